What follows belongs to an exercise in optimizing a design on an open flow for small area, a short achievable clock period and few clock cycles; a production flow would make more cautious choices.
RTL that was checked went through simulation tests only; none was proved equivalent to the original.
Runs are listed by start time; runs that overlapped did not see each other's results, and the first one shown may already differ from the original design.
Not every run is shown, and edits may drop behaviour that the tests do not exercise.
Function not checked in runs 3, 4, 7 to 10, 13 to 17, 21, 22, 27, 28, 32 and 33: the RTL went through the layout flow alone.
Power figures rest on the tool's default switching activity, not on a simulated workload.

[flow/run.sh]
#!/bin/bash
# synth_recipe.tcl (not shown) runs the flow's synth.tcl, then flattens the netlist and writes it again
# the make line also repeats each setting of config.mk as NAME=value (left out here)
make -C /OpenROAD-flow-scripts/flow DESIGN_CONFIG=/design/flow/config.mk WORK_HOME=/design/flow/orfs CLKGATE_MAP_FILE= SYNTH_SCRIPT=/design/flow/synth_recipe.tcl finish
[flow/config.mk]
export PLATFORM = sky130hd
export DESIGN_NAME = lufft_rx
export DESIGN_NICKNAME = lufft_rx
export VERILOG_FILES = /design/flow/design.v
export SDC_FILE = /design/flow/constraint.sdc
export NUM_CORES = 4
export LEC_CHECK = 0
export CAP_MARGIN = 20
export CORE_MARGIN = 2
export CORE_UTILIZATION = 40
export SLEW_MARGIN = 20
[flow/constraint.sdc]
create_clock -name core_clock -period 8.5 [get_ports {clk}]
set_input_delay 1.7000 -clock core_clock [delete_from_list [all_inputs] [get_ports {clk}]]
set_output_delay 1.7000 -clock core_clock [all_outputs]
set_load 0.01 [all_outputs]
[flow/design.v]
module lufft_rx (
    input  wire        clk,
    input  wire        rst,
    input  wire        start,
    input  wire [2:0]  mode,
    input  wire [15:0] len,
    input  wire [7:0]  ecmd,
    input  wire [7:0]  ever,
    output wire        idle,
    input  wire        in_valid,
    input  wire [7:0]  in_data,
    output wire        in_ready,
    output reg         pay_valid,
    output reg  [7:0]  pay_data,
    output reg         ent_valid,
    output wire [63:0] ent_value,
    output wire        ent_recog,
    output wire [1:0]  ent_kind,
    output wire        done,
    output reg  [7:0]  res_err,
    output wire [7:0]  res_len,
    output reg  [63:0] res_value,
    output reg         res_recog,
    output reg  [1:0]  res_kind
);
    localparam [2:0] M_FRAME = 3'd0, M_VALUE = 3'd1, M_MULTI = 3'd2,
                     M_STATUS = 3'd3, M_TIME = 3'd4;
    localparam [2:0] S_IDLE = 3'd0, S_HEAD = 3'd1, S_REPLAY = 3'd2,
                     S_STREAM = 3'd3, S_DONE = 3'd4;
    function [15:0] crc_step(input [15:0] c, input [7:0] b);
        integer i;
        reg [15:0] r;
        reg [7:0]  d;
        begin
            r = c;
            d = b;
            for (i = 0; i < 8; i = i + 1) begin
                if (r[0] ^ d[0]) r = (r >> 1) ^ 16'h8408;
                else             r = r >> 1;
                d = d >> 1;
            end
            crc_step = r;
        end
    endfunction
    function tag_known(input [7:0] t);
        tag_known = (t[7:3] == 5'b00010);
    endfunction
    function [3:0] tag_width(input [7:0] t);
        case (t[2:0])
            3'd0, 3'd1:       tag_width = 4'd1;
            3'd2, 3'd3:       tag_width = 4'd2;
            3'd4, 3'd5, 3'd6: tag_width = 4'd4;
            default:          tag_width = 4'd8;
        endcase
    endfunction
    function [63:0] tag_value(input [7:0] t, input [63:0] raw);
        if (!tag_known(t)) tag_value = 64'd0;
        else case (t[2:0])
            3'd0: tag_value = {56'd0, raw[7:0]};
            3'd1: tag_value = {{56{raw[7]}}, raw[7:0]};
            3'd2: tag_value = {48'd0, raw[15:0]};
            3'd3: tag_value = {{48{raw[15]}}, raw[15:0]};
            3'd4: tag_value = {32'd0, raw[31:0]};
            3'd5: tag_value = {{32{raw[31]}}, raw[31:0]};
            3'd6: tag_value = {32'd0, raw[31:0]};
            default: tag_value = raw;
        endcase
    endfunction
    function [1:0] tag_kind(input [7:0] t);
        if (t == 8'h16)      tag_kind = 2'd1;
        else if (t == 8'h17) tag_kind = 2'd2;
        else                 tag_kind = 2'd0;
    endfunction
    reg [2:0]  state;
    reg [2:0]  op_mode;
    reg [15:0] n_bytes;
    reg [7:0]  exp_cmd, exp_ver;
    reg [15:0] idx;           
    reg [7:0]  L;
    reg [15:0] skip;          
    reg [2:0]  rptr;          
    reg [7:0]  hbuf [0:6];    
    reg        illegal, nodata, len_err;
    reg [15:0] crc;
    reg [15:0] rx_crc;
    reg        bad_start, bad_ver, bad_inner, bad_cmd, bad_cver;
    reg        p_err;
    reg [63:0] val;
    reg [7:0]  tag;
    reg [7:0]  e_s;           
    reg [8:0]  e_r;           
    reg        e_begin;       
    reg [7:0]  m_left;        
    wire [7:0] plen = L - 8'd2;
    assign idle     = (state == S_IDLE);
    assign in_ready = (state == S_HEAD) || (state == S_STREAM);
    assign done     = (state == S_DONE);
    assign res_len  = plen;
    wire xfer = in_valid && in_ready;
    reg        proc;
    reg [7:0]  pb;
    reg [15:0] pf;            
    always @(*) begin
        proc = 1'b0;
        pb   = 8'd0;
        pf   = 16'd0;
        if (state == S_REPLAY) begin
            proc = 1'b1;
            pb   = hbuf[rptr];
            pf   = {13'd0, rptr} - skip;
        end else if (state == S_STREAM && xfer && !len_err && idx >= skip) begin
            proc = 1'b1;
            pb   = in_data;
            pf   = idx - skip;
        end
    end
    wire [15:0] L16      = {8'd0, L};
    wire        in_pay   = proc && (pf >= 16'd10) && (pf < L16 + 16'd8);
    wire [8:0]  q        = pf[8:0] - 9'd10;   
    wire [16:0] need     = {9'd0, in_data} + 17'd12;
    wire        hdr_bad  = (in_data < 8'd2) || ({1'b0, n_bytes} < need);
    wire [15:0] hdr_skip = n_bytes - need[15:0];
    wire       ent_mode  = (op_mode == M_VALUE) || (op_mode == M_MULTI);
    wire [7:0] cur_s     = e_begin ? ((op_mode == M_VALUE) ? plen - 8'd1 : pb) : e_s;
    wire [8:0] cur_r     = e_begin ? 9'd0 : e_r;
    wire [7:0] cur_tag   = (cur_r == 9'd2) ? pb : tag;
    wire       ent_act   = ent_mode && in_pay && (m_left != 8'd0) && !p_err &&
                           (e_begin || (op_mode == M_VALUE) || (q >= 9'd2));
    wire       ent_end   = ent_act && (cur_r == {1'b0, cur_s});
    wire       ent_bad   = (cur_s < 8'd2) ||
                           (tag_known(cur_tag) && ({4'd0, cur_s} != 8'd2 + {4'd0, tag_width(cur_tag)}));
    always @(posedge clk) begin
        ent_valid <= 1'b0;
        pay_valid <= 1'b0;
        if (rst) begin
            state <= S_IDLE;
        end else begin
            case (state)
            S_IDLE: if (start) begin
                op_mode   <= mode;
                n_bytes   <= len;
                exp_cmd   <= ecmd;
                exp_ver   <= ever;
                idx       <= 16'd0;
                L         <= 8'd0;
                skip      <= 16'd0;
                illegal   <= (mode > M_TIME);
                nodata    <= (len == 16'd0);
                len_err   <= 1'b0;
                crc       <= 16'hFFFF;
                rx_crc    <= 16'd0;
                bad_start <= 1'b0;
                bad_ver   <= 1'b0;
                bad_inner <= 1'b0;
                bad_cmd   <= 1'b0;
                bad_cver  <= 1'b0;
                p_err     <= 1'b0;
                val       <= 64'd0;
                tag       <= 8'd0;
                e_s       <= 8'd0;
                e_r       <= 9'd0;
                e_begin   <= (mode == M_VALUE);
                m_left    <= (mode == M_VALUE) ? 8'd1 : 8'd0;
                if (mode > M_TIME || len == 16'd0) state <= S_DONE;
                else                               state <= S_HEAD;
            end
            S_HEAD: if (xfer) begin
                hbuf[idx[2:0]] <= in_data;
                idx <= idx + 16'd1;
                if (idx == 16'd6) begin
                    L <= in_data;
                    if (hdr_bad) begin
                        len_err <= 1'b1;
                        state   <= (n_bytes == 16'd7) ? S_DONE : S_STREAM;
                    end else begin
                        skip <= hdr_skip;
                        if (hdr_skip <= 16'd6) begin
                            rptr  <= hdr_skip[2:0];
                            state <= S_REPLAY;
                        end else begin
                            state <= S_STREAM;
                        end
                    end
                end else if (idx + 16'd1 == n_bytes) begin
                    len_err <= 1'b1;         
                    state   <= S_DONE;
                end
            end
            S_REPLAY: begin
                rptr <= rptr + 3'd1;
                if (rptr == 3'd6) state <= S_STREAM;
            end
            S_STREAM: if (xfer) begin
                idx <= idx + 16'd1;
                if (idx == L16 + 16'd8 && in_data != 8'h03) len_err <= 1'b1;
                if (idx + 16'd1 == n_bytes) state <= S_DONE;
            end
            S_DONE: state <= S_IDLE;
            default: state <= S_IDLE;
            endcase
            if (proc) begin
                if (pf < L16 + 16'd9) crc <= crc_step(crc, pb);
                if (pf == L16 + 16'd9)  rx_crc[7:0]  <= pb;
                if (pf == L16 + 16'd10) rx_crc[15:8] <= pb;
                if (pf == 16'd0 && pb != 8'h01)   bad_start <= 1'b1;
                if (pf == 16'd1 && pb != 8'h10)   bad_ver   <= 1'b1;
                if (pf == 16'd7 && pb != 8'h02)   bad_inner <= 1'b1;
                if (pf == 16'd8 && pb != exp_cmd) bad_cmd   <= 1'b1;
                if (pf == 16'd9 && pb != exp_ver) bad_cver  <= 1'b1;
            end
            if (in_pay) begin
                pay_valid <= 1'b1;
                pay_data  <= pb;
                if (op_mode == M_STATUS && q == 9'd1) val[7:0] <= pb;
                if (op_mode == M_TIME) begin
                    if (q == 9'd1) val[7:0]   <= pb;
                    if (q == 9'd2) val[15:8]  <= pb;
                    if (q == 9'd3) val[23:16] <= pb;
                end
                if (op_mode == M_MULTI && q == 9'd1) begin
                    m_left  <= pb;
                    e_begin <= (pb != 8'd0);
                end
                if (ent_act) begin
                    if (e_begin) begin
                        e_s     <= cur_s;
                        e_begin <= 1'b0;
                        val     <= 64'd0;
                    end
                    e_r <= cur_r + 9'd1;
                    if (cur_r == 9'd2) tag <= pb;
                    if (cur_r >= 9'd3 && cur_r < 9'd11)
                        val[(cur_r - 9'd3) * 8 +: 8] <= pb;
                    if (ent_end) begin
                        m_left  <= m_left - 8'd1;
                        e_begin <= 1'b1;
                        if (ent_bad) p_err <= 1'b1;
                        else if (op_mode == M_MULTI) ent_valid <= 1'b1;
                    end
                end
            end
        end
    end
    assign ent_value = tag_value(tag, val);
    assign ent_recog = tag_known(tag);
    assign ent_kind  = tag_kind(tag);
    always @(*) begin
        res_value = 64'd0;
        res_recog = 1'b0;
        res_kind  = 2'd0;
        if (illegal)                      res_err = 8'h30;
        else if (nodata)                  res_err = 8'h01;
        else if (len_err)                 res_err = 8'h10;
        else if (crc != rx_crc)           res_err = 8'h11;
        else if (bad_start)               res_err = 8'h12;
        else if (bad_ver)                 res_err = 8'h13;
        else if (bad_inner)               res_err = 8'h14;
        else if (bad_cmd)                 res_err = 8'h15;
        else if (bad_cver)                res_err = 8'h16;
        else if (p_err)                   res_err = 8'h17;
        else if (op_mode == M_VALUE && m_left != 8'd0)         res_err = 8'h17;
        else if (op_mode == M_MULTI && (plen < 8'd2 || m_left != 8'd0)) res_err = 8'h17;
        else if (op_mode == M_STATUS && plen < 8'd2)           res_err = 8'h17;
        else if (op_mode == M_TIME && plen < 8'd4)             res_err = 8'h17;
        else                              res_err = 8'h00;
        case (op_mode)
            M_VALUE: begin
                res_value = tag_value(tag, val);
                res_recog = tag_known(tag);
                res_kind  = tag_kind(tag);
            end
            M_STATUS: res_value = {56'd0, val[7:0]};
            M_TIME:   res_value = {40'd0, val[23:0]};
            default:  ;
        endcase
    end
endmodule
==> impl_metrics.csv, run 1 <==
group,metric,value,unit
global_routing,grt_antenna_before_repair,2,
setup_path,critPathSlowestCell,"o311ai_0",
setup_path,end_kind,"primary output",
power_and_ir_drop,p_clk_frac,0.395,
setup_path,crit_path_start,"L[1]",
place,io_buffers,206,
status,run_status,"complete, no violations",
global_routing,grt_pass1_wl,94800,um
floorplanning,die_x,227,um
yosys,netlist.top_cell.by_area,"edfxtp_1",
yosys,synthArstFlopShare,0,
yosys,synth_xor_area_frac,0.0735,
sta,max_slew.worst_pin.slew,1.18,ns
routing,vias_per_cell,5.84,
sta,fin_crit_sh,0.802,
yosys,synth_warnings,1,
sta,period_needed,6.82,ns
setup_path,worst_ep_arrival_time,5.12,ns
routing,drt-initial-drc-count,1548,
clocking,clk_latency,0.55,ns
power_and_ir_drop,seq_power_share,0.426,
routing,drc,0,
power_and_ir_drop,powerDensity,174,mW/mm^2
setup_path,critical_path_required,6.80,ns
setup_path,start_kind,"register",
yosys,syn_inst,2029,
global_routing,grt-ovfl-total,0,
clocking,cts_resized,0,
clocking,path_clk_slew,0.07,ns
floorplanning,fp.dieH,227,um
routing,vias,16800,
yosys,synth_seq_area_share,0.432,
power_and_ir_drop,internal_power,2.96,mW
global_routing,grt.total_usage,0.240,
power_and_ir_drop,p_leak,8.58,nW
floorplanning,start_util,0.406,
sta,final_hold_viol_count,0,
sta,relSlewSlack,0.201,
floorplanning,dieArea,0.0515,sq mm
sta,setup_slack,1.68,ns
power_and_ir_drop,p_comb_frac,0.178,
yosys,synth-compound-area-share,0.179,
setup_path,r2r_slack,1.99,ns
clocking,cts_sinks,289,
yosys,synthTopCellsByCount,"edfxtp_1 (281), nand2_1 (149), nor2_1 (133), a21oi_1 (116), xnor2_1 (92)",
setup_path,crit_fanout,14,
finish,layoutNonFillerInstCount,2872,
power_and_ir_drop,power.share.switching,0.285,
floorplanning,rows,81,
place,place_inst,2808,
job,maxCapViolCount,0,
power_and_ir_drop,vdd_ir_drop_max,130,uV
setup_path,r2r_start,"e_r[1]",
sta,setup_tns,0,ns
yosys,synthMuxAreaShare,0.0368,
finish,n_fill_cell,4599,
sta,rsz0062_at_grt,"no",
sta,max_freq,147,MHz
floorplanning,io_pins,210,
place,dp_slack,1.45,ns
clocking,cts_setup_buffers,0,
yosys,yosysMostFrequentCell,"edfxtp_1",
clocking,cts_buffers,35,
yosys,synth_edf_count,281,
yosys,synth_comb_area_leader,"simple AND/OR/NAND/NOR gates",
routing,ant_nets,0,
worst_hold_path,hold_path_startpoint,"val[39]",
routing,wirelength,63200,um
floorplanning,core_area,0.0491,sq mm
finish,layout-drive-gt1-share,0.0734,
place,gp_congestion,0.899,
yosys,ys.flop_type,"edfxtp_1",
setup_path,crit_type,"reg -> out",
sta,finalSetupViolations,0,
clocking,cts_tree,"done",
setup_path,ff2ff_path_depth,23,
finish,area_growth,19.9,%
clocking,h-tree-depth,2,
sta,slew_violations,0,
setup_path,max_stage_delay,0.96,ns
finish,diodes,0,
yosys,syn_area_per_cell,9.80,sq um
yosys,ys_types,101,
setup_path,crit_buf_inv,2,
sta,clock_skew,0.0251,ns
yosys,yosys.area_share.simple,0.185,
sta,holdWs,0.578,ns
place,hpwlAfterDp,46700,um
clocking,cts_root_buffer,"clkbuf_16",
setup_path,path_delay_family,"compound AO/OA/AOI/OAI gates",
power_and_ir_drop,p_sw,1.18,mW
finish,final_nets,2306,
yosys,synth_seq_cells,289,
setup_path,crit_top_cell,"nor4_1",
global_routing,grt_start_max_net_pins,82,
yosys,netlist.area_leader.share,0.424,
power_and_ir_drop,finalPower,4.14,mW
clocking,clockBufferDepth,3,
yosys,synth.area.top_cells,"edfxtp_1 (42%), ha_1 (4.7%), xnor2_1 (4.1%)",
setup_path,worst-path-stages,9,
routing,wl_per_cell,22.0,um
yosys,syn_area,0.0199,sq mm
routing,drt-pass1-iter-count,7,
worst_hold_path,hold_class,"reg -> reg",
yosys,synthAdderAreaFrac,0.0502,
clocking,cts_hold_buf,0,
setup_path,crit_path_end,"res_err[2]",
setup_path,reg2reg_to,"val[21]",
setup_path,path_cells,"inv_1 -> ha_1 -> nor4bb_1 -> xor2_1 -> a211o_1 -> o311ai_0 -> nor4_1 -> nor4_1 -> clkdlybuf4s50_1",
global_routing,grt_pass1_vias,15800,
[final cells by class]
cell class,count,area [sq um],share of cell area
Clock inverter,26,353,0.0148
Timing Repair Buffer,239,2320,0.0973
Sequential cell,289,8600,0.360
Tap cell,664,831,0.0348
Multi-Input combinational cell,1528,10500,0.441
Inverter,88,333,0.0140
Clock buffer,38,908,0.0381
[per-stage QoR]
stage | cell area (sq um) | utilization
3_3_place_gp | 22600 | 0.460
4_1_cts | 23900 | 0.486
2_1_floorplan | 19900 | -
6_report | 23900 | 0.486
5_1_grt | 23900 | 0.486
3_5_place_dp | 22600 | 0.461
[cell families (layout without fill, tap and decap cells)]
| logic type | Yosys count | in the layout |
|---|---|---|
| AO/OA/AOI/OAI | 508 | 508 |
| XOR/XNOR | 167 | 167 |
| adder cells (fa/ha/maj) | 78 | 78 |
| buffers and inverters | 214 | 391 |
| flip-flops | 289 | 289 |
| multiplexers | 71 | 71 |
| other | 1 | 3 |
| AND/OR/NAND/NOR | 701 | 701 |
[power groups by stage]
stage / combinational [mW] / sequential [mW] / clock [mW]
after detailed placement: 0.728 / 1.79 / 0
after CTS: 0.731 / 1.76 / 1.66
final: 0.739 / 1.77 / 1.64
after floorplan: 0.530 / 1.74 / 0
after global placement: 0.714 / 1.79 / 0
after global routing: 0.808 / 1.78 / 1.72
[sequential cells by signal, summed over array words and instances, names as in the netlist, 9 cells and up, named ones only]
signal,cells
val,64
hbuf,56
crc,16
idx,16
n_bytes,16
rx_crc,16
skip,16
e_r,9
[cell usage in the layout (no fill, tap or decap), types with 16 or more instances in the layout]
| cell type | netlist | routed |
|---|---|---|
| ha_1 | 75 | 75 |
| inv_1 | 84 | 83 |
| a22o_1 | 32 | 32 |
| xor2_1 | 75 | 75 |
| xnor2_1 | 92 | 92 |
| clkbuf_16 | 0 | 36 |
| and2_1 | 77 | 77 |
| nand2_1 | 149 | 148 |
| edfxtp_1 | 281 | 281 |
| nand4_1 | 33 | 33 |
| nor2_1 | 133 | 132 |
| buf_4 | 5 | 32 |
| nand2b_1 | 20 | 20 |
| o21ai_0 | 75 | 75 |
| nor4_1 | 37 | 37 |
| o21a_1 | 44 | 44 |
| nor2b_1 | 16 | 16 |
| mux2i_1 | 57 | 57 |
| o22ai_1 | 32 | 32 |
| o2bb2ai_1 | 36 | 36 |
| nor3_1 | 61 | 61 |
| o211ai_1 | 18 | 18 |
| a21oi_1 | 116 | 111 |
| a21o_1 | 22 | 22 |
| clkdlybuf4s50_1 | 0 | 206 |
| nand3_1 | 67 | 66 |
[metal layers]
layer  track usage  vias up  part of all wire  wire [um]
li1              -     7881                 -          -
met1         0.321     8216              0.43      27400
met2         0.404      572              0.48      30300
met3        0.0356       98             0.059       3710
met4        0.0723        0             0.028       1780
met5             0        -                 0          0
[worst min-delay path by stage]
stage              end  slack [ns]  cells past startpoint
4_1_cts        val[39]        0.58                      1
2_1_floorplan  val[32]        0.53                      1
6_report       val[39]        0.58                      1
3_5_place_dp   val[39]        0.56                      1
3_3_place_gp   val[38]        0.56                      1
5_1_grt        val[39]        0.60                      1
Testbench counts, summed over its fixed seeds: cycles 18,789.
==> inputs of run 2 (changes only) <==
==> flow/design.v (replaced) <==
module lufft_rx (
    input  wire        clk,
    input  wire        rst,
    input  wire        start,
    input  wire [2:0]  mode,
    input  wire [15:0] len,
    input  wire [7:0]  ecmd,
    input  wire [7:0]  ever,
    output wire        idle,
    input  wire        in_valid,
    input  wire [7:0]  in_data,
    output wire        in_ready,
    output wire        pay_valid,
    output wire [7:0]  pay_data,
    output reg         ent_valid,
    output wire [63:0] ent_value,
    output wire        ent_recog,
    output wire [1:0]  ent_kind,
    output reg         done,
    output reg  [7:0]  res_err,
    output wire [7:0]  res_len,
    output wire [63:0] res_value,
    output wire        res_recog,
    output wire [1:0]  res_kind
);
    function [15:0] crc_step(input [15:0] c, input [7:0] b);
        integer i;
        reg [15:0] r;
        reg [7:0]  d;
        begin
            r = c;
            d = b;
            for (i = 0; i < 8; i = i + 1) begin
                if (r[0] ^ d[0]) r = (r >> 1) ^ 16'h8408;
                else             r = r >> 1;
                d = d >> 1;
            end
            crc_step = r;
        end
    endfunction
    reg        idle_r;        
    reg        rdy;           
    reg        first;         
    reg        rep;           
    reg [2:0]  md;
    reg [7:0]  x_cmd, x_ver;
    reg        ill, nod, lerr;
    reg [15:0] rem;           
    reg [7:0]  iq;            
    reg        iv;
    reg [2:0]  hidx;          
    reg [39:0] hb;            
    reg [2:0]  dd;            
    reg        pre;           
    reg [3:0]  fpos;          
    reg [15:0] crc;
    reg        clo, chi;      
    reg [2:0]  ecode;         
    reg [7:0]  plen;          
    reg        pshort;        
    reg [8:0]  mk;            
    reg        pwin;          
    reg [3:0]  ej;            
    reg        ine, ebeg;     
    reg [7:0]  erem;          
    reg [7:0]  m_left;        
    reg        sgn;
    reg        recog;
    reg [1:0]  kind;
    reg [63:0] val;
    wire act  = ~idle_r;
    wire acc  = start & idle_r;
    wire xfer = in_valid & rdy & act;
    wire rem1 = (rem == 16'd1);
    wire done_d = act & ((xfer & rem1) | (first & (ill | nod)));
    assign idle     = idle_r;
    assign in_ready = rdy;
    wire nv   = iv & act & ~rep;
    wire h6   = nv & (hidx == 3'd6);
    wire       remhi = |rem[15:9];
    wire [9:0] e     = {1'b0, rem[8:0]} - {2'b0, iq} - 10'd5;
    wire       lerr6 = (iq < 8'd2) || (!remhi && e[9]);
    wire       d_z   = !remhi && (e == 10'd0);
    wire       d_sm  = !remhi && !e[9] && (e[9:3] == 7'd0) && (e[2:0] != 3'd0) && (e[2:0] != 3'd7);
    wire       d_big = !d_z && !d_sm;    
    wire       rst_f = h6 && !d_z;       
    wire [8:0] f0pos = {1'b0, plen} + 9'd13;
    wire       f0hit = pre && !remhi && (rem[8:0] == f0pos);
    wire       rp_on = rep && (hidx >= dd);
    wire [7:0] pb    = rep ? ((hidx == 3'd6) ? plen + 8'd2 : hb[7:0]) : iq;
    wire       fp    = (nv && (!pre || f0hit) && !rst_f) || rp_on;
    wire       pp    = fp && pwin;
    wire rem_ge3 = (|rem[15:2]) || (rem[1:0] == 2'd3);
    wire rem2    = (rem == 16'd2);
    wire rem4    = (rem == 16'd4);
    wire hi_now = nv && rem1;
    wire hi_ok  = hi_now ? (iq == crc[15:8]) : chi;
    reg        hbad;
    reg [2:0]  hcode;
    always @(*) begin
        hbad  = 1'b0;
        hcode = 3'd0;
        case (fpos)
            4'd0: begin hbad = (pb != 8'h01); hcode = 3'd2; end
            4'd1: begin hbad = (pb != 8'h10); hcode = 3'd3; end
            4'd7: begin hbad = (pb != 8'h02); hcode = 3'd4; end
            4'd8: begin hbad = (pb != x_cmd); hcode = 3'd5; end
            4'd9: begin hbad = (pb != x_ver); hcode = 3'd6; end
            default: ;
        endcase
    end
    wire m1 = (md == 3'd1), m2 = (md == 3'd2), m3 = (md == 3'd3), m4 = (md == 3'd4);
    wire known = (pb[7:3] == 5'b00010);
    reg [7:0] wp1;    
    always @(*) begin
        case (pb[2:0])
            3'd0, 3'd1:       wp1 = 8'd2;
            3'd2, 3'd3:       wp1 = 8'd3;
            3'd4, 3'd5, 3'd6: wp1 = 8'd5;
            default:          wp1 = 8'd9;
        endcase
    end
    wire tg    = pp && (ej == 4'd2) && (m1 || (m2 && ine));
    wire sbyte = pp && m2 && ebeg && (m_left != 8'd0);
    wire eend  = pp && m2 && ine && (erem == 8'd1);
    wire tagbad = known && (m1 ? (plen != wp1 + 8'd2) : (erem != wp1));
    wire perr  = (sbyte && (pb < 8'd2)) || (tg && tagbad);
    wire       inv   = (ej >= 4'd3) && (ej <= 4'd10);
    wire       vw    = pp && inv && (((m1 || (m2 && ine)) && recog) ||
                                     (m3 && ej == 4'd3) || (m4 && ej <= 4'd5));
    wire [2:0] vj    = ej[2:0] - 3'd3;
    wire       fill  = vw && sgn && pb[7];
    wire       vclr  = tg && !known;
    integer k;
    always @(posedge clk) begin
        ent_valid <= 1'b0;
        done      <= done_d;
        first     <= 1'b0;
        if (rdy) begin
            iq <= in_data;
            iv <= in_valid & act;
        end
        if (xfer) rem <= rem - 16'd1;
        if (nv && hidx != 3'd7) hidx <= hidx + 3'd1;
        if (nv && hidx != 3'd0 && hidx < 3'd6) hb <= {iq, hb[39:8]};
        if (fp && fpos != 4'd10) fpos <= fpos + 4'd1;
        if (fp && rem_ge3) crc <= crc_step(crc, pb);
        if (fp && ecode == 3'd0 && hbad) ecode <= hcode;
        if (perr && ecode == 3'd0) ecode <= 3'd7;
        if (nv && rem2) clo <= (iq == crc[7:0]);
        if (hi_now)     chi <= (iq == crc[15:8]);
        if (nv && mk != 9'd0) begin
            mk <= mk - 9'd1;
            if (mk == 9'd1 && iq != 8'h03) lerr <= 1'b1;
        end
        if (f0hit && nv) pre <= 1'b0;
        if (h6) begin
            plen <= iq - 8'd2;
            mk   <= {1'b0, iq} + 9'd2;
            dd   <= e[2:0];
            case (md)
                3'd1:       pshort <= (iq < 8'd5);
                3'd2, 3'd3: pshort <= (iq < 8'd4);
                3'd4:       pshort <= (iq < 8'd6);
                default:    pshort <= 1'b0;
            endcase
            if (lerr6) lerr <= 1'b1;
            if (rst_f) begin
                fpos  <= 4'd0;
                crc   <= 16'hFFFF;
                ecode <= 3'd0;
            end
            if (!lerr6 && d_sm) begin
                rep  <= 1'b1;
                rdy  <= 1'b0;
                hidx <= 3'd1;
            end
            if (!lerr6 && d_big) pre <= 1'b1;
        end
        if (rep) begin
            hb   <= {iq, hb[39:8]};
            hidx <= hidx + 3'd1;
            if (hidx == 3'd6) begin
                rep  <= 1'b0;
                rdy  <= 1'b1;
                hidx <= 3'd7;
            end
        end
        if (fp && fpos == 4'd9) begin
            pwin <= (plen != 8'd0);
            ej   <= (m3 || m4) ? 4'd2 : 4'd0;
            ine  <= 1'b0;
            ebeg <= 1'b0;
            sgn  <= 1'b0;
        end
        if (pp) begin
            if (rem4) pwin <= 1'b0;
            if (ej != 4'd15) ej <= ej + 4'd1;
            if (m2 && !ine && !ebeg && ej == 4'd1) begin
                m_left <= pb;
                ebeg   <= 1'b1;
            end
            if (sbyte) begin
                erem <= pb;
                ej   <= 4'd1;
                ine  <= 1'b1;
                ebeg <= 1'b0;
            end
            if (m2 && ine) erem <= erem - 8'd1;
            if (eend) begin
                ine       <= 1'b0;
                ebeg      <= 1'b1;
                m_left    <= m_left - 8'd1;
                ent_valid <= 1'b1;
            end
        end
        if (tg) begin
            recog <= known;
            kind  <= (pb == 8'h16) ? 2'd1 : (pb == 8'h17) ? 2'd2 : 2'd0;
            sgn   <= known && pb[0] && !(pb[2] && pb[1]);
        end
        for (k = 0; k < 8; k = k + 1) begin
            if (vclr || (vw && vj <= k))
                val[k*8 +: 8] <= (vw && vj == k) ? pb : {8{fill}};
        end
        if (ill)                    res_err <= 8'h30;
        else if (nod)               res_err <= 8'h01;
        else if (lerr)              res_err <= 8'h10;
        else if (!(clo && hi_ok))   res_err <= 8'h11;
        else if (ecode != 3'd0)     res_err <= {5'b00010, ecode};
        else if (pshort || (m2 && m_left != 8'd0)) res_err <= 8'h17;
        else                        res_err <= 8'h00;
        if (acc) begin
            idle_r <= 1'b0;
            first  <= 1'b1;
            md     <= mode;
            x_cmd  <= ecmd;
            x_ver  <= ever;
            rem    <= len;
            ill    <= mode[2] & (mode[1] | mode[0]);
            nod    <= (len == 16'd0);
            lerr   <= (len < 16'd14);
            hidx   <= 3'd0;
            fpos   <= 4'd0;
            pre    <= 1'b0;
            crc    <= 16'hFFFF;
            ecode  <= 3'd0;
            mk     <= 9'd0;
            pwin   <= 1'b0;
        end
        if (done_d) idle_r <= 1'b1;
        if (rst) begin
            idle_r    <= 1'b1;
            rdy       <= 1'b1;
            rep       <= 1'b0;
            first     <= 1'b0;
            done      <= 1'b0;
            ent_valid <= 1'b0;
            iv        <= 1'b0;
        end
    end
    assign pay_valid = iv & pwin;
    assign pay_data  = iq;
    assign ent_value = val;
    assign ent_recog = recog;
    assign ent_kind  = kind;
    assign res_len   = plen;
    assign res_value = val;
    assign res_recog = recog;
    assign res_kind  = kind;
endmodule
==> run 2 against run 1 <==
Against the previous run: clock power is 27% lower; synthesized area is 34% lower; highest routed layer unchanged; sequential share of layout area is 5.3 points higher; still clean; count of clock-buffer cells in the layout is 4 lower; non-clock buffer count is 19 lower; critical endpoint is now val[20]; combinational power is 59% lower; fmax is 23% higher.
==> impl_metrics.csv, run 2 <==
group,metric,value,unit
setup_path,r2r_slack,2.95,ns
floorplanning,io_pins,210,
sta,rsz0062_at_grt,"no",
clocking,cts_tree,"done",
sta,max_freq,180,MHz
clocking,cts_root_buffer,"clkbuf_16",
status,run_status,"complete, no violations",
clocking,path_clk_slew,0.06,ns
job,maxCapViolCount,0,
clocking,clk_latency,0.55,ns
floorplanning,core_area,0.0325,sq mm
floorplanning,fp.dieH,185,um
sta,max_slew.worst_pin.slew,1.05,ns
yosys,netlist.top_cell.by_area,"edfxtp_1",
power_and_ir_drop,vdd_ir_drop_max,154,uV
yosys,synth_seq_area_share,0.503,
power_and_ir_drop,powerDensity,176,mW/mm^2
global_routing,top_usage_layer,"met2",
routing,wirelength,34700,um
global_routing,met3_usage,0.0309,
finish,seqCellArea,0.00661,sq mm
routing,vias_per_cell,5.34,
clocking,cts_sinks,239,
sta,slew_violations,0,
finish,fin_area,0.0160,sq mm
finish,final_common_cell,"clkdlybuf4s50_1",
finish,largest_reg_flops,64,
clocking,cts_buffers,27,
sta,finalSetupViolations,0,
yosys,synth_edf_count,182,
finish,area_growth,21.6,%
routing,drt-initial-drc-count,658,
routing,vias,9990,
yosys,synthTopCellsByCount,"edfxtp_1 (182), nor2_1 (116), a21oi_1 (107), nand2_1 (90), xnor2_1 (76)",
setup_path,ff2ff_path_depth,13,
setup_path,crit_type,"reg -> reg",
sta,holdWs,0.419,ns
sta,period_needed,5.55,ns
global_routing,use_met2,0.344,
place,gp_congestion,0.880,
sta,fin_crit_sh,0.653,
clocking,h-tree-depth,1,
yosys,syn_area,0.0131,sq mm
finish,multi_input_comb_area,0.00550,sq mm
yosys,syn_inst,1295,
routing,ant_nets,0,
finish,largest_register,"val",
finish,utilization,0.492,
global_routing,grt_pass1_vias,9443,
worst_hold_path,hold_class,"reg -> reg",
yosys,ys_types,76,
setup_path,start_kind,"register",
power_and_ir_drop,p_leak,5.64,nW
finish,diodes,0,
global_routing,grt_pass1_wl,53100,um
routing,wl_per_cell,18.6,um
finish,n_fill_cell,3069,
finish,layoutNonFillerInstCount,1870,
yosys,synthArstFlopShare,0,
setup_path,r2r_start,"iq[1]",
place,hpwlAfterDp,25200,um
place,place_inst,1820,
global_routing,grt_antenna_before_repair,0,
floorplanning,rows,66,
setup_path,crit_fanout,62,
setup_path,worst_ep_arrival_time,5.72,ns
yosys,ys.flop_type,"edfxtp_1",
global_routing,use_met1,0.255,
setup_path,end_kind,"register",
yosys,synth_warnings,1,
clocking,clockBufferDepth,3,
place,place_area,0.0151,sq mm
yosys,yosysMostFrequentCell,"edfxtp_1",
yosys,syn_area_per_cell,10.1,sq um
sta,clock_skew,0.0229,ns
clocking,cts_setup_buffers,0,
sta,final_hold_viol_count,0,
place,io_buffers,206,
finish,final_nets,1507,
yosys,netlist.area_leader.share,0.416,
yosys,synth.area.top_cells,"edfxtp_1 (42%), dfxtp_1 (8.7%), xnor2_1 (5.1%)",
floorplanning,die_x,185,um
yosys,synth_seq_cells,239,
routing,drt-pass1-iter-count,5,
setup_path,crit_path_start,"iq[1]",
global_routing,grt.total_usage,0.199,
clocking,cts_resized,0,
global_routing,grt_start_max_net_pins,63,
sta,setup_tns,0,ns
clocking,cts_hold_buf,0,
finish,layout_common_cells,"clkdlybuf4s50_1 (206), edfxtp_1 (182), nor2_1 (116)",
setup_path,critical_path_required,8.67,ns
setup_path,reg2reg_to,"val[20]",
setup_path,crit_path_end,"val[20]",
global_routing,grt-ovfl-total,0,
floorplanning,dieArea,0.0343,sq mm
finish,layout-drive-gt1-share,0.0574,
floorplanning,start_util,0.405,
routing,drc,0,
sta,relSlewSlack,0.298,
## run 2: how the worst min path moves through the flow
stage,start,to,slack [ns],cells past startpoint
after CTS,hb[35],hb[27],0.42,0
after detailed placement,hb[35],hb[27],0.40,0
after global routing,hb[25],hb[17],0.42,0
after global placement,hb[12],hb[4],0.40,0
after floorplan,hb[8],hb[0],0.40,0
final,hb[25],hb[17],0.42,0
## run 2: layout make-up
cell class	instances	area share
clock inverters	16	0.0128
multi-input cells	855	0.344
well taps	442	0.0346
clock buffers	34	0.0439
flip-flops and latches	239	0.414
repair buffers	220	0.136
inverters	64	0.0151
## run 2: power by group
part | internal [mW] | switching, mW | total, mW
logic | 0.130 | 0.175 | 0.305
registers | 1.28 | 0.0359 | 1.31
clock network | 0.710 | 0.482 | 1.19
total | 2.12 | 0.693 | 2.81
## run 2: cells by family after synthesis
logic type,share of synthesized area
simple gates,0.152
compound gates,0.128
flops,0.503
buf+inv,0.0796
xor+xnor,0.0727
fa+ha+maj,0.0510
mux,0.0133
other cells,0.000285
## run 2: critical path, cell delays in order, from the launching register on
cell and delay [ns]:
edfxtp_1 0.69, inv_1 0.18, ha_1 0.34, ha_1 0.25, fa_1 0.44, a211o_1 0.31, a31oi_1 0.26, mux2i_1 0.14
or2_1 0.23, o21ai_2 0.22, a21o_1 0.46, nand3_4 0.58, or2_1 0.47, o21ai_1 0.59
## run 2: per-stage QoR
| stage | total power, mW | setup slack (ns) |
|---|---|---|
| 4_1_cts | 2.84 | 3.01 |
| 5_1_grt | 2.92 | 2.61 |
| 6_report | 2.81 | 2.95 |
| 3_5_place_dp | 1.64 | 3.04 |
| 2_1_floorplan | 1.54 | 4.07 |
| 3_3_place_gp | 1.64 | 3.19 |
## run 2: metal layers
metal  part of all wire  up-vias
met2               0.47      386
met3              0.063       77
li1                   -     4792
met1               0.44     4735
met5                  0        -
met4              0.032        0
Testbench counts for the RTL of run 2, summed over its fixed seeds: cycles 15,909.
==> inputs of run 3 (changes only) <==
--- a/flow/design.v
+++ b/flow/design.v
@@ -48,6 +48,7 @@
     reg [15:0] rem;           
     reg [7:0]  iq;            
     reg        iv;
+    reg        f0q;           
     reg [2:0]  hidx;          
     reg [39:0] hb;            
     reg [2:0]  dd;            
@@ -82,13 +83,15 @@
     wire       lerr6 = (iq < 8'd2) || (!remhi && e[9]);
     wire       d_z   = !remhi && (e == 10'd0);
     wire       d_sm  = !remhi && !e[9] && (e[9:3] == 7'd0) && (e[2:0] != 3'd0) && (e[2:0] != 3'd7);
-    wire       d_big = !d_z && !d_sm;    
+    wire       d_7   = !remhi && (e == 10'd7);
+    wire       d_big = !d_z && !d_sm && !d_7;    
     wire       rst_f = h6 && !d_z;       
-    wire [8:0] f0pos = {1'b0, plen} + 9'd13;
-    wire       f0hit = pre && !remhi && (rem[8:0] == f0pos);
+    wire [8:0] f0pos = {1'b0, plen} + 9'd14;
+    wire       f0in  = (hidx == 3'd7) && !remhi && (rem[8:0] == f0pos);
+    wire       f0hit = pre && f0q;
     wire       rp_on = rep && (hidx >= dd);
     wire [7:0] pb    = rep ? ((hidx == 3'd6) ? plen + 8'd2 : hb[7:0]) : iq;
-    wire       fp    = (nv && (!pre || f0hit) && !rst_f) || rp_on;
+    wire       fp    = (nv && (!pre || f0hit)) || rp_on;
     wire       pp    = fp && pwin;
     wire rem_ge3 = (|rem[15:2]) || (rem[1:0] == 2'd3);
     wire rem2    = (rem == 16'd2);
@@ -137,8 +140,9 @@
         done      <= done_d;
         first     <= 1'b0;
         if (rdy) begin
-            iq <= in_data;
-            iv <= in_valid & act;
+            iq  <= in_data;
+            iv  <= in_valid & act;
+            f0q <= f0in;
         end
         if (xfer) rem <= rem - 16'd1;
         if (nv && hidx != 3'd7) hidx <= hidx + 3'd1;
==> run 3 against run 2 <==
Against the previous run: cell area is 1.2% lower; global-route usage is 0.29 points lower; register-to-register slack better by 1.6 ns; sequential share of layout area is 0.71 points higher; total power is 2.7% lower; utilization is 0.52 points higher; setup slack better by 1.6 ns; via count is 3.5% lower; synthesized cell count is 4.7% lower; sequential power hardly changed; highest routed layer unchanged.
==> impl_metrics.csv, run 3 <==
group,metric,value,unit
yosys,ys.flop_type,"edfxtp_1",
place,place_area,0.0149,sq mm
finish,largest_register,"val",
finish,fin_area,0.0158,sq mm
setup_path,critical_path_required,8.63,ns
sta,period_needed,3.96,ns
finish,utilization,0.497,
power_and_ir_drop,vdd_ir_drop_max,144,uV
global_routing,grt-ovfl-total,0,
sta,clock_skew,0.0200,ns
power_and_ir_drop,power.share.switching,0.240,
clocking,cts_hold_buf,0,
setup_path,crit_fanout,11,
sta,final_hold_viol_count,0,
clocking,clockBufferDepth,3,
power_and_ir_drop,p_leak,5.59,nW
power_and_ir_drop,p_comb_frac,0.106,
place,hpwlAfterDp,25000,um
clocking,clk_latency,0.54,ns
routing,ant_nets,0,
routing,vias_per_cell,5.39,
floorplanning,start_util,0.409,
clocking,cts_setup_buffers,0,
global_routing,grt_antenna_before_repair,0,
clocking,cts_sinks,240,
yosys,syn_area_per_cell,10.5,sq um
yosys,synth_seq_cells,240,
finish,layout-drive-gt1-share,0.0541,
finish,area_growth,21.6,%
routing,met2_length,16700,um
global_routing,grt.total_usage,0.197,
yosys,synthTopCellsByCount,"edfxtp_1 (183), nor2_1 (94), nand2_1 (90), o21ai_0 (90), xnor2_1 (78)",
setup_path,worst_ep_arrival_time,4.10,ns
global_routing,grt_pass1_vias,9100,
power_and_ir_drop,p_clk_frac,0.414,
power_and_ir_drop,p_sw,0.657,mW
routing,drt-pass1-iter-count,6,
sta,rsz0062_at_grt,"no",
clocking,cts_tree,"done",
sta,finalSetupViolations,0,
routing,wirelength,34000,um
sta,setup_tns,0,ns
routing,wl_per_cell,19.0,um
status,run_status,"complete, no violations",
finish,final_common_cell,"clkdlybuf4s50_1",
floorplanning,dieArea,0.0339,sq mm
global_routing,grt_pass1_wl,51500,um
sta,slew_violations,0,
setup_path,crit_type,"reg -> reg",
power_and_ir_drop,powerDensity,173,mW/mm^2
clocking,h-tree-depth,1,
routing,drc,0,
yosys,syn_inst,1234,
finish,seqCellArea,0.00664,sq mm
place,gp_congestion,0.865,
finish,diodes,0,
yosys,ys_types,86,
routing,top_layer,"met4",
setup_path,start_kind,"register",
floorplanning,fp.dieH,184,um
finish,n_fill_cell,2888,
yosys,synth_edf_count,183,
clocking,cts_root_buffer,"clkbuf_16",
global_routing,grt_start_max_net_pins,41,
yosys,netlist.top_cell.by_area,"edfxtp_1",
yosys,synth.area.top_cells,"edfxtp_1 (42%), dfxtp_1 (8.8%), xnor2_1 (5.3%)",
place,io_buffers,206,
yosys,synthArstFlopShare,0,
yosys,syn_area,0.0130,sq mm
finish,layout_common_cells,"clkdlybuf4s50_1 (206), edfxtp_1 (183), nor2_1 (94)",
job,maxCapViolCount,0,
clocking,cts_buffers,26,
routing,wl_met1,14500,um
routing,vias,9637,
finish,final_nets,1466,
sta,max_slew.worst_pin.slew,1.08,ns
floorplanning,rows,65,
finish,largest_reg_flops,64,
routing,met3_length,2140,um
yosys,synth_seq_area_share,0.512,
worst_hold_path,hold_class,"reg -> reg",
floorplanning,io_pins,210,
yosys,synth_warnings,1,
yosys,yosysMostFrequentCell,"edfxtp_1",
routing,drt-initial-drc-count,660,
floorplanning,core_area,0.0317,sq mm
clocking,path_clk_slew,0.07,ns
clocking,cts_resized,0,
floorplanning,die_x,184,um
sta,relSlewSlack,0.273,
power_and_ir_drop,seq_power_share,0.480,
sta,max_freq,252,MHz
finish,multi_input_comb_area,0.00538,sq mm
power_and_ir_drop,internal_power,2.08,mW
sta,fin_crit_sh,0.466,
setup_path,end_kind,"register",
yosys,netlist.area_leader.share,0.424,
-- run 3: cell count changes in the layout (fill, tap and decap cells not counted), sizes merged, moves of 4 or more --
cell    delta
o21bai    +14
nor2b      -5
nand3b     +4
o211ai     -8
nor2      -22
a21oi     -60
nand3     -17
nor3       -7
o21ai     +51
nor4b      -4
xor2       -7
o22ai      -6
-- run 3: worst max-delay path, stage by stage, from the launching register on --
cell and delay, ns:
dfxtp_1 0.31, inv_1 0.17, ha_1 0.40, and3_1 0.33, o31ai_1 0.14, o21ai_2 0.55
o2111ai_1 0.52, o21ai_1 0.58, o21ai_0 0.54
-- run 3: routing by layer --
metal / GRT usage / up-vias
met5: 0 / -
li1: - / 4675
met2: 0.357 / 339
met4: 0.0454 / 0
met3: 0.0254 / 49
met1: 0.248 / 4574
-- run 3: logic make-up after synthesis --
group                      count (synthesis)  share of synthesized area
muxes                                     13                     0.0101
DFF                                      240                      0.512
AOI/OAI and AO/OA                        277                      0.139
and+or+nand+nor                          364                      0.139
buffers and inverters                    181                     0.0744
other                                      1                   0.000289
adders and majority gates                 51                     0.0498
xor gates and xnor gates                 107                     0.0754
-- run 3: path summary, 6_finish.rpt --
kind                            startpoint      end  slack [ns]  depth (start not counted)
worst max-delay path               hidx[0]  val[24]        4.54                          8
worst min-delay path                hb[29]   hb[21]        0.41                          0
worst max register to register     hidx[0]  val[24]        4.54                          8
worst min register to register      hb[29]   hb[21]        0.41                          0
-- run 3: layout make-up --
| type | count | area share |
|---|---|---|
| clock buffers | 32 | 0.0440 |
| clock inverters | 14 | 0.00983 |
| inverters | 65 | 0.0155 |
| multi-input cells | 815 | 0.341 |
| flip-flops and latches | 240 | 0.421 |
| well taps | 402 | 0.0319 |
| repair buffers | 220 | 0.137 |
-- run 3: power groups by stage --
stage	combinational [mW]	sequential, mW	clock (mW)
after CTS	0.290	1.31	1.16
final	0.290	1.31	1.13
after global placement	0.285	1.34	0
after global routing	0.319	1.31	1.20
after detailed placement	0.288	1.34	0
after floorplan	0.197	1.33	0
-- run 3: per-stage QoR --
step                hold WS [ns]  setup slack [ns]  std cells  total power [mW]
global route               0.426              4.33       1788              2.84
CTS                        0.413              4.53       1788              2.76
detailed placement         0.405              4.12       1742              1.62
finish                     0.413              4.54       1788              2.74
floorplan                  0.386              5.13       1236              1.53
global placement           0.401              4.22       1742              1.62
==> inputs of run 4 (changes only) <==
--- a/flow/config.mk
+++ b/flow/config.mk
@@ -7,5 +7,6 @@
 export LEC_CHECK = 0
 export CAP_MARGIN = 20
 export CORE_MARGIN = 2
-export CORE_UTILIZATION = 40
+export CORE_UTILIZATION = 60
+export SETUP_SLACK_MARGIN = 5
 export SLEW_MARGIN = 20
==> run 4 against run 3 <==
Against the previous run: largest power group unchanged; utilization increased by 26 points; synthesized area did not move; total power is 3.2% lower; routed wire length shrank 0.73%; sequential power hardly changed; flip-flop and latch count did not move; critical path depth is 6 lower; worst hold slack improved by 0.0051 ns; critical path type is now reg -> out; non-clock buffer count increased by 29; first-iteration DRC count increased by 31%.
==> impl_metrics.csv, run 4 <==
group,metric,value,unit
status,run_status,"complete, no violations",
routing,vias_per_cell,6.02,
yosys,synthTopCellsByCount,"edfxtp_1 (183), nor2_1 (94), nand2_1 (90), o21ai_0 (90), xnor2_1 (78)",
place,io_buffers,206,
sta,max_slew.worst_pin.slew,1.14,ns
clocking,path_clk_slew,0.06,ns
yosys,ys_types,86,
finish,layout_common_cells,"clkdlybuf4s50_1 (206), edfxtp_1 (183), nor2_1 (94)",
finish,final_nets,1496,
setup_path,critical_path_required,6.80,ns
clocking,cts_tree,"done",
routing,wl_per_cell,20.0,um
place,hpwlAfterDp,23900,um
yosys,synthArstFlopShare,0,
power_and_ir_drop,power.share.switching,0.248,
sta,fin_crit_sh,0.409,
job,maxCapViolCount,0,
yosys,syn_area_per_cell,10.5,sq um
routing,wirelength,33700,um
floorplanning,start_util,0.615,
global_routing,grt_antenna_before_repair,0,
routing,drc,0,
yosys,synth_seq_area_share,0.512,
routing,vias,10200,
global_routing,grt_pass1_vias,9298,
global_routing,grt-ovfl-total,0,
setup_path,worst_ep_arrival_time,1.78,ns
finish,largest_register,"val",
setup_path,ff2ff_path_depth,12,
power_and_ir_drop,internal_power,1.99,mW
setup_path,start_kind,"register",
yosys,synth_warnings,1,
setup_path,crit_fanout,11,
clocking,cts_sinks,240,
floorplanning,io_pins,210,
clocking,cts_hold_buf,0,
sta,finalSetupViolations,0,
finish,diodes,0,
power_and_ir_drop,powerDensity,166,mW/mm^2
yosys,netlist.area_leader.share,0.424,
finish,largest_reg_flops,64,
setup_path,r2r_start,"rem[1]",
worst_hold_path,hold_end,"hb[16]",
finish,layout-drive-gt1-share,0.0833,
sta,rsz0062_at_grt,"yes",
yosys,yosysMostFrequentCell,"edfxtp_1",
yosys,synth_seq_cells,240,
power_and_ir_drop,p_sw,0.657,mW
routing,drt-pass1-iter-count,5,
sta,clock_skew,0.0183,ns
worst_hold_path,hold_class,"reg -> reg",
sta,max_freq,288,MHz
power_and_ir_drop,vdd_ir_drop_max,150,uV
global_routing,grt.total_usage,0.289,
setup_path,reg2reg_to,"crc[13]",
global_routing,grt_start_max_net_pins,57,
sta,slew_violations,0,
finish,final_common_cell,"clkdlybuf4s50_1",
power_and_ir_drop,p_clk_frac,0.386,
yosys,netlist.top_cell.by_area,"edfxtp_1",
power_and_ir_drop,p_leak,5.72,nW
floorplanning,die_x,151,um
floorplanning,rows,53,
floorplanning,dieArea,0.0228,sq mm
setup_path,crit_type,"reg -> out",
place,gp_congestion,0.887,
global_routing,grt_pass1_wl,50700,um
yosys,ys.flop_type,"edfxtp_1",
clocking,h-tree-depth,1,
floorplanning,core_area,0.0211,sq mm
sta,setup_slack,5.02,ns
finish,area_growth,22.8,%
place,dp_slack,4.36,ns
power_and_ir_drop,seq_power_share,0.495,
sta,setup_tns,0,ns
sta,final_hold_viol_count,0,
setup_path,r2r_slack,5.10,ns
sta,relSlewSlack,0.238,
yosys,syn_inst,1234,
clocking,clk_latency,0.53,ns
yosys,synth_edf_count,183,
routing,drt-initial-drc-count,862,
routing,ant_nets,0,
yosys,syn_area,0.0130,sq mm
worst_hold_path,whs_path_depth,0,
floorplanning,fp.dieH,151,um
power_and_ir_drop,p_comb_frac,0.119,
clocking,cts_root_buffer,"clkbuf_16",
yosys,synth.area.top_cells,"edfxtp_1 (42%), dfxtp_1 (8.8%), xnor2_1 (5.3%)",
worst_hold_path,hold_path_startpoint,"hb[24]",
sta,period_needed,3.48,ns
setup_path,end_kind,"primary output",
clocking,cts_buffers,25,
clocking,clockBufferDepth,3,
-- run 4: cell counts after synthesis --
Identical to the previous run, type by type.
-- run 4: per-stage QoR --
step | instance area (sq um) | utilization | cells | hold WS (ns) | total power, mW
2_1_floorplan | 13000 | - | 1236 | 0.386 | 1.53
3_3_place_gp | 14800 | 0.700 | 1614 | 0.400 | 1.62
3_5_place_dp | 14800 | 0.700 | 1614 | 0.405 | 1.62
4_1_cts | 15600 | 0.741 | 1664 | 0.417 | 2.63
5_1_grt | 15900 | 0.755 | 1691 | 0.422 | 2.73
6_report | 15900 | 0.755 | 1691 | 0.418 | 2.65
-- run 4: power groups by stage --
stage               Clock (mW)  Combinational, mW  Sequential (mW)
floorplan                    0              0.197             1.33
global placement             0              0.282             1.33
detailed placement           0              0.285             1.34
CTS                       1.03              0.293             1.31
global route              1.07              0.344             1.31
finish                    1.02              0.315             1.31
-- run 4: layout make-up --
class | count | area [sq um]
clock buffer | 29 | 641
inverter | 65 | 249
fill | 1510 | 5170
sequential | 240 | 6640
timing repair buffer | 249 | 2410
tap | 275 | 344
multi-input combinational | 817 | 5530
clock inverter | 16 | 115
-- run 4: worst max path at each step --
stage	startpoint	endpoint	slack, ns	cells after the start
finish	iq[1]	pay_data[1]	5.02	2
detailed placement	start	crc[3]	4.36	6
global route	rem[1]	fpos[1]	4.98	12
global placement	start	crc[15]	4.38	6
floorplan	iq[1]	rdy	5.13	13
CTS	rem[1]	crc[3]	5.00	11
-- run 4: repair_timing --
item                       CTS  global route
gates cloned                 0             2
setup endpoints to repair  113           131
pin swaps                    1             8
setup buffers                5            25
gates resized for setup     17            17
-- run 4: worst max-delay path: stages (launching register included) --
cell	delay (ns)
edfxtp_1	0.42
buf_4	0.25
clkdlybuf4s50_1	0.59
-- run 4: cell families (layout without fill, tap and decap cells) --
family	after synthesis	in the layout	share of synthesized area
compound gates	277	279	0.139
xor+xnor	107	107	0.0754
fa+ha+maj	51	51	0.0498
buf+inv	181	359	0.0744
flops	240	240	0.512
mux	13	13	0.0101
other cells	1	3	0.000289
simple gates	364	364	0.139
-- run 4: metal layers --
layer	up-vias	wire length [um]	GRT usage	share of wire
met4	0	818	0.0874	0.024
li1	4736	-	-	-
met2	480	16000	0.480	0.48
met5	-	0	0	0
met3	65	2800	0.0413	0.083
met1	4892	14100	0.397	0.42
==> inputs of run 5 (changes only) <==
--- a/flow/design.v
+++ b/flow/design.v
@@ -89,7 +89,7 @@
     wire [8:0] f0pos = {1'b0, plen} + 9'd14;
     wire       f0in  = (hidx == 3'd7) && !remhi && (rem[8:0] == f0pos);
     wire       f0hit = pre && f0q;
-    wire       rp_on = rep && (hidx >= dd);
+    wire       rp_on = rep && (dd == 3'd0);
     wire [7:0] pb    = rep ? ((hidx == 3'd6) ? plen + 8'd2 : hb[7:0]) : iq;
     wire       fp    = (nv && (!pre || f0hit)) || rp_on;
     wire       pp    = fp && pwin;
@@ -123,13 +123,13 @@
             default:          wp1 = 8'd9;
         endcase
     end
-    wire tg    = pp && (ej == 4'd2) && (m1 || (m2 && ine));
+    wire tg    = pp && (ej == 4'd2) && ine;
     wire sbyte = pp && m2 && ebeg && (m_left != 8'd0);
-    wire eend  = pp && m2 && ine && (erem == 8'd1);
-    wire tagbad = known && (m1 ? (plen != wp1 + 8'd2) : (erem != wp1));
+    wire eend  = pp && ine && (erem == 8'd1);
+    wire tagbad = known && (erem != wp1);
     wire perr  = (sbyte && (pb < 8'd2)) || (tg && tagbad);
     wire       inv   = (ej >= 4'd3) && (ej <= 4'd10);
-    wire       vw    = pp && inv && (((m1 || (m2 && ine)) && recog) ||
+    wire       vw    = pp && inv && ((ine && recog) ||
                                      (m3 && ej == 4'd3) || (m4 && ej <= 4'd5));
     wire [2:0] vj    = ej[2:0] - 3'd3;
     wire       fill  = vw && sgn && pb[7];
@@ -161,7 +161,7 @@
         if (h6) begin
             plen <= iq - 8'd2;
             mk   <= {1'b0, iq} + 9'd2;
-            dd   <= e[2:0];
+            dd   <= e[2:0] - 3'd1;
             case (md)
                 3'd1:       pshort <= (iq < 8'd5);
                 3'd2, 3'd3: pshort <= (iq < 8'd4);
@@ -182,6 +182,7 @@
             if (!lerr6 && d_big) pre <= 1'b1;
         end
         if (rep) begin
+            if (dd != 3'd0) dd <= dd - 3'd1;
             hb   <= {iq, hb[39:8]};
             hidx <= hidx + 3'd1;
             if (hidx == 3'd6) begin
@@ -193,7 +194,8 @@
         if (fp && fpos == 4'd9) begin
             pwin <= (plen != 8'd0);
             ej   <= (m3 || m4) ? 4'd2 : 4'd0;
-            ine  <= 1'b0;
+            ine  <= m1;
+            erem <= plen;
             ebeg <= 1'b0;
             sgn  <= 1'b0;
         end
@@ -210,12 +212,12 @@
                 ine  <= 1'b1;
                 ebeg <= 1'b0;
             end
-            if (m2 && ine) erem <= erem - 8'd1;
+            if (ine) erem <= erem - 8'd1;
             if (eend) begin
                 ine       <= 1'b0;
+                ent_valid <= m2;
                 ebeg      <= 1'b1;
                 m_left    <= m_left - 8'd1;
-                ent_valid <= 1'b1;
             end
         end
         if (tg) begin
==> run 5 against run 4 <==
Against the previous run: clock power up 16%; combinational power down 8.6%; non-clock buffer count fell by 4; largest power group unchanged; worst hold slack barely moved.
==> impl_metrics.csv, run 5 <==
group,metric,value,unit
yosys,ys_types,88,
place,gp_congestion,0.920,
routing,wirelength,34200,um
setup_path,start_kind,"register",
setup_path,crit_fanout,7,
yosys,synth.area.top_cells,"edfxtp_1 (40%), dfxtp_1 (11%), xnor2_1 (5.8%)",
sta,rsz0062_at_grt,"no",
sta,max_slew.worst_pin.slew,0.982,ns
finish,layout_common_cells,"clkdlybuf4s50_1 (206), edfxtp_1 (172), nand2_1 (105)",
power_and_ir_drop,p_comb_frac,0.104,
sta,finalSetupViolations,0,
finish,largest_register,"val",
yosys,netlist.top_cell.by_area,"edfxtp_1",
global_routing,grt_pass1_vias,9392,
yosys,synth_warnings,1,
finish,final_nets,1505,
yosys,synthArstFlopShare,0,
yosys,synthTopCellsByCount,"edfxtp_1 (172), nand2_1 (106), o21ai_0 (91), nor2_1 (90), xnor2_1 (85)",
finish,layout-drive-gt1-share,0.0898,
sta,setup_tns,0,ns
global_routing,grt_antenna_before_repair,0,
yosys,synth_edf_count,172,
clocking,path_clk_slew,0.06,ns
clocking,cts_root_buffer,"clkbuf_16",
yosys,syn_area_per_cell,10.3,sq um
setup_path,crit_buf_inv,1,
power_and_ir_drop,power.share.switching,0.238,
routing,drc,0,
routing,drt-pass1-iter-count,5,
floorplanning,start_util,0.612,
setup_path,crit_type,"reg -> out",
clocking,cts_hold_buf,0,
power_and_ir_drop,seq_power_share,0.471,
clocking,cts_buffers,26,
global_routing,grt_start_max_net_pins,41,
global_routing,grt_pass1_wl,51400,um
yosys,ys.flop_type,"edfxtp_1",
job,maxCapViolCount,0,
routing,vias_per_cell,5.96,
setup_path,max_stage_delay,0.62,ns
power_and_ir_drop,powerDensity,174,mW/mm^2
yosys,syn_inst,1249,
clocking,clockBufferDepth,3,
routing,ant_nets,0,
status,run_status,"complete, no violations",
floorplanning,die_x,151,um
worst_hold_path,hold_class,"reg -> reg",
routing,drt-initial-drc-count,831,
finish,diodes,0,
sta,clock_skew,0.0111,ns
setup_path,end_kind,"primary output",
floorplanning,dieArea,0.0227,sq mm
yosys,netlist.area_leader.share,0.400,
sta,final_hold_viol_count,0,
sta,period_needed,3.47,ns
yosys,synth_seq_cells,240,
finish,area_growth,23.2,%
place,hpwlAfterDp,25000,um
finish,final_common_cell,"clkdlybuf4s50_1",
sta,relSlewSlack,0.345,
floorplanning,core_area,0.0211,sq mm
place,dp_slack,4.36,ns
global_routing,grt.total_usage,0.295,
clocking,h-tree-depth,1,
clocking,cts_tree,"done",
clocking,clk_latency,0.54,ns
routing,vias,10100,
yosys,syn_area,0.0129,sq mm
place,io_buffers,206,
power_and_ir_drop,p_clk_frac,0.425,
floorplanning,rows,53,
setup_path,critical_path_required,6.80,ns
sta,max_freq,288,MHz
global_routing,grt-ovfl-total,0,
sta,holdWs,0.418,ns
power_and_ir_drop,vdd_ir_drop_max,178,uV
power_and_ir_drop,internal_power,2.11,mW
setup_path,path_delay_family,"buffers and inverters",
finish,largest_reg_flops,64,
sta,setup_slack,5.03,ns
floorplanning,io_pins,210,
setup_path,critPathSlowestCell,"clkdlybuf4s50_1",
clocking,cts_sinks,240,
floorplanning,fp.dieH,151,um
sta,slew_violations,0,
setup_path,path_cells,"clkdlybuf4s50_1",
power_and_ir_drop,p_leak,5.93,nW
setup_path,worst_ep_arrival_time,1.77,ns
yosys,synth_seq_area_share,0.506,
routing,wl_per_cell,20.1,um
yosys,yosysMostFrequentCell,"edfxtp_1",
sta,fin_crit_sh,0.408,
power_and_ir_drop,p_sw,0.660,mW
[run 5: changes by cell type after synthesis, sizes merged, moves of 8 or more]
cell / before / now
edfxtp: 183 / 172
nand2b: 12 / 22
xor2: 26 / 14
nand2: 91 / 107
a21o: 9 / 1
o21bai: 16 / 8
buf: 83 / 91
xnor2: 78 / 86
dfxtp: 57 / 68
[run 5: routing by layer]
metal | vias up | track usage | share of wire
met1 | 4805 | 0.365 | 0.39
met4 | 0 | 0.108 | 0.038
met2 | 492 | 0.526 | 0.50
li1 | 4762 | - | -
met5 | - | 0 | 0
met3 | 87 | 0.0400 | 0.076
[run 5: logic make-up (layout without fill, tap and decap cells)]
| group | Yosys count | after routing | share of synthesized area |
|---|---|---|---|
| simple gates | 378 | 378 | 0.144 |
| compound gates | 277 | 277 | 0.141 |
| flops | 240 | 240 | 0.506 |
| buf+inv | 186 | 361 | 0.0776 |
| xor+xnor | 100 | 100 | 0.0685 |
| fa+ha+maj | 52 | 52 | 0.0510 |
| mux | 15 | 15 | 0.0117 |
| other cells | 1 | 3 | 0.000291 |
[run 5: power by group through the flow]
| stage | clock network (mW) | logic (mW) | registers [mW] |
|---|---|---|---|
| 4_1_cts | 1.19 | 0.276 | 1.30 |
| 3_5_place_dp | 0 | 0.269 | 1.33 |
| 2_1_floorplan | 0 | 0.187 | 1.32 |
| 5_1_grt | 1.23 | 0.315 | 1.30 |
| 6_report | 1.18 | 0.288 | 1.30 |
| 3_3_place_gp | 0 | 0.267 | 1.33 |
[run 5: worst paths after layout]
kind | slack [ns] | cells past startpoint | to | from
setup / recovery | 5.03 | 1 | res_len[7] | plen[7]
hold / removal | 0.42 | 0 | hb[1] | hb[9]
setup reg to reg | 5.10 | 12 | rdy | rem[1]
hold reg to reg | 0.42 | 0 | hb[1] | hb[9]
[run 5: area by class of cell]
class	count	area [sq um]
Tap cell	275	344
Clock buffer	32	693
Timing Repair inverter	1	5.00
Timing Repair Buffer	245	2390
Clock inverter	16	206
Inverter	67	255
Multi-Input combinational cell	825	5480
Sequential cell	240	6530
Fill cell	1511	5190
[run 5: per-stage QoR]
step	total power [mW]	instances	area (sq um)	util
3_5_place_dp	1.60	1629	14700	0.697
6_report	2.77	1701	15900	0.754
3_3_place_gp	1.59	1629	14700	0.697
4_1_cts	2.77	1685	15700	0.745
5_1_grt	2.85	1701	15900	0.754
2_1_floorplan	1.50	1251	12900	-
[run 5: what timing repair did]
action,in CTS,in global routing
endpoints found under the setup margin,92,182
pin swaps,0,4
setup buffers,8,13
gates cloned,0,1
gates resized for setup,10,16
hold endpoints to repair,0,0
Testbench counts for the RTL of run 5, summed over its fixed seeds: cycles 15,909.
==> inputs of run 6 (changes only) <==
==> flow/flow/run.sh (new file) <==
#!/bin/bash
# The standard ORFS flow, with the smallest buffer (buf_1) on the ports
# instead of the one buffer_ports picks by default.
set -euo pipefail
bash standard.sh BUFFER_PORTS_ARGS="-buffer_cell sky130_fd_sc_hd__buf_1" finish > standard.log 2>&1
==> flow/standard.sh (new file) <==
#!/bin/bash
# synth_recipe.tcl (not shown) runs the flow's synth.tcl, then flattens the netlist and writes it again
# the make line also repeats each setting of config.mk as NAME=value (left out here)
make -C /OpenROAD-flow-scripts/flow DESIGN_CONFIG=/design/flow/config.mk WORK_HOME=/design/flow/orfs CLKGATE_MAP_FILE= SYNTH_SCRIPT=/design/flow/synth_recipe.tcl "${@:-finish}"
removed: flow/run.sh
==> run 6 against run 5 <==
Against the previous run: critical endpoint is now hidx[0]; utilization decreased by 7.1 points; routed wire length down 2.2%; die area did not move; critical path depth grew 11; still clean; fmax is 3.8% higher.
==> impl_metrics.csv, run 6 <==
group,metric,value,unit
global_routing,grt_start_max_net_pins,59,
routing,vias,9933,
routing,drc,0,
floorplanning,die_x,151,um
finish,layoutNonFillerInstCount,1681,
routing,drt-pass1-iter-count,5,
sta,clock_skew,0.00876,ns
floorplanning,dieArea,0.0227,sq mm
yosys,ys_types,88,
routing,wl_per_cell,19.9,um
sta,rsz0062_at_grt,"no",
yosys,syn_inst,1249,
finish,largest_reg_flops,64,
routing,drt-initial-drc-count,742,
finish,seqCellArea,0.00653,sq mm
setup_path,critPathSlowestCell,"edfxtp_1",
setup_path,path_delay_family,"compound AO/OA/AOI/OAI gates",
clocking,h-tree-depth,1,
setup_path,crit_type,"reg -> reg",
finish,final_common_cell,"buf_1",
setup_path,start_kind,"register",
floorplanning,start_util,0.612,
clocking,cts_buffers,25,
yosys,ys.flop_type,"edfxtp_1",
global_routing,top_usage_layer,"met2",
yosys,synthTopCellsByCount,"edfxtp_1 (172), nand2_1 (106), o21ai_0 (91), nor2_1 (90), xnor2_1 (85)",
clocking,clk_latency,0.53,ns
routing,vias_per_cell,5.91,
floorplanning,rows,53,
finish,layout_common_cells,"buf_1 (206), edfxtp_1 (172), nand2_1 (106)",
sta,max_slew.worst_pin.slew,0.958,ns
routing,wirelength,33400,um
power_and_ir_drop,vdd_ir_drop_max,189,uV
yosys,netlist.area_leader.share,0.400,
finish,layout-drive-gt1-share,0.0725,
job,maxCapViolCount,0,
floorplanning,io_pins,210,
finish,diodes,0,
sta,period_needed,3.34,ns
finish,largest_register,"val",
setup_path,max_stage_delay,0.47,ns
routing,ant_nets,0,
sta,finalSetupViolations,0,
global_routing,grt_pass1_vias,9093,
place,hpwlAfterDp,24600,um
sta,final_hold_viol_count,0,
clocking,cts_tree,"done",
power_and_ir_drop,powerDensity,188,mW/mm^2
clocking,clockBufferDepth,3,
finish,final_nets,1486,
setup_path,critical_path_required,8.98,ns
global_routing,met3_usage,0.0436,
clocking,cts_hold_buf,0,
setup_path,worst_ep_arrival_time,3.82,ns
place,place_inst,1628,
yosys,synthArstFlopShare,0,
sta,max_freq,299,MHz
sta,slew_violations,0,
setup_path,crit_fanout,6,
yosys,netlist.top_cell.by_area,"edfxtp_1",
yosys,synth_seq_area_share,0.506,
clocking,cts_root_buffer,"clkbuf_16",
worst_hold_path,hold_class,"reg -> reg",
sta,setup_tns,0,ns
yosys,yosysMostFrequentCell,"edfxtp_1",
sta,relSlewSlack,0.360,
clocking,path_clk_slew,0.07,ns
yosys,synth_warnings,1,
place,gp_congestion,0.922,
global_routing,grt_pass1_wl,50800,um
floorplanning,core_area,0.0211,sq mm
sta,fin_crit_sh,0.393,
power_and_ir_drop,p_leak,5.32,nW
setup_path,end_kind,"register",
global_routing,grt_antenna_before_repair,0,
global_routing,use_met1,0.379,
finish,multi_input_comb_area,0.00547,sq mm
setup_path,crit_buf_inv,2,
setup_path,path_cells,"inv_1 -> ha_1 -> inv_1 -> ha_1 -> a211oi_2 -> o21bai_1 -> a2111oi_4 -> nand4_1 -> or3_4 -> nand4b_4 -> a21oi_2 -> o21a_1",
place,io_buffers,206,
finish,area_growth,11.6,%
yosys,synth_seq_cells,240,
yosys,syn_area,0.0129,sq mm
yosys,synth.area.top_cells,"edfxtp_1 (40%), dfxtp_1 (11%), xnor2_1 (5.8%)",
yosys,syn_area_per_cell,10.3,sq um
floorplanning,fp.dieH,151,um
status,run_status,"complete, no violations",
global_routing,grt-ovfl-total,0,
global_routing,grt.total_usage,0.292,
finish,n_fill_cell,1692,
clocking,cts_sinks,240,
global_routing,use_met2,0.502,
yosys,synth_edf_count,172,
-- run 6: stage by stage --
stage          hold slack [ns]  worst slack, ns  cell area (sq um)  total power [mW]  utilization
3_3_place_gp             0.400             4.71              13400              1.58        0.635
3_5_place_dp             0.405             4.62              13400              1.58        0.635
6_report                 0.416             5.16              14400              2.71        0.683
2_1_floorplan            0.400             5.21              12900              1.50            -
4_1_cts                  0.417             5.00              14300              2.71        0.677
5_1_grt                  0.420             4.95              14400              2.80        0.683
-- run 6: final timing paths --
check / startpoint / to / slack (ns) / cells after the start
worst max-delay path: rem[2] / hidx[0] / 5.16 / 12
worst min-delay path: hb[20] / hb[12] / 0.42 / 0
worst max register to register: rem[2] / hidx[0] / 5.16 / 12
worst min register to register: hb[20] / hb[12] / 0.42 / 0
-- run 6: cell families (layout without fill, tap and decap cells) --
kind of cell | count (synthesis) | count (layout) | share of synthesized area
adders and majority gates | 52 | 52 | 0.0510
AOI/OAI and AO/OA | 277 | 277 | 0.141
buffers and inverters | 186 | 341 | 0.0776
DFF | 240 | 240 | 0.506
muxes | 15 | 15 | 0.0117
other | 1 | 3 | 0.000291
and+or+nand+nor | 378 | 378 | 0.144
xor gates and xnor gates | 100 | 100 | 0.0685
-- run 6: area by class of cell --
type,count,area share
Clock inverter,13,0.0134
Timing Repair Buffer,228,0.0657
Inverter,67,0.0176
Tap cell,275,0.0239
Sequential cell,240,0.454
Clock buffer,33,0.0462
Multi-Input combinational cell,825,0.380
-- run 6: per-layer routing --
layer,vias to the layer above,part of all wire
met4,0,0.034
met2,424,0.49
li1,4720,-
met1,4710,0.41
met5,-,0
met3,79,0.071
-- run 6: timing repair --
action / CTS / global route
setup endpoints to repair: 156 / 149
setup buffers: 0 / 6
hold endpoints to repair: 0 / 0
pin swaps: 0 / 3
gates resized for setup: 6 / 15
-- run 6: power breakdown --
| group | internal [mW] | switching [mW] | leakage (nW) | total [mW] |
|---|---|---|---|---|
| Clock | 0.680 | 0.462 | 0.416 | 1.14 |
| Sequential | 1.27 | 0.0287 | 2.31 | 1.30 |
| Combinational | 0.107 | 0.160 | 2.59 | 0.267 |
==> inputs of run 7 (changes only) <==
--- a/flow/design.v
+++ b/flow/design.v
@@ -44,24 +44,28 @@
     reg        rep;           
     reg [2:0]  md;
     reg [7:0]  x_cmd, x_ver;
-    reg        ill, nod, lerr;
+    reg        lerr;
     reg [15:0] rem;           
     reg [7:0]  iq;            
     reg        iv;
     reg        f0q;           
+    reg        c_lt2;         
+    reg        c_neg;         
+    reg        c_z;           
+    reg        c_le6;         
+    reg        c_7;           
     reg [2:0]  hidx;          
     reg [39:0] hb;            
     reg [2:0]  dd;            
     reg        pre;           
-    reg [3:0]  fpos;          
+    reg [3:0]  pos;           
+    reg        hdone;         
     reg [15:0] crc;
-    reg        clo, chi;      
     reg [2:0]  ecode;         
     reg [7:0]  plen;          
     reg        pshort;        
     reg [8:0]  mk;            
     reg        pwin;          
-    reg [3:0]  ej;            
     reg        ine, ebeg;     
     reg [7:0]  erem;          
     reg [7:0]  m_left;        
@@ -73,18 +77,25 @@
     wire acc  = start & idle_r;
     wire xfer = in_valid & rdy & act;
     wire rem1 = (rem == 16'd1);
+    wire ill  = md[2] & (md[1] | md[0]);
+    wire nod  = (rem == 16'd0);        
     wire done_d = act & ((xfer & rem1) | (first & (ill | nod)));
     assign idle     = idle_r;
     assign in_ready = rdy;
     wire nv   = iv & act & ~rep;
     wire h6   = nv & (hidx == 3'd6);
     wire       remhi = |rem[15:9];
-    wire [9:0] e     = {1'b0, rem[8:0]} - {2'b0, iq} - 10'd5;
-    wire       lerr6 = (iq < 8'd2) || (!remhi && e[9]);
-    wire       d_z   = !remhi && (e == 10'd0);
-    wire       d_sm  = !remhi && !e[9] && (e[9:3] == 7'd0) && (e[2:0] != 3'd0) && (e[2:0] != 3'd7);
-    wire       d_7   = !remhi && (e == 10'd7);
-    wire       d_big = !d_z && !d_sm && !d_7;    
+    wire [9:0] r6    = {1'b0, rem[8:0]} - 10'd6;
+    wire [9:0] sd    = r6 - {2'b0, in_data};
+    wire       s_neg = !remhi && sd[9];
+    wire       s_z   = !remhi && (sd == 10'd0);
+    wire       s_le6 = !remhi && (sd[9] || (sd[9:3] == 7'd0 && sd[2:0] != 3'd7));
+    wire       s_7   = !remhi && (sd == 10'd7);
+    wire       lerr6 = c_lt2 || c_neg || lerr;    
+    wire       d_z   = c_z;
+    wire       d_sm  = c_le6 && !c_z;
+    wire       d_7   = c_7;
+    wire       d_big = !c_le6 && !c_7;
     wire       rst_f = h6 && !d_z;       
     wire [8:0] f0pos = {1'b0, plen} + 9'd14;
     wire       f0in  = (hidx == 3'd7) && !remhi && (rem[8:0] == f0pos);
@@ -93,22 +104,21 @@
     wire [7:0] pb    = rep ? ((hidx == 3'd6) ? plen + 8'd2 : hb[7:0]) : iq;
     wire       fp    = (nv && (!pre || f0hit)) || rp_on;
     wire       pp    = fp && pwin;
-    wire rem_ge3 = (|rem[15:2]) || (rem[1:0] == 2'd3);
-    wire rem2    = (rem == 16'd2);
     wire rem4    = (rem == 16'd4);
-    wire hi_now = nv && rem1;
-    wire hi_ok  = hi_now ? (iq == crc[15:8]) : chi;
+    wire        crc_en = fp && (rem != 16'd0);
+    wire [15:0] crc_s  = crc_step(crc, pb);
+    wire        crc_ok = crc_en ? (crc_s == 16'd0) : (crc == 16'd0);
     reg        hbad;
     reg [2:0]  hcode;
     always @(*) begin
         hbad  = 1'b0;
         hcode = 3'd0;
-        case (fpos)
-            4'd0: begin hbad = (pb != 8'h01); hcode = 3'd2; end
-            4'd1: begin hbad = (pb != 8'h10); hcode = 3'd3; end
-            4'd7: begin hbad = (pb != 8'h02); hcode = 3'd4; end
-            4'd8: begin hbad = (pb != x_cmd); hcode = 3'd5; end
-            4'd9: begin hbad = (pb != x_ver); hcode = 3'd6; end
+        case ({hdone, pos})
+            5'd0: begin hbad = (pb != 8'h01); hcode = 3'd2; end
+            5'd1: begin hbad = (pb != 8'h10); hcode = 3'd3; end
+            5'd7: begin hbad = (pb != 8'h02); hcode = 3'd4; end
+            5'd8: begin hbad = (pb != x_cmd); hcode = 3'd5; end
+            5'd9: begin hbad = (pb != x_ver); hcode = 3'd6; end
             default: ;
         endcase
     end
@@ -123,15 +133,15 @@
             default:          wp1 = 8'd9;
         endcase
     end
-    wire tg    = pp && (ej == 4'd2) && ine;
+    wire tg    = pp && (pos == 4'd2) && ine;
     wire sbyte = pp && m2 && ebeg && (m_left != 8'd0);
     wire eend  = pp && ine && (erem == 8'd1);
     wire tagbad = known && (erem != wp1);
     wire perr  = (sbyte && (pb < 8'd2)) || (tg && tagbad);
-    wire       inv   = (ej >= 4'd3) && (ej <= 4'd10);
+    wire       inv   = (pos >= 4'd3) && (pos <= 4'd10);
     wire       vw    = pp && inv && ((ine && recog) ||
-                                     (m3 && ej == 4'd3) || (m4 && ej <= 4'd5));
-    wire [2:0] vj    = ej[2:0] - 3'd3;
+                                     (m3 && pos == 4'd3) || (m4 && pos <= 4'd5));
+    wire [2:0] vj    = pos[2:0] - 3'd3;
     wire       fill  = vw && sgn && pb[7];
     wire       vclr  = tg && !known;
     integer k;
@@ -143,16 +153,19 @@
             iq  <= in_data;
             iv  <= in_valid & act;
             f0q <= f0in;
+            c_lt2 <= (in_data < 8'd2);
+            c_neg <= s_neg;
+            c_z   <= s_z;
+            c_le6 <= s_le6;
+            c_7   <= s_7;
         end
         if (xfer) rem <= rem - 16'd1;
         if (nv && hidx != 3'd7) hidx <= hidx + 3'd1;
         if (nv && hidx != 3'd0 && hidx < 3'd6) hb <= {iq, hb[39:8]};
-        if (fp && fpos != 4'd10) fpos <= fpos + 4'd1;
-        if (fp && rem_ge3) crc <= crc_step(crc, pb);
+        if (fp && !hdone) pos <= pos + 4'd1;
+        if (crc_en) crc <= crc_s;
         if (fp && ecode == 3'd0 && hbad) ecode <= hcode;
         if (perr && ecode == 3'd0) ecode <= 3'd7;
-        if (nv && rem2) clo <= (iq == crc[7:0]);
-        if (hi_now)     chi <= (iq == crc[15:8]);
         if (nv && mk != 9'd0) begin
             mk <= mk - 9'd1;
             if (mk == 9'd1 && iq != 8'h03) lerr <= 1'b1;
@@ -160,8 +173,8 @@
         if (f0hit && nv) pre <= 1'b0;
         if (h6) begin
             plen <= iq - 8'd2;
+            dd   <= rem[2:0] - iq[2:0] - 3'd6;      
             mk   <= {1'b0, iq} + 9'd2;
-            dd   <= e[2:0] - 3'd1;
             case (md)
                 3'd1:       pshort <= (iq < 8'd5);
                 3'd2, 3'd3: pshort <= (iq < 8'd4);
@@ -170,7 +183,7 @@
             endcase
             if (lerr6) lerr <= 1'b1;
             if (rst_f) begin
-                fpos  <= 4'd0;
+                pos   <= 4'd0;
                 crc   <= 16'hFFFF;
                 ecode <= 3'd0;
             end
@@ -191,9 +204,10 @@
                 hidx <= 3'd7;
             end
         end
-        if (fp && fpos == 4'd9) begin
+        if (fp && !hdone && pos == 4'd9) begin
+            hdone <= 1'b1;
             pwin <= (plen != 8'd0);
-            ej   <= (m3 || m4) ? 4'd2 : 4'd0;
+            pos   <= (m3 || m4) ? 4'd2 : 4'd0;
             ine  <= m1;
             erem <= plen;
             ebeg <= 1'b0;
@@ -201,14 +215,14 @@
         end
         if (pp) begin
             if (rem4) pwin <= 1'b0;
-            if (ej != 4'd15) ej <= ej + 4'd1;
-            if (m2 && !ine && !ebeg && ej == 4'd1) begin
+            if (pos != 4'd15) pos <= pos + 4'd1;
+            if (m2 && !ine && !ebeg && pos == 4'd1) begin
                 m_left <= pb;
                 ebeg   <= 1'b1;
             end
             if (sbyte) begin
                 erem <= pb;
-                ej   <= 4'd1;
+                pos   <= 4'd1;
                 ine  <= 1'b1;
                 ebeg <= 1'b0;
             end
@@ -232,7 +246,7 @@
         if (ill)                    res_err <= 8'h30;
         else if (nod)               res_err <= 8'h01;
         else if (lerr)              res_err <= 8'h10;
-        else if (!(clo && hi_ok))   res_err <= 8'h11;
+        else if (!crc_ok)           res_err <= 8'h11;
         else if (ecode != 3'd0)     res_err <= {5'b00010, ecode};
         else if (pshort || (m2 && m_left != 8'd0)) res_err <= 8'h17;
         else                        res_err <= 8'h00;
@@ -243,11 +257,10 @@
             x_cmd  <= ecmd;
             x_ver  <= ever;
             rem    <= len;
-            ill    <= mode[2] & (mode[1] | mode[0]);
-            nod    <= (len == 16'd0);
             lerr   <= (len < 16'd14);
             hidx   <= 3'd0;
-            fpos   <= 4'd0;
+            pos    <= 4'd0;
+            hdone  <= 1'b0;
             pre    <= 1'b0;
             crc    <= 16'hFFFF;
             ecode  <= 3'd0;
==> flow/flow/run.sh (replaced) <==
#!/bin/bash
set -euo pipefail
bash standard.sh BUFFER_PORTS_ARGS="-buffer_cell sky130_fd_sc_hd__buf_1" SETUP_SLACK_MARGIN=5.8 finish > standard.log 2>&1
==> run 7 against run 6 <==
Against the previous run: still clean; sequential share of layout area is 4.3 points lower; combinational power grew 15%; critical path depth unchanged; register-to-register slack better by 0.36 ns; first-iteration DRC count decreased by 2.4%.
==> impl_metrics.csv, run 7 <==
group,metric,value,unit
power_and_ir_drop,finalPower,2.81,mW
routing,vias_per_cell,5.89,
routing,wirelength,34300,um
clocking,clk_latency,0.53,ns
finish,largest_register,"val",
place,hpwlAfterDp,22800,um
finish,area_growth,23.9,%
place,io_buffers,206,
yosys,ys_types,83,
clocking,path_clk_slew,0.07,ns
place,gp_congestion,0.966,
sta,fin_crit_sh,0.420,
finish,largest_reg_flops,64,
clocking,cts_hold_buf,0,
sta,max_slew.worst_pin.slew,0.944,ns
worst_hold_path,hold_class,"reg -> reg",
job,maxCapViolCount,0,
floorplanning,die_x,150,um
floorplanning,fp.dieH,150,um
floorplanning,start_util,0.610,
yosys,syn_inst,1231,
clocking,cts_buffers,26,
routing,met2_length,16900,um
routing,top_layer,"met4",
global_routing,grt_start_max_net_pins,57,
sta,rsz0062_at_grt,"yes",
routing,wl_met1,13500,um
floorplanning,rows,53,
clocking,clockBufferDepth,3,
yosys,synth_xor_area_frac,0.0744,
yosys,netlist.top_cell.by_area,"edfxtp_1",
sta,setup_tns,0,ns
routing,drc,0,
yosys,synthMuxAreaShare,0.0111,
yosys,synth-compound-area-share,0.135,
sta,clock_skew,0.0153,ns
yosys,yosysMostFrequentCell,"edfxtp_1",
setup_path,worst_ep_arrival_time,3.93,ns
setup_path,start_kind,"primary input",
clocking,cts_tree,"done",
yosys,synthAdderAreaFrac,0.0455,
routing,vias,10300,
finish,layout-drive-gt1-share,0.279,
routing,drt-initial-drc-count,724,
place,place_area,0.0134,sq mm
finish,fin_area,0.0159,sq mm
finish,n_fill_cell,1451,
floorplanning,core_area,0.0210,sq mm
yosys,synth_seq_cells,238,
power_and_ir_drop,p_leak,6.40,nW
routing,wl_per_cell,19.7,um
sta,final_hold_viol_count,0,
floorplanning,io_pins,210,
sta,slew_violations,0,
sta,relSlewSlack,0.371,
clocking,cts_sinks,238,
power_and_ir_drop,vdd_ir_drop_max,197,uV
global_routing,grt_pass1_wl,50800,um
yosys,synth_seq_area_share,0.507,
setup_path,r2r_slack,5.52,ns
sta,finalSetupViolations,0,
yosys,syn_area,0.0128,sq mm
yosys,synth_comb_area_leader,"simple AND/OR/NAND/NOR gates",
power_and_ir_drop,powerDensity,177,mW/mm^2
routing,drt-pass1-iter-count,5,
yosys,yosys.area_share.simple,0.146,
yosys,netlist.area_leader.share,0.408,
setup_path,end_kind,"register",
setup_path,crit_type,"in -> reg",
clocking,h-tree-depth,1,
yosys,synth.area.top_cells,"edfxtp_1 (41%), dfxtp_1 (10%), ha_1 (4.4%)",
global_routing,grt_antenna_before_repair,0,
global_routing,grt.total_usage,0.291,
finish,layout_common_cells,"edfxtp_1 (174), clkbuf_2 (137), nand2_1 (104)",
yosys,synthTopCellsByCount,"edfxtp_1 (174), nand2_1 (114), nor2_1 (82), o21ai_0 (79), buf_4 (71)",
yosys,synthArstFlopShare,0,
status,run_status,"complete, no violations",
setup_path,crit_fanout,3,
finish,final_nets,1540,
routing,ant_nets,0,
place,dp_slack,4.25,ns
sta,max_freq,280,MHz
yosys,synth_edf_count,174,
finish,seqCellArea,0.00653,sq mm
finish,diodes,0,
yosys,synth_warnings,1,
setup_path,critical_path_required,8.86,ns
finish,utilization,0.756,
sta,period_needed,3.57,ns
yosys,ys.flop_type,"edfxtp_1",
floorplanning,dieArea,0.0226,sq mm
global_routing,grt_pass1_vias,9489,
finish,multi_input_comb_area,0.00589,sq mm
routing,met3_length,2420,um
sta,setup_slack,4.93,ns
global_routing,grt-ovfl-total,0,
clocking,cts_root_buffer,"clkbuf_16",
finish,final_common_cell,"edfxtp_1",
yosys,syn_area_per_cell,10.4,sq um
[run 7: cell families (layout without fill, tap and decap cells)]
kind of cell | after synthesis | count (layout)
AND/OR/NAND/NOR | 379 | 379
XOR/XNOR | 98 | 98
adder cells (fa/ha/maj) | 46 | 46
other | 1 | 3
AO/OA/AOI/OAI | 265 | 265
buffers and inverters | 190 | 424
flip-flops | 238 | 238
multiplexers | 14 | 14
[run 7: cell type report]
cell class / count / share of cell area
inverters: 65 / 0.0158
multi-input cells: 805 / 0.371
clock buffers: 30 / 0.0439
flip-flops and latches: 238 / 0.411
well taps: 275 / 0.0217
repair buffers: 311 / 0.123
clock inverters: 18 / 0.0143
[run 7: path summary, 6_finish.rpt]
check / start / end / depth (start not counted)
max reg2reg: rem[0] / c_7 / 12
max: in_data[1] / c_7 / 12
min reg2reg: hb[14] / hb[6] / 0
min: hb[14] / hb[6] / 0
[run 7: worst max-delay path: stages]
cell and delay [ns]:
buf_8 0.10, ha_4 0.25, inv_2 0.04, ha_4 0.15, fa_2 0.35, a21o_1 0.18
a21oi_2 0.15, o21bai_1 0.09, a21oi_2 0.16, xnor2_1 0.08, or4_4 0.46, nor4b_2 0.22
[run 7: power breakdown]
part	switching, mW	internal, mW
combinational	0.170	0.138
clock	0.463	0.740
sequential	0.0312	1.27
total	0.663	2.14
[run 7: timing repair]
item,in CTS,in global routing
setup buffers,63,27
resized for setup,103,196
pin swaps,19,21
cloned,0,1
setup endpoints to repair,334,290
[run 7: through the flow]
step,hold WS [ns],instances
detailed placement,0.405,1603
global placement,0.400,1603
floorplan,0.400,1233
finish,0.413,1742
CTS,0.413,1714
global route,0.416,1742
[run 7: metal layers]
metal / vias up / GRT usage
li1: 4825 / -
met1: 4882 / 0.370
met2: 453 / 0.491
met3: 103 / 0.0491
met4: 0 / 0.130
met5: - / 0
==> inputs of run 8 (changes only) <==
==> flow/flow/run.sh (replaced) <==
#!/bin/bash
# The standard ORFS flow, with the smallest buffer (buf_1) on the ports
# instead of the one buffer_ports picks by default.
set -euo pipefail
bash standard.sh BUFFER_PORTS_ARGS="-buffer_cell sky130_fd_sc_hd__buf_1" finish > standard.log 2>&1
==> run 8 against run 7 <==
Against the previous run: register-to-register slack got worse by 0.38 ns; setup slack got worse by 0.052 ns; clock power barely moved; via count fell by 4.5%; global-route usage fell by 0.90 points; highest routed layer unchanged.
==> impl_metrics.csv, run 8 <==
group,metric,value,unit
setup_path,end_kind,"register",
finish,layout_common_cells,"buf_1 (204), edfxtp_1 (174), nand2_1 (113)",
sta,max_slew.worst_pin.slew,0.967,ns
finish,largest_reg_flops,64,
yosys,synth_comb_area_leader,"simple AND/OR/NAND/NOR gates",
setup_path,critical_path_required,8.85,ns
sta,fin_crit_sh,0.426,
yosys,synthAdderAreaFrac,0.0455,
sta,relSlewSlack,0.355,
global_routing,grt_pass1_wl,49100,um
finish,seqCellArea,0.00651,sq mm
clocking,cts_buffers,26,
finish,largest_register,"val",
routing,wirelength,32400,um
place,hpwlAfterDp,23000,um
routing,vias,9801,
clocking,cts_root_buffer,"clkbuf_16",
yosys,synth_seq_area_share,0.507,
yosys,synth-compound-area-share,0.135,
global_routing,grt_antenna_before_repair,1,
setup_path,r2r_start,"plen[2]",
routing,drt-initial-drc-count,811,
yosys,yosysMostFrequentCell,"edfxtp_1",
floorplanning,core_area,0.0210,sq mm
sta,period_needed,3.62,ns
finish,final_common_cell,"buf_1",
floorplanning,rows,53,
sta,max_freq,276,MHz
global_routing,grt-ovfl-total,0,
power_and_ir_drop,p_comb_frac,0.099,
yosys,syn_inst,1231,
floorplanning,start_util,0.610,
global_routing,grt.total_usage,0.282,
power_and_ir_drop,p_leak,5.38,nW
routing,wl_per_cell,19.5,um
yosys,synth.area.top_cells,"edfxtp_1 (41%), dfxtp_1 (10%), ha_1 (4.4%)",
global_routing,grt_start_max_net_pins,57,
yosys,synth_seq_cells,238,
floorplanning,fp.dieH,150,um
finish,layout-drive-gt1-share,0.0878,
finish,n_fill_cell,1679,
power_and_ir_drop,internal_power,2.11,mW
sta,final_hold_viol_count,0,
yosys,synth_xor_area_frac,0.0744,
setup_path,crit_type,"in -> reg",
clocking,h-tree-depth,1,
routing,drc,0,
finish,multi_input_comb_area,0.00542,sq mm
yosys,syn_area_per_cell,10.4,sq um
setup_path,start_kind,"primary input",
worst_hold_path,hold_path_startpoint,"hb[14]",
routing,drt-pass1-iter-count,5,
global_routing,grt_pass1_vias,9018,
sta,setup_tns,0,ns
finish,final_nets,1463,
job,maxCapViolCount,0,
clocking,cts_hold_buf,0,
sta,rsz0062_at_grt,"yes",
sta,slew_violations,0,
yosys,netlist.top_cell.by_area,"edfxtp_1",
place,io_buffers,206,
power_and_ir_drop,power.share.switching,0.236,
finish,layoutNonFillerInstCount,1664,
setup_path,worst_ep_arrival_time,3.97,ns
yosys,synth_edf_count,174,
yosys,synthTopCellsByCount,"edfxtp_1 (174), nand2_1 (114), nor2_1 (82), o21ai_0 (79), buf_4 (71)",
finish,diodes,0,
routing,ant_nets,0,
floorplanning,die_x,150,um
yosys,synth_warnings,1,
clocking,clk_latency,0.54,ns
yosys,ys.flop_type,"edfxtp_1",
yosys,netlist.area_leader.share,0.408,
yosys,synthMuxAreaShare,0.0111,
finish,area_growth,12.3,%
sta,clock_skew,0.0267,ns
power_and_ir_drop,powerDensity,192,mW/mm^2
setup_path,crit_path_start,"in_data[1]",
worst_hold_path,hold_class,"reg -> reg",
clocking,cts_tree,"done",
clocking,path_clk_slew,0.06,ns
routing,vias_per_cell,5.89,
power_and_ir_drop,finalPower,2.77,mW
place,place_inst,1602,
floorplanning,io_pins,210,
yosys,ys_types,83,
floorplanning,dieArea,0.0226,sq mm
yosys,synthArstFlopShare,0,
yosys,syn_area,0.0128,sq mm
power_and_ir_drop,p_clk_frac,0.430,
place,gp_congestion,0.931,
yosys,yosys.area_share.simple,0.146,
status,run_status,"complete, no violations",
clocking,clockBufferDepth,3,
power_and_ir_drop,vdd_ir_drop_max,200,uV
clocking,cts_sinks,238,
power_and_ir_drop,seq_power_share,0.471,
sta,finalSetupViolations,0,
power_and_ir_drop,p_sw,0.652,mW
setup_path,crit_fanout,3,
[run 8: final cells by class]
class / instances / area share
repair buffers: 234 / 0.0688
flip-flops and latches: 238 / 0.452
clock inverters: 17 / 0.0148
multi-input cells: 805 / 0.376
inverters: 65 / 0.0169
clock buffers: 30 / 0.0477
well taps: 275 / 0.0239
[run 8: stage by stage]
step	util	setup WS (ns)	area (sq um)	hold slack [ns]
floorplan	-	4.59	12900	0.400
global placement	0.633	4.32	13300	0.401
detailed placement	0.633	4.24	13300	0.405
CTS	0.681	4.97	14300	0.416
global route	0.685	4.83	14400	0.426
finish	0.685	4.88	14400	0.413
[run 8: timing repair]
| action | in CTS | in global routing |
|---|---|---|
| setup buffers | 7 | 7 |
| gates cloned | 0 | 0 |
| endpoints found under the hold margin | 0 | 0 |
| resized for setup | 13 | 8 |
| endpoints found under the setup margin | 31 | 82 |
| pin swaps | 6 | 4 |
[run 8: worst paths after layout]
| check | endpoint | slack (ns) | cells after the start |
|---|---|---|---|
| min | hb[6] | 0.41 | 0 |
| min reg2reg | hb[6] | 0.41 | 0 |
| max | c_7 | 4.88 | 11 |
| max reg2reg | res_err[2] | 5.14 | 11 |
[run 8: power by group through the flow]
stage                     combinational [mW]  sequential, mW  clock, mW
after global placement                 0.239            1.32          0
after CTS                              0.263            1.30       1.20
final                                  0.273            1.30       1.19
after floorplan                        0.191            1.31          0
after detailed placement               0.245            1.33          0
after global routing                   0.301            1.30       1.25
[run 8: worst max-delay path: stages]
cell,delay (ns)
buf_8,0.10
ha_4,0.25
inv_2,0.04
ha_4,0.16
fa_2,0.33
buf_4,0.14
buf_4,0.13
xnor2_1,0.18
nand3_1,0.12
or4_4,0.59
nor4b_2,0.24
[run 8: logic make-up (layout without fill, tap and decap cells)]
kind of cell             after synthesis  after routing
other                                  1              3
adder cells (fa/ha/maj)               46             46
flip-flops                           238            238
XOR/XNOR                              98             98
multiplexers                          14             14
AND/OR/NAND/NOR                      379            379
buffers and inverters                190            346
AO/OA/AOI/OAI                        265            265
[run 8: per-layer routing]
layer / up-vias / share of wire / wire length (um) / global-route usage
met3: 78 / 0.074 / 2400 / 0.0461
met2: 429 / 0.49 / 16000 / 0.484
met1: 4640 / 0.40 / 13000 / 0.367
met5: - / 0 / 0 / 0
li1: 4654 / - / - / -
met4: 0 / 0.029 / 946 / 0.0915
==> inputs of run 9 (changes only) <==
--- a/flow/design.v
+++ b/flow/design.v
@@ -52,8 +52,7 @@
     reg        c_lt2;         
     reg        c_neg;         
     reg        c_z;           
-    reg        c_le6;         
-    reg        c_7;           
+    reg        c_le7;         
     reg [2:0]  hidx;          
     reg [39:0] hb;            
     reg [2:0]  dd;            
@@ -85,17 +84,16 @@
     wire nv   = iv & act & ~rep;
     wire h6   = nv & (hidx == 3'd6);
     wire       remhi = |rem[15:9];
-    wire [9:0] r6    = {1'b0, rem[8:0]} - 10'd6;
-    wire [9:0] sd    = r6 - {2'b0, in_data};
-    wire       s_neg = !remhi && sd[9];
-    wire       s_z   = !remhi && (sd == 10'd0);
-    wire       s_le6 = !remhi && (sd[9] || (sd[9:3] == 7'd0 && sd[2:0] != 3'd7));
-    wire       s_7   = !remhi && (sd == 10'd7);
+    wire [8:0] r6    = rem[8:0] - 9'd6;
+    wire [8:0] r13   = rem[8:0] - 9'd13;
+    wire [8:0] din9  = {1'b0, in_data};
+    wire       s_neg = !remhi && (din9 > r6);
+    wire       s_z   = !remhi && (din9 == r6);
+    wire       s_le7 = !remhi && ((rem[8:0] < 9'd13) || (din9 >= r13));
     wire       lerr6 = c_lt2 || c_neg || lerr;    
     wire       d_z   = c_z;
-    wire       d_sm  = c_le6 && !c_z;
-    wire       d_7   = c_7;
-    wire       d_big = !c_le6 && !c_7;
+    wire       d_sm  = c_le7 && !c_z;     
+    wire       d_big = !c_le7;
     wire       rst_f = h6 && !d_z;       
     wire [8:0] f0pos = {1'b0, plen} + 9'd14;
     wire       f0in  = (hidx == 3'd7) && !remhi && (rem[8:0] == f0pos);
@@ -152,13 +150,12 @@
         if (rdy) begin
             iq  <= in_data;
             iv  <= in_valid & act;
-            f0q <= f0in;
-            c_lt2 <= (in_data < 8'd2);
-            c_neg <= s_neg;
-            c_z   <= s_z;
-            c_le6 <= s_le6;
-            c_7   <= s_7;
-        end
+        end
+        f0q   <= f0in;
+        c_lt2 <= (in_data < 8'd2);
+        c_neg <= s_neg;
+        c_z   <= s_z;
+        c_le7 <= s_le7;
         if (xfer) rem <= rem - 16'd1;
         if (nv && hidx != 3'd7) hidx <= hidx + 3'd1;
         if (nv && hidx != 3'd0 && hidx < 3'd6) hb <= {iq, hb[39:8]};
==> flow/flow/run.sh (replaced) <==
#!/bin/bash
set -euo pipefail
bash standard.sh BUFFER_PORTS_ARGS="-buffer_cell sky130_fd_sc_hd__buf_1" SETUP_SLACK_MARGIN=5.5 finish > standard.log 2>&1
==> run 9 against run 8 <==
Against the previous run: global-route usage up 0.17 points; still clean on timing, DRC and antenna; total power up 0.44%; count of clock-buffer cells in the layout rose by 3; combinational power up 6%; worst hold slack worse by 0.0017 ns; routed wire length shrank 1.8%; synthesized cell count shrank 2.0%; flip-flop and latch count shrank 1.
==> impl_metrics.csv, run 9 <==
group,metric,value,unit
status,run_status,"complete, no violations",
routing,met2_length,15700,um
sta,max_freq,334,MHz
setup_path,path_cells,"buf_1",
floorplanning,io_pins,210,
global_routing,grt_start_max_net_pins,61,
finish,largest_reg_flops,64,
finish,fin_area,0.0148,sq mm
routing,drt-pass1-iter-count,6,
place,hpwlAfterDp,21200,um
floorplanning,rows,52,
setup_path,critical_path_required,6.80,ns
power_and_ir_drop,p_leak,5.65,nW
yosys,synth.area.top_cells,"edfxtp_1 (40%), dfxtp_1 (11%), ha_1 (4.9%)",
finish,diodes,0,
sta,final_hold_viol_count,0,
routing,drc,0,
sta,max_slew.worst_pin.slew,0.683,ns
finish,largest_register,"val",
clocking,cts_tree,"done",
setup_path,worst_ep_arrival_time,1.30,ns
yosys,synthArstFlopShare,0,
yosys,synth_seq_area_share,0.515,
sta,setup_tns,0,ns
setup_path,start_kind,"register",
yosys,synth_warnings,1,
routing,wl_per_cell,18.8,um
routing,top_layer,"met4",
floorplanning,core_area,0.0203,sq mm
sta,relSlewSlack,0.540,
clocking,cts_buffers,25,
sta,slew_violations,0,
place,gp_congestion,0.901,
floorplanning,dieArea,0.0220,sq mm
finish,layout_common_cells,"buf_1 (202), edfxtp_1 (168), nand2_1 (113)",
sta,finalSetupViolations,0,
sta,fin_crit_sh,0.353,
yosys,netlist.area_leader.share,0.404,
routing,wirelength,31800,um
yosys,synth_seq_cells,237,
yosys,synth_edf_count,168,
worst_hold_path,hold_class,"reg -> reg",
yosys,syn_area_per_cell,10.3,sq um
finish,final_nets,1504,
place,place_area,0.0130,sq mm
global_routing,grt.total_usage,0.284,
routing,wl_met1,12800,um
floorplanning,start_util,0.615,
clocking,clk_latency,0.53,ns
power_and_ir_drop,powerDensity,187,mW/mm^2
setup_path,crit_buf_inv,1,
clocking,h-tree-depth,1,
setup_path,crit_fanout,7,
global_routing,grt_pass1_vias,9036,
yosys,syn_inst,1206,
sta,clock_skew,0.0144,ns
sta,rsz0062_at_grt,"yes",
yosys,yosysMostFrequentCell,"edfxtp_1",
routing,ant_nets,0,
finish,area_growth,18.9,%
setup_path,max_stage_delay,0.58,ns
job,maxCapViolCount,0,
floorplanning,fp.dieH,148,um
yosys,ys_types,74,
finish,final_common_cell,"buf_1",
yosys,synthTopCellsByCount,"edfxtp_1 (168), nand2_1 (123), nor2_1 (105), o21ai_0 (101), buf_4 (73)",
setup_path,path_delay_family,"flip-flops",
floorplanning,die_x,148,um
yosys,netlist.top_cell.by_area,"edfxtp_1",
finish,layout-drive-gt1-share,0.146,
sta,period_needed,3.00,ns
yosys,ys.flop_type,"edfxtp_1",
global_routing,grt_antenna_before_repair,0,
setup_path,critPathSlowestCell,"dfxtp_1",
global_routing,grt-ovfl-total,0,
routing,met3_length,2020,um
routing,vias,9854,
clocking,clockBufferDepth,3,
place,io_buffers,206,
clocking,path_clk_slew,0.06,ns
routing,vias_per_cell,5.81,
yosys,syn_area,0.0125,sq mm
setup_path,end_kind,"primary output",
setup_path,crit_type,"reg -> out",
clocking,cts_sinks,237,
clocking,cts_root_buffer,"clkbuf_16",
power_and_ir_drop,vdd_ir_drop_max,177,uV
routing,drt-initial-drc-count,682,
global_routing,grt_pass1_wl,48800,um
-- run 9: cell types whose count changed after synthesis, sizes merged, moves of 10 or more --
| cell | before | now |
|---|---|---|
| inv | 64 | 44 |
| nor2 | 83 | 105 |
| o21bai | 10 | 0 |
| o21ai | 83 | 105 |
| a21oi | 65 | 39 |
| nand2 | 114 | 124 |
-- run 9: power breakdown --
part,switching [mW],internal (mW),leakage (nW)
combinational,0.162,0.127,2.94
sequential,0.0346,1.26,2.28
clock,0.454,0.741,0.423
total,0.651,2.13,5.65
-- run 9: logic make-up (layout without fill, tap and decap cells) --
logic type / count (synthesis) / count (layout) / share of synthesized area
fa+ha+maj: 49 / 49 / 0.0491
simple gates: 399 / 400 / 0.155
other cells: 1 / 3 / 0.000301
mux: 11 / 11 / 0.00903
buf+inv: 166 / 383 / 0.0725
xor+xnor: 98 / 98 / 0.0716
flops: 237 / 237 / 0.515
compound gates: 245 / 245 / 0.127
-- run 9: routing by layer --
metal,up-vias,global-route usage
met2,444,0.493
met3,101,0.0350
met5,-,0
li1,4688,-
met1,4621,0.363
met4,0,0.114
-- run 9: path summary, 6_finish.rpt --
kind / from / cells after the start / slack [ns] / end
hold reg to reg: hb[18] / 0 / 0.41 / hb[10]
setup / recovery: idle_r / 1 / 5.50 / idle
setup reg to reg: plen[1] / 10 / 5.62 / res_err[0]
hold / removal: hb[18] / 0 / 0.41 / hb[10]
-- run 9: per-stage QoR --
stage | hold slack (ns) | total power [mW] | cells | setup WS (ns) | utilization
global placement | 0.400 | 1.55 | 1578 | 3.66 | 0.642
CTS | 0.415 | 2.76 | 1666 | 5.47 | 0.712
floorplan | 0.400 | 1.48 | 1208 | 5.29 | -
finish | 0.411 | 2.78 | 1696 | 5.50 | 0.731
detailed placement | 0.405 | 1.56 | 1579 | 3.90 | 0.643
global route | 0.422 | 2.87 | 1696 | 5.47 | 0.731
-- run 9: layout make-up --
type                    count  area, sq um
clock inverters            12          221
repair buffers            294         1510
fillers                  1543         5460
clock buffers              33          676
multi-input cells         806         5480
inverters                  44          186
well taps                 270          338
flip-flops and latches    237         6430
-- run 9: repair_timing --
item,in CTS,in global routing
endpoints found under the setup margin,190,138
endpoints found under the hold margin,0,0
resized for setup,46,46
setup buffers,41,30
hold buffers,0,0
cloned,1,0
pin swaps,7,15
-- run 9: worst reg2reg max path, stage by stage (launching register included) --
cell and delay (ns):
edfxtp_1 0.45, buf_4 0.19, and4b_1 0.23, a311oi_4 0.25
buf_12 0.16, xnor2_2 0.13, or4_4 0.54, nor4_2 0.24
a41oi_1 0.16, o31ai_2 0.31, a21oi_1 0.10
==> inputs of run 10 (changes only) <==
==> flow/flow/run.sh (replaced) <==
#!/bin/bash
# The standard ORFS flow, with the smallest buffer (buf_1) on the ports
# instead of the one buffer_ports picks by default.
set -euo pipefail
bash standard.sh BUFFER_PORTS_ARGS="-buffer_cell sky130_fd_sc_hd__buf_1" finish > standard.log 2>&1
==> run 10 against run 9 <==
Against the previous run: highest routed layer unchanged; total power down 8.1%; synthesized area unchanged; count of clock-buffer cells in the layout up 3; routed wire length down 4.9%; die area unchanged; non-clock buffer count down 63; worst hold slack worse by 0.0015 ns; critical path depth up 8.
==> impl_metrics.csv, run 10 <==
group,metric,value,unit
yosys,syn_area,0.0125,sq mm
clocking,cts_hold_buf,0,
setup_path,worst_ep_arrival_time,3.76,ns
floorplanning,start_util,0.615,
sta,finalSetupViolations,0,
yosys,synthArstFlopShare,0,
clocking,cts_sinks,237,
power_and_ir_drop,internal_power,1.93,mW
floorplanning,dieArea,0.0220,sq mm
finish,layout_common_cells,"buf_1 (206), edfxtp_1 (168), nand2_1 (122)",
global_routing,grt.total_usage,0.270,
global_routing,grt-ovfl-total,0,
setup_path,crit_type,"reg -> reg",
sta,period_needed,3.32,ns
power_and_ir_drop,finalPower,2.55,mW
setup_path,critical_path_required,8.94,ns
global_routing,grt_antenna_before_repair,0,
routing,vias,9365,
floorplanning,fp.dieH,148,um
place,gp_congestion,0.917,
routing,ant_nets,0,
finish,fin_area,0.0139,sq mm
routing,drt-initial-drc-count,615,
setup_path,crit_fanout,23,
place,place_area,0.0130,sq mm
clocking,cts_tree,"done",
global_routing,grt_start_max_net_pins,59,
sta,slew_violations,0,
clocking,path_clk_slew,0.06,ns
finish,final_nets,1440,
yosys,synth_seq_cells,237,
routing,wirelength,30300,um
floorplanning,rows,52,
setup_path,start_kind,"register",
finish,final_common_cell,"buf_1",
power_and_ir_drop,vdd_ir_drop_max,174,uV
yosys,synth_warnings,1,
global_routing,grt_pass1_wl,47000,um
yosys,synthTopCellsByCount,"edfxtp_1 (168), nand2_1 (123), nor2_1 (105), o21ai_0 (101), buf_4 (73)",
floorplanning,die_x,148,um
worst_hold_path,hold_class,"reg -> reg",
setup_path,end_kind,"register",
clocking,clockBufferDepth,3,
setup_path,crit_path_end,"ecode[1]",
yosys,ys_types,74,
finish,largest_register,"val",
status,run_status,"complete, no violations",
place,dp_slack,4.81,ns
power_and_ir_drop,p_leak,5.19,nW
clocking,clk_latency,0.53,ns
yosys,netlist.area_leader.share,0.404,
setup_path,r2r_slack,5.18,ns
sta,fin_crit_sh,0.391,
power_and_ir_drop,p_sw,0.625,mW
sta,max_slew.worst_pin.slew,0.850,ns
power_and_ir_drop,powerDensity,184,mW/mm^2
setup_path,reg2reg_to,"ecode[1]",
place,hpwlAfterDp,21300,um
place,io_buffers,206,
finish,diodes,0,
yosys,syn_inst,1206,
floorplanning,io_pins,210,
sta,final_hold_viol_count,0,
setup_path,ff2ff_path_depth,9,
sta,clock_skew,0.0164,ns
yosys,synth_seq_area_share,0.515,
finish,largest_reg_flops,64,
yosys,synth.area.top_cells,"edfxtp_1 (40%), dfxtp_1 (11%), ha_1 (4.9%)",
power_and_ir_drop,power.share.switching,0.245,
yosys,netlist.top_cell.by_area,"edfxtp_1",
sta,setup_slack,5.18,ns
sta,relSlewSlack,0.434,
floorplanning,core_area,0.0203,sq mm
yosys,synth_edf_count,168,
routing,wl_per_cell,18.5,um
clocking,cts_buffers,25,
power_and_ir_drop,p_comb_frac,0.092,
sta,rsz0062_at_grt,"no",
power_and_ir_drop,seq_power_share,0.509,
yosys,yosysMostFrequentCell,"edfxtp_1",
routing,drc,0,
sta,setup_tns,0,ns
clocking,h-tree-depth,1,
sta,max_freq,301,MHz
finish,area_growth,11.1,%
global_routing,grt_pass1_vias,8723,
finish,utilization,0.683,
job,maxCapViolCount,0,
yosys,ys.flop_type,"edfxtp_1",
finish,n_fill_cell,1614,
yosys,syn_area_per_cell,10.3,sq um
power_and_ir_drop,p_clk_frac,0.400,
routing,drt-pass1-iter-count,5,
setup_path,crit_path_start,"hidx[0]",
finish,layout-drive-gt1-share,0.0668,
setup_path,r2r_start,"hidx[0]",
routing,vias_per_cell,5.73,
clocking,cts_root_buffer,"clkbuf_16",
run 10: layout make-up:
cell class,count,area (sq um),share of cell area
repair buffers,231,961,0.0693
clock inverters,10,67.6,0.00487
multi-input cells,805,5210,0.376
inverters,44,169,0.0122
well taps,270,338,0.0244
clock buffers,36,697,0.0503
flip-flops and latches,237,6430,0.463
run 10: worst max-delay path, cell delays in order (launching register included):
cell	delay [ns]
dfxtp_1	0.38
inv_1	0.08
ha_1	0.28
and2_1	0.33
nand2_2	0.43
nor2_1	0.20
nor2_2	0.64
nand2_1	0.16
or4_1	0.60
o211ai_1	0.13
run 10: worst min path at each step:
stage,slack [ns],cells after the start,start,endpoint
after global routing,0.42,0,hb[34],hb[26]
after CTS,0.41,0,hb[34],hb[26]
after detailed placement,0.40,0,hb[18],hb[10]
final,0.41,0,hb[20],hb[12]
after floorplan,0.40,0,hb[8],hb[0]
after global placement,0.40,0,hb[35],hb[27]
run 10: cell families (layout without fill, tap and decap cells):
group | count (synthesis) | count (layout) | share of synthesized area
AND/OR/NAND/NOR | 399 | 399 | 0.155
multiplexers | 11 | 11 | 0.00903
adder cells (fa/ha/maj) | 49 | 49 | 0.0491
flip-flops | 237 | 237 | 0.515
AO/OA/AOI/OAI | 245 | 245 | 0.127
buffers and inverters | 166 | 321 | 0.0725
other | 1 | 3 | 0.000301
XOR/XNOR | 98 | 98 | 0.0716
run 10: through the flow:
step / cells / hold WS (ns)
global route: 1633 / 0.418
detailed placement: 1578 / 0.405
finish: 1633 / 0.410
global placement: 1578 / 0.400
CTS: 1626 / 0.412
floorplan: 1208 / 0.400
run 10: per-layer routing:
layer | vias up | track usage | wire length [um]
met5 | - | 0 | 0
met4 | 0 | 0.0895 | 817
met3 | 68 | 0.0356 | 1650
met2 | 343 | 0.463 | 14900
met1 | 4403 | 0.357 | 12900
li1 | 4551 | - | -
run 10: what timing repair did:
item | 4_1_cts | 5_1_grt
pin swaps | 1 | 2
resized for setup | 2 | 7
setup endpoints to repair | 16 | 97
setup buffers | 2 | 7
run 10: power groups by stage:
stage	combinational (mW)	sequential, mW	clock, mW
global route	0.264	1.30	1.07
global placement	0.225	1.32	0
detailed placement	0.230	1.32	0
finish	0.234	1.30	1.02
CTS	0.232	1.30	1.04
floorplan	0.177	1.30	0
==> inputs of run 11 (changes only) <==
--- a/flow/design.v
+++ b/flow/design.v
@@ -101,11 +101,12 @@
     wire       rp_on = rep && (dd == 3'd0);
     wire [7:0] pb    = rep ? ((hidx == 3'd6) ? plen + 8'd2 : hb[7:0]) : iq;
     wire       fp    = (nv && (!pre || f0hit)) || rp_on;
-    wire       pp    = fp && pwin;
+    wire       pp    = iv && pwin;      
     wire rem4    = (rem == 16'd4);
     wire        crc_en = fp && (rem != 16'd0);
     wire [15:0] crc_s  = crc_step(crc, pb);
-    wire        crc_ok = crc_en ? (crc_s == 16'd0) : (crc == 16'd0);
+    wire        crc_ok = (nv && rem1) ? (crc[15:8] == 8'd0 && iq == crc[7:0])
+                                      : (crc == 16'd0);
     reg        hbad;
     reg [2:0]  hcode;
     always @(*) begin
@@ -121,10 +122,10 @@
         endcase
     end
     wire m1 = (md == 3'd1), m2 = (md == 3'd2), m3 = (md == 3'd3), m4 = (md == 3'd4);
-    wire known = (pb[7:3] == 5'b00010);
+    wire known = (iq[7:3] == 5'b00010);
     reg [7:0] wp1;    
     always @(*) begin
-        case (pb[2:0])
+        case (iq[2:0])
             3'd0, 3'd1:       wp1 = 8'd2;
             3'd2, 3'd3:       wp1 = 8'd3;
             3'd4, 3'd5, 3'd6: wp1 = 8'd5;
@@ -135,12 +136,12 @@
     wire sbyte = pp && m2 && ebeg && (m_left != 8'd0);
     wire eend  = pp && ine && (erem == 8'd1);
     wire tagbad = known && (erem != wp1);
-    wire perr  = (sbyte && (pb < 8'd2)) || (tg && tagbad);
+    wire perr  = (sbyte && (iq < 8'd2)) || (tg && tagbad);
     wire       inv   = (pos >= 4'd3) && (pos <= 4'd10);
     wire       vw    = pp && inv && ((ine && recog) ||
                                      (m3 && pos == 4'd3) || (m4 && pos <= 4'd5));
     wire [2:0] vj    = pos[2:0] - 3'd3;
-    wire       fill  = vw && sgn && pb[7];
+    wire       fill  = vw && sgn && iq[7];
     wire       vclr  = tg && !known;
     integer k;
     always @(posedge clk) begin
@@ -214,11 +215,11 @@
             if (rem4) pwin <= 1'b0;
             if (pos != 4'd15) pos <= pos + 4'd1;
             if (m2 && !ine && !ebeg && pos == 4'd1) begin
-                m_left <= pb;
+                m_left <= iq;
                 ebeg   <= 1'b1;
             end
             if (sbyte) begin
-                erem <= pb;
+                erem <= iq;
                 pos   <= 4'd1;
                 ine  <= 1'b1;
                 ebeg <= 1'b0;
@@ -233,12 +234,12 @@
         end
         if (tg) begin
             recog <= known;
-            kind  <= (pb == 8'h16) ? 2'd1 : (pb == 8'h17) ? 2'd2 : 2'd0;
-            sgn   <= known && pb[0] && !(pb[2] && pb[1]);
+            kind  <= (iq == 8'h16) ? 2'd1 : (iq == 8'h17) ? 2'd2 : 2'd0;
+            sgn   <= known && iq[0] && !(iq[2] && iq[1]);
         end
         for (k = 0; k < 8; k = k + 1) begin
             if (vclr || (vw && vj <= k))
-                val[k*8 +: 8] <= (vw && vj == k) ? pb : {8{fill}};
+                val[k*8 +: 8] <= (vw && vj == k) ? iq : {8{fill}};
         end
         if (ill)                    res_err <= 8'h30;
         else if (nod)               res_err <= 8'h01;
==> flow/flow/run.sh (replaced) <==
#!/bin/bash
set -euo pipefail
bash standard.sh BUFFER_PORTS_ARGS="-buffer_cell sky130_fd_sc_hd__buf_1" SETUP_SLACK_MARGIN=5.8 finish > standard.log 2>&1
==> run 11 against run 10 <==
Against the previous run: critical path type is now reg -> out; fmax grew 14%; clock power increased by 12%; combinational power up 36%.
==> impl_metrics.csv, run 11 <==
group,metric,value,unit
sta,setup_slack,5.58,ns
yosys,syn_area_per_cell,10.2,sq um
finish,n_fill_cell,1604,
yosys,syn_inst,1262,
clocking,cts_sinks,237,
power_and_ir_drop,powerDensity,179,mW/mm^2
finish,layout-drive-gt1-share,0.252,
sta,setup_tns,0,ns
finish,diodes,0,
clocking,clockBufferDepth,3,
floorplanning,rows,53,
setup_path,critical_path_required,6.80,ns
routing,wl_per_cell,21.1,um
finish,final_common_cell,"edfxtp_1",
global_routing,grt.total_usage,0.311,
power_and_ir_drop,p_sw,0.698,mW
yosys,synth.area.top_cells,"edfxtp_1 (39%), dfxtp_1 (11%), ha_1 (4.9%)",
place,dp_slack,5.16,ns
global_routing,grt_antenna_before_repair,1,
routing,drt-initial-drc-count,894,
sta,finalSetupViolations,0,
sta,fin_crit_sh,0.344,
clocking,path_clk_slew,0.06,ns
place,io_buffers,206,
sta,max_slew.worst_pin.slew,0.977,ns
job,maxCapViolCount,0,
floorplanning,start_util,0.613,
power_and_ir_drop,p_comb_frac,0.115,
status,run_status,"complete, no violations",
sta,clock_skew,0.0146,ns
routing,drt-pass1-iter-count,7,
yosys,synthArstFlopShare,0,
worst_hold_path,hold_class,"reg -> reg",
setup_path,start_kind,"register",
finish,layout_common_cells,"edfxtp_1 (168), nand2_1 (139), clkbuf_2 (139)",
floorplanning,die_x,151,um
clocking,cts_root_buffer,"clkbuf_16",
finish,layoutNonFillerInstCount,1731,
clocking,h-tree-depth,1,
power_and_ir_drop,p_leak,6.17,nW
yosys,syn_area,0.0129,sq mm
sta,holdWs,0.416,ns
clocking,clk_latency,0.54,ns
yosys,ys_types,82,
place,gp_congestion,0.914,
routing,vias,10300,
finish,area_growth,19.5,%
global_routing,grt-ovfl-total,0,
place,hpwlAfterDp,22300,um
power_and_ir_drop,power.share.switching,0.252,
routing,wirelength,36500,um
sta,final_hold_viol_count,0,
power_and_ir_drop,vdd_ir_drop_max,147,uV
global_routing,grt_pass1_vias,9490,
power_and_ir_drop,seq_power_share,0.473,
sta,relSlewSlack,0.346,
setup_path,crit_fanout,2,
floorplanning,core_area,0.0211,sq mm
finish,largest_register,"val",
yosys,synth_seq_area_share,0.497,
yosys,synthTopCellsByCount,"edfxtp_1 (168), nand2_1 (141), nor2_1 (95), buf_4 (74), o21ai_0 (74)",
sta,max_freq,342,MHz
clocking,cts_hold_buf,0,
sta,rsz0062_at_grt,"yes",
yosys,ys.flop_type,"edfxtp_1",
clocking,cts_tree,"done",
yosys,netlist.top_cell.by_area,"edfxtp_1",
yosys,synth_warnings,1,
power_and_ir_drop,internal_power,2.07,mW
finish,final_nets,1534,
yosys,synth_seq_cells,237,
floorplanning,dieArea,0.0227,sq mm
setup_path,crit_type,"reg -> out",
finish,utilization,0.733,
place,place_inst,1620,
finish,largest_reg_flops,64,
sta,slew_violations,0,
routing,ant_nets,0,
setup_path,worst_ep_arrival_time,1.22,ns
yosys,yosysMostFrequentCell,"edfxtp_1",
setup_path,end_kind,"primary output",
global_routing,grt_start_max_net_pins,61,
power_and_ir_drop,p_clk_frac,0.411,
yosys,synth_edf_count,168,
floorplanning,fp.dieH,151,um
global_routing,grt_pass1_wl,54000,um
clocking,cts_buffers,26,
yosys,netlist.area_leader.share,0.390,
routing,drc,0,
floorplanning,io_pins,210,
routing,vias_per_cell,5.96,
sta,period_needed,2.92,ns
run 11: final timing paths:
kind,start,endpoint,slack (ns),cells after the start
setup / recovery,iq[1],pay_data[1],5.58,2
hold / removal,hb[38],hb[30],0.42,0
setup reg to reg,iq[1],ecode[2],5.64,11
hold reg to reg,hb[38],hb[30],0.42,0
run 11: kinds of logic after synthesis:
| logic type | after synthesis | share of synthesized area |
|---|---|---|
| AOI/OAI and AO/OA | 254 | 0.129 |
| DFF | 237 | 0.497 |
| other | 1 | 0.000290 |
| and+or+nand+nor | 414 | 0.159 |
| buffers and inverters | 183 | 0.0775 |
| xor gates and xnor gates | 112 | 0.0802 |
| muxes | 10 | 0.00774 |
| adders and majority gates | 51 | 0.0494 |
run 11: area by class of cell:
class | instances | area [sq um] | area share
Sequential cell | 237 | 6450 | 0.418
Multi-Input combinational cell | 846 | 5890 | 0.381
Timing Repair Buffer | 280 | 1720 | 0.112
Clock buffer | 32 | 693 | 0.0449
Tap cell | 275 | 344 | 0.0223
Inverter | 45 | 180 | 0.0117
Clock inverter | 16 | 166 | 0.0108
run 11: through the flow:
step / power, mW / instance area [sq um]
after global placement: 1.60 / 13300
after global routing: 2.86 / 15400
final: 2.77 / 15400
after CTS: 2.75 / 14800
after detailed placement: 1.60 / 13300
after floorplan: 1.52 / 12900
run 11: power by group through the flow:
stage | Combinational (mW) | Sequential [mW] | Clock [mW]
floorplan | 0.218 | 1.30 | 0
global placement | 0.266 | 1.33 | 0
detailed placement | 0.270 | 1.33 | 0
CTS | 0.295 | 1.31 | 1.15
global route | 0.350 | 1.32 | 1.20
finish | 0.319 | 1.31 | 1.14
run 11: layer usage:
metal / wire, um / vias to the layer above / track usage
met1: 14900 / 4916 / 0.429
met2: 17200 / 526 / 0.503
met4: 1190 / 2 / 0.103
li1: - / 4780 / -
met3: 3130 / 86 / 0.0515
met5: 11 / - / 0
run 11: worst max-delay path, cell delays in order (launching register included):
cell and delay (ns):
edfxtp_1 0.43, buf_12 0.16, buf_6 0.11
run 11: repair_timing:
| item | 4_1_cts | 5_1_grt |
|---|---|---|
| endpoints found under the setup margin | 313 | 271 |
| setup buffers | 29 | 29 |
| gates resized for setup | 88 | 189 |
| gates cloned | 5 | 0 |
| pin swaps | 9 | 9 |
Testbench counts for the RTL of run 11, summed over its fixed seeds: cycles 15,909.
==> inputs of run 12 (changes only) <==
==> flow/flow/run.sh (replaced) <==
#!/bin/bash
set -euo pipefail
bash standard.sh BUFFER_PORTS_ARGS="-buffer_cell sky130_fd_sc_hd__buf_1" SETUP_SLACK_MARGIN=5.5 finish > standard.log 2>&1
==> run 12 against run 11 <==
Against the previous run: still clean on timing, DRC and antenna; cell count decreased by 2.5%; sequential share of layout area grew 2.3 points; count of clock-buffer cells in the layout is 1 higher; worst hold slack got worse by 0.0037 ns; synthesized area unchanged; critical path depth unchanged; global-route usage decreased by 1.7 points; clock power barely moved; setup slack worse by 0.10 ns; largest cell class unchanged; highest routed layer is now met4.
==> impl_metrics.csv, run 12 <==
group,metric,value,unit
sta,relSlewSlack,0.352,
yosys,ys.flop_type,"edfxtp_1",
floorplanning,rows,53,
floorplanning,fp.dieH,151,um
power_and_ir_drop,powerDensity,188,mW/mm^2
place,place_inst,1621,
finish,layout-drive-gt1-share,0.0999,
routing,wirelength,34100,um
yosys,syn_area_per_cell,10.2,sq um
power_and_ir_drop,p_leak,5.50,nW
job,maxCapViolCount,0,
routing,vias_per_cell,5.89,
sta,clock_skew,0.0108,ns
yosys,ys_types,82,
yosys,synth_edf_count,168,
global_routing,use_met1,0.413,
routing,drc,0,
place,gp_congestion,0.874,
sta,setup_tns,0,ns
global_routing,top_usage_layer,"met2",
yosys,synth_seq_area_share,0.497,
routing,vias,9941,
routing,ant_nets,0,
place,io_buffers,206,
finish,layoutNonFillerInstCount,1687,
global_routing,met3_usage,0.0428,
finish,area_growth,13.1,%
yosys,synth_seq_cells,237,
place,hpwlAfterDp,22500,um
clocking,cts_tree,"done",
yosys,yosysMostFrequentCell,"edfxtp_1",
sta,fin_crit_sh,0.356,
worst_hold_path,hold_class,"reg -> reg",
sta,period_needed,3.03,ns
global_routing,use_met2,0.469,
sta,rsz0062_at_grt,"yes",
status,run_status,"complete, no violations",
floorplanning,start_util,0.613,
setup_path,worst_ep_arrival_time,1.33,ns
clocking,cts_buffers,26,
clocking,path_clk_slew,0.06,ns
global_routing,grt_antenna_before_repair,0,
setup_path,critical_path_required,6.80,ns
clocking,cts_hold_buf,0,
sta,final_hold_viol_count,0,
finish,largest_register,"val",
yosys,netlist.top_cell.by_area,"edfxtp_1",
clocking,h-tree-depth,1,
floorplanning,die_x,151,um
clocking,clk_latency,0.53,ns
finish,final_common_cell,"buf_1",
clocking,cts_root_buffer,"clkbuf_16",
floorplanning,dieArea,0.0227,sq mm
clocking,cts_sinks,237,
global_routing,grt_start_max_net_pins,61,
global_routing,grt.total_usage,0.294,
finish,final_nets,1490,
setup_path,crit_fanout,4,
finish,largest_reg_flops,64,
global_routing,grt_pass1_vias,9112,
setup_path,start_kind,"register",
routing,wl_per_cell,20.2,um
finish,layout_common_cells,"buf_1 (204), edfxtp_1 (168), nand2_1 (139)",
yosys,synth.area.top_cells,"edfxtp_1 (39%), dfxtp_1 (11%), ha_1 (4.9%)",
floorplanning,core_area,0.0211,sq mm
global_routing,grt_pass1_wl,51000,um
setup_path,crit_type,"reg -> out",
sta,finalSetupViolations,0,
sta,max_freq,330,MHz
yosys,synthArstFlopShare,0,
yosys,syn_inst,1262,
power_and_ir_drop,vdd_ir_drop_max,158,uV
clocking,clockBufferDepth,3,
global_routing,grt-ovfl-total,0,
routing,drt-pass1-iter-count,5,
yosys,synthTopCellsByCount,"edfxtp_1 (168), nand2_1 (141), nor2_1 (95), buf_4 (74), o21ai_0 (74)",
finish,diodes,0,
power_and_ir_drop,finalPower,2.75,mW
sta,slew_violations,0,
setup_path,end_kind,"primary output",
yosys,netlist.area_leader.share,0.390,
yosys,synth_warnings,1,
floorplanning,io_pins,210,
sta,max_slew.worst_pin.slew,0.968,ns
yosys,syn_area,0.0129,sq mm
routing,drt-initial-drc-count,831,
==> run 12: cell counts after synthesis <==
Identical to the previous run, type by type.
==> run 12: cells by family after synthesis <==
kind of cell	count (synthesis)	synth area share
AO/OA/AOI/OAI	254	0.129
XOR/XNOR	112	0.0802
adder cells (fa/ha/maj)	51	0.0494
buffers and inverters	183	0.0775
flip-flops	237	0.497
multiplexers	10	0.00774
other	1	0.000290
AND/OR/NAND/NOR	414	0.159
==> run 12: worst max-delay path, stage by stage (launching register included) <==
cell      delay (ns)
edfxtp_1        0.50
buf_12          0.18
buf_6           0.11
==> run 12: report_power, final <==
group / total (mW) / switching, mW / internal [mW]
clock network: 1.15 / 0.460 / 0.688
logic: 0.293 / 0.170 / 0.122
registers: 1.31 / 0.0507 / 1.26
==> run 12: cell type report <==
class | instances | area, sq um
fill | 1629 | 6470
multi-input combinational | 845 | 5670
tap | 275 | 344
clock inverter | 15 | 158
sequential | 237 | 6440
clock buffer | 33 | 718
inverter | 45 | 174
timing repair buffer | 237 | 1110
==> run 12: per-layer routing <==
layer / routed length (um) / vias up
met5: 0 / -
met4: 1110 / 0
met1: 14500 / 4743
met3: 2610 / 58
met2: 15900 / 449
li1: - / 4691
==> run 12: through the flow <==
step | hold WS [ns] | utilization | cell area, sq um | worst slack, ns
after floorplan | 0.400 | - | 12900 | 5.47
after global placement | 0.400 | 0.632 | 13300 | 5.00
after detailed placement | 0.405 | 0.632 | 13300 | 4.90
after CTS | 0.415 | 0.685 | 14400 | 5.36
after global routing | 0.414 | 0.693 | 14600 | 5.46
final | 0.412 | 0.693 | 14600 | 5.47
==> run 12: path summary, 6_finish.rpt <==
kind | startpoint | end | slack [ns] | cells after the start
hold / removal | hb[20] | hb[12] | 0.41 | 0
setup / recovery | iq[2] | pay_data[2] | 5.47 | 2
hold reg to reg | hb[20] | hb[12] | 0.41 | 0
setup reg to reg | iq[2] | ecode[2] | 5.62 | 8
==> run 12: timing repair <==
action | 4_1_cts | 5_1_grt
cloned | 2 | 1
endpoints found under the setup margin | 96 | 113
gates resized for setup | 31 | 31
pin swaps | 1 | 3
setup buffers | 8 | 7
==> inputs of run 13 (changes only) <==
--- a/flow/design.v
+++ b/flow/design.v
@@ -40,8 +40,8 @@
     endfunction
     reg        idle_r;        
     reg        rdy;           
-    reg        first;         
     reg        rep;           
+    reg        h7v;           
     reg [2:0]  md;
     reg [7:0]  x_cmd, x_ver;
     reg        lerr;
@@ -55,7 +55,6 @@
     reg        c_le7;         
     reg [2:0]  hidx;          
     reg [39:0] hb;            
-    reg [2:0]  dd;            
     reg        pre;           
     reg [3:0]  pos;           
     reg        hdone;         
@@ -78,7 +77,7 @@
     wire rem1 = (rem == 16'd1);
     wire ill  = md[2] & (md[1] | md[0]);
     wire nod  = (rem == 16'd0);        
-    wire done_d = act & ((xfer & rem1) | (first & (ill | nod)));
+    wire done_d = act & ((xfer & rem1) | ill | nod);
     assign idle     = idle_r;
     assign in_ready = rdy;
     wire nv   = iv & act & ~rep;
@@ -98,10 +97,12 @@
     wire [8:0] f0pos = {1'b0, plen} + 9'd14;
     wire       f0in  = (hidx == 3'd7) && !remhi && (rem[8:0] == f0pos);
     wire       f0hit = pre && f0q;
-    wire       rp_on = rep && (dd == 3'd0);
+    wire [2:0] dd    = erem[2:0];      
+    wire       rp_on = rep && (dd == 3'd0) && (hidx != 3'd7 || h7v);
     wire [7:0] pb    = rep ? ((hidx == 3'd6) ? plen + 8'd2 : hb[7:0]) : iq;
     wire       fp    = (nv && (!pre || f0hit)) || rp_on;
-    wire       pp    = iv && pwin;      
+    wire       pp    = iv && pwin;
+    wire       hb_sh = (nv && hidx != 3'd0 && hidx < 3'd6) || (rep && hidx != 3'd6);      
     wire rem4    = (rem == 16'd4);
     wire        crc_en = fp && (rem != 16'd0);
     wire [15:0] crc_s  = crc_step(crc, pb);
@@ -147,11 +148,8 @@
     always @(posedge clk) begin
         ent_valid <= 1'b0;
         done      <= done_d;
-        first     <= 1'b0;
-        if (rdy) begin
-            iq  <= in_data;
-            iv  <= in_valid & act;
-        end
+        iq <= in_data;
+        iv <= in_valid & act & rdy;
         f0q   <= f0in;
         c_lt2 <= (in_data < 8'd2);
         c_neg <= s_neg;
@@ -159,19 +157,19 @@
         c_le7 <= s_le7;
         if (xfer) rem <= rem - 16'd1;
         if (nv && hidx != 3'd7) hidx <= hidx + 3'd1;
-        if (nv && hidx != 3'd0 && hidx < 3'd6) hb <= {iq, hb[39:8]};
+        if (hb_sh) hb <= {iq, hb[39:8]};
         if (fp && !hdone) pos <= pos + 4'd1;
         if (crc_en) crc <= crc_s;
         if (fp && ecode == 3'd0 && hbad) ecode <= hcode;
         if (perr && ecode == 3'd0) ecode <= 3'd7;
-        if (nv && mk != 9'd0) begin
+        if ((nv || (rep && hidx == 3'd7 && h7v)) && mk != 9'd0) begin
             mk <= mk - 9'd1;
             if (mk == 9'd1 && iq != 8'h03) lerr <= 1'b1;
         end
         if (f0hit && nv) pre <= 1'b0;
         if (h6) begin
             plen <= iq - 8'd2;
-            dd   <= rem[2:0] - iq[2:0] - 3'd6;      
+            erem[2:0] <= rem[2:0] - iq[2:0] - 3'd6;      
             mk   <= {1'b0, iq} + 9'd2;
             case (md)
                 3'd1:       pshort <= (iq < 8'd5);
@@ -193,14 +191,11 @@
             if (!lerr6 && d_big) pre <= 1'b1;
         end
         if (rep) begin
-            if (dd != 3'd0) dd <= dd - 3'd1;
-            hb   <= {iq, hb[39:8]};
-            hidx <= hidx + 3'd1;
-            if (hidx == 3'd6) begin
-                rep  <= 1'b0;
-                rdy  <= 1'b1;
-                hidx <= 3'd7;
-            end
+            if (dd != 3'd0) erem <= erem - 8'd1;
+            if (hidx == 3'd1) h7v <= iv;
+            if (hidx == 3'd6) rdy <= 1'b1;
+            if (hidx == 3'd7) rep <= 1'b0;
+            else              hidx <= hidx + 3'd1;
         end
         if (fp && !hdone && pos == 4'd9) begin
             hdone <= 1'b1;
@@ -250,7 +245,6 @@
         else                        res_err <= 8'h00;
         if (acc) begin
             idle_r <= 1'b0;
-            first  <= 1'b1;
             md     <= mode;
             x_cmd  <= ecmd;
             x_ver  <= ever;
@@ -270,8 +264,7 @@
             idle_r    <= 1'b1;
             rdy       <= 1'b1;
             rep       <= 1'b0;
-            first     <= 1'b0;
-            done      <= 1'b0;
+                done      <= 1'b0;
             ent_valid <= 1'b0;
             iv        <= 1'b0;
         end
==> run 13 against run 12 <==
Against the previous run: highest routed layer unchanged; via count increased by 0.81%; cell count grew 0.83%; global-route usage decreased by 1.3 points; critical path depth rose by 1; sequential share of layout area down 0.55 points; first-iteration DRC count grew 2.0%; setup slack worse by 0.16 ns; synthesized area about the same.
==> impl_metrics.csv, run 13 <==
group,metric,value,unit
global_routing,grt_pass1_wl,49300,um
clocking,cts_sinks,234,
finish,utilization,0.688,
sta,final_hold_viol_count,0,
yosys,synth.area.top_cells,"edfxtp_1 (37%), dfxtp_1 (11%), ha_1 (4.9%)",
finish,largest_register,"val",
routing,ant_nets,0,
place,hpwlAfterDp,22000,um
sta,relSlewSlack,0.387,
floorplanning,dieArea,0.0227,sq mm
routing,drc,0,
sta,fin_crit_sh,0.375,
yosys,syn_area_per_cell,10.1,sq um
yosys,netlist.area_leader.share,0.374,
yosys,yosysMostFrequentCell,"edfxtp_1",
routing,wl_per_cell,19.9,um
yosys,syn_area,0.0129,sq mm
setup_path,end_kind,"primary output",
power_and_ir_drop,powerDensity,176,mW/mm^2
clocking,clockBufferDepth,3,
routing,vias,10000,
global_routing,grt.total_usage,0.281,
finish,final_common_cell,"buf_1",
finish,seqCellArea,0.00631,sq mm
sta,max_freq,313,MHz
place,io_buffers,206,
finish,area_growth,12.2,%
status,run_status,"complete, no violations",
clocking,clk_latency,0.53,ns
clocking,cts_hold_buf,0,
sta,slew_violations,0,
sta,max_slew.worst_pin.slew,0.916,ns
yosys,synth_seq_area_share,0.487,
setup_path,critPathSlowestCell,"dfxtp_1",
setup_path,r2r_slack,5.46,ns
clocking,cts_tree,"done",
global_routing,grt_pass1_vias,9053,
setup_path,start_kind,"register",
routing,drt-initial-drc-count,848,
finish,multi_input_comb_area,0.00578,sq mm
clocking,h-tree-depth,1,
setup_path,crit_fanout,14,
clocking,path_clk_slew,0.06,ns
routing,vias_per_cell,5.89,
floorplanning,core_area,0.0211,sq mm
floorplanning,die_x,151,um
yosys,syn_inst,1286,
setup_path,path_delay_family,"flip-flops",
yosys,synthArstFlopShare,0,
global_routing,grt_antenna_before_repair,0,
sta,rsz0062_at_grt,"yes",
finish,fin_area,0.0145,sq mm
yosys,ys_types,83,
yosys,synth_seq_cells,234,
finish,layout_common_cells,"buf_1 (206), edfxtp_1 (161), nand2_1 (149)",
yosys,synthTopCellsByCount,"edfxtp_1 (161), nand2_1 (153), nor2_1 (84), dfxtp_1 (73), buf_4 (72)",
finish,largest_reg_flops,64,
setup_path,crit_type,"reg -> out",
setup_path,max_stage_delay,0.42,ns
floorplanning,start_util,0.613,
worst_hold_path,hold_class,"reg -> reg",
sta,finalSetupViolations,0,
setup_path,path_cells,"nand2_4 -> inv_4 -> buf_1",
place,place_area,0.0133,sq mm
finish,n_fill_cell,1676,
power_and_ir_drop,vdd_ir_drop_max,165,uV
finish,layout-drive-gt1-share,0.0919,
setup_path,critical_path_required,6.80,ns
yosys,netlist.top_cell.by_area,"edfxtp_1",
yosys,ys.flop_type,"edfxtp_1",
yosys,synth_warnings,1,
clocking,cts_buffers,25,
routing,wirelength,33800,um
finish,final_nets,1506,
finish,diodes,0,
floorplanning,io_pins,210,
sta,period_needed,3.19,ns
clocking,cts_root_buffer,"clkbuf_16",
sta,clock_skew,0.00813,ns
job,maxCapViolCount,0,
yosys,synth_edf_count,161,
global_routing,grt-ovfl-total,0,
setup_path,crit_buf_inv,2,
floorplanning,fp.dieH,151,um
floorplanning,rows,53,
global_routing,grt_start_max_net_pins,52,
setup_path,worst_ep_arrival_time,1.49,ns
routing,drt-pass1-iter-count,5,
sta,setup_tns,0,ns
power_and_ir_drop,p_leak,5.75,nW
place,gp_congestion,0.900,
## run 13: cell count changes after synthesis, moves of 7 or more
| cell | previous run | this run |
|---|---|---|
| and3_1 | 9 | 17 |
| clkbuf_1 | 39 | 50 |
| edfxtp_1 | 168 | 161 |
| nand2_1 | 141 | 153 |
| nand3_1 | 24 | 32 |
| nor2_1 | 95 | 84 |
| nor4_1 | 17 | 27 |
| o21ai_0 | 74 | 64 |
| xnor2_1 | 66 | 55 |
| xor2_1 | 42 | 58 |
## run 13: final timing paths
path	depth (start not counted)	from	end
setup / recovery	3	iv	pay_valid
setup reg to reg	3	ine	m_left[1]
hold reg to reg	0	hb[28]	hb[20]
hold / removal	0	hb[28]	hb[20]
## run 13: metal layers
metal	wire length [um]	track usage	up-vias
met3	3050	0.0530	55
met2	15400	0.438	449
met4	851	0.0841	0
met5	0	0	-
li1	-	-	4761
met1	14400	0.403	4757
## run 13: logic make-up after synthesis
group | share of synthesized area
XOR/XNOR | 0.0835
flip-flops | 0.487
AO/OA/AOI/OAI | 0.129
other | 0.000290
buffers and inverters | 0.0768
adder cells (fa/ha/maj) | 0.0493
multiplexers | 0.00745
AND/OR/NAND/NOR | 0.167
## run 13: cell type report
class	instances	area share
inverters	42	0.0113
multi-input cells	867	0.398
well taps	275	0.0237
flip-flops and latches	234	0.435
clock inverters	11	0.00431
repair buffers	237	0.0784
clock buffers	34	0.0489
repair inverters	1	0.000345
## run 13: stage by stage
stage | power (mW) | hold slack [ns] | setup WS [ns] | std cells
after global routing | 2.64 | 0.422 | 5.27 | 1701
after floorplan | 1.46 | 0.400 | 5.49 | 1288
after detailed placement | 1.53 | 0.405 | 5.05 | 1637
final | 2.55 | 0.414 | 5.31 | 1701
after global placement | 1.53 | 0.400 | 5.07 | 1637
after CTS | 2.55 | 0.418 | 5.30 | 1688
## run 13: report_power, final
part           switching, mW  internal, mW
combinational          0.147         0.107
sequential            0.0360          1.24
clock                  0.444         0.583
## run 13: timing repair
item / 4_1_cts / 5_1_grt
endpoints found under the hold margin: 0 / 0
pin swaps: 0 / 1
gates cloned: 0 / 4
resized for setup: 30 / 27
setup endpoints to repair: 121 / 126
setup buffers: 6 / 9
==> inputs of run 14 (changes only) <==
--- a/flow/config.mk
+++ b/flow/config.mk
@@ -8,5 +8,7 @@
 export CAP_MARGIN = 20
 export CORE_MARGIN = 2
 export CORE_UTILIZATION = 60
+export CTS_CLUSTER_DIAMETER = 100
+export CTS_CLUSTER_SIZE = 30
 export SETUP_SLACK_MARGIN = 5
 export SLEW_MARGIN = 20
==> run 14 against run 13 <==
Against the previous run: global-route usage down 0.39 points; fmax up 7.3%; critical path depth down 2; utilization down 2.6 points; total power down 17%; register-to-register slack better by 0.15 ns; clock power down 42%; non-clock buffer count up 1; setup slack better by 0.22 ns; flip-flop and latch count unchanged; via count down 1.4%; cell area down 3.7%.
==> impl_metrics.csv, run 14 <==
group,metric,value,unit
sta,max_slew.worst_pin.slew,0.832,ns
power_and_ir_drop,p_clk_frac,0.282,
yosys,synthTopCellsByCount,"edfxtp_1 (161), nand2_1 (153), nor2_1 (84), dfxtp_1 (73), buf_4 (72)",
worst_hold_path,hold_class,"reg -> reg",
floorplanning,start_util,0.613,
sta,setup_tns,0,ns
setup_path,path_cells,"buf_1",
worst_hold_path,whs_path_depth,0,
yosys,synth.area.top_cells,"edfxtp_1 (37%), dfxtp_1 (11%), ha_1 (4.9%)",
finish,area_growth,8.00,%
routing,drt-initial-drc-count,824,
sta,fin_crit_sh,0.350,
floorplanning,core_area,0.0211,sq mm
yosys,syn_inst,1286,
power_and_ir_drop,p_comb_frac,0.117,
finish,layout_common_cells,"buf_1 (205), edfxtp_1 (161), nand2_1 (149)",
setup_path,max_stage_delay,0.59,ns
place,io_buffers,206,
yosys,netlist.area_leader.share,0.374,
setup_path,critical_path_required,6.80,ns
yosys,synth_warnings,1,
finish,final_nets,1494,
worst_hold_path,hold_path_startpoint,"hb[25]",
power_and_ir_drop,vdd_ir_drop_max,102,uV
yosys,syn_area,0.0129,sq mm
global_routing,grt-ovfl-total,0,
clocking,clockBufferDepth,3,
worst_hold_path,hold_end,"hb[17]",
sta,final_hold_viol_count,0,
yosys,yosysMostFrequentCell,"edfxtp_1",
setup_path,crit_buf_inv,1,
power_and_ir_drop,p_sw,0.529,mW
global_routing,grt_pass1_vias,8802,
setup_path,path_delay_family,"flip-flops",
power_and_ir_drop,powerDensity,151,mW/mm^2
routing,vias_per_cell,5.90,
floorplanning,io_pins,210,
global_routing,grt.total_usage,0.277,
routing,ant_nets,0,
setup_path,start_kind,"register",
setup_path,r2r_slack,5.61,ns
clocking,cts_hold_buf,0,
yosys,synth_seq_cells,234,
setup_path,crit_fanout,7,
sta,relSlewSlack,0.443,
yosys,synthAdderAreaFrac,0.0493,
yosys,synth-compound-area-share,0.129,
floorplanning,die_x,151,um
finish,largest_register,"val",
yosys,netlist.top_cell.by_area,"edfxtp_1",
clocking,cts_sinks,234,
sta,clock_skew,0.0207,ns
yosys,synth_edf_count,161,
setup_path,reg2reg_to,"val[52]",
routing,vias,9880,
yosys,ys.flop_type,"edfxtp_1",
finish,diodes,0,
clocking,clk_latency,0.49,ns
yosys,synthMuxAreaShare,0.00745,
routing,drt-pass1-iter-count,5,
yosys,synth_seq_area_share,0.487,
setup_path,ff2ff_path_depth,6,
finish,final_common_cell,"buf_1",
setup_path,critPathSlowestCell,"edfxtp_1",
sta,max_freq,336,MHz
finish,layoutNonFillerInstCount,1674,
finish,largest_reg_flops,64,
sta,slew_violations,0,
routing,wirelength,32400,um
clocking,cts_buffers,11,
setup_path,end_kind,"primary output",
power_and_ir_drop,p_leak,5.49,nW
power_and_ir_drop,internal_power,1.58,mW
clocking,cts_root_buffer,"clkbuf_16",
yosys,synth_xor_area_frac,0.0835,
sta,finalSetupViolations,0,
clocking,cts_tree,"done",
yosys,ys_types,83,
clocking,path_clk_slew,0.11,ns
global_routing,grt_antenna_before_repair,0,
place,gp_congestion,0.900,
setup_path,crit_type,"reg -> out",
routing,wl_per_cell,19.4,um
place,hpwlAfterDp,22000,um
setup_path,worst_ep_arrival_time,1.27,ns
clocking,h-tree-depth,1,
power_and_ir_drop,seq_power_share,0.601,
routing,drc,0,
sta,rsz0062_at_grt,"no",
sta,period_needed,2.97,ns
power_and_ir_drop,power.share.switching,0.250,
setup_path,r2r_start,"pos[2]",
yosys,synthArstFlopShare,0,
job,maxCapViolCount,0,
floorplanning,rows,53,
status,run_status,"complete, no violations",
global_routing,grt_start_max_net_pins,52,
yosys,yosys.area_share.simple,0.167,
global_routing,grt_pass1_wl,48400,um
finish,layout-drive-gt1-share,0.0751,
floorplanning,dieArea,0.0227,sq mm
place,place_inst,1637,
floorplanning,fp.dieH,151,um
yosys,syn_area_per_cell,10.1,sq um
yosys,synth_comb_area_leader,"simple AND/OR/NAND/NOR gates",
==> run 14: cell counts after synthesis <==
No cell type changed its count.
==> run 14: cell type report <==
cell class              instances  area [sq um]
clock buffers                  15           290
multi-input cells             868          5770
flip-flops and latches        234          6300
repair inverters                1          5.00
inverters                      42           166
repair buffers                238          1080
fillers                      1766          7120
clock inverters                 1          8.76
well taps                     275           344
==> run 14: worst max-delay path by stage <==
stage,startpoint,end,slack [ns],cells past startpoint
finish,plen[1],res_len[1],5.53,1
global route,pos[1],val[50],5.50,9
CTS,iv,pay_valid,5.32,3
detailed placement,start,crc[0],5.05,5
global placement,start,crc[10],5.07,5
floorplan,in_data[1],c_neg,5.49,8
==> run 14: cells by family after synthesis <==
kind of cell	count (synthesis)
AOI/OAI and AO/OA	253
xor gates and xnor gates	117
adders and majority gates	51
buffers and inverters	187
DFF	234
muxes	9
other	1
and+or+nand+nor	434
==> run 14: routing by layer <==
metal	routed length (um)	global-route usage
met5	0	0
met4	826	0.0808
met1	14300	0.403
met3	2760	0.0455
met2	14500	0.431
==> run 14: repair_timing <==
item / in CTS / in global routing
gates cloned: 0 / 2
endpoints found under the setup margin: 125 / 130
setup buffers: 6 / 13
pin swaps: 0 / 2
gates resized for setup: 28 / 24
==> run 14: metrics by stage <==
stage / setup slack [ns] / instance area (sq um) / hold slack [ns] / util / power (mW)
floorplan: 5.49 / 13000 / 0.400 / - / 1.46
global placement: 5.07 / 13300 / 0.400 / 0.633 / 1.53
detailed placement: 5.05 / 13300 / 0.405 / 0.633 / 1.53
CTS: 5.32 / 13800 / 0.429 / 0.653 / 2.11
global route: 5.50 / 14000 / 0.435 / 0.662 / 2.19
finish: 5.53 / 14000 / 0.428 / 0.662 / 2.11
==> run 14: power groups by stage <==
stage	registers, mW	clock network, mW	logic [mW]
CTS	1.27	0.606	0.239
finish	1.27	0.595	0.248
floorplan	1.28	0	0.177
global route	1.27	0.638	0.276
global placement	1.29	0	0.232
detailed placement	1.29	0	0.235
==> inputs of run 15 (changes only) <==
--- a/flow/design.v
+++ b/flow/design.v
@@ -10,7 +10,7 @@
     input  wire        in_valid,
     input  wire [7:0]  in_data,
     output wire        in_ready,
-    output wire        pay_valid,
+    output reg         pay_valid,
     output wire [7:0]  pay_data,
     output reg         ent_valid,
     output wire [63:0] ent_value,
@@ -102,6 +102,8 @@
     wire [7:0] pb    = rep ? ((hidx == 3'd6) ? plen + 8'd2 : hb[7:0]) : iq;
     wire       fp    = (nv && (!pre || f0hit)) || rp_on;
     wire       pp    = iv && pwin;
+    wire       f9    = fp && !hdone && (pos == 4'd9);
+    wire       pwin_d = acc ? 1'b0 : (pp && rem4) ? 1'b0 : f9 ? (plen != 8'd0) : pwin;
     wire       hb_sh = (nv && hidx != 3'd0 && hidx < 3'd6) || (rep && hidx != 3'd6);      
     wire rem4    = (rem == 16'd4);
     wire        crc_en = fp && (rem != 16'd0);
@@ -197,9 +199,10 @@
             if (hidx == 3'd7) rep <= 1'b0;
             else              hidx <= hidx + 3'd1;
         end
-        if (fp && !hdone && pos == 4'd9) begin
+        pwin      <= pwin_d;
+        pay_valid <= in_valid & act & rdy & pwin_d;
+        if (f9) begin
             hdone <= 1'b1;
-            pwin <= (plen != 8'd0);
             pos   <= (m3 || m4) ? 4'd2 : 4'd0;
             ine  <= m1;
             erem <= plen;
@@ -207,7 +210,6 @@
             sgn  <= 1'b0;
         end
         if (pp) begin
-            if (rem4) pwin <= 1'b0;
             if (pos != 4'd15) pos <= pos + 4'd1;
             if (m2 && !ine && !ebeg && pos == 4'd1) begin
                 m_left <= iq;
@@ -257,7 +259,6 @@
             crc    <= 16'hFFFF;
             ecode  <= 3'd0;
             mk     <= 9'd0;
-            pwin   <= 1'b0;
         end
         if (done_d) idle_r <= 1'b1;
         if (rst) begin
@@ -269,7 +270,6 @@
             iv        <= 1'b0;
         end
     end
-    assign pay_valid = iv & pwin;
     assign pay_data  = iq;
     assign ent_value = val;
     assign ent_recog = recog;
==> flow/flow/run.sh (replaced) <==
#!/bin/bash
set -euo pipefail
bash standard.sh BUFFER_PORTS_ARGS="-buffer_cell sky130_fd_sc_hd__buf_1" SETUP_SLACK_MARGIN=5.7 finish > standard.log 2>&1
==> run 15 against run 14 <==
Against the previous run: critical path type unchanged; synthesized area up 0.26%; total power grew 6.5%; highest routed layer unchanged; clock skew up 0.011 ns; flip-flop and latch count is 1 higher; routed wire length increased by 6.3%; synthesized cell count shrank 2.7%; non-clock buffer count increased by 24; setup slack better by 0.12 ns; largest power group unchanged; die area is 0.25% higher; sequential power about the same; critical endpoint is now res_len[7]; worst hold slack improved by 0.0020 ns; still clean on timing, DRC and antenna.
==> impl_metrics.csv, run 15 <==
group,metric,value,unit
routing,wl_per_cell,20.7,um
sta,period_needed,2.85,ns
setup_path,max_stage_delay,0.49,ns
finish,fin_area,0.0146,sq mm
finish,layout-drive-gt1-share,0.142,
global_routing,grt_pass1_wl,51900,um
global_routing,grt.total_usage,0.299,
routing,top_layer,"met4",
place,place_area,0.0134,sq mm
sta,setup_tns,0,ns
setup_path,critical_path_required,6.80,ns
finish,diodes,0,
finish,largest_reg_flops,64,
floorplanning,core_area,0.0211,sq mm
job,maxCapViolCount,0,
finish,final_nets,1480,
sta,finalSetupViolations,0,
finish,area_growth,12.3,%
clocking,cts_buffers,12,
yosys,synth_warnings,1,
sta,max_freq,351,MHz
yosys,syn_inst,1251,
yosys,synth_edf_count,161,
yosys,ys_types,91,
clocking,cts_hold_buf,0,
setup_path,end_kind,"primary output",
worst_hold_path,hold_class,"reg -> reg",
sta,relSlewSlack,0.389,
routing,wirelength,34500,um
floorplanning,die_x,151,um
yosys,syn_area,0.0130,sq mm
place,io_buffers,206,
sta,clock_skew,0.0317,ns
routing,met3_length,2620,um
routing,drc,0,
place,gp_congestion,0.877,
clocking,cts_tree,"done",
global_routing,grt-ovfl-total,0,
sta,max_slew.worst_pin.slew,0.914,ns
floorplanning,dieArea,0.0228,sq mm
routing,ant_nets,0,
yosys,synthArstFlopShare,0,
setup_path,crit_fanout,2,
yosys,yosysMostFrequentCell,"edfxtp_1",
setup_path,critPathSlowestCell,"edfxtp_1",
clocking,h-tree-depth,1,
setup_path,crit_type,"reg -> out",
floorplanning,io_pins,210,
finish,multi_input_comb_area,0.00593,sq mm
yosys,ys.flop_type,"edfxtp_1",
yosys,synth_seq_cells,235,
routing,drt-initial-drc-count,742,
finish,seqCellArea,0.00634,sq mm
clocking,cts_root_buffer,"clkbuf_16",
setup_path,start_kind,"register",
sta,slew_violations,0,
status,run_status,"complete, no violations",
routing,wl_met1,14800,um
sta,fin_crit_sh,0.335,
routing,vias,9944,
sta,setup_slack,5.65,ns
clocking,clockBufferDepth,3,
setup_path,path_delay_family,"flip-flops",
yosys,synth_seq_area_share,0.487,
power_and_ir_drop,p_leak,5.63,nW
finish,final_common_cell,"edfxtp_1",
floorplanning,fp.dieH,151,um
finish,n_fill_cell,1647,
power_and_ir_drop,powerDensity,154,mW/mm^2
yosys,netlist.top_cell.by_area,"edfxtp_1",
global_routing,grt_pass1_vias,9044,
routing,drt-pass1-iter-count,6,
place,dp_slack,4.84,ns
clocking,cts_sinks,235,
yosys,synth.area.top_cells,"edfxtp_1 (37%), dfxtp_1 (11%), ha_1 (4.9%)",
place,hpwlAfterDp,22700,um
clocking,clk_latency,0.50,ns
global_routing,grt_start_max_net_pins,61,
sta,rsz0062_at_grt,"yes",
global_routing,grt_antenna_before_repair,0,
setup_path,crit_buf_inv,1,
finish,largest_register,"val",
routing,vias_per_cell,5.98,
yosys,syn_area_per_cell,10.4,sq um
floorplanning,start_util,0.615,
routing,met2_length,16100,um
finish,layoutNonFillerInstCount,1663,
sta,final_hold_viol_count,0,
place,place_inst,1603,
finish,layout_common_cells,"edfxtp_1 (161), buf_1 (160), nand2_1 (122)",
yosys,netlist.area_leader.share,0.373,
power_and_ir_drop,vdd_ir_drop_max,125,uV
setup_path,path_cells,"clkbuf_2",
sta,holdWs,0.430,ns
floorplanning,rows,53,
yosys,synthTopCellsByCount,"edfxtp_1 (161), nand2_1 (126), nor2_1 (78), buf_4 (75), dfxtp_1 (74)",
clocking,path_clk_slew,0.12,ns
setup_path,worst_ep_arrival_time,1.15,ns
run 15: changes by cell type in the layout (fill, tap and decap cells not counted), moves of 8 or more:
cell | before | now
a41o_1 | 1 | 15
clkbuf_2 | 1 | 41
a21oi_1 | 53 | 44
nand2_1 | 149 | 122
buf_1 | 205 | 160
buf_4 | 25 | 47
xor2_1 | 58 | 50
run 15: path summary, 6_finish.rpt:
check                             start  slack, ns    endpoint  cells past startpoint
worst max register to register   pos[0]       5.82     val[49]                     10
worst min register to register   hb[39]       0.43      hb[31]                      0
worst min-delay path             hb[39]       0.43      hb[31]                      0
worst max-delay path            plen[7]       5.65  res_len[7]                      1
run 15: final cells by class:
type,count,share of cell area
Sequential cell,235,0.435
Clock inverter,4,0.00455
Clock buffer,16,0.0231
Multi-Input combinational cell,835,0.407
Inverter,36,0.00962
Timing Repair Buffer,262,0.0965
Tap cell,275,0.0236
run 15: metal layers:
metal,up-vias,GRT usage
li1,4683,-
met1,4807,0.428
met2,405,0.470
met3,49,0.0494
met4,0,0.0879
met5,-,0
run 15: cell families (layout without fill, tap and decap cells):
family,Yosys count,after routing,share of synthesized area
other,1,3,0.000289
AND/OR/NAND/NOR,393,394,0.157
buffers and inverters,184,318,0.0776
adder cells (fa/ha/maj),51,51,0.0492
XOR/XNOR,118,118,0.0840
flip-flops,235,235,0.487
multiplexers,8,8,0.00627
AO/OA/AOI/OAI,261,261,0.138
run 15: report_power, final:
part | internal [mW] | switching (mW)
Clock | 0.324 | 0.384
Sequential | 1.24 | 0.0366
Combinational | 0.115 | 0.151
Total | 1.68 | 0.571
run 15: through the flow:
| step | utilization | total power, mW |
|---|---|---|
| after floorplan | - | 1.46 |
| after global placement | 0.634 | 1.53 |
| after detailed placement | 0.634 | 1.53 |
| after CTS | 0.675 | 2.24 |
| after global routing | 0.691 | 2.33 |
| final | 0.691 | 2.25 |
run 15: repair_timing:
item	in CTS	in global routing
setup endpoints to repair	195	193
setup buffers	20	16
endpoints found under the hold margin	0	0
cloned	4	0
gates resized for setup	56	78
pin swaps	1	5
==> inputs of run 16 (changes only) <==
==> flow/flow/run.sh (replaced) <==
#!/bin/bash
set -euo pipefail
bash standard.sh BUFFER_PORTS_ARGS="-buffer_cell sky130_fd_sc_hd__buf_1" SETUP_SLACK_MARGIN=5.5 finish > standard.log 2>&1
==> run 16 against run 15 <==
Against the previous run: worst hold slack is essentially flat; clock power shrank 15%; synthesized cell count unchanged; setup slack worse by 0.11 ns; clock skew decreased by 0.013 ns; sequential share of layout area increased by 1.8 points; first-iteration DRC count is 16% higher; critical endpoint is now pay_data[7]; largest cell class unchanged.
==> impl_metrics.csv, run 16 <==
group,metric,value,unit
sta,relSlewSlack,0.326,
finish,diodes,0,
sta,max_freq,339,MHz
power_and_ir_drop,vdd_ir_drop_max,147,uV
yosys,ys_types,91,
global_routing,grt_pass1_wl,48800,um
floorplanning,io_pins,210,
yosys,ys.flop_type,"edfxtp_1",
setup_path,crit_fanout,16,
yosys,synthArstFlopShare,0,
yosys,netlist.top_cell.by_area,"edfxtp_1",
finish,final_nets,1449,
routing,drt-initial-drc-count,861,
floorplanning,fp.dieH,151,um
sta,max_slew.worst_pin.slew,1.00,ns
yosys,netlist.area_leader.share,0.373,
floorplanning,rows,53,
routing,wl_per_cell,20.1,um
sta,slew_violations,0,
yosys,synth_seq_area_share,0.487,
yosys,synth.area.top_cells,"edfxtp_1 (37%), dfxtp_1 (11%), ha_1 (4.9%)",
clocking,cts_root_buffer,"clkbuf_16",
global_routing,grt-ovfl-total,0,
routing,drc,0,
floorplanning,core_area,0.0211,sq mm
worst_hold_path,hold_class,"reg -> reg",
yosys,synthTopCellsByCount,"edfxtp_1 (161), nand2_1 (126), nor2_1 (78), buf_4 (75), dfxtp_1 (74)",
setup_path,critical_path_required,6.80,ns
finish,layoutNonFillerInstCount,1630,
routing,wirelength,32700,um
sta,finalSetupViolations,0,
sta,final_hold_viol_count,0,
setup_path,start_kind,"register",
setup_path,worst_ep_arrival_time,1.25,ns
place,place_inst,1603,
global_routing,top_usage_layer,"met2",
clocking,cts_hold_buf,0,
sta,rsz0062_at_grt,"no",
yosys,synth_edf_count,161,
global_routing,grt.total_usage,0.280,
yosys,synth_warnings,1,
sta,period_needed,2.95,ns
place,place_area,0.0134,sq mm
finish,largest_reg_flops,64,
finish,area_growth,7.53,%
yosys,syn_area,0.0130,sq mm
sta,clock_skew,0.0188,ns
yosys,syn_inst,1251,
setup_path,end_kind,"primary output",
clocking,clk_latency,0.49,ns
finish,n_fill_cell,1774,
status,run_status,"complete, no violations",
global_routing,met3_usage,0.0337,
clocking,cts_tree,"done",
global_routing,grt_pass1_vias,8634,
clocking,path_clk_slew,0.11,ns
place,hpwlAfterDp,22500,um
clocking,cts_buffers,11,
sta,fin_crit_sh,0.348,
place,gp_congestion,0.920,
floorplanning,start_util,0.615,
finish,fin_area,0.0139,sq mm
power_and_ir_drop,powerDensity,152,mW/mm^2
global_routing,grt_antenna_before_repair,0,
sta,setup_tns,0,ns
global_routing,grt_start_max_net_pins,62,
yosys,syn_area_per_cell,10.4,sq um
global_routing,use_met2,0.436,
routing,vias,9728,
yosys,yosysMostFrequentCell,"edfxtp_1",
finish,layout_common_cells,"buf_1 (206), edfxtp_1 (161), nand2_1 (123)",
finish,layout-drive-gt1-share,0.0723,
clocking,clockBufferDepth,3,
floorplanning,dieArea,0.0228,sq mm
routing,vias_per_cell,5.97,
routing,ant_nets,0,
setup_path,crit_type,"reg -> out",
yosys,synth_seq_cells,235,
routing,drt-pass1-iter-count,5,
power_and_ir_drop,p_leak,5.22,nW
floorplanning,die_x,151,um
global_routing,use_met1,0.419,
finish,largest_register,"val",
clocking,h-tree-depth,1,
place,io_buffers,206,
job,maxCapViolCount,0,
finish,final_common_cell,"buf_1",
clocking,cts_sinks,235,
==> run 16: path summary, 6_finish.rpt <==
path         startpoint     endpoint  slack [ns]  depth (start not counted)
max reg2reg         ine      val[63]        5.66                          5
max               iq[7]  pay_data[7]        5.55                          2
min reg2reg      hb[16]        hb[8]        0.43                          0
min              hb[16]        hb[8]        0.43                          0
==> run 16: worst max-delay path, stage by stage, from the launching register on <==
cell	delay, ns
dfxtp_1	0.34
buf_6	0.25
buf_1	0.18
==> run 16: cell type report <==
class,instances,area [sq um],share of cell area
clock buffers,16,294,0.0211
multi-input cells,835,5840,0.419
flip-flops and latches,235,6320,0.453
well taps,275,344,0.0247
inverters,36,136,0.00978
repair buffers,232,1000,0.0721
clock inverters,1,7.51,0.000538
==> run 16: cells by family after synthesis <==
group	count (synthesis)	share of synthesized area
buffers and inverters	184	0.0776
AO/OA/AOI/OAI	261	0.138
other	1	0.000289
XOR/XNOR	118	0.0840
multiplexers	8	0.00627
adder cells (fa/ha/maj)	51	0.0492
flip-flops	235	0.487
AND/OR/NAND/NOR	393	0.157
==> run 16: layer usage <==
metal | wire length (um) | vias to the layer above | share of wire
li1 | - | 4610 | -
met1 | 14400 | 4671 | 0.44
met2 | 15100 | 399 | 0.46
met3 | 2550 | 48 | 0.078
met4 | 696 | 0 | 0.021
met5 | 0 | - | 0
==> run 16: repair_timing <==
action                     in CTS  in global routing
cloned                          0                  1
pin swaps                       0                  1
setup buffers                   3                  6
hold endpoints to repair        0                  0
resized for setup              22                 23
setup endpoints to repair     133                114
==> run 16: power by group <==
part	leakage, nW	internal, mW	switching (mW)
Clock	0.142	0.247	0.356
Combinational	3.15	0.0983	0.143
Sequential	1.93	1.24	0.0354
Total	5.22	1.58	0.535
==> run 16: through the flow <==
| stage | setup slack [ns] | utilization | total power [mW] | hold slack (ns) |
|---|---|---|---|---|
| finish | 5.55 | 0.661 | 2.12 | 0.431 |
| global route | 5.51 | 0.661 | 2.20 | 0.437 |
| CTS | 5.50 | 0.653 | 2.12 | 0.430 |
| detailed placement | 4.50 | 0.634 | 1.53 | 0.405 |
| global placement | 4.58 | 0.634 | 1.53 | 0.401 |
| floorplan | 5.55 | - | 1.46 | 0.400 |
==> inputs of run 17 (changes only) <==
--- a/flow/config.mk
+++ b/flow/config.mk
@@ -8,7 +8,7 @@
 export CAP_MARGIN = 20
 export CORE_MARGIN = 2
 export CORE_UTILIZATION = 60
-export CTS_CLUSTER_DIAMETER = 100
-export CTS_CLUSTER_SIZE = 30
+export CTS_CLUSTER_DIAMETER = 80
+export CTS_CLUSTER_SIZE = 24
 export SETUP_SLACK_MARGIN = 5
 export SLEW_MARGIN = 20
==> run 17 against run 16 <==
Against the previous run: critical path depth unchanged; clock power grew 22%; first-iteration DRC count rose by 7.9%; cell count rose by 0.31%; synthesized cell count stayed put; count of clock-buffer cells in the layout is 2 higher; register-to-register slack barely moved; global-route usage rose by 0.32 points.
==> impl_metrics.csv, run 17 <==
group,metric,value,unit
floorplanning,start_util,0.615,
finish,diodes,0,
clocking,path_clk_slew,0.09,ns
place,dp_slack,4.50,ns
setup_path,start_kind,"register",
floorplanning,rows,53,
yosys,synth_comb_area_leader,"simple AND/OR/NAND/NOR gates",
global_routing,use_met1,0.415,
finish,layout-drive-gt1-share,0.0757,
yosys,synth_seq_cells,235,
floorplanning,dieArea,0.0228,sq mm
setup_path,max_stage_delay,0.33,ns
global_routing,grt_start_max_net_pins,62,
clocking,h-tree-depth,1,
sta,clock_skew,0.0124,ns
clocking,cts_buffers,14,
routing,drc,0,
place,place_area,0.0134,sq mm
floorplanning,core_area,0.0211,sq mm
routing,vias_per_cell,5.99,
power_and_ir_drop,power.share.switching,0.252,
sta,max_freq,339,MHz
finish,area_growth,8.45,%
yosys,yosysMostFrequentCell,"edfxtp_1",
place,hpwlAfterDp,22500,um
clocking,clockBufferDepth,3,
job,maxCapViolCount,0,
global_routing,use_met2,0.443,
sta,final_hold_viol_count,0,
finish,multi_input_comb_area,0.00583,sq mm
clocking,cts_root_buffer,"clkbuf_16",
power_and_ir_drop,seq_power_share,0.566,
sta,max_slew.worst_pin.slew,0.939,ns
yosys,syn_inst,1251,
routing,drt-pass1-iter-count,5,
yosys,yosys.area_share.simple,0.157,
clocking,clk_latency,0.49,ns
yosys,synthTopCellsByCount,"edfxtp_1 (161), nand2_1 (126), nor2_1 (78), buf_4 (75), dfxtp_1 (74)",
floorplanning,fp.dieH,151,um
finish,final_common_cell,"buf_1",
global_routing,grt-ovfl-total,0,
sta,relSlewSlack,0.368,
finish,layout_common_cells,"buf_1 (206), edfxtp_1 (161), nand2_1 (123)",
global_routing,met3_usage,0.0434,
power_and_ir_drop,powerDensity,160,mW/mm^2
finish,fin_area,0.0141,sq mm
setup_path,path_cells,"buf_6 -> buf_1",
setup_path,crit_buf_inv,2,
clocking,cts_tree,"done",
yosys,ys_types,91,
global_routing,top_usage_layer,"met2",
yosys,netlist.top_cell.by_area,"edfxtp_1",
sta,period_needed,2.95,ns
power_and_ir_drop,p_clk_frac,0.327,
finish,n_fill_cell,1760,
yosys,synth_seq_area_share,0.487,
power_and_ir_drop,p_leak,5.29,nW
routing,ant_nets,0,
power_and_ir_drop,vdd_ir_drop_max,137,uV
floorplanning,die_x,151,um
clocking,cts_hold_buf,0,
setup_path,path_delay_family,"buffers and inverters",
routing,drt-initial-drc-count,929,
yosys,synth_xor_area_frac,0.0840,
floorplanning,io_pins,210,
status,run_status,"complete, no violations",
setup_path,worst_ep_arrival_time,1.25,ns
yosys,ys.flop_type,"edfxtp_1",
power_and_ir_drop,p_sw,0.568,mW
yosys,synth_edf_count,161,
yosys,syn_area,0.0130,sq mm
finish,largest_reg_flops,64,
global_routing,grt_pass1_wl,49300,um
place,place_inst,1603,
yosys,syn_area_per_cell,10.4,sq um
routing,wl_per_cell,20.3,um
routing,wirelength,33200,um
sta,setup_tns,0,ns
yosys,synth-compound-area-share,0.138,
sta,setup_slack,5.55,ns
clocking,cts_sinks,235,
sta,slew_violations,0,
finish,largest_register,"val",
yosys,netlist.area_leader.share,0.373,
finish,layoutNonFillerInstCount,1635,
sta,fin_crit_sh,0.347,
power_and_ir_drop,p_comb_frac,0.107,
place,gp_congestion,0.920,
setup_path,crit_type,"reg -> out",
yosys,synth_warnings,1,
setup_path,end_kind,"primary output",
sta,finalSetupViolations,0,
yosys,synthMuxAreaShare,0.00627,
power_and_ir_drop,internal_power,1.69,mW
sta,rsz0062_at_grt,"yes",
yosys,synthAdderAreaFrac,0.0492,
worst_hold_path,hold_class,"reg -> reg",
finish,seqCellArea,0.00632,sq mm
setup_path,critical_path_required,6.80,ns
yosys,synth.area.top_cells,"edfxtp_1 (37%), dfxtp_1 (11%), ha_1 (4.9%)",
routing,vias,9793,
global_routing,grt.total_usage,0.283,
global_routing,grt_pass1_vias,8703,
setup_path,crit_fanout,16,
setup_path,critPathSlowestCell,"dfxtp_1",
yosys,synthArstFlopShare,0,
finish,final_nets,1450,
place,io_buffers,206,
global_routing,grt_antenna_before_repair,0,
-- run 17: cell count changes in the layout (fill, tap and decap cells not counted), sizes merged --
cell	before	now
bufinv	0	1
clkbuf	16	18
buf	232	230
clkinv	1	4
inv	35	37
clkinvlp	1	0
-- run 17: final cells by class --
class / instances / share of cell area
Clock buffer: 18 / 0.0275
Inverter: 36 / 0.00970
Sequential cell: 235 / 0.449
Clock inverter: 6 / 0.00391
Tap cell: 275 / 0.0245
Timing Repair Buffer: 230 / 0.0704
Multi-Input combinational cell: 835 / 0.415
-- run 17: worst paths after layout --
path	cells past startpoint	slack, ns	startpoint	end
worst max register to register	5	5.65	ine	val[61]
worst max-delay path	2	5.55	iq[7]	pay_data[7]
worst min-delay path	0	0.43	hb[16]	hb[8]
worst min register to register	0	0.43	hb[16]	hb[8]
-- run 17: kinds of logic (layout without fill, tap and decap cells) --
kind of cell | after synthesis | count (layout)
compound gates | 261 | 261
xor+xnor | 118 | 118
fa+ha+maj | 51 | 51
buf+inv | 184 | 290
flops | 235 | 235
mux | 8 | 8
other cells | 1 | 3
simple gates | 393 | 394
-- run 17: through the flow --
stage	hold slack (ns)	power (mW)	util
4_1_cts	0.428	2.26	0.659
2_1_floorplan	0.400	1.46	-
3_3_place_gp	0.401	1.53	0.634
3_5_place_dp	0.405	1.53	0.634
5_1_grt	0.434	2.34	0.667
6_report	0.427	2.25	0.667
-- run 17: per-layer routing --
layer  vias up  share of wire
li1       4623              -
met1      4713           0.43
met2       405           0.46
met3        52          0.085
met4         0          0.024
met5         -              0
-- run 17: worst register-to-register path, delay by kind of cell (launching register included) --
| family | cells | cell delay (ns) |
|---|---|---|
| AND/OR/NAND/NOR | 5 | 1.86 |
| flip-flops | 1 | 0.70 |
-- run 17: power by group through the flow --
stage	sequential (mW)	combinational, mW	clock [mW]
floorplan	1.28	0.177	0
global placement	1.30	0.228	0
detailed placement	1.30	0.234	0
CTS	1.27	0.238	0.751
global route	1.28	0.268	0.792
finish	1.28	0.242	0.736
-- run 17: what timing repair did --
| item | 4_1_cts | 5_1_grt |
|---|---|---|
| endpoints found under the setup margin | 127 | 113 |
| setup buffers | 4 | 3 |
| resized for setup | 19 | 26 |
| gates cloned | 0 | 1 |
| pin swaps | 0 | 1 |
==> inputs of run 18 (changes only) <==
--- a/flow/design.v
+++ b/flow/design.v
@@ -43,7 +43,7 @@
     reg        rep;           
     reg        h7v;           
     reg [2:0]  md;
-    reg [7:0]  x_cmd, x_ver;
+    reg [7:0]  cm, ve;
     reg        lerr;
     reg [15:0] rem;           
     reg [7:0]  iq;            
@@ -54,7 +54,7 @@
     reg        c_z;           
     reg        c_le7;         
     reg [2:0]  hidx;          
-    reg [39:0] hb;            
+    reg [2:0]  dd;            
     reg        pre;           
     reg [3:0]  pos;           
     reg        hdone;         
@@ -65,12 +65,15 @@
     reg [8:0]  mk;            
     reg        pwin;          
     reg        ine, ebeg;     
-    reg [7:0]  erem;          
-    reg [7:0]  m_left;        
     reg        sgn;
     reg        recog;
     reg [1:0]  kind;
-    reg [63:0] val;
+    reg [63:0] val;           
+    wire [7:0] x_cmd  = cm;
+    wire [7:0] x_ver  = ve;
+    wire [7:0] m_left = cm;
+    wire [7:0] erem   = ve;
+    wire [39:0] hb    = val[39:0];
     wire act  = ~idle_r;
     wire acc  = start & idle_r;
     wire xfer = in_valid & rdy & act;
@@ -97,7 +100,6 @@
     wire [8:0] f0pos = {1'b0, plen} + 9'd14;
     wire       f0in  = (hidx == 3'd7) && !remhi && (rem[8:0] == f0pos);
     wire       f0hit = pre && f0q;
-    wire [2:0] dd    = erem[2:0];      
     wire       rp_on = rep && (dd == 3'd0) && (hidx != 3'd7 || h7v);
     wire [7:0] pb    = rep ? ((hidx == 3'd6) ? plen + 8'd2 : hb[7:0]) : iq;
     wire       fp    = (nv && (!pre || f0hit)) || rp_on;
@@ -159,7 +161,6 @@
         c_le7 <= s_le7;
         if (xfer) rem <= rem - 16'd1;
         if (nv && hidx != 3'd7) hidx <= hidx + 3'd1;
-        if (hb_sh) hb <= {iq, hb[39:8]};
         if (fp && !hdone) pos <= pos + 4'd1;
         if (crc_en) crc <= crc_s;
         if (fp && ecode == 3'd0 && hbad) ecode <= hcode;
@@ -171,7 +172,7 @@
         if (f0hit && nv) pre <= 1'b0;
         if (h6) begin
             plen <= iq - 8'd2;
-            erem[2:0] <= rem[2:0] - iq[2:0] - 3'd6;      
+            dd   <= rem[2:0] - iq[2:0] - 3'd6;      
             mk   <= {1'b0, iq} + 9'd2;
             case (md)
                 3'd1:       pshort <= (iq < 8'd5);
@@ -193,7 +194,7 @@
             if (!lerr6 && d_big) pre <= 1'b1;
         end
         if (rep) begin
-            if (dd != 3'd0) erem <= erem - 8'd1;
+            if (dd != 3'd0) dd <= dd - 3'd1;
             if (hidx == 3'd1) h7v <= iv;
             if (hidx == 3'd6) rdy <= 1'b1;
             if (hidx == 3'd7) rep <= 1'b0;
@@ -205,28 +206,28 @@
             hdone <= 1'b1;
             pos   <= (m3 || m4) ? 4'd2 : 4'd0;
             ine  <= m1;
-            erem <= plen;
+            ve   <= plen;
             ebeg <= 1'b0;
             sgn  <= 1'b0;
         end
         if (pp) begin
             if (pos != 4'd15) pos <= pos + 4'd1;
             if (m2 && !ine && !ebeg && pos == 4'd1) begin
-                m_left <= iq;
+                cm     <= iq;
                 ebeg   <= 1'b1;
             end
             if (sbyte) begin
-                erem <= iq;
+                ve   <= iq;
                 pos   <= 4'd1;
                 ine  <= 1'b1;
                 ebeg <= 1'b0;
             end
-            if (ine) erem <= erem - 8'd1;
+            if (ine) ve <= erem - 8'd1;
             if (eend) begin
                 ine       <= 1'b0;
                 ent_valid <= m2;
                 ebeg      <= 1'b1;
-                m_left    <= m_left - 8'd1;
+                cm        <= m_left - 8'd1;
             end
         end
         if (tg) begin
@@ -235,7 +236,9 @@
             sgn   <= known && iq[0] && !(iq[2] && iq[1]);
         end
         for (k = 0; k < 8; k = k + 1) begin
-            if (vclr || (vw && vj <= k))
+            if (hb_sh && k < 5)
+                val[k*8 +: 8] <= (k == 4) ? iq : val[k*8+8 +: 8];
+            else if (vclr || (vw && vj <= k))
                 val[k*8 +: 8] <= (vw && vj == k) ? iq : {8{fill}};
         end
         if (ill)                    res_err <= 8'h30;
@@ -248,8 +251,8 @@
         if (acc) begin
             idle_r <= 1'b0;
             md     <= mode;
-            x_cmd  <= ecmd;
-            x_ver  <= ever;
+            cm     <= ecmd;
+            ve     <= ever;
             rem    <= len;
             lerr   <= (len < 16'd14);
             hidx   <= 3'd0;
==> flow/flow/run.sh (replaced) <==
#!/bin/bash
set -euo pipefail
bash standard.sh BUFFER_PORTS_ARGS="-buffer_cell sky130_fd_sc_hd__buf_1" SETUP_SLACK_MARGIN=5.7 finish > standard.log 2>&1
==> run 18 against run 17 <==
Against the previous run: still clean; count of clock-buffer cells in the layout shrank 1; global-route usage grew 5.2 points; sequential power shrank 22%; total power shrank 3.5%; critical path depth shrank 1; register-to-register slack gained 0.11 ns; clock skew grew 0.00099 ns; largest power group unchanged; highest routed layer unchanged.
==> impl_metrics.csv, run 18 <==
group,metric,value,unit
sta,relSlewSlack,0.364,
yosys,synth.area.top_cells,"edfxtp_1 (28%), dfxtp_1 (14%), ha_1 (5.7%)",
yosys,synth_seq_cells,182,
yosys,syn_inst,1284,
power_and_ir_drop,internal_power,1.55,mW
power_and_ir_drop,p_comb_frac,0.150,
global_routing,grt_pass1_vias,8854,
job,maxCapViolCount,0,
setup_path,worst_ep_arrival_time,1.15,ns
setup_path,reg2reg_to,"c_le7",
setup_path,crit_fanout,3,
setup_path,path_delay_family,"flip-flops",
routing,drt-initial-drc-count,1051,
power_and_ir_drop,p_leak,5.07,nW
worst_hold_path,hold_path_startpoint,"idle_r",
place,gp_congestion,0.897,
clocking,cts_tree,"done",
floorplanning,core_area,0.0187,sq mm
finish,utilization,0.710,
yosys,ys.flop_type,"edfxtp_1",
finish,final_nets,1526,
setup_path,crit_path_start,"val[5]",
floorplanning,fp.dieH,142,um
sta,clock_skew,0.0134,ns
finish,largest_register,"val",
worst_hold_path,hold_class,"reg -> reg",
setup_path,start_kind,"register",
sta,period_needed,2.85,ns
setup_path,end_kind,"primary output",
clocking,cts_hold_buf,0,
setup_path,critPathSlowestCell,"edfxtp_1",
sta,fin_crit_sh,0.335,
yosys,syn_area_per_cell,8.89,sq um
setup_path,r2r_slack,5.76,ns
finish,largest_reg_flops,64,
status,run_status,"complete, no violations",
worst_hold_path,hold_end,"done",
floorplanning,die_x,142,um
sta,slew_violations,0,
setup_path,max_stage_delay,0.52,ns
clocking,clockBufferDepth,2,
global_routing,grt_start_max_net_pins,68,
power_and_ir_drop,p_sw,0.623,mW
place,io_buffers,206,
clocking,cts_sinks,182,
yosys,synthArstFlopShare,0,
sta,max_slew.worst_pin.slew,0.953,ns
worst_hold_path,whs_path_depth,1,
floorplanning,rows,50,
routing,ant_nets,0,
power_and_ir_drop,finalPower,2.17,mW
global_routing,grt-ovfl-total,0,
power_and_ir_drop,power.share.switching,0.287,
sta,setup_tns,0,ns
yosys,synthTopCellsByCount,"nand2_1 (158), nor2_1 (139), edfxtp_1 (105), a21oi_1 (80), dfxtp_1 (77)",
routing,wirelength,34000,um
yosys,synth_seq_area_share,0.411,
floorplanning,dieArea,0.0201,sq mm
sta,finalSetupViolations,0,
floorplanning,io_pins,210,
power_and_ir_drop,p_clk_frac,0.389,
sta,max_freq,351,MHz
global_routing,grt_pass1_wl,51000,um
routing,drt-pass1-iter-count,7,
routing,wl_per_cell,20.3,um
floorplanning,start_util,0.610,
clocking,clk_latency,0.45,ns
setup_path,path_cells,"clkbuf_2",
yosys,yosysMostFrequentCell,"nand2_1",
global_routing,grt.total_usage,0.335,
setup_path,crit_type,"reg -> out",
finish,n_fill_cell,1513,
finish,final_common_cell,"buf_1",
clocking,cts_root_buffer,"clkbuf_16",
yosys,syn_area,0.0114,sq mm
routing,drc,0,
setup_path,critical_path_required,6.80,ns
power_and_ir_drop,powerDensity,164,mW/mm^2
routing,vias,9985,
routing,vias_per_cell,5.96,
power_and_ir_drop,vdd_ir_drop_max,131,uV
setup_path,ff2ff_path_depth,10,
clocking,h-tree-depth,4,
setup_path,crit_buf_inv,1,
finish,area_growth,16.4,%
yosys,netlist.area_leader.share,0.276,
power_and_ir_drop,seq_power_share,0.462,
sta,final_hold_viol_count,0,
yosys,ys_types,74,
yosys,netlist.top_cell.by_area,"edfxtp_1",
finish,layout_common_cells,"buf_1 (197), nand2_1 (157), nor2_1 (134)",
finish,layout-drive-gt1-share,0.124,
clocking,cts_buffers,17,
clocking,path_clk_slew,0.07,ns
yosys,synth_edf_count,105,
global_routing,grt_antenna_before_repair,1,
place,hpwlAfterDp,22900,um
yosys,synth_warnings,2,
sta,rsz0062_at_grt,"yes",
setup_path,r2r_start,"rem[2]",
[run 18: cell count changes in the layout (fill, tap and decap cells not counted), moves of 6 or more]
cell / delta
nor2_1: +57
edfxtp_1: -56
nand2_1: +34
buf_4: +31
a21oi_1: +29
a41o_1: -15
a21o_1: -12
a31oi_1: +9
buf_1: -9
nand3_1: +9
buf_12: +7
inv_1: -7
xnor2_1: -7
a221oi_1: -6
[run 18: timing repair]
item	CTS	global route
setup endpoints to repair	226	162
setup buffers	29	19
cloned	1	0
pin swaps	3	7
resized for setup	73	41
[run 18: area by class of cell]
type,count,area [sq um],share of cell area
Antenna cell,1,2.50,0.000188
Timing Repair Buffer,266,1360,0.102
Clock inverter,15,204,0.0153
Tap cell,234,293,0.0220
Multi-Input combinational cell,928,6150,0.463
Inverter,32,136,0.0103
Clock buffer,17,425,0.0320
Sequential cell,182,4720,0.355
[run 18: through the flow]
step | setup WS (ns) | instances | instance area, sq um | hold WS, ns
final | 5.65 | 1675 | 13300 | 0.444
after global routing | 5.57 | 1674 | 13300 | 0.467
after CTS | 5.62 | 1655 | 13000 | 0.481
after detailed placement | 4.73 | 1593 | 11800 | 0.468
after global placement | 4.87 | 1593 | 11800 | 0.469
after floorplan | 5.59 | 1286 | 11500 | 0.446
[run 18: logic make-up after synthesis]
logic type	count (synthesis)	synth area share
adder cells (fa/ha/maj)	52	0.0570
other	1	0.000328
AO/OA/AOI/OAI	265	0.144
multiplexers	11	0.00975
flip-flops	182	0.411
XOR/XNOR	116	0.0926
AND/OR/NAND/NOR	480	0.202
buffers and inverters	177	0.0841
[run 18: worst max path at each step]
stage / depth (start not counted) / slack, ns / to
5_1_grt: 6 / 5.57 / c_le7
3_5_place_dp: 7 / 4.73 / val[25]
2_1_floorplan: 9 / 5.59 / val[10]
4_1_cts: 6 / 5.62 / val[39]
3_3_place_gp: 7 / 4.87 / val[25]
6_report: 1 / 5.65 / res_value[5]
[run 18: power groups by stage]
stage	sequential, mW	combinational [mW]	clock (mW)
floorplan	1.00	0.218	0
global placement	1.03	0.266	0
detailed placement	1.03	0.270	0
CTS	1.01	0.290	0.847
global route	1.01	0.359	0.881
finish	1.00	0.325	0.845
[run 18: layer usage]
metal / share of wire / global-route usage
met3: 0.10 / 0.0693
met4: 0.020 / 0.0863
met5: 0 / 0
met1: 0.44 / 0.499
met2: 0.44 / 0.500
Testbench counts for the RTL of run 18, summed over its fixed seeds: cycles 15,909.
==> inputs of run 19 (changes only) <==
==> flow/flow/run.sh (replaced) <==
#!/bin/bash
set -euo pipefail
bash standard.sh BUFFER_PORTS_ARGS="-buffer_cell sky130_fd_sc_hd__buf_1" SETUP_SLACK_MARGIN=5.5 finish > standard.log 2>&1
--- a/flow/config.mk
+++ b/flow/config.mk
@@ -7,7 +7,7 @@
 export LEC_CHECK = 0
 export CAP_MARGIN = 20
 export CORE_MARGIN = 2
-export CORE_UTILIZATION = 60
+export CORE_UTILIZATION = 70
 export CTS_CLUSTER_DIAMETER = 80
 export CTS_CLUSTER_SIZE = 24
 export SETUP_SLACK_MARGIN = 5
==> run 19 against run 18 <==
Against the previous run: clock skew is 0.0030 ns lower; first-iteration DRC count increased by 27%; sequential power about the same.
==> impl_metrics.csv, run 19 <==
group,metric,value,unit
setup_path,path_cells,"buf_1",
finish,layout-drive-gt1-share,0.0594,
setup_path,r2r_start,"pos[0]",
floorplanning,fp.dieH,132,um
floorplanning,rows,46,
floorplanning,die_x,132,um
setup_path,crit_buf_inv,1,
yosys,synth_seq_cells,182,
setup_path,crit_fanout,8,
global_routing,grt_pass1_wl,49600,um
clocking,h-tree-depth,4,
clocking,cts_buffers,17,
sta,slew_violations,0,
floorplanning,io_pins,210,
clocking,cts_sinks,182,
global_routing,grt_pass1_vias,9162,
worst_hold_path,hold_class,"reg -> reg",
setup_path,worst-path-stages,1,
clocking,clk_latency,0.45,ns
clocking,clockBufferDepth,2,
routing,wirelength,32100,um
yosys,synth_edf_count,105,
power_and_ir_drop,powerDensity,161,mW/mm^2
job,maxCapViolCount,0,
setup_path,end_kind,"primary output",
setup_path,reg2reg_to,"val[53]",
global_routing,grt.total_usage,0.365,
yosys,synth_xor_area_frac,0.0926,
sta,relSlewSlack,0.373,
routing,drc,0,
sta,period_needed,2.97,ns
power_and_ir_drop,p_leak,4.72,nW
clocking,path_clk_slew,0.07,ns
setup_path,start_kind,"register",
setup_path,r2r_slack,5.56,ns
yosys,syn_area_per_cell,8.89,sq um
setup_path,critical_path_required,6.80,ns
yosys,ys.flop_type,"edfxtp_1",
place,place_inst,1578,
floorplanning,dieArea,0.0173,sq mm
yosys,synthAdderAreaFrac,0.0570,
global_routing,grt_start_max_net_pins,40,
finish,final_nets,1483,
setup_path,ff2ff_path_depth,9,
yosys,syn_area,0.0114,sq mm
yosys,synth_comb_area_leader,"simple AND/OR/NAND/NOR gates",
setup_path,crit_type,"reg -> out",
place,gp_congestion,0.979,
routing,drt-pass1-iter-count,7,
clocking,cts_tree,"done",
finish,largest_reg_flops,64,
floorplanning,start_util,0.719,
finish,area_growth,9.40,%
sta,setup_tns,0,ns
finish,layout_common_cells,"buf_1 (206), nand2_1 (158), nor2_1 (137)",
yosys,synthMuxAreaShare,0.00975,
place,io_buffers,206,
clocking,cts_hold_buf,0,
clocking,cts_root_buffer,"clkbuf_16",
power_and_ir_drop,vdd_ir_drop_max,147,uV
finish,layoutNonFillerInstCount,1614,
sta,clock_skew,0.0104,ns
floorplanning,core_area,0.0159,sq mm
yosys,yosys.area_share.simple,0.202,
setup_path,worst_ep_arrival_time,1.27,ns
yosys,synth-compound-area-share,0.144,
routing,drt-initial-drc-count,1332,
yosys,synthTopCellsByCount,"nand2_1 (158), nor2_1 (139), edfxtp_1 (105), a21oi_1 (80), dfxtp_1 (77)",
routing,wl_per_cell,19.9,um
sta,max_slew.worst_pin.slew,0.941,ns
routing,vias,10100,
finish,largest_register,"val",
setup_path,path_delay_family,"flip-flops",
yosys,ys_types,74,
sta,fin_crit_sh,0.349,
setup_path,max_stage_delay,0.63,ns
yosys,synth_seq_area_share,0.411,
setup_path,crit_path_end,"res_len[1]",
status,run_status,"complete, no violations",
finish,final_common_cell,"buf_1",
yosys,netlist.area_leader.share,0.276,
sta,rsz0062_at_grt,"yes",
global_routing,grt-ovfl-total,0,
yosys,synthArstFlopShare,0,
setup_path,critPathSlowestCell,"edfxtp_1",
global_routing,grt_antenna_before_repair,3,
sta,final_hold_viol_count,0,
routing,ant_nets,0,
sta,finalSetupViolations,0,
yosys,synth.area.top_cells,"edfxtp_1 (28%), dfxtp_1 (14%), ha_1 (5.7%)",
yosys,netlist.top_cell.by_area,"edfxtp_1",
routing,vias_per_cell,6.28,
place,hpwlAfterDp,22000,um
yosys,syn_inst,1284,
setup_path,crit_path_start,"plen[1]",
yosys,yosysMostFrequentCell,"nand2_1",
sta,max_freq,337,MHz
yosys,synth_warnings,2,
run 19: final cells by class:
type	instances	area, sq um
multi-input cells	927	5910
flip-flops and latches	182	4700
fillers	1134	3390
repair buffers	224	966
clock buffers	21	440
well taps	216	270
inverters	32	123
clock inverters	11	78.8
diodes	1	2.50
run 19: kinds of logic after synthesis:
kind of cell / after synthesis
AO/OA/AOI/OAI: 265
XOR/XNOR: 116
adder cells (fa/ha/maj): 52
buffers and inverters: 177
flip-flops: 182
multiplexers: 11
other: 1
AND/OR/NAND/NOR: 480
run 19: report_power, final:
part / total [mW] / internal (mW) / switching, mW
combinational: 0.284 / 0.117 / 0.167
clock: 0.724 / 0.374 / 0.351
sequential: 1.01 / 0.959 / 0.0480
run 19: worst min-delay path by stage:
stage / slack, ns / cells after the start / from / endpoint
finish: 0.49 / 1 / dd[0] / dd[0]
global route: 0.52 / 2 / mk[8] / mk[8]
CTS: 0.49 / 1 / dd[0] / dd[0]
detailed placement: 0.47 / 1 / dd[0] / dd[0]
global placement: 0.46 / 1 / dd[0] / dd[0]
floorplan: 0.45 / 1 / dd[0] / dd[0]
run 19: repair_timing:
item                                    4_1_cts  5_1_grt
pin swaps                                     1        2
endpoints found under the setup margin      147      139
cloned                                        0        0
gates resized for setup                      28       18
setup buffers                                 2        1
run 19: metal layers:
layer	share of wire	track usage	vias up
li1	-	-	4623
met1	0.39	0.502	4748
met2	0.46	0.566	673
met3	0.12	0.0826	90
met4	0.032	0.143	0
met5	0	0	-
run 19: worst register-to-register path, delay by kind of cell, from the launching register on:
| kind | cells | cell delay [ns] |
|---|---|---|
| compound gates | 4 | 1.13 |
| fa+ha+maj | 1 | 0.37 |
| buf+inv | 2 | 0.43 |
| flops | 1 | 0.43 |
| simple gates | 2 | 0.45 |
run 19: stage by stage:
step | power [mW] | setup WS (ns) | util | hold WS, ns | cell area (sq um)
after floorplan | 1.21 | 5.51 | - | 0.446 | 11400
after global placement | 1.28 | 4.57 | 0.739 | 0.462 | 11700
after detailed placement | 1.29 | 4.49 | 0.739 | 0.474 | 11700
after CTS | 2.00 | 5.50 | 0.780 | 0.494 | 12400
after global routing | 2.08 | 5.47 | 0.786 | 0.522 | 12500
final | 2.02 | 5.53 | 0.786 | 0.491 | 12500
==> inputs of run 20 (changes only) <==
--- a/flow/config.mk
+++ b/flow/config.mk
@@ -7,7 +7,7 @@
 export LEC_CHECK = 0
 export CAP_MARGIN = 20
 export CORE_MARGIN = 2
-export CORE_UTILIZATION = 70
+export CORE_UTILIZATION = 60
 export CTS_CLUSTER_DIAMETER = 80
 export CTS_CLUSTER_SIZE = 24
 export SETUP_SLACK_MARGIN = 5
==> run 20 against run 19 <==
Against the previous run: still clean on timing, DRC and antenna; worst hold slack better by 0.010 ns; routed wire length up 0.71%; clock power up 15%; non-clock buffer count up 8; global-route usage down 4.6 points; first-iteration DRC count down 29%; critical endpoint is now res_len[7]; highest routed layer unchanged.
==> impl_metrics.csv, run 20 <==
group,metric,value,unit
status,run_status,"complete, no violations",
routing,ant_nets,0,
sta,clock_skew,0.0178,ns
finish,n_fill_cell,1572,
finish,area_growth,10.9,%
global_routing,grt_pass1_vias,8760,
routing,wl_per_cell,19.7,um
sta,slew_violations,0,
clocking,clockBufferDepth,2,
sta,max_slew.worst_pin.slew,0.874,ns
yosys,synth_seq_cells,182,
sta,finalSetupViolations,0,
setup_path,path_cells,"buf_1",
finish,multi_input_comb_area,0.00593,sq mm
global_routing,grt.total_usage,0.319,
setup_path,crit_fanout,7,
yosys,netlist.top_cell.by_area,"edfxtp_1",
setup_path,worst_ep_arrival_time,1.25,ns
sta,rsz0062_at_grt,"no",
global_routing,grt-ovfl-total,0,
sta,max_freq,339,MHz
setup_path,reg2reg_to,"val[59]",
sta,period_needed,2.95,ns
floorplanning,die_x,142,um
global_routing,grt_start_max_net_pins,38,
yosys,ys.flop_type,"edfxtp_1",
power_and_ir_drop,p_leak,4.80,nW
sta,relSlewSlack,0.417,
sta,fin_crit_sh,0.347,
sta,final_hold_viol_count,0,
floorplanning,rows,50,
finish,seqCellArea,0.00470,sq mm
setup_path,crit_type,"reg -> out",
routing,wirelength,32400,um
clocking,cts_hold_buf,0,
setup_path,critical_path_required,6.80,ns
finish,final_common_cell,"buf_1",
finish,final_nets,1492,
floorplanning,fp.dieH,142,um
finish,largest_register,"val",
routing,vias_per_cell,6.00,
setup_path,worst-path-stages,1,
sta,setup_tns,0,ns
yosys,syn_area,0.0114,sq mm
finish,layout_common_cells,"buf_1 (206), nand2_1 (158), nor2_1 (135)",
setup_path,max_stage_delay,0.62,ns
clocking,cts_root_buffer,"clkbuf_16",
routing,vias,9846,
place,hpwlAfterDp,22700,um
setup_path,end_kind,"primary output",
floorplanning,core_area,0.0187,sq mm
place,gp_congestion,0.956,
finish,largest_reg_flops,64,
clocking,cts_sinks,182,
setup_path,ff2ff_path_depth,9,
setup_path,crit_buf_inv,1,
routing,drt-initial-drc-count,946,
yosys,synth.area.top_cells,"edfxtp_1 (28%), dfxtp_1 (14%), ha_1 (5.7%)",
routing,drt-pass1-iter-count,6,
global_routing,grt_pass1_wl,48800,um
worst_hold_path,hold_class,"reg -> reg",
yosys,synthTopCellsByCount,"nand2_1 (158), nor2_1 (139), edfxtp_1 (105), a21oi_1 (80), dfxtp_1 (77)",
clocking,cts_tree,"done",
finish,layout-drive-gt1-share,0.0754,
yosys,syn_inst,1284,
global_routing,grt_antenna_before_repair,0,
yosys,synth_warnings,2,
power_and_ir_drop,finalPower,2.12,mW
setup_path,critPathSlowestCell,"edfxtp_1",
yosys,syn_area_per_cell,8.89,sq um
clocking,clk_latency,0.44,ns
yosys,yosysMostFrequentCell,"nand2_1",
setup_path,start_kind,"register",
yosys,synth_seq_area_share,0.411,
setup_path,crit_path_end,"res_len[7]",
floorplanning,dieArea,0.0201,sq mm
setup_path,path_delay_family,"flip-flops",
yosys,synthArstFlopShare,0,
floorplanning,start_util,0.610,
yosys,synth_edf_count,105,
setup_path,r2r_slack,5.59,ns
routing,drc,0,
clocking,path_clk_slew,0.07,ns
power_and_ir_drop,powerDensity,168,mW/mm^2
place,io_buffers,206,
power_and_ir_drop,vdd_ir_drop_max,129,uV
setup_path,crit_path_start,"plen[7]",
clocking,h-tree-depth,4,
clocking,cts_buffers,17,
yosys,ys_types,74,
setup_path,r2r_start,"pos[1]",
job,maxCapViolCount,0,
finish,diodes,0,
yosys,netlist.area_leader.share,0.276,
floorplanning,io_pins,210,
-- run 20: cell counts after synthesis --
No cell type changed its count.
-- run 20: worst register-to-register path, stage by stage, from the launching register on --
cell       delay (ns)
dfxtp_1          0.36
inv_1            0.21
ha_2             0.34
nor2_1           0.09
a211oi_1         0.38
o2111ai_4        0.30
buf_4            0.27
nor2_4           0.13
and2_2           0.29
or2_2            0.26
-- run 20: area by class of cell --
type,instances,share of cell area
clock buffer,17,0.0336
clock inverter,15,0.0145
inverter,32,0.00998
multi-input combinational,928,0.468
sequential,182,0.371
tap,234,0.0231
timing repair buffer,232,0.0792
-- run 20: worst min path at each step --
stage	from	endpoint	slack (ns)	depth (start not counted)
final	ebeg	ebeg	0.50	2
after global placement	dd[0]	dd[0]	0.47	1
after detailed placement	dd[0]	dd[0]	0.48	1
after CTS	ebeg	ebeg	0.49	2
after global routing	mk[8]	mk[8]	0.54	2
after floorplan	dd[0]	dd[0]	0.45	1
-- run 20: metal layers --
metal	share of wire	up-vias	GRT usage
li1	-	4650	-
met1	0.45	4663	0.460
met2	0.44	469	0.478
met3	0.089	64	0.0723
met4	0.023	0	0.106
met5	0	-	0
-- run 20: per-stage QoR --
| step | worst slack (ns) | std cells | area, sq um | hold WS [ns] | utilization |
|---|---|---|---|---|---|
| final | 5.55 | 1640 | 12700 | 0.501 | 0.677 |
| after global routing | 5.46 | 1640 | 12700 | 0.544 | 0.677 |
| after CTS | 5.36 | 1629 | 12500 | 0.495 | 0.667 |
| after detailed placement | 4.54 | 1595 | 11800 | 0.479 | 0.629 |
| after global placement | 4.62 | 1595 | 11800 | 0.468 | 0.629 |
| after floorplan | 5.51 | 1286 | 11400 | 0.446 | - |
-- run 20: repair_timing --
item | in CTS | in global routing
gates resized for setup | 25 | 29
setup endpoints to repair | 162 | 152
setup buffers | 2 | 10
cloned | 0 | 1
pin swaps | 1 | 3
-- run 20: power breakdown --
part	total [mW]	switching, mW	internal (mW)
Combinational	0.284	0.167	0.117
Sequential	1.01	0.0484	0.958
Clock	0.830	0.382	0.447
Total	2.12	0.598	1.52
-- run 20: logic make-up after synthesis --
| logic type | count (synthesis) | share of synthesized area |
|---|---|---|
| other cells | 1 | 0.000328 |
| flops | 182 | 0.411 |
| xor+xnor | 116 | 0.0926 |
| compound gates | 265 | 0.144 |
| buf+inv | 177 | 0.0841 |
| simple gates | 480 | 0.202 |
| fa+ha+maj | 52 | 0.0570 |
| mux | 11 | 0.00975 |
==> inputs of run 21 (changes only) <==
--- a/flow/design.v
+++ b/flow/design.v
@@ -11,7 +11,7 @@
     input  wire [7:0]  in_data,
     output wire        in_ready,
     output reg         pay_valid,
-    output wire [7:0]  pay_data,
+    output reg  [7:0]  pay_data,
     output reg         ent_valid,
     output wire [63:0] ent_value,
     output wire        ent_recog,
@@ -61,6 +61,7 @@
     reg [15:0] crc;
     reg [2:0]  ecode;         
     reg [7:0]  plen;          
+    reg [7:0]  lr;            
     reg        pshort;        
     reg [8:0]  mk;            
     reg        pwin;          
@@ -97,15 +98,15 @@
     wire       d_sm  = c_le7 && !c_z;     
     wire       d_big = !c_le7;
     wire       rst_f = h6 && !d_z;       
-    wire [8:0] f0pos = {1'b0, plen} + 9'd14;
+    wire [8:0] f0pos = {1'b0, lr} + 9'd12;
     wire       f0in  = (hidx == 3'd7) && !remhi && (rem[8:0] == f0pos);
     wire       f0hit = pre && f0q;
     wire       rp_on = rep && (dd == 3'd0) && (hidx != 3'd7 || h7v);
-    wire [7:0] pb    = rep ? ((hidx == 3'd6) ? plen + 8'd2 : hb[7:0]) : iq;
+    wire [7:0] pb    = rep ? ((hidx == 3'd6) ? lr : hb[7:0]) : iq;
     wire       fp    = (nv && (!pre || f0hit)) || rp_on;
     wire       pp    = iv && pwin;
     wire       f9    = fp && !hdone && (pos == 4'd9);
-    wire       pwin_d = acc ? 1'b0 : (pp && rem4) ? 1'b0 : f9 ? (plen != 8'd0) : pwin;
+    wire       pwin_d = acc ? 1'b0 : (pp && rem4) ? 1'b0 : f9 ? (lr != 8'd2) : pwin;
     wire       hb_sh = (nv && hidx != 3'd0 && hidx < 3'd6) || (rep && hidx != 3'd6);      
     wire rem4    = (rem == 16'd4);
     wire        crc_en = fp && (rem != 16'd0);
@@ -153,6 +154,7 @@
         ent_valid <= 1'b0;
         done      <= done_d;
         iq <= in_data;
+        pay_data <= in_data & {8{in_valid}};     
         iv <= in_valid & act & rdy;
         f0q   <= f0in;
         c_lt2 <= (in_data < 8'd2);
@@ -172,6 +174,7 @@
         if (f0hit && nv) pre <= 1'b0;
         if (h6) begin
             plen <= iq - 8'd2;
+            lr   <= iq;
             dd   <= rem[2:0] - iq[2:0] - 3'd6;      
             mk   <= {1'b0, iq} + 9'd2;
             case (md)
@@ -206,7 +209,7 @@
             hdone <= 1'b1;
             pos   <= (m3 || m4) ? 4'd2 : 4'd0;
             ine  <= m1;
-            ve   <= plen;
+            ve   <= lr - 8'd2;
             ebeg <= 1'b0;
             sgn  <= 1'b0;
         end
@@ -273,7 +276,6 @@
             iv        <= 1'b0;
         end
     end
-    assign pay_data  = iq;
     assign ent_value = val;
     assign ent_recog = recog;
     assign ent_kind  = kind;
==> flow/flow/run.sh (replaced) <==
#!/bin/bash
set -euo pipefail
bash standard.sh BUFFER_PORTS_ARGS="-buffer_cell sky130_fd_sc_hd__buf_1" SETUP_SLACK_MARGIN=5.8 finish > standard.log 2>&1
==> run 21 against run 20 <==
Against the previous run: routed wire length up 8.4%; critical path type unchanged; clock skew decreased by 0.0019 ns; clock power increased by 2.9%; flip-flop and latch count is 15 higher; largest power group unchanged; via count increased by 6.0%.
==> impl_metrics.csv, run 21 <==
group,metric,value,unit
yosys,ys.flop_type,"edfxtp_1",
clocking,cts_sinks,197,
power_and_ir_drop,finalPower,2.28,mW
setup_path,path_delay_family,"flip-flops",
floorplanning,rows,51,
routing,top_layer,"met4",
yosys,synthTopCellsByCount,"nand2_1 (160), nor2_1 (133), edfxtp_1 (112), a21oi_1 (85), dfxtp_1 (85)",
clocking,clockBufferDepth,2,
routing,wl_per_cell,20.0,um
yosys,netlist.top_cell.by_area,"edfxtp_1",
floorplanning,start_util,0.608,
place,place_inst,1649,
yosys,synthArstFlopShare,0,
global_routing,grt.total_usage,0.326,
sta,fin_crit_sh,0.333,
setup_path,critPathSlowestCell,"edfxtp_1",
power_and_ir_drop,p_leak,5.82,nW
global_routing,grt_start_max_net_pins,66,
setup_path,crit_buf_inv,1,
clocking,h-tree-depth,4,
place,io_buffers,206,
clocking,cts_tree,"done",
clocking,path_clk_slew,0.08,ns
floorplanning,fp.dieH,144,um
routing,ant_nets,0,
finish,largest_register,"val",
yosys,syn_area,0.0118,sq mm
yosys,yosysMostFrequentCell,"nand2_1",
sta,max_freq,353,MHz
routing,met2_length,15300,um
routing,drt-pass1-iter-count,7,
sta,period_needed,2.83,ns
floorplanning,io_pins,210,
job,maxCapViolCount,0,
global_routing,grt_pass1_wl,51200,um
yosys,netlist.area_leader.share,0.285,
yosys,synth.area.top_cells,"edfxtp_1 (29%), dfxtp_1 (14%), ha_1 (5.5%)",
sta,setup_tns,0,ns
routing,vias_per_cell,5.96,
finish,layout_common_cells,"nand2_1 (160), nor2_1 (129), clkbuf_2 (116)",
finish,layoutNonFillerInstCount,1751,
floorplanning,core_area,0.0194,sq mm
setup_path,start_kind,"register",
finish,n_fill_cell,1546,
finish,fin_area,0.0140,sq mm
yosys,ys_types,69,
routing,wirelength,35100,um
status,run_status,"complete, no violations",
setup_path,crit_type,"reg -> out",
global_routing,grt_pass1_vias,9121,
sta,clock_skew,0.0159,ns
setup_path,worst_ep_arrival_time,1.13,ns
worst_hold_path,hold_class,"reg -> reg",
setup_path,critical_path_required,6.80,ns
place,hpwlAfterDp,23100,um
sta,slew_violations,0,
yosys,syn_area_per_cell,9.04,sq um
finish,final_common_cell,"nand2_1",
setup_path,end_kind,"primary output",
global_routing,grt-ovfl-total,0,
routing,vias,10400,
finish,final_nets,1572,
routing,met3_length,3610,um
routing,drt-initial-drc-count,1115,
sta,finalSetupViolations,0,
setup_path,path_cells,"clkbuf_2",
floorplanning,die_x,144,um
yosys,synth_seq_cells,197,
finish,largest_reg_flops,64,
place,gp_congestion,0.931,
sta,rsz0062_at_grt,"yes",
place,place_area,0.0122,sq mm
sta,max_slew.worst_pin.slew,0.890,ns
routing,wl_met1,15400,um
sta,relSlewSlack,0.400,
sta,final_hold_viol_count,0,
finish,layout-drive-gt1-share,0.215,
setup_path,crit_fanout,2,
finish,diodes,0,
yosys,syn_inst,1304,
power_and_ir_drop,vdd_ir_drop_max,130,uV
floorplanning,dieArea,0.0208,sq mm
power_and_ir_drop,powerDensity,164,mW/mm^2
setup_path,max_stage_delay,0.51,ns
clocking,cts_buffers,17,
clocking,clk_latency,0.45,ns
global_routing,grt_antenna_before_repair,0,
yosys,synth_edf_count,112,
yosys,synth_seq_area_share,0.430,
clocking,cts_root_buffer,"clkbuf_16",
yosys,synth_warnings,2,
finish,area_growth,18.4,%
clocking,cts_hold_buf,0,
routing,drc,0,
## run 21: cell types whose count changed after synthesis, moves of 7 or more
| cell | before | now |
|---|---|---|
| dfxtp_1 | 77 | 85 |
| and2_1 | 5 | 13 |
| edfxtp_1 | 105 | 112 |
| o21ai_0 | 73 | 65 |
| xnor2_1 | 57 | 71 |
| o211ai_1 | 5 | 16 |
| clkbuf_1 | 60 | 51 |
| xor2_1 | 56 | 40 |
| nand3_1 | 36 | 22 |
| a22oi_1 | 12 | 4 |
## run 21: repair_timing
item / in CTS / in global routing
setup endpoints to repair: 299 / 285
resized for setup: 56 / 162
cloned: 2 / 0
setup buffers: 34 / 34
pin swaps: 6 / 5
## run 21: kinds of logic after synthesis
logic type / after synthesis / share of synthesized area
xor+xnor: 111 / 0.0825
simple gates: 463 / 0.185
other cells: 1 / 0.000318
mux: 18 / 0.0155
compound gates: 282 / 0.150
flops: 197 / 0.430
fa+ha+maj: 52 / 0.0552
buf+inv: 180 / 0.0820
## run 21: through the flow
stage | worst slack (ns) | util | hold WS [ns]
after floorplan | 5.71 | - | 0.406
after global placement | 5.22 | 0.631 | 0.472
after detailed placement | 5.12 | 0.631 | 0.485
after CTS | 5.69 | 0.687 | 0.485
after global routing | 5.66 | 0.719 | 0.495
final | 5.67 | 0.719 | 0.484
## run 21: layer usage
metal  vias to the layer above  global-route usage
met5                         -                   0
met3                        78              0.0695
met1                      4948               0.488
met2                       566               0.475
li1                       4848                   -
met4                         0              0.0945
## run 21: report_power, final
part / switching, mW / leakage (nW) / internal, mW
combinational: 0.200 / 3.72 / 0.147
clock: 0.405 / 0.294 / 0.448
sequential: 0.0463 / 1.80 / 1.04
## run 21: path summary, 6_finish.rpt
path	from	to	slack (ns)	depth (start not counted)
worst max-delay path	kind[1]	res_kind[1]	5.67	1
worst min-delay path	rdy	rdy	0.48	2
worst max register to register	rem[13]	res_err[1]	5.85	7
worst min register to register	rdy	rdy	0.48	2
## run 21: final cells by class
class	count	area, sq um	area share
repair buffers	290	1620	0.116
flip-flops and latches	197	5070	0.364
clock buffers	17	425	0.0305
clock inverters	15	186	0.0134
well taps	265	332	0.0238
inverters	37	159	0.0114
multi-input cells	930	6150	0.441
==> inputs of run 22 (changes only) <==
==> flow/flow/run.sh (replaced) <==
#!/bin/bash
set -euo pipefail
bash standard.sh BUFFER_PORTS_ARGS="-buffer_cell sky130_fd_sc_hd__buf_1" SETUP_SLACK_MARGIN=5.5 finish > standard.log 2>&1
==> run 22 against run 21 <==
Against the previous run: still clean on timing, DRC and antenna; combinational power fell by 15%; setup slack got worse by 0.10 ns; worst hold slack improved by 0.030 ns.
==> impl_metrics.csv, run 22 <==
group,metric,value,unit
routing,drc,0,
finish,layout-drive-gt1-share,0.0744,
setup_path,path_cells,"buf_1",
power_and_ir_drop,power.share.switching,0.281,
power_and_ir_drop,seq_power_share,0.487,
clocking,cts_buffers,17,
status,run_status,"complete, no violations",
yosys,synth.area.top_cells,"edfxtp_1 (29%), dfxtp_1 (14%), ha_1 (5.5%)",
worst_hold_path,whs_path_depth,0,
power_and_ir_drop,p_leak,5.07,nW
yosys,synth_seq_area_share,0.430,
floorplanning,die_x,144,um
power_and_ir_drop,p_sw,0.628,mW
job,maxCapViolCount,0,
floorplanning,io_pins,210,
yosys,synth_comb_area_leader,"simple AND/OR/NAND/NOR gates",
yosys,synthArstFlopShare,0,
routing,wirelength,32900,um
floorplanning,core_area,0.0194,sq mm
worst_hold_path,hold_end,"h7v",
sta,finalSetupViolations,0,
power_and_ir_drop,finalPower,2.24,mW
yosys,yosysMostFrequentCell,"nand2_1",
finish,layout_common_cells,"buf_1 (206), nand2_1 (160), nor2_1 (132)",
finish,final_common_cell,"buf_1",
clocking,path_clk_slew,0.08,ns
power_and_ir_drop,p_comb_frac,0.132,
yosys,syn_inst,1304,
place,place_area,0.0122,sq mm
finish,final_nets,1510,
setup_path,reg2reg_to,"val[63]",
yosys,synth_xor_area_frac,0.0825,
yosys,synthTopCellsByCount,"nand2_1 (160), nor2_1 (133), edfxtp_1 (112), a21oi_1 (85), dfxtp_1 (85)",
floorplanning,dieArea,0.0208,sq mm
sta,period_needed,2.93,ns
power_and_ir_drop,p_clk_frac,0.382,
setup_path,crit_buf_inv,1,
yosys,synth_warnings,2,
floorplanning,start_util,0.608,
yosys,synth-compound-area-share,0.150,
setup_path,start_kind,"register",
sta,clock_skew,0.0150,ns
yosys,ys_types,69,
power_and_ir_drop,powerDensity,172,mW/mm^2
setup_path,critical_path_required,6.80,ns
yosys,synth_seq_cells,197,
clocking,clk_latency,0.45,ns
sta,relSlewSlack,0.465,
global_routing,grt_antenna_before_repair,0,
finish,area_growth,10.3,%
yosys,syn_area,0.0118,sq mm
power_and_ir_drop,internal_power,1.61,mW
routing,vias_per_cell,5.93,
global_routing,grt_pass1_wl,49600,um
clocking,cts_tree,"done",
setup_path,worst_ep_arrival_time,1.23,ns
yosys,netlist.top_cell.by_area,"edfxtp_1",
global_routing,grt_pass1_vias,8767,
routing,wl_per_cell,19.5,um
setup_path,end_kind,"primary output",
yosys,yosys.area_share.simple,0.185,
setup_path,path_delay_family,"flip-flops",
clocking,cts_root_buffer,"clkbuf_16",
sta,final_hold_viol_count,0,
yosys,synth_edf_count,112,
sta,slew_violations,0,
setup_path,max_stage_delay,0.59,ns
clocking,h-tree-depth,4,
routing,vias,10000,
yosys,netlist.area_leader.share,0.285,
clocking,clockBufferDepth,2,
sta,max_freq,341,MHz
routing,drt-pass1-iter-count,5,
sta,max_slew.worst_pin.slew,0.802,ns
finish,fin_area,0.0130,sq mm
clocking,cts_sinks,197,
global_routing,grt-ovfl-total,0,
setup_path,r2r_start,"ine",
finish,diodes,0,
global_routing,grt.total_usage,0.316,
clocking,cts_hold_buf,0,
setup_path,ff2ff_path_depth,8,
floorplanning,fp.dieH,144,um
worst_hold_path,hold_class,"reg -> reg",
routing,drt-initial-drc-count,1222,
power_and_ir_drop,vdd_ir_drop_max,145,uV
setup_path,critPathSlowestCell,"edfxtp_1",
finish,largest_register,"val",
place,io_buffers,206,
finish,largest_reg_flops,64,
global_routing,grt_start_max_net_pins,66,
routing,ant_nets,0,
setup_path,crit_fanout,5,
yosys,ys.flop_type,"edfxtp_1",
sta,holdWs,0.515,ns
yosys,synthMuxAreaShare,0.0155,
place,hpwlAfterDp,22900,um
sta,setup_tns,0,ns
sta,fin_crit_sh,0.345,
place,gp_congestion,0.935,
finish,n_fill_cell,1616,
yosys,syn_area_per_cell,9.04,sq um
worst_hold_path,hold_path_startpoint,"iv",
setup_path,crit_type,"reg -> out",
floorplanning,rows,51,
yosys,synthAdderAreaFrac,0.0552,
setup_path,r2r_slack,5.61,ns
sta,rsz0062_at_grt,"no",
-- run 22: cell types whose count changed in the layout (fill, tap and decap cells not counted), moves of 4 or more --
cell,delta
buf_2,-5
buf_6,-6
o21ai_0,+4
buf_1,+123
o21ai_4,-4
buf_4,-55
clkbuf_2,-116
ha_4,-4
ha_1,+4
-- run 22: cell type report --
type	count	area (sq um)	area share
multi-input cells	930	5910	0.455
flip-flops and latches	197	5070	0.390
clock buffers	18	429	0.0330
repair buffers	228	938	0.0722
well taps	265	332	0.0255
clock inverters	14	180	0.0139
inverters	37	143	0.0110
-- run 22: per-layer routing --
layer	wire, um	vias up	share of wire	track usage
met5	0	-	0	0
met4	662	0	0.020	0.0777
met3	3050	60	0.093	0.0599
met2	14100	503	0.43	0.459
met1	15000	4734	0.46	0.484
li1	-	4716	-	-
-- run 22: repair_timing --
item / CTS / global route
pin swaps: 0 / 2
setup endpoints to repair: 89 / 135
setup buffers: 0 / 7
cloned: 0 / 1
resized for setup: 8 / 30
-- run 22: power by group through the flow --
stage                     clock, mW  combinational (mW)  sequential (mW)
final                         0.854               0.295             1.09
after global routing          0.897               0.328             1.09
after CTS                     0.853               0.280             1.09
after detailed placement          0               0.278             1.11
after global placement            0               0.272             1.11
after floorplan                   0               0.218             1.08
-- run 22: cells by family (layout without fill, tap and decap cells) --
logic type                 Yosys count  after routing
DFF                                197            197
AOI/OAI and AO/OA                  282            282
other                                1              3
and+or+nand+nor                    463            464
adders and majority gates           52             52
buffers and inverters              180            297
xor gates and xnor gates           111            111
muxes                               18             18
-- run 22: how the worst max path moves through the flow --
stage	from	end	slack [ns]	depth (start not counted)
finish	lr[0]	res_len[0]	5.57	1
global placement	rep	dd[1]	5.23	6
CTS	pos[0]	val[47]	5.38	8
detailed placement	pos[0]	val[25]	5.19	7
global route	pos[1]	val[10]	5.49	8
floorplan	in_data[0]	c_le7	5.52	9
-- run 22: through the flow --
step	cells	utilization	setup WS [ns]
2_1_floorplan	1306	-	5.52
6_report	1689	0.670	5.57
3_5_place_dp	1649	0.628	5.19
5_1_grt	1689	0.670	5.49
3_3_place_gp	1649	0.628	5.23
4_1_cts	1681	0.660	5.38
==> inputs of run 23 (changes only) <==
==> flow/design.v: back to that of run 18 <==
--- a/flow/config.mk
+++ b/flow/config.mk
@@ -8,7 +8,7 @@
 export CAP_MARGIN = 20
 export CORE_MARGIN = 2
 export CORE_UTILIZATION = 60
-export CTS_CLUSTER_DIAMETER = 80
-export CTS_CLUSTER_SIZE = 24
+export CTS_CLUSTER_DIAMETER = 120
+export CTS_CLUSTER_SIZE = 40
 export SETUP_SLACK_MARGIN = 5
 export SLEW_MARGIN = 20
==> run 23 against run 22 <==
Against the previous run: cell area fell by 2.6%; worst hold slack got worse by 0.013 ns; cell count fell by 2.9%; largest cell class unchanged; sequential share of layout area fell by 1.9 points; sequential power fell by 7%; critical path depth did not move; synthesized cell count fell by 1.5%; largest power group unchanged; still clean; critical endpoint is now res_len[7]; total power fell by 5.2%; die area fell by 3.1%.
==> impl_metrics.csv, run 23 <==
group,metric,value,unit
power_and_ir_drop,internal_power,1.52,mW
setup_path,r2r_start,"pos[1]",
place,place_inst,1595,
floorplanning,core_area,0.0187,sq mm
yosys,synthTopCellsByCount,"nand2_1 (158), nor2_1 (139), edfxtp_1 (105), a21oi_1 (80), dfxtp_1 (77)",
sta,setup_slack,5.55,ns
floorplanning,dieArea,0.0201,sq mm
clocking,clk_latency,0.44,ns
setup_path,max_stage_delay,0.62,ns
setup_path,worst-path-stages,1,
place,gp_congestion,0.956,
clocking,cts_buffers,17,
setup_path,ff2ff_path_depth,9,
global_routing,grt_pass1_vias,8760,
yosys,synthArstFlopShare,0,
setup_path,reg2reg_to,"val[59]",
floorplanning,rows,50,
sta,fin_crit_sh,0.347,
finish,area_growth,10.9,%
setup_path,path_cells,"buf_1",
place,dp_slack,4.54,ns
routing,wl_per_cell,19.7,um
yosys,ys_types,74,
setup_path,path_delay_family,"flip-flops",
sta,max_freq,339,MHz
sta,max_slew.worst_pin.slew,0.874,ns
sta,final_hold_viol_count,0,
sta,rsz0062_at_grt,"no",
global_routing,grt_pass1_wl,48800,um
power_and_ir_drop,power.share.switching,0.282,
power_and_ir_drop,p_clk_frac,0.391,
global_routing,grt-ovfl-total,0,
worst_hold_path,hold_class,"reg -> reg",
place,io_buffers,206,
finish,layout-drive-gt1-share,0.0754,
yosys,yosysMostFrequentCell,"nand2_1",
yosys,netlist.top_cell.by_area,"edfxtp_1",
yosys,netlist.area_leader.share,0.276,
place,place_area,0.0118,sq mm
sta,relSlewSlack,0.417,
routing,drt-initial-drc-count,946,
setup_path,critPathSlowestCell,"edfxtp_1",
floorplanning,die_x,142,um
routing,vias_per_cell,6.00,
yosys,synth.area.top_cells,"edfxtp_1 (28%), dfxtp_1 (14%), ha_1 (5.7%)",
clocking,cts_sinks,182,
power_and_ir_drop,vdd_ir_drop_max,129,uV
yosys,synth_edf_count,105,
yosys,synth_seq_cells,182,
yosys,syn_area_per_cell,8.89,sq um
setup_path,crit_type,"reg -> out",
power_and_ir_drop,seq_power_share,0.475,
setup_path,critical_path_required,6.80,ns
clocking,path_clk_slew,0.07,ns
clocking,h-tree-depth,4,
setup_path,crit_path_end,"res_len[7]",
routing,drt-pass1-iter-count,6,
setup_path,start_kind,"register",
global_routing,grt.total_usage,0.319,
routing,ant_nets,0,
finish,fin_area,0.0127,sq mm
yosys,synth_warnings,2,
setup_path,crit_path_start,"plen[7]",
yosys,ys.flop_type,"edfxtp_1",
power_and_ir_drop,p_sw,0.598,mW
global_routing,grt_antenna_before_repair,0,
sta,slew_violations,0,
floorplanning,io_pins,210,
sta,setup_tns,0,ns
power_and_ir_drop,p_comb_frac,0.134,
floorplanning,fp.dieH,142,um
finish,final_common_cell,"buf_1",
status,run_status,"complete, no violations",
finish,final_nets,1492,
finish,utilization,0.677,
setup_path,worst_ep_arrival_time,1.25,ns
setup_path,crit_buf_inv,1,
power_and_ir_drop,powerDensity,168,mW/mm^2
yosys,syn_inst,1284,
sta,finalSetupViolations,0,
yosys,syn_area,0.0114,sq mm
yosys,synth_seq_area_share,0.411,
job,maxCapViolCount,0,
floorplanning,start_util,0.610,
setup_path,crit_fanout,7,
place,hpwlAfterDp,22700,um
sta,clock_skew,0.0178,ns
finish,diodes,0,
routing,vias,9846,
finish,layoutNonFillerInstCount,1640,
clocking,cts_tree,"done",
power_and_ir_drop,p_leak,4.80,nW
worst_hold_path,whs_path_depth,2,
routing,wirelength,32400,um
routing,drc,0,
finish,layout_common_cells,"buf_1 (206), nand2_1 (158), nor2_1 (135)",
setup_path,end_kind,"primary output",
clocking,cts_root_buffer,"clkbuf_16",
sta,period_needed,2.95,ns
finish,largest_reg_flops,64,
finish,largest_register,"val",
global_routing,grt_start_max_net_pins,38,
clocking,clockBufferDepth,2,
setup_path,r2r_slack,5.59,ns
run 23: cell count changes after synthesis, sizes merged, moves of 9 or more:
| cell | delta |
|---|---|
| o211ai | -11 |
| nand3 | +14 |
| xnor2 | -14 |
| xor2 | +16 |
| clkbuf | +9 |
run 23: through the flow:
stage / hold slack [ns] / total power [mW]
floorplan: 0.446 / 1.21
global placement: 0.468 / 1.29
detailed placement: 0.479 / 1.30
CTS: 0.495 / 2.12
global route: 0.544 / 2.20
finish: 0.501 / 2.12
run 23: cells by family after synthesis:
| family | count (synthesis) | share of synthesized area |
|---|---|---|
| AOI/OAI and AO/OA | 265 | 0.144 |
| buffers and inverters | 177 | 0.0841 |
| DFF | 182 | 0.411 |
| and+or+nand+nor | 480 | 0.202 |
| other | 1 | 0.000328 |
| muxes | 11 | 0.00975 |
| adders and majority gates | 52 | 0.0570 |
| xor gates and xnor gates | 116 | 0.0926 |
run 23: cell type report:
cell class / count / area [sq um]
Clock buffer: 17 / 425
Clock inverter: 15 / 184
Fill cell: 1572 / 6050
Inverter: 32 / 126
Multi-Input combinational cell: 928 / 5930
Sequential cell: 182 / 4700
Tap cell: 234 / 293
Timing Repair Buffer: 232 / 1000
run 23: what timing repair did:
item / in CTS / in global routing
pin swaps: 1 / 3
setup endpoints to repair: 162 / 152
hold buffers: 0 / 0
cloned: 0 / 1
setup buffers: 2 / 10
gates resized for setup: 25 / 29
run 23: metal layers:
metal  global-route usage  up-vias  wire (um)
met3               0.0723       64       2870
met4                0.106        0        749
met5                    0        -          0
met2                0.478      469      14300
met1                0.460     4663      14400
li1                     -     4650          -
run 23: worst min path at each step:
stage	startpoint	endpoint	slack [ns]
after floorplan	dd[0]	dd[0]	0.45
after global placement	dd[0]	dd[0]	0.47
after detailed placement	dd[0]	dd[0]	0.48
after CTS	ebeg	ebeg	0.49
after global routing	mk[8]	mk[8]	0.54
final	ebeg	ebeg	0.50
run 23: power groups by stage:
| stage | clock, mW | sequential (mW) | combinational [mW] |
|---|---|---|---|
| 2_1_floorplan | 0 | 1.00 | 0.213 |
| 3_3_place_gp | 0 | 1.03 | 0.264 |
| 3_5_place_dp | 0 | 1.03 | 0.269 |
| 4_1_cts | 0.836 | 1.00 | 0.276 |
| 5_1_grt | 0.868 | 1.01 | 0.317 |
| 6_report | 0.830 | 1.01 | 0.284 |
Testbench counts for the RTL of run 23, summed over its fixed seeds: cycles 15,909.
==> inputs of run 24 (changes only) <==
==> flow/config.mk (replaced) <==
export PLATFORM = sky130hd
export DESIGN_NAME = lufft_rx
export DESIGN_NICKNAME = lufft_rx
export VERILOG_FILES = /design/flow/design.v
export SDC_FILE = /design/flow/constraint.sdc
export NUM_CORES = 4
export LEC_CHECK = 0
export ABC_AREA = 1
export CAP_MARGIN = 20
export CORE_MARGIN = 2
export CORE_UTILIZATION = 60
export CTS_CLUSTER_DIAMETER = 80
export CTS_CLUSTER_SIZE = 24
export SETUP_SLACK_MARGIN = 5
export SLEW_MARGIN = 20
==> run 24 against run 23 <==
Against the previous run: still clean on timing, DRC and antenna; cell count is 20% higher; clock power is 4.6% lower; count of clock-buffer cells in the layout is 1 higher; fmax is 1.3% lower; synthesized cell count is 21% higher; synthesized area is 4.3% higher; critical endpoint is now pay_data[3]; largest power group unchanged; highest routed layer unchanged.
==> impl_metrics.csv, run 24 <==
group,metric,value,unit
place,gp_congestion,1.02,
finish,final_nets,1785,
setup_path,end_kind,"primary output",
clocking,clk_latency,0.45,ns
sta,max_freq,334,MHz
power_and_ir_drop,vdd_ir_drop_max,125,uV
global_routing,top_usage_layer,"met2",
floorplanning,io_pins,210,
setup_path,worst_ep_arrival_time,1.29,ns
setup_path,critical_path_required,6.80,ns
finish,layoutNonFillerInstCount,1964,
routing,wirelength,35800,um
place,hpwlAfterDp,26500,um
finish,layout-drive-gt1-share,0.0583,
yosys,synth_seq_area_share,0.394,
yosys,synth.area.top_cells,"edfxtp_1 (26%), dfxtp_1 (13%), nand2_1 (9.6%)",
global_routing,grt_antenna_before_repair,0,
sta,finalSetupViolations,0,
routing,drc,0,
finish,fin_area,0.0130,sq mm
sta,max_slew.worst_pin.slew,1.05,ns
yosys,syn_inst,1558,
clocking,cts_root_buffer,"clkbuf_16",
clocking,h-tree-depth,4,
floorplanning,start_util,0.612,
routing,drt-initial-drc-count,965,
finish,layout_common_cells,"nand2_1 (306), buf_1 (206), nor2_1 (192)",
sta,setup_tns,0,ns
clocking,cts_buffers,17,
yosys,synthArstFlopShare,0,
floorplanning,dieArea,0.0210,sq mm
sta,slew_violations,0,
routing,vias_per_cell,5.72,
finish,diodes,0,
yosys,synth_edf_count,105,
finish,largest_reg_flops,64,
clocking,cts_tree,"done",
routing,ant_nets,0,
clocking,cts_sinks,182,
global_routing,met3_usage,0.0678,
yosys,netlist.area_leader.share,0.265,
sta,period_needed,2.99,ns
global_routing,use_met1,0.443,
global_routing,grt_pass1_wl,54600,um
yosys,syn_area,0.0119,sq mm
finish,seqCellArea,0.00470,sq mm
yosys,yosysMostFrequentCell,"nand2_1",
finish,multi_input_comb_area,0.00587,sq mm
yosys,syn_area_per_cell,7.64,sq um
global_routing,grt-ovfl-total,0,
finish,largest_register,"val",
global_routing,grt.total_usage,0.344,
global_routing,use_met2,0.556,
global_routing,grt_pass1_vias,10200,
status,run_status,"complete, no violations",
clocking,path_clk_slew,0.07,ns
routing,wl_per_cell,18.2,um
sta,fin_crit_sh,0.352,
power_and_ir_drop,p_leak,5.71,nW
sta,holdWs,0.481,ns
job,maxCapViolCount,0,
setup_path,crit_fanout,12,
floorplanning,core_area,0.0195,sq mm
sta,final_hold_viol_count,0,
floorplanning,die_x,145,um
yosys,synth_warnings,2,
worst_hold_path,hold_class,"reg -> reg",
yosys,ys.flop_type,"edfxtp_1",
yosys,ys_types,58,
sta,clock_skew,0.0122,ns
setup_path,start_kind,"register",
clocking,clockBufferDepth,2,
yosys,synth_seq_cells,182,
finish,n_fill_cell,1727,
floorplanning,rows,51,
sta,relSlewSlack,0.295,
sta,rsz0062_at_grt,"yes",
yosys,netlist.top_cell.by_area,"edfxtp_1",
setup_path,crit_type,"reg -> out",
routing,vias,11200,
place,io_buffers,206,
yosys,synthTopCellsByCount,"nand2_1 (306), nor2_1 (193), inv_1 (151), o21ai_0 (130), nand3_1 (128)",
place,place_area,0.0124,sq mm
finish,final_common_cell,"nand2_1",
power_and_ir_drop,powerDensity,161,mW/mm^2
floorplanning,fp.dieH,145,um
place,place_inst,1930,
global_routing,grt_start_max_net_pins,63,
routing,drt-pass1-iter-count,6,
finish,area_growth,9.27,%
==> run 24: cell types whose count changed in the layout (fill, tap and decap cells not counted), sizes merged, moves of 17 or more <==
cell,previous run,this run
a21o,27,1
inv,39,170
nand2,158,315
nand2b,17,0
nand3,36,134
nor2,140,204
o21ai,76,137
xnor2,57,23
xor2,56,37
==> run 24: worst max-delay path: stages, from the launching register on <==
cell     delay, ns
dfxtp_1       0.34
buf_4         0.31
buf_1         0.20
==> run 24: layout make-up <==
type	instances	share of cell area
clock buffers	18	0.0338
repair buffers	219	0.0678
clock inverters	14	0.0106
repair inverters	1	0.000577
well taps	265	0.0255
flip-flops and latches	182	0.361
inverters	169	0.0498
multi-input cells	1096	0.451
==> run 24: kinds of logic (layout without fill, tap and decap cells) <==
logic type | after synthesis | after routing | share of synthesized area
buffers and inverters | 282 | 421 | 0.114
DFF | 182 | 182 | 0.394
adders and majority gates | 52 | 52 | 0.0547
and+or+nand+nor | 716 | 716 | 0.263
other | 1 | 3 | 0.000315
xor gates and xnor gates | 60 | 60 | 0.0470
AOI/OAI and AO/OA | 265 | 265 | 0.127
==> run 24: final timing paths <==
check                            start     endpoint  slack [ns]  cells past startpoint
worst min-delay path             dd[1]        dd[1]        0.48                      2
worst max register to register  pos[0]       val[2]        5.73                     10
worst min register to register   dd[1]        dd[1]        0.48                      2
worst max-delay path             iq[3]  pay_data[3]        5.51                      2
==> run 24: timing repair <==
action,in CTS,in global routing
hold endpoints to repair,0,0
endpoints found under the setup margin,30,99
hold buffers,0,0
cloned,1,0
setup buffers,1,0
resized for setup,5,7
pin swaps,1,0
==> run 24: metal layers <==
metal / wire, um / vias up
li1: - / 5397
met1: 14400 / 5193
met2: 16700 / 540
met3: 3230 / 100
met4: 1410 / 0
met5: 0 / -
==> run 24: per-stage QoR <==
stage	utilization	worst slack, ns	total power, mW
4_1_cts	0.668	5.53	2.09
3_3_place_gp	0.637	4.83	1.31
3_5_place_dp	0.637	4.79	1.31
6_report	0.668	5.51	2.10
2_1_floorplan	-	5.67	1.22
5_1_grt	0.668	5.50	2.17
==> run 24: where the power goes <==
group | switching, mW | internal [mW]
Clock | 0.396 | 0.396
Sequential | 0.0377 | 0.959
Combinational | 0.202 | 0.106
==> inputs of run 25 (changes only) <==
--- a/flow/config.mk
+++ b/flow/config.mk
@@ -5,10 +5,10 @@
 export SDC_FILE = /design/flow/constraint.sdc
 export NUM_CORES = 4
 export LEC_CHECK = 0
-export ABC_AREA = 1
 export CAP_MARGIN = 20
 export CORE_MARGIN = 2
 export CORE_UTILIZATION = 60
+export CTS_BUF_LIST = sky130_fd_sc_hd__clkbuf_8
 export CTS_CLUSTER_DIAMETER = 80
 export CTS_CLUSTER_SIZE = 24
 export SETUP_SLACK_MARGIN = 5
==> run 25 against run 24 <==
Against the previous run: total power decreased by 8.0%; combinational power shrank 6.5%; routed wire length is 8.4% lower; clock skew rose by 0.018 ns; worst hold slack gained 0.026 ns; critical path depth is the same.
==> impl_metrics.csv, run 25 <==
group,metric,value,unit
status,run_status,"complete, no violations",
finish,diodes,0,
clocking,cts_buffers,17,
sta,setup_tns,0,ns
place,place_area,0.0118,sq mm
floorplanning,fp.dieH,142,um
clocking,cts_root_buffer,"clkbuf_8",
yosys,synthTopCellsByCount,"nand2_1 (158), nor2_1 (139), edfxtp_1 (105), a21oi_1 (80), dfxtp_1 (77)",
yosys,netlist.top_cell.by_area,"edfxtp_1",
worst_hold_path,hold_class,"reg -> reg",
yosys,synth_comb_area_leader,"simple AND/OR/NAND/NOR gates",
sta,final_hold_viol_count,0,
place,place_inst,1595,
floorplanning,rows,50,
sta,fin_crit_sh,0.347,
power_and_ir_drop,powerDensity,153,mW/mm^2
setup_path,crit_type,"reg -> out",
setup_path,critical_path_required,6.80,ns
yosys,syn_area_per_cell,8.89,sq um
global_routing,grt_antenna_before_repair,0,
setup_path,critPathSlowestCell,"dfxtp_1",
setup_path,start_kind,"register",
sta,holdWs,0.507,ns
clocking,cts_tree,"done",
sta,clock_skew,0.0303,ns
routing,vias_per_cell,5.98,
clocking,h-tree-depth,4,
routing,ant_nets,0,
job,maxCapViolCount,0,
routing,vias,9829,
yosys,synthAdderAreaFrac,0.0570,
routing,drt-pass1-iter-count,5,
setup_path,crit_fanout,18,
setup_path,path_cells,"buf_8 -> buf_1",
sta,slew_violations,0,
power_and_ir_drop,p_leak,4.79,nW
clocking,clk_latency,0.49,ns
yosys,ys.flop_type,"edfxtp_1",
routing,wl_per_cell,20.0,um
floorplanning,start_util,0.610,
finish,layout_common_cells,"buf_1 (205), nand2_1 (158), nor2_1 (136)",
finish,area_growth,10.6,%
power_and_ir_drop,vdd_ir_drop_max,94.9,uV
global_routing,grt.total_usage,0.319,
yosys,synth_xor_area_frac,0.0926,
yosys,synth_seq_cells,182,
setup_path,worst_ep_arrival_time,1.25,ns
sta,max_slew.worst_pin.slew,0.885,ns
clocking,cts_hold_buf,0,
yosys,synth_warnings,2,
yosys,yosys.area_share.simple,0.202,
finish,layout-drive-gt1-share,0.0767,
sta,max_freq,339,MHz
floorplanning,io_pins,210,
sta,finalSetupViolations,0,
clocking,cts_sinks,182,
setup_path,end_kind,"primary output",
clocking,clockBufferDepth,2,
routing,drt-initial-drc-count,888,
yosys,synth_seq_area_share,0.411,
setup_path,path_delay_family,"buffers and inverters",
yosys,synthArstFlopShare,0,
finish,largest_reg_flops,64,
global_routing,grt-ovfl-total,0,
yosys,synth_edf_count,105,
clocking,path_clk_slew,0.10,ns
global_routing,grt_start_max_net_pins,38,
finish,layoutNonFillerInstCount,1643,
floorplanning,core_area,0.0187,sq mm
routing,drc,0,
yosys,syn_area,0.0114,sq mm
sta,relSlewSlack,0.410,
floorplanning,die_x,142,um
floorplanning,dieArea,0.0201,sq mm
routing,wirelength,32800,um
place,io_buffers,206,
setup_path,crit_buf_inv,2,
finish,n_fill_cell,1584,
finish,fin_area,0.0126,sq mm
yosys,syn_inst,1284,
yosys,netlist.area_leader.share,0.276,
finish,final_common_cell,"buf_1",
finish,final_nets,1495,
yosys,synthMuxAreaShare,0.00975,
global_routing,grt_pass1_vias,8725,
setup_path,max_stage_delay,0.36,ns
sta,rsz0062_at_grt,"yes",
yosys,synth-compound-area-share,0.144,
yosys,yosysMostFrequentCell,"nand2_1",
global_routing,grt_pass1_wl,48800,um
yosys,ys_types,74,
finish,largest_register,"val",
yosys,synth.area.top_cells,"edfxtp_1 (28%), dfxtp_1 (14%), ha_1 (5.7%)",
sta,period_needed,2.95,ns
place,gp_congestion,0.956,
place,hpwlAfterDp,22700,um
## run 25: cells by family after synthesis
| family | count (synthesis) |
|---|---|
| AO/OA/AOI/OAI | 265 |
| multiplexers | 11 |
| flip-flops | 182 |
| other | 1 |
| adder cells (fa/ha/maj) | 52 |
| buffers and inverters | 177 |
| XOR/XNOR | 116 |
| AND/OR/NAND/NOR | 480 |
## run 25: metal layers
layer / vias up / wire length, um / GRT usage
met1: 4630 / 14600 / 0.468
met4: 0 / 823 / 0.113
met5: - / 0 / 0
met2: 485 / 14400 / 0.473
li1: 4653 / - / -
met3: 61 / 2970 / 0.0606
## run 25: stage by stage
| step | util | worst slack [ns] | total power, mW |
|---|---|---|---|
| after detailed placement | 0.629 | 4.54 | 1.30 |
| after floorplan | - | 5.51 | 1.21 |
| final | 0.675 | 5.55 | 1.93 |
| after global routing | 0.675 | 5.46 | 2.00 |
| after CTS | 0.666 | 5.50 | 1.92 |
| after global placement | 0.629 | 4.62 | 1.29 |
## run 25: cell type report
type	instances	area [sq um]	area share
tap	234	293	0.0232
multi-input combinational	927	5960	0.472
sequential	182	4710	0.373
timing repair buffer	236	1130	0.0893
clock buffer	17	234	0.0185
clock inverter	15	184	0.0146
inverter	32	123	0.00971
## run 25: path summary, 6_finish.rpt
path	slack [ns]	depth (start not counted)	from	end
max reg2reg	5.64	8	pos[0]	val[62]
min	0.51	2	ebeg	ebeg
min reg2reg	0.51	2	ebeg	ebeg
max	5.55	2	iq[5]	pay_data[5]
## run 25: timing repair
action / 4_1_cts / 5_1_grt
hold endpoints to repair: 0 / 0
setup buffers: 8 / 6
pin swaps: 2 / 1
setup endpoints to repair: 169 / 157
gates cloned: 0 / 2
resized for setup: 49 / 20
## run 25: report_power, final
part           switching [mW]  internal, mW
Combinational           0.167         0.121
Sequential             0.0498         0.958
Clock                   0.358         0.274
Total                   0.575          1.35
## run 25: tightest hold or removal path: stages (launching register included)
cell and delay, ns:
dfxtp_1 0.34, nand2_1 0.06, a22oi_1 0.06
==> inputs of run 26 (changes only) <==
--- a/flow/design.v
+++ b/flow/design.v
@@ -73,7 +73,7 @@
     wire [7:0] x_ver  = ve;
     wire [7:0] m_left = cm;
     wire [7:0] erem   = ve;
-    wire [39:0] hb    = val[39:0];
+    wire [47:0] hb    = val[47:0];
     wire act  = ~idle_r;
     wire acc  = start & idle_r;
     wire xfer = in_valid & rdy & act;
@@ -101,12 +101,12 @@
     wire       f0in  = (hidx == 3'd7) && !remhi && (rem[8:0] == f0pos);
     wire       f0hit = pre && f0q;
     wire       rp_on = rep && (dd == 3'd0) && (hidx != 3'd7 || h7v);
-    wire [7:0] pb    = rep ? ((hidx == 3'd6) ? plen + 8'd2 : hb[7:0]) : iq;
+    wire [7:0] pb    = rep ? hb[7:0] : iq;
     wire       fp    = (nv && (!pre || f0hit)) || rp_on;
     wire       pp    = iv && pwin;
     wire       f9    = fp && !hdone && (pos == 4'd9);
     wire       pwin_d = acc ? 1'b0 : (pp && rem4) ? 1'b0 : f9 ? (plen != 8'd0) : pwin;
-    wire       hb_sh = (nv && hidx != 3'd0 && hidx < 3'd6) || (rep && hidx != 3'd6);      
+    wire       hb_sh = (nv && hidx != 3'd0 && hidx != 3'd7) || (rep && hidx != 3'd7);      
     wire rem4    = (rem == 16'd4);
     wire        crc_en = fp && (rem != 16'd0);
     wire [15:0] crc_s  = crc_step(crc, pb);
@@ -236,8 +236,8 @@
             sgn   <= known && iq[0] && !(iq[2] && iq[1]);
         end
         for (k = 0; k < 8; k = k + 1) begin
-            if (hb_sh && k < 5)
-                val[k*8 +: 8] <= (k == 4) ? iq : val[k*8+8 +: 8];
+            if (hb_sh && k < 6)
+                val[k*8 +: 8] <= (k == 5) ? iq : val[k*8+8 +: 8];
             else if (vclr || (vw && vj <= k))
                 val[k*8 +: 8] <= (vw && vj == k) ? iq : {8{fill}};
         end
--- a/flow/config.mk
+++ b/flow/config.mk
@@ -8,7 +8,6 @@
 export CAP_MARGIN = 20
 export CORE_MARGIN = 2
 export CORE_UTILIZATION = 60
-export CTS_BUF_LIST = sky130_fd_sc_hd__clkbuf_8
 export CTS_CLUSTER_DIAMETER = 80
 export CTS_CLUSTER_SIZE = 24
 export SETUP_SLACK_MARGIN = 5
==> run 26 against run 25 <==
Against the previous run: first-iteration DRC count up 25%; synthesized cell count down 1.6%; still clean on timing, DRC and antenna; sequential power about the same; combinational power down 1%; utilization down 0.59 points; global-route usage down 0.93 points.
==> impl_metrics.csv, run 26 <==
group,metric,value,unit
yosys,netlist.top_cell.by_area,"edfxtp_1",
clocking,cts_tree,"done",
finish,layout_common_cells,"buf_1 (206), nand2_1 (160), nor2_1 (136)",
sta,period_needed,2.96,ns
routing,drt-initial-drc-count,1111,
routing,vias,9468,
yosys,ys_types,84,
routing,vias_per_cell,5.85,
setup_path,end_kind,"primary output",
yosys,ys.flop_type,"edfxtp_1",
yosys,synth_warnings,2,
sta,setup_tns,0,ns
clocking,cts_root_buffer,"clkbuf_16",
power_and_ir_drop,powerDensity,166,mW/mm^2
routing,wl_per_cell,19.2,um
finish,n_fill_cell,1602,
global_routing,grt_pass1_vias,8410,
yosys,synth_xor_area_frac,0.0826,
floorplanning,die_x,142,um
clocking,cts_buffers,17,
global_routing,grt_pass1_wl,47600,um
yosys,synth_seq_area_share,0.414,
sta,relSlewSlack,0.429,
finish,multi_input_comb_area,0.00578,sq mm
setup_path,path_cells,"buf_4 -> buf_1",
floorplanning,io_pins,210,
finish,final_nets,1470,
yosys,synth_comb_area_leader,"simple AND/OR/NAND/NOR gates",
yosys,synth-compound-area-share,0.149,
yosys,synthMuxAreaShare,0.0172,
floorplanning,core_area,0.0186,sq mm
floorplanning,start_util,0.609,
sta,final_hold_viol_count,0,
yosys,synthAdderAreaFrac,0.0562,
routing,wirelength,31200,um
place,hpwlAfterDp,22100,um
clocking,cts_hold_buf,0,
place,io_buffers,206,
yosys,yosys.area_share.simple,0.196,
routing,ant_nets,0,
power_and_ir_drop,vdd_ir_drop_max,136,uV
finish,fin_area,0.0125,sq mm
clocking,cts_sinks,182,
sta,max_freq,337,MHz
setup_path,crit_fanout,18,
floorplanning,dieArea,0.0200,sq mm
setup_path,max_stage_delay,0.31,ns
setup_path,critPathSlowestCell,"dfxtp_1",
sta,slew_violations,0,
floorplanning,fp.dieH,142,um
setup_path,worst_ep_arrival_time,1.26,ns
sta,rsz0062_at_grt,"yes",
job,maxCapViolCount,0,
yosys,syn_inst,1264,
power_and_ir_drop,finalPower,2.07,mW
setup_path,ff2ff_path_depth,9,
finish,largest_register,"val",
global_routing,grt_start_max_net_pins,43,
status,run_status,"complete, no violations",
yosys,yosysMostFrequentCell,"nand2_1",
finish,area_growth,9.93,%
place,gp_congestion,0.947,
yosys,synthArstFlopShare,0,
sta,clock_skew,0.0133,ns
global_routing,grt.total_usage,0.310,
finish,diodes,0,
place,place_area,0.0117,sq mm
place,place_inst,1577,
clocking,clk_latency,0.44,ns
yosys,synth_seq_cells,182,
yosys,synth_edf_count,105,
clocking,clockBufferDepth,2,
global_routing,grt-ovfl-total,0,
power_and_ir_drop,p_leak,4.80,nW
global_routing,grt_antenna_before_repair,0,
sta,finalSetupViolations,0,
finish,layout-drive-gt1-share,0.0794,
sta,fin_crit_sh,0.349,
finish,seqCellArea,0.00470,sq mm
routing,drt-pass1-iter-count,5,
floorplanning,rows,50,
setup_path,start_kind,"register",
routing,drc,0,
place,dp_slack,4.89,ns
worst_hold_path,whs_path_depth,2,
sta,setup_slack,5.54,ns
yosys,syn_area_per_cell,8.98,sq um
finish,largest_reg_flops,64,
finish,layoutNonFillerInstCount,1619,
finish,final_common_cell,"buf_1",
clocking,path_clk_slew,0.08,ns
setup_path,crit_type,"reg -> out",
worst_hold_path,hold_class,"reg -> reg",
yosys,syn_area,0.0114,sq mm
sta,max_slew.worst_pin.slew,0.850,ns
setup_path,critical_path_required,6.80,ns
clocking,h-tree-depth,4,
yosys,synth.area.top_cells,"edfxtp_1 (28%), dfxtp_1 (14%), ha_1 (5.6%)",
yosys,synthTopCellsByCount,"nand2_1 (160), nor2_1 (137), edfxtp_1 (105), a21oi_1 (87), dfxtp_1 (77)",
yosys,netlist.area_leader.share,0.278,
-- run 26: cell count changes after synthesis, sizes merged, moves of 9 or more --
cell / change
buf: +9
nand3: -17
o211ai: +17
nor3: +13
clkbuf: -14
o21ai: -21
-- run 26: cell families after synthesis --
logic type               Yosys count
AO/OA/AOI/OAI                    262
XOR/XNOR                         107
adder cells (fa/ha/maj)           51
buffers and inverters            178
flip-flops                       182
multiplexers                      19
other                              1
AND/OR/NAND/NOR                  464
-- run 26: critical path: cells and delay by family (launching register included) --
family | cells | cell delay [ns]
flops | 1 | 0.31
buf+inv | 2 | 0.51
-- run 26: per-stage QoR --
| stage | hold WS, ns | utilization |
|---|---|---|
| after floorplan | 0.446 | - |
| after global placement | 0.442 | 0.627 |
| after detailed placement | 0.445 | 0.627 |
| after CTS | 0.456 | 0.664 |
| after global routing | 0.489 | 0.669 |
| final | 0.454 | 0.669 |
-- run 26: where the power goes --
group	internal, mW	total, mW	leakage [nW]	switching, mW
combinational	0.117	0.284	2.87	0.167
clock	0.402	0.776	0.285	0.374
sequential	0.958	1.01	1.64	0.0485
total	1.48	2.07	4.80	0.589
-- run 26: cell type report --
type / count / share of cell area
sequential: 182 / 0.376
inverter: 38 / 0.0116
timing repair buffer: 227 / 0.0800
multi-input combinational: 906 / 0.464
clock inverter: 13 / 0.00852
tap: 234 / 0.0235
clock buffer: 19 / 0.0364
-- run 26: timing repair --
item / 4_1_cts / 5_1_grt
gates resized for setup: 19 / 20
gates cloned: 1 / 0
setup buffers: 5 / 4
endpoints found under the setup margin: 145 / 109
pin swaps: 1 / 2
-- run 26: final timing paths --
check,start,to,slack (ns)
worst max-delay path,iq[7],pay_data[7],5.54
worst max register to register,pos[1],val[36],5.57
worst min-delay path,rdy,rdy,0.45
worst min register to register,rdy,rdy,0.45
-- run 26: metal layers --
metal | track usage | wire, um | up-vias
li1 | - | - | 4583
met1 | 0.482 | 14700 | 4437
met2 | 0.448 | 13400 | 424
met3 | 0.0567 | 2680 | 24
met4 | 0.0721 | 359 | 0
met5 | 0 | 0 | -
Testbench counts for the RTL of run 26, summed over its fixed seeds: cycles 15,909.
==> inputs of run 27 (changes only) <==
--- a/flow/design.v
+++ b/flow/design.v
@@ -41,7 +41,8 @@
     reg        idle_r;        
     reg        rdy;           
     reg        rep;           
-    reg        h7v;           
+    reg        h7v, h8v;      
+    reg        dec;           
     reg [2:0]  md;
     reg [7:0]  cm, ve;
     reg        lerr;
@@ -49,10 +50,9 @@
     reg [7:0]  iq;            
     reg        iv;
     reg        f0q;           
-    reg        c_lt2;         
-    reg        c_neg;         
-    reg        c_z;           
-    reg        c_le7;         
+    reg        k_lerr;        
+    reg        k_z;           
+    reg        k_sm;          
     reg [2:0]  hidx;          
     reg [2:0]  dd;            
     reg        pre;           
@@ -73,7 +73,7 @@
     wire [7:0] x_ver  = ve;
     wire [7:0] m_left = cm;
     wire [7:0] erem   = ve;
-    wire [47:0] hb    = val[47:0];
+    wire [55:0] hb    = val[55:0];
     wire act  = ~idle_r;
     wire acc  = start & idle_r;
     wire xfer = in_valid & rdy & act;
@@ -86,27 +86,23 @@
     wire nv   = iv & act & ~rep;
     wire h6   = nv & (hidx == 3'd6);
     wire       remhi = |rem[15:9];
-    wire [8:0] r6    = rem[8:0] - 9'd6;
-    wire [8:0] r13   = rem[8:0] - 9'd13;
-    wire [8:0] din9  = {1'b0, in_data};
-    wire       s_neg = !remhi && (din9 > r6);
-    wire       s_z   = !remhi && (din9 == r6);
-    wire       s_le7 = !remhi && ((rem[8:0] < 9'd13) || (din9 >= r13));
-    wire       lerr6 = c_lt2 || c_neg || lerr;    
-    wire       d_z   = c_z;
-    wire       d_sm  = c_le7 && !c_z;     
-    wire       d_big = !c_le7;
-    wire       rst_f = h6 && !d_z;       
+    wire [9:0] e     = {1'b0, rem[8:0]} - 10'd5 - {2'b0, iq};
+    wire       e_neg = !remhi && e[9];
+    wire       e_z   = !remhi && (e == 10'd0);
+    wire       e_le7 = !remhi && (e[9:3] == 7'd0);
+    wire       dc    = dec && act;
+    wire       rst_f = dc && !k_z;       
     wire [8:0] f0pos = {1'b0, plen} + 9'd14;
     wire       f0in  = (hidx == 3'd7) && !remhi && (rem[8:0] == f0pos);
     wire       f0hit = pre && f0q;
-    wire       rp_on = rep && (dd == 3'd0) && (hidx != 3'd7 || h7v);
+    wire       rp_on = rep && (dd == 3'd0) &&
+                       (hidx < 3'd6 || (hidx == 3'd6 ? h7v : h8v));
     wire [7:0] pb    = rep ? hb[7:0] : iq;
-    wire       fp    = (nv && (!pre || f0hit)) || rp_on;
+    wire       fp    = (nv && (!pre || f0hit) && !rst_f) || rp_on;
     wire       pp    = iv && pwin;
     wire       f9    = fp && !hdone && (pos == 4'd9);
     wire       pwin_d = acc ? 1'b0 : (pp && rem4) ? 1'b0 : f9 ? (plen != 8'd0) : pwin;
-    wire       hb_sh = (nv && hidx != 3'd0 && hidx != 3'd7) || (rep && hidx != 3'd7);      
+    wire       hb_sh = (nv && hidx != 3'd0 && hidx != 3'd7) || dc || (rep && hidx != 3'd7);      
     wire rem4    = (rem == 16'd4);
     wire        crc_en = fp && (rem != 16'd0);
     wire [15:0] crc_s  = crc_step(crc, pb);
@@ -155,17 +151,14 @@
         iq <= in_data;
         iv <= in_valid & act & rdy;
         f0q   <= f0in;
-        c_lt2 <= (in_data < 8'd2);
-        c_neg <= s_neg;
-        c_z   <= s_z;
-        c_le7 <= s_le7;
+        dec   <= h6;
         if (xfer) rem <= rem - 16'd1;
         if (nv && hidx != 3'd7) hidx <= hidx + 3'd1;
         if (fp && !hdone) pos <= pos + 4'd1;
         if (crc_en) crc <= crc_s;
         if (fp && ecode == 3'd0 && hbad) ecode <= hcode;
         if (perr && ecode == 3'd0) ecode <= 3'd7;
-        if ((nv || (rep && hidx == 3'd7 && h7v)) && mk != 9'd0) begin
+        if (iv && act && mk != 9'd0) begin
             mk <= mk - 9'd1;
             if (mk == 9'd1 && iq != 8'h03) lerr <= 1'b1;
         end
@@ -180,22 +173,28 @@
                 3'd4:       pshort <= (iq < 8'd6);
                 default:    pshort <= 1'b0;
             endcase
-            if (lerr6) lerr <= 1'b1;
+            k_lerr <= (iq < 8'd2) || e_neg || lerr;
+            k_z    <= e_z;
+            k_sm   <= e_le7 && !e_z;
+        end
+        if (dc) begin
+            h7v <= iv;
+            if (k_lerr) lerr <= 1'b1;
             if (rst_f) begin
                 pos   <= 4'd0;
                 crc   <= 16'hFFFF;
                 ecode <= 3'd0;
             end
-            if (!lerr6 && d_sm) begin
+            if (!k_lerr && k_sm) begin
                 rep  <= 1'b1;
                 rdy  <= 1'b0;
-                hidx <= 3'd1;
-            end
-            if (!lerr6 && d_big) pre <= 1'b1;
+                hidx <= 3'd0;
+            end
+            if (!k_lerr && !k_z && !k_sm) pre <= 1'b1;
         end
         if (rep) begin
             if (dd != 3'd0) dd <= dd - 3'd1;
-            if (hidx == 3'd1) h7v <= iv;
+            if (hidx == 3'd0) h8v <= iv;
             if (hidx == 3'd6) rdy <= 1'b1;
             if (hidx == 3'd7) rep <= 1'b0;
             else              hidx <= hidx + 3'd1;
@@ -236,8 +235,8 @@
             sgn   <= known && iq[0] && !(iq[2] && iq[1]);
         end
         for (k = 0; k < 8; k = k + 1) begin
-            if (hb_sh && k < 6)
-                val[k*8 +: 8] <= (k == 5) ? iq : val[k*8+8 +: 8];
+            if (hb_sh && k < 7)
+                val[k*8 +: 8] <= (k == 6) ? iq : val[k*8+8 +: 8];
             else if (vclr || (vw && vj <= k))
                 val[k*8 +: 8] <= (vw && vj == k) ? iq : {8{fill}};
         end
--- a/flow/config.mk
+++ b/flow/config.mk
@@ -8,6 +8,7 @@
 export CAP_MARGIN = 20
 export CORE_MARGIN = 2
 export CORE_UTILIZATION = 60
+export CTS_BUF_LIST = sky130_fd_sc_hd__clkbuf_8
 export CTS_CLUSTER_DIAMETER = 80
 export CTS_CLUSTER_SIZE = 24
 export SETUP_SLACK_MARGIN = 5
==> run 27 against run 26 <==
Against the previous run: flip-flop and latch count increased by 1; register-to-register slack improved by 0.02 ns; sequential power about the same; setup slack got worse by 0.0033 ns; worst hold slack improved by 0.040 ns; combinational power increased by 6%; clock power decreased by 15%; via count increased by 0.97%; routed wire length increased by 0.72%; sequential share of layout area increased by 0.50 points; cell count increased by 0.19%; non-clock buffer count increased by 6; largest power group unchanged; highest routed layer unchanged.
==> impl_metrics.csv, run 27 <==
group,metric,value,unit
floorplanning,dieArea,0.0199,sq mm
routing,vias,9560,
yosys,synthTopCellsByCount,"nand2_1 (160), nor2_1 (127), edfxtp_1 (109), a21oi_1 (96), dfxtp_1 (74)",
sta,fin_crit_sh,0.349,
power_and_ir_drop,powerDensity,158,mW/mm^2
routing,drt-pass1-iter-count,5,
sta,setup_tns,0,ns
floorplanning,fp.dieH,141,um
yosys,netlist.area_leader.share,0.290,
sta,relSlewSlack,0.506,
clocking,cts_tree,"done",
yosys,yosysMostFrequentCell,"nand2_1",
global_routing,grt.total_usage,0.309,
global_routing,grt_start_max_net_pins,59,
setup_path,path_cells,"buf_8 -> buf_1",
place,io_buffers,206,
sta,holdWs,0.494,ns
finish,diodes,0,
job,maxCapViolCount,0,
worst_hold_path,whs_path_depth,1,
yosys,synth_warnings,2,
routing,ant_nets,0,
power_and_ir_drop,vdd_ir_drop_max,94.5,uV
clocking,clk_latency,0.47,ns
sta,max_slew.worst_pin.slew,0.734,ns
finish,largest_register,"val",
finish,area_growth,10.6,%
place,place_area,0.0117,sq mm
yosys,netlist.top_cell.by_area,"edfxtp_1",
yosys,synth_seq_cells,183,
floorplanning,start_util,0.607,
yosys,syn_area_per_cell,8.95,sq um
global_routing,grt_pass1_wl,47400,um
yosys,syn_area,0.0113,sq mm
routing,wl_per_cell,19.3,um
clocking,path_clk_slew,0.10,ns
setup_path,r2r_start,"iq[1]",
place,dp_slack,4.93,ns
clocking,clockBufferDepth,2,
finish,final_nets,1470,
setup_path,r2r_slack,5.59,ns
power_and_ir_drop,finalPower,1.97,mW
setup_path,path_delay_family,"buffers and inverters",
routing,vias_per_cell,5.89,
sta,rsz0062_at_grt,"yes",
sta,max_freq,337,MHz
finish,n_fill_cell,1585,
setup_path,end_kind,"primary output",
setup_path,ff2ff_path_depth,12,
sta,final_hold_viol_count,0,
setup_path,start_kind,"register",
yosys,synth_edf_count,109,
routing,wirelength,31400,um
status,run_status,"complete, no violations",
setup_path,worst_ep_arrival_time,1.27,ns
finish,final_common_cell,"buf_1",
place,place_inst,1581,
setup_path,max_stage_delay,0.38,ns
setup_path,crit_type,"reg -> out",
finish,layout-drive-gt1-share,0.0857,
yosys,syn_inst,1261,
clocking,cts_root_buffer,"clkbuf_8",
global_routing,grt_antenna_before_repair,0,
clocking,cts_sinks,183,
global_routing,grt-ovfl-total,0,
floorplanning,rows,50,
worst_hold_path,hold_class,"reg -> reg",
yosys,ys_types,77,
finish,layout_common_cells,"buf_1 (206), nand2_1 (158), nor2_1 (124)",
finish,utilization,0.672,
place,hpwlAfterDp,21800,um
global_routing,grt_pass1_vias,8369,
yosys,ys.flop_type,"edfxtp_1",
setup_path,crit_buf_inv,2,
sta,setup_slack,5.53,ns
setup_path,critPathSlowestCell,"dfxtp_1",
worst_hold_path,hold_path_startpoint,"dd[0]",
setup_path,crit_fanout,18,
setup_path,reg2reg_to,"k_z",
routing,drc,0,
yosys,synth_seq_area_share,0.421,
floorplanning,die_x,141,um
floorplanning,core_area,0.0186,sq mm
setup_path,critical_path_required,6.80,ns
finish,largest_reg_flops,64,
floorplanning,io_pins,210,
worst_hold_path,hold_end,"dd[0]",
finish,multi_input_comb_area,0.00569,sq mm
sta,finalSetupViolations,0,
sta,period_needed,2.97,ns
finish,layoutNonFillerInstCount,1622,
power_and_ir_drop,p_leak,4.60,nW
clocking,cts_buffers,17,
routing,drt-initial-drc-count,873,
finish,seqCellArea,0.00476,sq mm
sta,clock_skew,0.0115,ns
place,gp_congestion,0.930,
yosys,synth.area.top_cells,"edfxtp_1 (29%), dfxtp_1 (13%), nand2_1 (5.3%)",
clocking,h-tree-depth,4,
finish,fin_area,0.0125,sq mm
sta,slew_violations,0,
yosys,synthArstFlopShare,0,
==> run 27: power breakdown <==
group,switching [mW],internal (mW)
logic,0.176,0.124
registers,0.0433,0.967
clock network,0.337,0.323
total,0.557,1.41
==> run 27: how the worst max path moves through the flow <==
| stage | from | end | slack (ns) | depth (start not counted) |
|---|---|---|---|---|
| 2_1_floorplan | iq[1] | k_z | 5.50 | 12 |
| 3_3_place_gp | start | ecode[1] | 4.98 | 10 |
| 3_5_place_dp | start | ecode[1] | 4.93 | 10 |
| 4_1_cts | iv | val[7] | 5.40 | 5 |
| 5_1_grt | iq[1] | k_z | 5.46 | 12 |
| 6_report | iq[5] | pay_data[5] | 5.53 | 2 |
==> run 27: layout make-up <==
cell class | instances | area share
multi-input cells | 885 | 0.456
clock inverters | 14 | 0.0159
repair buffers | 233 | 0.0875
inverters | 56 | 0.0172
well taps | 234 | 0.0235
flip-flops and latches | 183 | 0.381
clock buffers | 17 | 0.0188
==> run 27: repair_timing <==
| action | CTS | global route |
|---|---|---|
| hold buffers | 0 | 0 |
| endpoints found under the setup margin | 134 | 98 |
| gates resized for setup | 35 | 33 |
| setup buffers | 2 | 5 |
| pin swaps | 2 | 3 |
| endpoints found under the hold margin | 0 | 0 |
| cloned | 1 | 1 |
==> run 27: kinds of logic (layout without fill, tap and decap cells) <==
kind of cell	after synthesis	in the layout	share of synthesized area
simple gates	439	439	0.184
compound gates	272	272	0.152
buf+inv	195	320	0.0901
flops	183	183	0.421
xor+xnor	99	99	0.0769
fa+ha+maj	47	47	0.0528
mux	25	25	0.0225
other cells	1	3	0.000332
==> run 27: routing by layer <==
metal,GRT usage,vias to the layer above,part of all wire,routed length [um]
met5,0,-,0,0
met1,0.473,4493,0.47,14700
met2,0.464,430,0.44,13900
li1,-,4597,-,-
met4,0.0779,0,0.017,526
met3,0.0387,40,0.070,2190
==> inputs of run 28 (changes only) <==
--- a/flow/config.mk
+++ b/flow/config.mk
@@ -8,7 +8,6 @@
 export CAP_MARGIN = 20
 export CORE_MARGIN = 2
 export CORE_UTILIZATION = 60
-export CTS_BUF_LIST = sky130_fd_sc_hd__clkbuf_8
 export CTS_CLUSTER_DIAMETER = 80
 export CTS_CLUSTER_SIZE = 24
 export SETUP_SLACK_MARGIN = 5
==> run 28 against run 27 <==
Against the previous run: fmax down 0.51%; worst hold slack better by 0.0061 ns; global-route usage up 0.38 points; critical path depth unchanged; synthesized area unchanged; die area unchanged.
==> impl_metrics.csv, run 28 <==
group,metric,value,unit
status,run_status,"complete, no violations",
finish,final_nets,1469,
floorplanning,fp.dieH,141,um
finish,layout_common_cells,"buf_1 (206), nand2_1 (158), nor2_1 (124)",
setup_path,worst_ep_arrival_time,1.28,ns
finish,layout-drive-gt1-share,0.0836,
finish,largest_register,"val",
worst_hold_path,hold_class,"reg -> reg",
power_and_ir_drop,vdd_ir_drop_max,145,uV
setup_path,crit_fanout,18,
yosys,synth_edf_count,109,
yosys,synth_warnings,2,
floorplanning,rows,50,
power_and_ir_drop,p_leak,4.67,nW
place,io_buffers,206,
floorplanning,die_x,141,um
setup_path,end_kind,"primary output",
yosys,syn_area_per_cell,8.95,sq um
clocking,cts_sinks,183,
yosys,synth.area.top_cells,"edfxtp_1 (29%), dfxtp_1 (13%), nand2_1 (5.3%)",
worst_hold_path,whs_path_depth,1,
sta,max_slew.worst_pin.slew,0.786,ns
setup_path,crit_type,"reg -> out",
place,hpwlAfterDp,21800,um
routing,drc,0,
setup_path,crit_path_start,"iq[4]",
setup_path,start_kind,"register",
sta,fin_crit_sh,0.351,
finish,area_growth,11.9,%
setup_path,critical_path_required,6.80,ns
routing,wl_per_cell,19.5,um
sta,max_freq,335,MHz
yosys,syn_area,0.0113,sq mm
clocking,clk_latency,0.44,ns
clocking,clockBufferDepth,2,
floorplanning,start_util,0.607,
power_and_ir_drop,powerDensity,172,mW/mm^2
worst_hold_path,hold_path_startpoint,"dd[0]",
finish,final_common_cell,"buf_1",
global_routing,grt.total_usage,0.313,
routing,ant_nets,0,
clocking,cts_tree,"done",
yosys,synth_seq_area_share,0.421,
finish,largest_reg_flops,64,
global_routing,grt_start_max_net_pins,59,
yosys,synth_seq_cells,183,
sta,slew_violations,0,
sta,clock_skew,0.00848,ns
yosys,yosysMostFrequentCell,"nand2_1",
routing,wirelength,31600,um
floorplanning,core_area,0.0186,sq mm
yosys,syn_inst,1261,
sta,rsz0062_at_grt,"yes",
power_and_ir_drop,finalPower,2.17,mW
routing,drt-initial-drc-count,881,
place,gp_congestion,0.930,
job,maxCapViolCount,0,
global_routing,grt-ovfl-total,0,
sta,relSlewSlack,0.476,
yosys,synthArstFlopShare,0,
finish,diodes,0,
yosys,netlist.area_leader.share,0.290,
clocking,cts_root_buffer,"clkbuf_16",
global_routing,grt_pass1_wl,47800,um
sta,finalSetupViolations,0,
clocking,cts_buffers,17,
sta,final_hold_viol_count,0,
finish,utilization,0.679,
clocking,h-tree-depth,4,
yosys,netlist.top_cell.by_area,"edfxtp_1",
routing,drt-pass1-iter-count,5,
routing,vias,9638,
setup_path,ff2ff_path_depth,12,
clocking,path_clk_slew,0.07,ns
floorplanning,dieArea,0.0199,sq mm
yosys,ys_types,77,
global_routing,grt_antenna_before_repair,0,
routing,vias_per_cell,5.95,
yosys,ys.flop_type,"edfxtp_1",
floorplanning,io_pins,210,
sta,period_needed,2.98,ns
yosys,synthTopCellsByCount,"nand2_1 (160), nor2_1 (127), edfxtp_1 (109), a21oi_1 (96), dfxtp_1 (74)",
setup_path,r2r_start,"iq[1]",
sta,setup_tns,0,ns
global_routing,grt_pass1_vias,8466,
==> run 28: kinds of logic (layout without fill, tap and decap cells) <==
| family | Yosys count | count (layout) | share of synthesized area |
|---|---|---|---|
| AOI/OAI and AO/OA | 272 | 272 | 0.152 |
| muxes | 25 | 25 | 0.0225 |
| DFF | 183 | 183 | 0.421 |
| xor gates and xnor gates | 99 | 99 | 0.0769 |
| adders and majority gates | 47 | 47 | 0.0528 |
| buffers and inverters | 195 | 319 | 0.0901 |
| other | 1 | 3 | 0.000332 |
| and+or+nand+nor | 439 | 439 | 0.184 |
==> run 28: worst max-delay path, cell delays in order (launching register included) <==
cell and delay, ns:
dfxtp_1 0.31, buf_4 0.34, buf_1 0.20
==> run 28: final timing paths <==
check | endpoint | slack, ns
max | pay_data[4] | 5.52
min | dd[0] | 0.50
max reg2reg | k_z | 5.58
min reg2reg | dd[0] | 0.50
==> run 28: power breakdown <==
group	switching, mW	internal (mW)	total, mW
logic	0.176	0.122	0.298
registers	0.0429	0.967	1.01
clock network	0.363	0.496	0.859
total	0.582	1.59	2.17
==> run 28: repair_timing <==
item,4_1_cts,5_1_grt
hold buffers,0,0
setup buffers,2,5
resized for setup,29,30
pin swaps,2,4
endpoints found under the setup margin,125,118
hold endpoints to repair,0,0
cloned,1,1
==> run 28: stage by stage <==
| step | setup WS, ns | hold WS, ns | cell area, sq um | instances |
|---|---|---|---|---|
| 2_1_floorplan | 5.50 | 0.448 | 11300 | 1263 |
| 4_1_cts | 5.39 | 0.483 | 12400 | 1615 |
| 3_3_place_gp | 4.98 | 0.474 | 11700 | 1581 |
| 3_5_place_dp | 4.93 | 0.468 | 11700 | 1581 |
| 5_1_grt | 5.45 | 0.534 | 12600 | 1621 |
| 6_report | 5.52 | 0.500 | 12600 | 1621 |
==> run 28: layer usage <==
metal | vias up | share of wire | track usage | wire length, um
li1 | 4598 | - | - | -
met1 | 4558 | 0.46 | 0.474 | 14500
met2 | 438 | 0.44 | 0.473 | 13900
met3 | 44 | 0.082 | 0.0431 | 2600
met4 | 0 | 0.021 | 0.0811 | 654
met5 | - | 0 | 0 | 0
==> run 28: area by class of cell <==
class / count / area (sq um)
Clock inverter: 13 / 195
Multi-Input combinational cell: 885 / 5690
Timing Repair Buffer: 232 / 1050
Clock buffer: 18 / 429
Sequential cell: 183 / 4760
Fill cell: 1561 / 5960
Tap cell: 234 / 293
Inverter: 56 / 215
==> inputs of run 29 (changes only) <==
==> flow/design.v: back to that of run 26 <==
--- a/flow/config.mk
+++ b/flow/config.mk
@@ -8,6 +8,7 @@
 export CAP_MARGIN = 20
 export CORE_MARGIN = 2
 export CORE_UTILIZATION = 60
+export CTS_BUF_LIST = sky130_fd_sc_hd__clkbuf_8
 export CTS_CLUSTER_DIAMETER = 80
 export CTS_CLUSTER_SIZE = 24
 export SETUP_SLACK_MARGIN = 5
==> run 29 against run 28 <==
Against the previous run: still clean; first-iteration DRC count is 16% higher; setup slack better by 0.019 ns; synthesized area is 0.63% higher; via count is 1.4% lower; non-clock buffer count is 1 lower; utilization is 1.6 points lower; count of clock-buffer cells in the layout is 1 lower; synthesized cell count is 0.24% higher; worst hold slack worse by 0.041 ns; total power is 13% lower; combinational power is 3% lower; clock power is 32% lower; largest cell class unchanged; largest power group unchanged; highest routed layer unchanged.
==> impl_metrics.csv, run 29 <==
group,metric,value,unit
status,run_status,"complete, no violations",
yosys,synthArstFlopShare,0,
sta,relSlewSlack,0.436,
sta,clock_skew,0.0211,ns
sta,finalSetupViolations,0,
clocking,cts_sinks,182,
yosys,synthTopCellsByCount,"nand2_1 (160), nor2_1 (137), edfxtp_1 (105), a21oi_1 (87), dfxtp_1 (77)",
place,dp_slack,4.89,ns
setup_path,ff2ff_path_depth,8,
sta,rsz0062_at_grt,"yes",
place,place_area,0.0117,sq mm
yosys,ys_types,84,
worst_hold_path,whs_path_depth,2,
sta,final_hold_viol_count,0,
power_and_ir_drop,powerDensity,152,mW/mm^2
global_routing,grt_pass1_vias,8405,
finish,largest_reg_flops,64,
setup_path,start_kind,"register",
routing,ant_nets,0,
routing,vias,9506,
floorplanning,rows,50,
power_and_ir_drop,p_leak,4.75,nW
yosys,yosysMostFrequentCell,"nand2_1",
global_routing,grt-ovfl-total,0,
setup_path,r2r_slack,5.65,ns
finish,multi_input_comb_area,0.00580,sq mm
job,maxCapViolCount,0,
finish,seqCellArea,0.00470,sq mm
global_routing,grt_pass1_wl,47400,um
finish,n_fill_cell,1610,
clocking,cts_root_buffer,"clkbuf_8",
yosys,netlist.top_cell.by_area,"edfxtp_1",
global_routing,grt_antenna_before_repair,0,
floorplanning,dieArea,0.0200,sq mm
power_and_ir_drop,vdd_ir_drop_max,99.9,uV
sta,slew_violations,0,
clocking,cts_buffers,17,
sta,fin_crit_sh,0.349,
place,gp_congestion,0.947,
floorplanning,io_pins,210,
setup_path,critical_path_required,6.80,ns
setup_path,crit_type,"reg -> out",
clocking,cts_tree,"done",
routing,vias_per_cell,5.86,
routing,drt-pass1-iter-count,5,
setup_path,crit_fanout,19,
clocking,clockBufferDepth,2,
clocking,h-tree-depth,4,
routing,drt-initial-drc-count,1025,
finish,area_growth,8.99,%
sta,setup_tns,0,ns
finish,fin_area,0.0124,sq mm
finish,utilization,0.664,
finish,final_nets,1474,
setup_path,end_kind,"primary output",
finish,final_common_cell,"buf_1",
place,io_buffers,206,
sta,max_freq,337,MHz
place,place_inst,1577,
yosys,ys.flop_type,"edfxtp_1",
floorplanning,core_area,0.0186,sq mm
routing,wl_per_cell,19.2,um
yosys,netlist.area_leader.share,0.278,
sta,holdWs,0.459,ns
routing,wirelength,31100,um
setup_path,worst_ep_arrival_time,1.26,ns
sta,setup_slack,5.54,ns
finish,largest_register,"val",
clocking,path_clk_slew,0.11,ns
yosys,synth_seq_area_share,0.414,
finish,layoutNonFillerInstCount,1623,
global_routing,grt_start_max_net_pins,43,
sta,period_needed,2.96,ns
yosys,synth_edf_count,105,
place,hpwlAfterDp,22100,um
power_and_ir_drop,finalPower,1.88,mW
finish,layout-drive-gt1-share,0.0835,
yosys,synth_warnings,2,
clocking,clk_latency,0.47,ns
yosys,synth.area.top_cells,"edfxtp_1 (28%), dfxtp_1 (14%), ha_1 (5.6%)",
yosys,syn_area_per_cell,8.98,sq um
yosys,synth_seq_cells,182,
yosys,syn_area,0.0114,sq mm
sta,max_slew.worst_pin.slew,0.846,ns
finish,diodes,0,
routing,drc,0,
floorplanning,fp.dieH,142,um
finish,layout_common_cells,"buf_1 (205), nand2_1 (160), nor2_1 (136)",
yosys,syn_inst,1264,
floorplanning,start_util,0.609,
global_routing,grt.total_usage,0.307,
worst_hold_path,hold_class,"reg -> reg",
floorplanning,die_x,142,um
==> run 29: area by class of cell <==
cell class / instances / share of cell area
Sequential cell: 182 / 0.380
Multi-Input combinational cell: 906 / 0.469
Timing Repair Buffer: 231 / 0.0861
Inverter: 38 / 0.0115
Clock buffer: 17 / 0.0189
Tap cell: 234 / 0.0237
Clock inverter: 15 / 0.0113
==> run 29: per-layer routing <==
| metal | vias up | share of wire | wire length [um] | global-route usage |
|---|---|---|---|---|
| li1 | 4581 | - | - | - |
| met1 | 4484 | 0.47 | 14700 | 0.479 |
| met2 | 409 | 0.43 | 13400 | 0.445 |
| met3 | 32 | 0.083 | 2570 | 0.0557 |
| met4 | 0 | 0.013 | 402 | 0.0653 |
| met5 | - | 0 | 0 | 0 |
==> run 29: path summary, 6_finish.rpt <==
kind,startpoint,endpoint
worst max-delay path,iq[5],pay_data[5]
worst min-delay path,rdy,rdy
worst max register to register,pos[0],val[56]
worst min register to register,rdy,rdy
==> run 29: kinds of logic after synthesis <==
logic type | synth area share
simple gates | 0.196
compound gates | 0.149
flops | 0.414
buf+inv | 0.0850
xor+xnor | 0.0826
fa+ha+maj | 0.0562
mux | 0.0172
other cells | 0.000330
==> run 29: where the power goes <==
| part | internal (mW) | switching (mW) |
|---|---|---|
| Clock | 0.241 | 0.347 |
| Combinational | 0.120 | 0.170 |
| Sequential | 0.958 | 0.0482 |
==> run 29: critical path: stages, from the launching register on <==
cell     delay [ns]
dfxtp_1        0.34
buf_6          0.26
buf_1          0.19
==> run 29: what timing repair did <==
action	CTS	global route
endpoints found under the setup margin	150	97
setup buffers	5	8
resized for setup	26	25
gates cloned	0	1
hold endpoints to repair	0	0
pin swaps	1	2
hold buffers	0	0
Testbench counts for the RTL of run 29, summed over its fixed seeds: cycles 15,909.
==> inputs of run 30 (changes only) <==
--- a/flow/design.v
+++ b/flow/design.v
@@ -80,7 +80,7 @@
     wire rem1 = (rem == 16'd1);
     wire ill  = md[2] & (md[1] | md[0]);
     wire nod  = (rem == 16'd0);        
-    wire done_d = act & ((xfer & rem1) | ill | nod);
+    wire done_d = act & ~done & ((xfer & rem1) | ill | nod);
     assign idle     = idle_r;
     assign in_ready = rdy;
     wire nv   = iv & act & ~rep;
@@ -263,7 +263,7 @@
             ecode  <= 3'd0;
             mk     <= 9'd0;
         end
-        if (done_d) idle_r <= 1'b1;
+        if (done) idle_r <= 1'b1;      
         if (rst) begin
             idle_r    <= 1'b1;
             rdy       <= 1'b1;
==> flow/flow/run.sh (replaced) <==
#!/bin/bash
# Layout flow: the standard ORFS flow (standard.sh, standard synthesis
# unchanged) with two changes to how the layout is made:
#  - buffer_ports puts the smallest buffer (buf_1) on every input and output
#    port instead of the delay-cell buffer it picks by default;
#  - timing repair aims at 5.5 ns of setup slack at the design's period.
# The SDC, clock period and I/O constraints are the standard flow's, unchanged.
# make's full output goes to standard.log; ORFS keeps each step's log under
# orfs/logs.
set -euo pipefail
bash standard.sh BUFFER_PORTS_ARGS="-buffer_cell sky130_fd_sc_hd__buf_1" SETUP_SLACK_MARGIN=5.5 finish > standard.log 2>&1
==> run 30 against run 29 <==
Against the previous run: routed wire length fell by 1.1%; worst hold slack better by 0.027 ns; still clean on timing, DRC and antenna; count of clock-buffer cells in the layout is 2 higher; clock power grew 6.0%; non-clock buffer count decreased by 10; largest power group unchanged; critical endpoint unchanged; cell count decreased by 1.2%.
==> impl_metrics.csv, run 30 <==
group,metric,value,unit
status,run_status,"complete, no violations",
setup_path,crit_type,"reg -> out",
yosys,synthTopCellsByCount,"nand2_1 (156), nor2_1 (130), edfxtp_1 (105), a21oi_1 (92)",
finish,multi_input_comb_area,0.00575,sq mm
floorplanning,core_area,0.0186,sq mm
yosys,syn_inst,1252,
setup_path,start_kind,"register",
sta,final_hold_viol_count,0,
routing,drc,0,
routing,wl_per_cell,19.2,um
global_routing,grt.total_usage,0.306,
routing,ant_nets,0,
yosys,synth_edf_count,105,
global_routing,grt_pass1_wl,46800,um
sta,max_freq,339,MHz
clocking,cts_root_buffer,"clkbuf_8",
setup_path,end_kind,"primary output",
sta,finalSetupViolations,0,
sta,rsz0062_at_grt,"yes",
sta,relSlewSlack,0.435,
global_routing,grt-ovfl-total,0,
yosys,synth_warnings,2,
floorplanning,start_util,0.608,
yosys,netlist.top_cell.by_area,"edfxtp_1",
place,hpwlAfterDp,21800,um
floorplanning,fp.dieH,141,um
global_routing,grt_antenna_before_repair,1,
place,dp_slack,4.98,ns
finish,area_growth,8.26,%
clocking,cts_sinks,182,
power_and_ir_drop,vdd_ir_drop_max,123,uV
sta,holdWs,0.486,ns
global_routing,grt_pass1_vias,8511,
floorplanning,dieArea,0.0199,sq mm
power_and_ir_drop,powerDensity,156,mW/mm^2
sta,fin_crit_sh,0.347,
routing,drt-initial-drc-count,954,
finish,layout_common_cells,"buf_1 (206), nand2_1 (155), nor2_1 (127)",
routing,drt-pass1-iter-count,6,
yosys,synth_seq_cells,182,
floorplanning,die_x,141,um
setup_path,crit_fanout,18,
routing,wirelength,30800,um
finish,final_common_cell,"buf_1",
sta,max_slew.worst_pin.slew,0.837,ns
clocking,cts_hold_buf,0,
power_and_ir_drop,p_leak,4.72,nW
finish,layoutNonFillerInstCount,1604,
place,io_buffers,206,
clocking,cts_tree,"done",
sta,setup_slack,5.55,ns
place,place_inst,1567,
finish,layout-drive-gt1-share,0.0716,
clocking,clockBufferDepth,2,
floorplanning,io_pins,210,
yosys,syn_area,0.0113,sq mm
finish,largest_register,"val",
yosys,netlist.area_leader.share,0.279,
yosys,ys_types,76,
place,gp_congestion,0.901,
clocking,cts_buffers,17,
routing,vias,9480,
setup_path,worst_ep_arrival_time,1.25,ns
finish,seqCellArea,0.00470,sq mm
worst_hold_path,hold_class,"reg -> reg",
yosys,syn_area_per_cell,9.02,sq um
clocking,path_clk_slew,0.11,ns
sta,clock_skew,0.0161,ns
yosys,synth_seq_area_share,0.416,
yosys,yosysMostFrequentCell,"nand2_1",
floorplanning,rows,50,
finish,final_nets,1454,
yosys,ys.flop_type,"edfxtp_1",
finish,n_fill_cell,1530,
power_and_ir_drop,finalPower,1.91,mW
global_routing,grt_start_max_net_pins,61,
yosys,synth.area.top_cells,"edfxtp_1 (28%), dfxtp_1 (14%), ha_1 (5.6%)",
yosys,synthArstFlopShare,0,
clocking,clk_latency,0.48,ns
job,maxCapViolCount,0,
routing,vias_per_cell,5.91,
finish,largest_reg_flops,64,
setup_path,critical_path_required,6.80,ns
sta,period_needed,2.95,ns
sta,setup_tns,0,ns
sta,slew_violations,0,
clocking,h-tree-depth,4,
-- run 30: cell families (layout without fill, tap and decap cells) --
group,after synthesis,count (layout),share of synthesized area
AOI/OAI and AO/OA,273,273,0.151
xor gates and xnor gates,104,104,0.0806
adders and majority gates,51,51,0.0565
buffers and inverters,175,289,0.0877
DFF,182,182,0.416
muxes,19,19,0.0173
other,1,4,0.000332
and+or+nand+nor,447,448,0.191
-- run 30: timing repair --
| item | 4_1_cts | 5_1_grt |
|---|---|---|
| setup endpoints to repair | 151 | 142 |
| gates cloned | 1 | 0 |
| setup buffers | 0 | 3 |
| gates resized for setup | 19 | 26 |
| pin swaps | 1 | 2 |
-- run 30: report_power, final --
| group | internal, mW | total (mW) | switching, mW |
|---|---|---|---|
| combinational | 0.117 | 0.284 | 0.166 |
| clock | 0.283 | 0.622 | 0.339 |
| sequential | 0.959 | 1.01 | 0.0471 |
-- run 30: final timing paths --
path | start | to | slack (ns) | depth (start not counted)
setup / recovery | iq[5] | pay_data[5] | 5.55 | 2
hold / removal | rdy | rdy | 0.49 | 2
setup reg to reg | pos[0] | val[62] | 5.63 | 9
hold reg to reg | rdy | rdy | 0.49 | 2
-- run 30: through the flow --
step / cell area, sq um / utilization
floorplan: 11300 / -
global placement: 11600 / 0.625
detailed placement: 11600 / 0.625
CTS: 12100 / 0.651
global route: 12200 / 0.658
finish: 12200 / 0.658
-- run 30: cell type report --
| cell class | count | area share |
|---|---|---|
| repair buffers | 221 | 0.0773 |
| flip-flops and latches | 182 | 0.384 |
| multi-input cells | 898 | 0.470 |
| clock inverters | 13 | 0.0120 |
| diodes | 1 | 0.000205 |
| well taps | 234 | 0.0239 |
| inverters | 36 | 0.0110 |
| clock buffers | 19 | 0.0214 |
-- run 30: worst max-delay path: stages (launching register included) --
cell,delay (ns)
dfxtp_1,0.36
buf_8,0.23
buf_1,0.18
-- run 30: metal layers --
metal | wire [um] | part of all wire | up-vias | global-route usage
met5 | 0 | 0 | - | 0
li1 | - | - | 4537 | -
met3 | 2690 | 0.087 | 50 | 0.0513
met1 | 13700 | 0.45 | 4459 | 0.456
met2 | 13500 | 0.44 | 434 | 0.450
met4 | 815 | 0.026 | 0 | 0.106
Testbench counts for the RTL of run 30, summed over its fixed seeds: cycles 15,909.
==> inputs of run 31 (changes only) <==
--- a/flow/config.mk
+++ b/flow/config.mk
@@ -7,7 +7,7 @@
 export LEC_CHECK = 0
 export CAP_MARGIN = 20
 export CORE_MARGIN = 2
-export CORE_UTILIZATION = 60
+export CORE_UTILIZATION = 70
 export CTS_BUF_LIST = sky130_fd_sc_hd__clkbuf_8
 export CTS_CLUSTER_DIAMETER = 80
 export CTS_CLUSTER_SIZE = 24
==> run 31 against run 30 <==
Against the previous run: still clean on timing, DRC and antenna; global-route usage up 4.5 points; total power up 6.1%; register-to-register slack worse by 0.11 ns; sequential share of layout area down 0.33 points; cell area up 1.0%; setup slack worse by 0.035 ns; utilization up 12 points; first-iteration DRC count up 18%; largest cell class unchanged; largest power group unchanged; highest routed layer unchanged.
==> impl_metrics.csv, run 31 <==
group,metric,value,unit
sta,finalSetupViolations,0,
yosys,synth_edf_count,105,
floorplanning,dieArea,0.0172,sq mm
finish,largest_reg_flops,64,
power_and_ir_drop,powerDensity,164,mW/mm^2
sta,final_hold_viol_count,0,
yosys,synth_seq_area_share,0.416,
floorplanning,die_x,131,um
global_routing,grt_antenna_before_repair,0,
setup_path,r2r_slack,5.52,ns
yosys,syn_inst,1252,
sta,setup_slack,5.52,ns
clocking,cts_tree,"done",
finish,final_common_cell,"buf_1",
job,maxCapViolCount,0,
routing,wirelength,30700,um
place,dp_slack,4.85,ns
place,place_area,0.0116,sq mm
routing,drt-pass1-iter-count,7,
setup_path,end_kind,"primary output",
setup_path,crit_type,"reg -> out",
global_routing,grt_pass1_wl,45400,um
finish,diodes,0,
yosys,ys.flop_type,"edfxtp_1",
clocking,clk_latency,0.49,ns
status,run_status,"complete, no violations",
clocking,cts_root_buffer,"clkbuf_8",
sta,clock_skew,0.0177,ns
yosys,ys_types,76,
routing,vias_per_cell,6.11,
yosys,synth.area.top_cells,"edfxtp_1 (28%), dfxtp_1 (14%), ha_1 (5.6%)",
sta,period_needed,2.98,ns
sta,max_freq,335,MHz
power_and_ir_drop,p_leak,4.78,nW
sta,max_slew.worst_pin.slew,1.06,ns
sta,holdWs,0.489,ns
routing,wl_per_cell,19.3,um
worst_hold_path,hold_class,"reg -> reg",
finish,largest_register,"val",
floorplanning,start_util,0.714,
setup_path,max_stage_delay,0.37,ns
yosys,synth_seq_cells,182,
floorplanning,core_area,0.0158,sq mm
yosys,syn_area_per_cell,9.02,sq um
routing,drc,0,
place,gp_congestion,0.984,
finish,layout_common_cells,"buf_1 (206), nand2_1 (155), nor2_1 (126)",
finish,fin_area,0.0124,sq mm
setup_path,critPathSlowestCell,"dfxtp_1",
floorplanning,rows,46,
clocking,cts_sinks,182,
setup_path,crit_fanout,18,
sta,slew_violations,0,
floorplanning,io_pins,210,
setup_path,critical_path_required,6.80,ns
routing,ant_nets,0,
place,io_buffers,206,
sta,relSlewSlack,0.288,
clocking,h-tree-depth,4,
yosys,yosysMostFrequentCell,"nand2_1",
clocking,cts_buffers,17,
power_and_ir_drop,finalPower,2.03,mW
yosys,netlist.area_leader.share,0.279,
setup_path,path_cells,"buf_8 -> buf_1",
finish,final_nets,1461,
global_routing,grt_pass1_vias,8350,
floorplanning,fp.dieH,131,um
place,hpwlAfterDp,21200,um
finish,area_growth,9.35,%
routing,vias,9725,
sta,rsz0062_at_grt,"yes",
routing,drt-initial-drc-count,1121,
clocking,path_clk_slew,0.11,ns
global_routing,grt-ovfl-total,0,
yosys,synthArstFlopShare,0,
yosys,syn_area,0.0113,sq mm
yosys,synth_warnings,2,
yosys,synthTopCellsByCount,"nand2_1 (156), nor2_1 (130), edfxtp_1 (105), a21oi_1 (92)",
sta,fin_crit_sh,0.351,
setup_path,start_kind,"register",
yosys,netlist.top_cell.by_area,"edfxtp_1",
clocking,clockBufferDepth,2,
global_routing,grt_start_max_net_pins,61,
sta,setup_tns,0,ns
global_routing,grt.total_usage,0.351,
power_and_ir_drop,vdd_ir_drop_max,168,uV
setup_path,worst_ep_arrival_time,1.28,ns
finish,layout-drive-gt1-share,0.0778,
[run 31: cells by family (layout without fill, tap and decap cells)]
family | count (synthesis) | in the layout | synth area share
other | 1 | 3 | 0.000332
AND/OR/NAND/NOR | 447 | 449 | 0.191
XOR/XNOR | 104 | 104 | 0.0806
buffers and inverters | 175 | 295 | 0.0877
flip-flops | 182 | 182 | 0.416
adder cells (fa/ha/maj) | 51 | 51 | 0.0565
AO/OA/AOI/OAI | 273 | 273 | 0.151
multiplexers | 19 | 19 | 0.0173
[run 31: worst max-delay path: cells and delay by family (launching register included)]
family / cells / cell delay (ns)
buffers and inverters: 2 / 0.41
flip-flops: 1 / 0.37
[run 31: path summary, 6_finish.rpt]
check                             from           to  depth (start not counted)
worst max-delay path             iq[5]  pay_data[5]                          2
worst min-delay path               rdy          rdy                          2
worst max register to register  pos[1]      val[37]                          9
worst min register to register     rdy          rdy                          2
[run 31: cell type report]
type	count	area, sq um
inverters	36	135
clock buffers	18	248
well taps	216	270
clock inverters	14	249
repair buffers	227	992
fillers	1151	3480
flip-flops and latches	182	4700
multi-input cells	899	5760
[run 31: metrics by stage]
stage,utilization,cells
after floorplan,-,1254
after global placement,0.731,1547
after detailed placement,0.731,1547
after CTS,0.771,1583
after global routing,0.780,1592
final,0.780,1592
[run 31: timing repair]
| action | CTS | global route |
|---|---|---|
| setup buffers | 4 | 6 |
| resized for setup | 26 | 19 |
| pin swaps | 1 | 3 |
| endpoints found under the setup margin | 147 | 141 |
| hold endpoints to repair | 0 | 0 |
| hold buffers | 0 | 0 |
| cloned | 0 | 3 |
[run 31: layer usage]
layer,part of all wire,vias to the layer above,GRT usage
met4,0.020,0,0.106
li1,-,4545,-
met3,0.10,56,0.0651
met1,0.43,4563,0.518
met5,0,-,0
met2,0.45,561,0.527
[run 31: power breakdown]
group          internal (mW)  switching [mW]  leakage [nW]
Clock                  0.393           0.335         0.259
Combinational          0.122           0.172          2.88
Sequential             0.959          0.0476          1.64
Total                   1.47           0.555          4.78
==> inputs of run 32 (changes only) <==
--- a/flow/design.v
+++ b/flow/design.v
@@ -165,15 +165,15 @@
         if (crc_en) crc <= crc_s;
         if (fp && ecode == 3'd0 && hbad) ecode <= hcode;
         if (perr && ecode == 3'd0) ecode <= 3'd7;
-        if ((nv || (rep && hidx == 3'd7 && h7v)) && mk != 9'd0) begin
+        if ((nv || (rep && hidx == 3'd7 && h7v)) && (!mk[8] || mk == 9'h1FF)) begin
             mk <= mk - 9'd1;
-            if (mk == 9'd1 && iq != 8'h03) lerr <= 1'b1;
+            if (mk == 9'h1FF && iq != 8'h03) lerr <= 1'b1;
         end
         if (f0hit && nv) pre <= 1'b0;
         if (h6) begin
             plen <= iq - 8'd2;
             dd   <= rem[2:0] - iq[2:0] - 3'd6;      
-            mk   <= {1'b0, iq} + 9'd2;
+            mk   <= {1'b0, iq};
             case (md)
                 3'd1:       pshort <= (iq < 8'd5);
                 3'd2, 3'd3: pshort <= (iq < 8'd4);
@@ -261,7 +261,7 @@
             pre    <= 1'b0;
             crc    <= 16'hFFFF;
             ecode  <= 3'd0;
-            mk     <= 9'd0;
+            mk     <= 9'h1FE;
         end
         if (done) idle_r <= 1'b1;      
         if (rst) begin
==> flow/flow/run.sh (replaced) <==
#!/bin/bash
# Layout flow: the standard ORFS flow (standard.sh, standard synthesis
# unchanged) with two changes to how the layout is made:
#  - buffer_ports puts the smallest buffer (buf_1) on every input and output
#    port instead of the delay-cell buffer it picks by default;
#  - timing repair aims at 5.6 ns of setup slack at the design's period.
# The SDC, clock period and I/O constraints are the standard flow's, unchanged.
# make's full output goes to standard.log; ORFS keeps each step's log under
# orfs/logs.
set -euo pipefail
bash standard.sh BUFFER_PORTS_ARGS="-buffer_cell sky130_fd_sc_hd__buf_1" SETUP_SLACK_MARGIN=5.6 finish > standard.log 2>&1
--- a/flow/config.mk
+++ b/flow/config.mk
@@ -7,7 +7,7 @@
 export LEC_CHECK = 0
 export CAP_MARGIN = 20
 export CORE_MARGIN = 2
-export CORE_UTILIZATION = 70
+export CORE_UTILIZATION = 60
 export CTS_BUF_LIST = sky130_fd_sc_hd__clkbuf_8
 export CTS_CLUSTER_DIAMETER = 80
 export CTS_CLUSTER_SIZE = 24
==> run 32 against run 31 <==
Against the previous run: highest routed layer unchanged; setup slack better by 0.13 ns; register-to-register slack better by 0.17 ns; count of clock-buffer cells in the layout unchanged; critical path depth down 1; critical endpoint is now res_len[3]; worst hold slack worse by 0.016 ns; die area up 17%; combinational power up 9.9%; clock skew up 0.00097 ns; global-route usage down 2.8 points; cell area up 3.8%.
==> impl_metrics.csv, run 32 <==
group,metric,value,unit
status,run_status,"complete, no violations",
worst_hold_path,whs_path_depth,2,
setup_path,critical_path_required,6.80,ns
global_routing,grt_antenna_before_repair,0,
place,hpwlAfterDp,22000,um
routing,drt-pass1-iter-count,6,
yosys,ys.flop_type,"edfxtp_1",
yosys,netlist.top_cell.by_area,"edfxtp_1",
clocking,cts_tree,"done",
place,dp_slack,4.41,ns
setup_path,crit_path_start,"plen[3]",
power_and_ir_drop,powerDensity,154,mW/mm^2
finish,diodes,0,
global_routing,grt.total_usage,0.322,
floorplanning,start_util,0.610,
finish,final_common_cell,"buf_1",
clocking,cts_sinks,182,
place,io_buffers,206,
floorplanning,dieArea,0.0201,sq mm
yosys,synthArstFlopShare,0,
setup_path,crit_type,"reg -> out",
worst_hold_path,hold_class,"reg -> reg",
sta,relSlewSlack,0.458,
finish,largest_register,"val",
setup_path,r2r_slack,5.69,ns
floorplanning,die_x,142,um
power_and_ir_drop,p_leak,4.98,nW
routing,vias,9828,
finish,layout_common_cells,"buf_1 (200), nand2_1 (140), nor2_1 (130)",
clocking,path_clk_slew,0.09,ns
yosys,synthTopCellsByCount,"nand2_1 (142), nor2_1 (130), edfxtp_1 (105), a21oi_1 (85), dfxtp_1 (77)",
sta,setup_tns,0,ns
setup_path,path_cells,"buf_1",
floorplanning,rows,50,
yosys,netlist.area_leader.share,0.277,
global_routing,grt_pass1_wl,49800,um
yosys,ys_types,87,
yosys,syn_inst,1246,
finish,utilization,0.688,
setup_path,end_kind,"primary output",
sta,max_slew.worst_pin.slew,0.805,ns
finish,area_growth,12.7,%
sta,slew_violations,0,
clocking,cts_root_buffer,"clkbuf_8",
routing,ant_nets,0,
routing,wirelength,32800,um
sta,max_freq,351,MHz
yosys,synth_seq_cells,182,
yosys,syn_area_per_cell,9.13,sq um
clocking,clockBufferDepth,2,
setup_path,crit_fanout,6,
floorplanning,io_pins,210,
setup_path,critPathSlowestCell,"edfxtp_1",
sta,final_hold_viol_count,0,
routing,drt-initial-drc-count,956,
finish,final_nets,1491,
setup_path,max_stage_delay,0.50,ns
sta,setup_slack,5.65,ns
power_and_ir_drop,vdd_ir_drop_max,94.2,uV
yosys,synth_seq_area_share,0.413,
sta,clock_skew,0.0187,ns
finish,largest_reg_flops,64,
setup_path,crit_path_end,"res_len[3]",
yosys,syn_area,0.0114,sq mm
sta,rsz0062_at_grt,"no",
setup_path,reg2reg_to,"c_le7",
sta,period_needed,2.85,ns
place,gp_congestion,0.932,
yosys,synth.area.top_cells,"edfxtp_1 (28%), dfxtp_1 (14%), ha_1 (5.6%)",
place,place_area,0.0117,sq mm
sta,fin_crit_sh,0.336,
floorplanning,core_area,0.0186,sq mm
setup_path,path_delay_family,"flip-flops",
clocking,cts_buffers,17,
finish,layout-drive-gt1-share,0.112,
setup_path,crit_buf_inv,1,
global_routing,grt_pass1_vias,8828,
setup_path,start_kind,"register",
yosys,yosysMostFrequentCell,"nand2_1",
yosys,synth_warnings,2,
routing,drc,0,
setup_path,ff2ff_path_depth,13,
routing,vias_per_cell,5.99,
setup_path,worst-path-stages,1,
yosys,synth_edf_count,105,
floorplanning,fp.dieH,142,um
routing,wl_per_cell,20.0,um
clocking,h-tree-depth,4,
clocking,clk_latency,0.48,ns
job,maxCapViolCount,0,
setup_path,r2r_start,"rem[1]",
global_routing,grt_start_max_net_pins,58,
global_routing,grt-ovfl-total,0,
finish,fin_area,0.0128,sq mm
sta,finalSetupViolations,0,
setup_path,worst_ep_arrival_time,1.15,ns
-- run 32: changes by cell type in the layout (fill, tap and decap cells not counted), moves of 6 or more --
cell	delta
nand3_1	+9
buf_1	-6
buf_12	+7
buf_4	+26
nand2_1	-15
xnor2_1	-8
a31oi_1	-10
o211ai_1	+8
inv_1	+6
-- run 32: stage by stage --
stage	hold slack, ns	power [mW]	std cells
6_report	0.473	1.97	1640
5_1_grt	0.497	2.05	1640
4_1_cts	0.457	1.95	1619
3_5_place_dp	0.446	1.30	1566
3_3_place_gp	0.446	1.30	1566
2_1_floorplan	0.446	1.22	1248
-- run 32: how the worst min path moves through the flow --
stage	end	startpoint	slack (ns)
3_3_place_gp	idle_r	done	0.45
6_report	rdy	rdy	0.47
2_1_floorplan	dd[0]	dd[0]	0.45
5_1_grt	rdy	rdy	0.50
3_5_place_dp	idle_r	done	0.45
4_1_cts	idle_r	done	0.46
-- run 32: cell type report --
type / instances / area [sq um]
flip-flops and latches: 182 / 4710
well taps: 234 / 293
multi-input cells: 891 / 5850
repair buffers: 260 / 1400
clock inverters: 14 / 173
clock buffers: 18 / 248
fillers: 1521 / 5820
inverters: 41 / 156
-- run 32: layer usage --
layer  vias up  GRT usage  part of all wire
li1       4628          -                 -
met4         0     0.0826             0.016
met3        34     0.0655             0.089
met2       458      0.479              0.44
met1      4708      0.482              0.46
met5         -          0                 0
-- run 32: power by group --
group | switching [mW] | internal, mW | total (mW)
Clock | 0.339 | 0.303 | 0.643
Combinational | 0.184 | 0.139 | 0.323
Sequential | 0.0478 | 0.959 | 1.01
Total | 0.571 | 1.40 | 1.97
-- run 32: kinds of logic after synthesis --
kind of cell | share of synthesized area
AND/OR/NAND/NOR | 0.197
AO/OA/AOI/OAI | 0.152
flip-flops | 0.413
buffers and inverters | 0.0865
XOR/XNOR | 0.0777
adder cells (fa/ha/maj) | 0.0561
multiplexers | 0.0176
other | 0.000330
-- run 32: repair_timing --
item                       in CTS  in global routing
setup endpoints to repair     154                124
hold buffers                    0                  0
gates cloned                    4                  1
resized for setup              46                 25
setup buffers                  17                 20
pin swaps                       2                  6
-- run 32: worst register-to-register path, cell delays in order (launching register included) --
cell,delay [ns]
edfxtp_1,0.51
inv_4,0.16
ha_1,0.19
a21oi_2,0.08
nor2b_1,0.22
nor2_1,0.10
xnor2_2,0.22
ha_4,0.24
a21oi_1,0.13
nand2_1,0.07
a41o_1,0.21
a31oi_2,0.17
a211oi_1,0.07
o31a_2,0.33
==> inputs of run 33 (changes only) <==
==> flow/flow/run.sh (replaced) <==
#!/bin/bash
# Layout flow: the standard ORFS flow (standard.sh, standard synthesis
# unchanged) with two changes to how the layout is made:
#  - buffer_ports puts the smallest buffer (buf_1) on every input and output
#    port instead of the delay-cell buffer it picks by default;
#  - timing repair aims at 5.5 ns of setup slack at the design's period.
# The SDC, clock period and I/O constraints are the standard flow's, unchanged.
# make's full output goes to standard.log; ORFS keeps each step's log under
# orfs/logs.
set -euo pipefail
bash standard.sh BUFFER_PORTS_ARGS="-buffer_cell sky130_fd_sc_hd__buf_1" SETUP_SLACK_MARGIN=5.5 finish > standard.log 2>&1
==> run 33 against run 32 <==
Against the previous run: utilization down 2.0 points; critical path type unchanged; combinational power decreased by 7.1%; first-iteration DRC count is 7.7% lower; largest power group unchanged; flip-flop and latch count stayed put; non-clock buffer count fell by 24; synthesized cell count unchanged; still clean; die area unchanged; routed wire length shrank 3.8%; critical endpoint is now pay_data[5]; fmax is 3.1% lower; register-to-register slack worse by 0.12 ns; sequential share of layout area up 1.0 points.
==> impl_metrics.csv, run 33 <==
group,metric,value,unit
setup_path,critical_path_required,6.80,ns
yosys,synth.area.top_cells,"edfxtp_1 (28%), dfxtp_1 (14%), ha_1 (5.6%)",
worst_hold_path,hold_class,"reg -> reg",
power_and_ir_drop,finalPower,1.95,mW
yosys,syn_area_per_cell,9.13,sq um
sta,slew_violations,0,
clocking,cts_hold_buf,0,
worst_hold_path,hold_end,"idle_r",
floorplanning,core_area,0.0186,sq mm
routing,wirelength,31500,um
status,run_status,"complete, no violations",
floorplanning,start_util,0.610,
setup_path,reg2reg_to,"ve[7]",
clocking,clk_latency,0.47,ns
clocking,cts_tree,"done",
sta,rsz0062_at_grt,"yes",
yosys,synth_xor_area_frac,0.0777,
clocking,cts_buffers,17,
sta,max_slew.worst_pin.slew,0.929,ns
setup_path,start_kind,"register",
setup_path,r2r_slack,5.57,ns
place,dp_slack,4.41,ns
floorplanning,rows,50,
finish,area_growth,9.42,%
yosys,synth_seq_cells,182,
worst_hold_path,hold_path_startpoint,"done",
setup_path,max_stage_delay,0.34,ns
global_routing,grt_pass1_vias,8679,
clocking,cts_sinks,182,
setup_path,critPathSlowestCell,"dfxtp_1",
setup_path,end_kind,"primary output",
sta,clock_skew,0.0195,ns
routing,ant_nets,0,
yosys,synthMuxAreaShare,0.0176,
clocking,h-tree-depth,4,
yosys,synth-compound-area-share,0.152,
finish,diodes,0,
yosys,synth_seq_area_share,0.413,
routing,vias_per_cell,5.96,
yosys,syn_inst,1246,
yosys,yosys.area_share.simple,0.197,
sta,finalSetupViolations,0,
sta,relSlewSlack,0.379,
power_and_ir_drop,p_leak,4.76,nW
yosys,netlist.area_leader.share,0.277,
finish,layout_common_cells,"buf_1 (206), nand2_1 (141), nor2_1 (130)",
global_routing,grt_pass1_wl,48400,um
yosys,synthTopCellsByCount,"nand2_1 (142), nor2_1 (130), edfxtp_1 (105), a21oi_1 (85), dfxtp_1 (77)",
place,gp_congestion,0.932,
yosys,synth_edf_count,105,
setup_path,crit_fanout,18,
yosys,synth_comb_area_leader,"simple AND/OR/NAND/NOR gates",
setup_path,path_delay_family,"buffers and inverters",
finish,layout-drive-gt1-share,0.0839,
power_and_ir_drop,vdd_ir_drop_max,93.0,uV
sta,max_freq,340,MHz
finish,largest_register,"val",
setup_path,r2r_start,"hidx[1]",
clocking,clockBufferDepth,2,
worst_hold_path,whs_path_depth,2,
finish,final_nets,1467,
floorplanning,dieArea,0.0201,sq mm
sta,period_needed,2.94,ns
routing,vias,9627,
sta,final_hold_viol_count,0,
global_routing,grt_antenna_before_repair,0,
place,io_buffers,206,
finish,largest_reg_flops,64,
floorplanning,die_x,142,um
routing,drt-initial-drc-count,882,
yosys,ys.flop_type,"edfxtp_1",
routing,drt-pass1-iter-count,6,
sta,setup_tns,0,ns
yosys,ys_types,87,
yosys,synth_warnings,2,
global_routing,grt_start_max_net_pins,58,
setup_path,worst_ep_arrival_time,1.24,ns
setup_path,ff2ff_path_depth,8,
clocking,cts_root_buffer,"clkbuf_8",
global_routing,grt.total_usage,0.310,
routing,wl_per_cell,19.5,um
routing,drc,0,
floorplanning,fp.dieH,142,um
setup_path,path_cells,"buf_6 -> buf_1",
yosys,synthArstFlopShare,0,
setup_path,crit_buf_inv,2,
yosys,synthAdderAreaFrac,0.0561,
clocking,path_clk_slew,0.10,ns
setup_path,crit_type,"reg -> out",
finish,final_common_cell,"buf_1",
power_and_ir_drop,powerDensity,157,mW/mm^2
job,maxCapViolCount,0,
floorplanning,io_pins,210,
yosys,netlist.top_cell.by_area,"edfxtp_1",
place,hpwlAfterDp,22000,um
global_routing,grt-ovfl-total,0,
yosys,syn_area,0.0114,sq mm
sta,setup_slack,5.56,ns
yosys,yosysMostFrequentCell,"nand2_1",
sta,fin_crit_sh,0.346,
-- run 33: cell counts after synthesis --
Identical to the previous run, type by type.
-- run 33: metal layers --
metal,wire [um],part of all wire,global-route usage,vias to the layer above
li1,-,-,-,4575
met1,14600,0.46,0.466,4611
met2,14000,0.44,0.461,410
met3,2550,0.081,0.0621,31
met4,417,0.013,0.0747,0
met5,0,0,0,-
-- run 33: cells by family (layout without fill, tap and decap cells) --
group,Yosys count,count (layout)
buf+inv,176,309
compound gates,268,269
flops,182,182
simple gates,448,448
xor+xnor,101,101
other cells,1,3
fa+ha+maj,51,51
mux,19,19
-- run 33: how the worst max path moves through the flow --
stage | startpoint | endpoint | slack, ns | depth (start not counted)
after global routing | start | ecode[2] | 5.46 | 9
after floorplan | pos[0] | val[10] | 5.51 | 8
after global placement | start | ecode[2] | 4.54 | 9
final | iq[5] | pay_data[5] | 5.56 | 2
after detailed placement | start | ecode[2] | 4.41 | 9
after CTS | start | ecode[2] | 5.47 | 9
-- run 33: worst reg2reg max path: cells and delay by family (launching register included) --
kind	cells	cell delay (ns)
adder cells (fa/ha/maj)	2	0.53
AND/OR/NAND/NOR	2	0.61
flip-flops	1	0.36
multiplexers	1	0.39
AO/OA/AOI/OAI	3	0.93
-- run 33: layout make-up --
class	instances	area, sq um
fill	1571	6190
multi-input combinational	891	5820
sequential	182	4700
timing repair buffer	236	1070
tap	234	293
clock buffer	18	248
clock inverter	14	173
inverter	41	154
-- run 33: power breakdown --
part | total [mW] | internal (mW) | switching, mW
clock | 0.644 | 0.303 | 0.340
combinational | 0.300 | 0.124 | 0.176
sequential | 1.01 | 0.959 | 0.0474
total | 1.95 | 1.39 | 0.564
-- run 33: repair_timing --
action,4_1_cts,5_1_grt
setup endpoints to repair,138,113
hold endpoints to repair,0,0
gates resized for setup,17,23
cloned,1,0
pin swaps,2,3
setup buffers,6,11
-- run 33: stage by stage --
stage,cells,area (sq um),hold WS (ns),util
2_1_floorplan,1248,11400,0.446,-
3_3_place_gp,1566,11700,0.446,0.630
3_5_place_dp,1566,11700,0.446,0.630
4_1_cts,1605,12300,0.457,0.658
5_1_grt,1616,12500,0.490,0.668
6_report,1616,12500,0.461,0.668
==> inputs of run 34 (changes only) <==
--- a/flow/design.v
+++ b/flow/design.v
@@ -165,15 +165,15 @@
         if (crc_en) crc <= crc_s;
         if (fp && ecode == 3'd0 && hbad) ecode <= hcode;
         if (perr && ecode == 3'd0) ecode <= 3'd7;
-        if ((nv || (rep && hidx == 3'd7 && h7v)) && (!mk[8] || mk == 9'h1FF)) begin
+        if ((nv || (rep && hidx == 3'd7 && h7v)) && mk != 9'd0) begin
             mk <= mk - 9'd1;
-            if (mk == 9'h1FF && iq != 8'h03) lerr <= 1'b1;
+            if (mk == 9'd1 && iq != 8'h03) lerr <= 1'b1;
         end
         if (f0hit && nv) pre <= 1'b0;
         if (h6) begin
             plen <= iq - 8'd2;
             dd   <= rem[2:0] - iq[2:0] - 3'd6;      
-            mk   <= {1'b0, iq};
+            mk   <= {1'b0, iq} + 9'd2;
             case (md)
                 3'd1:       pshort <= (iq < 8'd5);
                 3'd2, 3'd3: pshort <= (iq < 8'd4);
@@ -261,7 +261,7 @@
             pre    <= 1'b0;
             crc    <= 16'hFFFF;
             ecode  <= 3'd0;
-            mk     <= 9'h1FE;
+            mk     <= 9'd0;
         end
         if (done) idle_r <= 1'b1;      
         if (rst) begin
--- a/flow/config.mk
+++ b/flow/config.mk
@@ -8,8 +8,8 @@
 export CAP_MARGIN = 20
 export CORE_MARGIN = 2
 export CORE_UTILIZATION = 60
-export CTS_BUF_LIST = sky130_fd_sc_hd__clkbuf_8
-export CTS_CLUSTER_DIAMETER = 80
-export CTS_CLUSTER_SIZE = 24
+export CTS_BUF_LIST = sky130_fd_sc_hd__clkbuf_8 sky130_fd_sc_hd__clkbuf_16
+export CTS_CLUSTER_DIAMETER = 150
+export CTS_CLUSTER_SIZE = 40
 export SETUP_SLACK_MARGIN = 5
 export SLEW_MARGIN = 20
==> run 34 against run 33 <==
Against the previous run: still clean on timing, DRC and antenna; first-iteration DRC count up 2.3%; die area down 0.70%; sequential share of layout area increased by 0.18 points; synthesized cell count increased by 0.48%; register-to-register slack gained 0.10 ns; largest cell class unchanged; largest power group unchanged.
==> impl_metrics.csv, run 34 <==
group,metric,value,unit
floorplanning,rows,50,
global_routing,grt_pass1_vias,8549,
clocking,clk_latency,0.44,ns
sta,max_slew.worst_pin.slew,0.909,ns
finish,layout_common_cells,"buf_1 (206), nand2_1 (155), nor2_1 (127)",
worst_hold_path,hold_class,"reg -> reg",
sta,finalSetupViolations,0,
yosys,netlist.top_cell.by_area,"edfxtp_1",
sta,clock_skew,0.0118,ns
setup_path,start_kind,"register",
floorplanning,fp.dieH,141,um
setup_path,max_stage_delay,0.33,ns
place,io_buffers,206,
status,run_status,"complete, no violations",
setup_path,crit_buf_inv,2,
setup_path,crit_type,"reg -> out",
floorplanning,io_pins,210,
global_routing,grt_start_max_net_pins,61,
clocking,path_clk_slew,0.07,ns
setup_path,critPathSlowestCell,"dfxtp_1",
routing,wl_met1,13800,um
finish,largest_reg_flops,64,
floorplanning,die_x,141,um
clocking,cts_hold_buf,0,
sta,slew_violations,0,
floorplanning,dieArea,0.0199,sq mm
routing,vias_per_cell,5.91,
yosys,netlist.area_leader.share,0.279,
setup_path,path_delay_family,"buffers and inverters",
clocking,cts_sinks,182,
sta,rsz0062_at_grt,"no",
power_and_ir_drop,powerDensity,169,mW/mm^2
yosys,ys_types,76,
routing,drt-initial-drc-count,902,
finish,largest_register,"val",
clocking,cts_root_buffer,"clkbuf_16",
clocking,cts_tree,"done",
clocking,h-tree-depth,4,
sta,final_hold_viol_count,0,
routing,met2_length,13400,um
global_routing,grt_pass1_wl,47000,um
sta,setup_slack,5.56,ns
global_routing,grt.total_usage,0.307,
yosys,synth_warnings,2,
yosys,syn_inst,1252,
routing,drt-pass1-iter-count,5,
finish,final_nets,1455,
setup_path,crit_fanout,18,
setup_path,worst-path-stages,2,
power_and_ir_drop,finalPower,2.10,mW
power_and_ir_drop,p_leak,4.80,nW
yosys,synthArstFlopShare,0,
yosys,synth_edf_count,105,
power_and_ir_drop,vdd_ir_drop_max,129,uV
place,gp_congestion,0.901,
sta,fin_crit_sh,0.345,
routing,wirelength,30800,um
floorplanning,core_area,0.0186,sq mm
sta,setup_tns,0,ns
routing,ant_nets,0,
worst_hold_path,whs_path_depth,2,
global_routing,grt_antenna_before_repair,1,
yosys,ys.flop_type,"edfxtp_1",
setup_path,end_kind,"primary output",
job,maxCapViolCount,0,
yosys,synth_seq_cells,182,
setup_path,path_cells,"buf_6 -> buf_1",
yosys,yosysMostFrequentCell,"nand2_1",
routing,top_layer,"met4",
routing,drc,0,
routing,met3_length,2580,um
clocking,cts_buffers,17,
clocking,clockBufferDepth,2,
setup_path,ff2ff_path_depth,8,
setup_path,critical_path_required,6.80,ns
place,hpwlAfterDp,21800,um
routing,wl_per_cell,19.2,um
global_routing,grt-ovfl-total,0,
sta,relSlewSlack,0.386,
yosys,syn_area_per_cell,9.02,sq um
setup_path,worst_ep_arrival_time,1.24,ns
place,dp_slack,4.98,ns
sta,max_freq,341,MHz
sta,period_needed,2.94,ns
routing,vias,9481,
floorplanning,start_util,0.608,
finish,layout-drive-gt1-share,0.0730,
yosys,synth_seq_area_share,0.416,
finish,area_growth,9.70,%
yosys,synth.area.top_cells,"edfxtp_1 (28%), dfxtp_1 (14%), ha_1 (5.6%)",
yosys,synthTopCellsByCount,"nand2_1 (156), nor2_1 (130), edfxtp_1 (105), a21oi_1 (92)",
yosys,syn_area,0.0113,sq mm
finish,final_common_cell,"buf_1",
==> run 34: area by class of cell <==
class,instances,area (sq um)
multi-input combinational,898,5740
timing repair buffer,222,928
tap,234,293
inverter,36,135
clock inverter,12,116
clock buffer,20,478
sequential,182,4700
fill,1507,6190
antenna,1,2.50
==> run 34: through the flow <==
stage               std cells   util  cell area [sq um]  hold WS (ns)
floorplan                1254      -              11300         0.446
global placement         1567  0.625              11600         0.442
detailed placement       1567  0.625              11600         0.456
CTS                      1600  0.660              12300         0.468
global route             1604  0.667              12400         0.518
finish                   1605  0.667              12400         0.471
==> run 34: worst register-to-register path, delay by kind of cell, from the launching register on <==
family	cells	cell delay, ns
simple gates	2	0.51
fa+ha+maj	2	0.60
compound gates	4	1.23
flops	1	0.39
==> run 34: logic make-up (layout without fill, tap and decap cells) <==
group | count (synthesis) | in the layout | synth area share
and+or+nand+nor | 447 | 448 | 0.191
buffers and inverters | 175 | 290 | 0.0877
adders and majority gates | 51 | 51 | 0.0565
other | 1 | 4 | 0.000332
AOI/OAI and AO/OA | 273 | 273 | 0.151
muxes | 19 | 19 | 0.0173
xor gates and xnor gates | 104 | 104 | 0.0806
DFF | 182 | 182 | 0.416
==> run 34: routing by layer <==
layer | track usage | vias up
li1 | - | 4542
met1 | 0.458 | 4449
met2 | 0.453 | 429
met3 | 0.0489 | 61
met4 | 0.111 | 0
met5 | 0 | -
==> run 34: final timing paths <==
kind                              start     endpoint  slack (ns)
worst max-delay path              iq[6]  pay_data[6]        5.56
worst min-delay path                rdy          rdy        0.47
worst max register to register  hidx[1]       pos[1]        5.67
worst min register to register      rdy          rdy        0.47
==> run 34: power by group <==
part	internal, mW	leakage, nW	switching (mW)
Combinational	0.116	2.85	0.166
Sequential	0.960	1.64	0.0469
Clock	0.443	0.309	0.363
Total	1.52	4.80	0.576
==> run 34: what timing repair did <==
item | CTS | global route
gates resized for setup | 18 | 21
endpoints found under the hold margin | 0 | 0
pin swaps | 1 | 2
setup buffers | 0 | 4
setup endpoints to repair | 150 | 139
cloned | 1 | 0
Testbench counts for the RTL of run 34, summed over its fixed seeds: cycles 15,909.
==> inputs of run 35 (changes only) <==
--- a/flow/config.mk
+++ b/flow/config.mk
@@ -8,8 +8,8 @@
 export CAP_MARGIN = 20
 export CORE_MARGIN = 2
 export CORE_UTILIZATION = 60
-export CTS_BUF_LIST = sky130_fd_sc_hd__clkbuf_8 sky130_fd_sc_hd__clkbuf_16
-export CTS_CLUSTER_DIAMETER = 150
-export CTS_CLUSTER_SIZE = 40
+export CTS_BUF_LIST = sky130_fd_sc_hd__clkbuf_16
+export CTS_CLUSTER_DIAMETER = 200
+export CTS_CLUSTER_SIZE = 64
 export SETUP_SLACK_MARGIN = 5
 export SLEW_MARGIN = 20
==> run 35 against run 34 <==
Against the previous run: highest routed layer unchanged; synthesized cell count is the same; count of clock-buffer cells in the layout shrank 2; critical path type unchanged; routed wire length grew 0.34%; worst hold slack improved by 0.0020 ns; cell count barely moved; global-route usage increased by 0.051 points; largest cell class unchanged; sequential power about the same; critical endpoint is now pay_data[2].
==> impl_metrics.csv, run 35 <==
group,metric,value,unit
status,run_status,"complete, no violations",
sta,setup_slack,5.58,ns
sta,relSlewSlack,0.454,
floorplanning,core_area,0.0186,sq mm
clocking,cts_buffers,17,
clocking,cts_tree,"done",
floorplanning,fp.dieH,141,um
power_and_ir_drop,vdd_ir_drop_max,127,uV
sta,final_hold_viol_count,0,
yosys,synth_seq_cells,182,
floorplanning,die_x,141,um
setup_path,critical_path_required,6.80,ns
sta,slew_violations,0,
yosys,synth_seq_area_share,0.416,
global_routing,grt_pass1_wl,47300,um
yosys,syn_area,0.0113,sq mm
finish,area_growth,9.61,%
finish,layoutNonFillerInstCount,1604,
place,dp_slack,4.98,ns
routing,vias_per_cell,5.96,
sta,rsz0062_at_grt,"yes",
yosys,synthTopCellsByCount,"nand2_1 (156), nor2_1 (130), edfxtp_1 (105), a21oi_1 (92)",
routing,drc,0,
routing,ant_nets,0,
setup_path,crit_type,"reg -> out",
routing,drt-initial-drc-count,991,
routing,wl_per_cell,19.2,um
clocking,clk_latency,0.44,ns
sta,setup_tns,0,ns
power_and_ir_drop,powerDensity,168,mW/mm^2
yosys,ys_types,76,
setup_path,start_kind,"register",
routing,wirelength,30900,um
yosys,synth_edf_count,105,
floorplanning,io_pins,210,
power_and_ir_drop,p_leak,4.79,nW
place,gp_congestion,0.901,
finish,largest_reg_flops,64,
floorplanning,dieArea,0.0199,sq mm
sta,max_slew.worst_pin.slew,0.809,ns
setup_path,worst_ep_arrival_time,1.22,ns
finish,final_common_cell,"buf_1",
clocking,h-tree-depth,4,
sta,period_needed,2.92,ns
finish,layout_common_cells,"buf_1 (206), nand2_1 (155), nor2_1 (127)",
clocking,cts_sinks,182,
setup_path,end_kind,"primary output",
global_routing,grt_antenna_before_repair,0,
clocking,cts_root_buffer,"clkbuf_16",
clocking,clockBufferDepth,2,
worst_hold_path,hold_class,"reg -> reg",
yosys,syn_area_per_cell,9.02,sq um
sta,fin_crit_sh,0.344,
global_routing,grt_pass1_vias,8536,
place,io_buffers,206,
place,hpwlAfterDp,21800,um
finish,layout-drive-gt1-share,0.0723,
yosys,synth_warnings,2,
finish,diodes,0,
yosys,synth.area.top_cells,"edfxtp_1 (28%), dfxtp_1 (14%), ha_1 (5.6%)",
finish,final_nets,1455,
floorplanning,start_util,0.608,
place,place_inst,1567,
routing,vias,9555,
yosys,synthArstFlopShare,0,
yosys,ys.flop_type,"edfxtp_1",
yosys,yosysMostFrequentCell,"nand2_1",
sta,clock_skew,0.0160,ns
global_routing,grt_start_max_net_pins,61,
finish,largest_register,"val",
yosys,syn_inst,1252,
global_routing,grt-ovfl-total,0,
global_routing,grt.total_usage,0.308,
clocking,path_clk_slew,0.07,ns
yosys,netlist.area_leader.share,0.279,
clocking,cts_hold_buf,0,
sta,max_freq,342,MHz
routing,drt-pass1-iter-count,5,
sta,finalSetupViolations,0,
setup_path,crit_fanout,22,
job,maxCapViolCount,0,
floorplanning,rows,50,
yosys,netlist.top_cell.by_area,"edfxtp_1",
run 35: logic make-up after synthesis:
kind of cell	synth area share
AOI/OAI and AO/OA	0.151
and+or+nand+nor	0.191
muxes	0.0173
adders and majority gates	0.0565
DFF	0.416
buffers and inverters	0.0877
xor gates and xnor gates	0.0806
other	0.000332
run 35: metal layers:
layer,wire length [um],part of all wire,global-route usage,up-vias
met2,13600,0.44,0.455,445
met5,0,0,0,-
met4,885,0.029,0.102,0
met1,13900,0.45,0.464,4506
li1,-,-,-,4548
met3,2480,0.080,0.0455,56
run 35: final timing paths:
path,cells after the start,slack (ns),end,start
setup / recovery,2,5.58,pay_data[2],iq[2]
setup reg to reg,8,5.65,pos[1],hidx[1]
hold reg to reg,2,0.47,rdy,rdy
hold / removal,2,0.47,rdy,rdy
run 35: critical path, stage by stage (launching register included):
cell and delay, ns:
dfxtp_1 0.33, buf_6 0.27, buf_1 0.18
run 35: layout make-up:
class | count | area [sq um]
Multi-Input combinational cell | 898 | 5760
Clock buffer | 18 | 450
Fill cell | 1510 | 6200
Tap cell | 234 | 293
Inverter | 36 | 135
Timing Repair Buffer | 222 | 928
Clock inverter | 14 | 124
Sequential cell | 182 | 4700
run 35: what timing repair did:
item | in CTS | in global routing
cloned | 1 | 0
endpoints found under the setup margin | 150 | 139
setup buffers | 0 | 4
resized for setup | 18 | 22
endpoints found under the hold margin | 0 | 0
pin swaps | 1 | 2
run 35: power by group:
group          leakage, nW  switching [mW]  internal, mW
Sequential            1.64          0.0471         0.960
Combinational         2.85           0.167         0.116
Clock                0.300           0.362         0.425
run 35: per-stage QoR:
| step | total power, mW | hold WS [ns] | cell area, sq um | utilization |
|---|---|---|---|---|
| after CTS | 2.08 | 0.468 | 12300 | 0.659 |
| after global routing | 2.15 | 0.515 | 12400 | 0.666 |
| after global placement | 1.29 | 0.442 | 11600 | 0.625 |
| after floorplan | 1.22 | 0.446 | 11300 | - |
| final | 2.08 | 0.473 | 12400 | 0.666 |
| after detailed placement | 1.30 | 0.456 | 11600 | 0.625 |

afterwards: timing with drivers on the ports:
No port has a modelled driver above. Below, the same layouts with a new extraction and two added sets of constraints.
Step 1 (the two cells are an assumption about what drives the block):
set clk [get_ports {clk}]
set_driving_cell -lib_cell sky130_fd_sc_hd__clkbuf_16 $clk
set_driving_cell -lib_cell sky130_fd_sc_hd__buf_2 [delete_from_list [all_inputs] $clk]
Step 2 times the ports against the registers' clock, not the clock port: input delays grow and output delays shrink by t, the midpoint of the rising clock arrivals with the driver on.
Slacks: ideal / step 1 / step 2; pairs: ideal / step 1.
| run | shift t [ns] | setup slack, ns | worst register clock-pin slew, ns | worst slew at a driven data input, ns | pins driven straight from the clock port |
|---|---|---|---|---|---|
| run 1 | 0.595 | 1.683 / 1.625 / 1.324 | 0.07 / 0.07 | 0.05 | 1 |
| run 2 | 0.591 | 2.948 / 2.948 / 2.948 | 0.07 / 0.07 | 0.05 | 1 |
| run 3 | 0.583 | 4.538 / 4.538 / 4.086 | 0.07 / 0.07 | 0.04 | 1 |
| run 4 | 0.571 | 5.022 / 4.973 / 4.776 | 0.06 / 0.06 | 0.04 | 1 |
| run 5 | 0.581 | 5.031 / 4.985 / 4.846 | 0.07 / 0.07 | 0.05 | 1 |
| run 6 | 0.575 | 5.157 / 5.157 / 5.100 | 0.07 / 0.07 | 0.04 | 1 |
| run 7 | 0.570 | 4.931 / 4.941 / 4.372 | 0.07 / 0.07 | 0.05 | 1 |
| run 8 | 0.581 | 4.880 / 4.886 / 4.304 | 0.07 / 0.07 | 0.06 | 1 |
| run 9 | 0.573 | 5.502 / 5.451 / 5.010 | 0.07 / 0.07 | 0.04 | 1 |
| run 10 | 0.570 | 5.177 / 5.177 / 4.763 | 0.06 / 0.06 | 0.04 | 1 |
| run 11 | 0.581 | 5.578 / 5.530 / 5.323 | 0.07 / 0.07 | 0.04 | 1 |
| run 12 | 0.577 | 5.474 / 5.424 / 5.239 | 0.06 / 0.06 | 0.05 | 1 |
| run 13 | 0.573 | 5.310 / 5.258 / 5.188 | 0.06 / 0.06 | 0.08 | 1 |
| run 14 | 0.533 | 5.528 / 5.474 / 5.186 | 0.12 / 0.12 | 0.07 | 1 |
| run 15 | 0.539 | 5.651 / 5.601 / 5.213 | 0.12 / 0.12 | 0.05 | 1 |
| run 16 | 0.530 | 5.546 / 5.497 / 5.130 | 0.12 / 0.12 | 0.05 | 1 |
| run 17 | 0.537 | 5.549 / 5.500 / 5.131 | 0.10 / 0.10 | 0.05 | 1 |
| run 18 | 0.487 | 5.653 / 5.606 / 5.220 | 0.08 / 0.08 | 0.04 | 1 |
| run 19 | 0.486 | 5.531 / 5.483 / 5.179 | 0.07 / 0.07 | 0.06 | 1 |
| run 20 | 0.481 | 5.547 / 5.499 / 5.141 | 0.08 / 0.08 | 0.05 | 1 |
| run 21 | 0.488 | 5.670 / 5.622 / 5.393 | 0.08 / 0.08 | 0.04 | 1 |
| run 22 | 0.489 | 5.570 / 5.521 / 5.204 | 0.08 / 0.08 | 0.04 | 1 |
| run 23 | 0.481 | 5.547 / 5.499 / 5.141 | 0.08 / 0.08 | 0.05 | 1 |
| run 24 | 0.489 | 5.509 / 5.462 / 5.120 | 0.08 / 0.08 | 0.05 | 1 |
| run 25 | 0.522 | 5.547 / 5.505 / 5.138 | 0.11 / 0.11 | 0.04 | 1 |
| run 26 | 0.484 | 5.536 / 5.489 / 5.207 | 0.08 / 0.08 | 0.04 | 1 |
| run 27 | 0.508 | 5.533 / 5.490 / 5.211 | 0.10 / 0.10 | 0.04 | 1 |
| run 28 | 0.480 | 5.518 / 5.472 / 5.224 | 0.07 / 0.07 | 0.04 | 1 |
| run 29 | 0.508 | 5.537 / 5.493 / 5.126 | 0.11 / 0.11 | 0.03 | 1 |
| run 30 | 0.516 | 5.551 / 5.511 / 5.219 | 0.11 / 0.11 | 0.03 | 1 |
| run 31 | 0.525 | 5.517 / 5.475 / 5.180 | 0.11 / 0.11 | 0.04 | 1 |
| run 32 | 0.508 | 5.648 / 5.607 / 5.199 | 0.11 / 0.11 | 0.04 | 1 |
| run 33 | 0.504 | 5.555 / 5.516 / 5.108 | 0.11 / 0.11 | 0.04 | 1 |
| run 34 | 0.483 | 5.564 / 5.518 / 5.216 | 0.07 / 0.07 | 0.03 | 1 |
| run 35 | 0.483 | 5.577 / 5.530 / 5.202 | 0.08 / 0.08 | 0.04 | 1 |
After both steps every run listed still meets setup and hold. For run 8, which loses most, drivers alone change the setup slack by +0.006 ns; drivers and shift together by -0.576 ns.
